Source: an optimization exercise on an open RTL-to-GDS flow (aim: a short achievable clock period and few clock cycles). Production flows keep margins and buffers that such runs may drop. At most, simulation tests tie the RTL to the original design; equivalence was not proved. Runs are listed by start time; runs that overlapped did not see each other's results, and the first one shown may already differ from the original design. The series may have gaps, and a smaller design here may also do less where the tests do not look. Function not checked in runs 4, 7, 8, 12, 14 and 16 to 31: the RTL went through the layout flow alone. Power figures rest on the tool's default switching activity, not on a simulated workload.

==> design/flow/design.v <==
module minicomp_alu (
    input  wire [2:0] op,
    input  wire [7:0] a,
    input  wire [7:0] b,
    input  wire       cin,
    output reg  [7:0] c,
    output wire [3:0] f         
);
    localparam OP_ADD = 3'd0, OP_SHL = 3'd1, OP_SHR = 3'd2, OP_NOT = 3'd3,
               OP_AND = 3'd4, OP_OR  = 3'd5, OP_XOR = 3'd6, OP_CMP = 3'd7;
    reg carry;
    reg [8:0] sum;
    always @(*) begin
        sum   = {1'b0, a} + {1'b0, b} + {8'd0, cin};
        c     = 8'd0;
        carry = 1'b0;
        case (op)
            OP_ADD: begin c = sum[7:0];         carry = sum[8]; end
            OP_SHL: begin c = {a[6:0], cin};    carry = a[7];   end
            OP_SHR: begin c = {cin, a[7:1]};    carry = a[0];   end
            OP_NOT: c = ~a;
            OP_AND: c = a & b;
            OP_OR:  c = a | b;
            OP_XOR: c = a ^ b;
            default: c = 8'd0;                    
        endcase
    end
    wire zero    = (op != OP_CMP) && (c == 8'd0);
    wire equal   = (a == b);
    wire alarger = (a > b);
    assign f = {carry, alarger, equal, zero};
endmodule
module minicomp_core (
    input  wire       clk,
    input  wire       rst,           
    output wire [7:0] mem_addr,
    input  wire [7:0] mem_rdata,
    output wire       mem_we,
    output wire [7:0] mem_wdata,
    output wire [7:0] io_port,       
    output wire       io_rd,         
    input  wire [7:0] io_rdata,
    input  wire       io_present,    
    output wire       io_wr,         
    output wire [7:0] io_wdata
);
    localparam C_LD = 4'd0, C_ST = 4'd1, C_DATA = 4'd2, C_JMPR = 4'd3,
               C_JMP = 4'd4, C_JXXX = 4'd5, C_CLF = 4'd6, C_IO = 4'd7;
    localparam IO_IND = 2'd0, IO_INA = 2'd1, IO_OUTD = 2'd2, IO_OUTA = 2'd3;
    localparam OP_ADD = 3'd0, OP_CMP = 3'd7;
    reg [7:0] x [0:3];
    reg [7:0] pc, ir, mar, acc, tmp, ioaddr;
    reg [3:0] flags;
    reg [2:0] pos;
    wire [3:0] cls    = ir[7:4];
    wire [1:0] ra     = ir[3:2];
    wire [1:0] rb     = ir[1:0];
    wire       is_alu = ir[7];
    wire [2:0] alu_op = ir[6:4];
    wire [7:0] xa     = x[ra];
    wire [7:0] xb     = x[rb];
    wire       taken  = (flags & ir[3:0]) != 4'd0;
    reg  [2:0] u_op;
    reg  [7:0] u_a, u_b;
    reg        u_cin;
    wire [7:0] u_c;
    wire [3:0] u_f;
    always @(*) begin
        u_op  = OP_ADD;
        u_a   = pc;
        u_b   = 8'd1;
        u_cin = 1'b0;
        if (pos == 3'd3 && !is_alu && cls == C_CLF) begin
            u_a = 8'd0;                          
        end else if (pos == 3'd4 && is_alu) begin
            u_op  = alu_op;
            u_a   = xa;
            u_b   = tmp;
            u_cin = flags[3];
        end
    end
    minicomp_alu alu (
        .op(u_op), .a(u_a), .b(u_b), .cin(u_cin), .c(u_c), .f(u_f)
    );
    assign mem_addr  = mar;
    assign mem_wdata = xb;
    assign mem_we    = (pos == 3'd4) && !is_alu && (cls == C_ST);
    assign io_port   = ioaddr;
    assign io_wdata  = xb;
    assign io_rd     = (pos == 3'd3) && !is_alu && (cls == C_IO) && (ra == IO_IND);
    assign io_wr     = (pos == 3'd3) && !is_alu && (cls == C_IO) && (ra == IO_OUTD);
    integer i;
    always @(posedge clk) begin
        if (rst) begin
            for (i = 0; i < 4; i = i + 1) x[i] <= 8'd0;
            pc     <= 8'd0;
            ir     <= 8'd0;
            mar    <= 8'd0;
            acc    <= 8'd0;
            tmp    <= 8'd0;
            ioaddr <= 8'd0;
            flags  <= 4'd0;
            pos    <= 3'd0;
        end else begin
            pos <= (pos == 3'd6) ? 3'd0 : pos + 3'd1;
            case (pos)
                3'd0: begin
                    mar <= pc;
                    acc <= u_c;                  
                end
                3'd1: ir <= mem_rdata;
                3'd2: pc <= acc;
                3'd3: begin
                    if (is_alu) begin
                        tmp <= xb;
                    end else begin
                        case (cls)
                            C_LD, C_ST: mar <= xa;
                            C_DATA, C_JXXX: begin
                                mar <= pc;
                                acc <= u_c;      
                            end
                            C_JMPR: pc <= xb;
                            C_JMP:  mar <= pc;
                            C_CLF:  flags <= u_f;
                            C_IO: begin
                                case (ra)
                                    IO_IND:  if (io_present) x[rb] <= io_rdata;
                                    IO_INA:  x[rb] <= ioaddr;
                                    IO_OUTD: ;   
                                    IO_OUTA: ioaddr <= xb;
                                endcase
                            end
                            default: ;
                        endcase
                    end
                end
                3'd4: begin
                    if (is_alu) begin
                        acc   <= u_c;
                        flags <= u_f;
                    end else begin
                        case (cls)
                            C_LD, C_DATA: x[rb] <= mem_rdata;
                            C_JMP:        pc <= mem_rdata;
                            C_JXXX:       pc <= acc;
                            default: ;   
                        endcase
                    end
                end
                3'd5: begin
                    if (is_alu) begin
                        if (alu_op != OP_CMP) x[rb] <= acc;
                    end else begin
                        case (cls)
                            C_DATA: pc <= acc;
                            C_JXXX: if (taken) pc <= mem_rdata;
                            default: ;
                        endcase
                    end
                end
                default: ;                       
            endcase
        end
    end
endmodule
==> design/flow/run.sh <==
#!/bin/bash
# synth_recipe.tcl (not shown) runs the flow's synth.tcl, then flattens the netlist and writes it again
# the make line also repeats each setting of config.mk as NAME=value (left out here)
make -C /OpenROAD-flow-scripts/flow DESIGN_CONFIG=/design/flow/config.mk WORK_HOME=/design/flow/orfs CLKGATE_MAP_FILE= SYNTH_SCRIPT=/design/flow/synth_recipe.tcl finish
==> design/flow/config.mk <==
export PLATFORM = sky130hd
export DESIGN_NAME = minicomp_core
export DESIGN_NICKNAME = minicomp_core
export VERILOG_FILES = /design/flow/design.v
export SDC_FILE = /design/flow/constraint.sdc
export NUM_CORES = 4
export LEC_CHECK = 0
export CAP_MARGIN = 20
export CORE_MARGIN = 2
export CORE_UTILIZATION = 40
export PLACE_DENSITY = 0.6
export SLEW_MARGIN = 20
==> design/flow/constraint.sdc <==
create_clock -name core_clock -period 5.0 [get_ports {clk}]
set_input_delay 1.0000 -clock core_clock [delete_from_list [all_inputs] [get_ports {clk}]]
set_output_delay 1.0000 -clock core_clock [all_outputs]
set_load 0.01 [all_outputs]
==> notes.md, run 1 <==
----------------------------------------------------
[Run status]
  Result of the run ... timing/DRC/antenna clean

[Worst setup path]
  Worst setup path category ... reg -> reg
  Register-to-register path setup slack ... 0.89 ns
  Count of buffering cells on the critical path with inverters included ... 2
  Category of the worst setup path capture point ... flop
  Worst path slowest cell ... fa_1
  Largest fanout on the critical path ... 19
  Cell family with most CP delay ... adder cells
  CP Cell Sequence ... inv_1, ha_1, nand3_2, nand2_1, o21a_1, inv_1, fa_1, fa_1, and3b_1, a311oi_2, xor2_1, a211oi_1, and4_1, a31o_1
  Arrival time at the worst endpoint ... 4.40 ns
  Delay of the slowest cell on the worst path ... 0.47 ns
  Worst endpoint required time ... 5.28 ns
  Worst Setup Start Kind ... flop

[Detailed routing]
  Average detailed-routed wire length per instance ... 20.2 µm
  Antenna Violating Nets Remaining ... 0
  Avg Vias per Cell ... 5.83
  Top Metal Used ... met4
  1st-iter DRT viols ... 457
  Post-route met1 wirelength ... 7.82 mm
  Length of the first detailed-routing pass in iterations ... 5
  Routed wire length on met2 ... 8.21 mm
  Vias ... 5000
  Routed length on met3 ... 779 µm
  DRC violation count after routing ... 0
  Routed Wire Length ... 17.4 mm

[Clock network]
  Number of H-tree branching levels ... 3
  Insertion delay of the later-clocked pin in the worst-skew pair ... 0.34 ns
  Hold-fix buffer count after cts ... 0
  Number of sinks handled by clock tree synthesis ... 91
  Post-CTS sizing ... 0
  Clock tree from TritonCTS ... done
  Maximum clock path buffer count ... 2
  Post-CTS Setup Inserts ... 0
  Number of buffers inserted during clock tree synthesis ... 9
  Clock transition at the registers of the reported paths ... 0.07 ns
  Clock Root Buffer ... clkbuf_16

[Timing]
  Clock skew ... 0.00870 ns
  Count of final max-slew check failures ... 0
  Slew @ Worst Pin ... 0.992 ns
  Hold Violations, Final ... 0
  Max_slew headroom ... 0.337
  Maximum clock rate ... 243 MHz
  Clock period minus final worst setup slack ... 4.11 ns
  Unrepaired setup endpoints after global routing ... false
  Setup Total Neg Slack ... 0 ns
  Period utilization ... 0.823
  Final Setup Violations ... 0

[Cells and area]
  Area growth, synth to finish ... 16.7%
  Layout cell share with drive strength beyond 1 ... 0.0796
  Number of nets at the end of the flow ... 721
  Final antenna diode count ... 0
  Layout fillers ... 1378

[Synthesis]
  Number of flops mapped to enable cells by yosys ... 32
  Mux share of post-synthesis cell area ... 0.139
  Async set-or-reset flop fraction in the synthesized netlist ... 0
  Yosys synthesis warning count ... 2
  Xor and xnor fraction of the mapped netlist area ... 0.00454
  Mean instance size in the synthesized netlist ... 8.95 µm²
  Yosys reg bits ... 91
  Post-synth top area cell ... dfxtp_1
  Most frequent cell after synthesis ... nor2_1
  Simple-Gate Fraction of Synth Area ... 0.191
  Post-Synthesis Net Count ... 695
  Ranking of synthesized cells by instance count ... nor2_1, nand2_1, dfxtp_1, a21oi_1, mux2i_1
  Synth top area cells ... dfxtp_1, edfxtp_1, mux2i_1, nor2_1, ha_1
  Cell area after synthesis ... 0.00579 mm²
  Combinational family with the most area after synthesis ... simple AND/OR/NAND/NOR gates
  Yosys top cell area share ... 0.204
  Primary flip-flop cell chosen by synthesis mapping ... dfxtp_1
  Synth Instances ... 647
  Number of distinct library cells after synthesis ... 65
  Complex-gate fraction of the synthesized area ... 0.170
  Share of the yosys chip area belonging to registers ... 0.370
  Arithmetic-cell share of the synthesized area counting full adders, half adders and majority gates ... 0.0653

[Placed design]
  RD Place Congestion ... 0.896
  Count of input and output buffers ... 53
  HPWL reported at the end of detailed placement ... 13.1 mm

[Power and ir drop]
  Worst vdd ir ... 0.223 mV
  Net switching fraction of the power ... 0.292
  Sequential power share ... 0.404
  Power consumption ... 2150 µW
  Part of the total power dissipated in the clock network ... 0.361
  Part of the power in combinational logic ... 0.234
  Internal power consumption ... 1520 µW
  Net switching power of the design ... 628 µW
  Power density of the placed cells ... 318 mW/mm²
  Static leakage power ... 0.00267 µW

[Global routing]
  Antenna violations before repair ... 0
  Largest net degree at the start of global routing ... 53
  All-Layer GR Usage ... 0.223
  Number of global-route vias before repair ... 4832
  Wire length of the first global-routing pass ... 27.2 mm
  Overflow left after global routing ... 0

[Floorplan]
  Number of rows created at floorplan ... 43
  Effective utilization at floorplan ... 0.414
  DIE AREA ... 0.0154 mm²
  Top-level port count ... 54
  Vertical die dimension ... 124 µm
  Core area ... 0.0140 mm²
  Die Wd ... 124 µm

[Worst hold path]
  Worst Hold Class ... reg -> reg

[Flow run]
  Count of max-cap constraint violations ... 0

----------------------------------------------------
==> layout by cell type (no fill, tap or decap), types with 20 or more instances in the layout <==
| cell type | n |
|---|---|
| a211oi_1 | 31 |
| a21oi_1 | 41 |
| clkdlybuf4s50_1 | 52 |
| dfxtp_1 | 59 |
| edfxtp_1 | 32 |
| ha_1 | 27 |
| inv_1 | 28 |
| mux2i_1 | 39 |
| nand2_1 | 69 |
| nor2_1 | 104 |
| o21ai_0 | 20 |
==> power groups by stage <==
stage,logic [µW],registers [µW],clock network (µW)
5_1_grt,550,877,816
6_report,504,869,778
3_3_place_gp,494,883,0
2_1_floorplan,340,866,0
3_5_place_dp,497,885,0
4_1_cts,501,869,784
==> cell families (layout without fill, tap and decap cells) <==
group	after synthesis	in the layout
AND/OR/NAND/NOR	243	243
AO/OA/AOI/OAI	143	143
flip-flops	91	91
buffers and inverters	80	111
multiplexers	58	58
adder cells (fa/ha/maj)	29	29
XOR/XNOR	3	3
==> registers in the layout, summed over array words and instances, names as in the netlist, named ones only <==
register and count:
pos 3, acc 8, flags 4, x 32
ioaddr 8, tmp 8, ir 8, pc 8
mar 8
==> routing by layer <==
| layer | vias to the layer above | GRT usage |
|---|---|---|
| met5 | - | 0 |
| met4 | 0 | 0.0760 |
| met3 | 37 | 0.0228 |
| met2 | 162 | 0.371 |
| met1 | 2420 | 0.304 |
| li1 | 2381 | - |
==> per-stage QoR <==
stage / area (µm²) / hold slack (ns) / util / instances / setup slack (ns)
finish: 6760 / 0.463 / 0.483 / 858 / 0.886
global route: 6760 / 0.485 / 0.483 / 858 / 0.549
CTS: 6750 / 0.468 / 0.482 / 857 / 0.913
detailed placement: 6400 / 0.458 / 0.457 / 841 / 0.942
global placement: 6400 / 0.449 / 0.457 / 841 / 1.10
floorplan: 5790 / 0.431 / - / 647 / 1.37
==> path summary, 6_finish.rpt <==
check                                    startpoint                     to  cells after the start
worst max register to register    pos[0]$_SDFF_PP0_  flags[0]$_SDFFE_PP0P_                     14
worst min register to register  tmp[5]$_SDFFE_PP0P_    tmp[5]$_SDFFE_PP0P_                      2
worst min-delay path            tmp[5]$_SDFFE_PP0P_    tmp[5]$_SDFFE_PP0P_                      2
worst max-delay path              pos[0]$_SDFF_PP0_  flags[0]$_SDFFE_PP0P_                     14
==> tightest hold or removal path, cell delays in order (launching register included) <==
cell     delay (ns)
dfxtp_1        0.31
nand2_1        0.05
a21oi_1        0.05
==> layout make-up <==
class / instances / area [µm²] / area share
Clock inverter: 4 / 77.6 / 0.0115
Tap cell: 180 / 225 / 0.0333
Sequential cell: 91 / 2140 / 0.317
Clock buffer: 12 / 269 / 0.0398
Multi-Input combinational cell: 476 / 3310 / 0.489
Inverter: 28 / 105 / 0.0156
Timing Repair Buffer: 67 / 631 / 0.0933
Testbench counts, summed over its fixed seeds: cycles 458,083.
==> run 2: changes to the inputs <==
==> design/flow/design.v (replaced) <==
module minicomp_core (
    input  wire       clk,
    input  wire       rst,           
    output wire [7:0] mem_addr,
    input  wire [7:0] mem_rdata,
    output wire       mem_we,
    output wire [7:0] mem_wdata,
    output wire [7:0] io_port,       
    output wire       io_rd,         
    input  wire [7:0] io_rdata,
    input  wire       io_present,    
    output wire       io_wr,         
    output wire [7:0] io_wdata
);
    localparam M_FETCH = 2'd0, M_NORMAL = 2'd1, M_MEMOP = 2'd2, M_JIMM = 2'd3;
    reg [7:0] x0, x1, x2, x3;
    reg [7:0] addr_q, ir, ipc, nb, ioaddr, wdata_q;
    reg [1:0] mode;
    reg       we_q, rd_q, wr_q;
    reg       cy;
    reg [7:0] fa, fb, fres;
    reg       fv, zen;
    wire [7:0] b = mem_rdata;
    wire [1:0] ra = ir[3:2];
    wire [1:0] rb = ir[1:0];
    wire is_alu  = ir[7];
    wire is_ld   = ir[7:4] == 4'd0;
    wire is_st   = ir[7:4] == 4'd1;
    wire is_data = ir[7:4] == 4'd2;
    wire is_jmpr = ir[7:4] == 4'd3;
    wire is_jmp  = ir[7:4] == 4'd4;
    wire is_jxxx = ir[7:4] == 4'd5;
    wire is_clf  = ir[7:4] == 4'd6;
    wire is_ind  = ir[7:2] == 6'b011100;
    wire is_ina  = ir[7:2] == 6'b011101;
    wire is_outd = ir[7:2] == 6'b011110;
    wire is_outa = ir[7:2] == 6'b011111;
    wire [2:0] op = ir[6:4];
    reg [7:0] xa, xb;
    always @(*) begin
        case (ra)
            2'd0: xa = x0;
            2'd1: xa = x1;
            2'd2: xa = x2;
            default: xa = x3;
        endcase
        case (rb)
            2'd0: xb = x0;
            2'd1: xb = x1;
            2'd2: xb = x2;
            default: xb = x3;
        endcase
    end
    wire [8:0] sum = {1'b0, xa} + {1'b0, xb} + {8'd0, cy};
    reg  [7:0] c;
    reg        cout;
    always @(*) begin
        cout = 1'b0;
        case (op)
            3'd0: begin c = sum[7:0];        cout = sum[8]; end
            3'd1: begin c = {xa[6:0], cy};   cout = xa[7];  end
            3'd2: begin c = {cy, xa[7:1]};   cout = xa[0];  end
            3'd3: c = ~xa;
            3'd4: c = xa & xb;
            3'd5: c = xa | xb;
            3'd6: c = xa ^ xb;
            default: c = 8'd0;
        endcase
    end
    wire f_al  = fv & (fa > fb);
    wire f_eq  = fv & (fa == fb);
    wire f_z   = zen & (fres == 8'd0);
    wire taken = |(ir[3:0] & {cy, f_al, f_eq, f_z});
    wire m_fetch  = mode == M_FETCH;
    wire m_normal = mode == M_NORMAL;
    wire m_memop  = mode == M_MEMOP;
    wire m_jimm   = mode == M_JIMM;
    wire [7:0] a1 = addr_q + 8'd1;
    wire [7:0] a2 = addr_q + 8'd2;
    wire [7:0] i1 = ipc + 8'd1;
    wire [7:0] i2 = ipc + 8'd2;
    wire b_j  = b[7:4] == 4'd5;
    wire nb_j = nb[7:4] == 4'd5;
    wire n_seq  = is_alu | is_clf | is_ind | is_ina | is_outa | (is_jxxx & ~taken);
    wire n_mem  = is_ld | is_st | is_outd;
    wire st_hit = is_st & (addr_q == ipc);
    wire       load_b  = m_fetch | (m_normal & n_seq);
    wire       load_nb = m_memop & ~st_hit;
    wire [7:0] ir_nx   = load_b ? b : nb;
    reg        xw;
    reg  [7:0] xd;
    always @(*) begin
        xw = 1'b0;
        xd = c;
        if (m_normal) begin
            if (is_alu) begin
                xw = op != 3'd7;
                xd = c;
            end else if (is_data) begin
                xw = 1'b1;
                xd = b;
            end else if (is_ind) begin
                xw = io_present;
                xd = io_rdata;
            end else if (is_ina) begin
                xw = 1'b1;
                xd = ioaddr;
            end
        end else if (m_memop && is_ld) begin
            xw = 1'b1;
            xd = b;
        end
    end
    always @(posedge clk) begin
        if (rst) begin
            x0 <= 8'd0; x1 <= 8'd0; x2 <= 8'd0; x3 <= 8'd0;
            addr_q <= 8'd0;
            ir <= 8'd0;
            ipc <= 8'd0;
            nb <= 8'd0;
            ioaddr <= 8'd0;
            wdata_q <= 8'd0;
            mode <= M_FETCH;
            we_q <= 1'b0; rd_q <= 1'b0; wr_q <= 1'b0;
            cy <= 1'b0; fa <= 8'd0; fb <= 8'd0; fres <= 8'd0; fv <= 1'b0; zen <= 1'b0;
        end else begin
            if (xw) begin
                case (rb)
                    2'd0: x0 <= xd;
                    2'd1: x1 <= xd;
                    2'd2: x2 <= xd;
                    default: x3 <= xd;
                endcase
            end
            if (m_normal && is_alu) begin
                cy <= cout; fa <= xa; fb <= xb; fres <= c; fv <= 1'b1; zen <= op != 3'd7;
            end
            if (m_normal && is_clf) begin
                cy <= 1'b0; fv <= 1'b0; zen <= 1'b0;
            end
            if (m_normal && is_outa) ioaddr <= xb;
            if (load_b | load_nb) ir <= ir_nx;
            if (load_b) ipc <= a1;
            else if (load_nb) ipc <= i1;
            we_q <= 1'b0;
            wr_q <= 1'b0;
            rd_q <= (load_b | load_nb) & (ir_nx[7:2] == 6'b011100);
            case (mode)
                M_FETCH: begin
                    addr_q <= b_j ? a2 : a1;
                    mode <= M_NORMAL;
                end
                M_NORMAL: begin
                    if (n_seq) begin
                        addr_q <= b_j ? a2 : a1;
                    end else if (n_mem) begin
                        nb <= b;
                        wdata_q <= xb;
                        addr_q <= xa;
                        we_q <= is_st;
                        wr_q <= is_outd;
                        mode <= M_MEMOP;
                    end else if (is_jxxx) begin          
                        addr_q <= ipc;
                        mode <= M_JIMM;
                    end else if (is_data) begin
                        addr_q <= a1;
                        mode <= M_FETCH;
                    end else if (is_jmp) begin
                        addr_q <= b;
                        mode <= M_FETCH;
                    end else begin                       
                        addr_q <= xb;
                        mode <= M_FETCH;
                    end
                end
                M_MEMOP: begin
                    if (st_hit) begin                    
                        addr_q <= ipc;
                        mode <= M_FETCH;
                    end else begin
                        addr_q <= nb_j ? i2 : i1;
                        mode <= M_NORMAL;
                    end
                end
                default: begin                           
                    addr_q <= b;
                    mode <= M_FETCH;
                end
            endcase
        end
    end
    assign mem_addr  = addr_q;
    assign mem_we    = we_q;
    assign mem_wdata = wdata_q;
    assign io_port   = ioaddr;
    assign io_rd     = rd_q;
    assign io_wr     = wr_q;
    assign io_wdata  = wdata_q;
endmodule
==> notes.md, run 2 <==
----------------------------------------------------
[Detailed routing]
  Vias ... 7247
  1st-iter DRT viols ... 691
  Avg Vias per Cell ... 6.10
  Antenna Violating Nets Remaining ... 0
  Average detailed-routed wire length per instance ... 21.8 µm
  Routed Wire Length ... 25.9 mm
  DRC violation count after routing ... 0
  Length of the first detailed-routing pass in iterations ... 5

[Cells and area]
  Number of nets at the end of the flow ... 997
  Layout Cells excl Fill ... 1188
  Layout cell share with drive strength beyond 1 ... 0.0818
  Leading cell type in the layout, fill and taps excluded ... nor2_1
  Layout fillers ... 1836
  Area growth, synth to finish ... 11.7%
  Utilization after layout ... 0.455
  Top library cells by usage in the layout, fill and taps aside ... nor2_1, dfxtp_1, nand2_1
  Final antenna diode count ... 0

[Clock network]
  Number of sinks handled by clock tree synthesis ... 112
  Number of buffers inserted during clock tree synthesis ... 9
  Hold-fix buffer count after cts ... 0
  Post-CTS sizing ... 0
  Clock tree from TritonCTS ... done
  Clock transition at the registers of the reported paths ... 0.08 ns
  Post-CTS Setup Inserts ... 0
  Number of H-tree branching levels ... 3
  Maximum clock path buffer count ... 2
  Clock Root Buffer ... clkbuf_16
  Insertion delay of the later-clocked pin in the worst-skew pair ... 0.37 ns

[Synthesis]
  Cell area after synthesis ... 0.00762 mm²
  Synth Instances ... 952
  Number of flops mapped to enable cells by yosys ... 0
  Number of distinct library cells after synthesis ... 72
  Synth top area cells ... dfxtp_1, nor2_1, mux2i_1, mux4_2, a21oi_1
  Post-synth top area cell ... dfxtp_1
  Most frequent cell after synthesis ... nor2_1
  Mean instance size in the synthesized netlist ... 8.01 µm²
  Post-Synthesis Net Count ... 1000
  Share of the yosys chip area belonging to registers ... 0.294
  Yosys reg bits ... 112
  Yosys top cell area share ... 0.294
  Async set-or-reset flop fraction in the synthesized netlist ... 0
  Primary flip-flop cell chosen by synthesis mapping ... dfxtp_1
  Yosys synthesis warning count ... 1
  Ranking of synthesized cells by instance count ... nor2_1, dfxtp_1, nand2_1, a21oi_1, clkbuf_1

[Flow run]
  Count of max-cap constraint violations ... 0

[Placed design]
  HPWL reported at the end of detailed placement ... 18.5 mm
  Total placed cells including tap cells ... 1172
  Count of input and output buffers ... 53
  RD Place Congestion ... 0.970

[Timing]
  Unrepaired setup endpoints after global routing ... false
  Count of final max-slew check failures ... 0
  Maximum clock rate ... 254 MHz
  Max_slew headroom ... 0.277
  Clock skew ... 0.00728 ns
  Hold Violations, Final ... 0
  Final Setup Violations ... 0
  Clock period minus final worst setup slack ... 3.93 ns
  Slew @ Worst Pin ... 1.08 ns
  Period utilization ... 0.786
  Setup Total Neg Slack ... 0 ns

[Run status]
  Result of the run ... timing/DRC/antenna clean

[Worst setup path]
  Worst setup path category ... reg -> reg
  Largest fanout on the critical path ... 21
  Worst Setup Start Kind ... flop
  Register-to-register path setup slack ... 1.07 ns
  Category of the worst setup path capture point ... flop
  Worst endpoint required time ... 5.22 ns
  Cells on worst reg2reg path ... 10
  Arrival time at the worst endpoint ... 4.15 ns

[Global routing]
  Wire length of the first global-routing pass ... 39.9 mm
  Largest net degree at the start of global routing ... 70
  All-Layer GR Usage ... 0.259
  Number of global-route vias before repair ... 6582
  Overflow left after global routing ... 0
  Antenna violations before repair ... 0

[Floorplan]
  Effective utilization at floorplan ... 0.408
  Number of rows created at floorplan ... 50
  Core area ... 0.0187 mm²
  Die Wd ... 142 µm
  DIE AREA ... 0.0202 mm²
  Vertical die dimension ... 142 µm
  Top-level port count ... 54

[Power and ir drop]
  Static leakage power ... 0.00306 µW
  Power density of the placed cells ... 312 mW/mm²
  Worst vdd ir ... 0.170 mV

[Worst hold path]
  Worst Hold Class ... reg -> reg
  Worst hold path cell count ... 2

----------------------------------------------------
run 2: changes by cell type in the layout (fill, tap and decap cells not counted), sizes merged, moves of 9 or more:
cell,before,now
dfxtp,59,112
edfxtp,32,0
a21oi,41,71
o21ai,23,48
nor3,9,30
nand2,69,89
xor2,2,19
inv,30,45
xnor2,1,16
a211oi,31,17
nor2,104,118
nand3b,1,14
o221ai,1,11
o22ai,0,9
run 2: area by class of cell:
class	instances	area [µm²]	area share
clock inverter	7	86.3	0.0101
timing repair buffer	71	663	0.0779
inverter	42	158	0.0185
clock buffer	9	225	0.0264
sequential	112	2240	0.263
tap	234	293	0.0344
multi-input combinational	713	4850	0.569
run 2: metrics by stage:
stage          hold WS, ns  cell area [µm²]  total power [µW]  worst slack [ns]
2_1_floorplan        0.436             7620              1620              1.89
3_3_place_gp         0.445             8210              1880              1.21
3_5_place_dp         0.448             8210              1870              1.19
4_1_cts              0.459             8520              2650              1.17
5_1_grt              0.471             8520              2770             0.823
6_report             0.459             8520              2650              1.07
run 2: kinds of logic (layout without fill, tap and decap cells):
group                    after synthesis  after routing  synth area share
flip-flops                           112            112             0.294
multiplexers                          67             67             0.117
AO/OA/AOI/OAI                        247            247             0.222
adder cells (fa/ha/maj)               29             29            0.0486
AND/OR/NAND/NOR                      335            335             0.208
buffers and inverters                127            129            0.0698
XOR/XNOR                              35             35            0.0402
run 2: worst paths after layout:
kind / end / startpoint
min: fb[5]$_SDFFE_PP0P_ / fb[5]$_SDFFE_PP0P_
max reg2reg: x0[7]$_SDFFE_PP0P_ / ir[3]$_SDFFE_PP0P_
max: x0[7]$_SDFFE_PP0P_ / ir[3]$_SDFFE_PP0P_
min reg2reg: fb[5]$_SDFFE_PP0P_ / fb[5]$_SDFFE_PP0P_
run 2: worst max-delay path, stage by stage (launching register included):
cell and delay (ns):
dfxtp_1 1.02, mux4_2 0.76, ha_1 0.38, o21ai_0 0.09
nand2b_1 0.15, o311ai_4 0.13, a21oi_1 0.18, xnor2_1 0.14
o221ai_1 0.28, a221oi_2 0.50, a211oi_1 0.14
run 2: where the power goes:
part           switching [µW]  leakage (µW)  internal (µW)  total, µW
combinational             487       0.00200            319        807
sequential                117      0.000908            947       1060
clock                     384      0.000154            399        783
total                     988       0.00306           1670       2650
run 2: routing by layer:
| layer | up-vias | track usage | share of wire |
|---|---|---|---|
| li1 | 3408 | - | - |
| met1 | 3419 | 0.352 | 0.43 |
| met2 | 357 | 0.397 | 0.44 |
| met3 | 63 | 0.0555 | 0.088 |
| met4 | 0 | 0.111 | 0.037 |
| met5 | - | 0 | 0 |
Testbench counts for the RTL of run 2, summed over its fixed seeds: cycles 99,460.
==> run 3: changes to the inputs <==
--- a/design/flow/config.mk
+++ b/design/flow/config.mk
@@ -6,7 +6,9 @@
 export NUM_CORES = 4
 export LEC_CHECK = 0
+export ABC_CLOCK_PERIOD_IN_PS = 1000
 export CAP_MARGIN = 20
 export CORE_MARGIN = 2
 export CORE_UTILIZATION = 40
 export PLACE_DENSITY = 0.6
+export SETUP_SLACK_MARGIN = 3.5
 export SLEW_MARGIN = 20
==> notes.md, run 3 <==
----------------------------------------------------
[Run status]
  Result of the run ... timing/DRC/antenna clean

[Detailed routing]
  Average detailed-routed wire length per instance ... 23.8 µm
  Routed Wire Length ... 32.0 mm
  DRC violation count after routing ... 0
  Avg Vias per Cell ... 6.29
  Length of the first detailed-routing pass in iterations ... 8
  Vias ... 8479
  1st-iter DRT viols ... 1025
  Antenna Violating Nets Remaining ... 0

[Power and ir drop]
  Net switching power of the design ... 1240 µW
  Internal power consumption ... 1960 µW
  Net switching fraction of the power ... 0.387
  Part of the power in combinational logic ... 0.433
  Sequential power share ... 0.329
  Worst vdd ir ... 0.203 mV
  Power density of the placed cells ... 281 mW/mm²
  Static leakage power ... 0.00435 µW
  Part of the total power dissipated in the clock network ... 0.238

[Worst setup path]
  Launch instance of the worst register-to-register path ... ir[2]$_SDFFE_PP0P_
  Worst setup path category ... reg -> reg
  Worst reg2reg endpoint ... x2[5]$_SDFFE_PP0P_
  Cells on worst reg2reg path ... 11
  Register-to-register path setup slack ... 1.90 ns
  Category of the worst setup path capture point ... flop
  Arrival time at the worst endpoint ... 3.41 ns
  Largest fanout on the critical path ... 4
  Worst Setup Start Kind ... flop
  Worst endpoint required time ... 5.31 ns

[Cells and area]
  Number of nets at the end of the flow ... 1155
  Top library cells by usage in the layout, fill and taps aside ... nor2_1, buf_4, buf_6
  Layout cell share with drive strength beyond 1 ... 0.440
  Leading cell type in the layout, fill and taps excluded ... nor2_1
  Area growth, synth to finish ... 49.0%

[Synthesis]
  Post-Synthesis Net Count ... 1000
  Synth Instances ... 952
  Number of flops mapped to enable cells by yosys ... 0
  Most frequent cell after synthesis ... nor2_1
  Yosys reg bits ... 112
  Ranking of synthesized cells by instance count ... nor2_1, dfxtp_1, nand2_1, a21oi_1, clkbuf_1
  Post-synth top area cell ... dfxtp_1
  Primary flip-flop cell chosen by synthesis mapping ... dfxtp_1
  Share of the yosys chip area belonging to registers ... 0.294
  Yosys synthesis warning count ... 1
  Mean instance size in the synthesized netlist ... 8.01 µm²
  Synth top area cells ... dfxtp_1, nor2_1, mux2i_1, mux4_2, a21oi_1
  Async set-or-reset flop fraction in the synthesized netlist ... 0
  Number of distinct library cells after synthesis ... 72
  Cell area after synthesis ... 0.00762 mm²
  Yosys top cell area share ... 0.294

[Clock network]
  Number of sinks handled by clock tree synthesis ... 112
  Insertion delay of the later-clocked pin in the worst-skew pair ... 0.38 ns
  Hold-fix buffer count after cts ... 0
  Clock Root Buffer ... clkbuf_16
  Clock transition at the registers of the reported paths ... 0.08 ns
  Maximum clock path buffer count ... 2
  Clock tree from TritonCTS ... done
  Number of H-tree branching levels ... 3
  Number of buffers inserted during clock tree synthesis ... 9

[Timing]
  Clock skew ... 0.0167 ns
  Count of final max-slew check failures ... 0
  Unrepaired setup endpoints after global routing ... true
  Hold Violations, Final ... 0
  Maximum clock rate ... 323 MHz
  Slew @ Worst Pin ... 0.699 ns
  Clock period minus final worst setup slack ... 3.10 ns
  Max_slew headroom ... 0.533
  Final Setup Violations ... 0
  Setup Total Neg Slack ... 0 ns
  Period utilization ... 0.620
  Min setup slack post-route ... 1.90 ns

[Global routing]
  Overflow left after global routing ... 0
  All-Layer GR Usage ... 0.299
  Largest net degree at the start of global routing ... 70
  Wire length of the first global-routing pass ... 45.9 mm
  Number of global-route vias before repair ... 7752
  Antenna violations before repair ... 1

[Placed design]
  Count of input and output buffers ... 53
  RD Place Congestion ... 0.952
  HPWL reported at the end of detailed placement ... 18.3 mm
  Post-place setup slack ... 1.37 ns

[Floorplan]
  Die Wd ... 142 µm
  Effective utilization at floorplan ... 0.408
  Vertical die dimension ... 142 µm
  Top-level port count ... 54
  Core area ... 0.0187 mm²
  DIE AREA ... 0.0202 mm²
  Number of rows created at floorplan ... 50

[Worst hold path]
  Launch instance of the worst min-delay path ... zen$_SDFFE_PP0P_
  Terminating pin of the worst hold path ... zen$_SDFFE_PP0P_
  Worst Hold Class ... reg -> reg
  Worst hold path cell count ... 2

[Flow run]
  Count of max-cap constraint violations ... 0

----------------------------------------------------
## run 3: logic make-up (layout without fill, tap and decap cells)
kind of cell / after synthesis / count (layout) / synth area share
xor+xnor: 35 / 35 / 0.0402
fa+ha+maj: 29 / 29 / 0.0486
simple gates: 335 / 337 / 0.208
compound gates: 247 / 247 / 0.222
other cells: 0 / 1 / 0
mux: 67 / 67 / 0.117
buf+inv: 127 / 285 / 0.0698
flops: 112 / 112 / 0.294
## run 3: per-layer routing
metal	global-route usage	part of all wire	vias to the layer above
met3	0.0545	0.098	137
met2	0.461	0.44	519
met1	0.401	0.40	4093
met4	0.150	0.060	0
met5	0	0	-
li1	-	-	3730
## run 3: final cells by class
type | count | area, µm²
Multi-Input combinational cell | 715 | 5920
Inverter | 42 | 158
Sequential cell | 112 | 2350
Tap cell | 234 | 293
Antenna cell | 1 | 2.50
Clock buffer | 9 | 225
Fill cell | 1549 | 7350
Clock inverter | 7 | 77.6
Timing Repair Buffer | 227 | 2330
## run 3: how the worst max path moves through the flow
stage / startpoint / end / slack [ns]
floorplan: ir[2]$_SDFFE_PP0P_ / x2[6]$_SDFFE_PP0P_ / 2.13
global placement: ir[1]$_SDFFE_PP0P_ / x1[4]$_SDFFE_PP0P_ / 1.39
detailed placement: ir[1]$_SDFFE_PP0P_ / x2[4]$_SDFFE_PP0P_ / 1.37
CTS: ir[2]$_SDFFE_PP0P_ / x2[5]$_SDFFE_PP0P_ / 1.96
global route: ir[2]$_SDFFE_PP0P_ / x2[5]$_SDFFE_PP0P_ / 1.80
finish: ir[2]$_SDFFE_PP0P_ / x2[5]$_SDFFE_PP0P_ / 1.90
## run 3: critical path, cell delays in order, from the launching register on
cell	delay, ns
dfxtp_4	0.42
buf_12	0.12
mux4_2	0.57
inv_2	0.12
ha_4	0.21
a22o_4	0.25
o311ai_4	0.30
a21boi_1	0.11
o31a_1	0.33
o41ai_4	0.34
nor2_2	0.11
o21ai_1	0.13
## run 3: per-stage QoR
| step | hold slack, ns | instance area, µm² | power (µW) | utilization | std cells |
|---|---|---|---|---|---|
| after floorplan | 0.435 | 8240 | 1700 | - | 952 |
| final | 0.463 | 11400 | 3200 | 0.607 | 1347 |
| after global routing | 0.480 | 11400 | 3300 | 0.607 | 1347 |
| after detailed placement | 0.451 | 8470 | 1910 | 0.453 | 1166 |
| after CTS | 0.461 | 10400 | 2970 | 0.557 | 1290 |
| after global placement | 0.445 | 8470 | 1900 | 0.453 | 1166 |
## run 3: timing repair
action | 4_1_cts | 5_1_grt
pin swaps | 47 | 48
setup buffers | 103 | 53
gates cloned | 5 | 3
gates resized for setup | 380 | 105
endpoints found under the setup margin | 147 | 147
## run 3: power groups by stage
stage               clock, µW  sequential (µW)  combinational, µW
floorplan                   0             1010                694
global placement            0             1110                797
detailed placement          0             1110                798
CTS                       757             1050               1160
global route              790             1060               1450
finish                    760             1050               1390
==> run 4: changes to the inputs <==
==> design/flow/design.v (replaced) <==
module minicomp_core (
    input  wire       clk,
    input  wire       rst,           
    output wire [7:0] mem_addr,
    input  wire [7:0] mem_rdata,
    output wire       mem_we,
    output wire [7:0] mem_wdata,
    output wire [7:0] io_port,       
    output wire       io_rd,         
    input  wire [7:0] io_rdata,
    input  wire       io_present,    
    output wire       io_wr,         
    output wire [7:0] io_wdata
);
    reg [7:0] x0, x1, x2, x3;
    reg [7:0] addr_q, ir, ipc, nb, ioaddr, wdata_q;
    reg       m_fetch, m_normal, m_memop, m_jimm;
    reg       we_q, rd_q, wr_q;
    reg [3:0] sa, sb;                
    reg e_add, e_shl, e_shr, e_not, e_and, e_or, e_xor, e_alu, e_aluw;
    reg e_clf, e_data, e_ind, e_ina, e_outa, e_jmp, e_jmpr, e_jxxx, e_mem, e_st, e_outd;
    reg mo_ld, mo_st;                
    reg       cy, f_al, f_eq, zen;
    reg [7:0] fres;
    wire [7:0] b = mem_rdata;
    wire [7:0] xa = ({8{sa[0]}} & x0) | ({8{sa[1]}} & x1) | ({8{sa[2]}} & x2) | ({8{sa[3]}} & x3);
    wire [7:0] xb = ({8{sb[0]}} & x0) | ({8{sb[1]}} & x1) | ({8{sb[2]}} & x2) | ({8{sb[3]}} & x3);
    wire [7:0] g0 = xa & xb;
    wire [7:0] p0 = xa ^ xb;
    reg  [8:0] gg, pp;
    reg  [8:0] gn, pn;
    integer k, d;
    always @(*) begin
        gg = {g0, cy};
        pp = {p0, 1'b0};
        for (d = 1; d < 9; d = d * 2) begin
            gn = gg;
            pn = pp;
            for (k = d; k < 9; k = k + 1) begin
                gn[k] = gg[k] | (pp[k] & gg[k - d]);
                pn[k] = pp[k] & pp[k - d];
            end
            gg = gn;
            pp = pn;
        end
    end
    wire [7:0] sum  = p0 ^ gg[7:0];
    wire       sum8 = gg[8];
    wire [7:0] c = ({8{e_add}} & sum)
                 | ({8{e_shl}} & {xa[6:0], cy})
                 | ({8{e_shr}} & {cy, xa[7:1]})
                 | ({8{e_not}} & ~xa)
                 | ({8{e_and}} & g0)
                 | ({8{e_or}}  & (xa | xb))
                 | ({8{e_xor}} & p0);
    wire cout = (e_add & sum8) | (e_shl & xa[7]) | (e_shr & xa[0]);
    wire f_z   = zen & (fres == 8'd0);
    wire taken = |(ir[3:0] & {cy, f_al, f_eq, f_z});
    wire [7:0] a1 = addr_q + 8'd1;
    wire [7:0] a2 = addr_q + 8'd2;
    wire [7:0] i1 = ipc + 8'd1;
    wire [7:0] i2 = ipc + 8'd2;
    wire b_j  = b[7:4] == 4'd5;
    wire nb_j = nb[7:4] == 4'd5;
    wire e_seq  = e_alu | e_clf | e_ind | e_ina | e_outa;
    wire n_seq  = m_normal & (e_seq | (e_jxxx & ~taken));
    wire st_hit = mo_st & (addr_q == ipc);
    wire       load_b  = m_fetch | n_seq;
    wire       load_nb = m_memop & ~st_hit;
    wire       load    = load_b | load_nb;
    wire [7:0] ir_nx   = load_b ? b : nb;
    wire       w_oth = (m_normal & (e_data | e_ina | (e_ind & io_present))) | (m_memop & mo_ld);
    wire [7:0] od    = e_ind ? io_rdata : e_ina ? ioaddr : b;
    wire [7:0] xd    = e_aluw ? c : od;
    wire [3:0] xw    = sb & {4{e_aluw | w_oth}};
    always @(posedge clk) begin
        if (rst) begin
            x0 <= 8'd0; x1 <= 8'd0; x2 <= 8'd0; x3 <= 8'd0;
            addr_q <= 8'd0;
            ir <= 8'd0;
            ipc <= 8'd0;
            nb <= 8'd0;
            ioaddr <= 8'd0;
            wdata_q <= 8'd0;
            m_fetch <= 1'b1; m_normal <= 1'b0; m_memop <= 1'b0; m_jimm <= 1'b0;
            we_q <= 1'b0; rd_q <= 1'b0; wr_q <= 1'b0;
            sa <= 4'd0; sb <= 4'd0;
            e_add <= 1'b0; e_shl <= 1'b0; e_shr <= 1'b0; e_not <= 1'b0; e_and <= 1'b0;
            e_or <= 1'b0; e_xor <= 1'b0; e_alu <= 1'b0; e_aluw <= 1'b0;
            e_clf <= 1'b0; e_data <= 1'b0; e_ind <= 1'b0; e_ina <= 1'b0; e_outa <= 1'b0;
            e_jmp <= 1'b0; e_jmpr <= 1'b0; e_jxxx <= 1'b0; e_mem <= 1'b0; e_st <= 1'b0;
            e_outd <= 1'b0;
            mo_ld <= 1'b0; mo_st <= 1'b0;
            cy <= 1'b0; f_al <= 1'b0; f_eq <= 1'b0; zen <= 1'b0; fres <= 8'd0;
        end else begin
            if (xw[0]) x0 <= xd;
            if (xw[1]) x1 <= xd;
            if (xw[2]) x2 <= xd;
            if (xw[3]) x3 <= xd;
            if (e_alu) begin
                cy <= cout; f_al <= xa > xb; f_eq <= xa == xb; fres <= c; zen <= e_aluw;
            end
            if (e_clf) begin
                cy <= 1'b0; f_al <= 1'b0; f_eq <= 1'b0; zen <= 1'b0;
            end
            if (e_outa) ioaddr <= xb;
            if (load) begin
                ir <= ir_nx;
                sa <= 4'b0001 << ir_nx[3:2];
                sb <= 4'b0001 << ir_nx[1:0];
            end
            if (load_b) ipc <= a1;
            else if (load_nb) ipc <= i1;
            e_alu  <= load & ir_nx[7];
            e_aluw <= load & ir_nx[7] & (ir_nx[6:4] != 3'd7);
            e_add  <= load & (ir_nx[7:4] == 4'd8);
            e_shl  <= load & (ir_nx[7:4] == 4'd9);
            e_shr  <= load & (ir_nx[7:4] == 4'd10);
            e_not  <= load & (ir_nx[7:4] == 4'd11);
            e_and  <= load & (ir_nx[7:4] == 4'd12);
            e_or   <= load & (ir_nx[7:4] == 4'd13);
            e_xor  <= load & (ir_nx[7:4] == 4'd14);
            e_mem  <= load & ((ir_nx[7:5] == 3'd0) | (ir_nx[7:2] == 6'b011110));
            e_st   <= load & (ir_nx[7:4] == 4'd1);
            e_outd <= load & (ir_nx[7:2] == 6'b011110);
            e_data <= load & (ir_nx[7:4] == 4'd2);
            e_jmpr <= load & (ir_nx[7:4] == 4'd3);
            e_jmp  <= load & (ir_nx[7:4] == 4'd4);
            e_jxxx <= load & (ir_nx[7:4] == 4'd5);
            e_clf  <= load & (ir_nx[7:4] == 4'd6);
            e_ind  <= load & (ir_nx[7:2] == 6'b011100);
            e_ina  <= load & (ir_nx[7:2] == 6'b011101);
            e_outa <= load & (ir_nx[7:2] == 6'b011111);
            rd_q   <= load & (ir_nx[7:2] == 6'b011100);
            we_q <= 1'b0;
            wr_q <= 1'b0;
            m_fetch  <= 1'b0;
            m_normal <= load;
            m_memop  <= 1'b0;
            m_jimm   <= 1'b0;
            if (m_fetch) begin
                addr_q <= b_j ? a2 : a1;
            end
            if (m_normal) begin
                if (n_seq) begin
                    addr_q <= b_j ? a2 : a1;
                end else if (e_mem) begin
                    nb <= b;
                    wdata_q <= xb;
                    addr_q <= xa;
                    we_q <= e_st;
                    wr_q <= e_outd;
                    mo_ld <= ~e_st & ~e_outd;
                    mo_st <= e_st;
                    m_memop <= 1'b1;
                end else if (e_jxxx) begin           
                    addr_q <= ipc;
                    m_jimm <= 1'b1;
                end else if (e_data) begin
                    addr_q <= a1;
                    m_fetch <= 1'b1;
                end else if (e_jmp) begin
                    addr_q <= b;
                    m_fetch <= 1'b1;
                end else begin                       
                    addr_q <= xb;
                    m_fetch <= 1'b1;
                end
            end
            if (m_memop) begin
                mo_ld <= 1'b0;
                mo_st <= 1'b0;
                if (st_hit) begin                    
                    addr_q <= ipc;
                    m_fetch <= 1'b1;
                end else begin
                    addr_q <= nb_j ? i2 : i1;
                end
            end
            if (m_jimm) begin
                addr_q <= b;
                m_fetch <= 1'b1;
            end
        end
    end
    assign mem_addr  = addr_q;
    assign mem_we    = we_q;
    assign mem_wdata = wdata_q;
    assign io_port   = ioaddr;
    assign io_rd     = rd_q;
    assign io_wr     = wr_q;
    assign io_wdata  = wdata_q;
endmodule
==> notes.md, run 4 <==
----------------------------------------------------
[Run status]
  Result of the run ... timing/DRC/antenna clean

[Worst setup path]
  Worst Setup Start Kind ... flop
  Register-to-register path setup slack ... 2.35 ns
  Worst endpoint required time ... 5.36 ns
  Worst setup path category ... reg -> reg
  Category of the worst setup path capture point ... flop
  Worst reg2reg endpoint ... x3[7]$_SDFFE_PP0P_
  Launch instance of the worst register-to-register path ... sb[2]$_SDFFE_PP0P_
  Arrival time at the worst endpoint ... 3.01 ns
  Largest fanout on the critical path ... 9
  Cells on worst reg2reg path ... 11

[Detailed routing]
  Routed wire length on met2 ... 14.3 mm
  Vias ... 8651
  Post-route met1 wirelength ... 13.5 mm
  Routed Wire Length ... 32.5 mm
  1st-iter DRT viols ... 937
  Average detailed-routed wire length per instance ... 23.9 µm
  Routed length on met3 ... 3.47 mm
  DRC violation count after routing ... 0
  Top Metal Used ... met4
  Avg Vias per Cell ... 6.36
  Length of the first detailed-routing pass in iterations ... 6
  Antenna Violating Nets Remaining ... 0

[Placed design]
  RD Place Congestion ... 0.904
  Count of input and output buffers ... 53
  Post-place setup slack ... 1.71 ns
  HPWL reported at the end of detailed placement ... 19.5 mm

[Clock network]
  Clock tree from TritonCTS ... done
  Clock transition at the registers of the reported paths ... 0.06 ns
  Maximum clock path buffer count ... 2
  Insertion delay of the later-clocked pin in the worst-skew pair ... 0.44 ns
  Number of sinks handled by clock tree synthesis ... 123
  Number of buffers inserted during clock tree synthesis ... 17
  Number of H-tree branching levels ... 4
  Clock Root Buffer ... clkbuf_16
  Hold-fix buffer count after cts ... 0

[Cells and area]
  Leading cell type in the layout, fill and taps excluded ... buf_4
  Layout fillers ... 1375
  Layout cell share with drive strength beyond 1 ... 0.515
  Area growth, synth to finish ... 60.8%
  Number of nets at the end of the flow ... 1161
  Final antenna diode count ... 0
  Top library cells by usage in the layout, fill and taps aside ... buf_4, buf_6, nor2_1

[Floorplan]
  Number of rows created at floorplan ... 50
  Top-level port count ... 54
  Vertical die dimension ... 142 µm
  DIE AREA ... 0.0201 mm²
  Die Wd ... 142 µm
  Effective utilization at floorplan ... 0.408
  Core area ... 0.0186 mm²

[Synthesis]
  Async set-or-reset flop fraction in the synthesized netlist ... 0
  Primary flip-flop cell chosen by synthesis mapping ... dfxtp_1
  Post-Synthesis Net Count ... 992
  Number of distinct library cells after synthesis ... 77
  Synth Instances ... 944
  Number of flops mapped to enable cells by yosys ... 0
  Yosys reg bits ... 123
  Cell area after synthesis ... 0.00760 mm²
  Synth top area cells ... dfxtp_1, nor2_1, ha_1, a211oi_1, a21oi_1
  Post-synth top area cell ... dfxtp_1
  Most frequent cell after synthesis ... dfxtp_1
  Share of the yosys chip area belonging to registers ... 0.324
  Yosys top cell area share ... 0.324
  Mean instance size in the synthesized netlist ... 8.05 µm²
  Yosys synthesis warning count ... 1
  Ranking of synthesized cells by instance count ... dfxtp_1, nor2_1, nand2_1, a21oi_1, clkbuf_1

[Power and ir drop]
  Worst vdd ir ... 0.279 mV
  Power density of the placed cells ... 257 mW/mm²
  Static leakage power ... 0.00456 µW
  Power consumption ... 3130 µW

[Flow run]
  Count of max-cap constraint violations ... 0

[Worst hold path]
  Worst Hold Class ... reg -> reg
  Terminating pin of the worst hold path ... ir[0]$_SDFFE_PP0P_
  Launch instance of the worst min-delay path ... ir[0]$_SDFFE_PP0P_
  Worst hold path cell count ... 1

[Global routing]
  Largest net degree at the start of global routing ... 50
  Number of global-route vias before repair ... 7832
  Overflow left after global routing ... 0
  Wire length of the first global-routing pass ... 47.0 mm
  All-Layer GR Usage ... 0.307
  Antenna violations before repair ... 0

[Timing]
  Setup Total Neg Slack ... 0 ns
  Hold Violations, Final ... 0
  Count of final max-slew check failures ... 0
  Slew @ Worst Pin ... 0.969 ns
  Worst hold margin ... 0.466 ns
  Max_slew headroom ... 0.349
  Unrepaired setup endpoints after global routing ... true
  Period utilization ... 0.529
  Final Setup Violations ... 0
  Maximum clock rate ... 378 MHz
  Min setup slack post-route ... 2.35 ns
  Clock skew ... 0.0141 ns
  Clock period minus final worst setup slack ... 2.65 ns

----------------------------------------------------
## run 4: changes by cell type in the layout (fill, tap and decap cells not counted), moves of 14 or more
cell / change
nand2_1: -35
a211oi_2: +26
nor2_1: -22
a22oi_1: +17
mux4_2: -17
nand3_1: +16
mux2i_1: -15
and2_4: +14
## run 4: how the worst max path moves through the flow
stage | cells past startpoint | endpoint | start
after floorplan | 10 | x0[5]$_SDFFE_PP0P_ | sb[3]$_SDFFE_PP0P_
after global placement | 6 | mo_ld$_SDFFE_PP0P_ | e_alu$_SDFF_PP0_
after detailed placement | 8 | addr_q[6]$_SDFFE_PP0P_ | mem_rdata[7]
after CTS | 10 | x0[5]$_SDFFE_PP0P_ | sb[3]$_SDFFE_PP0P_
after global routing | 11 | x3[7]$_SDFFE_PP0P_ | sb[2]$_SDFFE_PP0P_
final | 11 | x3[7]$_SDFFE_PP0P_ | sb[2]$_SDFFE_PP0P_
## run 4: layout make-up
type	instances	area (µm²)	share of cell area
multi-input cells	699	6230	0.510
flip-flops and latches	123	2620	0.214
repair buffers	229	2270	0.186
clock buffers	19	453	0.0371
well taps	234	293	0.0240
clock inverters	13	190	0.0156
inverters	43	166	0.0136
## run 4: critical path, stage by stage, from the launching register on
cell and delay, ns:
dfxtp_4 0.38, buf_6 0.13, a22oi_1 0.18, and2_4 0.20, inv_1 0.07, ha_4 0.32
nor2_1 0.06, o21a_1 0.24, or4b_4 0.55, o211ai_1 0.15, a21oi_2 0.15, o21ai_1 0.16
## run 4: cells by family (layout without fill, tap and decap cells)
group / count (synthesis) / count (layout) / share of synthesized area
buf+inv: 126 / 304 / 0.0753
flops: 123 / 123 / 0.324
fa+ha+maj: 29 / 29 / 0.0487
mux: 33 / 33 / 0.0461
xor+xnor: 31 / 31 / 0.0357
compound gates: 299 / 300 / 0.275
simple gates: 303 / 306 / 0.195
## run 4: per-stage QoR
| stage | area (µm²) | utilization | instances |
|---|---|---|---|
| after floorplan | 8480 | - | 944 |
| after global placement | 8550 | 0.459 | 1153 |
| after detailed placement | 8550 | 0.459 | 1153 |
| after CTS | 11400 | 0.613 | 1324 |
| after global routing | 12200 | 0.655 | 1360 |
| final | 12200 | 0.655 | 1360 |
## run 4: per-layer routing
| metal | GRT usage | vias up |
|---|---|---|
| met5 | 0 | - |
| met4 | 0.103 | 0 |
| met3 | 0.0742 | 99 |
| met1 | 0.432 | 4149 |
| met2 | 0.462 | 597 |
| li1 | - | 3806 |
## run 4: power breakdown
group / internal, µW / switching (µW) / total [µW]
logic: 319 / 346 / 665
registers: 1020 / 94.8 / 1110
clock network: 863 / 492 / 1360
## run 4: what timing repair did
| action | CTS | global route |
|---|---|---|
| gates resized for setup | 493 | 123 |
| pin swaps | 92 | 77 |
| gates cloned | 6 | 0 |
| setup buffers | 133 | 36 |
| endpoints found under the setup margin | 158 | 158 |
==> run 5: changes to the inputs <==
--- a/design/flow/design.v
+++ b/design/flow/design.v
@@ -17,5 +17,6 @@
     reg       m_fetch, m_normal, m_memop, m_jimm;
     reg       we_q, rd_q, wr_q;
-    reg [3:0] sa, sb;                
+    reg [3:0] sb;                    
+    reg [7:0] xa, xb;                
     reg e_add, e_shl, e_shr, e_not, e_and, e_or, e_xor, e_alu, e_aluw;
     reg e_clf, e_data, e_ind, e_ina, e_outa, e_jmp, e_jmpr, e_jxxx, e_mem, e_st, e_outd;
@@ -24,6 +25,4 @@
     reg [7:0] fres;
     wire [7:0] b = mem_rdata;
-    wire [7:0] xa = ({8{sa[0]}} & x0) | ({8{sa[1]}} & x1) | ({8{sa[2]}} & x2) | ({8{sa[3]}} & x3);
-    wire [7:0] xb = ({8{sb[0]}} & x0) | ({8{sb[1]}} & x1) | ({8{sb[2]}} & x2) | ({8{sb[3]}} & x3);
     wire [7:0] g0 = xa & xb;
     wire [7:0] p0 = xa ^ xb;
@@ -69,9 +68,15 @@
     wire       load_nb = m_memop & ~st_hit;
     wire       load    = load_b | load_nb;
-    wire [7:0] ir_nx   = load_b ? b : nb;
+    wire [7:0] ir_nx   = m_memop ? nb : b;
     wire       w_oth = (m_normal & (e_data | e_ina | (e_ind & io_present))) | (m_memop & mo_ld);
     wire [7:0] od    = e_ind ? io_rdata : e_ina ? ioaddr : b;
     wire [7:0] xd    = e_aluw ? c : od;
     wire [3:0] xw    = sb & {4{e_aluw | w_oth}};
+    wire [3:0] na = 4'b0001 << ir_nx[3:2];
+    wire [3:0] nbs = 4'b0001 << ir_nx[1:0];
+    wire [7:0] xsa = ({8{na[0]}} & x0) | ({8{na[1]}} & x1) | ({8{na[2]}} & x2) | ({8{na[3]}} & x3);
+    wire [7:0] xsb = ({8{nbs[0]}} & x0) | ({8{nbs[1]}} & x1) | ({8{nbs[2]}} & x2) | ({8{nbs[3]}} & x3);
+    wire       fwa = |(xw & na);
+    wire       fwb = |(xw & nbs);
     always @(posedge clk) begin
         if (rst) begin
@@ -85,5 +90,5 @@
             m_fetch <= 1'b1; m_normal <= 1'b0; m_memop <= 1'b0; m_jimm <= 1'b0;
             we_q <= 1'b0; rd_q <= 1'b0; wr_q <= 1'b0;
-            sa <= 4'd0; sb <= 4'd0;
+            sb <= 4'd0; xa <= 8'd0; xb <= 8'd0;
             e_add <= 1'b0; e_shl <= 1'b0; e_shr <= 1'b0; e_not <= 1'b0; e_and <= 1'b0;
             e_or <= 1'b0; e_xor <= 1'b0; e_alu <= 1'b0; e_aluw <= 1'b0;
@@ -107,7 +112,8 @@
             if (load) begin
                 ir <= ir_nx;
-                sa <= 4'b0001 << ir_nx[3:2];
-                sb <= 4'b0001 << ir_nx[1:0];
+                sb <= nbs;
             end
+            xa <= fwa ? xd : xsa;
+            xb <= fwb ? xd : xsb;
             if (load_b) ipc <= a1;
             else if (load_nb) ipc <= i1;
--- a/design/flow/config.mk
+++ b/design/flow/config.mk
@@ -6,9 +6,9 @@
 export NUM_CORES = 4
 export LEC_CHECK = 0
-export ABC_CLOCK_PERIOD_IN_PS = 1000
+export ABC_CLOCK_PERIOD_IN_PS = 1500
 export CAP_MARGIN = 20
 export CORE_MARGIN = 2
 export CORE_UTILIZATION = 40
 export PLACE_DENSITY = 0.6
-export SETUP_SLACK_MARGIN = 3.5
+export SETUP_SLACK_MARGIN = 3.0
 export SLEW_MARGIN = 20
==> notes.md, run 5 <==
----------------------------------------------------
[Run status]
  Result of the run ... timing/DRC/antenna clean

[Power and ir drop]
  Sequential power share ... 0.381
  Power density of the placed cells ... 280 mW/mm²
  Part of the total power dissipated in the clock network ... 0.423
  Net switching power of the design ... 918 µW
  Static leakage power ... 0.00414 µW
  Part of the power in combinational logic ... 0.195
  Worst vdd ir ... 0.238 mV
  Internal power consumption ... 2200 µW
  Net switching fraction of the power ... 0.295

[Synthesis]
  Mux share of post-synthesis cell area ... 0.0923
  Xor and xnor fraction of the mapped netlist area ... 0.0377
  Post-synth top area cell ... dfxtp_1
  Mean instance size in the synthesized netlist ... 8.06 µm²
  Synth top area cells ... dfxtp_1, mux2i_1, a21oi_1, nor2_1, nand2_1
  Combinational family with the most area after synthesis ... compound AO/OA/AOI/OAI gates
  Synth Instances ... 981
  Yosys reg bits ... 135
  Share of the yosys chip area belonging to registers ... 0.342
  Complex-gate fraction of the synthesized area ... 0.223
  Number of flops mapped to enable cells by yosys ... 0
  Yosys synthesis warning count ... 1
  Simple-Gate Fraction of Synth Area ... 0.193
  Yosys top cell area share ... 0.342
  Most frequent cell after synthesis ... dfxtp_1
  Post-Synthesis Net Count ... 1029
  Async set-or-reset flop fraction in the synthesized netlist ... 0
  Primary flip-flop cell chosen by synthesis mapping ... dfxtp_1
  Number of distinct library cells after synthesis ... 72
  Arithmetic-cell share of the synthesized area counting full adders, half adders and majority gates ... 0.0469
  Ranking of synthesized cells by instance count ... dfxtp_1, nor2_1, nand2_1, a21oi_1, mux2i_1
  Cell area after synthesis ... 0.00790 mm²

[Detailed routing]
  1st-iter DRT viols ... 811
  Antenna Violating Nets Remaining ... 0
  Routed Wire Length ... 29.0 mm
  Average detailed-routed wire length per instance ... 21.3 µm
  Length of the first detailed-routing pass in iterations ... 9
  Vias ... 8094
  DRC violation count after routing ... 0
  Avg Vias per Cell ... 5.94

[Worst setup path]
  Largest fanout on the critical path ... 6
  Delay of the slowest cell on the worst path ... 0.41 ns
  Launch instance of the worst register-to-register path ... xa[0]$_SDFF_PP0_
  Count of buffering cells on the critical path with inverters included ... 0
  Worst Setup Start Kind ... flop
  Cell family with most CP delay ... compound AO/OA/AOI/OAI gates
  Worst endpoint required time ... 5.33 ns
  CP Cell Sequence ... fa_2, a21o_1, a21oi_4, o211ai_1, and3_1, o31ai_4, o21ai_4, o31ai_1
  Register-to-register path setup slack ... 2.67 ns
  Number of gates on the worst path with buffers counted ... 8
  Worst setup path category ... reg -> reg
  Category of the worst setup path capture point ... flop
  Worst reg2reg endpoint ... xb[7]$_SDFF_PP0_
  Worst path slowest cell ... fa_2
  Arrival time at the worst endpoint ... 2.66 ns
  Cells on worst reg2reg path ... 8

[Floorplan]
  Top-level port count ... 54
  Vertical die dimension ... 145 µm
  DIE AREA ... 0.0209 mm²
  Number of rows created at floorplan ... 51
  Die Wd ... 145 µm
  Core area ... 0.0194 mm²
  Effective utilization at floorplan ... 0.407

[Global routing]
  Antenna violations before repair ... 0
  All-Layer GR Usage ... 0.277
  Number of global-route vias before repair ... 7604
  Largest net degree at the start of global routing ... 64
  Overflow left after global routing ... 0
  Wire length of the first global-routing pass ... 43.3 mm

[Timing]
  Setup Total Neg Slack ... 0 ns
  Count of final max-slew check failures ... 0
  Clock period minus final worst setup slack ... 2.33 ns
  Final Setup Violations ... 0
  Clock skew ... 0.00915 ns
  Hold Violations, Final ... 0
  Maximum clock rate ... 430 MHz
  Slew @ Worst Pin ... 0.872 ns
  Min setup slack post-route ... 2.67 ns
  Unrepaired setup endpoints after global routing ... true
  Max_slew headroom ... 0.418
  Period utilization ... 0.466

[Clock network]
  Number of sinks handled by clock tree synthesis ... 135
  Maximum clock path buffer count ... 2
  Clock Root Buffer ... clkbuf_16
  Insertion delay of the later-clocked pin in the worst-skew pair ... 0.43 ns
  Number of H-tree branching levels ... 4
  Hold-fix buffer count after cts ... 0
  Clock tree from TritonCTS ... done
  Number of buffers inserted during clock tree synthesis ... 17
  Clock transition at the registers of the reported paths ... 0.06 ns

[Worst hold path]
  Worst hold path cell count ... 2
  Terminating pin of the worst hold path ... sb[0]$_SDFFE_PP0P_
  Worst Hold Class ... reg -> reg
  Launch instance of the worst min-delay path ... sb[0]$_SDFFE_PP0P_

[Cells and area]
  Layout fillers ... 1694
  Number of nets at the end of the flow ... 1132
  Layout cell share with drive strength beyond 1 ... 0.391
  Area growth, synth to finish ... 41.0%
  Leading cell type in the layout, fill and taps excluded ... nor2_1
  Top library cells by usage in the layout, fill and taps aside ... nor2_1, dfxtp_1, nand2_1
  Final antenna diode count ... 0
  Register cell area after layout ... 0.00283 mm²
  Area used by multi-input combinational logic ... 0.00584 mm²

[Flow run]
  Count of max-cap constraint violations ... 0

[Placed design]
  Count of input and output buffers ... 53
  Post-place setup slack ... 1.23 ns
  RD Place Congestion ... 0.893
  HPWL reported at the end of detailed placement ... 17.7 mm

----------------------------------------------------
## run 5: worst reg2reg max path: cells and delay by family, from the launching register on
family | cells | cell delay (ns)
adders and majority gates | 1 | 0.41
and+or+nand+nor | 1 | 0.20
DFF | 1 | 0.37
AOI/OAI and AO/OA | 6 | 1.25
## run 5: how the worst max path moves through the flow
stage	start	end	slack (ns)
6_report	xa[0]$_SDFF_PP0_	xb[7]$_SDFF_PP0_	2.67
5_1_grt	xa[0]$_SDFF_PP0_	xb[5]$_SDFF_PP0_	2.61
4_1_cts	xb[0]$_SDFF_PP0_	xa[5]$_SDFF_PP0_	2.74
3_5_place_dp	io_present	xa[5]$_SDFF_PP0_	1.23
3_3_place_gp	io_present	xa[0]$_SDFF_PP0_	1.28
2_1_floorplan	mem_rdata[5]	addr_q[4]$_SDFFE_PP0P_	2.61
## run 5: final cells by class
cell class,count,area share
tap,265,0.0297
timing repair buffer,160,0.124
inverter,38,0.0132
multi-input combinational,732,0.524
clock buffer,19,0.0397
sequential,135,0.254
clock inverter,13,0.0153
## run 5: power groups by stage
stage | clock network (µW) | logic [µW] | registers [µW]
after global placement | 0 | 391 | 1220
after CTS | 1330 | 554 | 1180
after detailed placement | 0 | 391 | 1220
after floorplan | 0 | 308 | 1180
final | 1320 | 609 | 1190
after global routing | 1380 | 647 | 1190
## run 5: cells by family after synthesis
family / count (synthesis)
xor gates and xnor gates: 34
muxes: 68
adders and majority gates: 29
AOI/OAI and AO/OA: 267
buffers and inverters: 121
and+or+nand+nor: 327
DFF: 135
## run 5: repair_timing
item                                    CTS  global route
gates cloned                              7             1
setup buffers                            88             9
gates resized for setup                 376            87
pin swaps                                63            41
endpoints found under the setup margin  157           132
## run 5: per-stage QoR
step           hold slack, ns  total power (µW)   util  cell area, µm²  cells
5_1_grt                 0.498              3220  0.575           11100   1362
6_report                0.465              3120  0.575           11100   1362
3_3_place_gp            0.455              1620  0.450            8730   1225
3_5_place_dp            0.460              1610  0.450            8730   1225
4_1_cts                 0.474              3070  0.558           10800   1352
2_1_floorplan           0.427              1490      -            8330    981
## run 5: routing by layer
metal | routed length, µm | GRT usage | vias to the layer above | share of wire
met3 | 2400 | 0.0546 | 89 | 0.082
met5 | 0 | 0 | - | 0
met2 | 13700 | 0.455 | 412 | 0.47
li1 | - | - | 3713 | -
met4 | 1310 | 0.124 | 0 | 0.045
met1 | 11600 | 0.351 | 3880 | 0.40
Testbench counts for the RTL of run 5, summed over its fixed seeds: cycles 99,460.
==> run 6: changes to the inputs <==
--- a/design/flow/config.mk
+++ b/design/flow/config.mk
@@ -6,9 +6,9 @@
 export NUM_CORES = 4
 export LEC_CHECK = 0
-export ABC_CLOCK_PERIOD_IN_PS = 1500
+export ABC_CLOCK_PERIOD_IN_PS = 1000
 export CAP_MARGIN = 20
 export CORE_MARGIN = 2
 export CORE_UTILIZATION = 40
 export PLACE_DENSITY = 0.6
-export SETUP_SLACK_MARGIN = 3.0
+export SETUP_SLACK_MARGIN = 3.5
 export SLEW_MARGIN = 20
==> notes.md, run 6 <==
----------------------------------------------------
[Power and ir drop]
  Static leakage power ... 0.00441 µW
  Power density of the placed cells ... 267 mW/mm²
  Worst vdd ir ... 0.262 mV
  Sequential power share ... 0.376
  Part of the total power dissipated in the clock network ... 0.413
  Part of the power in combinational logic ... 0.211
  Net switching fraction of the power ... 0.301
  Internal power consumption ... 2200 µW
  Net switching power of the design ... 948 µW

[Timing]
  Period utilization ... 0.454
  Count of final max-slew check failures ... 0
  Hold Violations, Final ... 0
  Final Setup Violations ... 0
  Slew @ Worst Pin ... 0.657 ns
  Maximum clock rate ... 441 MHz
  Clock skew ... 0.00880 ns
  Max_slew headroom ... 0.553
  Unrepaired setup endpoints after global routing ... true
  Clock period minus final worst setup slack ... 2.27 ns
  Setup Total Neg Slack ... 0 ns

[Worst setup path]
  Arrival time at the worst endpoint ... 2.57 ns
  Worst setup startpoint ... xa[0]$_SDFF_PP0_
  Worst path slowest cell ... fa_2
  Delay of the slowest cell on the worst path ... 0.39 ns
  Worst Setup Start Kind ... flop
  Cells on worst reg2reg path ... 9
  Register-to-register path setup slack ... 2.73 ns
  Worst endpoint required time ... 5.31 ns
  CP Cell Sequence ... fa_2, a21o_1, a21oi_4, nor4_2, nor3_2, nand4_1, buf_6, o21ai_4, a21oi_1
  Largest fanout on the critical path ... 6
  Worst setup path category ... reg -> reg
  Worst reg2reg endpoint ... x3[5]$_SDFFE_PP0P_
  Category of the worst setup path capture point ... flop
  Launch instance of the worst register-to-register path ... xa[0]$_SDFF_PP0_

[Global routing]
  Number of global-route vias before repair ... 7685
  Antenna violations before repair ... 0
  Overflow left after global routing ... 0
  Largest net degree at the start of global routing ... 64
  All-Layer GR Usage ... 0.279
  Wire length of the first global-routing pass ... 43.8 mm

[Synthesis]
  Post-Synthesis Net Count ... 1029
  Yosys synthesis warning count ... 1
  Primary flip-flop cell chosen by synthesis mapping ... dfxtp_1
  Ranking of synthesized cells by instance count ... dfxtp_1, nor2_1, nand2_1, a21oi_1, mux2i_1
  Mean instance size in the synthesized netlist ... 8.06 µm²
  Post-synth top area cell ... dfxtp_1
  Synth Instances ... 981
  Yosys reg bits ... 135
  Yosys top cell area share ... 0.342
  Async set-or-reset flop fraction in the synthesized netlist ... 0
  Most frequent cell after synthesis ... dfxtp_1
  Cell area after synthesis ... 0.00790 mm²
  Share of the yosys chip area belonging to registers ... 0.342
  Synth top area cells ... dfxtp_1, mux2i_1, a21oi_1, nor2_1, nand2_1
  Number of flops mapped to enable cells by yosys ... 0
  Number of distinct library cells after synthesis ... 72

[Clock network]
  Clock tree from TritonCTS ... done
  Number of buffers inserted during clock tree synthesis ... 17
  Clock Root Buffer ... clkbuf_16
  Insertion delay of the later-clocked pin in the worst-skew pair ... 0.43 ns
  Number of sinks handled by clock tree synthesis ... 135
  Clock transition at the registers of the reported paths ... 0.06 ns
  Number of H-tree branching levels ... 4
  Maximum clock path buffer count ... 2
  Hold-fix buffer count after cts ... 0

[Worst hold path]
  Terminating pin of the worst hold path ... fres[5]$_SDFFE_PP0P_
  Launch instance of the worst min-delay path ... fres[5]$_SDFFE_PP0P_
  Worst Hold Class ... reg -> reg
  Worst hold path cell count ... 2

[Detailed routing]
  Length of the first detailed-routing pass in iterations ... 7
  Routed Wire Length ... 29.7 mm
  DRC violation count after routing ... 0
  1st-iter DRT viols ... 852
  Antenna Violating Nets Remaining ... 0
  Vias ... 8284
  Average detailed-routed wire length per instance ... 21.3 µm
  Avg Vias per Cell ... 5.92

[Floorplan]
  Effective utilization at floorplan ... 0.407
  Die Wd ... 145 µm
  Top-level port count ... 54
  Vertical die dimension ... 145 µm
  Number of rows created at floorplan ... 51
  Core area ... 0.0194 mm²
  DIE AREA ... 0.0209 mm²

[Cells and area]
  Number of nets at the end of the flow ... 1169
  Area growth, synth to finish ... 49.4%
  Final antenna diode count ... 0
  Leading cell type in the layout, fill and taps excluded ... buf_4
  Top library cells by usage in the layout, fill and taps aside ... buf_4, nand2_1, nor2_1
  Layout cell share with drive strength beyond 1 ... 0.432
  Utilization after layout ... 0.609

[Placed design]
  HPWL reported at the end of detailed placement ... 17.8 mm
  RD Place Congestion ... 0.895
  Count of input and output buffers ... 53

[Run status]
  Result of the run ... timing/DRC/antenna clean

[Flow run]
  Count of max-cap constraint violations ... 0

----------------------------------------------------
## run 6: layout make-up
class / count / area [µm²]
inverters: 38 / 164
multi-input cells: 731 / 5870
clock buffers: 20 / 457
repair inverters: 1 / 7.51
flip-flops and latches: 135 / 2850
repair buffers: 197 / 1990
fillers: 1615 / 7590
clock inverters: 12 / 140
well taps: 265 / 332
## run 6: power by group through the flow
stage | Clock [µW] | Sequential (µW) | Combinational (µW)
finish | 1300 | 1190 | 663
global placement | 0 | 1230 | 400
floorplan | 0 | 1180 | 328
global route | 1360 | 1190 | 705
detailed placement | 0 | 1220 | 402
CTS | 1310 | 1180 | 596
## run 6: metal layers
metal / up-vias / part of all wire / GRT usage
met4: 0 / 0.052 / 0.136
met3: 97 / 0.078 / 0.0437
met2: 421 / 0.46 / 0.446
met5: - / 0 / 0
li1: 3796 / - / -
met1: 3970 / 0.41 / 0.366
## run 6: worst max-delay path by stage
| stage | to | slack [ns] | cells after the start |
|---|---|---|---|
| floorplan | addr_q[4]$_SDFFE_PP0P_ | 2.61 | 9 |
| global placement | xa[0]$_SDFF_PP0_ | 1.21 | 8 |
| detailed placement | xa[2]$_SDFF_PP0_ | 1.14 | 8 |
| CTS | xb[4]$_SDFF_PP0_ | 2.80 | 10 |
| global route | xb[5]$_SDFF_PP0_ | 2.65 | 10 |
| finish | x3[5]$_SDFFE_PP0P_ | 2.73 | 9 |
## run 6: cells by family after synthesis
logic type / Yosys count / synth area share
adders and majority gates: 29 / 0.0469
AOI/OAI and AO/OA: 267 / 0.223
buffers and inverters: 121 / 0.0652
xor gates and xnor gates: 34 / 0.0377
DFF: 135 / 0.342
muxes: 68 / 0.0923
and+or+nand+nor: 327 / 0.193
## run 6: repair_timing
| action | 4_1_cts | 5_1_grt |
|---|---|---|
| pin swaps | 74 | 39 |
| setup endpoints to repair | 165 | 165 |
| resized for setup | 431 | 82 |
| setup buffers | 116 | 17 |
| gates cloned | 6 | 3 |
## run 6: stage by stage
step	cell area (µm²)	total power [µW]	hold WS [ns]	instances	setup slack, ns
after floorplan	8650	1510	0.426	981	2.61
after global placement	8880	1630	0.443	1225	1.21
after detailed placement	8880	1630	0.450	1225	1.14
after CTS	11300	3080	0.465	1379	2.80
after global routing	11800	3250	0.490	1399	2.65
final	11800	3150	0.470	1399	2.73
## run 6: worst max-delay path: cells and delay by family (launching register included)
family,cells,cell delay (ns)
adder cells (fa/ha/maj),1,0.39
buffers and inverters,1,0.16
AO/OA/AOI/OAI,4,0.78
flip-flops,1,0.37
AND/OR/NAND/NOR,3,0.43
==> run 7: changes to the inputs <==
--- a/design/flow/design.v
+++ b/design/flow/design.v
@@ -14,5 +14,5 @@
 );
     reg [7:0] x0, x1, x2, x3;
-    reg [7:0] addr_q, ir, ipc, nb, ioaddr, wdata_q;
+    reg [7:0] addr_q, s1, s2, ir, ipc, nb, ioaddr, wdata_q;
     reg       m_fetch, m_normal, m_memop, m_jimm;
     reg       we_q, rd_q, wr_q;
@@ -26,5 +26,5 @@
     wire [7:0] b = mem_rdata;
     wire [7:0] g0 = xa & xb;
-    wire [7:0] p0 = xa ^ xb;
+    wire [7:0] t0 = xa | xb;
     reg  [8:0] gg, pp;
     reg  [8:0] gn, pn;
@@ -32,5 +32,5 @@
     always @(*) begin
         gg = {g0, cy};
-        pp = {p0, 1'b0};
+        pp = {t0, 1'b0};
         for (d = 1; d < 9; d = d * 2) begin
             gn = gg;
@@ -44,6 +44,25 @@
         end
     end
-    wire [7:0] sum  = p0 ^ gg[7:0];
+    wire [7:0] sum  = (xa ^ gg[7:0]) ^ xb;
     wire       sum8 = gg[8];
+    wire [7:0] hg = xa & ~xb;
+    wire [7:0] ht = xa | ~xb;
+    reg  [7:0] cg, cp, cgn, cpn;
+    always @(*) begin
+        cg = hg;
+        cp = ht;
+        for (d = 1; d < 8; d = d * 2) begin
+            cgn = cg;
+            cpn = cp;
+            for (k = d; k < 8; k = k + 1) begin
+                cgn[k] = cg[k] | (cp[k] & cg[k - d]);
+                cpn[k] = cp[k] & cp[k - d];
+            end
+            cg = cgn;
+            cp = cpn;
+        end
+    end
+    wire a_gt_b = cg[7];
+    wire a_eq_b = &(ht & (~xa | xb));
     wire [7:0] c = ({8{e_add}} & sum)
                  | ({8{e_shl}} & {xa[6:0], cy})
@@ -52,12 +71,8 @@
                  | ({8{e_and}} & g0)
                  | ({8{e_or}}  & (xa | xb))
-                 | ({8{e_xor}} & p0);
+                 | ({8{e_xor}} & xa & ~xb) | ({8{e_xor}} & ~xa & xb);
     wire cout = (e_add & sum8) | (e_shl & xa[7]) | (e_shr & xa[0]);
     wire f_z   = zen & (fres == 8'd0);
     wire taken = |(ir[3:0] & {cy, f_al, f_eq, f_z});
-    wire [7:0] a1 = addr_q + 8'd1;
-    wire [7:0] a2 = addr_q + 8'd2;
-    wire [7:0] i1 = ipc + 8'd1;
-    wire [7:0] i2 = ipc + 8'd2;
     wire b_j  = b[7:4] == 4'd5;
     wire nb_j = nb[7:4] == 4'd5;
@@ -65,10 +80,41 @@
     wire n_seq  = m_normal & (e_seq | (e_jxxx & ~taken));
     wire st_hit = mo_st & (addr_q == ipc);
+    wire [7:0] s2p1 = s2 + 8'd1;
+    wire [7:0] s2p2 = s2 + 8'd2;
+    wire [7:0] i1 = ipc + 8'd1;
+    wire [7:0] i2 = ipc + 8'd2;
+    wire [7:0] i3 = ipc + 8'd3;
+    wire [7:0] i4 = ipc + 8'd4;
+    wire [7:0] bp1 = b + 8'd1;
+    wire [7:0] bp2 = b + 8'd2;
+    wire [7:0] xbp1 = xb + 8'd1;
+    wire [7:0] xbp2 = xb + 8'd2;
+    wire sel_seq = m_fetch | n_seq;
+    reg  [7:0] ao, s1o, s2o;        
+    always @(*) begin
+        ao = ipc; s1o = i1; s2o = i2;                    
+        if (m_normal & e_mem) begin
+            ao = xa;
+        end else if (m_normal & e_data) begin
+            ao = s1; s1o = s2; s2o = s2p1;
+        end else if ((m_normal & e_jmp) | m_jimm) begin
+            ao = b; s1o = bp1; s2o = bp2;
+        end else if (m_normal & e_jmpr) begin
+            ao = xb; s1o = xbp1; s2o = xbp2;
+        end else if (m_memop & ~st_hit) begin
+            ao  = nb_j ? i2 : i1;
+            s1o = nb_j ? i3 : i2;
+            s2o = nb_j ? i4 : i3;
+        end
+    end
+    wire [7:0] addr_n = sel_seq ? (b_j ? s2 : s1) : ao;
+    wire [7:0] s1_n   = sel_seq ? (b_j ? s2p1 : s2) : s1o;
+    wire [7:0] s2_n   = sel_seq ? (b_j ? s2p2 : s2p1) : s2o;
     wire       load_b  = m_fetch | n_seq;
     wire       load_nb = m_memop & ~st_hit;
     wire       load    = load_b | load_nb;
     wire [7:0] ir_nx   = m_memop ? nb : b;
-    wire       w_oth = (m_normal & (e_data | e_ina | (e_ind & io_present))) | (m_memop & mo_ld);
-    wire [7:0] od    = e_ind ? io_rdata : e_ina ? ioaddr : b;
+    wire       w_oth = e_data | e_ina | e_ind | mo_ld;
+    wire [7:0] od    = e_ind ? (io_present ? io_rdata : xb) : e_ina ? ioaddr : b;
     wire [7:0] xd    = e_aluw ? c : od;
     wire [3:0] xw    = sb & {4{e_aluw | w_oth}};
@@ -83,12 +129,9 @@
             x0 <= 8'd0; x1 <= 8'd0; x2 <= 8'd0; x3 <= 8'd0;
             addr_q <= 8'd0;
-            ir <= 8'd0;
-            ipc <= 8'd0;
-            nb <= 8'd0;
+            s1 <= 8'd1;
+            s2 <= 8'd2;
             ioaddr <= 8'd0;
-            wdata_q <= 8'd0;
             m_fetch <= 1'b1; m_normal <= 1'b0; m_memop <= 1'b0; m_jimm <= 1'b0;
             we_q <= 1'b0; rd_q <= 1'b0; wr_q <= 1'b0;
-            sb <= 4'd0; xa <= 8'd0; xb <= 8'd0;
             e_add <= 1'b0; e_shl <= 1'b0; e_shr <= 1'b0; e_not <= 1'b0; e_and <= 1'b0;
             e_or <= 1'b0; e_xor <= 1'b0; e_alu <= 1'b0; e_aluw <= 1'b0;
@@ -97,5 +140,5 @@
             e_outd <= 1'b0;
             mo_ld <= 1'b0; mo_st <= 1'b0;
-            cy <= 1'b0; f_al <= 1'b0; f_eq <= 1'b0; zen <= 1'b0; fres <= 8'd0;
+            cy <= 1'b0; f_al <= 1'b0; f_eq <= 1'b0; zen <= 1'b0;
         end else begin
             if (xw[0]) x0 <= xd;
@@ -104,5 +147,5 @@
             if (xw[3]) x3 <= xd;
             if (e_alu) begin
-                cy <= cout; f_al <= xa > xb; f_eq <= xa == xb; fres <= c; zen <= e_aluw;
+                cy <= cout; f_al <= a_gt_b; f_eq <= a_eq_b; zen <= e_aluw;
             end
             if (e_clf) begin
@@ -110,12 +153,4 @@
             end
             if (e_outa) ioaddr <= xb;
-            if (load) begin
-                ir <= ir_nx;
-                sb <= nbs;
-            end
-            xa <= fwa ? xd : xsa;
-            xb <= fwb ? xd : xsb;
-            if (load_b) ipc <= a1;
-            else if (load_nb) ipc <= i1;
             e_alu  <= load & ir_nx[7];
             e_aluw <= load & ir_nx[7] & (ir_nx[6:4] != 3'd7);
@@ -145,14 +180,10 @@
             m_memop  <= 1'b0;
             m_jimm   <= 1'b0;
-            if (m_fetch) begin
-                addr_q <= b_j ? a2 : a1;
-            end
+            addr_q <= addr_n;
+            s1 <= s1_n;
+            s2 <= s2_n;
             if (m_normal) begin
                 if (n_seq) begin
-                    addr_q <= b_j ? a2 : a1;
                 end else if (e_mem) begin
-                    nb <= b;
-                    wdata_q <= xb;
-                    addr_q <= xa;
                     we_q <= e_st;
                     wr_q <= e_outd;
@@ -161,14 +192,10 @@
                     m_memop <= 1'b1;
                 end else if (e_jxxx) begin           
-                    addr_q <= ipc;
                     m_jimm <= 1'b1;
                 end else if (e_data) begin
-                    addr_q <= a1;
                     m_fetch <= 1'b1;
                 end else if (e_jmp) begin
-                    addr_q <= b;
                     m_fetch <= 1'b1;
                 end else begin                       
-                    addr_q <= xb;
                     m_fetch <= 1'b1;
                 end
@@ -177,15 +204,22 @@
                 mo_ld <= 1'b0;
                 mo_st <= 1'b0;
-                if (st_hit) begin                    
-                    addr_q <= ipc;
-                    m_fetch <= 1'b1;
-                end else begin
-                    addr_q <= nb_j ? i2 : i1;
-                end
-            end
-            if (m_jimm) begin
-                addr_q <= b;
-                m_fetch <= 1'b1;
-            end
+                if (st_hit) m_fetch <= 1'b1;         
+            end
+            if (m_jimm) m_fetch <= 1'b1;
+        end
+    end
+    always @(posedge clk) begin
+        if (e_alu) fres <= c;
+        if (load) begin
+            ir <= ir_nx;
+            sb <= nbs;
+        end
+        xa <= fwa ? xd : xsa;
+        xb <= fwb ? xd : xsb;
+        if (load_b) ipc <= s1;
+        else if (load_nb) ipc <= i1;
+        if (e_mem) begin
+            nb <= b;
+            wdata_q <= xb;
         end
     end
==> notes.md, run 7 <==
----------------------------------------------------
[Synthesis]
  Yosys reg bits ... 152
  Mean instance size in the synthesized netlist ... 8.11 µm²
  Post-Synthesis Net Count ... 1301
  Yosys top cell area share ... 0.223
  Primary flip-flop cell chosen by synthesis mapping ... dfxtp_1
  Cell area after synthesis ... 0.0100 mm²
  Share of the yosys chip area belonging to registers ... 0.343
  Synth top area cells ... dfxtp_1, edfxtp_1, nand2_1, mux2i_1, ha_1
  Number of flops mapped to enable cells by yosys ... 40
  Synth Instances ... 1238
  Post-synth top area cell ... dfxtp_1
  Most frequent cell after synthesis ... nand2_1
  Async set-or-reset flop fraction in the synthesized netlist ... 0
  Number of distinct library cells after synthesis ... 76
  Ranking of synthesized cells by instance count ... nand2_1, dfxtp_1, nor2_1, clkbuf_1, a21oi_1
  Yosys synthesis warning count ... 1

[Placed design]
  RD Place Congestion ... 0.999
  Post-place setup slack ... 1.49 ns
  HPWL reported at the end of detailed placement ... 24.4 mm
  Count of input and output buffers ... 53

[Detailed routing]
  1st-iter DRT viols ... 1508
  Antenna Violating Nets Remaining ... 0
  Avg Vias per Cell ... 6.27
  Routed Wire Length ... 43.3 mm
  Average detailed-routed wire length per instance ... 24.5 µm
  Vias ... 11100
  Length of the first detailed-routing pass in iterations ... 9
  DRC violation count after routing ... 0

[Power and ir drop]
  Power density of the placed cells ... 296 mW/mm²
  Static leakage power ... 0.00575 µW
  Worst vdd ir ... 0.235 mV
  Power consumption ... 4470 µW

[Run status]
  Result of the run ... timing/DRC/antenna clean

[Clock network]
  Number of buffers inserted during clock tree synthesis ... 17
  Number of sinks handled by clock tree synthesis ... 152
  Clock tree from TritonCTS ... done
  Maximum clock path buffer count ... 2
  Hold-fix buffer count after cts ... 0
  Clock Root Buffer ... clkbuf_16
  Insertion delay of the later-clocked pin in the worst-skew pair ... 0.44 ns
  Clock transition at the registers of the reported paths ... 0.08 ns
  Number of H-tree branching levels ... 4

[Timing]
  Clock skew ... 0.0183 ns
  Period utilization ... 0.485
  Maximum clock rate ... 412 MHz
  Clock period minus final worst setup slack ... 2.43 ns
  Max_slew headroom ... 0.370
  Unrepaired setup endpoints after global routing ... true
  Min setup slack post-route ... 2.57 ns
  Count of final max-slew check failures ... 0
  Setup Total Neg Slack ... 0 ns
  Hold Violations, Final ... 0
  Final Setup Violations ... 0
  Slew @ Worst Pin ... 0.942 ns

[Worst setup path]
  Worst setup path category ... reg -> reg
  Category of the worst setup path capture point ... flop
  Arrival time at the worst endpoint ... 2.75 ns
  Worst endpoint required time ... 5.32 ns
  Cells on worst reg2reg path ... 8
  Largest fanout on the critical path ... 4
  Worst Setup Start Kind ... flop
  Register-to-register path setup slack ... 2.57 ns

[Cells and area]
  Area growth, synth to finish ... 50.7%
  Area used by multi-input combinational logic ... 0.00771 mm²
  Layout fillers ... 1917
  Final antenna diode count ... 0
  Leading cell type in the layout, fill and taps excluded ... nand2_1
  Number of nets at the end of the flow ... 1490
  Top library cells by usage in the layout, fill and taps aside ... nand2_1, buf_4, nor2_1
  Layout cell share with drive strength beyond 1 ... 0.439
  Register cell area after layout ... 0.00356 mm²

[Global routing]
  All-Layer GR Usage ... 0.314
  Number of global-route vias before repair ... 10200
  Overflow left after global routing ... 0
  Antenna violations before repair ... 0
  Wire length of the first global-routing pass ... 62.6 mm
  Largest net degree at the start of global routing ... 42

[Worst hold path]
  Worst Hold Class ... reg -> reg
  Worst hold path cell count ... 1

[Floorplan]
  Effective utilization at floorplan ... 0.410
  DIE AREA ... 0.0264 mm²
  Vertical die dimension ... 162 µm
  Die Wd ... 162 µm
  Core area ... 0.0245 mm²
  Top-level port count ... 54
  Number of rows created at floorplan ... 57

[Flow run]
  Count of max-cap constraint violations ... 0

----------------------------------------------------
==> run 7: cell count changes in the layout (fill, tap and decap cells not counted), moves of 17 or more <==
cell and change:
edfxtp_1 +40, buf_4 +28, a21oi_1 -17, nand3_1 +22, nand2_1 +82, xor2_1 +17
xnor2_1 +20
==> run 7: critical path: stages (launching register included) <==
cell      delay (ns)
edfxtp_1        0.48
xnor2_2         0.21
and4_4          0.23
a31oi_4         0.28
buf_6           0.16
o211ai_1        0.20
a31oi_4         0.26
a32oi_2         0.12
a311o_1         0.37
==> run 7: per-layer routing <==
metal	track usage	share of wire
met3	0.0774	0.12
met1	0.427	0.39
met4	0.157	0.057
met5	0	0
met2	0.465	0.43
==> run 7: cell families after synthesis <==
group                      share of synthesized area
AOI/OAI and AO/OA                              0.206
xor gates and xnor gates                      0.0698
adders and majority gates                     0.0556
buffers and inverters                         0.0642
DFF                                            0.343
muxes                                         0.0584
and+or+nand+nor                                0.203
==> run 7: layout make-up <==
class,count,share of cell area
multi-input combinational,950,0.510
tap,324,0.0268
inverter,43,0.0132
clock buffer,19,0.0314
sequential,152,0.235
clock inverter,13,0.00952
timing repair buffer,263,0.174
==> run 7: per-stage QoR <==
stage	hold slack, ns	instance area (µm²)	std cells	utilization
2_1_floorplan	0.429	10800	1238	-
3_3_place_gp	0.406	11000	1522	0.448
3_5_place_dp	0.420	11000	1522	0.448
4_1_cts	0.492	14200	1721	0.580
5_1_grt	0.493	15100	1764	0.618
6_report	0.489	15100	1764	0.618
==> run 7: final timing paths <==
| path | start | end |
|---|---|---|
| setup / recovery | ipc[1]$_DFFE_PP_ | s2[1]$_SDFF_PP1_ |
| hold reg to reg | m_memop$_SDFF_PP0_ | mo_st$_SDFFE_PP0P_ |
| setup reg to reg | ipc[1]$_DFFE_PP_ | s2[1]$_SDFF_PP1_ |
| hold / removal | m_memop$_SDFF_PP0_ | mo_st$_SDFFE_PP0P_ |
==> run 7: where the power goes <==
group / leakage (µW) / total (µW) / switching (µW) / internal, µW
clock network: 0.000307 / 1370 / 639 / 730
registers: 0.00133 / 1540 / 171 / 1370
logic: 0.00411 / 1570 / 852 / 715
==> run 7: repair_timing <==
action                                  4_1_cts  5_1_grt
endpoints found under the hold margin         0        0
setup buffers                               149       43
endpoints found under the setup margin      193      182
gates cloned                                 18        0
pin swaps                                   108       62
resized for setup                           490      145
==> run 8: changes to the inputs <==
--- a/design/flow/config.mk
+++ b/design/flow/config.mk
@@ -11,4 +11,4 @@
 export CORE_UTILIZATION = 40
 export PLACE_DENSITY = 0.6
-export SETUP_SLACK_MARGIN = 3.5
+export SETUP_SLACK_MARGIN = 3.2
 export SLEW_MARGIN = 20
==> notes.md, run 8 <==
----------------------------------------------------
[Synthesis]
  Combinational family with the most area after synthesis ... compound AO/OA/AOI/OAI gates
  Arithmetic-cell share of the synthesized area counting full adders, half adders and majority gates ... 0.0556
  Yosys synthesis warning count ... 1
  Share of the yosys chip area belonging to registers ... 0.343
  Async set-or-reset flop fraction in the synthesized netlist ... 0
  Post-synth top area cell ... dfxtp_1
  Xor and xnor fraction of the mapped netlist area ... 0.0698
  Synth top area cells ... dfxtp_1, edfxtp_1, nand2_1, mux2i_1, ha_1
  Cell area after synthesis ... 0.0100 mm²
  Most frequent cell after synthesis ... nand2_1
  Post-Synthesis Net Count ... 1301
  Mux share of post-synthesis cell area ... 0.0584
  Yosys top cell area share ... 0.223
  Primary flip-flop cell chosen by synthesis mapping ... dfxtp_1
  Number of distinct library cells after synthesis ... 76
  Simple-Gate Fraction of Synth Area ... 0.203
  Mean instance size in the synthesized netlist ... 8.11 µm²
  Ranking of synthesized cells by instance count ... nand2_1, dfxtp_1, nor2_1, clkbuf_1, a21oi_1
  Yosys reg bits ... 152
  Complex-gate fraction of the synthesized area ... 0.206
  Number of flops mapped to enable cells by yosys ... 40
  Synth Instances ... 1238

[Floorplan]
  Top-level port count ... 54
  Effective utilization at floorplan ... 0.410
  Vertical die dimension ... 162 µm
  DIE AREA ... 0.0264 mm²
  Number of rows created at floorplan ... 57
  Die Wd ... 162 µm
  Core area ... 0.0245 mm²

[Cells and area]
  Area growth, synth to finish ... 45.1%
  Register cell area after layout ... 0.00354 mm²
  Final antenna diode count ... 0
  Area of all placed cells without fillers ... 0.0146 mm²
  Number of nets at the end of the flow ... 1435
  Layout fillers ... 2004
  Area used by multi-input combinational logic ... 0.00763 mm²
  Leading cell type in the layout, fill and taps excluded ... nand2_1
  Layout cell share with drive strength beyond 1 ... 0.404
  Top library cells by usage in the layout, fill and taps aside ... nand2_1, nor2_1, buf_4

[Timing]
  Clock skew ... 0.0139 ns
  Hold Violations, Final ... 0
  Setup Total Neg Slack ... 0 ns
  Maximum clock rate ... 414 MHz
  Slew @ Worst Pin ... 0.902 ns
  Unrepaired setup endpoints after global routing ... true
  Period utilization ... 0.484
  Max_slew headroom ... 0.397
  Clock period minus final worst setup slack ... 2.42 ns
  Final Setup Violations ... 0
  Worst hold margin ... 0.479 ns
  Count of final max-slew check failures ... 0

[Worst hold path]
  Worst Hold Class ... reg -> reg
  Worst hold path cell count ... 2

[Placed design]
  RD Place Congestion ... 0.963
  HPWL reported at the end of detailed placement ... 24.6 mm
  Count of input and output buffers ... 53
  Cell area after placement ... 0.0109 mm²

[Clock network]
  Insertion delay of the later-clocked pin in the worst-skew pair ... 0.45 ns
  Number of sinks handled by clock tree synthesis ... 152
  Hold-fix buffer count after cts ... 0
  Maximum clock path buffer count ... 2
  Number of H-tree branching levels ... 4
  Clock tree from TritonCTS ... done
  Clock transition at the registers of the reported paths ... 0.08 ns
  Number of buffers inserted during clock tree synthesis ... 17
  Clock Root Buffer ... clkbuf_16

[Detailed routing]
  Length of the first detailed-routing pass in iterations ... 8
  DRC violation count after routing ... 0
  Antenna Violating Nets Remaining ... 0
  Avg Vias per Cell ... 6.16
  Average detailed-routed wire length per instance ... 23.8 µm
  1st-iter DRT viols ... 1220
  Vias ... 10500
  Routed Wire Length ... 40.7 mm

[Global routing]
  Largest net degree at the start of global routing ... 33
  Antenna violations before repair ... 0
  Overflow left after global routing ... 0
  Number of global-route vias before repair ... 10000
  All-Layer GR Usage ... 0.302
  Wire length of the first global-routing pass ... 60.1 mm

[Power and ir drop]
  Worst vdd ir ... 0.199 mV
  Static leakage power ... 0.00548 µW
  Power density of the placed cells ... 301 mW/mm²

[Run status]
  Result of the run ... timing/DRC/antenna clean

[Worst setup path]
  Category of the worst setup path capture point ... flop
  Register-to-register path setup slack ... 2.58 ns
  Cells on worst reg2reg path ... 9
  Worst endpoint required time ... 5.34 ns
  Largest fanout on the critical path ... 4
  Arrival time at the worst endpoint ... 2.76 ns
  Worst Setup Start Kind ... flop
  Worst setup path category ... reg -> reg

[Flow run]
  Count of max-cap constraint violations ... 0

----------------------------------------------------
## run 8: kinds of logic (layout without fill, tap and decap cells)
kind of cell | after synthesis | after routing
and+or+nand+nor | 456 | 459
muxes | 58 | 61
xor gates and xnor gates | 80 | 80
buffers and inverters | 147 | 288
AOI/OAI and AO/OA | 301 | 301
DFF | 152 | 152
adders and majority gates | 44 | 44
## run 8: worst max-delay path: stages (launching register included)
cell and delay [ns]:
edfxtp_1 0.42, or4bb_4 0.64, buf_6 0.15, buf_6 0.12
a21oi_1 0.12, o31a_1 0.17, o32ai_2 0.11, mux2i_1 0.26
nand3_1 0.11, a31o_2 0.23
## run 8: final timing paths
path | from | endpoint
setup / recovery | nb[5]$_DFFE_PP_ | s2[5]$_SDFF_PP0_
hold reg to reg | x3[4]$_SDFFE_PP0P_ | x3[4]$_SDFFE_PP0P_
hold / removal | x3[4]$_SDFFE_PP0P_ | x3[4]$_SDFFE_PP0P_
setup reg to reg | nb[5]$_DFFE_PP_ | s2[5]$_SDFF_PP0_
## run 8: final cells by class
class	count	area share
multi-input cells	945	0.524
clock buffers	17	0.0292
inverters	43	0.0125
flip-flops and latches	152	0.243
well taps	324	0.0278
clock inverters	15	0.0132
repair buffers	213	0.151
## run 8: metrics by stage
stage / total power [µW] / setup slack (ns) / cells / util
after floorplan: 2210 / 2.74 / 1238 / -
after global placement: 2470 / 1.56 / 1525 / 0.446
after detailed placement: 2470 / 1.48 / 1525 / 0.446
after CTS: 4200 / 2.61 / 1690 / 0.569
after global routing: 4520 / 2.52 / 1709 / 0.595
final: 4380 / 2.58 / 1709 / 0.595
## run 8: power by group
part,switching [µW],internal [µW]
registers,163,1370
clock network,672,684
logic,817,677
## run 8: routing by layer
layer | track usage | up-vias | share of wire
met4 | 0.149 | 0 | 0.050
met3 | 0.0738 | 134 | 0.11
met2 | 0.448 | 660 | 0.43
li1 | - | 4689 | -
met1 | 0.411 | 5042 | 0.41
met5 | 0 | - | 0
## run 8: what timing repair did
item,4_1_cts,5_1_grt
pin swaps,122,82
gates cloned,9,1
setup endpoints to repair,176,175
hold endpoints to repair,0,0
resized for setup,498,103
setup buffers,124,18
==> run 9: changes to the inputs <==
--- a/design/flow/design.v
+++ b/design/flow/design.v
@@ -13,6 +13,7 @@
     output wire [7:0] io_wdata
 );
-    reg [7:0] x0, x1, x2, x3;
-    reg [7:0] addr_q, s1, s2, ir, ipc, nb, ioaddr, wdata_q;
+    reg [7:0] x0, x1, x2, x3;        
+    reg [3:0] xv;                    
+    reg [7:0] addr_q, ir, ipc, nb, ioaddr, wdata_q;
     reg       m_fetch, m_normal, m_memop, m_jimm;
     reg       we_q, rd_q, wr_q;
@@ -75,4 +76,8 @@
     wire f_z   = zen & (fres == 8'd0);
     wire taken = |(ir[3:0] & {cy, f_al, f_eq, f_z});
+    wire [7:0] a1 = addr_q + 8'd1;
+    wire [7:0] a2 = addr_q + 8'd2;
+    wire [7:0] i1 = ipc + 8'd1;
+    wire [7:0] i2 = ipc + 8'd2;
     wire b_j  = b[7:4] == 4'd5;
     wire nb_j = nb[7:4] == 4'd5;
@@ -80,55 +85,26 @@
     wire n_seq  = m_normal & (e_seq | (e_jxxx & ~taken));
     wire st_hit = mo_st & (addr_q == ipc);
-    wire [7:0] s2p1 = s2 + 8'd1;
-    wire [7:0] s2p2 = s2 + 8'd2;
-    wire [7:0] i1 = ipc + 8'd1;
-    wire [7:0] i2 = ipc + 8'd2;
-    wire [7:0] i3 = ipc + 8'd3;
-    wire [7:0] i4 = ipc + 8'd4;
-    wire [7:0] bp1 = b + 8'd1;
-    wire [7:0] bp2 = b + 8'd2;
-    wire [7:0] xbp1 = xb + 8'd1;
-    wire [7:0] xbp2 = xb + 8'd2;
-    wire sel_seq = m_fetch | n_seq;
-    reg  [7:0] ao, s1o, s2o;        
-    always @(*) begin
-        ao = ipc; s1o = i1; s2o = i2;                    
-        if (m_normal & e_mem) begin
-            ao = xa;
-        end else if (m_normal & e_data) begin
-            ao = s1; s1o = s2; s2o = s2p1;
-        end else if ((m_normal & e_jmp) | m_jimm) begin
-            ao = b; s1o = bp1; s2o = bp2;
-        end else if (m_normal & e_jmpr) begin
-            ao = xb; s1o = xbp1; s2o = xbp2;
-        end else if (m_memop & ~st_hit) begin
-            ao  = nb_j ? i2 : i1;
-            s1o = nb_j ? i3 : i2;
-            s2o = nb_j ? i4 : i3;
-        end
-    end
-    wire [7:0] addr_n = sel_seq ? (b_j ? s2 : s1) : ao;
-    wire [7:0] s1_n   = sel_seq ? (b_j ? s2p1 : s2) : s1o;
-    wire [7:0] s2_n   = sel_seq ? (b_j ? s2p2 : s2p1) : s2o;
     wire       load_b  = m_fetch | n_seq;
     wire       load_nb = m_memop & ~st_hit;
     wire       load    = load_b | load_nb;
     wire [7:0] ir_nx   = m_memop ? nb : b;
-    wire       w_oth = e_data | e_ina | e_ind | mo_ld;
-    wire [7:0] od    = e_ind ? (io_present ? io_rdata : xb) : e_ina ? ioaddr : b;
+    wire       w_oth = (m_normal & (e_data | e_ina | (e_ind & io_present))) | (m_memop & mo_ld);
+    wire [7:0] od    = e_ind ? io_rdata : e_ina ? ioaddr : b;
     wire [7:0] xd    = e_aluw ? c : od;
     wire [3:0] xw    = sb & {4{e_aluw | w_oth}};
     wire [3:0] na = 4'b0001 << ir_nx[3:2];
     wire [3:0] nbs = 4'b0001 << ir_nx[1:0];
-    wire [7:0] xsa = ({8{na[0]}} & x0) | ({8{na[1]}} & x1) | ({8{na[2]}} & x2) | ({8{na[3]}} & x3);
-    wire [7:0] xsb = ({8{nbs[0]}} & x0) | ({8{nbs[1]}} & x1) | ({8{nbs[2]}} & x2) | ({8{nbs[3]}} & x3);
+    wire [7:0] r0 = x0 & {8{xv[0]}};
+    wire [7:0] r1 = x1 & {8{xv[1]}};
+    wire [7:0] r2 = x2 & {8{xv[2]}};
+    wire [7:0] r3 = x3 & {8{xv[3]}};
+    wire [7:0] xsa = ({8{na[0]}} & r0) | ({8{na[1]}} & r1) | ({8{na[2]}} & r2) | ({8{na[3]}} & r3);
+    wire [7:0] xsb = ({8{nbs[0]}} & r0) | ({8{nbs[1]}} & r1) | ({8{nbs[2]}} & r2) | ({8{nbs[3]}} & r3);
     wire       fwa = |(xw & na);
     wire       fwb = |(xw & nbs);
     always @(posedge clk) begin
         if (rst) begin
-            x0 <= 8'd0; x1 <= 8'd0; x2 <= 8'd0; x3 <= 8'd0;
+            xv <= 4'd0;
             addr_q <= 8'd0;
-            s1 <= 8'd1;
-            s2 <= 8'd2;
             ioaddr <= 8'd0;
             m_fetch <= 1'b1; m_normal <= 1'b0; m_memop <= 1'b0; m_jimm <= 1'b0;
@@ -142,8 +118,5 @@
             cy <= 1'b0; f_al <= 1'b0; f_eq <= 1'b0; zen <= 1'b0;
         end else begin
-            if (xw[0]) x0 <= xd;
-            if (xw[1]) x1 <= xd;
-            if (xw[2]) x2 <= xd;
-            if (xw[3]) x3 <= xd;
+            xv <= xv | xw;
             if (e_alu) begin
                 cy <= cout; f_al <= a_gt_b; f_eq <= a_eq_b; zen <= e_aluw;
@@ -180,10 +153,12 @@
             m_memop  <= 1'b0;
             m_jimm   <= 1'b0;
-            addr_q <= addr_n;
-            s1 <= s1_n;
-            s2 <= s2_n;
+            if (m_fetch) begin
+                addr_q <= b_j ? a2 : a1;
+            end
             if (m_normal) begin
                 if (n_seq) begin
+                    addr_q <= b_j ? a2 : a1;
                 end else if (e_mem) begin
+                    addr_q <= xa;
                     we_q <= e_st;
                     wr_q <= e_outd;
@@ -192,10 +167,14 @@
                     m_memop <= 1'b1;
                 end else if (e_jxxx) begin           
+                    addr_q <= ipc;
                     m_jimm <= 1'b1;
                 end else if (e_data) begin
+                    addr_q <= a1;
                     m_fetch <= 1'b1;
                 end else if (e_jmp) begin
+                    addr_q <= b;
                     m_fetch <= 1'b1;
                 end else begin                       
+                    addr_q <= xb;
                     m_fetch <= 1'b1;
                 end
@@ -204,10 +183,22 @@
                 mo_ld <= 1'b0;
                 mo_st <= 1'b0;
-                if (st_hit) m_fetch <= 1'b1;         
-            end
-            if (m_jimm) m_fetch <= 1'b1;
+                if (st_hit) begin                    
+                    addr_q <= ipc;
+                    m_fetch <= 1'b1;
+                end else begin
+                    addr_q <= nb_j ? i2 : i1;
+                end
+            end
+            if (m_jimm) begin
+                addr_q <= b;
+                m_fetch <= 1'b1;
+            end
         end
     end
     always @(posedge clk) begin
+        if (xw[0]) x0 <= xd;
+        if (xw[1]) x1 <= xd;
+        if (xw[2]) x2 <= xd;
+        if (xw[3]) x3 <= xd;
         if (e_alu) fres <= c;
         if (load) begin
@@ -217,5 +208,5 @@
         xa <= fwa ? xd : xsa;
         xb <= fwb ? xd : xsb;
-        if (load_b) ipc <= s1;
+        if (load_b) ipc <= a1;
         else if (load_nb) ipc <= i1;
         if (e_mem) begin
--- a/design/flow/config.mk
+++ b/design/flow/config.mk
@@ -11,4 +11,4 @@
 export CORE_UTILIZATION = 40
 export PLACE_DENSITY = 0.6
-export SETUP_SLACK_MARGIN = 3.2
+export SETUP_SLACK_MARGIN = 3.5
 export SLEW_MARGIN = 20
==> notes.md, run 9 <==
----------------------------------------------------
[Timing]
  Clock period minus final worst setup slack ... 2.19 ns
  Hold Violations, Final ... 0
  Maximum clock rate ... 456 MHz
  Unrepaired setup endpoints after global routing ... true
  Setup Total Neg Slack ... 0 ns
  Final Setup Violations ... 0
  Count of final max-slew check failures ... 0
  Max_slew headroom ... 0.512
  Period utilization ... 0.439
  Clock skew ... 0.0117 ns
  Slew @ Worst Pin ... 0.731 ns
  Worst hold margin ... 0.507 ns

[Placed design]
  HPWL reported at the end of detailed placement ... 18.2 mm
  RD Place Congestion ... 0.909
  Count of input and output buffers ... 53

[Cells and area]
  Layout cell share with drive strength beyond 1 ... 0.410
  Final antenna diode count ... 0
  Area growth, synth to finish ... 38.1%
  Top library cells by usage in the layout, fill and taps aside ... buf_4, nor2_1, edfxtp_1
  Number of nets at the end of the flow ... 1031
  Leading cell type in the layout, fill and taps excluded ... buf_4

[Power and ir drop]
  Static leakage power ... 0.00428 µW
  Worst vdd ir ... 0.313 mV
  Net switching power of the design ... 1060 µW
  Sequential power share ... 0.407
  Net switching fraction of the power ... 0.320
  Part of the total power dissipated in the clock network ... 0.388
  Power density of the placed cells ... 295 mW/mm²
  Part of the power in combinational logic ... 0.205
  Internal power consumption ... 2260 µW

[Synthesis]
  Yosys reg bits ... 139
  Ranking of synthesized cells by instance count ... nor2_1, edfxtp_1, nand2_1, dfxtp_1, mux2i_1
  Post-Synthesis Net Count ... 904
  Synth Instances ... 849
  Async set-or-reset flop fraction in the synthesized netlist ... 0
  Synth top area cells ... edfxtp_1, dfxtp_1, mux2i_1, ha_1, nor2_1
  Number of distinct library cells after synthesis ... 77
  Cell area after synthesis ... 0.00814 mm²
  Mean instance size in the synthesized netlist ... 9.59 µm²
  Post-synth top area cell ... edfxtp_1
  Yosys top cell area share ... 0.266
  Most frequent cell after synthesis ... nor2_1
  Yosys synthesis warning count ... 1
  Primary flip-flop cell chosen by synthesis mapping ... edfxtp_1
  Number of flops mapped to enable cells by yosys ... 72
  Share of the yosys chip area belonging to registers ... 0.430

[Worst setup path]
  Largest fanout on the critical path ... 4
  Worst endpoint required time ... 5.13 ns
  Worst setup path category ... reg -> reg
  Worst Setup Start Kind ... flop
  Arrival time at the worst endpoint ... 2.32 ns
  Category of the worst setup path capture point ... flop

[Clock network]
  Maximum clock path buffer count ... 2
  Clock tree from TritonCTS ... done
  Number of sinks handled by clock tree synthesis ... 139
  Clock transition at the registers of the reported paths ... 0.07 ns
  Number of buffers inserted during clock tree synthesis ... 17
  Hold-fix buffer count after cts ... 0
  Insertion delay of the later-clocked pin in the worst-skew pair ... 0.43 ns
  Number of H-tree branching levels ... 4
  Clock Root Buffer ... clkbuf_16

[Run status]
  Result of the run ... timing/DRC/antenna clean

[Detailed routing]
  Avg Vias per Cell ... 5.83
  DRC violation count after routing ... 0
  Average detailed-routed wire length per instance ... 22.4 µm
  1st-iter DRT viols ... 827
  Routed Wire Length ... 28.3 mm
  Length of the first detailed-routing pass in iterations ... 7
  Antenna Violating Nets Remaining ... 0
  Vias ... 7334

[Flow run]
  Count of max-cap constraint violations ... 0

[Global routing]
  All-Layer GR Usage ... 0.261
  Antenna violations before repair ... 0
  Overflow left after global routing ... 0
  Largest net degree at the start of global routing ... 27
  Number of global-route vias before repair ... 7117
  Wire length of the first global-routing pass ... 42.8 mm

[Floorplan]
  Die Wd ... 147 µm
  Number of rows created at floorplan ... 52
  Core area ... 0.0201 mm²
  Top-level port count ... 54
  Effective utilization at floorplan ... 0.405
  DIE AREA ... 0.0215 mm²
  Vertical die dimension ... 147 µm

[Worst hold path]
  Worst Hold Class ... reg -> reg

----------------------------------------------------
==> run 9: cell count changes after synthesis, sizes merged, moves of 12 or more <==
| cell | before | now |
|---|---|---|
| a311oi | 5 | 20 |
| clkbuf | 70 | 26 |
| xnor2 | 52 | 20 |
| a21oi | 67 | 39 |
| a211oi | 49 | 10 |
| nor3 | 35 | 23 |
| edfxtp | 40 | 72 |
| nor2 | 111 | 83 |
| inv | 41 | 54 |
| dfxtp | 112 | 67 |
| nand3 | 46 | 15 |
| nand2 | 193 | 70 |
| o21ai | 66 | 27 |
==> run 9: power by group through the flow <==
stage          logic, µW  registers [µW]  clock network [µW]
5_1_grt              724            1360                1350
4_1_cts              614            1350                1300
3_5_place_dp         436            1420                   0
6_report             679            1350                1290
3_3_place_gp         433            1420                   0
2_1_floorplan        370            1340                   0
==> run 9: area by class of cell <==
| class | count | area (µm²) |
|---|---|---|
| fillers | 1691 | 8860 |
| multi-input cells | 601 | 4970 |
| flip-flops and latches | 139 | 3620 |
| repair buffers | 161 | 1440 |
| clock buffers | 17 | 425 |
| well taps | 270 | 338 |
| inverters | 54 | 239 |
| clock inverters | 15 | 194 |
| repair inverters | 2 | 22.5 |
==> run 9: per-stage QoR <==
| stage | worst slack (ns) | area, µm² | utilization | cells | power (µW) |
|---|---|---|---|---|---|
| after CTS | 2.85 | 10900 | 0.540 | 1240 | 3270 |
| after global routing | 2.75 | 11200 | 0.559 | 1259 | 3430 |
| final | 2.81 | 11200 | 0.559 | 1259 | 3320 |
| after global placement | 1.91 | 9160 | 0.456 | 1119 | 1850 |
| after floorplan | 2.66 | 8680 | - | 849 | 1710 |
| after detailed placement | 1.86 | 9160 | 0.456 | 1119 | 1850 |
==> run 9: path summary, 6_finish.rpt <==
check,from,to,slack (ns),depth (start not counted)
hold / removal,e_outd$_SDFF_PP0_,wr_q$_SDFF_PP0_,0.51,1
setup reg to reg,cy$_SDFFE_PP0P_,x2[7]$_DFFE_PP_,2.81,7
hold reg to reg,e_outd$_SDFF_PP0_,wr_q$_SDFF_PP0_,0.51,1
setup / recovery,cy$_SDFFE_PP0P_,x2[7]$_DFFE_PP_,2.81,7
==> run 9: kinds of logic (layout without fill, tap and decap cells) <==
logic type | Yosys count | after routing | synth area share
simple gates | 270 | 274 | 0.164
compound gates | 188 | 188 | 0.163
flops | 139 | 139 | 0.430
buf+inv | 113 | 249 | 0.0624
mux | 64 | 64 | 0.0815
xor+xnor | 39 | 39 | 0.0420
fa+ha+maj | 36 | 36 | 0.0563
==> run 9: routing by layer <==
metal  track usage  share of wire
met5             0              0
met4        0.0903          0.028
met3        0.0497          0.077
met2         0.424           0.47
met1         0.350           0.42
==> run 9: worst max-delay path, cell delays in order, from the launching register on <==
cell      delay, ns
dfxtp_4        0.37
fa_2           0.40
nor2b_4        0.14
o211ai_1       0.22
nand3_1        0.16
mux2i_2        0.20
o21ai_2        0.24
o21ai_2        0.16
==> run 9: timing repair <==
item                                    4_1_cts  5_1_grt
gates cloned                                  4        2
pin swaps                                    41       25
endpoints found under the setup margin      213      193
setup buffers                                85       17
resized for setup                           344       49
Testbench counts for the RTL of run 9, summed over its fixed seeds: cycles 99,460.
==> run 10: changes to the inputs <==
--- a/design/flow/design.v
+++ b/design/flow/design.v
@@ -13,6 +13,5 @@
     output wire [7:0] io_wdata
 );
-    reg [7:0] x0, x1, x2, x3;        
-    reg [3:0] xv;                    
+    reg [7:0] x0, x1, x2, x3;
     reg [7:0] addr_q, ir, ipc, nb, ioaddr, wdata_q;
     reg       m_fetch, m_normal, m_memop, m_jimm;
@@ -89,21 +88,17 @@
     wire       load    = load_b | load_nb;
     wire [7:0] ir_nx   = m_memop ? nb : b;
-    wire       w_oth = (m_normal & (e_data | e_ina | (e_ind & io_present))) | (m_memop & mo_ld);
-    wire [7:0] od    = e_ind ? io_rdata : e_ina ? ioaddr : b;
+    wire       w_oth = e_data | e_ina | e_ind | mo_ld;
+    wire [7:0] od    = e_ind ? (io_present ? io_rdata : xb) : e_ina ? ioaddr : b;
     wire [7:0] xd    = e_aluw ? c : od;
     wire [3:0] xw    = sb & {4{e_aluw | w_oth}};
     wire [3:0] na = 4'b0001 << ir_nx[3:2];
     wire [3:0] nbs = 4'b0001 << ir_nx[1:0];
-    wire [7:0] r0 = x0 & {8{xv[0]}};
-    wire [7:0] r1 = x1 & {8{xv[1]}};
-    wire [7:0] r2 = x2 & {8{xv[2]}};
-    wire [7:0] r3 = x3 & {8{xv[3]}};
-    wire [7:0] xsa = ({8{na[0]}} & r0) | ({8{na[1]}} & r1) | ({8{na[2]}} & r2) | ({8{na[3]}} & r3);
-    wire [7:0] xsb = ({8{nbs[0]}} & r0) | ({8{nbs[1]}} & r1) | ({8{nbs[2]}} & r2) | ({8{nbs[3]}} & r3);
+    wire [7:0] xsa = ({8{na[0]}} & x0) | ({8{na[1]}} & x1) | ({8{na[2]}} & x2) | ({8{na[3]}} & x3);
+    wire [7:0] xsb = ({8{nbs[0]}} & x0) | ({8{nbs[1]}} & x1) | ({8{nbs[2]}} & x2) | ({8{nbs[3]}} & x3);
     wire       fwa = |(xw & na);
     wire       fwb = |(xw & nbs);
     always @(posedge clk) begin
         if (rst) begin
-            xv <= 4'd0;
+            x0 <= 8'd0; x1 <= 8'd0; x2 <= 8'd0; x3 <= 8'd0;
             addr_q <= 8'd0;
             ioaddr <= 8'd0;
@@ -118,5 +113,8 @@
             cy <= 1'b0; f_al <= 1'b0; f_eq <= 1'b0; zen <= 1'b0;
         end else begin
-            xv <= xv | xw;
+            if (xw[0]) x0 <= xd;
+            if (xw[1]) x1 <= xd;
+            if (xw[2]) x2 <= xd;
+            if (xw[3]) x3 <= xd;
             if (e_alu) begin
                 cy <= cout; f_al <= a_gt_b; f_eq <= a_eq_b; zen <= e_aluw;
@@ -197,8 +195,4 @@
     end
     always @(posedge clk) begin
-        if (xw[0]) x0 <= xd;
-        if (xw[1]) x1 <= xd;
-        if (xw[2]) x2 <= xd;
-        if (xw[3]) x3 <= xd;
         if (e_alu) fres <= c;
         if (load) begin
--- a/design/flow/config.mk
+++ b/design/flow/config.mk
@@ -9,6 +9,6 @@
 export CAP_MARGIN = 20
 export CORE_MARGIN = 2
-export CORE_UTILIZATION = 40
-export PLACE_DENSITY = 0.6
+export CORE_UTILIZATION = 55
+export PLACE_DENSITY = 0.75
 export SETUP_SLACK_MARGIN = 3.5
 export SLEW_MARGIN = 20
==> notes.md, run 10 <==
----------------------------------------------------
[Run status]
  Result of the run ... timing/DRC/antenna clean

[Cells and area]
  Number of nets at the end of the flow ... 1218
  Leading cell type in the layout, fill and taps excluded ... buf_4
  Layout cell share with drive strength beyond 1 ... 0.447
  Area growth, synth to finish ... 50.4%
  Final antenna diode count ... 0
  Layout fillers ... 608
  Layout Cells excl Fill ... 1360
  Top library cells by usage in the layout, fill and taps aside ... buf_4, nand2_1, nor2_1
  Area of all placed cells without fillers ... 0.0125 mm²

[Synthesis]
  Yosys synthesis warning count ... 1
  Mean instance size in the synthesized netlist ... 8.57 µm²
  Share of the yosys chip area belonging to registers ... 0.373
  Post-synth top area cell ... dfxtp_1
  Most frequent cell after synthesis ... nand2_1
  Async set-or-reset flop fraction in the synthesized netlist ... 0
  Number of flops mapped to enable cells by yosys ... 40
  Number of distinct library cells after synthesis ... 80
  Yosys top cell area share ... 0.228
  Cell area after synthesis ... 0.00832 mm²
  Yosys reg bits ... 135
  Primary flip-flop cell chosen by synthesis mapping ... dfxtp_1
  Synth top area cells ... dfxtp_1, edfxtp_1, nand2_1, ha_1, mux2i_1
  Ranking of synthesized cells by instance count ... nand2_1, nor2_1, dfxtp_1, a211oi_1, clkbuf_1
  Synth Instances ... 971
  Post-Synthesis Net Count ... 1026

[Detailed routing]
  Antenna Violating Nets Remaining ... 0
  Vias ... 10100
  Average detailed-routed wire length per instance ... 28.8 µm
  Length of the first detailed-routing pass in iterations ... 11
  DRC violation count after routing ... 0
  Avg Vias per Cell ... 7.39
  Routed Wire Length ... 39.2 mm
  1st-iter DRT viols ... 2284

[Placed design]
  RD Place Congestion ... 0.943
  Count of input and output buffers ... 53
  Total placed cells including tap cells ... 1146
  HPWL reported at the end of detailed placement ... 17.8 mm
  Cell area after placement ... 0.00930 mm²

[Clock network]
  Number of buffers inserted during clock tree synthesis ... 17
  Maximum clock path buffer count ... 2
  Clock tree from TritonCTS ... done
  Number of H-tree branching levels ... 4
  Hold-fix buffer count after cts ... 0
  Insertion delay of the later-clocked pin in the worst-skew pair ... 0.44 ns
  Clock Root Buffer ... clkbuf_16
  Clock transition at the registers of the reported paths ... 0.07 ns
  Number of sinks handled by clock tree synthesis ... 135

[Flow run]
  Count of max-cap constraint violations ... 0

[Global routing]
  Antenna violations before repair ... 1
  Wire length of the first global-routing pass ... 46.9 mm
  Number of global-route vias before repair ... 8268
  Overflow left after global routing ... 0
  Largest net degree at the start of global routing ... 47
  All-Layer GR Usage ... 0.379

[Timing]
  Period utilization ... 0.504
  Max_slew headroom ... 0.493
  Worst hold margin ... 0.529 ns
  Unrepaired setup endpoints after global routing ... true
  Count of final max-slew check failures ... 0
  Setup Total Neg Slack ... 0 ns
  Clock skew ... 0.0149 ns
  Hold Violations, Final ... 0
  Clock period minus final worst setup slack ... 2.52 ns
  Slew @ Worst Pin ... 0.758 ns
  Maximum clock rate ... 397 MHz
  Final Setup Violations ... 0

[Power and ir drop]
  Part of the power in combinational logic ... 0.322
  Part of the total power dissipated in the clock network ... 0.331
  Sequential power share ... 0.346
  Worst vdd ir ... 0.282 mV
  Internal power consumption ... 2560 µW
  Net switching power of the design ... 1370 µW
  Power density of the placed cells ... 314 mW/mm²
  Net switching fraction of the power ... 0.349
  Static leakage power ... 0.00483 µW

[Worst setup path]
  Arrival time at the worst endpoint ... 2.90 ns
  Worst path slowest cell ... nor4b_2
  Worst endpoint required time ... 5.38 ns
  Category of the worst setup path capture point ... flop
  Worst Setup Start Kind ... flop
  CP Cell Sequence ... buf_12, nor4b_2, nand4b_1, buf_4, a21boi_4, buf_4, o21ai_0, o211ai_1, a32o_1
  Largest fanout on the critical path ... 8
  Cell family with most CP delay ... compound AO/OA/AOI/OAI gates
  Delay of the slowest cell on the worst path ... 0.40 ns
  Worst setup path category ... reg -> reg
  Count of buffering cells on the critical path with inverters included ... 3
  Crit path top cell by count ... buf_4

[Floorplan]
  Effective utilization at floorplan ... 0.568
  Top-level port count ... 54
  DIE AREA ... 0.0161 mm²
  Core area ... 0.0146 mm²
  Vertical die dimension ... 127 µm
  Number of rows created at floorplan ... 44
  Die Wd ... 127 µm

[Worst hold path]
  Worst Hold Class ... reg -> reg

----------------------------------------------------
[run 10: changes by cell type in the layout (fill, tap and decap cells not counted), moves of 12 or more]
| cell | before | now |
|---|---|---|
| a311oi_1 | 13 | 1 |
| buf_6 | 36 | 55 |
| edfxtp_1 | 72 | 40 |
| buf_4 | 87 | 130 |
| o22ai_1 | 18 | 0 |
| mux2i_1 | 44 | 31 |
| a211oi_2 | 4 | 23 |
| dfxtp_1 | 24 | 51 |
| nand2_1 | 64 | 109 |
| o211ai_1 | 7 | 19 |
| a211oi_1 | 6 | 29 |
| nand3_1 | 13 | 32 |
[run 10: cell families (layout without fill, tap and decap cells)]
kind of cell / after synthesis / after routing / share of synthesized area
AO/OA/AOI/OAI: 237 / 238 / 0.200
AND/OR/NAND/NOR: 372 / 375 / 0.211
multiplexers: 51 / 51 / 0.0660
flip-flops: 135 / 135 / 0.373
adder cells (fa/ha/maj): 36 / 36 / 0.0550
XOR/XNOR: 34 / 34 / 0.0358
buffers and inverters: 106 / 307 / 0.0598
[run 10: routing by layer]
| layer | wire length, µm | vias up | part of all wire | track usage |
|---|---|---|---|---|
| li1 | - | 3895 | - | - |
| met1 | 13600 | 4626 | 0.35 | 0.501 |
| met2 | 16200 | 1116 | 0.41 | 0.574 |
| met3 | 5790 | 416 | 0.15 | 0.0984 |
| met4 | 3510 | 2 | 0.090 | 0.200 |
| met5 | 45 | - | 0.0011 | 0 |
[run 10: through the flow]
stage / power [µW] / utilization / setup slack [ns]
finish: 3930 / 0.855 / 2.48
global route: 4000 / 0.855 / 2.54
CTS: 3590 / 0.785 / 2.83
detailed placement: 2090 / 0.635 / 1.38
global placement: 2080 / 0.635 / 1.55
floorplan: 1890 / - / 2.68
[run 10: worst min-delay path, cell delays in order, from the launching register on]
cell and delay (ns):
dfxtp_1 0.33, nand2_1 0.09, a211oi_2 0.06
[run 10: cell type report]
class                           count  area (µm²)  share of cell area
Multi-Input combinational cell    734        6050               0.483
Sequential cell                   135        3250               0.259
Timing Repair Buffer              237        2220               0.177
Clock buffer                       25         508              0.0406
Tap cell                          184         230              0.0184
Inverter                           36         171              0.0137
Clock inverter                      7        80.1             0.00640
Timing Repair inverter              2        15.0             0.00120
[run 10: final timing paths]
path / from / to / slack, ns / depth (start not counted)
hold / removal: mo_ld$_SDFFE_PP0P_ / mo_ld$_SDFFE_PP0P_ / 0.53 / 2
setup / recovery: rd_q$_SDFF_PP0_ / addr_q[3]$_SDFFE_PP0P_ / 2.48 / 9
hold reg to reg: mo_ld$_SDFFE_PP0P_ / mo_ld$_SDFFE_PP0P_ / 0.53 / 2
setup reg to reg: rd_q$_SDFF_PP0_ / addr_q[3]$_SDFFE_PP0P_ / 2.48 / 9
[run 10: power by group through the flow]
stage / Sequential, µW / Combinational (µW) / Clock (µW)
floorplan: 1320 / 569 / 0
global placement: 1410 / 666 / 0
detailed placement: 1410 / 676 / 0
CTS: 1340 / 980 / 1270
global route: 1360 / 1300 / 1340
finish: 1360 / 1270 / 1300
[run 10: repair_timing]
item,4_1_cts,5_1_grt
setup endpoints to repair,163,161
pin swaps,63,50
cloned,6,3
resized for setup,381,124
setup buffers,114,59
Testbench counts for the RTL of run 10, summed over its fixed seeds: cycles 99,460.
==> run 11: changes to the inputs <==
--- a/design/flow/config.mk
+++ b/design/flow/config.mk
@@ -9,6 +9,6 @@
 export CAP_MARGIN = 20
 export CORE_MARGIN = 2
-export CORE_UTILIZATION = 55
-export PLACE_DENSITY = 0.75
+export CORE_UTILIZATION = 40
+export PLACE_DENSITY = 0.6
 export SETUP_SLACK_MARGIN = 3.5
 export SLEW_MARGIN = 20
==> notes.md, run 11 <==
----------------------------------------------------
[Floorplan]
  Top-level port count ... 54
  Number of rows created at floorplan ... 52
  DIE AREA ... 0.0220 mm²
  Vertical die dimension ... 148 µm
  Die Wd ... 148 µm
  Effective utilization at floorplan ... 0.410
  Core area ... 0.0203 mm²

[Synthesis]
  Synth Instances ... 971
  Post-synth top area cell ... dfxtp_1
  Ranking of synthesized cells by instance count ... nand2_1, nor2_1, dfxtp_1, a211oi_1, clkbuf_1
  Simple-Gate Fraction of Synth Area ... 0.211
  Mux share of post-synthesis cell area ... 0.0660
  Primary flip-flop cell chosen by synthesis mapping ... dfxtp_1
  Number of distinct library cells after synthesis ... 80
  Xor and xnor fraction of the mapped netlist area ... 0.0358
  Most frequent cell after synthesis ... nand2_1
  Synth top area cells ... dfxtp_1, edfxtp_1, nand2_1, ha_1, mux2i_1
  Yosys reg bits ... 135
  Complex-gate fraction of the synthesized area ... 0.200
  Arithmetic-cell share of the synthesized area counting full adders, half adders and majority gates ... 0.0550
  Combinational family with the most area after synthesis ... simple AND/OR/NAND/NOR gates
  Yosys top cell area share ... 0.228
  Post-Synthesis Net Count ... 1026
  Async set-or-reset flop fraction in the synthesized netlist ... 0
  Yosys synthesis warning count ... 1
  Cell area after synthesis ... 0.00832 mm²
  Number of flops mapped to enable cells by yosys ... 40
  Share of the yosys chip area belonging to registers ... 0.373
  Mean instance size in the synthesized netlist ... 8.57 µm²

[Detailed routing]
  Routed length on met3 ... 3.09 mm
  Vias ... 8598
  Antenna Violating Nets Remaining ... 0
  Top Metal Used ... met4
  Post-route met1 wirelength ... 13.4 mm
  Routed wire length on met2 ... 13.9 mm
  Average detailed-routed wire length per instance ... 22.0 µm
  Avg Vias per Cell ... 6.01
  Length of the first detailed-routing pass in iterations ... 7
  Routed Wire Length ... 31.5 mm
  DRC violation count after routing ... 0
  1st-iter DRT viols ... 1103

[Global routing]
  Antenna violations before repair ... 0
  Overflow left after global routing ... 0
  Number of global-route vias before repair ... 7916
  Wire length of the first global-routing pass ... 46.1 mm
  Largest net degree at the start of global routing ... 59
  All-Layer GR Usage ... 0.275

[Worst setup path]
  Worst setup startpoint ... xa[0]$_DFF_P_
  Category of the worst setup path capture point ... flop
  Worst reg2reg endpoint ... fres[6]$_DFFE_PP_
  Register-to-register path setup slack ... 2.84 ns
  Arrival time at the worst endpoint ... 2.34 ns
  Worst setup path category ... reg -> reg
  Largest fanout on the critical path ... 5
  Cells on worst reg2reg path ... 8
  Worst Setup Start Kind ... flop
  Launch instance of the worst register-to-register path ... xa[0]$_DFF_P_
  Worst endpoint required time ... 5.17 ns

[Placed design]
  HPWL reported at the end of detailed placement ... 19.0 mm
  Count of input and output buffers ... 53
  Post-place setup slack ... 1.38 ns
  RD Place Congestion ... 0.919

[Cells and area]
  Number of nets at the end of the flow ... 1203
  Area used by multi-input combinational logic ... 0.00600 mm²
  Top library cells by usage in the layout, fill and taps aside ... buf_4, nand2_1, nor2_1
  Utilization after layout ... 0.610
  Layout cell share with drive strength beyond 1 ... 0.444
  Final antenna diode count ... 0
  Register cell area after layout ... 0.00325 mm²
  Area growth, synth to finish ... 48.9%
  Layout fillers ... 1685
  Leading cell type in the layout, fill and taps excluded ... buf_4

[Clock network]
  Number of buffers inserted during clock tree synthesis ... 17
  Number of H-tree branching levels ... 4
  Maximum clock path buffer count ... 2
  Clock Root Buffer ... clkbuf_16
  Clock tree from TritonCTS ... done
  Clock transition at the registers of the reported paths ... 0.06 ns
  Insertion delay of the later-clocked pin in the worst-skew pair ... 0.43 ns
  Number of sinks handled by clock tree synthesis ... 135

[Worst hold path]
  Launch instance of the worst min-delay path ... mo_ld$_SDFFE_PP0P_
  Worst Hold Class ... reg -> reg
  Terminating pin of the worst hold path ... mo_ld$_SDFFE_PP0P_
  Worst hold path cell count ... 2

[Timing]
  Slew @ Worst Pin ... 0.777 ns
  Unrepaired setup endpoints after global routing ... true
  Period utilization ... 0.433
  Clock skew ... 0.0147 ns
  Setup Total Neg Slack ... 0 ns
  Max_slew headroom ... 0.481
  Hold Violations, Final ... 0
  Final Setup Violations ... 0
  Count of final max-slew check failures ... 0
  Maximum clock rate ... 462 MHz
  Min setup slack post-route ... 2.84 ns
  Clock period minus final worst setup slack ... 2.16 ns

[Power and ir drop]
  Worst vdd ir ... 0.258 mV
  Power density of the placed cells ... 303 mW/mm²
  Static leakage power ... 0.00470 µW

[Flow run]
  Count of max-cap constraint violations ... 0

[Run status]
  Result of the run ... timing/DRC/antenna clean

----------------------------------------------------
==> run 11: layout make-up <==
cell class | instances | share of cell area
multi-input combinational | 734 | 0.484
sequential | 135 | 0.262
timing repair buffer | 222 | 0.164
clock buffer | 24 | 0.0407
tap | 270 | 0.0273
inverter | 36 | 0.0135
clock inverter | 8 | 0.00687
timing repair inverter | 2 | 0.00182
==> run 11: critical path, stage by stage, from the launching register on <==
cell       delay, ns
dfxtp_4         0.39
inv_4           0.05
ha_4            0.15
nand2b_4        0.15
a2111oi_4       0.28
buf_4           0.19
nor3_4          0.07
a211o_4         0.39
or2_4           0.23
==> run 11: cell families (layout without fill, tap and decap cells) <==
group / Yosys count / after routing
DFF: 135 / 135
adders and majority gates: 36 / 36
and+or+nand+nor: 372 / 376
xor gates and xnor gates: 34 / 34
muxes: 51 / 51
buffers and inverters: 106 / 292
AOI/OAI and AO/OA: 237 / 237
==> run 11: metal layers <==
layer,vias up,track usage
li1,3873,-
met1,4138,0.390
met2,508,0.418
met3,79,0.0546
met4,0,0.0943
met5,-,0
==> run 11: report_power, final <==
part           internal, µW  switching (µW)
sequential             1220             127
combinational           543             600
clock                   761             501
==> run 11: what timing repair did <==
action / in CTS / in global routing
hold endpoints to repair: 0 / 0
resized for setup: 389 / 120
setup buffers: 128 / 33
gates cloned: 3 / 4
hold buffers: 0 / 0
pin swaps: 51 / 68
endpoints found under the setup margin: 170 / 160
==> run 11: metrics by stage <==
| step | hold slack, ns | cells | power [µW] | instance area [µm²] |
|---|---|---|---|---|
| 2_1_floorplan | 0.440 | 971 | 1890 | 9000 |
| 3_3_place_gp | 0.478 | 1231 | 2100 | 9400 |
| 3_5_place_dp | 0.485 | 1231 | 2100 | 9400 |
| 4_1_cts | 0.499 | 1394 | 3570 | 11600 |
| 5_1_grt | 0.529 | 1431 | 3890 | 12400 |
| 6_report | 0.494 | 1431 | 3750 | 12400 |
==> run 11: worst max path at each step <==
stage,end,cells after the start,slack (ns)
after CTS,fres[6]$_DFFE_PP_,8,2.84
after global routing,x3[6]$_SDFFE_PP0P_,9,2.76
after detailed placement,xa[4]$_DFF_P_,6,1.38
after global placement,xb[4]$_DFF_P_,6,1.52
after floorplan,addr_q[6]$_SDFFE_PP0P_,7,2.68
final,fres[6]$_DFFE_PP_,8,2.84
==> run 12: changes to the inputs <==
--- a/design/flow/design.v
+++ b/design/flow/design.v
@@ -1,2 +1,61 @@
+module minicomp_alu (
+    input  wire [7:0] xa,
+    input  wire [7:0] xb,
+    input  wire       cy,
+    input  wire       e_add, e_shl, e_shr, e_not, e_and, e_or, e_xor,
+    output wire [7:0] c,
+    output wire       cout,
+    output wire       a_gt_b,
+    output wire       a_eq_b
+);
+    wire [7:0] g0 = xa & xb;
+    wire [7:0] t0 = xa | xb;
+    reg  [8:0] gg, pp;
+    reg  [8:0] gn, pn;
+    integer k, d;
+    always @(*) begin
+        gg = {g0, cy};
+        pp = {t0, 1'b0};
+        for (d = 1; d < 9; d = d * 2) begin
+            gn = gg;
+            pn = pp;
+            for (k = d; k < 9; k = k + 1) begin
+                gn[k] = gg[k] | (pp[k] & gg[k - d]);
+                pn[k] = pp[k] & pp[k - d];
+            end
+            gg = gn;
+            pp = pn;
+        end
+    end
+    wire [7:0] sum  = (xa ^ gg[7:0]) ^ xb;
+    wire       sum8 = gg[8];
+    wire [7:0] hg = xa & ~xb;
+    wire [7:0] ht = xa | ~xb;
+    reg  [7:0] cg, cp, cgn, cpn;
+    always @(*) begin
+        cg = hg;
+        cp = ht;
+        for (d = 1; d < 8; d = d * 2) begin
+            cgn = cg;
+            cpn = cp;
+            for (k = d; k < 8; k = k + 1) begin
+                cgn[k] = cg[k] | (cp[k] & cg[k - d]);
+                cpn[k] = cp[k] & cp[k - d];
+            end
+            cg = cgn;
+            cp = cpn;
+        end
+    end
+    assign a_gt_b = cg[7];
+    assign a_eq_b = &(ht & (~xa | xb));
+    assign c = ({8{e_add}} & sum)
+                 | ({8{e_shl}} & {xa[6:0], cy})
+                 | ({8{e_shr}} & {cy, xa[7:1]})
+                 | ({8{e_not}} & ~xa)
+                 | ({8{e_and}} & g0)
+                 | ({8{e_or}}  & (xa | xb))
+                 | ({8{e_xor}} & xa & ~xb) | ({8{e_xor}} & ~xa & xb);
+    assign cout = (e_add & sum8) | (e_shl & xa[7]) | (e_shr & xa[0]);
+endmodule
 module minicomp_core (
     input  wire       clk,
@@ -25,52 +84,12 @@
     reg [7:0] fres;
     wire [7:0] b = mem_rdata;
-    wire [7:0] g0 = xa & xb;
-    wire [7:0] t0 = xa | xb;
-    reg  [8:0] gg, pp;
-    reg  [8:0] gn, pn;
-    integer k, d;
-    always @(*) begin
-        gg = {g0, cy};
-        pp = {t0, 1'b0};
-        for (d = 1; d < 9; d = d * 2) begin
-            gn = gg;
-            pn = pp;
-            for (k = d; k < 9; k = k + 1) begin
-                gn[k] = gg[k] | (pp[k] & gg[k - d]);
-                pn[k] = pp[k] & pp[k - d];
-            end
-            gg = gn;
-            pp = pn;
-        end
-    end
-    wire [7:0] sum  = (xa ^ gg[7:0]) ^ xb;
-    wire       sum8 = gg[8];
-    wire [7:0] hg = xa & ~xb;
-    wire [7:0] ht = xa | ~xb;
-    reg  [7:0] cg, cp, cgn, cpn;
-    always @(*) begin
-        cg = hg;
-        cp = ht;
-        for (d = 1; d < 8; d = d * 2) begin
-            cgn = cg;
-            cpn = cp;
-            for (k = d; k < 8; k = k + 1) begin
-                cgn[k] = cg[k] | (cp[k] & cg[k - d]);
-                cpn[k] = cp[k] & cp[k - d];
-            end
-            cg = cgn;
-            cp = cpn;
-        end
-    end
-    wire a_gt_b = cg[7];
-    wire a_eq_b = &(ht & (~xa | xb));
-    wire [7:0] c = ({8{e_add}} & sum)
-                 | ({8{e_shl}} & {xa[6:0], cy})
-                 | ({8{e_shr}} & {cy, xa[7:1]})
-                 | ({8{e_not}} & ~xa)
-                 | ({8{e_and}} & g0)
-                 | ({8{e_or}}  & (xa | xb))
-                 | ({8{e_xor}} & xa & ~xb) | ({8{e_xor}} & ~xa & xb);
-    wire cout = (e_add & sum8) | (e_shl & xa[7]) | (e_shr & xa[0]);
+    wire [7:0] c;
+    wire       cout, a_gt_b, a_eq_b;
+    minicomp_alu alu (
+        .xa(xa), .xb(xb), .cy(cy),
+        .e_add(e_add), .e_shl(e_shl), .e_shr(e_shr), .e_not(e_not),
+        .e_and(e_and), .e_or(e_or), .e_xor(e_xor),
+        .c(c), .cout(cout), .a_gt_b(a_gt_b), .a_eq_b(a_eq_b)
+    );
     wire f_z   = zen & (fres == 8'd0);
     wire taken = |(ir[3:0] & {cy, f_al, f_eq, f_z});
--- a/design/flow/config.mk
+++ b/design/flow/config.mk
@@ -13,2 +13,4 @@
 export SETUP_SLACK_MARGIN = 3.5
 export SLEW_MARGIN = 20
+export SYNTH_HIERARCHICAL = 1
+export SYNTH_MINIMUM_KEEP_SIZE = 0
==> notes.md, run 12 <==
----------------------------------------------------
[Clock network]
  Number of sinks handled by clock tree synthesis ... 135
  Number of buffers inserted during clock tree synthesis ... 17
  Clock transition at the registers of the reported paths ... 0.06 ns
  Maximum clock path buffer count ... 2
  Clock Root Buffer ... clkbuf_16
  Number of H-tree branching levels ... 4
  Insertion delay of the later-clocked pin in the worst-skew pair ... 0.43 ns
  Clock tree from TritonCTS ... done
  Hold-fix buffer count after cts ... 0

[Placed design]
  Count of input and output buffers ... 53
  HPWL reported at the end of detailed placement ... 17.3 mm
  RD Place Congestion ... 0.866

[Floorplan]
  Core area ... 0.0196 mm²
  Top-level port count ... 54
  Die Wd ... 146 µm
  Vertical die dimension ... 146 µm
  Number of rows created at floorplan ... 51
  DIE AREA ... 0.0213 mm²
  Effective utilization at floorplan ... 0.411

[Timing]
  Count of final max-slew check failures ... 0
  Final Setup Violations ... 0
  Clock period minus final worst setup slack ... 2.18 ns
  Hold Violations, Final ... 0
  Maximum clock rate ... 459 MHz
  Max_slew headroom ... 0.518
  Setup Total Neg Slack ... 0 ns
  Unrepaired setup endpoints after global routing ... true
  Clock skew ... 0.0104 ns
  Slew @ Worst Pin ... 0.721 ns
  Period utilization ... 0.436

[Synthesis]
  Primary flip-flop cell chosen by synthesis mapping ... dfxtp_1
  Yosys top cell area share ... 0.236
  Xor and xnor fraction of the mapped netlist area ... 0.0435
  Number of flops mapped to enable cells by yosys ... 40
  Ranking of synthesized cells by instance count ... nand2_1, dfxtp_1, nor2_1, a211oi_1, mux2i_1
  Arithmetic-cell share of the synthesized area counting full adders, half adders and majority gates ... 0.0568
  Combinational family with the most area after synthesis ... compound AO/OA/AOI/OAI gates
  Complex-gate fraction of the synthesized area ... 0.192
  Mux share of post-synthesis cell area ... 0.0770
  Simple-Gate Fraction of Synth Area ... 0.182
  Post-synth top area cell ... dfxtp_1
  Mean instance size in the synthesized netlist ... 8.68 µm²
  Most frequent cell after synthesis ... nand2_1
  Share of the yosys chip area belonging to registers ... 0.385
  Async set-or-reset flop fraction in the synthesized netlist ... 0
  Yosys reg bits ... 135
  Number of distinct library cells after synthesis ... 70
  Post-Synthesis Net Count ... 983
  Cell area after synthesis ... 0.00806 mm²
  Synth Instances ... 928
  Synth top area cells ... dfxtp_1, edfxtp_1, mux2i_1, nand2_1, a211oi_1
  Yosys synthesis warning count ... 8

[Detailed routing]
  Antenna Violating Nets Remaining ... 0
  DRC violation count after routing ... 0
  Vias ... 8072
  Average detailed-routed wire length per instance ... 22.3 µm
  Avg Vias per Cell ... 5.92
  Length of the first detailed-routing pass in iterations ... 6
  1st-iter DRT viols ... 899
  Routed Wire Length ... 30.4 mm

[Cells and area]
  Utilization after layout ... 0.588
  Number of nets at the end of the flow ... 1141
  Top library cells by usage in the layout, fill and taps aside ... nand2_1, buf_4, nor2_1
  Layout fillers ... 1639
  Final antenna diode count ... 0
  Layout cell share with drive strength beyond 1 ... 0.395
  Area growth, synth to finish ... 43.1%
  Leading cell type in the layout, fill and taps excluded ... nand2_1

[Global routing]
  Wire length of the first global-routing pass ... 45.8 mm
  All-Layer GR Usage ... 0.279
  Largest net degree at the start of global routing ... 62
  Overflow left after global routing ... 0
  Antenna violations before repair ... 0
  Number of global-route vias before repair ... 7709

[Worst hold path]
  Worst Hold Class ... reg -> reg

[Power and ir drop]
  Static leakage power ... 0.00450 µW
  Power consumption ... 3600 µW
  Power density of the placed cells ... 313 mW/mm²
  Worst vdd ir ... 0.268 mV

[Worst setup path]
  CP Cell Sequence ... inv_4, ha_4, nor3b_4, o311ai_2, o211ai_1, buf_4, mux2i_1, a211o_1, a21oi_4, a211oi_1
  Largest fanout on the critical path ... 6
  Delay of the slowest cell on the worst path ... 0.38 ns
  Worst Setup Start Kind ... flop
  Worst setup path category ... reg -> reg
  Arrival time at the worst endpoint ... 2.47 ns
  Cell family with most CP delay ... compound AO/OA/AOI/OAI gates
  Category of the worst setup path capture point ... flop
  Count of buffering cells on the critical path with inverters included ... 2
  Worst path slowest cell ... dfxtp_4
  Worst endpoint required time ... 5.29 ns

[Run status]
  Result of the run ... timing/DRC/antenna clean

[Flow run]
  Count of max-cap constraint violations ... 0

----------------------------------------------------
-- run 12: changes by cell type in the layout (fill, tap and decap cells not counted), sizes merged, moves of 12 or more --
cell	delta
nor2b	-17
nand3	-13
nor2	-29
mux2i	+12
o211ai	-13
buf	-18
-- run 12: worst register-to-register path: stages, from the launching register on --
cell,delay [ns]
dfxtp_4,0.38
inv_4,0.07
ha_4,0.17
nor3b_4,0.06
o311ai_2,0.26
o211ai_1,0.12
buf_4,0.17
mux2i_1,0.11
a211o_1,0.31
a21oi_4,0.27
a211oi_1,0.11
-- run 12: worst paths after layout --
| check | endpoint | slack [ns] | start | cells past startpoint |
|---|---|---|---|---|
| min reg2reg | f_al$_SDFFE_PP0P_ | 0.50 | e_clf$_SDFF_PP0_ | 1 |
| min | f_al$_SDFFE_PP0P_ | 0.50 | e_clf$_SDFF_PP0_ | 1 |
| max reg2reg | x0[6]$_SDFFE_PP0P_ | 2.82 | xb[1]$_DFF_P_ | 10 |
| max | x0[6]$_SDFFE_PP0P_ | 2.82 | xb[1]$_DFF_P_ | 10 |
-- run 12: final cells by class --
cell class                      instances  area [µm²]  share of cell area
Sequential cell                       135        3240               0.281
Clock inverter                         10        78.8             0.00684
Timing Repair inverter                  2        15.0             0.00130
Multi-Input combinational cell        686        5350               0.464
Inverter                               40         180              0.0156
Clock buffer                           22         529              0.0459
Tap cell                              265         332              0.0288
Timing Repair Buffer                  204        1800               0.156
-- run 12: cells by family (layout without fill, tap and decap cells) --
kind of cell | Yosys count | in the layout
and+or+nand+nor | 320 | 321
AOI/OAI and AO/OA | 221 | 226
DFF | 135 | 135
buffers and inverters | 115 | 278
muxes | 61 | 63
xor gates and xnor gates | 40 | 40
adders and majority gates | 36 | 36
-- run 12: stage by stage --
| stage | area [µm²] | hold slack, ns | setup slack (ns) | std cells |
|---|---|---|---|---|
| final | 11500 | 0.497 | 2.82 | 1364 |
| after global routing | 11500 | 0.512 | 2.73 | 1364 |
| after CTS | 11200 | 0.506 | 2.78 | 1346 |
| after detailed placement | 8950 | 0.508 | 1.66 | 1178 |
| after global placement | 8950 | 0.506 | 1.77 | 1178 |
| after floorplan | 8600 | 0.436 | 2.68 | 928 |
-- run 12: Yosys stat by module (local to each module, per instance) --
| module | times used | cells inside |
|---|---|---|
| minicomp_alu | 1 | 163 |
| minicomp_core | 1 | 765 |
-- run 12: what timing repair did --
item / in CTS / in global routing
resized for setup: 385 / 42
cloned: 12 / 0
pin swaps: 48 / 23
setup endpoints to repair: 161 / 168
setup buffers: 124 / 18
-- run 12: per-layer routing --
layer / routed length [µm] / track usage / part of all wire / vias to the layer above
met5: 0 / 0 / 0 / -
met4: 1160 / 0.105 / 0.038 / 0
met3: 2690 / 0.0589 / 0.089 / 99
met2: 13800 / 0.443 / 0.45 / 449
met1: 12800 / 0.373 / 0.42 / 3872
li1: - / - / - / 3652
-- run 12: where the power goes --
group	internal (µW)	total, µW	leakage, µW	switching (µW)
Sequential	1220	1320	0.00119	102
Clock	759	1270	0.000298	506
Combinational	471	1020	0.00302	548
==> run 13: changes to the inputs <==
==> design/flow/design.v: back to that of run 10 <==
--- a/design/flow/config.mk
+++ b/design/flow/config.mk
@@ -9,8 +9,6 @@
 export CAP_MARGIN = 20
 export CORE_MARGIN = 2
-export CORE_UTILIZATION = 40
-export PLACE_DENSITY = 0.6
+export CORE_UTILIZATION = 30
+export PLACE_DENSITY = 0.5
 export SETUP_SLACK_MARGIN = 3.5
 export SLEW_MARGIN = 20
-export SYNTH_HIERARCHICAL = 1
-export SYNTH_MINIMUM_KEEP_SIZE = 0
==> notes.md, run 13 <==
----------------------------------------------------
[Synthesis]
  Share of the yosys chip area belonging to registers ... 0.373
  Complex-gate fraction of the synthesized area ... 0.200
  Synth top area cells ... dfxtp_1, edfxtp_1, nand2_1, ha_1, mux2i_1
  Simple-Gate Fraction of Synth Area ... 0.211
  Combinational family with the most area after synthesis ... simple AND/OR/NAND/NOR gates
  Yosys reg bits ... 135
  Xor and xnor fraction of the mapped netlist area ... 0.0358
  Post-synth top area cell ... dfxtp_1
  Number of distinct library cells after synthesis ... 80
  Yosys top cell area share ... 0.228
  Mean instance size in the synthesized netlist ... 8.57 µm²
  Synth Instances ... 971
  Ranking of synthesized cells by instance count ... nand2_1, nor2_1, dfxtp_1, a211oi_1, clkbuf_1
  Yosys synthesis warning count ... 1
  Most frequent cell after synthesis ... nand2_1
  Async set-or-reset flop fraction in the synthesized netlist ... 0
  Number of flops mapped to enable cells by yosys ... 40
  Cell area after synthesis ... 0.00832 mm²
  Post-Synthesis Net Count ... 1026
  Mux share of post-synthesis cell area ... 0.0660
  Arithmetic-cell share of the synthesized area counting full adders, half adders and majority gates ... 0.0550
  Primary flip-flop cell chosen by synthesis mapping ... dfxtp_1

[Floorplan]
  DIE AREA ... 0.0291 mm²
  Vertical die dimension ... 171 µm
  Core area ... 0.0271 mm²
  Top-level port count ... 54
  Effective utilization at floorplan ... 0.307
  Number of rows created at floorplan ... 60
  Die Wd ... 171 µm

[Timing]
  Final Setup Violations ... 0
  Min setup slack post-route ... 2.83 ns
  Period utilization ... 0.434
  Worst hold margin ... 0.489 ns
  Slew @ Worst Pin ... 0.742 ns
  Clock period minus final worst setup slack ... 2.17 ns
  Count of final max-slew check failures ... 0
  Hold Violations, Final ... 0
  Maximum clock rate ... 461 MHz
  Max_slew headroom ... 0.503
  Clock skew ... 0.0120 ns
  Unrepaired setup endpoints after global routing ... true
  Setup Total Neg Slack ... 0 ns

[Power and ir drop]
  Power consumption ... 3770 µW
  Internal power consumption ... 2550 µW
  Sequential power share ... 0.358
  Static leakage power ... 0.00466 µW
  Net switching fraction of the power ... 0.324
  Net switching power of the design ... 1220 µW
  Part of the power in combinational logic ... 0.294
  Power density of the placed cells ... 301 mW/mm²
  Part of the total power dissipated in the clock network ... 0.348
  Worst vdd ir ... 0.149 mV

[Clock network]
  Number of sinks handled by clock tree synthesis ... 135
  Clock Root Buffer ... clkbuf_16
  Insertion delay of the later-clocked pin in the worst-skew pair ... 0.43 ns
  Maximum clock path buffer count ... 2
  Clock transition at the registers of the reported paths ... 0.06 ns
  Clock tree from TritonCTS ... done
  Number of buffers inserted during clock tree synthesis ... 17
  Number of H-tree branching levels ... 4
  Hold-fix buffer count after cts ... 0

[Worst setup path]
  CP Cell Sequence ... ha_4, a222oi_1, o221ai_1, a211o_1, o32a_4, mux2_4
  Delay of the slowest cell on the worst path ... 0.47 ns
  Arrival time at the worst endpoint ... 2.47 ns
  Worst setup startpoint ... xb[4]$_DFF_P_
  Worst Setup Start Kind ... flop
  Cells on worst reg2reg path ... 6
  Register-to-register path setup slack ... 2.83 ns
  Category of the worst setup path capture point ... flop
  Worst endpoint required time ... 5.30 ns
  Launch instance of the worst register-to-register path ... xb[4]$_DFF_P_
  Worst setup path category ... reg -> reg
  Largest fanout on the critical path ... 6
  Worst path slowest cell ... o32a_4
  Worst reg2reg endpoint ... xb[4]$_DFF_P_

[Detailed routing]
  1st-iter DRT viols ... 581
  Average detailed-routed wire length per instance ... 21.0 µm
  Vias ... 8197
  Avg Vias per Cell ... 5.41
  Length of the first detailed-routing pass in iterations ... 5
  DRC violation count after routing ... 0
  Antenna Violating Nets Remaining ... 0
  Routed Wire Length ... 31.9 mm

[Global routing]
  Antenna violations before repair ... 0
  All-Layer GR Usage ... 0.219
  Number of global-route vias before repair ... 7798
  Largest net degree at the start of global routing ... 42
  Overflow left after global routing ... 0
  Wire length of the first global-routing pass ... 48.0 mm

[Cells and area]
  Layout fillers ... 2560
  Layout cell share with drive strength beyond 1 ... 0.435
  Leading cell type in the layout, fill and taps excluded ... nand2_1
  Area used by multi-input combinational logic ... 0.00600 mm²
  Register cell area after layout ... 0.00325 mm²
  Top library cells by usage in the layout, fill and taps aside ... nand2_1, buf_4, nor2_1
  Number of nets at the end of the flow ... 1185
  Area growth, synth to finish ... 50.2%
  Final antenna diode count ... 0

[Placed design]
  Post-place setup slack ... 1.39 ns
  HPWL reported at the end of detailed placement ... 20.4 mm
  Count of input and output buffers ... 53
  RD Place Congestion ... 0.851

[Run status]
  Result of the run ... timing/DRC/antenna clean

[Worst hold path]
  Terminating pin of the worst hold path ... mo_ld$_SDFFE_PP0P_
  Worst Hold Class ... reg -> reg
  Launch instance of the worst min-delay path ... mo_ld$_SDFFE_PP0P_
  Worst hold path cell count ... 2

[Flow run]
  Count of max-cap constraint violations ... 0

----------------------------------------------------
run 13: changes by cell type after synthesis, moves of 6 or more:
cell | before | now
mux2i_1 | 53 | 40
xnor2_1 | 26 | 18
a211oi_1 | 62 | 51
and3_1 | 3 | 9
nand3_1 | 23 | 36
o211ai_1 | 6 | 19
o21ai_0 | 44 | 38
nand2_1 | 131 | 118
nor2b_1 | 12 | 26
o21ai_1 | 0 | 7
nor2_1 | 73 | 102
run 13: per-layer routing:
layer / vias to the layer above / track usage / share of wire
li1: 3828 / - / -
met1: 4015 / 0.310 / 0.46
met2: 313 / 0.348 / 0.46
met3: 41 / 0.0303 / 0.061
met4: 0 / 0.0598 / 0.018
met5: - / 0 / 0
run 13: worst max-delay path by stage:
stage / to / slack [ns] / depth (start not counted)
after floorplan: addr_q[6]$_SDFFE_PP0P_ / 2.68 / 7
after global placement: xa[4]$_DFF_P_ / 1.50 / 6
after detailed placement: xa[4]$_DFF_P_ / 1.39 / 6
after CTS: xb[4]$_DFF_P_ / 2.87 / 8
after global routing: fres[6]$_DFFE_PP_ / 2.80 / 8
final: xb[4]$_DFF_P_ / 2.83 / 6
run 13: what timing repair did:
item                                   in CTS  in global routing
pin swaps                                  69                 31
setup buffers                             122                 20
endpoints found under the hold margin       0                  0
resized for setup                         416                 74
setup endpoints to repair                 162                159
cloned                                      3                  1
run 13: through the flow:
step / utilization / instances / instance area, µm²
after floorplan: - / 971 / 9000
after global placement: 0.353 / 1337 / 9570
after detailed placement: 0.353 / 1337 / 9570
after CTS: 0.442 / 1494 / 12000
after global routing: 0.461 / 1515 / 12500
final: 0.461 / 1515 / 12500
run 13: kinds of logic (layout without fill, tap and decap cells):
kind of cell / count (synthesis) / after routing
buffers and inverters: 106 / 277
muxes: 51 / 51
adders and majority gates: 36 / 36
AOI/OAI and AO/OA: 237 / 237
xor gates and xnor gates: 34 / 34
and+or+nand+nor: 372 / 373
DFF: 135 / 135
run 13: layout make-up:
| class | instances | share of cell area |
|---|---|---|
| Clock buffer | 24 | 0.0429 |
| Multi-Input combinational cell | 731 | 0.480 |
| Sequential cell | 135 | 0.260 |
| Tap cell | 372 | 0.0372 |
| Clock inverter | 8 | 0.00630 |
| Inverter | 36 | 0.0138 |
| Timing Repair Buffer | 209 | 0.160 |
run 13: critical path: cells and delay by family (launching register included):
family | cells | cell delay (ns)
muxes | 1 | 0.29
DFF | 1 | 0.37
adders and majority gates | 1 | 0.16
AOI/OAI and AO/OA | 4 | 1.22
run 13: power by group through the flow:
stage | clock [µW] | sequential (µW) | combinational [µW]
after floorplan | 0 | 1320 | 569
after global placement | 0 | 1420 | 692
after detailed placement | 0 | 1420 | 694
after CTS | 1320 | 1340 | 1010
after global routing | 1370 | 1360 | 1180
final | 1310 | 1350 | 1110
Testbench counts for the RTL of run 13, summed over its fixed seeds: cycles 99,460.
==> run 14: changes to the inputs <==
--- a/design/flow/design.v
+++ b/design/flow/design.v
@@ -17,9 +17,11 @@
     reg       m_fetch, m_normal, m_memop, m_jimm;
     reg       we_q, rd_q, wr_q;
+    reg [3:0] wadd;                  
+    reg [3:0] wfast;                 
     reg [3:0] sb;                    
     reg [7:0] xa, xb;                
     reg e_add, e_shl, e_shr, e_not, e_and, e_or, e_xor, e_alu, e_aluw;
-    reg e_clf, e_data, e_ind, e_ina, e_outa, e_jmp, e_jmpr, e_jxxx, e_mem, e_st, e_outd;
-    reg mo_ld, mo_st;                
+    reg e_clf, e_data, e_in, e_outa, e_jmp, e_jmpr, e_jxxx, e_mem, e_st, e_outd;
+    reg mo_ld, mo_hit;               
     reg       cy, f_al, f_eq, zen;
     reg [7:0] fres;
@@ -65,11 +67,11 @@
     wire a_gt_b = cg[7];
     wire a_eq_b = &(ht & (~xa | xb));
-    wire [7:0] c = ({8{e_add}} & sum)
-                 | ({8{e_shl}} & {xa[6:0], cy})
-                 | ({8{e_shr}} & {cy, xa[7:1]})
-                 | ({8{e_not}} & ~xa)
-                 | ({8{e_and}} & g0)
-                 | ({8{e_or}}  & (xa | xb))
-                 | ({8{e_xor}} & xa & ~xb) | ({8{e_xor}} & ~xa & xb);
+    wire [7:0] c_oth = ({8{e_shl}} & {xa[6:0], cy})
+                     | ({8{e_shr}} & {cy, xa[7:1]})
+                     | ({8{e_not}} & ~xa)
+                     | ({8{e_and}} & g0)
+                     | ({8{e_or}}  & t0)
+                     | ({8{e_xor}} & xa & ~xb) | ({8{e_xor}} & ~xa & xb);
+    wire [7:0] c    = e_add ? sum : c_oth;
     wire cout = (e_add & sum8) | (e_shl & xa[7]) | (e_shr & xa[0]);
     wire f_z   = zen & (fres == 8'd0);
@@ -81,21 +83,26 @@
     wire b_j  = b[7:4] == 4'd5;
     wire nb_j = nb[7:4] == 4'd5;
-    wire e_seq  = e_alu | e_clf | e_ind | e_ina | e_outa;
+    wire e_seq  = e_alu | e_clf | e_in | e_outa;
     wire n_seq  = m_normal & (e_seq | (e_jxxx & ~taken));
-    wire st_hit = mo_st & (addr_q == ipc);
     wire       load_b  = m_fetch | n_seq;
-    wire       load_nb = m_memop & ~st_hit;
+    wire       load_nb = m_memop & ~mo_hit;
     wire       load    = load_b | load_nb;
     wire [7:0] ir_nx   = m_memop ? nb : b;
-    wire       w_oth = e_data | e_ina | e_ind | mo_ld;
-    wire [7:0] od    = e_ind ? (io_present ? io_rdata : xb) : e_ina ? ioaddr : b;
-    wire [7:0] xd    = e_aluw ? c : od;
-    wire [3:0] xw    = sb & {4{e_aluw | w_oth}};
-    wire [3:0] na = 4'b0001 << ir_nx[3:2];
+    wire [7:0] xf = c_oth
+                  | ({8{e_in & ir[2]}} & ioaddr)
+                  | ({8{e_in & ~ir[2] & io_present}} & io_rdata)
+                  | ({8{e_in & ~ir[2] & ~io_present}} & xb)
+                  | ({8{e_data | mo_ld}} & b);
+    wire [3:0] na  = 4'b0001 << ir_nx[3:2];
     wire [3:0] nbs = 4'b0001 << ir_nx[1:0];
     wire [7:0] xsa = ({8{na[0]}} & x0) | ({8{na[1]}} & x1) | ({8{na[2]}} & x2) | ({8{na[3]}} & x3);
     wire [7:0] xsb = ({8{nbs[0]}} & x0) | ({8{nbs[1]}} & x1) | ({8{nbs[2]}} & x2) | ({8{nbs[3]}} & x3);
-    wire       fwa = |(xw & na);
-    wire       fwb = |(xw & nbs);
+    wire       fa_add = |(wadd & na);
+    wire       fa_f   = |(wfast & na);
+    wire       fb_add = |(wadd & nbs);
+    wire       fb_f   = |(wfast & nbs);
+    wire nx_add  = ir_nx[7:4] == 4'd8;
+    wire nx_aluw = ir_nx[7] & (ir_nx[6:4] != 3'd7);
+    wire nx_fast = (nx_aluw & ~nx_add) | (ir_nx[7:4] == 4'd2) | (ir_nx[7:3] == 5'b01110);
     always @(posedge clk) begin
         if (rst) begin
@@ -105,18 +112,19 @@
             m_fetch <= 1'b1; m_normal <= 1'b0; m_memop <= 1'b0; m_jimm <= 1'b0;
             we_q <= 1'b0; rd_q <= 1'b0; wr_q <= 1'b0;
+            wadd <= 4'd0; wfast <= 4'd0;
             e_add <= 1'b0; e_shl <= 1'b0; e_shr <= 1'b0; e_not <= 1'b0; e_and <= 1'b0;
             e_or <= 1'b0; e_xor <= 1'b0; e_alu <= 1'b0; e_aluw <= 1'b0;
-            e_clf <= 1'b0; e_data <= 1'b0; e_ind <= 1'b0; e_ina <= 1'b0; e_outa <= 1'b0;
+            e_clf <= 1'b0; e_data <= 1'b0; e_in <= 1'b0; e_outa <= 1'b0;
             e_jmp <= 1'b0; e_jmpr <= 1'b0; e_jxxx <= 1'b0; e_mem <= 1'b0; e_st <= 1'b0;
             e_outd <= 1'b0;
-            mo_ld <= 1'b0; mo_st <= 1'b0;
-            cy <= 1'b0; f_al <= 1'b0; f_eq <= 1'b0; zen <= 1'b0;
+            mo_ld <= 1'b0; mo_hit <= 1'b0;
+            cy <= 1'b0; f_al <= 1'b0; f_eq <= 1'b0; zen <= 1'b0; fres <= 8'd0;
         end else begin
-            if (xw[0]) x0 <= xd;
-            if (xw[1]) x1 <= xd;
-            if (xw[2]) x2 <= xd;
-            if (xw[3]) x3 <= xd;
+            if (wadd[0]) x0 <= sum; else if (wfast[0]) x0 <= xf;
+            if (wadd[1]) x1 <= sum; else if (wfast[1]) x1 <= xf;
+            if (wadd[2]) x2 <= sum; else if (wfast[2]) x2 <= xf;
+            if (wadd[3]) x3 <= sum; else if (wfast[3]) x3 <= xf;
             if (e_alu) begin
-                cy <= cout; f_al <= a_gt_b; f_eq <= a_eq_b; zen <= e_aluw;
+                cy <= cout; f_al <= a_gt_b; f_eq <= a_eq_b; zen <= e_aluw; fres <= c;
             end
             if (e_clf) begin
@@ -124,7 +132,10 @@
             end
             if (e_outa) ioaddr <= xb;
+            wadd   <= {4{load & nx_add}} & nbs;
+            wfast  <= ({4{load & nx_fast}} & nbs)
+                    | ({4{m_normal & e_mem & ~e_st & ~e_outd}} & sb);   
             e_alu  <= load & ir_nx[7];
-            e_aluw <= load & ir_nx[7] & (ir_nx[6:4] != 3'd7);
-            e_add  <= load & (ir_nx[7:4] == 4'd8);
+            e_aluw <= load & nx_aluw;
+            e_add  <= load & nx_add;
             e_shl  <= load & (ir_nx[7:4] == 4'd9);
             e_shr  <= load & (ir_nx[7:4] == 4'd10);
@@ -141,10 +152,11 @@
             e_jxxx <= load & (ir_nx[7:4] == 4'd5);
             e_clf  <= load & (ir_nx[7:4] == 4'd6);
-            e_ind  <= load & (ir_nx[7:2] == 6'b011100);
-            e_ina  <= load & (ir_nx[7:2] == 6'b011101);
+            e_in   <= load & (ir_nx[7:3] == 5'b01110);
             e_outa <= load & (ir_nx[7:2] == 6'b011111);
             rd_q   <= load & (ir_nx[7:2] == 6'b011100);
             we_q <= 1'b0;
             wr_q <= 1'b0;
+            mo_ld <= 1'b0;
+            mo_hit <= 1'b0;
             m_fetch  <= 1'b0;
             m_normal <= load;
@@ -162,5 +174,5 @@
                     wr_q <= e_outd;
                     mo_ld <= ~e_st & ~e_outd;
-                    mo_st <= e_st;
+                    mo_hit <= e_st & (xa == ipc);    
                     m_memop <= 1'b1;
                 end else if (e_jxxx) begin           
@@ -179,7 +191,5 @@
             end
             if (m_memop) begin
-                mo_ld <= 1'b0;
-                mo_st <= 1'b0;
-                if (st_hit) begin                    
+                if (mo_hit) begin                    
                     addr_q <= ipc;
                     m_fetch <= 1'b1;
@@ -195,11 +205,10 @@
     end
     always @(posedge clk) begin
-        if (e_alu) fres <= c;
         if (load) begin
             ir <= ir_nx;
             sb <= nbs;
         end
-        xa <= fwa ? xd : xsa;
-        xb <= fwb ? xd : xsb;
+        xa <= fa_add ? sum : fa_f ? xf : xsa;
+        xb <= fb_add ? sum : fb_f ? xf : xsb;
         if (load_b) ipc <= a1;
         else if (load_nb) ipc <= i1;
--- a/design/flow/config.mk
+++ b/design/flow/config.mk
@@ -9,6 +9,6 @@
 export CAP_MARGIN = 20
 export CORE_MARGIN = 2
-export CORE_UTILIZATION = 30
-export PLACE_DENSITY = 0.5
+export CORE_UTILIZATION = 40
+export PLACE_DENSITY = 0.6
 export SETUP_SLACK_MARGIN = 3.5
 export SLEW_MARGIN = 20
==> notes.md, run 14 <==
----------------------------------------------------
[Clock network]
  Insertion delay of the later-clocked pin in the worst-skew pair ... 0.45 ns
  Clock transition at the registers of the reported paths ... 0.07 ns
  Clock tree from TritonCTS ... done
  Number of buffers inserted during clock tree synthesis ... 17
  Clock Root Buffer ... clkbuf_16
  Maximum clock path buffer count ... 2
  Number of sinks handled by clock tree synthesis ... 143
  Hold-fix buffer count after cts ... 0
  Number of H-tree branching levels ... 4

[Global routing]
  Antenna violations before repair ... 0
  Largest net degree at the start of global routing ... 39
  Wire length of the first global-routing pass ... 50.1 mm
  Overflow left after global routing ... 0
  Number of global-route vias before repair ... 8305
  All-Layer GR Usage ... 0.276

[Detailed routing]
  DRC violation count after routing ... 0
  1st-iter DRT viols ... 910
  Average detailed-routed wire length per instance ... 22.2 µm
  Antenna Violating Nets Remaining ... 0
  Vias ... 8723
  Routed Wire Length ... 32.9 mm
  Avg Vias per Cell ... 5.88
  Length of the first detailed-routing pass in iterations ... 6

[Synthesis]
  Most frequent cell after synthesis ... nand2_1
  Simple-Gate Fraction of Synth Area ... 0.205
  Synth top area cells ... dfxtp_1, edfxtp_1, nand2_1, mux2i_1, ha_1
  Arithmetic-cell share of the synthesized area counting full adders, half adders and majority gates ... 0.0507
  Number of flops mapped to enable cells by yosys ... 32
  Yosys synthesis warning count ... 1
  Post-synth top area cell ... dfxtp_1
  Combinational family with the most area after synthesis ... simple AND/OR/NAND/NOR gates
  Mean instance size in the synthesized netlist ... 8.47 µm²
  Yosys reg bits ... 143
  Ranking of synthesized cells by instance count ... nand2_1, dfxtp_1, nor2_1, a21oi_1, mux2i_1
  Number of distinct library cells after synthesis ... 89
  Async set-or-reset flop fraction in the synthesized netlist ... 0
  Synth Instances ... 1067
  Post-Synthesis Net Count ... 1122
  Xor and xnor fraction of the mapped netlist area ... 0.0415
  Complex-gate fraction of the synthesized area ... 0.195
  Cell area after synthesis ... 0.00903 mm²
  Mux share of post-synthesis cell area ... 0.0868
  Primary flip-flop cell chosen by synthesis mapping ... dfxtp_1
  Share of the yosys chip area belonging to registers ... 0.352
  Yosys top cell area share ... 0.246

[Cells and area]
  Top library cells by usage in the layout, fill and taps aside ... nand2_1, buf_4, dfxtp_1
  Final antenna diode count ... 0
  Layout cell share with drive strength beyond 1 ... 0.390
  Utilization after layout ... 0.579
  Number of nets at the end of the flow ... 1245
  Area of all placed cells without fillers ... 0.0128 mm²
  Area growth, synth to finish ... 41.2%
  Layout fillers ... 1869
  Leading cell type in the layout, fill and taps excluded ... nand2_1

[Timing]
  Clock period minus final worst setup slack ... 2.20 ns
  Hold Violations, Final ... 0
  Unrepaired setup endpoints after global routing ... true
  Count of final max-slew check failures ... 0
  Period utilization ... 0.440
  Final Setup Violations ... 0
  Max_slew headroom ... 0.455
  Slew @ Worst Pin ... 0.816 ns
  Clock skew ... 0.0139 ns
  Maximum clock rate ... 455 MHz
  Setup Total Neg Slack ... 0 ns

[Worst setup path]
  Cells on worst reg2reg path ... 9
  Largest fanout on the critical path ... 8
  Worst endpoint required time ... 5.33 ns
  Worst reg2reg endpoint ... xb[1]$_DFF_P_
  Worst Setup Start Kind ... primary input
  Worst path slowest cell ... a2111oi_4
  Register-to-register path setup slack ... 2.89 ns
  Delay of the slowest cell on the worst path ... 0.45 ns
  Worst setup path category ... in -> reg
  Launch instance of the worst register-to-register path ... m_memop$_SDFF_PP0_
  CP Cell Sequence ... buf_8, and3b_2, a2111oi_4, nand4_1, buf_6, mux2i_2, mux2_4, nor2_2
  Arrival time at the worst endpoint ... 2.53 ns
  Category of the worst setup path capture point ... flop

[Worst hold path]
  Worst hold path cell count ... 1
  Worst Hold Class ... reg -> reg
  Terminating pin of the worst hold path ... wfast[1]$_SDFF_PP0_
  Launch instance of the worst min-delay path ... sb[1]$_DFFE_PP_

[Floorplan]
  Top-level port count ... 54
  DIE AREA ... 0.0238 mm²
  Number of rows created at floorplan ... 54
  Core area ... 0.0220 mm²
  Vertical die dimension ... 154 µm
  Effective utilization at floorplan ... 0.410
  Die Wd ... 154 µm

[Power and ir drop]
  Power consumption ... 4750 µW
  Power density of the placed cells ... 372 mW/mm²
  Worst vdd ir ... 0.282 mV
  Static leakage power ... 0.00478 µW

[Placed design]
  Cell area after placement ... 0.0100 mm²
  RD Place Congestion ... 0.913
  Count of input and output buffers ... 53
  HPWL reported at the end of detailed placement ... 21.1 mm

[Flow run]
  Count of max-cap constraint violations ... 0

[Run status]
  Result of the run ... timing/DRC/antenna clean

----------------------------------------------------
## run 14: cell families after synthesis
group / after synthesis
AOI/OAI and AO/OA: 242
DFF: 143
adders and majority gates: 36
and+or+nand+nor: 395
buffers and inverters: 137
muxes: 72
xor gates and xnor gates: 42
## run 14: layout make-up
type	count	area (µm²)	share of cell area
sequential	143	3300	0.259
timing repair inverter	2	20.0	0.00157
tap	280	350	0.0275
clock inverter	15	185	0.0145
clock buffer	17	425	0.0333
timing repair buffer	184	1790	0.140
inverter	51	260	0.0204
multi-input combinational	791	6430	0.504
## run 14: report_power, final
group          switching, µW  internal, µW
Combinational            987           883
Sequential               259          1320
Clock                    625           678
## run 14: timing repair
action,in CTS,in global routing
pin swaps,89,78
setup endpoints to repair,179,163
cloned,6,1
setup buffers,101,26
resized for setup,415,62
endpoints found under the hold margin,0,0
## run 14: per-stage QoR
| stage | instances | hold WS (ns) | worst slack [ns] |
|---|---|---|---|
| 3_3_place_gp | 1317 | 0.437 | 1.54 |
| 3_5_place_dp | 1317 | 0.445 | 1.46 |
| 5_1_grt | 1483 | 0.478 | 2.76 |
| 4_1_cts | 1456 | 0.465 | 2.81 |
| 6_report | 1483 | 0.462 | 2.80 |
| 2_1_floorplan | 1067 | 0.428 | 2.68 |
## run 14: critical path: cells and delay by family
family | cells | cell delay [ns]
compound gates | 1 | 0.45
buf+inv | 2 | 0.27
mux | 2 | 0.33
simple gates | 3 | 0.48
## run 14: how the worst max path moves through the flow
stage                  from            endpoint  slack [ns]
6_report         io_present  x2[2]$_SDFFE_PP0P_        2.80
5_1_grt          io_present  x2[2]$_SDFFE_PP0P_        2.76
4_1_cts          io_present  x2[2]$_SDFFE_PP0P_        2.81
3_5_place_dp   mem_rdata[1]       xb[1]$_DFF_P_        1.46
3_3_place_gp   mem_rdata[1]       xb[3]$_DFF_P_        1.54
2_1_floorplan  mem_rdata[2]       xa[6]$_DFF_P_        2.68
## run 14: per-layer routing
layer  share of wire  global-route usage  up-vias
li1                -                   -     4062
met1            0.43               0.373     4204
met2            0.46               0.435      405
met3           0.081              0.0580       52
met4           0.030               0.103        0
met5               0                   0        -
==> run 15: changes to the inputs <==
==> design/flow/design.v: back to that of run 10 <==
--- a/design/flow/config.mk
+++ b/design/flow/config.mk
@@ -11,4 +11,4 @@
 export CORE_UTILIZATION = 40
 export PLACE_DENSITY = 0.6
-export SETUP_SLACK_MARGIN = 3.5
+export SETUP_SLACK_MARGIN = 3.0
 export SLEW_MARGIN = 20
==> notes.md, run 15 <==
----------------------------------------------------
[Run status]
  Result of the run ... timing/DRC/antenna clean

[Synthesis]
  Number of distinct library cells after synthesis ... 80
  Ranking of synthesized cells by instance count ... nand2_1, nor2_1, dfxtp_1, a211oi_1, clkbuf_1
  Post-Synthesis Net Count ... 1026
  Yosys top cell area share ... 0.228
  Primary flip-flop cell chosen by synthesis mapping ... dfxtp_1
  Most frequent cell after synthesis ... nand2_1
  Mean instance size in the synthesized netlist ... 8.57 µm²
  Synth Instances ... 971
  Synth top area cells ... dfxtp_1, edfxtp_1, nand2_1, ha_1, mux2i_1
  Number of flops mapped to enable cells by yosys ... 40
  Post-synth top area cell ... dfxtp_1
  Cell area after synthesis ... 0.00832 mm²
  Yosys synthesis warning count ... 1
  Yosys reg bits ... 135
  Async set-or-reset flop fraction in the synthesized netlist ... 0
  Share of the yosys chip area belonging to registers ... 0.373

[Global routing]
  Met1 global-route usage ... 0.373
  Largest net degree at the start of global routing ... 41
  Highest-utilization routing layer at the global route stage ... met2
  Antenna violations before repair ... 0
  Wire length of the first global-routing pass ... 44.4 mm
  All-Layer GR Usage ... 0.265
  Overflow left after global routing ... 0
  Fraction of met2 tracks used by global routing ... 0.402
  Number of global-route vias before repair ... 7539
  Met3 Track Usage GR ... 0.0534

[Timing]
  Unrepaired setup endpoints after global routing ... true
  Clock skew ... 0.0126 ns
  Final Setup Violations ... 0
  Count of final max-slew check failures ... 0
  Period utilization ... 0.458
  Maximum clock rate ... 436 MHz
  Slew @ Worst Pin ... 0.765 ns
  Hold Violations, Final ... 0
  Setup Total Neg Slack ... 0 ns
  Max_slew headroom ... 0.488
  Clock period minus final worst setup slack ... 2.29 ns
  Worst hold margin ... 0.475 ns

[Detailed routing]
  DRC violation count after routing ... 0
  Routed Wire Length ... 30.3 mm
  Antenna Violating Nets Remaining ... 0
  Vias ... 8338
  Average detailed-routed wire length per instance ... 21.6 µm
  Avg Vias per Cell ... 5.93
  1st-iter DRT viols ... 920
  Length of the first detailed-routing pass in iterations ... 7

[Placed design]
  RD Place Congestion ... 0.943
  Count of input and output buffers ... 53
  Total placed cells including tap cells ... 1233
  Cell area after placement ... 0.00915 mm²
  HPWL reported at the end of detailed placement ... 19.0 mm

[Floorplan]
  Effective utilization at floorplan ... 0.410
  DIE AREA ... 0.0220 mm²
  Top-level port count ... 54
  Core area ... 0.0203 mm²
  Die Wd ... 148 µm
  Vertical die dimension ... 148 µm
  Number of rows created at floorplan ... 52

[Worst setup path]
  Category of the worst setup path capture point ... flop
  Worst endpoint required time ... 5.33 ns
  Worst path slowest cell ... o41ai_4
  CP Cell Sequence ... clkinvlp_4, ha_4, nor3_4, o21ai_2, and3b_2, o41ai_4, a221oi_4, buf_12, a211oi_1
  Arrival time at the worst endpoint ... 2.62 ns
  Worst setup path category ... reg -> reg
  Count of buffering cells on the critical path with inverters included ... 2
  Delay of the slowest cell on the worst path ... 0.43 ns
  Cell family with most CP delay ... compound AO/OA/AOI/OAI gates
  Register-to-register path setup slack ... 2.71 ns
  Largest fanout on the critical path ... 6
  Worst Setup Start Kind ... flop

[Power and ir drop]
  Power density of the placed cells ... 311 mW/mm²
  Power consumption ... 3680 µW
  Static leakage power ... 0.00450 µW
  Worst vdd ir ... 0.277 mV

[Clock network]
  Number of H-tree branching levels ... 4
  Number of buffers inserted during clock tree synthesis ... 17
  Insertion delay of the later-clocked pin in the worst-skew pair ... 0.43 ns
  Number of sinks handled by clock tree synthesis ... 135
  Clock transition at the registers of the reported paths ... 0.06 ns
  Clock Root Buffer ... clkbuf_16
  Clock tree from TritonCTS ... done
  Maximum clock path buffer count ... 2
  Hold-fix buffer count after cts ... 0

[Cells and area]
  Register cell area after layout ... 0.00323 mm²
  Layout Cells excl Fill ... 1405
  Area used by multi-input combinational logic ... 0.00583 mm²
  Area growth, synth to finish ... 42.2%
  Area of all placed cells without fillers ... 0.0118 mm²
  Final antenna diode count ... 0
  Top library cells by usage in the layout, fill and taps aside ... nand2_1, buf_4, nor2_1
  Leading cell type in the layout, fill and taps excluded ... nand2_1
  Number of nets at the end of the flow ... 1177
  Layout cell share with drive strength beyond 1 ... 0.386
  Layout fillers ... 1733

[Flow run]
  Count of max-cap constraint violations ... 0

[Worst hold path]
  Worst Hold Class ... reg -> reg

----------------------------------------------------
[run 15: cell types whose count changed in the layout (fill, tap and decap cells not counted), moves of 22 or more]
cell and change:
nand2_1 -60, nor2_1 +24, a211o_1 -25, a211oi_1 +22
[run 15: final timing paths]
check,endpoint,depth (start not counted),start
max,x2[5]$_SDFFE_PP0P_,9,xb[2]$_DFF_P_
min,mo_ld$_SDFFE_PP0P_,2,mo_ld$_SDFFE_PP0P_
max reg2reg,x2[5]$_SDFFE_PP0P_,9,xb[2]$_DFF_P_
min reg2reg,mo_ld$_SDFFE_PP0P_,2,mo_ld$_SDFFE_PP0P_
[run 15: cell type report]
class | instances | area share
tap | 270 | 0.0285
timing repair inverter | 1 | 0.000317
multi-input combinational | 732 | 0.492
inverter | 36 | 0.0132
clock buffer | 19 | 0.0384
sequential | 135 | 0.272
clock inverter | 13 | 0.00983
timing repair buffer | 199 | 0.145
[run 15: repair_timing]
action,4_1_cts,5_1_grt
setup buffers,84,53
pin swaps,49,61
cloned,2,1
setup endpoints to repair,158,112
resized for setup,360,105
[run 15: worst min-delay path, cell delays in order, from the launching register on]
cell,delay (ns)
dfxtp_1,0.31
nand2_1,0.06
a211oi_2,0.05
[run 15: metrics by stage]
step / util / setup slack (ns)
floorplan: - / 2.68
global placement: 0.451 / 1.58
detailed placement: 0.451 / 1.47
finish: 0.583 / 2.71
global route: 0.583 / 2.69
CTS: 0.540 / 2.78
[run 15: kinds of logic after synthesis]
family | share of synthesized area
and+or+nand+nor | 0.211
AOI/OAI and AO/OA | 0.200
DFF | 0.373
buffers and inverters | 0.0598
muxes | 0.0660
adders and majority gates | 0.0550
xor gates and xnor gates | 0.0358
[run 15: per-layer routing]
| layer | vias to the layer above | part of all wire |
|---|---|---|
| met3 | 79 | 0.087 |
| met2 | 476 | 0.44 |
| met1 | 3974 | 0.44 |
| met5 | - | 0 |
| li1 | 3809 | - |
| met4 | 0 | 0.029 |
[run 15: where the power goes]
| group | total (µW) | switching [µW] | leakage [µW] | internal (µW) |
|---|---|---|---|---|
| Clock | 1230 | 515 | 0.000284 | 718 |
| Combinational | 1100 | 576 | 0.00303 | 524 |
| Sequential | 1350 | 129 | 0.00119 | 1220 |
| Total | 3680 | 1220 | 0.00450 | 2460 |
Testbench counts for the RTL of run 15, summed over its fixed seeds: cycles 99,460.
==> run 16: changes to the inputs <==
==> design/flow/design.v: back to that of run 14 <==
--- a/design/flow/config.mk
+++ b/design/flow/config.mk
@@ -11,4 +11,4 @@
 export CORE_UTILIZATION = 40
 export PLACE_DENSITY = 0.6
-export SETUP_SLACK_MARGIN = 3.0
+export SETUP_SLACK_MARGIN = 5.0
 export SLEW_MARGIN = 20
==> notes.md, run 16 <==
----------------------------------------------------
[Run status]
  Result of the run ... timing/DRC/antenna clean

[Clock network]
  Number of sinks handled by clock tree synthesis ... 143
  Insertion delay of the later-clocked pin in the worst-skew pair ... 0.44 ns
  Maximum clock path buffer count ... 2
  Clock transition at the registers of the reported paths ... 0.07 ns
  Clock Root Buffer ... clkbuf_16
  Number of buffers inserted during clock tree synthesis ... 17
  Clock tree from TritonCTS ... done
  Number of H-tree branching levels ... 4

[Global routing]
  Largest net degree at the start of global routing ... 26
  Antenna violations before repair ... 0
  Wire length of the first global-routing pass ... 51.7 mm
  All-Layer GR Usage ... 0.286
  Number of global-route vias before repair ... 8491
  Overflow left after global routing ... 0

[Cells and area]
  Layout Cells excl Fill ... 1529
  Number of nets at the end of the flow ... 1290
  Area growth, synth to finish ... 49.5%
  Top library cells by usage in the layout, fill and taps aside ... nand2_1, buf_4, buf_6
  Layout cell share with drive strength beyond 1 ... 0.427
  Leading cell type in the layout, fill and taps excluded ... nand2_1

[Timing]
  Count of final max-slew check failures ... 0
  Period utilization ... 0.465
  Hold Violations, Final ... 0
  Unrepaired setup endpoints after global routing ... true
  Clock skew ... 0.0183 ns
  Clock period minus final worst setup slack ... 2.32 ns
  Min setup slack post-route ... 2.68 ns
  Final Setup Violations ... 0
  Setup Total Neg Slack ... 0 ns
  Maximum clock rate ... 430 MHz
  Slew @ Worst Pin ... 0.782 ns
  Max_slew headroom ... 0.469

[Detailed routing]
  Average detailed-routed wire length per instance ... 23.5 µm
  DRC violation count after routing ... 0
  Routed wire length on met2 ... 16.5 mm
  1st-iter DRT viols ... 1181
  Routed length on met3 ... 3.10 mm
  Top Metal Used ... met4
  Antenna Violating Nets Remaining ... 0
  Routed Wire Length ... 35.9 mm
  Avg Vias per Cell ... 6.10
  Length of the first detailed-routing pass in iterations ... 8
  Post-route met1 wirelength ... 14.5 mm
  Vias ... 9332

[Synthesis]
  Yosys top cell area share ... 0.246
  Post-synth top area cell ... dfxtp_1
  Mean instance size in the synthesized netlist ... 8.47 µm²
  Share of the yosys chip area belonging to registers ... 0.352
  Primary flip-flop cell chosen by synthesis mapping ... dfxtp_1
  Yosys reg bits ... 143
  Ranking of synthesized cells by instance count ... nand2_1, dfxtp_1, nor2_1, a21oi_1, mux2i_1
  Number of flops mapped to enable cells by yosys ... 32
  Synth Instances ... 1067
  Async set-or-reset flop fraction in the synthesized netlist ... 0
  Most frequent cell after synthesis ... nand2_1
  Post-Synthesis Net Count ... 1122
  Cell area after synthesis ... 0.00903 mm²
  Synth top area cells ... dfxtp_1, edfxtp_1, nand2_1, mux2i_1, ha_1
  Yosys synthesis warning count ... 1
  Number of distinct library cells after synthesis ... 89

[Placed design]
  RD Place Congestion ... 0.888
  HPWL reported at the end of detailed placement ... 21.0 mm
  Total placed cells including tap cells ... 1317
  Count of input and output buffers ... 53
  Post-place setup slack ... 1.36 ns

[Worst setup path]
  Largest fanout on the critical path ... 7
  Worst endpoint required time ... 5.32 ns
  Arrival time at the worst endpoint ... 2.65 ns
  Worst setup path category ... in -> reg
  Category of the worst setup path capture point ... flop
  Worst Setup Start Kind ... primary input

[Floorplan]
  Number of rows created at floorplan ... 54
  Top-level port count ... 54
  Core area ... 0.0220 mm²
  DIE AREA ... 0.0238 mm²
  Die Wd ... 154 µm
  Effective utilization at floorplan ... 0.410
  Vertical die dimension ... 154 µm

[Power and ir drop]
  Power density of the placed cells ... 360 mW/mm²
  Static leakage power ... 0.00511 µW
  Worst vdd ir ... 0.314 mV

[Worst hold path]
  Worst Hold Class ... reg -> reg

[Flow run]
  Count of max-cap constraint violations ... 0

----------------------------------------------------
==> run 16: cell count changes after synthesis, sizes merged, moves of 10 or more <==
| cell | delta |
|---|---|
| nor2b | -18 |
| xor2 | +10 |
| mux2 | +13 |
| and3 | +11 |
| nand2 | +60 |
| a211oi | -37 |
| dfxtp | +16 |
| buf | +19 |
| inv | +13 |
| a21oi | +10 |
| nand3 | -15 |
| a222oi | +10 |
| nor2 | -21 |
| a211o | +24 |
==> run 16: final cells by class <==
cell class | count | area (µm²)
clock inverters | 15 | 169
multi-input cells | 791 | 6470
flip-flops and latches | 143 | 3320
inverters | 51 | 270
fillers | 1720 | 8510
repair buffers | 229 | 2480
repair inverters | 2 | 27.5
well taps | 280 | 350
diodes | 1 | 2.50
clock buffers | 17 | 425
==> run 16: what timing repair did <==
| action | in CTS | in global routing |
|---|---|---|
| resized for setup | 430 | 103 |
| cloned | 11 | 5 |
| setup endpoints to repair | 210 | 210 |
| hold buffers | 0 | 0 |
| pin swaps | 84 | 55 |
| setup buffers | 118 | 45 |
==> run 16: cells by family (layout without fill, tap and decap cells) <==
kind of cell | after synthesis | count (layout) | synth area share
AO/OA/AOI/OAI | 242 | 244 | 0.195
flip-flops | 143 | 143 | 0.352
buffers and inverters | 137 | 314 | 0.0683
adder cells (fa/ha/maj) | 36 | 36 | 0.0507
other | 0 | 1 | 0
XOR/XNOR | 42 | 42 | 0.0415
multiplexers | 72 | 73 | 0.0868
AND/OR/NAND/NOR | 395 | 396 | 0.205
==> run 16: power by group <==
| group | total (µW) | switching (µW) | internal, µW |
|---|---|---|---|
| clock network | 1310 | 597 | 712 |
| logic | 2000 | 1060 | 935 |
| registers | 1560 | 239 | 1320 |
==> run 16: worst paths after layout <==
path	startpoint	to	slack (ns)	cells after the start
max	io_present	xb[0]$_DFF_P_	2.68	7
min reg2reg	sb[2]$_DFFE_PP_	wfast[2]$_SDFF_PP0_	0.45	1
min	sb[2]$_DFFE_PP_	wfast[2]$_SDFF_PP0_	0.45	1
max reg2reg	ir[2]$_DFFE_PP_	xb[0]$_DFF_P_	2.78	6
==> run 16: worst max-delay path: stages <==
cell and delay (ns):
buf_8 0.09, and3b_2 0.28, a222oi_1 0.49, nand2_1 0.26, nor2_4 0.22, nor2b_1 0.07, o31a_1 0.23
==> run 16: metrics by stage <==
step / util / power (µW) / area (µm²) / hold WS, ns
2_1_floorplan: - / 2430 / 9880 / 0.428
3_3_place_gp: 0.458 / 2820 / 10100 / 0.440
3_5_place_dp: 0.458 / 2830 / 10100 / 0.443
4_1_cts: 0.573 / 4590 / 12600 / 0.460
5_1_grt: 0.613 / 5040 / 13500 / 0.484
6_report: 0.613 / 4870 / 13500 / 0.453
==> run 16: layer usage <==
| metal | track usage | vias to the layer above |
|---|---|---|
| met5 | 0 | - |
| met4 | 0.153 | 0 |
| met3 | 0.0524 | 119 |
| met2 | 0.444 | 582 |
| met1 | 0.380 | 4487 |
| li1 | - | 4144 |
==> run 17: changes to the inputs <==
--- a/design/flow/config.mk
+++ b/design/flow/config.mk
@@ -11,4 +11,4 @@
 export CORE_UTILIZATION = 40
 export PLACE_DENSITY = 0.6
-export SETUP_SLACK_MARGIN = 5.0
+export SETUP_SLACK_MARGIN = 4.0
 export SLEW_MARGIN = 20
==> notes.md, run 17 <==
----------------------------------------------------
[Worst hold path]
  Worst hold path cell count ... 1
  Worst Hold Class ... reg -> reg
  Terminating pin of the worst hold path ... wfast[3]$_SDFF_PP0_
  Launch instance of the worst min-delay path ... sb[3]$_DFFE_PP_

[Cells and area]
  Top library cells by usage in the layout, fill and taps aside ... nand2_1, buf_4, buf_6
  Leading cell type in the layout, fill and taps excluded ... nand2_1
  Number of nets at the end of the flow ... 1275
  Area of all placed cells without fillers ... 0.0133 mm²
  Final antenna diode count ... 0
  Layout cell share with drive strength beyond 1 ... 0.417
  Area growth, synth to finish ... 46.9%
  Layout fillers ... 1772

[Synthesis]
  Number of flops mapped to enable cells by yosys ... 32
  Post-synth top area cell ... dfxtp_1
  Synth Instances ... 1067
  Yosys synthesis warning count ... 1
  Most frequent cell after synthesis ... nand2_1
  Post-Synthesis Net Count ... 1122
  Cell area after synthesis ... 0.00903 mm²
  Mean instance size in the synthesized netlist ... 8.47 µm²
  Share of the yosys chip area belonging to registers ... 0.352
  Primary flip-flop cell chosen by synthesis mapping ... dfxtp_1
  Yosys top cell area share ... 0.246
  Ranking of synthesized cells by instance count ... nand2_1, dfxtp_1, nor2_1, a21oi_1, mux2i_1
  Async set-or-reset flop fraction in the synthesized netlist ... 0
  Yosys reg bits ... 143
  Synth top area cells ... dfxtp_1, edfxtp_1, nand2_1, mux2i_1, ha_1
  Number of distinct library cells after synthesis ... 89

[Timing]
  Hold Violations, Final ... 0
  Setup Total Neg Slack ... 0 ns
  Unrepaired setup endpoints after global routing ... true
  Final Setup Violations ... 0
  Maximum clock rate ... 443 MHz
  Slew @ Worst Pin ... 0.793 ns
  Clock skew ... 0.0151 ns
  Count of final max-slew check failures ... 0
  Clock period minus final worst setup slack ... 2.26 ns
  Period utilization ... 0.452
  Max_slew headroom ... 0.470

[Clock network]
  Number of buffers inserted during clock tree synthesis ... 17
  Insertion delay of the later-clocked pin in the worst-skew pair ... 0.44 ns
  Maximum clock path buffer count ... 2
  Number of sinks handled by clock tree synthesis ... 143
  Clock transition at the registers of the reported paths ... 0.07 ns
  Hold-fix buffer count after cts ... 0
  Clock tree from TritonCTS ... done
  Number of H-tree branching levels ... 4
  Clock Root Buffer ... clkbuf_16

[Placed design]
  HPWL reported at the end of detailed placement ... 20.9 mm
  Cell area after placement ... 0.0101 mm²
  Count of input and output buffers ... 53
  RD Place Congestion ... 0.887

[Worst setup path]
  Cells on worst reg2reg path ... 8
  Largest fanout on the critical path ... 7
  Delay of the slowest cell on the worst path ... 0.33 ns
  Worst Setup Start Kind ... primary input
  Category of the worst setup path capture point ... flop
  Worst endpoint required time ... 5.30 ns
  Worst reg2reg endpoint ... xa[6]$_DFF_P_
  Worst path slowest cell ... a222oi_1
  Count of buffering cells on the critical path with inverters included ... 2
  CP Cell Sequence ... buf_6, and3b_2, buf_4, a222oi_1, nand2_1, nor2_4, mux2_4, o21ai_1
  Launch instance of the worst register-to-register path ... m_memop$_SDFF_PP0_
  Register-to-register path setup slack ... 2.82 ns
  Arrival time at the worst endpoint ... 2.56 ns
  Cell family with most CP delay ... simple AND/OR/NAND/NOR gates
  Worst setup path category ... in -> reg

[Global routing]
  Largest net degree at the start of global routing ... 31
  Wire length of the first global-routing pass ... 50.9 mm
  Overflow left after global routing ... 0
  All-Layer GR Usage ... 0.281
  Number of global-route vias before repair ... 8426
  Antenna violations before repair ... 0

[Floorplan]
  DIE AREA ... 0.0238 mm²
  Top-level port count ... 54
  Number of rows created at floorplan ... 54
  Core area ... 0.0220 mm²
  Effective utilization at floorplan ... 0.410
  Vertical die dimension ... 154 µm
  Die Wd ... 154 µm

[Detailed routing]
  Avg Vias per Cell ... 5.91
  Routed Wire Length ... 33.9 mm
  DRC violation count after routing ... 0
  Average detailed-routed wire length per instance ... 22.4 µm
  1st-iter DRT viols ... 970
  Vias ... 8945
  Length of the first detailed-routing pass in iterations ... 7
  Antenna Violating Nets Remaining ... 0

[Run status]
  Result of the run ... timing/DRC/antenna clean

[Flow run]
  Count of max-cap constraint violations ... 0

[Power and ir drop]
  Worst vdd ir ... 0.197 mV
  Power density of the placed cells ... 367 mW/mm²
  Static leakage power ... 0.00502 µW

----------------------------------------------------
[run 17: changes by cell type in the layout (fill, tap and decap cells not counted), moves of 3 or more]
| cell | delta |
|---|---|
| a211oi_2 | +3 |
| buf_12 | -6 |
| buf_4 | -7 |
| buf_6 | +3 |
| clkbuf_16 | -4 |
| mux2i_1 | +3 |
| mux2i_2 | -4 |
| o21ai_1 | +3 |
[run 17: metal layers]
metal	GRT usage	vias to the layer above	routed length (µm)
li1	-	4126	-
met1	0.377	4301	14300
met2	0.448	451	15700
met3	0.0563	67	2890
met4	0.105	0	1060
met5	0	-	0
[run 17: worst max-delay path by stage]
stage                     depth (start not counted)            end    startpoint  slack, ns
after floorplan                                   6  xa[6]$_DFF_P_  mem_rdata[2]       2.68
after global placement                            7  xb[0]$_DFF_P_  mem_rdata[0]       1.61
after detailed placement                          8  xb[3]$_DFF_P_  mem_rdata[1]       1.56
after CTS                                         7  xb[1]$_DFF_P_    io_present       2.80
after global routing                              7  xa[0]$_DFF_P_    io_present       2.75
final                                             8  xb[3]$_DFF_P_    io_present       2.74
[run 17: cell families after synthesis]
| kind of cell | count (synthesis) | share of synthesized area |
|---|---|---|
| AO/OA/AOI/OAI | 242 | 0.195 |
| XOR/XNOR | 42 | 0.0415 |
| adder cells (fa/ha/maj) | 36 | 0.0507 |
| buffers and inverters | 137 | 0.0683 |
| flip-flops | 143 | 0.352 |
| multiplexers | 72 | 0.0868 |
| AND/OR/NAND/NOR | 395 | 0.205 |
[run 17: worst register-to-register path, delay by kind of cell (launching register included)]
kind,cells,cell delay (ns)
flip-flops,1,0.38
AND/OR/NAND/NOR,2,0.27
buffers and inverters,2,0.32
AO/OA/AOI/OAI,1,0.30
multiplexers,3,0.82
[run 17: power by group]
part / internal (µW) / switching [µW]
clock network: 712 / 583
registers: 1320 / 204
logic: 952 / 1100
total: 2980 / 1880
[run 17: final cells by class]
class,instances,area (µm²),share of cell area
timing repair buffer,216,2280,0.172
clock inverter,15,166,0.0125
clock buffer,17,425,0.0321
timing repair inverter,1,11.3,0.000848
tap,280,350,0.0264
multi-input combinational,790,6460,0.486
inverter,51,264,0.0199
sequential,143,3310,0.250
[run 17: repair_timing]
item | in CTS | in global routing
resized for setup | 456 | 64
setup buffers | 128 | 24
pin swaps | 89 | 62
cloned | 10 | 0
setup endpoints to repair | 203 | 185
[run 17: stage by stage]
stage                util  hold slack (ns)  setup slack, ns  total power [µW]  instances
finish              0.603            0.456             2.74              4870       1513
detailed placement  0.458            0.442             1.56              2830       1319
global placement    0.458            0.438             1.61              2820       1319
CTS                 0.579            0.459             2.80              4700       1489
global route        0.603            0.487             2.75              5050       1513
floorplan               -            0.428             2.68              2430       1067
==> run 18: changes to the inputs <==
--- a/design/flow/design.v
+++ b/design/flow/design.v
@@ -22,6 +22,8 @@
     reg [7:0] xa, xb;                
     reg e_add, e_shl, e_shr, e_not, e_and, e_or, e_xor, e_alu, e_aluw;
-    reg e_clf, e_data, e_in, e_outa, e_jmp, e_jmpr, e_jxxx, e_mem, e_st, e_outd;
+    reg e_sq, e_clf, e_data, e_in, e_outa, e_jmp, e_jmpr, e_jxxx, e_mem, e_st;
     reg mo_ld, mo_hit;               
+    reg [3:0] nb_na, nb_nb;          
+    reg       mo_fa, mo_fb;          
     reg       cy, f_al, f_eq, zen;
     reg [7:0] fres;
@@ -83,6 +85,5 @@
     wire b_j  = b[7:4] == 4'd5;
     wire nb_j = nb[7:4] == 4'd5;
-    wire e_seq  = e_alu | e_clf | e_in | e_outa;
-    wire n_seq  = m_normal & (e_seq | (e_jxxx & ~taken));
+    wire n_seq  = m_normal & (e_sq | (e_jxxx & ~taken));
     wire       load_b  = m_fetch | n_seq;
     wire       load_nb = m_memop & ~mo_hit;
@@ -94,12 +95,15 @@
                   | ({8{e_in & ~ir[2] & ~io_present}} & xb)
                   | ({8{e_data | mo_ld}} & b);
-    wire [3:0] na  = 4'b0001 << ir_nx[3:2];
-    wire [3:0] nbs = 4'b0001 << ir_nx[1:0];
-    wire [7:0] xsa = ({8{na[0]}} & x0) | ({8{na[1]}} & x1) | ({8{na[2]}} & x2) | ({8{na[3]}} & x3);
-    wire [7:0] xsb = ({8{nbs[0]}} & x0) | ({8{nbs[1]}} & x1) | ({8{nbs[2]}} & x2) | ({8{nbs[3]}} & x3);
-    wire       fa_add = |(wadd & na);
-    wire       fa_f   = |(wfast & na);
-    wire       fb_add = |(wadd & nbs);
-    wire       fb_f   = |(wfast & nbs);
+    wire [3:0] ba  = 4'b0001 << b[3:2];
+    wire [3:0] bb  = 4'b0001 << b[1:0];
+    wire [3:0] nbs = m_memop ? nb_nb : bb;
+    wire [7:0] xsa = ({8{ba[0]}} & x0) | ({8{ba[1]}} & x1) | ({8{ba[2]}} & x2) | ({8{ba[3]}} & x3);
+    wire [7:0] xsb = ({8{bb[0]}} & x0) | ({8{bb[1]}} & x1) | ({8{bb[2]}} & x2) | ({8{bb[3]}} & x3);
+    wire [7:0] msa = ({8{nb_na[0]}} & x0) | ({8{nb_na[1]}} & x1) | ({8{nb_na[2]}} & x2) | ({8{nb_na[3]}} & x3);
+    wire [7:0] msb = ({8{nb_nb[0]}} & x0) | ({8{nb_nb[1]}} & x1) | ({8{nb_nb[2]}} & x2) | ({8{nb_nb[3]}} & x3);
+    wire       fa_add = |(wadd & ba);
+    wire       fa_f   = |(wfast & ba);
+    wire       fb_add = |(wadd & bb);
+    wire       fb_f   = |(wfast & bb);
     wire nx_add  = ir_nx[7:4] == 4'd8;
     wire nx_aluw = ir_nx[7] & (ir_nx[6:4] != 3'd7);
@@ -115,7 +119,6 @@
             e_add <= 1'b0; e_shl <= 1'b0; e_shr <= 1'b0; e_not <= 1'b0; e_and <= 1'b0;
             e_or <= 1'b0; e_xor <= 1'b0; e_alu <= 1'b0; e_aluw <= 1'b0;
-            e_clf <= 1'b0; e_data <= 1'b0; e_in <= 1'b0; e_outa <= 1'b0;
+            e_sq <= 1'b0; e_clf <= 1'b0; e_data <= 1'b0; e_in <= 1'b0; e_outa <= 1'b0;
             e_jmp <= 1'b0; e_jmpr <= 1'b0; e_jxxx <= 1'b0; e_mem <= 1'b0; e_st <= 1'b0;
-            e_outd <= 1'b0;
             mo_ld <= 1'b0; mo_hit <= 1'b0;
             cy <= 1'b0; f_al <= 1'b0; f_eq <= 1'b0; zen <= 1'b0; fres <= 8'd0;
@@ -134,5 +137,5 @@
             wadd   <= {4{load & nx_add}} & nbs;
             wfast  <= ({4{load & nx_fast}} & nbs)
-                    | ({4{m_normal & e_mem & ~e_st & ~e_outd}} & sb);   
+                    | ({4{m_normal & e_mem & ~e_st}} & sb);   
             e_alu  <= load & ir_nx[7];
             e_aluw <= load & nx_aluw;
@@ -144,7 +147,7 @@
             e_or   <= load & (ir_nx[7:4] == 4'd13);
             e_xor  <= load & (ir_nx[7:4] == 4'd14);
-            e_mem  <= load & ((ir_nx[7:5] == 3'd0) | (ir_nx[7:2] == 6'b011110));
+            e_sq   <= load & (ir_nx[7] | (ir_nx[7:5] == 3'b011));
+            e_mem  <= load & (ir_nx[7:5] == 3'd0);
             e_st   <= load & (ir_nx[7:4] == 4'd1);
-            e_outd <= load & (ir_nx[7:2] == 6'b011110);
             e_data <= load & (ir_nx[7:4] == 4'd2);
             e_jmpr <= load & (ir_nx[7:4] == 4'd3);
@@ -155,6 +158,6 @@
             e_outa <= load & (ir_nx[7:2] == 6'b011111);
             rd_q   <= load & (ir_nx[7:2] == 6'b011100);
+            wr_q   <= load & (ir_nx[7:2] == 6'b011110);
             we_q <= 1'b0;
-            wr_q <= 1'b0;
             mo_ld <= 1'b0;
             mo_hit <= 1'b0;
@@ -172,6 +175,5 @@
                     addr_q <= xa;
                     we_q <= e_st;
-                    wr_q <= e_outd;
-                    mo_ld <= ~e_st & ~e_outd;
+                    mo_ld <= ~e_st;
                     mo_hit <= e_st & (xa == ipc);    
                     m_memop <= 1'b1;
@@ -209,10 +211,14 @@
             sb <= nbs;
         end
-        xa <= fa_add ? sum : fa_f ? xf : xsa;
-        xb <= fb_add ? sum : fb_f ? xf : xsb;
+        xa <= m_memop ? (mo_fa ? b : msa) : fa_add ? sum : fa_f ? xf : xsa;
+        xb <= m_memop ? (mo_fb ? b : msb) : fb_add ? sum : fb_f ? xf : xsb;
         if (load_b) ipc <= a1;
         else if (load_nb) ipc <= i1;
         if (e_mem) begin
             nb <= b;
+            nb_na <= ba;
+            nb_nb <= bb;
+            mo_fa <= ~e_st & |(ba & sb);
+            mo_fb <= ~e_st & |(bb & sb);
             wdata_q <= xb;
         end
@@ -224,4 +230,4 @@
     assign io_rd     = rd_q;
     assign io_wr     = wr_q;
-    assign io_wdata  = wdata_q;
+    assign io_wdata  = xb;
 endmodule
--- a/design/flow/config.mk
+++ b/design/flow/config.mk
@@ -11,4 +11,4 @@
 export CORE_UTILIZATION = 40
 export PLACE_DENSITY = 0.6
-export SETUP_SLACK_MARGIN = 4.0
+export SETUP_SLACK_MARGIN = 3.7
 export SLEW_MARGIN = 20
==> notes.md, run 18 <==
----------------------------------------------------
[Power and ir drop]
  Part of the power in combinational logic ... 0.246
  Internal power consumption ... 2460 µW
  Worst vdd ir ... 0.230 mV
  Net switching power of the design ... 1140 µW
  Part of the total power dissipated in the clock network ... 0.358
  Static leakage power ... 0.00551 µW
  Net switching fraction of the power ... 0.317
  Sequential power share ... 0.396
  Power density of the placed cells ... 245 mW/mm²
  Power consumption ... 3600 µW

[Cells and area]
  Layout cell share with drive strength beyond 1 ... 0.472
  Number of nets at the end of the flow ... 1325
  Top library cells by usage in the layout, fill and taps aside ... buf_4, buf_6, nand2_1
  Final antenna diode count ... 0
  Area growth, synth to finish ... 51.1%
  Leading cell type in the layout, fill and taps excluded ... buf_4
  Area of all placed cells without fillers ... 0.0147 mm²
  Layout Cells excl Fill ... 1607

[Placed design]
  Cell area after placement ... 0.0109 mm²
  Total placed cells including tap cells ... 1382
  RD Place Congestion ... 0.913
  HPWL reported at the end of detailed placement ... 24.3 mm
  Count of input and output buffers ... 53

[Global routing]
  Largest net degree at the start of global routing ... 56
  Overflow left after global routing ... 0
  Number of global-route vias before repair ... 9770
  All-Layer GR Usage ... 0.310
  Antenna violations before repair ... 0
  Wire length of the first global-routing pass ... 60.5 mm

[Worst setup path]
  Launch instance of the worst register-to-register path ... xb[0]$_DFF_P_
  Crit path top cell by count ... buf_6
  Register-to-register path setup slack ... 2.76 ns
  Number of gates on the worst path with buffers counted ... 10
  Worst setup path category ... reg -> reg
  Worst path slowest cell ... dfxtp_4
  Cells on worst reg2reg path ... 10
  Largest fanout on the critical path ... 4
  Count of buffering cells on the critical path with inverters included ... 3
  CP Cell Sequence ... buf_6, buf_6, ha_4, nor2_2, a221o_1, a311o_1, a21oi_4, buf_6, o21ai_1, a21oi_1
  Worst reg2reg endpoint ... x1[6]$_SDFFE_PP0P_
  Category of the worst setup path capture point ... flop
  Worst endpoint required time ... 5.36 ns
  Delay of the slowest cell on the worst path ... 0.41 ns
  Worst Setup Start Kind ... flop
  Cell family with most CP delay ... compound AO/OA/AOI/OAI gates
  Arrival time at the worst endpoint ... 2.60 ns
  Worst setup startpoint ... xb[0]$_DFF_P_
  Critical path endpoint ... x1[6]$_SDFFE_PP0P_

[Flow run]
  Count of max-cap constraint violations ... 0

[Clock network]
  Clock transition at the registers of the reported paths ... 0.08 ns
  Clock tree from TritonCTS ... done
  Insertion delay of the later-clocked pin in the worst-skew pair ... 0.44 ns
  Maximum clock path buffer count ... 2
  Number of sinks handled by clock tree synthesis ... 153
  Number of buffers inserted during clock tree synthesis ... 17
  Clock Root Buffer ... clkbuf_16
  Number of H-tree branching levels ... 4
  Hold-fix buffer count after cts ... 0

[Floorplan]
  DIE AREA ... 0.0256 mm²
  Vertical die dimension ... 160 µm
  Top-level port count ... 54
  Number of rows created at floorplan ... 57
  Die Wd ... 160 µm
  Effective utilization at floorplan ... 0.404
  Core area ... 0.0241 mm²

[Synthesis]
  Primary flip-flop cell chosen by synthesis mapping ... dfxtp_1
  Most frequent cell after synthesis ... dfxtp_1
  Post-Synthesis Net Count ... 1135
  Number of distinct library cells after synthesis ... 77
  Post-synth top area cell ... dfxtp_1
  Share of the yosys chip area belonging to registers ... 0.357
  Yosys synthesis warning count ... 1
  Cell area after synthesis ... 0.00975 mm²
  Yosys reg bits ... 153
  Async set-or-reset flop fraction in the synthesized netlist ... 0
  Ranking of synthesized cells by instance count ... dfxtp_1, nand2_1, nor2_1, a21oi_1, clkbuf_1
  Synth top area cells ... dfxtp_1, edfxtp_1, mux2i_1, mux4_2, ha_1
  Mean instance size in the synthesized netlist ... 9.02 µm²
  Synth Instances ... 1080
  Yosys top cell area share ... 0.228
  Number of flops mapped to enable cells by yosys ... 42

[Detailed routing]
  1st-iter DRT viols ... 1087
  Avg Vias per Cell ... 6.30
  Vias ... 10100
  Average detailed-routed wire length per instance ... 25.6 µm
  Antenna Violating Nets Remaining ... 0
  Routed Wire Length ... 41.1 mm
  DRC violation count after routing ... 0
  Length of the first detailed-routing pass in iterations ... 6

[Run status]
  Result of the run ... timing/DRC/antenna clean

[Timing]
  Final Setup Violations ... 0
  Unrepaired setup endpoints after global routing ... true
  Max_slew headroom ... 0.365
  Clock skew ... 0.0195 ns
  Setup Total Neg Slack ... 0 ns
  Slew @ Worst Pin ... 0.953 ns
  Maximum clock rate ... 446 MHz
  Period utilization ... 0.448
  Count of final max-slew check failures ... 0
  Clock period minus final worst setup slack ... 2.24 ns
  Hold Violations, Final ... 0

[Worst hold path]
  Worst Hold Class ... reg -> reg

----------------------------------------------------
## run 18: kinds of logic (layout without fill, tap and decap cells)
group / count (synthesis) / after routing / synth area share
simple gates: 327 / 327 / 0.170
compound gates: 302 / 303 / 0.218
mux: 85 / 86 / 0.115
flops: 153 / 153 / 0.357
buf+inv: 136 / 337 / 0.0561
fa+ha+maj: 36 / 36 / 0.0470
xor+xnor: 41 / 41 / 0.0368
## run 18: final cells by class
| type | count | area (µm²) |
|---|---|---|
| Fill cell | 1985 | 9380 |
| Clock buffer | 17 | 425 |
| Sequential cell | 153 | 3610 |
| Inverter | 45 | 214 |
| Clock inverter | 15 | 139 |
| Tap cell | 324 | 405 |
| Timing Repair Buffer | 260 | 2740 |
| Multi-Input combinational cell | 793 | 7190 |
## run 18: power by group through the flow
| stage | registers, µW | clock network, µW | logic, µW |
|---|---|---|---|
| floorplan | 1410 | 0 | 407 |
| global placement | 1490 | 0 | 496 |
| detailed placement | 1480 | 0 | 501 |
| CTS | 1420 | 1300 | 780 |
| global route | 1430 | 1350 | 934 |
| finish | 1430 | 1290 | 888 |
## run 18: per-stage QoR
step | hold WS, ns | utilization | setup WS [ns]
global placement | 0.461 | 0.452 | 1.50
global route | 0.512 | 0.611 | 2.70
finish | 0.498 | 0.611 | 2.76
CTS | 0.489 | 0.581 | 2.83
detailed placement | 0.475 | 0.452 | 1.49
floorplan | 0.439 | - | 2.50
## run 18: worst min-delay path by stage
| stage | from | endpoint | slack, ns | cells after the start |
|---|---|---|---|---|
| after CTS | fres[5]$_SDFFE_PP0P_ | fres[5]$_SDFFE_PP0P_ | 0.49 | 2 |
| after global routing | fres[4]$_SDFFE_PP0P_ | fres[4]$_SDFFE_PP0P_ | 0.51 | 2 |
| final | fres[5]$_SDFFE_PP0P_ | fres[5]$_SDFFE_PP0P_ | 0.50 | 2 |
| after floorplan | fres[5]$_SDFFE_PP0P_ | fres[5]$_SDFFE_PP0P_ | 0.44 | 2 |
| after global placement | fres[5]$_SDFFE_PP0P_ | fres[5]$_SDFFE_PP0P_ | 0.46 | 2 |
| after detailed placement | fres[2]$_SDFFE_PP0P_ | fres[2]$_SDFFE_PP0P_ | 0.48 | 2 |
## run 18: timing repair
item / in CTS / in global routing
gates resized for setup: 493 / 101
pin swaps: 108 / 86
endpoints found under the setup margin: 214 / 176
gates cloned: 7 / 0
setup buffers: 158 / 28
## run 18: worst reg2reg max path, delay by kind of cell (launching register included)
| family | cells | cell delay [ns] |
|---|---|---|
| adders and majority gates | 1 | 0.14 |
| DFF | 1 | 0.41 |
| AOI/OAI and AO/OA | 5 | 1.20 |
| and+or+nand+nor | 1 | 0.05 |
| buffers and inverters | 3 | 0.38 |
## run 18: per-layer routing
| metal | GRT usage | wire [µm] | vias up |
|---|---|---|---|
| met1 | 0.386 | 15800 | 4935 |
| met4 | 0.168 | 2420 | 0 |
| met3 | 0.0751 | 3810 | 162 |
| li1 | - | - | 4390 |
| met5 | 0 | 0 | - |
| met2 | 0.496 | 19000 | 643 |
==> run 19: changes to the inputs <==
--- a/design/flow/config.mk
+++ b/design/flow/config.mk
@@ -11,4 +11,4 @@
 export CORE_UTILIZATION = 40
 export PLACE_DENSITY = 0.6
-export SETUP_SLACK_MARGIN = 3.7
+export SETUP_SLACK_MARGIN = 3.5
 export SLEW_MARGIN = 20
==> notes.md, run 19 <==
----------------------------------------------------
[Worst setup path]
  Cell family with most CP delay ... compound AO/OA/AOI/OAI gates
  Worst path slowest cell ... o31a_1
  Delay of the slowest cell on the worst path ... 0.33 ns
  Worst Setup Start Kind ... primary input
  Cells on worst reg2reg path ... 9
  Worst endpoint required time ... 5.30 ns
  Number of gates on the worst path with buffers counted ... 10
  Category of the worst setup path capture point ... flop
  CP Cell Sequence ... buf_6, buf_6, buf_4, buf_6, mux2_4, nand2_8, nor2_2, o31a_1, a32oi_1, nor2_1
  Arrival time at the worst endpoint ... 2.50 ns
  Count of buffering cells on the critical path with inverters included ... 4
  Crit path top cell by count ... buf_6
  Worst setup path category ... in -> reg
  Largest fanout on the critical path ... 4

[Synthesis]
  Number of flops mapped to enable cells by yosys ... 42
  Yosys top cell area share ... 0.228
  Synth Instances ... 1080
  Ranking of synthesized cells by instance count ... dfxtp_1, nand2_1, nor2_1, a21oi_1, clkbuf_1
  Mean instance size in the synthesized netlist ... 9.02 µm²
  Yosys reg bits ... 153
  Async set-or-reset flop fraction in the synthesized netlist ... 0
  Post-synth top area cell ... dfxtp_1
  Primary flip-flop cell chosen by synthesis mapping ... dfxtp_1
  Yosys synthesis warning count ... 1
  Most frequent cell after synthesis ... dfxtp_1
  Synth top area cells ... dfxtp_1, edfxtp_1, mux2i_1, mux4_2, ha_1
  Post-Synthesis Net Count ... 1135
  Share of the yosys chip area belonging to registers ... 0.357
  Number of distinct library cells after synthesis ... 77
  Cell area after synthesis ... 0.00975 mm²

[Timing]
  Setup Total Neg Slack ... 0 ns
  Count of final max-slew check failures ... 0
  Slew @ Worst Pin ... 1.13 ns
  Period utilization ... 0.440
  Final Setup Violations ... 0
  Hold Violations, Final ... 0
  Maximum clock rate ... 454 MHz
  Clock skew ... 0.0142 ns
  Clock period minus final worst setup slack ... 2.20 ns
  Max_slew headroom ... 0.242
  Unrepaired setup endpoints after global routing ... true

[Clock network]
  Clock tree from TritonCTS ... done
  Insertion delay of the later-clocked pin in the worst-skew pair ... 0.44 ns
  Number of H-tree branching levels ... 4
  Number of buffers inserted during clock tree synthesis ... 17
  Hold-fix buffer count after cts ... 0
  Clock transition at the registers of the reported paths ... 0.06 ns
  Number of sinks handled by clock tree synthesis ... 153
  Maximum clock path buffer count ... 2
  Clock Root Buffer ... clkbuf_16

[Global routing]
  Largest net degree at the start of global routing ... 33
  Number of global-route vias before repair ... 9151
  Overflow left after global routing ... 0
  All-Layer GR Usage ... 0.285
  Antenna violations before repair ... 1
  Wire length of the first global-routing pass ... 56.0 mm

[Placed design]
  Cell area after placement ... 0.0108 mm²
  HPWL reported at the end of detailed placement ... 22.9 mm
  RD Place Congestion ... 0.914
  Total placed cells including tap cells ... 1379
  Count of input and output buffers ... 53

[Cells and area]
  Layout fillers ... 1998
  Final antenna diode count ... 0
  Layout Cells excl Fill ... 1598
  Layout cell share with drive strength beyond 1 ... 0.442
  Area growth, synth to finish ... 48.3%
  Leading cell type in the layout, fill and taps excluded ... buf_4
  Utilization after layout ... 0.600
  Area of all placed cells without fillers ... 0.0145 mm²
  Top library cells by usage in the layout, fill and taps aside ... buf_4, buf_6, nand2_1
  Number of nets at the end of the flow ... 1316

[Detailed routing]
  1st-iter DRT viols ... 1267
  Length of the first detailed-routing pass in iterations ... 6
  Antenna Violating Nets Remaining ... 0
  Average detailed-routed wire length per instance ... 24.1 µm
  Routed Wire Length ... 38.6 mm
  Vias ... 9933
  DRC violation count after routing ... 0
  Avg Vias per Cell ... 6.22

[Floorplan]
  Number of rows created at floorplan ... 57
  Vertical die dimension ... 160 µm
  Core area ... 0.0241 mm²
  Effective utilization at floorplan ... 0.404
  Top-level port count ... 54
  Die Wd ... 160 µm
  DIE AREA ... 0.0256 mm²

[Power and ir drop]
  Power density of the placed cells ... 250 mW/mm²
  Worst vdd ir ... 0.169 mV
  Static leakage power ... 0.00540 µW

[Run status]
  Result of the run ... timing/DRC/antenna clean

[Flow run]
  Count of max-cap constraint violations ... 0

[Worst hold path]
  Worst hold path cell count ... 2
  Worst Hold Class ... reg -> reg

----------------------------------------------------
run 19: cell counts after synthesis:
No cell type changed its count.
run 19: path summary, 6_finish.rpt:
path | from | to | slack (ns)
max | mem_rdata[5] | wfast[3]$_SDFF_PP0_ | 2.80
min | fres[5]$_SDFFE_PP0P_ | fres[5]$_SDFFE_PP0P_ | 0.48
max reg2reg | xb[0]$_DFF_P_ | xb[6]$_DFF_P_ | 2.80
min reg2reg | fres[5]$_SDFFE_PP0P_ | fres[5]$_SDFFE_PP0P_ | 0.48
run 19: cell families after synthesis:
| kind of cell | Yosys count | synth area share |
|---|---|---|
| adders and majority gates | 36 | 0.0470 |
| buffers and inverters | 136 | 0.0561 |
| xor gates and xnor gates | 41 | 0.0368 |
| and+or+nand+nor | 327 | 0.170 |
| muxes | 85 | 0.115 |
| AOI/OAI and AO/OA | 302 | 0.218 |
| DFF | 153 | 0.357 |
run 19: per-layer routing:
layer	part of all wire	track usage	vias to the layer above
met3	0.10	0.0699	106
met2	0.45	0.432	615
met5	0.00029	0	-
li1	-	-	4369
met4	0.038	0.113	2
met1	0.40	0.391	4841
run 19: worst min-delay path, stage by stage, from the launching register on:
cell and delay [ns]:
dfxtp_1 0.31, nand2_1 0.06, a21oi_1 0.06
run 19: repair_timing:
item,4_1_cts,5_1_grt
setup buffers,130,52
endpoints found under the setup margin,188,184
pin swaps,108,74
gates resized for setup,448,132
cloned,4,1
run 19: per-stage QoR:
step | power [µW] | hold WS [ns] | setup WS [ns]
floorplan | 1820 | 0.439 | 2.50
global placement | 1970 | 0.463 | 1.50
detailed placement | 1980 | 0.468 | 1.48
CTS | 3490 | 0.486 | 2.79
global route | 3720 | 0.501 | 2.73
finish | 3610 | 0.482 | 2.80
run 19: cell type report:
class | count | area [µm²] | share of cell area
multi-input cells | 794 | 7090 | 0.491
clock buffers | 24 | 568 | 0.0393
inverters | 45 | 203 | 0.0140
clock inverters | 8 | 62.6 | 0.00433
flip-flops and latches | 153 | 3600 | 0.249
repair buffers | 250 | 2520 | 0.175
well taps | 324 | 405 | 0.0280
run 19: report_power, final:
part,switching (µW),total [µW],internal [µW]
clock,580,1390,806
sequential,95.3,1430,1330
combinational,420,802,383
total,1090,3610,2520
==> run 20: changes to the inputs <==
==> design/flow/design.v (replaced) <==
module minicomp_amux (
    input  wire       sj,            
    input  wire       sn,            
    input  wire       so,            
    input  wire [7:0] a1,
    input  wire [7:0] a2,
    input  wire [7:0] ao,
    output wire [7:0] y
);
    assign y = ({8{sj}} & a2) | ({8{sn}} & a1) | ({8{so}} & ao);
endmodule
module minicomp_core (
    input  wire       clk,
    input  wire       rst,           
    output wire [7:0] mem_addr,
    input  wire [7:0] mem_rdata,
    output wire       mem_we,
    output wire [7:0] mem_wdata,
    output wire [7:0] io_port,       
    output wire       io_rd,         
    input  wire [7:0] io_rdata,
    input  wire       io_present,    
    output wire       io_wr,         
    output wire [7:0] io_wdata
);
    reg [7:0] x0, x1, x2, x3;
    reg [7:0] addr_q, ir, ipc, nb, ioaddr, wdata_q;
    reg       m_fetch, m_normal, m_memop, m_jimm;
    reg       we_q, rd_q, wr_q;
    reg [3:0] wadd;                  
    reg [3:0] wfast;                 
    reg [3:0] wb;                    
    reg [3:0] sb;                    
    reg [7:0] xa, xb;                
    reg       lfa, lfb;              
    reg [7:0] res_q;                 
    reg e_add, e_shl, e_shr, e_not, e_and, e_or, e_xor, e_alu, e_aluw;
    reg e_clf, e_data, e_in, e_outa, e_jmp, e_jmpr, e_jxxx, e_mem, e_st, e_outd;
    reg mo_ld, mo_hit;               
    reg [3:0] nb_na, nb_nb;          
    reg       mo_fa, mo_fb;          
    reg       cy, f_al, f_eq, zen;
    reg [7:0] fres;
    wire [7:0] b = mem_rdata;
    wire [7:0] g0 = xa & xb;
    wire [7:0] t0 = xa | xb;
    reg  [8:0] gg, pp;
    reg  [8:0] gn, pn;
    integer k, d;
    always @(*) begin
        gg = {g0, cy};
        pp = {t0, 1'b0};
        for (d = 1; d < 9; d = d * 2) begin
            gn = gg;
            pn = pp;
            for (k = d; k < 9; k = k + 1) begin
                gn[k] = gg[k] | (pp[k] & gg[k - d]);
                pn[k] = pp[k] & pp[k - d];
            end
            gg = gn;
            pp = pn;
        end
    end
    wire [7:0] sum  = (xa ^ gg[7:0]) ^ xb;
    wire       sum8 = gg[8];
    wire [7:0] hg = xa & ~xb;
    wire [7:0] ht = xa | ~xb;
    reg  [7:0] cg, cp, cgn, cpn;
    always @(*) begin
        cg = hg;
        cp = ht;
        for (d = 1; d < 8; d = d * 2) begin
            cgn = cg;
            cpn = cp;
            for (k = d; k < 8; k = k + 1) begin
                cgn[k] = cg[k] | (cp[k] & cg[k - d]);
                cpn[k] = cp[k] & cp[k - d];
            end
            cg = cgn;
            cp = cpn;
        end
    end
    wire a_gt_b = cg[7];
    wire a_eq_b = &(ht & (~xa | xb));
    wire [7:0] c_oth = ({8{e_shl}} & {xa[6:0], cy})
                     | ({8{e_shr}} & {cy, xa[7:1]})
                     | ({8{e_not}} & ~xa)
                     | ({8{e_and}} & g0)
                     | ({8{e_or}}  & t0)
                     | ({8{e_xor}} & xa & ~xb) | ({8{e_xor}} & ~xa & xb);
    wire cout = (e_add & sum8) | (e_shl & xa[7]) | (e_shr & xa[0]);
    wire [7:0] ra = lfa ? res_q : xa;
    wire [7:0] rb = lfb ? res_q : xb;
    wire       wbq   = |wb;
    wire [7:0] zsrc  = wbq ? res_q : fres;
    wire f_z   = zen & (zsrc == 8'd0);
    wire taken = |(ir[3:0] & {cy, f_al, f_eq, f_z});
    wire [7:0] a1 = addr_q + 8'd1;
    wire [7:0] a2 = addr_q + 8'd2;
    wire [7:0] i1 = ipc + 8'd1;
    wire [7:0] i2 = ipc + 8'd2;
    wire b_j  = b[7:4] == 4'd5;
    wire nb_j = nb[7:4] == 4'd5;
    wire [3:0] ba = 4'b0001 << b[3:2];
    wire [3:0] bb = 4'b0001 << b[1:0];
    wire e_seq  = e_alu | e_clf | e_in | e_outa;
    wire n_seq  = m_normal & (e_seq | (e_jxxx & ~taken));
    wire haz    = e_add & b[7] & (|(wadd & ba) | |(wadd & bb));
    wire       load_b  = m_fetch | (n_seq & ~haz);
    wire       load_nb = m_memop & ~mo_hit;
    wire       load    = load_b | load_nb;
    wire [7:0] ir_nx   = m_memop ? nb : b;
    wire [3:0] nbs     = m_memop ? nb_nb : bb;
    reg  [7:0] ao;
    always @(*) begin
        ao = addr_q;
        if (m_normal & e_mem)                   ao = ra;
        else if (m_normal & e_jxxx)             ao = ipc;      
        else if (m_normal & e_data)             ao = a1;
        else if ((m_normal & e_jmp) | m_jimm)   ao = b;
        else if (m_normal & e_jmpr)             ao = rb;
        else if (m_memop & mo_hit)              ao = ipc;
        else if (m_memop)                       ao = nb_j ? i2 : i1;
    end
    wire       seq = m_fetch | n_seq;
    wire [7:0] addr_n;
    minicomp_amux amux (
        .sj(seq & b_j), .sn(seq & ~b_j), .so(~seq),
        .a1(a1), .a2(a2), .ao(ao), .y(addr_n)
    );
    wire [7:0] xf = c_oth
                  | ({8{e_in & ir[2]}} & ioaddr)
                  | ({8{e_in & ~ir[2] & io_present}} & io_rdata)
                  | ({8{e_in & ~ir[2] & ~io_present}} & rb)
                  | ({8{e_data | mo_ld}} & b);
    wire [7:0] xsa = ({8{ba[0]}} & x0) | ({8{ba[1]}} & x1) | ({8{ba[2]}} & x2) | ({8{ba[3]}} & x3);
    wire [7:0] xsb = ({8{bb[0]}} & x0) | ({8{bb[1]}} & x1) | ({8{bb[2]}} & x2) | ({8{bb[3]}} & x3);
    wire [7:0] msa = ({8{nb_na[0]}} & x0) | ({8{nb_na[1]}} & x1) | ({8{nb_na[2]}} & x2) | ({8{nb_na[3]}} & x3);
    wire [7:0] msb = ({8{nb_nb[0]}} & x0) | ({8{nb_nb[1]}} & x1) | ({8{nb_nb[2]}} & x2) | ({8{nb_nb[3]}} & x3);
    wire       fa_f  = |(wfast & ba);
    wire       fb_f  = |(wfast & bb);
    wire       fa_wb = |(wb & ba);
    wire       fb_wb = |(wb & bb);
    wire       ma_wb = |(wb & nb_na);
    wire       mb_wb = |(wb & nb_nb);
    wire nx_add  = ir_nx[7:4] == 4'd8;
    wire nx_aluw = ir_nx[7] & (ir_nx[6:4] != 3'd7);
    wire nx_fast = (nx_aluw & ~nx_add) | (ir_nx[7:4] == 4'd2) | (ir_nx[7:3] == 5'b01110);
    always @(posedge clk) begin
        if (rst) begin
            x0 <= 8'd0; x1 <= 8'd0; x2 <= 8'd0; x3 <= 8'd0;
            addr_q <= 8'd0;
            ioaddr <= 8'd0;
            m_fetch <= 1'b1; m_normal <= 1'b0; m_memop <= 1'b0; m_jimm <= 1'b0;
            we_q <= 1'b0; rd_q <= 1'b0; wr_q <= 1'b0;
            wadd <= 4'd0; wfast <= 4'd0; wb <= 4'd0;
            e_add <= 1'b0; e_shl <= 1'b0; e_shr <= 1'b0; e_not <= 1'b0; e_and <= 1'b0;
            e_or <= 1'b0; e_xor <= 1'b0; e_alu <= 1'b0; e_aluw <= 1'b0;
            e_clf <= 1'b0; e_data <= 1'b0; e_in <= 1'b0; e_outa <= 1'b0;
            e_jmp <= 1'b0; e_jmpr <= 1'b0; e_jxxx <= 1'b0; e_mem <= 1'b0; e_st <= 1'b0;
            e_outd <= 1'b0;
            mo_ld <= 1'b0; mo_hit <= 1'b0;
            cy <= 1'b0; f_al <= 1'b0; f_eq <= 1'b0; zen <= 1'b0; fres <= 8'd0;
        end else begin
            if (wfast[0]) x0 <= xf; else if (wb[0]) x0 <= res_q;
            if (wfast[1]) x1 <= xf; else if (wb[1]) x1 <= res_q;
            if (wfast[2]) x2 <= xf; else if (wb[2]) x2 <= res_q;
            if (wfast[3]) x3 <= xf; else if (wb[3]) x3 <= res_q;
            wb <= wadd;
            if (e_alu) begin
                cy <= cout; f_al <= a_gt_b; f_eq <= a_eq_b; zen <= e_aluw;
            end
            if (e_alu & ~e_add) fres <= c_oth;
            else if (wbq) fres <= res_q;
            if (e_clf) begin
                cy <= 1'b0; f_al <= 1'b0; f_eq <= 1'b0; zen <= 1'b0;
            end
            if (e_outa) ioaddr <= rb;
            wadd   <= {4{load & nx_add}} & nbs;
            wfast  <= ({4{load & nx_fast}} & nbs)
                    | ({4{m_normal & e_mem & ~e_st & ~e_outd}} & sb);   
            e_alu  <= load & ir_nx[7];
            e_aluw <= load & nx_aluw;
            e_add  <= load & nx_add;
            e_shl  <= load & (ir_nx[7:4] == 4'd9);
            e_shr  <= load & (ir_nx[7:4] == 4'd10);
            e_not  <= load & (ir_nx[7:4] == 4'd11);
            e_and  <= load & (ir_nx[7:4] == 4'd12);
            e_or   <= load & (ir_nx[7:4] == 4'd13);
            e_xor  <= load & (ir_nx[7:4] == 4'd14);
            e_mem  <= load & ((ir_nx[7:5] == 3'd0) | (ir_nx[7:2] == 6'b011110));
            e_st   <= load & (ir_nx[7:4] == 4'd1);
            e_outd <= load & (ir_nx[7:2] == 6'b011110);
            e_data <= load & (ir_nx[7:4] == 4'd2);
            e_jmpr <= load & (ir_nx[7:4] == 4'd3);
            e_jmp  <= load & (ir_nx[7:4] == 4'd4);
            e_jxxx <= load & (ir_nx[7:4] == 4'd5);
            e_clf  <= load & (ir_nx[7:4] == 4'd6);
            e_in   <= load & (ir_nx[7:3] == 5'b01110);
            e_outa <= load & (ir_nx[7:2] == 6'b011111);
            rd_q   <= load & (ir_nx[7:2] == 6'b011100);
            addr_q <= addr_n;
            we_q <= 1'b0;
            wr_q <= 1'b0;
            mo_ld <= 1'b0;
            mo_hit <= 1'b0;
            m_fetch  <= 1'b0;
            m_normal <= load;
            m_memop  <= 1'b0;
            m_jimm   <= 1'b0;
            if (m_normal) begin
                if (haz) begin                       
                    m_memop <= 1'b1;
                end else if (n_seq) begin
                end else if (e_mem) begin
                    we_q <= e_st;
                    wr_q <= e_outd;
                    mo_ld <= ~e_st & ~e_outd;
                    mo_hit <= e_st & (ra == ipc);    
                    m_memop <= 1'b1;
                end else if (e_jxxx) begin           
                    m_jimm <= 1'b1;
                end else begin                       
                    m_fetch <= 1'b1;
                end
            end
            if (m_memop & mo_hit) m_fetch <= 1'b1;   
            if (m_jimm) m_fetch <= 1'b1;
        end
    end
    always @(posedge clk) begin
        res_q <= sum;
        if (load) begin
            ir <= ir_nx;
            sb <= nbs;
        end
        xa <= m_memop ? (mo_fa ? b : ma_wb ? res_q : msa)
                      : (fa_f ? xf : fa_wb ? res_q : xsa);
        xb <= m_memop ? (mo_fb ? b : mb_wb ? res_q : msb)
                      : (fb_f ? xf : fb_wb ? res_q : xsb);
        lfa <= e_add & |(wadd & ba);
        lfb <= e_add & |(wadd & bb);
        if (load_b) ipc <= a1;
        else if (load_nb) ipc <= i1;
        if (m_normal & (e_mem | haz)) begin
            nb <= b;
            nb_na <= ba;
            nb_nb <= bb;
            mo_fa <= e_mem & ~e_st & ~e_outd & |(ba & sb);
            mo_fb <= e_mem & ~e_st & ~e_outd & |(bb & sb);
            wdata_q <= rb;
        end
    end
    assign mem_addr  = addr_q;
    assign mem_we    = we_q;
    assign mem_wdata = wdata_q;
    assign io_port   = ioaddr;
    assign io_rd     = rd_q;
    assign io_wr     = wr_q;
    assign io_wdata  = wdata_q;
endmodule
--- a/design/flow/config.mk
+++ b/design/flow/config.mk
@@ -13,2 +13,4 @@
 export SETUP_SLACK_MARGIN = 3.5
 export SLEW_MARGIN = 20
+export SYNTH_HIERARCHICAL = 1
+export SYNTH_MINIMUM_KEEP_SIZE = 0
==> notes.md, run 20 <==
----------------------------------------------------
[Cells and area]
  Top library cells by usage in the layout, fill and taps aside ... buf_4, nand2_1, dfxtp_1
  Final antenna diode count ... 0
  Layout cell share with drive strength beyond 1 ... 0.444
  Leading cell type in the layout, fill and taps excluded ... buf_4
  Area growth, synth to finish ... 43.2%
  Utilization after layout ... 0.578
  Number of nets at the end of the flow ... 1341
  Layout fillers ... 2113

[Timing]
  Clock period minus final worst setup slack ... 2.60 ns
  Slew @ Worst Pin ... 1.04 ns
  Clock skew ... 0.0145 ns
  Count of final max-slew check failures ... 0
  Unrepaired setup endpoints after global routing ... true
  Hold Violations, Final ... 0
  Final Setup Violations ... 0
  Setup Total Neg Slack ... 0 ns
  Maximum clock rate ... 384 MHz
  Period utilization ... 0.520
  Max_slew headroom ... 0.305

[Detailed routing]
  Routed Wire Length ... 39.2 mm
  Length of the first detailed-routing pass in iterations ... 6
  1st-iter DRT viols ... 1228
  Average detailed-routed wire length per instance ... 24.0 µm
  Vias ... 10200
  DRC violation count after routing ... 0
  Avg Vias per Cell ... 6.25
  Antenna Violating Nets Remaining ... 0

[Synthesis]
  Post-Synthesis Net Count ... 1195
  Mean instance size in the synthesized netlist ... 9.14 µm²
  Yosys synthesis warning count ... 7
  Yosys top cell area share ... 0.242
  Ranking of synthesized cells by instance count ... dfxtp_1, nand2_1, a211oi_1, clkbuf_1, mux2i_1
  Most frequent cell after synthesis ... dfxtp_1
  Share of the yosys chip area belonging to registers ... 0.363
  Number of flops mapped to enable cells by yosys ... 42
  Post-synth top area cell ... dfxtp_1
  Cell area after synthesis ... 0.0104 mm²
  Yosys reg bits ... 168
  Async set-or-reset flop fraction in the synthesized netlist ... 0
  Synth top area cells ... dfxtp_1, edfxtp_1, a211oi_1, mux2i_1, mux4_2
  Primary flip-flop cell chosen by synthesis mapping ... dfxtp_1
  Number of distinct library cells after synthesis ... 61
  Synth Instances ... 1140

[Global routing]
  Wire length of the first global-routing pass ... 58.0 mm
  All-Layer GR Usage ... 0.283
  Overflow left after global routing ... 0
  Antenna violations before repair ... 0
  Fraction of met2 tracks used by global routing ... 0.460
  Met1 global-route usage ... 0.364
  Met3 Track Usage GR ... 0.0495
  Highest-utilization routing layer at the global route stage ... met2
  Largest net degree at the start of global routing ... 60
  Number of global-route vias before repair ... 9713

[Worst setup path]
  Count of buffering cells on the critical path with inverters included ... 2
  Largest fanout on the critical path ... 8
  Worst Setup Start Kind ... primary input
  Worst setup startpoint ... mem_rdata[2]
  CP Cell Sequence ... buf_12, mux4_2, o211ai_4, inv_2, a211o_4, a2111o_2, nor3b_2
  Worst endpoint required time ... 5.36 ns
  Cell family with most CP delay ... compound AO/OA/AOI/OAI gates
  Arrival time at the worst endpoint ... 2.96 ns
  Delay of the slowest cell on the worst path ... 0.54 ns
  Worst setup path category ... in -> reg
  Register-to-register path setup slack ... 2.55 ns
  Category of the worst setup path capture point ... flop
  Cells on worst reg2reg path ... 8
  Launch instance of the worst register-to-register path ... res_q[6]$_DFF_P_
  Worst reg2reg endpoint ... ipc[1]$_DFFE_PP_
  Worst path slowest cell ... mux4_2

[Floorplan]
  Top-level port count ... 54
  Vertical die dimension ... 165 µm
  Number of rows created at floorplan ... 59
  DIE AREA ... 0.0274 mm²
  Core area ... 0.0258 mm²
  Effective utilization at floorplan ... 0.403
  Die Wd ... 165 µm

[Worst hold path]
  Launch instance of the worst min-delay path ... e_outd$_SDFF_PP0_
  Worst hold path cell count ... 2
  Terminating pin of the worst hold path ... wr_q$_SDFF_PP0_
  Worst Hold Class ... reg -> reg

[Clock network]
  Clock tree from TritonCTS ... done
  Number of H-tree branching levels ... 4
  Insertion delay of the later-clocked pin in the worst-skew pair ... 0.44 ns
  Clock Root Buffer ... clkbuf_16
  Number of buffers inserted during clock tree synthesis ... 17
  Maximum clock path buffer count ... 2
  Clock transition at the registers of the reported paths ... 0.07 ns
  Number of sinks handled by clock tree synthesis ... 168

[Placed design]
  HPWL reported at the end of detailed placement ... 23.4 mm
  RD Place Congestion ... 0.899
  Count of input and output buffers ... 53

[Power and ir drop]
  Worst vdd ir ... 0.181 mV
  Static leakage power ... 0.00564 µW
  Power density of the placed cells ... 242 mW/mm²

[Flow run]
  Count of max-cap constraint violations ... 0

[Run status]
  Result of the run ... timing/DRC/antenna clean

----------------------------------------------------
run 20: cell types whose count changed after synthesis, sizes merged, moves of 14 or more:
| cell | before | now |
|---|---|---|
| inv | 44 | 58 |
| nor2 | 79 | 60 |
| nand3 | 25 | 11 |
| o22ai | 16 | 1 |
| nor2b | 24 | 56 |
| nand2b | 20 | 5 |
| dfxtp | 111 | 126 |
| a211oi | 17 | 95 |
| mux2 | 12 | 27 |
| a21oi | 64 | 32 |
| clkbuf | 58 | 82 |
run 20: stage by stage:
step                      power, µW  instance area (µm²)  setup WS [ns]  hold WS (ns)  instances
final                          3620                14900           2.40         0.486       1634
after global routing           3730                14900           2.36         0.509       1634
after CTS                      3550                14200           2.38         0.499       1593
after detailed placement       2070                11400           1.29         0.460       1432
after global placement         2060                11400           1.35         0.458       1432
after floorplan                1930                11100           2.18         0.423       1140
run 20: metal layers:
layer	wire length (µm)	up-vias
met3	3490	141
met4	1700	0
met5	0	-
met1	15600	4986
li1	-	4485
met2	18500	603
run 20: power breakdown:
part / switching (µW) / leakage [µW] / internal, µW
clock network: 602 / 0.000280 / 727
logic: 348 / 0.00390 / 345
registers: 140 / 0.00146 / 1450
total: 1090 / 0.00564 / 2530
run 20: logic make-up after synthesis:
| logic type | after synthesis | synth area share |
|---|---|---|
| adder cells (fa/ha/maj) | 36 | 0.0439 |
| AND/OR/NAND/NOR | 308 | 0.146 |
| flip-flops | 168 | 0.363 |
| XOR/XNOR | 44 | 0.0370 |
| multiplexers | 116 | 0.143 |
| AO/OA/AOI/OAI | 301 | 0.202 |
| buffers and inverters | 167 | 0.0641 |
run 20: layout make-up:
cell class / instances / area, µm² / area share
inverter: 58 / 245 / 0.0164
tap: 335 / 419 / 0.0281
timing repair buffer: 230 / 2330 / 0.156
sequential: 168 / 3920 / 0.262
clock buffer: 21 / 462 / 0.0309
multi-input combinational: 811 / 7450 / 0.499
clock inverter: 11 / 113 / 0.00754
run 20: modules after synthesis, one instance, submodules excluded:
module / area, µm² / cells / copies in the design
minicomp_amux: 120 / 18 / 1
minicomp_core: 10300 / 1122 / 1
run 20: how the worst max path moves through the flow:
stage,end,slack [ns],cells after the start
2_1_floorplan,wadd[0]$_SDFF_PP0_,2.18,6
3_3_place_gp,wfast[0]$_SDFF_PP0_,1.35,7
3_5_place_dp,wfast[3]$_SDFF_PP0_,1.29,7
4_1_cts,wadd[1]$_SDFF_PP0_,2.38,7
5_1_grt,wadd[3]$_SDFF_PP0_,2.36,7
6_report,wadd[3]$_SDFF_PP0_,2.40,7
run 20: timing repair:
action,in CTS,in global routing
hold buffers,0,0
pin swaps,70,48
endpoints found under the setup margin,241,220
gates resized for setup,509,108
setup buffers,119,39
gates cloned,10,2
run 20: worst register-to-register path, cell delays in order, from the launching register on:
cell      delay, ns
dfxtp_1        0.51
nor4_1         0.36
nand4b_1       0.16
nand3b_1       0.20
buf_4          0.16
a21oi_4        0.06
buf_4          0.16
a21oi_4        0.23
mux2_2         0.37
==> run 21: changes to the inputs <==
--- a/design/flow/config.mk
+++ b/design/flow/config.mk
@@ -13,4 +13,2 @@
 export SETUP_SLACK_MARGIN = 3.5
 export SLEW_MARGIN = 20
-export SYNTH_HIERARCHICAL = 1
-export SYNTH_MINIMUM_KEEP_SIZE = 0
==> notes.md, run 21 <==
----------------------------------------------------
[Timing]
  Hold Violations, Final ... 0
  Period utilization ... 0.494
  Clock period minus final worst setup slack ... 2.47 ns
  Slew @ Worst Pin ... 0.935 ns
  Final Setup Violations ... 0
  Maximum clock rate ... 405 MHz
  Count of final max-slew check failures ... 0
  Unrepaired setup endpoints after global routing ... true
  Min setup slack post-route ... 2.53 ns
  Setup Total Neg Slack ... 0 ns
  Clock skew ... 0.0130 ns
  Max_slew headroom ... 0.377

[Synthesis]
  Post-Synthesis Net Count ... 1206
  Ranking of synthesized cells by instance count ... dfxtp_1, nand2_1, a211oi_1, clkbuf_1, nor2_1
  Yosys reg bits ... 168
  Yosys top cell area share ... 0.238
  Number of flops mapped to enable cells by yosys ... 42
  Mean instance size in the synthesized netlist ... 9.22 µm²
  Yosys synthesis warning count ... 1
  Cell area after synthesis ... 0.0106 mm²
  Share of the yosys chip area belonging to registers ... 0.357
  Most frequent cell after synthesis ... dfxtp_1
  Async set-or-reset flop fraction in the synthesized netlist ... 0
  Post-synth top area cell ... dfxtp_1
  Primary flip-flop cell chosen by synthesis mapping ... dfxtp_1
  Synth top area cells ... dfxtp_1, edfxtp_1, a211oi_1, mux2i_1, mux4_2
  Synth Instances ... 1151
  Number of distinct library cells after synthesis ... 76

[Worst hold path]
  Launch instance of the worst min-delay path ... wadd[1]$_SDFF_PP0_
  Worst hold path cell count ... 1
  Terminating pin of the worst hold path ... wb[1]$_SDFF_PP0_
  Worst Hold Class ... reg -> reg

[Floorplan]
  DIE AREA ... 0.0278 mm²
  Number of rows created at floorplan ... 59
  Die Wd ... 167 µm
  Vertical die dimension ... 167 µm
  Top-level port count ... 54
  Effective utilization at floorplan ... 0.407
  Core area ... 0.0261 mm²

[Cells and area]
  Area used by multi-input combinational logic ... 0.00771 mm²
  Register cell area after layout ... 0.00392 mm²
  Final antenna diode count ... 0
  Layout cell share with drive strength beyond 1 ... 0.464
  Number of nets at the end of the flow ... 1386
  Area growth, synth to finish ... 48.3%
  Utilization after layout ... 0.604
  Leading cell type in the layout, fill and taps excluded ... buf_4
  Layout fillers ... 2031
  Top library cells by usage in the layout, fill and taps aside ... buf_4, nand2_1, dfxtp_1, buf_6, a211oi_2

[Worst setup path]
  Cells on worst reg2reg path ... 10
  Category of the worst setup path capture point ... flop
  Register-to-register path setup slack ... 2.53 ns
  Worst reg2reg endpoint ... sb[1]$_DFFE_PP_
  Arrival time at the worst endpoint ... 2.67 ns
  Worst endpoint required time ... 5.20 ns
  Launch instance of the worst register-to-register path ... wb[2]$_SDFF_PP0_
  Worst Setup Start Kind ... flop
  Worst setup path category ... reg -> reg
  Largest fanout on the critical path ... 8

[Flow run]
  Count of max-cap constraint violations ... 0

[Global routing]
  Overflow left after global routing ... 0
  Fraction of met2 tracks used by global routing ... 0.456
  Largest net degree at the start of global routing ... 83
  Highest-utilization routing layer at the global route stage ... met2
  All-Layer GR Usage ... 0.287
  Antenna violations before repair ... 1
  Number of global-route vias before repair ... 9918
  Wire length of the first global-routing pass ... 61.5 mm
  Met3 Track Usage GR ... 0.0492
  Met1 global-route usage ... 0.390

[Placed design]
  RD Place Congestion ... 0.891
  Post-place setup slack ... 1.40 ns
  HPWL reported at the end of detailed placement ... 23.8 mm
  Count of input and output buffers ... 53

[Detailed routing]
  Vias ... 10600
  Antenna Violating Nets Remaining ... 0
  Avg Vias per Cell ... 6.33
  Routed Wire Length ... 41.9 mm
  Length of the first detailed-routing pass in iterations ... 8
  Average detailed-routed wire length per instance ... 25.0 µm
  DRC violation count after routing ... 0
  1st-iter DRT viols ... 1275

[Power and ir drop]
  Worst vdd ir ... 0.183 mV
  Power consumption ... 3770 µW
  Power density of the placed cells ... 239 mW/mm²
  Static leakage power ... 0.00590 µW

[Clock network]
  Maximum clock path buffer count ... 2
  Number of H-tree branching levels ... 4
  Number of sinks handled by clock tree synthesis ... 168
  Insertion delay of the later-clocked pin in the worst-skew pair ... 0.44 ns
  Number of buffers inserted during clock tree synthesis ... 17
  Clock Root Buffer ... clkbuf_16
  Clock transition at the registers of the reported paths ... 0.06 ns
  Clock tree from TritonCTS ... done

[Run status]
  Result of the run ... timing/DRC/antenna clean

----------------------------------------------------
-- run 21: critical path, stage by stage (launching register included) --
cell and delay (ns):
dfxtp_4 0.35, buf_12 0.13, nor4_4 0.30, buf_4 0.20, nand3_4 0.11, a21oi_4 0.21
o21ai_4 0.09, a211oi_4 0.39, buf_12 0.18, clkinvlp_4 0.11, buf_8 0.16
-- run 21: cell type report --
class                      instances  share of cell area
multi-input combinational        829               0.490
sequential                       168               0.249
timing repair buffer             267               0.187
clock buffer                      21              0.0280
tap                              335              0.0266
inverter                          48              0.0133
clock inverter                    11             0.00628
-- run 21: repair_timing --
action,CTS,global route
hold buffers,0,0
endpoints found under the setup margin,239,215
gates resized for setup,562,93
setup buffers,145,41
cloned,14,2
pin swaps,91,54
-- run 21: worst max path at each step --
stage / from / to / slack [ns] / cells past startpoint
after floorplan: mem_rdata[2] / ipc[0]$_DFFE_PP_ / 2.31 / 6
after global placement: mem_rdata[2] / ipc[2]$_DFFE_PP_ / 1.44 / 7
after detailed placement: mem_rdata[2] / ipc[4]$_DFFE_PP_ / 1.40 / 7
after CTS: wb[2]$_SDFF_PP0_ / sb[1]$_DFFE_PP_ / 2.55 / 10
after global routing: wb[2]$_SDFF_PP0_ / ipc[0]$_DFFE_PP_ / 2.50 / 10
final: wb[2]$_SDFF_PP0_ / sb[1]$_DFFE_PP_ / 2.53 / 10
-- run 21: kinds of logic (layout without fill, tap and decap cells) --
kind of cell               count (synthesis)  in the layout  share of synthesized area
AOI/OAI and AO/OA                        314            314                      0.209
xor gates and xnor gates                  42             42                     0.0347
adders and majority gates                 36             36                     0.0432
buffers and inverters                    158            347                     0.0624
DFF                                      168            168                      0.357
muxes                                    115            117                      0.142
and+or+nand+nor                          318            320                      0.152
-- run 21: where the power goes --
group	switching [µW]	internal, µW
clock	586	686
combinational	436	436
sequential	159	1460
-- run 21: through the flow --
stage | area (µm²) | std cells | hold WS [ns]
final | 15700 | 1679 | 0.476
after global routing | 15700 | 1679 | 0.501
after CTS | 15000 | 1636 | 0.474
after detailed placement | 11500 | 1445 | 0.475
after global placement | 11500 | 1445 | 0.473
after floorplan | 11200 | 1151 | 0.449
-- run 21: per-layer routing --
layer	routed length (µm)	part of all wire
met4	1670	0.040
met3	3840	0.092
met1	16900	0.40
met2	19500	0.47
met5	0	0
==> run 22: changes to the inputs <==
==> design/flow/design.v: back to that of run 14 <==
--- a/design/flow/config.mk
+++ b/design/flow/config.mk
@@ -11,4 +11,4 @@
 export CORE_UTILIZATION = 40
 export PLACE_DENSITY = 0.6
-export SETUP_SLACK_MARGIN = 3.5
+export SETUP_SLACK_MARGIN = 3.3
 export SLEW_MARGIN = 20
==> notes.md, run 22 <==
----------------------------------------------------
[Synthesis]
  Yosys reg bits ... 143
  Number of flops mapped to enable cells by yosys ... 32
  Most frequent cell after synthesis ... nand2_1
  Share of the yosys chip area belonging to registers ... 0.352
  Synth Instances ... 1067
  Yosys synthesis warning count ... 1
  Ranking of synthesized cells by instance count ... nand2_1, dfxtp_1, nor2_1, a21oi_1, mux2i_1
  Mean instance size in the synthesized netlist ... 8.47 µm²
  Synth top area cells ... dfxtp_1, edfxtp_1, nand2_1, mux2i_1, ha_1
  Cell area after synthesis ... 0.00903 mm²
  Primary flip-flop cell chosen by synthesis mapping ... dfxtp_1
  Post-Synthesis Net Count ... 1122
  Number of distinct library cells after synthesis ... 89
  Async set-or-reset flop fraction in the synthesized netlist ... 0
  Yosys top cell area share ... 0.246
  Post-synth top area cell ... dfxtp_1

[Global routing]
  Antenna violations before repair ... 0
  Number of global-route vias before repair ... 8390
  Wire length of the first global-routing pass ... 50.6 mm
  Overflow left after global routing ... 0
  Largest net degree at the start of global routing ... 37
  All-Layer GR Usage ... 0.277

[Run status]
  Result of the run ... timing/DRC/antenna clean

[Power and ir drop]
  Power density of the placed cells ... 375 mW/mm²
  Static leakage power ... 0.00489 µW
  Worst vdd ir ... 0.231 mV

[Cells and area]
  Area of all placed cells without fillers ... 0.0130 mm²
  Layout cell share with drive strength beyond 1 ... 0.412
  Layout Cells excl Fill ... 1507
  Top library cells by usage in the layout, fill and taps aside ... nand2_1, buf_4, dfxtp_1
  Area growth, synth to finish ... 43.6%
  Leading cell type in the layout, fill and taps excluded ... nand2_1
  Utilization after layout ... 0.589
  Number of nets at the end of the flow ... 1269
  Final antenna diode count ... 0

[Detailed routing]
  Antenna Violating Nets Remaining ... 0
  Avg Vias per Cell ... 6.10
  Vias ... 9196
  Average detailed-routed wire length per instance ... 23.3 µm
  DRC violation count after routing ... 0
  1st-iter DRT viols ... 1096
  Length of the first detailed-routing pass in iterations ... 6
  Routed Wire Length ... 35.1 mm

[Clock network]
  Hold-fix buffer count after cts ... 0
  Number of buffers inserted during clock tree synthesis ... 17
  Clock transition at the registers of the reported paths ... 0.07 ns
  Number of H-tree branching levels ... 4
  Maximum clock path buffer count ... 2
  Clock Root Buffer ... clkbuf_16
  Insertion delay of the later-clocked pin in the worst-skew pair ... 0.43 ns
  Number of sinks handled by clock tree synthesis ... 143
  Clock tree from TritonCTS ... done

[Timing]
  Maximum clock rate ... 439 MHz
  Hold Violations, Final ... 0
  Final Setup Violations ... 0
  Unrepaired setup endpoints after global routing ... true
  Max_slew headroom ... 0.434
  Slew @ Worst Pin ... 0.847 ns
  Clock period minus final worst setup slack ... 2.28 ns
  Period utilization ... 0.455
  Count of final max-slew check failures ... 0
  Clock skew ... 0.0118 ns
  Setup Total Neg Slack ... 0 ns

[Floorplan]
  Die Wd ... 154 µm
  Top-level port count ... 54
  Core area ... 0.0220 mm²
  Vertical die dimension ... 154 µm
  DIE AREA ... 0.0238 mm²
  Effective utilization at floorplan ... 0.410
  Number of rows created at floorplan ... 54

[Placed design]
  Cell area after placement ... 0.00982 mm²
  Count of input and output buffers ... 53
  HPWL reported at the end of detailed placement ... 21.3 mm
  RD Place Congestion ... 0.866
  Total placed cells including tap cells ... 1318

[Worst hold path]
  Worst Hold Class ... reg -> reg

[Worst setup path]
  Largest fanout on the critical path ... 4
  Worst setup path category ... in -> reg
  Worst Setup Start Kind ... primary input
  Arrival time at the worst endpoint ... 2.58 ns
  Worst endpoint required time ... 5.30 ns
  Category of the worst setup path capture point ... flop

[Flow run]
  Count of max-cap constraint violations ... 0

----------------------------------------------------
==> run 22: cell type report <==
cell class              instances  area [µm²]
well taps                     280         350
flip-flops and latches        143        3300
repair buffers                207        1960
fillers                      1836        9060
repair inverters                2        7.51
inverters                      51         248
multi-input cells             792        6500
clock buffers                  17         425
clock inverters                15         175
==> run 22: path summary, 6_finish.rpt <==
path / endpoint / startpoint / depth (start not counted) / slack (ns)
max: x0[0]$_SDFFE_PP0P_ / io_present / 9 / 2.72
min reg2reg: wfast[3]$_SDFF_PP0_ / sb[3]$_DFFE_PP_ / 1 / 0.46
max reg2reg: wadd[0]$_SDFF_PP0_ / ir[1]$_DFFE_PP_ / 8 / 2.77
min: wfast[3]$_SDFF_PP0_ / sb[3]$_DFFE_PP_ / 1 / 0.46
==> run 22: worst max-delay path, stage by stage <==
cell      delay [ns]
buf_6           0.09
and3b_2         0.26
buf_12          0.15
a222oi_1        0.35
nand2_1         0.20
nor2_4          0.22
buf_12          0.13
a211o_1         0.11
a21oi_1         0.06
==> run 22: routing by layer <==
layer	wire length, µm	part of all wire	vias up	global-route usage
li1	-	-	4111	-
met1	14200	0.41	4443	0.370
met2	16400	0.47	539	0.442
met3	2830	0.081	103	0.0521
met4	1630	0.046	0	0.116
met5	0	0	-	0
==> run 22: through the flow <==
stage / total power [µW] / setup slack, ns / hold WS (ns)
2_1_floorplan: 2340 / 2.68 / 0.412
3_3_place_gp: 2750 / 1.39 / 0.438
3_5_place_dp: 2760 / 1.31 / 0.443
4_1_cts: 4510 / 2.77 / 0.460
5_1_grt: 5050 / 2.69 / 0.476
6_report: 4870 / 2.72 / 0.459
==> run 22: cell families after synthesis <==
| group | Yosys count | synth area share |
|---|---|---|
| buffers and inverters | 137 | 0.0683 |
| AOI/OAI and AO/OA | 242 | 0.195 |
| DFF | 143 | 0.352 |
| xor gates and xnor gates | 42 | 0.0415 |
| muxes | 72 | 0.0868 |
| adders and majority gates | 36 | 0.0507 |
| and+or+nand+nor | 395 | 0.205 |
==> run 22: report_power, final <==
group / switching, µW / internal (µW)
combinational: 1060 / 920
clock: 571 / 752
sequential: 240 / 1320
==> run 22: repair_timing <==
item | 4_1_cts | 5_1_grt
gates resized for setup | 383 | 143
setup endpoints to repair | 176 | 170
setup buffers | 90 | 57
pin swaps | 62 | 94
gates cloned | 8 | 2
hold endpoints to repair | 0 | 0
==> run 23: changes to the inputs <==
--- a/design/flow/config.mk
+++ b/design/flow/config.mk
@@ -11,4 +11,4 @@
 export CORE_UTILIZATION = 40
 export PLACE_DENSITY = 0.6
-export SETUP_SLACK_MARGIN = 3.3
+export SETUP_SLACK_MARGIN = 3.7
 export SLEW_MARGIN = 20
==> notes.md, run 23 <==
----------------------------------------------------
[Timing]
  Slew @ Worst Pin ... 0.802 ns
  Count of final max-slew check failures ... 0
  Hold Violations, Final ... 0
  Clock period minus final worst setup slack ... 2.19 ns
  Clock skew ... 0.0158 ns
  Final Setup Violations ... 0
  Period utilization ... 0.439
  Setup Total Neg Slack ... 0 ns
  Worst hold margin ... 0.456 ns
  Unrepaired setup endpoints after global routing ... true
  Max_slew headroom ... 0.465
  Maximum clock rate ... 456 MHz

[Synthesis]
  Most frequent cell after synthesis ... nand2_1
  Post-Synthesis Net Count ... 1122
  Complex-gate fraction of the synthesized area ... 0.195
  Post-synth top area cell ... dfxtp_1
  Combinational family with the most area after synthesis ... simple AND/OR/NAND/NOR gates
  Simple-Gate Fraction of Synth Area ... 0.205
  Number of distinct library cells after synthesis ... 89
  Mux share of post-synthesis cell area ... 0.0868
  Yosys top cell area share ... 0.246
  Number of flops mapped to enable cells by yosys ... 32
  Primary flip-flop cell chosen by synthesis mapping ... dfxtp_1
  Share of the yosys chip area belonging to registers ... 0.352
  Yosys reg bits ... 143
  Synth Instances ... 1067
  Mean instance size in the synthesized netlist ... 8.47 µm²
  Synth top area cells ... dfxtp_1, edfxtp_1, nand2_1, mux2i_1, ha_1
  Yosys synthesis warning count ... 1
  Cell area after synthesis ... 0.00903 mm²
  Async set-or-reset flop fraction in the synthesized netlist ... 0
  Xor and xnor fraction of the mapped netlist area ... 0.0415
  Arithmetic-cell share of the synthesized area counting full adders, half adders and majority gates ... 0.0507
  Ranking of synthesized cells by instance count ... nand2_1, dfxtp_1, nor2_1, a21oi_1, mux2i_1

[Clock network]
  Maximum clock path buffer count ... 2
  Clock transition at the registers of the reported paths ... 0.07 ns
  Number of H-tree branching levels ... 4
  Insertion delay of the later-clocked pin in the worst-skew pair ... 0.44 ns
  Clock tree from TritonCTS ... done
  Clock Root Buffer ... clkbuf_16
  Number of buffers inserted during clock tree synthesis ... 17
  Hold-fix buffer count after cts ... 0
  Number of sinks handled by clock tree synthesis ... 143

[Floorplan]
  DIE AREA ... 0.0238 mm²
  Effective utilization at floorplan ... 0.410
  Vertical die dimension ... 154 µm
  Top-level port count ... 54
  Number of rows created at floorplan ... 54
  Core area ... 0.0220 mm²
  Die Wd ... 154 µm

[Run status]
  Result of the run ... timing/DRC/antenna clean

[Worst setup path]
  Worst Setup Start Kind ... primary input
  Register-to-register path setup slack ... 2.85 ns
  Arrival time at the worst endpoint ... 2.51 ns
  Largest fanout on the critical path ... 8
  Worst setup path category ... in -> reg
  Worst endpoint required time ... 5.31 ns
  Cells on worst reg2reg path ... 7
  Category of the worst setup path capture point ... flop

[Placed design]
  RD Place Congestion ... 0.887
  HPWL reported at the end of detailed placement ... 20.9 mm
  Cell area after placement ... 0.0101 mm²
  Count of input and output buffers ... 53

[Power and ir drop]
  Part of the power in combinational logic ... 0.416
  Worst vdd ir ... 0.199 mV
  Sequential power share ... 0.316
  Net switching power of the design ... 1870 µW
  Internal power consumption ... 2960 µW
  Static leakage power ... 0.00490 µW
  Part of the total power dissipated in the clock network ... 0.269
  Net switching fraction of the power ... 0.388
  Power density of the placed cells ... 372 mW/mm²

[Detailed routing]
  Length of the first detailed-routing pass in iterations ... 6
  Antenna Violating Nets Remaining ... 0
  1st-iter DRT viols ... 1001
  DRC violation count after routing ... 0
  Average detailed-routed wire length per instance ... 22.1 µm
  Vias ... 8874
  Routed Wire Length ... 33.2 mm
  Avg Vias per Cell ... 5.90

[Cells and area]
  Final antenna diode count ... 0
  Number of nets at the end of the flow ... 1266
  Area of all placed cells without fillers ... 0.0130 mm²
  Leading cell type in the layout, fill and taps excluded ... nand2_1
  Utilization after layout ... 0.590
  Area growth, synth to finish ... 43.8%
  Layout cell share with drive strength beyond 1 ... 0.413
  Top library cells by usage in the layout, fill and taps aside ... nand2_1, buf_4, dfxtp_1

[Global routing]
  Number of global-route vias before repair ... 8333
  All-Layer GR Usage ... 0.273
  Overflow left after global routing ... 0
  Antenna violations before repair ... 0
  Wire length of the first global-routing pass ... 49.8 mm
  Largest net degree at the start of global routing ... 38

[Worst hold path]
  Worst hold path cell count ... 1
  Worst Hold Class ... reg -> reg

[Flow run]
  Count of max-cap constraint violations ... 0

----------------------------------------------------
==> run 23: changes by cell type in the layout (fill, tap and decap cells not counted), sizes merged <==
cell           delta
bufbuf            -1
inv               +3
clkinv            +2
clkdlybuf4s50     -2
clkbuf            -2
buf               +3
mux2i             -2
dlygate4sd2       +2
clkinvlp          -5
bufinv            -1
==> run 23: repair_timing <==
item	CTS	global route
gates cloned	6	0
pin swaps	89	60
gates resized for setup	438	60
endpoints found under the setup margin	186	172
setup buffers	123	24
==> run 23: final cells by class <==
type | instances | area, µm²
tap | 280 | 350
multi-input combinational | 790 | 6450
inverter | 51 | 259
clock buffer | 17 | 425
timing repair inverter | 1 | 11.3
fill | 1819 | 9030
timing repair buffer | 207 | 2020
sequential | 143 | 3310
clock inverter | 15 | 166
==> run 23: worst max-delay path: stages <==
cell and delay [ns]:
buf_6 0.09, and3b_2 0.28, buf_4 0.17, a222oi_1 0.31
nand2_1 0.18, nor2_4 0.23, mux2_4 0.19, o21ai_1 0.05
==> run 23: cells by family after synthesis <==
group | Yosys count
adders and majority gates | 36
xor gates and xnor gates | 42
buffers and inverters | 137
and+or+nand+nor | 395
muxes | 72
AOI/OAI and AO/OA | 242
DFF | 143
==> run 23: routing by layer <==
metal,vias up,part of all wire,global-route usage
met3,76,0.083,0.0588
li1,4111,-,-
met5,-,0,0
met2,412,0.47,0.442
met1,4275,0.42,0.366
met4,0,0.029,0.0877
==> run 23: per-stage QoR <==
step / std cells / setup WS (ns) / total power, µW
2_1_floorplan: 1067 / 2.68 / 2430
3_3_place_gp: 1319 / 1.61 / 2820
3_5_place_dp: 1319 / 1.56 / 2830
4_1_cts: 1480 / 2.80 / 4670
5_1_grt: 1504 / 2.76 / 5010
6_report: 1504 / 2.81 / 4830
==> run 23: power by group through the flow <==
stage / Combinational [µW] / Clock [µW] / Sequential (µW)
after floorplan: 1000 / 0 / 1430
after global placement: 1200 / 0 / 1620
after detailed placement: 1210 / 0 / 1620
after CTS: 1860 / 1300 / 1510
after global routing: 2120 / 1360 / 1530
final: 2010 / 1300 / 1520
==> run 23: path summary, 6_finish.rpt <==
| kind | to | startpoint |
|---|---|---|
| worst min-delay path | wfast[3]$_SDFF_PP0_ | sb[3]$_DFFE_PP_ |
| worst max register to register | ir[2]$_DFFE_PP_ | fres[7]$_SDFFE_PP0P_ |
| worst max-delay path | xb[4]$_DFF_P_ | io_present |
| worst min register to register | wfast[3]$_SDFF_PP0_ | sb[3]$_DFFE_PP_ |
==> run 24: changes to the inputs <==
--- a/design/flow/config.mk
+++ b/design/flow/config.mk
@@ -11,4 +11,5 @@
 export CORE_UTILIZATION = 40
 export PLACE_DENSITY = 0.6
-export SETUP_SLACK_MARGIN = 3.7
+export SETUP_SLACK_MARGIN = 3.5
 export SLEW_MARGIN = 20
+export TNS_END_PERCENT = 10
==> notes.md, run 24 <==
----------------------------------------------------
[Timing]
  Setup Total Neg Slack ... 0 ns
  Clock period minus final worst setup slack ... 2.25 ns
  Final Setup Violations ... 0
  Worst hold margin ... 0.461 ns
  Clock skew ... 0.0157 ns
  Count of final max-slew check failures ... 0
  Hold Violations, Final ... 0
  Slew @ Worst Pin ... 0.850 ns
  Max_slew headroom ... 0.429
  Period utilization ... 0.450
  Unrepaired setup endpoints after global routing ... true
  Maximum clock rate ... 444 MHz

[Floorplan]
  Core area ... 0.0220 mm²
  Number of rows created at floorplan ... 54
  Vertical die dimension ... 154 µm
  DIE AREA ... 0.0238 mm²
  Top-level port count ... 54
  Die Wd ... 154 µm
  Effective utilization at floorplan ... 0.410

[Detailed routing]
  Top Metal Used ... met4
  Antenna Violating Nets Remaining ... 0
  Routed Wire Length ... 30.8 mm
  Avg Vias per Cell ... 6.02
  Vias ... 8489
  DRC violation count after routing ... 0
  Length of the first detailed-routing pass in iterations ... 5
  Average detailed-routed wire length per instance ... 21.8 µm
  Routed length on met3 ... 2.42 mm
  Post-route met1 wirelength ... 13.4 mm
  Routed wire length on met2 ... 13.8 mm
  1st-iter DRT viols ... 939

[Worst setup path]
  CP Cell Sequence ... clkdlybuf4s50_1
  Worst path slowest cell ... clkdlybuf4s50_1
  Count of buffering cells on the critical path with inverters included ... 1
  Worst endpoint required time ... 4.00 ns
  Cells on worst reg2reg path ... 7
  Worst Setup Start Kind ... flop
  Largest fanout on the critical path ... 1
  Worst reg2reg endpoint ... e_in$_SDFF_PP0_
  Cell family with most CP delay ... buffers and inverters
  Register-to-register path setup slack ... 2.80 ns
  Launch instance of the worst register-to-register path ... fres[1]$_SDFFE_PP0P_
  Arrival time at the worst endpoint ... 1.25 ns
  Category of the worst setup path capture point ... output port
  Delay of the slowest cell on the worst path ... 0.52 ns
  Worst setup path category ... reg -> out

[Synthesis]
  Synth top area cells ... dfxtp_1, edfxtp_1, nand2_1, mux2i_1, ha_1
  Yosys synthesis warning count ... 1
  Primary flip-flop cell chosen by synthesis mapping ... dfxtp_1
  Combinational family with the most area after synthesis ... simple AND/OR/NAND/NOR gates
  Number of distinct library cells after synthesis ... 89
  Synth Instances ... 1067
  Post-Synthesis Net Count ... 1122
  Yosys reg bits ... 143
  Yosys top cell area share ... 0.246
  Complex-gate fraction of the synthesized area ... 0.195
  Arithmetic-cell share of the synthesized area counting full adders, half adders and majority gates ... 0.0507
  Ranking of synthesized cells by instance count ... nand2_1, dfxtp_1, nor2_1, a21oi_1, mux2i_1
  Mux share of post-synthesis cell area ... 0.0868
  Post-synth top area cell ... dfxtp_1
  Share of the yosys chip area belonging to registers ... 0.352
  Async set-or-reset flop fraction in the synthesized netlist ... 0
  Simple-Gate Fraction of Synth Area ... 0.205
  Most frequent cell after synthesis ... nand2_1
  Cell area after synthesis ... 0.00903 mm²
  Mean instance size in the synthesized netlist ... 8.47 µm²
  Number of flops mapped to enable cells by yosys ... 32
  Xor and xnor fraction of the mapped netlist area ... 0.0415

[Clock network]
  Clock Root Buffer ... clkbuf_16
  Number of sinks handled by clock tree synthesis ... 143
  Insertion delay of the later-clocked pin in the worst-skew pair ... 0.44 ns
  Clock transition at the registers of the reported paths ... 0.07 ns
  Hold-fix buffer count after cts ... 0
  Maximum clock path buffer count ... 2
  Clock tree from TritonCTS ... done
  Number of buffers inserted during clock tree synthesis ... 17
  Number of H-tree branching levels ... 4

[Worst hold path]
  Worst hold path cell count ... 1
  Terminating pin of the worst hold path ... wfast[0]$_SDFF_PP0_
  Worst Hold Class ... reg -> reg
  Launch instance of the worst min-delay path ... sb[0]$_DFFE_PP_

[Placed design]
  RD Place Congestion ... 0.917
  HPWL reported at the end of detailed placement ... 20.7 mm
  Count of input and output buffers ... 53

[Cells and area]
  Number of nets at the end of the flow ... 1172
  Top library cells by usage in the layout, fill and taps aside ... nand2_1, dfxtp_1, nor2_1
  Final antenna diode count ... 0
  Utilization after layout ... 0.509
  Area growth, synth to finish ... 24.2%
  Leading cell type in the layout, fill and taps excluded ... nand2_1
  Layout cell share with drive strength beyond 1 ... 0.212

[Global routing]
  Largest net degree at the start of global routing ... 35
  All-Layer GR Usage ... 0.257
  Number of global-route vias before repair ... 7984
  Overflow left after global routing ... 0
  Antenna violations before repair ... 0
  Wire length of the first global-routing pass ... 47.4 mm

[Flow run]
  Count of max-cap constraint violations ... 0

[Run status]
  Result of the run ... timing/DRC/antenna clean

[Power and ir drop]
  Static leakage power ... 0.00424 µW
  Worst vdd ir ... 0.283 mV
  Power density of the placed cells ... 385 mW/mm²

----------------------------------------------------
==> run 24: cell count changes in the layout (fill, tap and decap cells not counted), sizes merged <==
cell           delta
clkbuf            +2
dlygate4sd2      +31
clkinvlp          +1
buf             -134
or2               -1
clkdlybuf4s50     +3
clkdlybuf4s15     +1
a31oi             +1
mux2i             +2
dlymetal6s2s      +1
a21boi            -1
==> run 24: cell families after synthesis <==
logic type | after synthesis
adder cells (fa/ha/maj) | 36
AND/OR/NAND/NOR | 395
XOR/XNOR | 42
AO/OA/AOI/OAI | 242
flip-flops | 143
buffers and inverters | 137
multiplexers | 72
==> run 24: worst max-delay path by stage <==
stage                          from                 end  cells past startpoint
floorplan              mem_rdata[2]       xa[6]$_DFF_P_                      6
global placement       mem_rdata[1]       xb[3]$_DFF_P_                      8
detailed placement     mem_rdata[1]       xb[0]$_DFF_P_                      8
CTS                      io_present  x1[2]$_SDFFE_PP0P_                      9
global route            io_rdata[0]       xb[0]$_DFF_P_                      6
finish              we_q$_SDFF_PP0_              mem_we                      1
==> run 24: area by class of cell <==
class	count	area, µm²
fillers	2068	10800
repair buffers	111	1100
clock inverters	15	171
clock buffers	17	425
well taps	280	350
inverters	51	215
flip-flops and latches	143	3240
multi-input cells	791	5710
repair inverters	2	7.51
==> run 24: routing by layer <==
metal	global-route usage	up-vias
li1	-	3910
met2	0.408	403
met3	0.0378	68
met1	0.352	4108
met4	0.102	0
met5	0	-
==> run 24: through the flow <==
stage	setup WS, ns	total power (µW)	cells	area, µm²
4_1_cts	2.73	4250	1398	10900
2_1_floorplan	2.68	2270	1067	9110
3_5_place_dp	1.39	2690	1318	9570
3_3_place_gp	1.47	2690	1318	9570
6_report	2.75	4320	1410	11200
5_1_grt	2.68	4480	1410	11200
==> run 24: power breakdown <==
part	switching, µW	internal, µW
Sequential	283	1310
Clock	591	714
Combinational	811	610
==> run 24: repair_timing <==
action / in CTS / in global routing
endpoints found under the setup margin: 175 / 169
resized for setup: 177 / 57
gates cloned: 7 / 2
pin swaps: 32 / 22
setup buffers: 41 / 10
==> run 25: changes to the inputs <==
--- a/design/flow/config.mk
+++ b/design/flow/config.mk
@@ -13,3 +13,3 @@
 export SETUP_SLACK_MARGIN = 3.5
 export SLEW_MARGIN = 20
-export TNS_END_PERCENT = 10
+export TNS_END_PERCENT = 40
==> notes.md, run 25 <==
----------------------------------------------------
[Worst hold path]
  Launch instance of the worst min-delay path ... e_outd$_SDFF_PP0_
  Terminating pin of the worst hold path ... mo_ld$_SDFF_PP0_
  Worst Hold Class ... reg -> reg
  Worst hold path cell count ... 1

[Worst setup path]
  Largest fanout on the critical path ... 6
  Worst Setup Start Kind ... primary input
  Category of the worst setup path capture point ... flop
  Cell family with most CP delay ... simple AND/OR/NAND/NOR gates
  Launch instance of the worst register-to-register path ... e_data$_SDFF_PP0_
  Delay of the slowest cell on the worst path ... 0.46 ns
  Worst reg2reg endpoint ... xa[5]$_DFF_P_
  Count of buffering cells on the critical path with inverters included ... 1
  Worst endpoint required time ... 5.31 ns
  Cells on worst reg2reg path ... 6
  Worst path slowest cell ... a222oi_1
  Arrival time at the worst endpoint ... 2.49 ns
  Worst setup path category ... in -> reg
  Register-to-register path setup slack ... 2.86 ns
  CP Cell Sequence ... buf_6, and3b_2, a222oi_1, nand2_1, nor2_4, mux2_4, o21ai_2

[Synthesis]
  Yosys top cell area share ... 0.246
  Combinational family with the most area after synthesis ... simple AND/OR/NAND/NOR gates
  Synth Instances ... 1067
  Complex-gate fraction of the synthesized area ... 0.195
  Yosys synthesis warning count ... 1
  Cell area after synthesis ... 0.00903 mm²
  Synth top area cells ... dfxtp_1, edfxtp_1, nand2_1, mux2i_1, ha_1
  Arithmetic-cell share of the synthesized area counting full adders, half adders and majority gates ... 0.0507
  Yosys reg bits ... 143
  Async set-or-reset flop fraction in the synthesized netlist ... 0
  Mux share of post-synthesis cell area ... 0.0868
  Most frequent cell after synthesis ... nand2_1
  Number of distinct library cells after synthesis ... 89
  Number of flops mapped to enable cells by yosys ... 32
  Xor and xnor fraction of the mapped netlist area ... 0.0415
  Share of the yosys chip area belonging to registers ... 0.352
  Post-Synthesis Net Count ... 1122
  Post-synth top area cell ... dfxtp_1
  Ranking of synthesized cells by instance count ... nand2_1, dfxtp_1, nor2_1, a21oi_1, mux2i_1
  Primary flip-flop cell chosen by synthesis mapping ... dfxtp_1
  Mean instance size in the synthesized netlist ... 8.47 µm²
  Simple-Gate Fraction of Synth Area ... 0.205

[Power and ir drop]
  Static leakage power ... 0.00445 µW
  Power consumption ... 4520 µW
  Worst vdd ir ... 0.286 mV
  Power density of the placed cells ... 384 mW/mm²

[Cells and area]
  Area used by multi-input combinational logic ... 0.00600 mm²
  Leading cell type in the layout, fill and taps excluded ... nand2_1
  Layout Cells excl Fill ... 1446
  Area growth, synth to finish ... 30.4%
  Top library cells by usage in the layout, fill and taps aside ... nand2_1, dfxtp_1, buf_4
  Layout fillers ... 1982
  Register cell area after layout ... 0.00328 mm²
  Number of nets at the end of the flow ... 1208
  Layout cell share with drive strength beyond 1 ... 0.307
  Final antenna diode count ... 0

[Clock network]
  Clock transition at the registers of the reported paths ... 0.06 ns
  Number of H-tree branching levels ... 4
  Number of buffers inserted during clock tree synthesis ... 17
  Number of sinks handled by clock tree synthesis ... 143
  Clock tree from TritonCTS ... done
  Hold-fix buffer count after cts ... 0
  Maximum clock path buffer count ... 2
  Clock Root Buffer ... clkbuf_16
  Insertion delay of the later-clocked pin in the worst-skew pair ... 0.43 ns

[Global routing]
  Wire length of the first global-routing pass ... 47.6 mm
  Antenna violations before repair ... 0
  Number of global-route vias before repair ... 7882
  Overflow left after global routing ... 0
  Largest net degree at the start of global routing ... 40
  All-Layer GR Usage ... 0.262

[Floorplan]
  Effective utilization at floorplan ... 0.410
  Number of rows created at floorplan ... 54
  Die Wd ... 154 µm
  Core area ... 0.0220 mm²
  DIE AREA ... 0.0238 mm²
  Vertical die dimension ... 154 µm
  Top-level port count ... 54

[Timing]
  Worst hold margin ... 0.459 ns
  Maximum clock rate ... 460 MHz
  Setup Total Neg Slack ... 0 ns
  Count of final max-slew check failures ... 0
  Period utilization ... 0.435
  Clock skew ... 0.0166 ns
  Clock period minus final worst setup slack ... 2.18 ns
  Final Setup Violations ... 0
  Max_slew headroom ... 0.423
  Unrepaired setup endpoints after global routing ... true
  Slew @ Worst Pin ... 0.864 ns
  Hold Violations, Final ... 0

[Detailed routing]
  Antenna Violating Nets Remaining ... 0
  Routed Wire Length ... 31.3 mm
  DRC violation count after routing ... 0
  Vias ... 8571
  Average detailed-routed wire length per instance ... 21.7 µm
  Length of the first detailed-routing pass in iterations ... 9
  1st-iter DRT viols ... 880
  Avg Vias per Cell ... 5.93

[Placed design]
  RD Place Congestion ... 0.884
  Count of input and output buffers ... 53
  Total placed cells including tap cells ... 1321
  HPWL reported at the end of detailed placement ... 20.9 mm

[Flow run]
  Count of max-cap constraint violations ... 0

[Run status]
  Result of the run ... timing/DRC/antenna clean

----------------------------------------------------
-- run 25: cell counts after synthesis --
Identical to the previous run, type by type.
-- run 25: what timing repair did --
action                                  4_1_cts  5_1_grt
endpoints found under the setup margin      180      172
setup buffers                                70       20
pin swaps                                    61       40
gates cloned                                  3        0
gates resized for setup                     281      100
-- run 25: layout make-up --
cell class,instances,share of cell area
Clock inverter,14,0.0125
Inverter,51,0.0189
Clock buffer,18,0.0364
Timing Repair Buffer,151,0.114
Sequential cell,143,0.278
Multi-Input combinational cell,789,0.510
Tap cell,280,0.0297
-- run 25: worst max path at each step --
stage | slack (ns) | endpoint | cells after the start | startpoint
after floorplan | 2.68 | xa[6]$_DFF_P_ | 6 | mem_rdata[2]
after global placement | 1.57 | xb[0]$_DFF_P_ | 8 | mem_rdata[1]
after detailed placement | 1.54 | xb[0]$_DFF_P_ | 8 | mem_rdata[1]
after CTS | 2.82 | xa[5]$_DFF_P_ | 7 | io_present
after global routing | 2.76 | xa[5]$_DFF_P_ | 7 | io_present
final | 2.82 | xa[5]$_DFF_P_ | 7 | io_present
-- run 25: cells by family after synthesis --
family	count (synthesis)
adder cells (fa/ha/maj)	36
XOR/XNOR	42
buffers and inverters	137
AO/OA/AOI/OAI	242
AND/OR/NAND/NOR	395
multiplexers	72
flip-flops	143
-- run 25: per-layer routing --
metal | GRT usage | up-vias | share of wire
met5 | 0 | - | 0
met1 | 0.352 | 4119 | 0.42
met3 | 0.0563 | 57 | 0.089
met4 | 0.0970 | 0 | 0.032
met2 | 0.416 | 418 | 0.46
li1 | - | 3977 | -
-- run 25: worst register-to-register path, stage by stage (launching register included) --
cell      delay [ns]
dfxtp_1         0.54
or2_4           0.40
a222oi_1        0.42
nand2_1         0.18
nor2_4          0.24
mux2_4          0.20
o21ai_2         0.05
-- run 25: stage by stage --
step	area, µm²	setup WS, ns	util
final	11800	2.82	0.535
after global routing	11800	2.76	0.535
after CTS	11400	2.82	0.520
after detailed placement	9710	1.54	0.441
after global placement	9710	1.57	0.441
after floorplan	9230	2.68	-
-- run 25: power breakdown --
group | internal [µW] | switching [µW]
clock network | 706 | 568
logic | 770 | 916
registers | 1310 | 253
==> run 26: changes to the inputs <==
==> design/flow/flow/run.sh (new file) <==
#!/bin/bash
# Standard layout, with its script kept for reference.
cp standard.sh standard_sh.txt
bash standard.sh > standard.log 2>&1
==> design/flow/standard.sh (new file) <==
#!/bin/bash
# synth_recipe.tcl (not shown) runs the flow's synth.tcl, then flattens the netlist and writes it again
# the make line also repeats each setting of config.mk as NAME=value (left out here)
make -C /OpenROAD-flow-scripts/flow DESIGN_CONFIG=/design/flow/config.mk WORK_HOME=/design/flow/orfs CLKGATE_MAP_FILE= SYNTH_SCRIPT=/design/flow/synth_recipe.tcl "${@:-finish}"
--- a/design/flow/config.mk
+++ b/design/flow/config.mk
@@ -13,3 +13,2 @@
 export SETUP_SLACK_MARGIN = 3.5
 export SLEW_MARGIN = 20
-export TNS_END_PERCENT = 40
removed: design/flow/run.sh
==> notes.md, run 26 <==
----------------------------------------------------
[Detailed routing]
  Length of the first detailed-routing pass in iterations ... 6
  Routed Wire Length ... 32.9 mm
  Antenna Violating Nets Remaining ... 0
  Vias ... 8723
  1st-iter DRT viols ... 910
  Avg Vias per Cell ... 5.88
  DRC violation count after routing ... 0
  Average detailed-routed wire length per instance ... 22.2 µm

[Floorplan]
  Core area ... 0.0220 mm²
  Die Wd ... 154 µm
  Top-level port count ... 54
  Number of rows created at floorplan ... 54
  DIE AREA ... 0.0238 mm²
  Vertical die dimension ... 154 µm
  Effective utilization at floorplan ... 0.410

[Synthesis]
  Ranking of synthesized cells by instance count ... nand2_1, dfxtp_1, nor2_1, a21oi_1, mux2i_1
  Yosys synthesis warning count ... 1
  Mean instance size in the synthesized netlist ... 8.47 µm²
  Cell area after synthesis ... 0.00903 mm²
  Synth top area cells ... dfxtp_1, edfxtp_1, nand2_1, mux2i_1, ha_1
  Async set-or-reset flop fraction in the synthesized netlist ... 0
  Synth Instances ... 1067
  Most frequent cell after synthesis ... nand2_1
  Yosys reg bits ... 143
  Yosys top cell area share ... 0.246
  Post-Synthesis Net Count ... 1122
  Share of the yosys chip area belonging to registers ... 0.352
  Primary flip-flop cell chosen by synthesis mapping ... dfxtp_1
  Number of distinct library cells after synthesis ... 89
  Post-synth top area cell ... dfxtp_1
  Number of flops mapped to enable cells by yosys ... 32

[Worst setup path]
  Worst path slowest cell ... a2111oi_4
  Cells on worst reg2reg path ... 9
  Category of the worst setup path capture point ... flop
  Largest fanout on the critical path ... 8
  Worst Setup Start Kind ... primary input
  CP Cell Sequence ... buf_8, and3b_2, a2111oi_4, nand4_1, buf_6, mux2i_2, mux2_4, nor2_2
  Arrival time at the worst endpoint ... 2.53 ns
  Worst reg2reg endpoint ... xb[1]$_DFF_P_
  Worst endpoint required time ... 5.33 ns
  Register-to-register path setup slack ... 2.89 ns
  Delay of the slowest cell on the worst path ... 0.45 ns
  Worst setup path category ... in -> reg
  Launch instance of the worst register-to-register path ... m_memop$_SDFF_PP0_

[Clock network]
  Clock tree from TritonCTS ... done
  Clock Root Buffer ... clkbuf_16
  Number of H-tree branching levels ... 4
  Hold-fix buffer count after cts ... 0
  Number of buffers inserted during clock tree synthesis ... 17
  Clock transition at the registers of the reported paths ... 0.07 ns
  Number of sinks handled by clock tree synthesis ... 143
  Maximum clock path buffer count ... 2
  Insertion delay of the later-clocked pin in the worst-skew pair ... 0.45 ns

[Cells and area]
  Number of nets at the end of the flow ... 1245
  Top library cells by usage in the layout, fill and taps aside ... nand2_1, buf_4, dfxtp_1
  Final antenna diode count ... 0
  Layout cell share with drive strength beyond 1 ... 0.390
  Area growth, synth to finish ... 41.2%
  Area of all placed cells without fillers ... 0.0128 mm²
  Layout fillers ... 1869
  Utilization after layout ... 0.579
  Leading cell type in the layout, fill and taps excluded ... nand2_1

[Worst hold path]
  Worst hold path cell count ... 1
  Terminating pin of the worst hold path ... wfast[1]$_SDFF_PP0_
  Launch instance of the worst min-delay path ... sb[1]$_DFFE_PP_
  Worst Hold Class ... reg -> reg

[Timing]
  Max_slew headroom ... 0.455
  Worst hold margin ... 0.462 ns
  Maximum clock rate ... 455 MHz
  Slew @ Worst Pin ... 0.816 ns
  Clock skew ... 0.0139 ns
  Hold Violations, Final ... 0
  Count of final max-slew check failures ... 0
  Unrepaired setup endpoints after global routing ... true
  Setup Total Neg Slack ... 0 ns
  Clock period minus final worst setup slack ... 2.20 ns
  Final Setup Violations ... 0
  Period utilization ... 0.440

[Placed design]
  HPWL reported at the end of detailed placement ... 21.1 mm
  Cell area after placement ... 0.0100 mm²
  Count of input and output buffers ... 53
  RD Place Congestion ... 0.913

[Global routing]
  Wire length of the first global-routing pass ... 50.1 mm
  All-Layer GR Usage ... 0.276
  Antenna violations before repair ... 0
  Largest net degree at the start of global routing ... 39
  Number of global-route vias before repair ... 8305
  Overflow left after global routing ... 0

[Power and ir drop]
  Power density of the placed cells ... 372 mW/mm²
  Worst vdd ir ... 0.282 mV
  Static leakage power ... 0.00478 µW

[Flow run]
  Count of max-cap constraint violations ... 0

[Run status]
  Result of the run ... timing/DRC/antenna clean

----------------------------------------------------
==> run 26: cell counts after synthesis <==
Identical to the previous run, type by type.
==> run 26: cells by family (layout without fill, tap and decap cells) <==
family	Yosys count	count (layout)	synth area share
AND/OR/NAND/NOR	395	396	0.205
AO/OA/AOI/OAI	242	244	0.195
multiplexers	72	73	0.0868
flip-flops	143	143	0.352
XOR/XNOR	42	42	0.0415
buffers and inverters	137	269	0.0683
adder cells (fa/ha/maj)	36	36	0.0507
==> run 26: worst max-delay path by stage <==
stage | start | cells past startpoint | endpoint | slack [ns]
finish | io_present | 8 | x2[2]$_SDFFE_PP0P_ | 2.80
global route | io_present | 8 | x2[2]$_SDFFE_PP0P_ | 2.76
CTS | io_present | 8 | x2[2]$_SDFFE_PP0P_ | 2.81
detailed placement | mem_rdata[1] | 8 | xb[1]$_DFF_P_ | 1.46
global placement | mem_rdata[1] | 8 | xb[3]$_DFF_P_ | 1.54
floorplan | mem_rdata[2] | 6 | xa[6]$_DFF_P_ | 2.68
==> run 26: repair_timing <==
action | in CTS | in global routing
resized for setup | 415 | 62
setup endpoints to repair | 179 | 163
pin swaps | 89 | 78
cloned | 6 | 1
setup buffers | 101 | 26
==> run 26: critical path: cells and delay by family <==
family	cells	cell delay (ns)
and+or+nand+nor	3	0.48
muxes	2	0.33
AOI/OAI and AO/OA	1	0.45
buffers and inverters	2	0.27
==> run 26: area by class of cell <==
type	instances	area [µm²]	area share
clock buffer	17	425	0.0333
clock inverter	15	185	0.0145
inverter	51	260	0.0204
multi-input combinational	791	6430	0.504
sequential	143	3300	0.259
tap	280	350	0.0275
timing repair buffer	184	1790	0.140
timing repair inverter	2	20.0	0.00157
==> run 26: stage by stage <==
step	total power [µW]	worst slack [ns]	cells
after floorplan	2420	2.68	1067
after global placement	2820	1.54	1317
after detailed placement	2830	1.46	1317
after CTS	4570	2.81	1456
after global routing	4960	2.76	1483
final	4750	2.80	1483
==> run 26: layer usage <==
metal  vias to the layer above  GRT usage  share of wire
met5                         -          0              0
met4                         0      0.103          0.030
met3                        52     0.0580          0.081
met2                       405      0.435           0.46
met1                      4204      0.373           0.43
li1                       4062          -              -
==> run 26: where the power goes <==
| part | internal (µW) | leakage, µW | switching, µW |
|---|---|---|---|
| combinational | 883 | 0.00324 | 987 |
| clock | 678 | 0.000293 | 625 |
| sequential | 1320 | 0.00124 | 259 |
| total | 2880 | 0.00478 | 1870 |
==> run 27: changes to the inputs <==
--- a/design/flow/design.v
+++ b/design/flow/design.v
@@ -24,4 +24,10 @@
     reg e_clf, e_data, e_in, e_outa, e_jmp, e_jmpr, e_jxxx, e_mem, e_st, e_outd;
     reg mo_ld, mo_hit;               
+    reg mo_hit1;                     
+    reg [63:0]  ic_v;
+    reg [127:0] ic_t;
+    reg [511:0] ic_d;
+    reg         e_ic;                
+    reg [7:0]   imm_q;               
     reg       cy, f_al, f_eq, zen;
     reg [7:0] fres;
@@ -77,4 +83,13 @@
     wire f_z   = zen & (fres == 8'd0);
     wire taken = |(ir[3:0] & {cy, f_al, f_eq, f_z});
+    wire [7:0]   key  = m_memop ? ipc : addr_q;
+    wire [63:0]  v_s  = {ic_v[0], ic_v[63:1]};           
+    wire [127:0] t_s  = {ic_t[1:0], ic_t[127:2]};
+    wire [511:0] d_s  = {ic_d[7:0], ic_d[511:8]};
+    wire         lk_v = v_s[key[5:0]];
+    wire [1:0]   lk_t = t_s[2*key[5:0] +: 2];
+    wire [7:0]   lk_d = d_s[8*key[5:0] +: 8];
+    wire [1:0]   tag1 = key[7:6] + {1'b0, &key[5:0]};
+    wire         lk_hit = lk_v & (lk_t == tag1) & ~(m_memop & mo_hit1);
     wire [7:0] a1 = addr_q + 8'd1;
     wire [7:0] a2 = addr_q + 8'd2;
@@ -83,6 +98,12 @@
     wire b_j  = b[7:4] == 4'd5;
     wire nb_j = nb[7:4] == 4'd5;
-    wire e_seq  = e_alu | e_clf | e_in | e_outa;
+    wire e_seq  = e_alu | e_clf | e_in | e_outa | (e_ic & (e_data | e_jmp));
     wire n_seq  = m_normal & (e_seq | (e_jxxx & ~taken));
+    wire b_d  = b[7:4] == 4'd2;
+    wire b_m  = b[7:4] == 4'd4;
+    wire nb_d = nb[7:4] == 4'd2;
+    wire nb_m = nb[7:4] == 4'd4;
+    wire [7:0] b_seq  = (b_m & lk_hit) ? lk_d : (b_j | (b_d & lk_hit)) ? a2 : a1;
+    wire [7:0] nb_seq = (nb_m & lk_hit) ? lk_d : (nb_j | (nb_d & lk_hit)) ? i2 : i1;
     wire       load_b  = m_fetch | n_seq;
     wire       load_nb = m_memop & ~mo_hit;
@@ -93,5 +114,6 @@
                   | ({8{e_in & ~ir[2] & io_present}} & io_rdata)
                   | ({8{e_in & ~ir[2] & ~io_present}} & xb)
-                  | ({8{e_data | mo_ld}} & b);
+                  | ({8{e_data & e_ic}} & imm_q)
+                  | ({8{(e_data & ~e_ic) | mo_ld}} & b);
     wire [3:0] na  = 4'b0001 << ir_nx[3:2];
     wire [3:0] nbs = 4'b0001 << ir_nx[1:0];
@@ -118,5 +140,6 @@
             e_jmp <= 1'b0; e_jmpr <= 1'b0; e_jxxx <= 1'b0; e_mem <= 1'b0; e_st <= 1'b0;
             e_outd <= 1'b0;
-            mo_ld <= 1'b0; mo_hit <= 1'b0;
+            mo_ld <= 1'b0; mo_hit <= 1'b0; mo_hit1 <= 1'b0;
+            ic_v <= 64'd0; e_ic <= 1'b0;
             cy <= 1'b0; f_al <= 1'b0; f_eq <= 1'b0; zen <= 1'b0; fres <= 8'd0;
         end else begin
@@ -155,8 +178,17 @@
             e_outa <= load & (ir_nx[7:2] == 6'b011111);
             rd_q   <= load & (ir_nx[7:2] == 6'b011100);
+            e_ic   <= load & lk_hit & ((ir_nx[7:4] == 4'd2) | (ir_nx[7:4] == 4'd4) | (ir_nx[7:4] == 4'd5));
+            if ((m_normal & ~e_ic & (e_data | e_jmp)) | m_jimm) begin
+                ic_v[addr_q[5:0]] <= 1'b1;
+                ic_t[2*addr_q[5:0] +: 2] <= addr_q[7:6];
+                ic_d[8*addr_q[5:0] +: 8] <= b;
+            end
+            if (m_memop & we_q & ic_v[addr_q[5:0]] & (ic_t[2*addr_q[5:0] +: 2] == addr_q[7:6]))
+                ic_d[8*addr_q[5:0] +: 8] <= wdata_q;
             we_q <= 1'b0;
             wr_q <= 1'b0;
             mo_ld <= 1'b0;
             mo_hit <= 1'b0;
+            mo_hit1 <= 1'b0;
             m_fetch  <= 1'b0;
             m_normal <= load;
@@ -164,9 +196,9 @@
             m_jimm   <= 1'b0;
             if (m_fetch) begin
-                addr_q <= b_j ? a2 : a1;
+                addr_q <= b_seq;
             end
             if (m_normal) begin
                 if (n_seq) begin
-                    addr_q <= b_j ? a2 : a1;
+                    addr_q <= b_seq;
                 end else if (e_mem) begin
                     addr_q <= xa;
@@ -175,5 +207,9 @@
                     mo_ld <= ~e_st & ~e_outd;
                     mo_hit <= e_st & (xa == ipc);    
+                    mo_hit1 <= e_st & (xa == i1);
                     m_memop <= 1'b1;
+                end else if (e_jxxx & e_ic) begin    
+                    addr_q <= imm_q;
+                    m_fetch <= 1'b1;
                 end else if (e_jxxx) begin           
                     addr_q <= ipc;
@@ -195,5 +231,5 @@
                     m_fetch <= 1'b1;
                 end else begin
-                    addr_q <= nb_j ? i2 : i1;
+                    addr_q <= nb_seq;
                 end
             end
@@ -213,4 +249,5 @@
         if (load_b) ipc <= a1;
         else if (load_nb) ipc <= i1;
+        if (load) imm_q <= lk_d;
         if (e_mem) begin
             nb <= b;
==> design/flow/run.sh (new file) <==
#!/bin/bash
# synth_recipe.tcl (not shown) runs the flow's synth.tcl, then flattens the netlist and writes it again
# the make line also repeats each setting of config.mk as NAME=value (left out here)
make -C /OpenROAD-flow-scripts/flow DESIGN_CONFIG=/design/flow/config.mk WORK_HOME=/design/flow/orfs CLKGATE_MAP_FILE= SYNTH_SCRIPT=/design/flow/synth_recipe.tcl finish
removed: design/flow/flow/run.sh
removed: design/flow/standard.sh
==> notes.md, run 27 <==
----------------------------------------------------
[Clock network]
  Maximum clock path buffer count ... 3
  Clock tree from TritonCTS ... done
  Insertion delay of the later-clocked pin in the worst-skew pair ... 0.79 ns
  Number of H-tree branching levels ... 3
  Clock transition at the registers of the reported paths ... 0.08 ns
  Clock Root Buffer ... clkbuf_16
  Number of buffers inserted during clock tree synthesis ... 101
  Number of sinks handled by clock tree synthesis ... 857

[Placed design]
  Count of input and output buffers ... 53
  RD Place Congestion ... 1.01
  HPWL reported at the end of detailed placement ... 148 mm
  Cell area after placement ... 0.0539 mm²
  Post-place setup slack ... 0.290 ns

[Cells and area]
  Layout cell share with drive strength beyond 1 ... 0.468
  Leading cell type in the layout, fill and taps excluded ... nand2_1
  Max FFs per register ... 512
  Register cell area after layout ... 0.0241 mm²
  Area of all placed cells without fillers ... 0.0751 mm²
  Layout fillers ... 9357
  Area growth, synth to finish ... 50.7%
  Number of nets at the end of the flow ... 6048
  Area used by multi-input combinational logic ... 0.0318 mm²
  Top library cells by usage in the layout, fill and taps aside ... nand2_1, edfxtp_1, buf_4

[Worst setup path]
  Arrival time at the worst endpoint ... 4.77 ns
  Worst setup startpoint ... ic_t[97]$_DFFE_PP_
  CP Cell Sequence ... mux4_4, mux4_2, mux2i_4, a221oi_2, xnor2_2, and3_4, and2_4, buf_6, buf_8, nand2_8, buf_12, nor2_4, a21oi_2, o21ai_1
  Worst setup path category ... reg -> reg
  Category of the worst setup path capture point ... flop
  Delay of the slowest cell on the worst path ... 0.65 ns
  Worst endpoint required time ... 5.57 ns
  Largest fanout on the critical path ... 8
  Worst Setup Start Kind ... flop
  Worst path slowest cell ... mux4_4
  Launch instance of the worst register-to-register path ... ic_t[97]$_DFFE_PP_

[Timing]
  Min setup slack post-route ... 0.805 ns
  Maximum clock rate ... 238 MHz
  Count of final max-slew check failures ... 0
  Hold Violations, Final ... 0
  Worst hold margin ... 0.468 ns
  Final Setup Violations ... 0
  Unrepaired setup endpoints after global routing ... true
  Max_slew headroom ... 0.258
  Period utilization ... 0.839
  Clock period minus final worst setup slack ... 4.20 ns
  Clock skew ... 0.0406 ns
  Slew @ Worst Pin ... 1.11 ns
  Setup Total Neg Slack ... 0 ns

[Synthesis]
  Most frequent cell after synthesis ... nand2_1
  Mean instance size in the synthesized netlist ... 9.71 µm²
  Yosys reg bits ... 857
  Async set-or-reset flop fraction in the synthesized netlist ... 0
  Combinational family with the most area after synthesis ... compound AO/OA/AOI/OAI gates
  Complex-gate fraction of the synthesized area ... 0.199
  Cell area after synthesis ... 0.0498 mm²
  Post-Synthesis Net Count ... 5191
  Number of distinct library cells after synthesis ... 96
  Yosys synthesis warning count ... 1
  Yosys top cell area share ... 0.410
  Simple-Gate Fraction of Synth Area ... 0.147
  Share of the yosys chip area belonging to registers ... 0.481
  Synth top area cells ... edfxtp_1, nand2_1, mux4_2, dfxtp_1, o21ai_0
  Ranking of synthesized cells by instance count ... nand2_1, edfxtp_1, o21ai_0, a21oi_1, nor2_1
  Post-synth top area cell ... edfxtp_1
  Arithmetic-cell share of the synthesized area counting full adders, half adders and majority gates ... 0.0102
  Mux share of post-synthesis cell area ... 0.113
  Xor and xnor fraction of the mapped netlist area ... 0.00967
  Synth Instances ... 5132
  Number of flops mapped to enable cells by yosys ... 680
  Primary flip-flop cell chosen by synthesis mapping ... edfxtp_1

[Floorplan]
  Die Wd ... 357 µm
  Effective utilization at floorplan ... 0.403
  Vertical die dimension ... 357 µm
  Top-level port count ... 54
  Core area ... 0.124 mm²
  Number of rows created at floorplan ... 129
  DIE AREA ... 0.127 mm²

[Detailed routing]
  Length of the first detailed-routing pass in iterations ... 14
  Vias ... 53600
  1st-iter DRT viols ... 9490
  DRC violation count after routing ... 0
  Avg Vias per Cell ... 6.94
  Average detailed-routed wire length per instance ... 33.8 µm
  Antenna Violating Nets Remaining ... 0
  Routed Wire Length ... 261 mm

[Global routing]
  Wire length of the first global-routing pass ... 344 mm
  Largest net degree at the start of global routing ... 88
  Number of global-route vias before repair ... 48300
  Overflow left after global routing ... 0
  All-Layer GR Usage ... 0.369
  Antenna violations before repair ... 20

[Power and ir drop]
  Power consumption ... 29300 µW
  Net switching fraction of the power ... 0.400
  Worst vdd ir ... 0.339 mV
  Internal power consumption ... 17600 µW
  Part of the total power dissipated in the clock network ... 0.261
  Static leakage power ... 0.0274 µW
  Part of the power in combinational logic ... 0.447
  Power density of the placed cells ... 390 mW/mm²
  Sequential power share ... 0.292
  Net switching power of the design ... 11700 µW

[Worst hold path]
  Launch instance of the worst min-delay path ... rst
  Worst Hold Class ... in -> reg

[Run status]
  Result of the run ... timing/DRC/antenna clean

[Flow run]
  Count of max-cap constraint violations ... 0

----------------------------------------------------
-- run 27: power groups by stage --
stage          Combinational, µW  Sequential [µW]  Clock, µW
6_report                   13100             8550       7660
5_1_grt                    13000             8560       7890
4_1_cts                    10500             8510       7590
3_5_place_dp                6730             8750          0
3_3_place_gp                6700             8740          0
2_1_floorplan               4000             8500          0
-- run 27: stage by stage --
stage	std cells	utilization
after floorplan	5132	-
after global placement	6736	0.436
after detailed placement	6736	0.436
after CTS	7459	0.556
after global routing	7717	0.607
final	7724	0.608
-- run 27: metal layers --
layer / GRT usage / wire length, µm / vias to the layer above
met3: 0.147 / 43300 / 1688
met1: 0.471 / 87600 / 25800
met5: 0 / 423 / -
met4: 0.232 / 24700 / 28
met2: 0.522 / 105000 / 4939
li1: - / - / 21100
-- run 27: layout make-up --
type,instances,share of cell area
inverters,61,0.00375
repair inverters,1,0.0000999
repair buffers,1129,0.180
flip-flops and latches,857,0.321
well taps,1637,0.0273
diodes,10,0.000333
clock inverters,60,0.00715
multi-input cells,3838,0.424
clock buffers,131,0.0369
-- run 27: logic make-up after synthesis --
kind of cell	after synthesis
compound gates	1628
fa+ha+maj	40
buf+inv	460
xor+xnor	55
simple gates	1755
mux	337
flops	857
-- run 27: what timing repair did --
action	in CTS	in global routing
hold buffers	0	0
gates cloned	78	13
setup endpoints to repair	1540	1206
resized for setup	1866	1186
setup buffers	454	242
pin swaps	332	452
-- run 27: path summary, 6_finish.rpt --
path                           endpoint  slack (ns)  cells past startpoint
setup / recovery    ic_d[175]$_DFFE_PN_        0.80                     14
hold / removal    ic_v[57]$_SDFFE_PP0N_        0.47                      2
setup reg to reg    ic_d[175]$_DFFE_PN_        0.80                     14
hold reg to reg     wfast[3]$_SDFF_PP0_        0.49                      2
-- run 27: critical path, delay by kind of cell (launching register included) --
family	cells	cell delay, ns
multiplexers	3	1.43
AND/OR/NAND/NOR	4	0.92
flip-flops	1	0.57
AO/OA/AOI/OAI	3	0.45
buffers and inverters	3	0.41
XOR/XNOR	1	0.17
==> run 28: changes to the inputs <==
--- a/design/flow/design.v
+++ b/design/flow/design.v
@@ -25,7 +25,19 @@
     reg mo_ld, mo_hit;               
     reg mo_hit1;                     
-    reg [63:0]  ic_v;
-    reg [127:0] ic_t;
-    reg [511:0] ic_d;
+    reg [31:0]  ic_v;
+    reg [95:0]  ic_t;
+    reg [255:0] ic_d;
+    reg         iw_en, iw_all;       
+    reg [4:0]   iw_idx, iw_idxm1;
+    reg [2:0]   iw_tag;
+    reg [7:0]   iw_d;
+    reg [15:0]  dc_v;
+    reg [63:0]  dc_t;
+    reg [127:0] dc_d;
+    reg         dw_en;
+    reg [3:0]   dw_idx;
+    reg [3:0]   dw_tag;
+    reg [7:0]   dw_d;
+    reg         e_ld;
     reg         e_ic;                
     reg [7:0]   imm_q;               
@@ -37,5 +49,5 @@
     reg  [8:0] gg, pp;
     reg  [8:0] gn, pn;
-    integer k, d;
+    integer k, d, j;
     always @(*) begin
         gg = {g0, cy};
@@ -84,12 +96,13 @@
     wire taken = |(ir[3:0] & {cy, f_al, f_eq, f_z});
     wire [7:0]   key  = m_memop ? ipc : addr_q;
-    wire [63:0]  v_s  = {ic_v[0], ic_v[63:1]};           
-    wire [127:0] t_s  = {ic_t[1:0], ic_t[127:2]};
-    wire [511:0] d_s  = {ic_d[7:0], ic_d[511:8]};
-    wire         lk_v = v_s[key[5:0]];
-    wire [1:0]   lk_t = t_s[2*key[5:0] +: 2];
-    wire [7:0]   lk_d = d_s[8*key[5:0] +: 8];
-    wire [1:0]   tag1 = key[7:6] + {1'b0, &key[5:0]};
-    wire         lk_hit = lk_v & (lk_t == tag1) & ~(m_memop & mo_hit1);
+    wire [31:0]  v_s  = {ic_v[0], ic_v[31:1]};           
+    wire [95:0]  t_s  = {ic_t[2:0], ic_t[95:3]};
+    wire [255:0] d_s  = {ic_d[7:0], ic_d[255:8]};
+    wire         lk_v = v_s[key[4:0]];
+    wire [2:0]   lk_t = t_s[3*key[4:0] +: 3];
+    wire [7:0]   lk_d = d_s[8*key[4:0] +: 8];
+    wire [2:0]   tag1 = key[7:5] + {2'b0, &key[4:0]};
+    wire         lk_hit = lk_v & (lk_t == tag1) & ~(m_memop & mo_hit1)
+                        & ~(iw_en & (iw_idxm1 == key[4:0]));
     wire [7:0] a1 = addr_q + 8'd1;
     wire [7:0] a2 = addr_q + 8'd2;
@@ -98,5 +111,9 @@
     wire b_j  = b[7:4] == 4'd5;
     wire nb_j = nb[7:4] == 4'd5;
-    wire e_seq  = e_alu | e_clf | e_in | e_outa | (e_ic & (e_data | e_jmp));
+    wire         dl_v = dc_v[xa[3:0]];
+    wire [3:0]   dl_t = dc_t[4*xa[3:0] +: 4];
+    wire [7:0]   dl_d = dc_d[8*xa[3:0] +: 8];
+    wire         dl_hit = dl_v & (dl_t == xa[7:4]) & ~(dw_en & (dw_idx == xa[3:0]));
+    wire e_seq  = e_alu | e_clf | e_in | e_outa | (e_ic & (e_data | e_jmp)) | (e_ld & dl_hit);
     wire n_seq  = m_normal & (e_seq | (e_jxxx & ~taken));
     wire b_d  = b[7:4] == 4'd2;
@@ -115,4 +132,6 @@
                   | ({8{e_in & ~ir[2] & ~io_present}} & xb)
                   | ({8{e_data & e_ic}} & imm_q)
+                  | ({8{e_ld & dl_hit}} & dl_d)
+                  | ({8{e_ld & ~dl_hit}} & xb)
                   | ({8{(e_data & ~e_ic) | mo_ld}} & b);
     wire [3:0] na  = 4'b0001 << ir_nx[3:2];
@@ -126,5 +145,6 @@
     wire nx_add  = ir_nx[7:4] == 4'd8;
     wire nx_aluw = ir_nx[7] & (ir_nx[6:4] != 3'd7);
-    wire nx_fast = (nx_aluw & ~nx_add) | (ir_nx[7:4] == 4'd2) | (ir_nx[7:3] == 5'b01110);
+    wire nx_fast = (nx_aluw & ~nx_add) | (ir_nx[7:4] == 4'd2) | (ir_nx[7:3] == 5'b01110)
+                 | (ir_nx[7:4] == 4'd0);
     always @(posedge clk) begin
         if (rst) begin
@@ -141,5 +161,6 @@
             e_outd <= 1'b0;
             mo_ld <= 1'b0; mo_hit <= 1'b0; mo_hit1 <= 1'b0;
-            ic_v <= 64'd0; e_ic <= 1'b0;
+            ic_v <= 32'd0; e_ic <= 1'b0; dc_v <= 16'd0; e_ld <= 1'b0;
+            iw_en <= 1'b0; dw_en <= 1'b0;
             cy <= 1'b0; f_al <= 1'b0; f_eq <= 1'b0; zen <= 1'b0; fres <= 8'd0;
         end else begin
@@ -157,5 +178,5 @@
             wadd   <= {4{load & nx_add}} & nbs;
             wfast  <= ({4{load & nx_fast}} & nbs)
-                    | ({4{m_normal & e_mem & ~e_st & ~e_outd}} & sb);   
+                    | ({4{m_normal & e_ld & ~dl_hit}} & sb);   
             e_alu  <= load & ir_nx[7];
             e_aluw <= load & nx_aluw;
@@ -169,4 +190,5 @@
             e_mem  <= load & ((ir_nx[7:5] == 3'd0) | (ir_nx[7:2] == 6'b011110));
             e_st   <= load & (ir_nx[7:4] == 4'd1);
+            e_ld   <= load & (ir_nx[7:4] == 4'd0);
             e_outd <= load & (ir_nx[7:2] == 6'b011110);
             e_data <= load & (ir_nx[7:4] == 4'd2);
@@ -179,11 +201,19 @@
             rd_q   <= load & (ir_nx[7:2] == 6'b011100);
             e_ic   <= load & lk_hit & ((ir_nx[7:4] == 4'd2) | (ir_nx[7:4] == 4'd4) | (ir_nx[7:4] == 4'd5));
-            if ((m_normal & ~e_ic & (e_data | e_jmp)) | m_jimm) begin
-                ic_v[addr_q[5:0]] <= 1'b1;
-                ic_t[2*addr_q[5:0] +: 2] <= addr_q[7:6];
-                ic_d[8*addr_q[5:0] +: 8] <= b;
-            end
-            if (m_memop & we_q & ic_v[addr_q[5:0]] & (ic_t[2*addr_q[5:0] +: 2] == addr_q[7:6]))
-                ic_d[8*addr_q[5:0] +: 8] <= wdata_q;
+            iw_en  <= (m_normal & ~e_ic & (e_data | e_jmp)) | m_jimm | (m_memop & we_q);
+            iw_all <= ~m_memop;
+            dw_en  <= m_memop & (we_q | mo_ld);
+            for (j = 0; j < 32; j = j + 1)
+                if (iw_en & (iw_idx == j) & (iw_all | (ic_v[j] & (ic_t[3*j +: 3] == iw_tag)))) begin
+                    ic_v[j] <= 1'b1;
+                    ic_t[3*j +: 3] <= iw_tag;
+                    ic_d[8*j +: 8] <= iw_d;
+                end
+            for (j = 0; j < 16; j = j + 1)
+                if (dw_en & (dw_idx == j)) begin
+                    dc_v[j] <= 1'b1;
+                    dc_t[4*j +: 4] <= dw_tag;
+                    dc_d[8*j +: 8] <= dw_d;
+                end
             we_q <= 1'b0;
             wr_q <= 1'b0;
@@ -250,4 +280,11 @@
         else if (load_nb) ipc <= i1;
         if (load) imm_q <= lk_d;
+        iw_idx   <= addr_q[4:0];
+        iw_idxm1 <= addr_q[4:0] - 5'd1;
+        iw_tag   <= addr_q[7:5];
+        iw_d     <= m_memop ? wdata_q : b;
+        dw_idx   <= addr_q[3:0];
+        dw_tag   <= addr_q[7:4];
+        dw_d     <= we_q ? wdata_q : b;
         if (e_mem) begin
             nb <= b;
==> notes.md, run 28 <==
----------------------------------------------------
[Synthesis]
  Cell area after synthesis ... 0.0355 mm²
  Number of flops mapped to enable cells by yosys ... 585
  Mean instance size in the synthesized netlist ... 12.9 µm²
  Yosys reg bits ... 778
  Post-synth top area cell ... edfxtp_1
  Share of the yosys chip area belonging to registers ... 0.603
  Number of distinct library cells after synthesis ... 86
  Synth Instances ... 2750
  Primary flip-flop cell chosen by synthesis mapping ... edfxtp_1
  Post-Synthesis Net Count ... 2810
  Async set-or-reset flop fraction in the synthesized netlist ... 0
  Synth top area cells ... edfxtp_1, dfxtp_1, mux4_2, xnor2_1, nand2_1
  Most frequent cell after synthesis ... edfxtp_1
  Yosys top cell area share ... 0.494
  Ranking of synthesized cells by instance count ... edfxtp_1, nand2_1, dfxtp_1, nor2_1, xnor2_1
  Yosys synthesis warning count ... 1

[Flow run]
  Count of max-cap constraint violations ... 0

[Clock network]
  Insertion delay of the later-clocked pin in the worst-skew pair ... 0.66 ns
  Clock tree from TritonCTS ... done
  Maximum clock path buffer count ... 3
  Clock Root Buffer ... clkbuf_16
  Number of H-tree branching levels ... 3
  Number of sinks handled by clock tree synthesis ... 778
  Clock transition at the registers of the reported paths ... 0.06 ns
  Number of buffers inserted during clock tree synthesis ... 84

[Timing]
  Hold Violations, Final ... 0
  Period utilization ... 0.716
  Unrepaired setup endpoints after global routing ... true
  Count of final max-slew check failures ... 0
  Setup Total Neg Slack ... 0 ns
  Min setup slack post-route ... 1.42 ns
  Max_slew headroom ... 0.261
  Final Setup Violations ... 0
  Clock period minus final worst setup slack ... 3.58 ns
  Maximum clock rate ... 280 MHz
  Clock skew ... 0.0394 ns
  Slew @ Worst Pin ... 1.11 ns

[Worst setup path]
  Launch instance of the worst register-to-register path ... ipc[0]$_DFFE_PP_
  Largest fanout on the critical path ... 8
  Worst path slowest cell ... mux4_2
  Arrival time at the worst endpoint ... 4.08 ns
  CP Cell Sequence ... buf_6, mux2i_4, buf_12, buf_4, mux4_2, a32oi_1, nand4_1, and3_4, nand3_4, buf_12, buf_8, nor2_2, a221o_1, a21oi_2, o211ai_1
  Worst setup path category ... reg -> reg
  Crit path top cell by count ... buf_12
  Worst setup startpoint ... ipc[0]$_DFFE_PP_
  Worst Setup Start Kind ... flop
  Category of the worst setup path capture point ... flop
  Delay of the slowest cell on the worst path ... 0.52 ns
  Worst endpoint required time ... 5.50 ns

[Detailed routing]
  Antenna Violating Nets Remaining ... 0
  Average detailed-routed wire length per instance ... 29.6 µm
  Avg Vias per Cell ... 6.10
  1st-iter DRT viols ... 3884
  Routed Wire Length ... 132 mm
  DRC violation count after routing ... 0
  Vias ... 27300
  Length of the first detailed-routing pass in iterations ... 8

[Placed design]
  Cell area after placement ... 0.0382 mm²
  RD Place Congestion ... 0.980
  Count of input and output buffers ... 53
  HPWL reported at the end of detailed placement ... 72.8 mm
  Post-place setup slack ... 0.820 ns

[Cells and area]
  Layout cell share with drive strength beyond 1 ... 0.385
  Layout fillers ... 6769
  Max FFs per register ... 256
  Register cell area after layout ... 0.0215 mm²
  Area of all placed cells without fillers ... 0.0494 mm²
  Number of nets at the end of the flow ... 3307
  Area growth, synth to finish ... 38.9%
  Top library cells by usage in the layout, fill and taps aside ... edfxtp_1, nand2_1, buf_4
  Area used by multi-input combinational logic ... 0.0158 mm²
  Leading cell type in the layout, fill and taps excluded ... edfxtp_1

[Run status]
  Result of the run ... timing/DRC/antenna clean

[Floorplan]
  Top-level port count ... 54
  Effective utilization at floorplan ... 0.403
  Core area ... 0.0882 mm²
  DIE AREA ... 0.0913 mm²
  Die Wd ... 302 µm
  Number of rows created at floorplan ... 109
  Vertical die dimension ... 302 µm

[Global routing]
  Number of global-route vias before repair ... 26300
  All-Layer GR Usage ... 0.277
  Largest net degree at the start of global routing ... 48
  Wire length of the first global-routing pass ... 184 mm
  Antenna violations before repair ... 5
  Overflow left after global routing ... 0

[Power and ir drop]
  Power consumption ... 18600 µW
  Power density of the placed cells ... 376 mW/mm²
  Worst vdd ir ... 0.328 mV
  Static leakage power ... 0.0175 µW

[Worst hold path]
  Worst Hold Class ... reg -> reg
  Launch instance of the worst min-delay path ... addr_q[5]$_SDFFE_PP0P_

----------------------------------------------------
==> run 28: cell types whose count changed after synthesis, sizes merged, moves of 95 or more <==
cell    previous run  this run
xnor2             32       139
a21oi            458       118
nand2           1040       315
o21ai            616        93
edfxtp           680       585
nor2             374       193
clkbuf           266       121
==> run 28: layout make-up <==
class                   instances  area share
repair inverters                2    0.000355
multi-input cells            1720       0.320
clock buffers                 115      0.0491
well taps                    1165      0.0295
inverters                      64     0.00654
diodes                          1   0.0000507
flip-flops and latches        778       0.436
clock inverters                40     0.00702
repair buffers                597       0.151
==> run 28: cell families after synthesis <==
group	Yosys count	share of synthesized area
adder cells (fa/ha/maj)	41	0.0146
buffers and inverters	262	0.0319
XOR/XNOR	160	0.0394
AO/OA/AOI/OAI	542	0.106
multiplexers	241	0.116
flip-flops	778	0.603
AND/OR/NAND/NOR	726	0.0899
==> run 28: report_power, final <==
| part | switching (µW) | leakage [µW] | total, µW | internal (µW) |
|---|---|---|---|---|
| registers | 372 | 0.00692 | 7510 | 7140 |
| logic | 2590 | 0.00922 | 4780 | 2190 |
| clock network | 2660 | 0.00136 | 6280 | 3610 |
==> run 28: timing repair <==
action | in CTS | in global routing
setup buffers | 330 | 113
hold endpoints to repair | 0 | 0
gates cloned | 29 | 16
hold buffers | 0 | 0
pin swaps | 127 | 118
gates resized for setup | 616 | 258
setup endpoints to repair | 850 | 789
==> run 28: routing by layer <==
metal	GRT usage	routed length, µm
met5	0	26
met4	0.137	7830
met3	0.0566	13300
met2	0.438	61300
met1	0.365	49900
==> run 28: final timing paths <==
kind | endpoint | slack, ns | cells after the start
min | dw_tag[1]$_DFF_P_ | 0.42 | 0
max | addr_q[7]$_SDFFE_PP0P_ | 1.42 | 15
max reg2reg | addr_q[7]$_SDFFE_PP0P_ | 1.42 | 15
min reg2reg | dw_tag[1]$_DFF_P_ | 0.42 | 0
==> run 28: critical path, delay by kind of cell, from the launching register on <==
family / cells / cell delay [ns]
AOI/OAI and AO/OA: 4 / 0.75
buffers and inverters: 5 / 0.77
DFF: 1 / 0.39
muxes: 2 / 0.78
and+or+nand+nor: 4 / 0.70
==> run 28: through the flow <==
| step | util | hold slack (ns) | std cells |
|---|---|---|---|
| after floorplan | - | 0.382 | 2750 |
| after global placement | 0.432 | 0.414 | 3837 |
| after detailed placement | 0.432 | 0.421 | 3837 |
| after CTS | 0.533 | 0.423 | 4351 |
| after global routing | 0.560 | 0.426 | 4482 |
| final | 0.560 | 0.422 | 4482 |
==> run 29: changes to the inputs <==
--- a/design/flow/design.v
+++ b/design/flow/design.v
@@ -32,12 +32,6 @@
     reg [2:0]   iw_tag;
     reg [7:0]   iw_d;
-    reg [15:0]  dc_v;
-    reg [63:0]  dc_t;
-    reg [127:0] dc_d;
-    reg         dw_en;
-    reg [3:0]   dw_idx;
-    reg [3:0]   dw_tag;
-    reg [7:0]   dw_d;
-    reg         e_ld;
+    reg         nb_hit;              
+    reg [7:0]   nb_imm;              
     reg         e_ic;                
     reg [7:0]   imm_q;               
@@ -95,5 +89,5 @@
     wire f_z   = zen & (fres == 8'd0);
     wire taken = |(ir[3:0] & {cy, f_al, f_eq, f_z});
-    wire [7:0]   key  = m_memop ? ipc : addr_q;
+    wire [7:0]   key  = addr_q;
     wire [31:0]  v_s  = {ic_v[0], ic_v[31:1]};           
     wire [95:0]  t_s  = {ic_t[2:0], ic_t[95:3]};
@@ -103,6 +97,7 @@
     wire [7:0]   lk_d = d_s[8*key[4:0] +: 8];
     wire [2:0]   tag1 = key[7:5] + {2'b0, &key[4:0]};
-    wire         lk_hit = lk_v & (lk_t == tag1) & ~(m_memop & mo_hit1)
-                        & ~(iw_en & (iw_idxm1 == key[4:0]));
+    wire         lk_hit = lk_v & (lk_t == tag1) & ~(iw_en & (iw_idxm1 == key[4:0]));
+    wire         ld_hit = m_memop ? (nb_hit & ~mo_hit1) : lk_hit;
+    wire [7:0]   ld_imm = m_memop ? nb_imm : lk_d;
     wire [7:0] a1 = addr_q + 8'd1;
     wire [7:0] a2 = addr_q + 8'd2;
@@ -111,9 +106,5 @@
     wire b_j  = b[7:4] == 4'd5;
     wire nb_j = nb[7:4] == 4'd5;
-    wire         dl_v = dc_v[xa[3:0]];
-    wire [3:0]   dl_t = dc_t[4*xa[3:0] +: 4];
-    wire [7:0]   dl_d = dc_d[8*xa[3:0] +: 8];
-    wire         dl_hit = dl_v & (dl_t == xa[7:4]) & ~(dw_en & (dw_idx == xa[3:0]));
-    wire e_seq  = e_alu | e_clf | e_in | e_outa | (e_ic & (e_data | e_jmp)) | (e_ld & dl_hit);
+    wire e_seq  = e_alu | e_clf | e_in | e_outa | (e_ic & (e_data | e_jmp));
     wire n_seq  = m_normal & (e_seq | (e_jxxx & ~taken));
     wire b_d  = b[7:4] == 4'd2;
@@ -122,5 +113,6 @@
     wire nb_m = nb[7:4] == 4'd4;
     wire [7:0] b_seq  = (b_m & lk_hit) ? lk_d : (b_j | (b_d & lk_hit)) ? a2 : a1;
-    wire [7:0] nb_seq = (nb_m & lk_hit) ? lk_d : (nb_j | (nb_d & lk_hit)) ? i2 : i1;
+    wire       nbh    = nb_hit & ~mo_hit1;
+    wire [7:0] nb_seq = (nb_m & nbh) ? nb_imm : (nb_j | (nb_d & nbh)) ? i2 : i1;
     wire       load_b  = m_fetch | n_seq;
     wire       load_nb = m_memop & ~mo_hit;
@@ -132,6 +124,4 @@
                   | ({8{e_in & ~ir[2] & ~io_present}} & xb)
                   | ({8{e_data & e_ic}} & imm_q)
-                  | ({8{e_ld & dl_hit}} & dl_d)
-                  | ({8{e_ld & ~dl_hit}} & xb)
                   | ({8{(e_data & ~e_ic) | mo_ld}} & b);
     wire [3:0] na  = 4'b0001 << ir_nx[3:2];
@@ -145,6 +135,5 @@
     wire nx_add  = ir_nx[7:4] == 4'd8;
     wire nx_aluw = ir_nx[7] & (ir_nx[6:4] != 3'd7);
-    wire nx_fast = (nx_aluw & ~nx_add) | (ir_nx[7:4] == 4'd2) | (ir_nx[7:3] == 5'b01110)
-                 | (ir_nx[7:4] == 4'd0);
+    wire nx_fast = (nx_aluw & ~nx_add) | (ir_nx[7:4] == 4'd2) | (ir_nx[7:3] == 5'b01110);
     always @(posedge clk) begin
         if (rst) begin
@@ -161,6 +150,6 @@
             e_outd <= 1'b0;
             mo_ld <= 1'b0; mo_hit <= 1'b0; mo_hit1 <= 1'b0;
-            ic_v <= 32'd0; e_ic <= 1'b0; dc_v <= 16'd0; e_ld <= 1'b0;
-            iw_en <= 1'b0; dw_en <= 1'b0;
+            ic_v <= 32'd0; e_ic <= 1'b0;
+            iw_en <= 1'b0;
             cy <= 1'b0; f_al <= 1'b0; f_eq <= 1'b0; zen <= 1'b0; fres <= 8'd0;
         end else begin
@@ -178,5 +167,5 @@
             wadd   <= {4{load & nx_add}} & nbs;
             wfast  <= ({4{load & nx_fast}} & nbs)
-                    | ({4{m_normal & e_ld & ~dl_hit}} & sb);   
+                    | ({4{m_normal & e_mem & ~e_st & ~e_outd}} & sb);   
             e_alu  <= load & ir_nx[7];
             e_aluw <= load & nx_aluw;
@@ -190,5 +179,4 @@
             e_mem  <= load & ((ir_nx[7:5] == 3'd0) | (ir_nx[7:2] == 6'b011110));
             e_st   <= load & (ir_nx[7:4] == 4'd1);
-            e_ld   <= load & (ir_nx[7:4] == 4'd0);
             e_outd <= load & (ir_nx[7:2] == 6'b011110);
             e_data <= load & (ir_nx[7:4] == 4'd2);
@@ -200,8 +188,7 @@
             e_outa <= load & (ir_nx[7:2] == 6'b011111);
             rd_q   <= load & (ir_nx[7:2] == 6'b011100);
-            e_ic   <= load & lk_hit & ((ir_nx[7:4] == 4'd2) | (ir_nx[7:4] == 4'd4) | (ir_nx[7:4] == 4'd5));
+            e_ic   <= load & ld_hit & ((ir_nx[7:4] == 4'd2) | (ir_nx[7:4] == 4'd4) | (ir_nx[7:4] == 4'd5));
             iw_en  <= (m_normal & ~e_ic & (e_data | e_jmp)) | m_jimm | (m_memop & we_q);
             iw_all <= ~m_memop;
-            dw_en  <= m_memop & (we_q | mo_ld);
             for (j = 0; j < 32; j = j + 1)
                 if (iw_en & (iw_idx == j) & (iw_all | (ic_v[j] & (ic_t[3*j +: 3] == iw_tag)))) begin
@@ -209,10 +196,4 @@
                     ic_t[3*j +: 3] <= iw_tag;
                     ic_d[8*j +: 8] <= iw_d;
-                end
-            for (j = 0; j < 16; j = j + 1)
-                if (dw_en & (dw_idx == j)) begin
-                    dc_v[j] <= 1'b1;
-                    dc_t[4*j +: 4] <= dw_tag;
-                    dc_d[8*j +: 8] <= dw_d;
                 end
             we_q <= 1'b0;
@@ -279,14 +260,13 @@
         if (load_b) ipc <= a1;
         else if (load_nb) ipc <= i1;
-        if (load) imm_q <= lk_d;
+        if (load) imm_q <= ld_imm;
         iw_idx   <= addr_q[4:0];
         iw_idxm1 <= addr_q[4:0] - 5'd1;
         iw_tag   <= addr_q[7:5];
         iw_d     <= m_memop ? wdata_q : b;
-        dw_idx   <= addr_q[3:0];
-        dw_tag   <= addr_q[7:4];
-        dw_d     <= we_q ? wdata_q : b;
         if (e_mem) begin
             nb <= b;
+            nb_hit <= lk_hit;
+            nb_imm <= lk_d;
             wdata_q <= xb;
         end
==> notes.md, run 29 <==
----------------------------------------------------
[Run status]
  Result of the run ... timing/DRC/antenna clean

[Detailed routing]
  Vias ... 21500
  Routed Wire Length ... 99.8 mm
  Average detailed-routed wire length per instance ... 28.6 µm
  DRC violation count after routing ... 0
  Length of the first detailed-routing pass in iterations ... 8
  Antenna Violating Nets Remaining ... 0
  1st-iter DRT viols ... 2643
  Avg Vias per Cell ... 6.16

[Cells and area]
  Leading cell type in the layout, fill and taps excluded ... edfxtp_1
  Register cell area after layout ... 0.0156 mm²
  Layout fillers ... 4719
  Final antenna diode count ... 0
  Area used by multi-input combinational logic ... 0.0135 mm²
  Area growth, synth to finish ... 45.7%
  Layout cell share with drive strength beyond 1 ... 0.460
  Number of nets at the end of the flow ... 2638
  Max FFs per register ... 256
  Area of all placed cells without fillers ... 0.0387 mm²
  Top library cells by usage in the layout, fill and taps aside ... edfxtp_1, buf_4, nand2_1
  Layout Cells excl Fill ... 3493

[Floorplan]
  Top-level port count ... 54
  Effective utilization at floorplan ... 0.405
  DIE AREA ... 0.0686 mm²
  Number of rows created at floorplan ... 94
  Core area ... 0.0657 mm²
  Die Wd ... 262 µm
  Vertical die dimension ... 262 µm

[Timing]
  Clock skew ... 0.0814 ns
  Unrepaired setup endpoints after global routing ... true
  Count of final max-slew check failures ... 0
  Final Setup Violations ... 0
  Max_slew headroom ... 0.208
  Setup Total Neg Slack ... 0 ns
  Worst hold margin ... 0.480 ns
  Slew @ Worst Pin ... 1.19 ns
  Period utilization ... 0.666
  Clock period minus final worst setup slack ... 3.33 ns
  Maximum clock rate ... 300 MHz
  Hold Violations, Final ... 0

[Synthesis]
  Yosys top cell area share ... 0.454
  Post-synth top area cell ... edfxtp_1
  Synth Instances ... 2161
  Mean instance size in the synthesized netlist ... 12.3 µm²
  Synth top area cells ... edfxtp_1, dfxtp_1, mux4_2, xnor2_1, mux2i_1
  Primary flip-flop cell chosen by synthesis mapping ... edfxtp_1
  Yosys synthesis warning count ... 1
  Async set-or-reset flop fraction in the synthesized netlist ... 0
  Number of flops mapped to enable cells by yosys ... 402
  Most frequent cell after synthesis ... edfxtp_1
  Ranking of synthesized cells by instance count ... edfxtp_1, nand2_1, dfxtp_1, nor2_1, xnor2_1
  Post-Synthesis Net Count ... 2222
  Number of distinct library cells after synthesis ... 75
  Cell area after synthesis ... 0.0266 mm²
  Share of the yosys chip area belonging to registers ... 0.580
  Yosys reg bits ... 569

[Clock network]
  Maximum clock path buffer count ... 3
  Clock transition at the registers of the reported paths ... 0.06 ns
  Number of buffers inserted during clock tree synthesis ... 61
  Number of sinks handled by clock tree synthesis ... 569
  Clock tree from TritonCTS ... done
  Clock Root Buffer ... clkbuf_16
  Insertion delay of the later-clocked pin in the worst-skew pair ... 0.68 ns
  Number of H-tree branching levels ... 2

[Worst setup path]
  Arrival time at the worst endpoint ... 3.93 ns
  Count of buffering cells on the critical path with inverters included ... 3
  Launch instance of the worst register-to-register path ... addr_q[0]$_SDFFE_PP0P_
  Cell family with most CP delay ... compound AO/OA/AOI/OAI gates
  CP Cell Sequence ... buf_12, mux4_2, a22o_1, a211oi_2, nor3_1, nor4b_4, buf_4, a31oi_4, buf_4, mux2i_1, mux2i_1, nand2_1, a21oi_1
  Worst Setup Start Kind ... flop
  Largest fanout on the critical path ... 8
  Critical path endpoint ... addr_q[4]$_SDFFE_PP0P_
  Worst endpoint required time ... 5.59 ns
  Worst setup path category ... reg -> reg
  Cells on worst reg2reg path ... 13
  Delay of the slowest cell on the worst path ... 0.52 ns
  Register-to-register path setup slack ... 1.67 ns
  Category of the worst setup path capture point ... flop
  Worst reg2reg endpoint ... addr_q[4]$_SDFFE_PP0P_
  Worst setup startpoint ... addr_q[0]$_SDFFE_PP0P_
  Worst path slowest cell ... mux4_2
  Number of gates on the worst path with buffers counted ... 13

[Power and ir drop]
  Power density of the placed cells ... 370 mW/mm²
  Worst vdd ir ... 0.298 mV
  Static leakage power ... 0.0139 µW

[Global routing]
  Wire length of the first global-routing pass ... 138 mm
  Largest net degree at the start of global routing ... 63
  All-Layer GR Usage ... 0.273
  Overflow left after global routing ... 0
  Number of global-route vias before repair ... 20700
  Antenna violations before repair ... 0

[Placed design]
  Count of input and output buffers ... 53
  Cell area after placement ... 0.0290 mm²
  HPWL reported at the end of detailed placement ... 52.1 mm
  RD Place Congestion ... 0.908
  Total placed cells including tap cells ... 2947

[Worst hold path]
  Worst Hold Class ... reg -> reg

[Flow run]
  Count of max-cap constraint violations ... 0

----------------------------------------------------
-- run 29: cell count changes in the layout (fill, tap and decap cells not counted), sizes merged, moves of 26 or more --
cell    delta
buf       -79
clkbuf    -52
dfxtp     -26
edfxtp   -183
mux4      -49
nand2    -102
nor2      -32
-- run 29: final cells by class --
type	count	share of cell area
multi-input cells	1371	0.349
clock inverters	39	0.0114
inverters	64	0.00924
clock buffers	76	0.0411
flip-flops and latches	569	0.402
repair buffers	505	0.158
well taps	864	0.0279
repair inverters	5	0.00110
-- run 29: timing repair --
item	CTS	global route
pin swaps	146	128
setup buffers	282	110
endpoints found under the hold margin	0	0
cloned	30	9
hold buffers	0	0
resized for setup	618	270
setup endpoints to repair	594	584
-- run 29: how the worst min path moves through the flow --
stage,startpoint,to,slack [ns],cells past startpoint
CTS,e_outd$_SDFF_PP0_,mo_ld$_SDFF_PP0_,0.47,1
floorplan,addr_q[2]$_SDFFE_PP0P_,iw_idx[2]$_DFF_P_,0.39,0
detailed placement,e_outd$_SDFF_PP0_,mo_ld$_SDFF_PP0_,0.46,1
finish,e_outd$_SDFF_PP0_,mo_ld$_SDFF_PP0_,0.48,1
global placement,ic_v[0]$_SDFFE_PP0P_,ic_v[0]$_SDFFE_PP0P_,0.46,1
global route,addr_q[6]$_SDFFE_PP0P_,iw_tag[1]$_DFF_P_,0.50,1
-- run 29: kinds of logic (layout without fill, tap and decap cells) --
| kind of cell | Yosys count | after routing | synth area share |
|---|---|---|---|
| AOI/OAI and AO/OA | 437 | 437 | 0.112 |
| xor gates and xnor gates | 150 | 150 | 0.0494 |
| adders and majority gates | 42 | 42 | 0.0200 |
| buffers and inverters | 226 | 689 | 0.0379 |
| DFF | 569 | 569 | 0.580 |
| muxes | 184 | 184 | 0.109 |
| and+or+nand+nor | 553 | 558 | 0.0919 |
-- run 29: through the flow --
stage | power [µW] | util | setup WS, ns
floorplan | 7270 | - | 1.86
global placement | 8000 | 0.441 | 1.30
detailed placement | 8030 | 0.441 | 1.26
CTS | 13700 | 0.555 | 1.93
global route | 14700 | 0.589 | 1.64
finish | 14300 | 0.589 | 1.67
-- run 29: per-layer routing --
metal,part of all wire,global-route usage
met5,0,0
met4,0.064,0.143
met3,0.10,0.0548
met2,0.46,0.429
met1,0.37,0.358
-- run 29: report_power, final --
group	switching (µW)	total, µW	internal (µW)
Sequential	320	5580	5260
Combinational	2190	4130	1940
Clock	1980	4620	2630
Total	4490	14300	9830
==> run 30: changes to the inputs <==
--- a/design/flow/design.v
+++ b/design/flow/design.v
@@ -32,4 +32,6 @@
     reg [2:0]   iw_tag;
     reg [7:0]   iw_d;
+    reg         rl_hit;              
+    reg [7:0]   rl_d;                
     reg         nb_hit;              
     reg [7:0]   nb_imm;              
@@ -89,15 +91,24 @@
     wire f_z   = zen & (fres == 8'd0);
     wire taken = |(ir[3:0] & {cy, f_al, f_eq, f_z});
-    wire [7:0]   key  = addr_q;
-    wire [31:0]  v_s  = {ic_v[0], ic_v[31:1]};           
-    wire [95:0]  t_s  = {ic_t[2:0], ic_t[95:3]};
-    wire [255:0] d_s  = {ic_d[7:0], ic_d[255:8]};
-    wire         lk_v = v_s[key[4:0]];
-    wire [2:0]   lk_t = t_s[3*key[4:0] +: 3];
-    wire [7:0]   lk_d = d_s[8*key[4:0] +: 8];
-    wire [2:0]   tag1 = key[7:5] + {2'b0, &key[4:0]};
-    wire         lk_hit = lk_v & (lk_t == tag1) & ~(iw_en & (iw_idxm1 == key[4:0]));
+    wire [31:0]  v_2  = {ic_v[1:0], ic_v[31:2]};
+    wire [95:0]  t_2  = {ic_t[5:0], ic_t[95:6]};
+    wire [255:0] d_2  = {ic_d[15:0], ic_d[255:16]};
+    wire [31:0]  v_3  = {ic_v[2:0], ic_v[31:3]};
+    wire [95:0]  t_3  = {ic_t[8:0], ic_t[95:9]};
+    wire [255:0] d_3  = {ic_d[23:0], ic_d[255:24]};
+    wire [7:0]   a3   = addr_q + 8'd3;
+    wire [7:0]   i3   = ipc + 8'd3;
+    wire         la2_h = v_2[addr_q[4:0]] & (t_2[3*addr_q[4:0] +: 3] == a2[7:5]);
+    wire [7:0]   la2_d = d_2[8*addr_q[4:0] +: 8];
+    wire         la3_h = v_3[addr_q[4:0]] & (t_3[3*addr_q[4:0] +: 3] == a3[7:5]);
+    wire [7:0]   la3_d = d_3[8*addr_q[4:0] +: 8];
+    wire         li2_h = v_2[ipc[4:0]] & (t_2[3*ipc[4:0] +: 3] == i2[7:5]);
+    wire [7:0]   li2_d = d_2[8*ipc[4:0] +: 8];
+    wire         li3_h = v_3[ipc[4:0]] & (t_3[3*ipc[4:0] +: 3] == i3[7:5]);
+    wire [7:0]   li3_d = d_3[8*ipc[4:0] +: 8];
+    wire         upd   = (iw_en & ~iw_all) | (m_memop & we_q);
+    wire         lk_hit = rl_hit;
     wire         ld_hit = m_memop ? (nb_hit & ~mo_hit1) : lk_hit;
-    wire [7:0]   ld_imm = m_memop ? nb_imm : lk_d;
+    wire [7:0]   ld_imm = m_memop ? nb_imm : rl_d;
     wire [7:0] a1 = addr_q + 8'd1;
     wire [7:0] a2 = addr_q + 8'd2;
@@ -112,5 +123,5 @@
     wire nb_d = nb[7:4] == 4'd2;
     wire nb_m = nb[7:4] == 4'd4;
-    wire [7:0] b_seq  = (b_m & lk_hit) ? lk_d : (b_j | (b_d & lk_hit)) ? a2 : a1;
+    wire [7:0] b_seq  = (b_m & lk_hit) ? rl_d : (b_j | (b_d & lk_hit)) ? a2 : a1;
     wire       nbh    = nb_hit & ~mo_hit1;
     wire [7:0] nb_seq = (nb_m & nbh) ? nb_imm : (nb_j | (nb_d & nbh)) ? i2 : i1;
@@ -152,4 +163,5 @@
             ic_v <= 32'd0; e_ic <= 1'b0;
             iw_en <= 1'b0;
+            rl_hit <= 1'b0;
             cy <= 1'b0; f_al <= 1'b0; f_eq <= 1'b0; zen <= 1'b0; fres <= 8'd0;
         end else begin
@@ -188,4 +200,12 @@
             e_outa <= load & (ir_nx[7:2] == 6'b011111);
             rd_q   <= load & (ir_nx[7:2] == 6'b011100);
+            if ((m_fetch | n_seq) & ~(b_m & lk_hit))
+                rl_hit <= ~upd & ((b_j | (b_d & lk_hit)) ? la3_h : la2_h);
+            else if (m_normal & e_data)
+                rl_hit <= ~upd & la2_h;
+            else if (m_memop & ~mo_hit)
+                rl_hit <= ~upd & ~(nb_m & nbh) & ((nb_j | (nb_d & nbh)) ? li3_h : li2_h);
+            else
+                rl_hit <= 1'b0;
             e_ic   <= load & ld_hit & ((ir_nx[7:4] == 4'd2) | (ir_nx[7:4] == 4'd4) | (ir_nx[7:4] == 4'd5));
             iw_en  <= (m_normal & ~e_ic & (e_data | e_jmp)) | m_jimm | (m_memop & we_q);
@@ -261,4 +281,11 @@
         else if (load_nb) ipc <= i1;
         if (load) imm_q <= ld_imm;
+        if ((m_fetch | n_seq) & ~(b_m & lk_hit)) begin
+            rl_d <= (b_j | (b_d & lk_hit)) ? la3_d : la2_d;
+        end else if (m_normal & e_data) begin
+            rl_d <= la2_d;
+        end else begin
+            rl_d <= (nb_j | (nb_d & nbh)) ? li3_d : li2_d;
+        end
         iw_idx   <= addr_q[4:0];
         iw_idxm1 <= addr_q[4:0] - 5'd1;
@@ -267,6 +294,6 @@
         if (e_mem) begin
             nb <= b;
-            nb_hit <= lk_hit;
-            nb_imm <= lk_d;
+            nb_hit <= rl_hit;
+            nb_imm <= rl_d;
             wdata_q <= xb;
         end
==> notes.md, run 30 <==
----------------------------------------------------
[Worst setup path]
  Worst endpoint required time ... 5.52 ns
  Category of the worst setup path capture point ... flop
  Delay of the slowest cell on the worst path ... 0.55 ns
  Arrival time at the worst endpoint ... 3.30 ns
  Largest fanout on the critical path ... 8
  Crit path top cell by count ... buf_6
  Worst path slowest cell ... or4b_1
  CP Cell Sequence ... buf_6, o31ai_4, buf_6, nand2_8, buf_12, nand2_1, and3_1, a311oi_1, or4b_1, o211ai_1, a31oi_1
  Worst setup path category ... reg -> reg
  Worst Setup Start Kind ... flop

[Synthesis]
  Yosys reg bits ... 573
  Synth Instances ... 3588
  Number of flops mapped to enable cells by yosys ... 402
  Async set-or-reset flop fraction in the synthesized netlist ... 0
  Most frequent cell after synthesis ... nand2_1
  Synth top area cells ... edfxtp_1, mux4_2, dfxtp_1, nand2_1, mux2i_1
  Number of distinct library cells after synthesis ... 86
  Yosys synthesis warning count ... 1
  Yosys top cell area share ... 0.325
  Ranking of synthesized cells by instance count ... nand2_1, edfxtp_1, mux2i_1, nand3_1, mux4_2
  Primary flip-flop cell chosen by synthesis mapping ... edfxtp_1
  Mean instance size in the synthesized netlist ... 10.4 µm²
  Post-synth top area cell ... edfxtp_1
  Cell area after synthesis ... 0.0372 mm²
  Share of the yosys chip area belonging to registers ... 0.417
  Post-Synthesis Net Count ... 3647

[Cells and area]
  Number of nets at the end of the flow ... 4070
  Top library cells by usage in the layout, fill and taps aside ... nand2_1, edfxtp_1, buf_4
  Area growth, synth to finish ... 41.2%
  Max FFs per register ... 256
  Leading cell type in the layout, fill and taps excluded ... nand2_1
  Utilization after layout ... 0.571
  Layout cell share with drive strength beyond 1 ... 0.384
  Layout Cells excl Fill ... 5313

[Detailed routing]
  Avg Vias per Cell ... 6.77
  Antenna Violating Nets Remaining ... 0
  1st-iter DRT viols ... 6016
  Routed Wire Length ... 179 mm
  Vias ... 36000
  Length of the first detailed-routing pass in iterations ... 10
  Average detailed-routed wire length per instance ... 33.6 µm
  DRC violation count after routing ... 0

[Timing]
  Hold Violations, Final ... 0
  Min setup slack post-route ... 2.23 ns
  Max_slew headroom ... 0.289
  Final Setup Violations ... 0
  Setup Total Neg Slack ... 0 ns
  Maximum clock rate ... 361 MHz
  Unrepaired setup endpoints after global routing ... true
  Period utilization ... 0.554
  Slew @ Worst Pin ... 1.07 ns
  Clock period minus final worst setup slack ... 2.77 ns
  Clock skew ... 0.0291 ns
  Count of final max-slew check failures ... 0

[Clock network]
  Clock tree from TritonCTS ... done
  Hold-fix buffer count after cts ... 0
  Clock Root Buffer ... clkbuf_16
  Maximum clock path buffer count ... 3
  Clock transition at the registers of the reported paths ... 0.06 ns
  Number of buffers inserted during clock tree synthesis ... 70
  Number of H-tree branching levels ... 3
  Number of sinks handled by clock tree synthesis ... 573
  Insertion delay of the later-clocked pin in the worst-skew pair ... 0.67 ns

[Placed design]
  Post-place setup slack ... 1.38 ns
  RD Place Congestion ... 0.944
  Count of input and output buffers ... 53
  Total placed cells including tap cells ... 4665
  HPWL reported at the end of detailed placement ... 92.0 mm

[Power and ir drop]
  Power consumption ... 17800 µW
  Worst vdd ir ... 0.278 mV
  Static leakage power ... 0.0191 µW
  Power density of the placed cells ... 340 mW/mm²

[Floorplan]
  Number of rows created at floorplan ... 111
  Core area ... 0.0918 mm²
  Vertical die dimension ... 309 µm
  Die Wd ... 309 µm
  Effective utilization at floorplan ... 0.405
  DIE AREA ... 0.0954 mm²
  Top-level port count ... 54

[Global routing]
  Overflow left after global routing ... 0
  Number of global-route vias before repair ... 32800
  Wire length of the first global-routing pass ... 245 mm
  Largest net degree at the start of global routing ... 110
  All-Layer GR Usage ... 0.358
  Antenna violations before repair ... 3

[Flow run]
  Count of max-cap constraint violations ... 0

[Run status]
  Result of the run ... timing/DRC/antenna clean

[Worst hold path]
  Worst Hold Class ... reg -> reg

----------------------------------------------------
[run 30: cell types whose count changed after synthesis, sizes merged, moves of 33 or more]
cell	previous run	this run
nand2	217	680
nand3	31	231
mux2i	83	237
mux4	82	213
buf	62	186
a21oi	98	140
clkbuf	100	133
o21ai	82	115
[run 30: timing repair]
item                       4_1_cts  5_1_grt
pin swaps                      198      120
setup buffers                  346       88
gates cloned                    72       11
gates resized for setup        863      240
setup endpoints to repair      615      568
[run 30: cells by family (layout without fill, tap and decap cells)]
kind of cell               after synthesis  after routing  synth area share
adders and majority gates               40             40            0.0137
AOI/OAI and AO/OA                      657            657             0.122
xor gates and xnor gates               165            165            0.0389
DFF                                    573            573             0.417
buffers and inverters                  374            841            0.0510
muxes                                  489            489             0.205
and+or+nand+nor                       1290           1301             0.153
other                                    0              4                 0
[run 30: worst max-delay path, delay by kind of cell (launching register included)]
kind	cells	cell delay [ns]
flops	1	0.47
buf+inv	3	0.59
simple gates	4	0.91
compound gates	4	0.63
[run 30: layer usage]
layer / track usage / vias up / wire length [µm]
li1: - / 14400 / -
met1: 0.459 / 17400 / 61900
met2: 0.507 / 3291 / 73300
met3: 0.143 / 832 / 29300
met4: 0.213 / 0 / 14000
met5: 0 / - / 0
[run 30: layout make-up]
| cell class | count | area [µm²] |
|---|---|---|
| Antenna cell | 4 | 10.0 |
| Clock buffer | 93 | 1990 |
| Clock inverter | 34 | 343 |
| Fill cell | 7096 | 39300 |
| Inverter | 55 | 310 |
| Multi-Input combinational cell | 2652 | 23700 |
| Sequential cell | 573 | 15700 |
| Tap cell | 1243 | 1560 |
| Timing Repair Buffer | 655 | 8890 |
| Timing Repair inverter | 4 | 37.5 |
[run 30: final timing paths]
| kind | startpoint | endpoint | slack (ns) | depth (start not counted) |
|---|---|---|---|---|
| min reg2reg | e_outd$_SDFF_PP0_ | mo_ld$_SDFF_PP0_ | 0.49 | 1 |
| max | nb[4]$_DFFE_PP_ | rl_d[5]$_DFF_P_ | 2.23 | 11 |
| min | e_outd$_SDFF_PP0_ | mo_ld$_SDFF_PP0_ | 0.49 | 1 |
| max reg2reg | nb[4]$_DFFE_PP_ | rl_d[5]$_DFF_P_ | 2.23 | 11 |
[run 30: metrics by stage]
stage	area, µm²	hold slack [ns]
after CTS	50200	0.491
after detailed placement	39800	0.462
after global placement	39800	0.460
after floorplan	39100	0.384
after global routing	52500	0.508
final	52500	0.491
[run 30: power breakdown]
part	leakage (µW)	switching [µW]	internal (µW)	total, µW
combinational	0.0128	3840	2990	6840
sequential	0.00509	360	5310	5670
clock	0.00114	2200	3110	5310
total	0.0191	6400	11400	17800
==> run 31: changes to the inputs <==
--- a/design/flow/design.v
+++ b/design/flow/design.v
@@ -45,5 +45,5 @@
     reg  [8:0] gg, pp;
     reg  [8:0] gn, pn;
-    integer k, d, j;
+    integer k, d, j, m;
     always @(*) begin
         gg = {g0, cy};
@@ -212,9 +212,5 @@
             iw_all <= ~m_memop;
             for (j = 0; j < 32; j = j + 1)
-                if (iw_en & (iw_idx == j) & (iw_all | (ic_v[j] & (ic_t[3*j +: 3] == iw_tag)))) begin
-                    ic_v[j] <= 1'b1;
-                    ic_t[3*j +: 3] <= iw_tag;
-                    ic_d[8*j +: 8] <= iw_d;
-                end
+                if (iw_en & (iw_idx == j) & iw_all) ic_v[j] <= 1'b1;
             we_q <= 1'b0;
             wr_q <= 1'b0;
@@ -280,4 +276,9 @@
         if (load_b) ipc <= a1;
         else if (load_nb) ipc <= i1;
+        for (m = 0; m < 32; m = m + 1)
+            if (iw_en & (iw_idx == m) & (iw_all | (ic_v[m] & (ic_t[3*m +: 3] == iw_tag)))) begin
+                ic_t[3*m +: 3] <= iw_tag;
+                ic_d[8*m +: 8] <= iw_d;
+            end
         if (load) imm_q <= ld_imm;
         if ((m_fetch | n_seq) & ~(b_m & lk_hit)) begin
==> notes.md, run 31 <==
----------------------------------------------------
[Run status]
  Result of the run ... timing/DRC/antenna clean

[Floorplan]
  Core area ... 0.0918 mm²
  Top-level port count ... 54
  Vertical die dimension ... 309 µm
  Number of rows created at floorplan ... 111
  DIE AREA ... 0.0952 mm²
  Effective utilization at floorplan ... 0.404
  Die Wd ... 309 µm

[Cells and area]
  Layout cell share with drive strength beyond 1 ... 0.424
  Leading cell type in the layout, fill and taps excluded ... mux2i_1
  Layout Cells excl Fill ... 4820
  Top library cells by usage in the layout, fill and taps aside ... mux2i_1, edfxtp_1, mux4_2
  Max FFs per register ... 256
  Layout fillers ... 7235
  Final antenna diode count ... 0
  Number of nets at the end of the flow ... 3581
  Area growth, synth to finish ... 36.9%

[Synthesis]
  Share of the yosys chip area belonging to registers ... 0.417
  Combinational family with the most area after synthesis ... multiplexers
  Async set-or-reset flop fraction in the synthesized netlist ... 0
  Post-synth top area cell ... edfxtp_1
  Ranking of synthesized cells by instance count ... mux2i_1, edfxtp_1, mux4_2, nand2_1, nor2_1
  Post-Synthesis Net Count ... 3194
  Cell area after synthesis ... 0.0371 mm²
  Simple-Gate Fraction of Synth Area ... 0.0837
  Number of distinct library cells after synthesis ... 78
  Yosys synthesis warning count ... 1
  Arithmetic-cell share of the synthesized area counting full adders, half adders and majority gates ... 0.0137
  Most frequent cell after synthesis ... mux2i_1
  Synth Instances ... 3135
  Synth top area cells ... edfxtp_1, mux4_2, mux2i_1, dfxtp_1, xnor2_1
  Complex-gate fraction of the synthesized area ... 0.102
  Mux share of post-synthesis cell area ... 0.303
  Xor and xnor fraction of the mapped netlist area ... 0.0368
  Yosys reg bits ... 573
  Number of flops mapped to enable cells by yosys ... 402
  Mean instance size in the synthesized netlist ... 11.8 µm²
  Yosys top cell area share ... 0.325
  Primary flip-flop cell chosen by synthesis mapping ... edfxtp_1

[Global routing]
  Number of global-route vias before repair ... 30000
  Antenna violations before repair ... 7
  Wire length of the first global-routing pass ... 216 mm
  All-Layer GR Usage ... 0.315
  Overflow left after global routing ... 0
  Largest net degree at the start of global routing ... 67

[Worst setup path]
  Worst Setup Start Kind ... flop
  Arrival time at the worst endpoint ... 3.67 ns
  Worst setup path category ... reg -> reg
  Largest fanout on the critical path ... 7
  CP Cell Sequence ... nor2b_1, nand2_1, a21oi_1, a211oi_2, xnor2_1, or4_4, or3_1, o211ai_1, o311a_1
  Count of buffering cells on the critical path with inverters included ... 0
  Delay of the slowest cell on the worst path ... 0.73 ns
  Worst path slowest cell ... nor2b_1
  Category of the worst setup path capture point ... flop
  Worst endpoint required time ... 5.57 ns
  Cell family with most CP delay ... simple AND/OR/NAND/NOR gates

[Power and ir drop]
  Power density of the placed cells ... 335 mW/mm²
  Worst vdd ir ... 0.225 mV
  Static leakage power ... 0.0176 µW

[Clock network]
  Clock transition at the registers of the reported paths ... 0.06 ns
  Number of H-tree branching levels ... 3
  Hold-fix buffer count after cts ... 0
  Number of buffers inserted during clock tree synthesis ... 67
  Number of sinks handled by clock tree synthesis ... 573
  Clock tree from TritonCTS ... done
  Clock Root Buffer ... clkbuf_16
  Maximum clock path buffer count ... 3
  Insertion delay of the later-clocked pin in the worst-skew pair ... 0.63 ns

[Detailed routing]
  Post-route met1 wirelength ... 58.6 mm
  Routed Wire Length ... 157 mm
  Routed wire length on met2 ... 69.4 mm
  1st-iter DRT viols ... 4370
  Length of the first detailed-routing pass in iterations ... 8
  Avg Vias per Cell ... 6.65
  DRC violation count after routing ... 0
  Routed length on met3 ... 17.8 mm
  Antenna Violating Nets Remaining ... 0
  Average detailed-routed wire length per instance ... 32.6 µm
  Top Metal Used ... met5
  Vias ... 32000

[Timing]
  Unrepaired setup endpoints after global routing ... true
  Hold Violations, Final ... 0
  Final Setup Violations ... 0
  Setup Total Neg Slack ... 0 ns
  Count of final max-slew check failures ... 0
  Maximum clock rate ... 323 MHz
  Max_slew headroom ... 0.213
  Slew @ Worst Pin ... 1.18 ns
  Clock skew ... 0.0262 ns
  Clock period minus final worst setup slack ... 3.10 ns
  Period utilization ... 0.620

[Placed design]
  Total placed cells including tap cells ... 4238
  HPWL reported at the end of detailed placement ... 92.5 mm
  Count of input and output buffers ... 53
  RD Place Congestion ... 0.956

[Flow run]
  Count of max-cap constraint violations ... 0

[Worst hold path]
  Worst Hold Class ... reg -> reg

----------------------------------------------------
-- run 31: path summary, 6_finish.rpt --
| path | cells past startpoint | end | slack, ns | from |
|---|---|---|---|---|
| setup reg to reg | 9 | rl_hit$_SDFF_PP0_ | 1.90 | ipc[3]$_DFFE_PP_ |
| hold reg to reg | 0 | nb_imm[0]$_DFFE_PP_ | 0.49 | rl_d[0]$_DFF_P_ |
| setup / recovery | 9 | rl_hit$_SDFF_PP0_ | 1.90 | ipc[3]$_DFFE_PP_ |
| hold / removal | 0 | nb_imm[0]$_DFFE_PP_ | 0.49 | rl_d[0]$_DFF_P_ |
-- run 31: stage by stage --
stage                     setup WS, ns  utilization  instance area [µm²]  hold WS (ns)  power, µW
after floorplan                   2.18            -                39900         0.382       9020
after global placement            1.18        0.441                40500         0.473      10100
after detailed placement          1.18        0.442                40600         0.474      10200
after CTS                         1.95        0.528                48500         0.478      16400
after global routing              1.82        0.554                50800         0.494      17500
final                             1.90        0.554                50800         0.488      17000
-- run 31: logic make-up after synthesis --
group	after synthesis
compound gates	570
buf+inv	337
xor+xnor	156
flops	573
fa+ha+maj	40
mux	760
simple gates	699
-- run 31: final cells by class --
class / count / area, µm² / area share
Clock buffer: 95 / 1970 / 0.0387
Clock inverter: 29 / 340 / 0.00670
Multi-Input combinational cell: 2232 / 23300 / 0.459
Timing Repair inverter: 3 / 36.3 / 0.000714
Timing Repair Buffer: 587 / 7580 / 0.149
Tap cell: 1243 / 1560 / 0.0306
Sequential cell: 573 / 15700 / 0.308
Inverter: 58 / 343 / 0.00674
-- run 31: worst reg2reg max path, delay by kind of cell, from the launching register on --
| kind | cells | cell delay [ns] |
|---|---|---|
| AND/OR/NAND/NOR | 4 | 1.65 |
| XOR/XNOR | 1 | 0.15 |
| flip-flops | 1 | 0.57 |
| AO/OA/AOI/OAI | 4 | 0.68 |
-- run 31: metal layers --
layer | GRT usage | vias to the layer above
met1 | 0.420 | 16100
li1 | - | 13000
met4 | 0.177 | 12
met5 | 0 | -
met3 | 0.0681 | 566
met2 | 0.476 | 2322
-- run 31: timing repair --
item	4_1_cts	5_1_grt
gates resized for setup	662	194
gates cloned	35	21
pin swaps	164	143
setup buffers	290	112
setup endpoints to repair	664	564
-- run 31: power breakdown --
group / internal, µW / total (µW) / switching [µW] / leakage [µW]
Sequential: 5310 / 5660 / 348 / 0.00508
Clock: 3080 / 5200 / 2120 / 0.00113
Combinational: 2900 / 6180 / 3280 / 0.0114
Total: 11300 / 17000 / 5750 / 0.0176
==> run 32: changes to the inputs <==
--- a/design/flow/design.v
+++ b/design/flow/design.v
@@ -32,6 +32,8 @@
     reg [2:0]   iw_tag;
     reg [7:0]   iw_d;
-    reg         rl_hit;              
-    reg [7:0]   rl_d;                
+    reg [3:0]   rl_h;                
+    reg [31:0]  rl_dd;               
+    reg [3:0]   rl_s;                
+    reg         rl_u;                
     reg         nb_hit;              
     reg [7:0]   nb_imm;              
@@ -108,5 +110,7 @@
     wire [7:0]   li3_d = d_3[8*ipc[4:0] +: 8];
     wire         upd   = (iw_en & ~iw_all) | (m_memop & we_q);
-    wire         lk_hit = rl_hit;
+    wire         lk_hit = ~rl_u & |(rl_s & rl_h);
+    wire [7:0]   rl_d   = ({8{rl_s[0]}} & rl_dd[7:0])   | ({8{rl_s[1]}} & rl_dd[15:8])
+                        | ({8{rl_s[2]}} & rl_dd[23:16]) | ({8{rl_s[3]}} & rl_dd[31:24]);
     wire         ld_hit = m_memop ? (nb_hit & ~mo_hit1) : lk_hit;
     wire [7:0]   ld_imm = m_memop ? nb_imm : rl_d;
@@ -163,5 +167,5 @@
             ic_v <= 32'd0; e_ic <= 1'b0;
             iw_en <= 1'b0;
-            rl_hit <= 1'b0;
+            rl_s <= 4'd0;
             cy <= 1'b0; f_al <= 1'b0; f_eq <= 1'b0; zen <= 1'b0; fres <= 8'd0;
         end else begin
@@ -201,11 +205,11 @@
             rd_q   <= load & (ir_nx[7:2] == 6'b011100);
             if ((m_fetch | n_seq) & ~(b_m & lk_hit))
-                rl_hit <= ~upd & ((b_j | (b_d & lk_hit)) ? la3_h : la2_h);
+                rl_s <= (b_j | (b_d & lk_hit)) ? 4'b0010 : 4'b0001;
             else if (m_normal & e_data)
-                rl_hit <= ~upd & la2_h;
-            else if (m_memop & ~mo_hit)
-                rl_hit <= ~upd & ~(nb_m & nbh) & ((nb_j | (nb_d & nbh)) ? li3_h : li2_h);
+                rl_s <= 4'b0001;
+            else if (m_memop & ~mo_hit & ~(nb_m & nbh))
+                rl_s <= (nb_j | (nb_d & nbh)) ? 4'b1000 : 4'b0100;
             else
-                rl_hit <= 1'b0;
+                rl_s <= 4'b0000;
             e_ic   <= load & ld_hit & ((ir_nx[7:4] == 4'd2) | (ir_nx[7:4] == 4'd4) | (ir_nx[7:4] == 4'd5));
             iw_en  <= (m_normal & ~e_ic & (e_data | e_jmp)) | m_jimm | (m_memop & we_q);
@@ -282,11 +286,7 @@
             end
         if (load) imm_q <= ld_imm;
-        if ((m_fetch | n_seq) & ~(b_m & lk_hit)) begin
-            rl_d <= (b_j | (b_d & lk_hit)) ? la3_d : la2_d;
-        end else if (m_normal & e_data) begin
-            rl_d <= la2_d;
-        end else begin
-            rl_d <= (nb_j | (nb_d & nbh)) ? li3_d : li2_d;
-        end
+        rl_h  <= {li3_h, li2_h, la3_h, la2_h};
+        rl_dd <= {li3_d, li2_d, la3_d, la2_d};
+        rl_u  <= upd;
         iw_idx   <= addr_q[4:0];
         iw_idxm1 <= addr_q[4:0] - 5'd1;
@@ -295,5 +295,5 @@
         if (e_mem) begin
             nb <= b;
-            nb_hit <= rl_hit;
+            nb_hit <= lk_hit;
             nb_imm <= rl_d;
             wdata_q <= xb;
==> notes.md, run 32 <==
----------------------------------------------------
[Synthesis]
  Ranking of synthesized cells by instance count ... edfxtp_1, mux2i_1, mux4_2, nand2_1, nor2_1
  Most frequent cell after synthesis ... edfxtp_1
  Number of flops mapped to enable cells by yosys ... 402
  Yosys reg bits ... 605
  Yosys top cell area share ... 0.323
  Synth top area cells ... edfxtp_1, mux4_2, dfxtp_1, mux2i_1, xnor2_1
  Number of distinct library cells after synthesis ... 81
  Synth Instances ... 3164
  Primary flip-flop cell chosen by synthesis mapping ... edfxtp_1
  Post-Synthesis Net Count ... 3223
  Cell area after synthesis ... 0.0374 mm²
  Yosys synthesis warning count ... 1
  Share of the yosys chip area belonging to registers ... 0.432
  Post-synth top area cell ... edfxtp_1
  Mean instance size in the synthesized netlist ... 11.8 µm²
  Async set-or-reset flop fraction in the synthesized netlist ... 0

[Clock network]
  Number of sinks handled by clock tree synthesis ... 605
  Maximum clock path buffer count ... 3
  Number of buffers inserted during clock tree synthesis ... 71
  Clock tree from TritonCTS ... done
  Insertion delay of the later-clocked pin in the worst-skew pair ... 0.66 ns
  Number of H-tree branching levels ... 3
  Clock Root Buffer ... clkbuf_16
  Clock transition at the registers of the reported paths ... 0.06 ns

[Detailed routing]
  1st-iter DRT viols ... 5175
  Vias ... 33700
  Antenna Violating Nets Remaining ... 0
  DRC violation count after routing ... 0
  Average detailed-routed wire length per instance ... 33.9 µm
  Length of the first detailed-routing pass in iterations ... 10
  Avg Vias per Cell ... 6.77
  Routed Wire Length ... 169 mm

[Timing]
  Min setup slack post-route ... 2.54 ns
  Max_slew headroom ... 0.261
  Slew @ Worst Pin ... 1.11 ns
  Final Setup Violations ... 0
  Setup Total Neg Slack ... 0 ns
  Maximum clock rate ... 407 MHz
  Count of final max-slew check failures ... 0
  Clock skew ... 0.0656 ns
  Unrepaired setup endpoints after global routing ... true
  Period utilization ... 0.491
  Hold Violations, Final ... 0
  Clock period minus final worst setup slack ... 2.46 ns

[Global routing]
  Largest net degree at the start of global routing ... 72
  All-Layer GR Usage ... 0.335
  Overflow left after global routing ... 0
  Number of global-route vias before repair ... 32200
  Antenna violations before repair ... 5
  Wire length of the first global-routing pass ... 231 mm

[Placed design]
  Count of input and output buffers ... 53
  RD Place Congestion ... 0.990
  HPWL reported at the end of detailed placement ... 90.6 mm
  Post-place setup slack ... 1.49 ns
  Cell area after placement ... 0.0404 mm²

[Floorplan]
  Vertical die dimension ... 310 µm
  Effective utilization at floorplan ... 0.402
  Die Wd ... 310 µm
  Number of rows created at floorplan ... 112
  DIE AREA ... 0.0959 mm²
  Core area ... 0.0929 mm²
  Top-level port count ... 54

[Cells and area]
  Layout cell share with drive strength beyond 1 ... 0.495
  Utilization after layout ... 0.582
  Area growth, synth to finish ... 44.8%
  Top library cells by usage in the layout, fill and taps aside ... edfxtp_1, mux2i_1, buf_4
  Number of nets at the end of the flow ... 3717
  Area of all placed cells without fillers ... 0.0541 mm²
  Leading cell type in the layout, fill and taps excluded ... edfxtp_1
  Max FFs per register ... 256

[Worst hold path]
  Worst Hold Class ... reg -> reg
  Launch instance of the worst min-delay path ... sb[2]$_DFFE_PP_

[Power and ir drop]
  Internal power consumption ... 13400 µW
  Sequential power share ... 0.293
  Part of the power in combinational logic ... 0.432
  Power density of the placed cells ... 384 mW/mm²
  Net switching fraction of the power ... 0.355
  Power consumption ... 20800 µW
  Part of the total power dissipated in the clock network ... 0.276
  Worst vdd ir ... 0.280 mV
  Net switching power of the design ... 7390 µW
  Static leakage power ... 0.0191 µW

[Worst setup path]
  Arrival time at the worst endpoint ... 3.00 ns
  Worst setup path category ... reg -> reg
  Launch instance of the worst register-to-register path ... ipc[0]$_DFFE_PP_
  Worst endpoint required time ... 5.55 ns
  Worst Setup Start Kind ... flop
  Largest fanout on the critical path ... 6
  Category of the worst setup path capture point ... flop
  Worst setup startpoint ... ipc[0]$_DFFE_PP_

[Run status]
  Result of the run ... timing/DRC/antenna clean

[Flow run]
  Count of max-cap constraint violations ... 0

----------------------------------------------------
==> run 32: layer usage <==
layer / up-vias / routed length (µm) / global-route usage
met5: - / 124 / 0
li1: 13300 / - / -
met4: 6 / 10500 / 0.155
met3: 685 / 25500 / 0.105
met2: 2855 / 71800 / 0.498
met1: 16800 / 60600 / 0.446
==> run 32: final timing paths <==
kind / to / slack, ns / cells past startpoint
worst min register to register: wfast[2]$_SDFF_PP0_ / 0.47 / 1
worst max-delay path: rl_h[3]$_DFF_P_ / 2.54 / 10
worst max register to register: rl_h[3]$_DFF_P_ / 2.54 / 10
worst min-delay path: wfast[2]$_SDFF_PP0_ / 0.47 / 1
==> run 32: timing repair <==
action / CTS / global route
endpoints found under the setup margin: 669 / 592
hold buffers: 0 / 0
pin swaps: 237 / 162
setup buffers: 389 / 119
gates cloned: 62 / 16
gates resized for setup: 994 / 294
==> run 32: kinds of logic after synthesis <==
group                      after synthesis  synth area share
AOI/OAI and AO/OA                      638             0.119
adders and majority gates               40            0.0136
xor gates and xnor gates               163            0.0382
buffers and inverters                  352            0.0494
muxes                                  625             0.257
DFF                                    605             0.432
and+or+nand+nor                        741            0.0907
==> run 32: metrics by stage <==
step / hold slack (ns) / instances
after floorplan: 0.382 / 3164
after global placement: 0.451 / 4249
after detailed placement: 0.451 / 4253
after CTS: 0.464 / 4836
after global routing: 0.483 / 4971
final: 0.469 / 4973
==> run 32: cell type report <==
| class | instances | area, µm² |
|---|---|---|
| Fill cell | 6897 | 38800 |
| Antenna cell | 2 | 5.00 |
| Timing Repair inverter | 2 | 12.5 |
| Timing Repair Buffer | 703 | 9350 |
| Multi-Input combinational cell | 2216 | 24000 |
| Tap cell | 1254 | 1570 |
| Sequential cell | 605 | 16300 |
| Clock inverter | 45 | 587 |
| Inverter | 59 | 310 |
| Clock buffer | 87 | 1960 |
==> run 32: critical path, cell delays in order (launching register included) <==
cell      delay (ns)
edfxtp_1        0.35
buf_6           0.15
buf_8           0.15
buf_12          0.13
buf_8           0.11
mux4_2          0.50
a22o_1          0.25
a211oi_4        0.33
a21oi_2         0.06
xnor2_1         0.14
nor3_1          0.18
==> run 32: power groups by stage <==
| stage | combinational, µW | sequential [µW] | clock [µW] |
|---|---|---|---|
| 6_report | 8970 | 6090 | 5730 |
| 5_1_grt | 9170 | 6090 | 5940 |
| 4_1_cts | 7850 | 6050 | 5760 |
| 3_5_place_dp | 5260 | 6330 | 0 |
| 3_3_place_gp | 5200 | 6330 | 0 |
| 2_1_floorplan | 4530 | 5910 | 0 |
Testbench counts for the RTL of run 32, summed over its fixed seeds: cycles 81,712.
==> run 33: changes to the inputs <==
--- a/design/flow/config.mk
+++ b/design/flow/config.mk
@@ -10,4 +10,6 @@
 export CORE_MARGIN = 2
 export CORE_UTILIZATION = 40
+export CTS_CLUSTER_DIAMETER = 60
+export CTS_CLUSTER_SIZE = 24
 export PLACE_DENSITY = 0.6
 export SETUP_SLACK_MARGIN = 3.5
==> notes.md, run 33 <==
----------------------------------------------------
[Timing]
  Max_slew headroom ... 0.262
  Unrepaired setup endpoints after global routing ... true
  Final Setup Violations ... 0
  Hold Violations, Final ... 0
  Worst hold margin ... 0.423 ns
  Maximum clock rate ... 394 MHz
  Period utilization ... 0.508
  Slew @ Worst Pin ... 1.11 ns
  Setup Total Neg Slack ... 0 ns
  Clock skew ... 0.0467 ns
  Count of final max-slew check failures ... 0
  Clock period minus final worst setup slack ... 2.54 ns

[Worst setup path]
  Category of the worst setup path capture point ... flop
  Launch instance of the worst register-to-register path ... ipc[2]$_DFFE_PP_
  Worst setup startpoint ... ipc[2]$_DFFE_PP_
  Worst setup path category ... reg -> reg
  Largest fanout on the critical path ... 14
  Worst Setup Start Kind ... flop
  Arrival time at the worst endpoint ... 3.15 ns
  Worst endpoint required time ... 5.61 ns

[Power and ir drop]
  Sequential power share ... 0.297
  Net switching power of the design ... 7830 µW
  Part of the power in combinational logic ... 0.457
  Net switching fraction of the power ... 0.384
  Power density of the placed cells ... 377 mW/mm²
  Static leakage power ... 0.0191 µW
  Part of the total power dissipated in the clock network ... 0.246
  Internal power consumption ... 12500 µW
  Worst vdd ir ... 0.356 mV

[Cells and area]
  Top library cells by usage in the layout, fill and taps aside ... edfxtp_1, mux2i_1, buf_4
  Area used by multi-input combinational logic ... 0.0240 mm²
  Utilization after layout ... 0.581
  Layout fillers ... 6922
  Max FFs per register ... 256
  Leading cell type in the layout, fill and taps excluded ... edfxtp_1
  Layout cell share with drive strength beyond 1 ... 0.495
  Final antenna diode count ... 0
  Area growth, synth to finish ... 44.4%
  Register cell area after layout ... 0.0163 mm²
  Number of nets at the end of the flow ... 3717

[Detailed routing]
  Routed Wire Length ... 172 mm
  Antenna Violating Nets Remaining ... 0
  Vias ... 33900
  Length of the first detailed-routing pass in iterations ... 6
  DRC violation count after routing ... 0
  1st-iter DRT viols ... 4858
  Average detailed-routed wire length per instance ... 34.7 µm
  Avg Vias per Cell ... 6.84

[Synthesis]
  Number of flops mapped to enable cells by yosys ... 402
  Yosys synthesis warning count ... 1
  Primary flip-flop cell chosen by synthesis mapping ... edfxtp_1
  Post-synth top area cell ... edfxtp_1
  Ranking of synthesized cells by instance count ... edfxtp_1, mux2i_1, mux4_2, nand2_1, nor2_1
  Synth top area cells ... edfxtp_1, mux4_2, dfxtp_1, mux2i_1, xnor2_1
  Number of distinct library cells after synthesis ... 81
  Yosys reg bits ... 605
  Mean instance size in the synthesized netlist ... 11.8 µm²
  Most frequent cell after synthesis ... edfxtp_1
  Yosys top cell area share ... 0.323
  Post-Synthesis Net Count ... 3223
  Cell area after synthesis ... 0.0374 mm²
  Synth Instances ... 3164
  Async set-or-reset flop fraction in the synthesized netlist ... 0
  Share of the yosys chip area belonging to registers ... 0.432

[Global routing]
  Overflow left after global routing ... 0
  Number of global-route vias before repair ... 31500
  All-Layer GR Usage ... 0.332
  Antenna violations before repair ... 3
  Wire length of the first global-routing pass ... 228 mm
  Largest net degree at the start of global routing ... 63

[Placed design]
  HPWL reported at the end of detailed placement ... 90.6 mm
  Count of input and output buffers ... 53
  RD Place Congestion ... 0.990

[Worst hold path]
  Launch instance of the worst min-delay path ... addr_q[4]$_SDFFE_PP0P_
  Worst Hold Class ... reg -> reg

[Clock network]
  Clock tree from TritonCTS ... done
  Maximum clock path buffer count ... 3
  Number of buffers inserted during clock tree synthesis ... 58
  Clock transition at the registers of the reported paths ... 0.09 ns
  Number of sinks handled by clock tree synthesis ... 605
  Clock Root Buffer ... clkbuf_16
  Insertion delay of the later-clocked pin in the worst-skew pair ... 0.71 ns
  Number of H-tree branching levels ... 2
  Hold-fix buffer count after cts ... 0

[Floorplan]
  Core area ... 0.0929 mm²
  Die Wd ... 310 µm
  DIE AREA ... 0.0959 mm²
  Top-level port count ... 54
  Effective utilization at floorplan ... 0.402
  Vertical die dimension ... 310 µm
  Number of rows created at floorplan ... 112

[Flow run]
  Count of max-cap constraint violations ... 0

[Run status]
  Result of the run ... timing/DRC/antenna clean

----------------------------------------------------
[run 33: cell counts after synthesis]
Identical to the previous run, type by type.
[run 33: power groups by stage]
stage               clock, µW  sequential, µW  combinational [µW]
finish                   5010            6050                9300
global route             5190            6060                9480
detailed placement          0            6330                5260
floorplan                   0            5910                4530
CTS                      5000            6030                7800
global placement            0            6330                5200
[run 33: metrics by stage]
step	cells	instance area [µm²]	setup WS, ns	total power (µW)
after floorplan	3164	40200	2.63	10400
after global placement	4249	40300	1.56	11500
after detailed placement	4253	40400	1.49	11600
after CTS	4761	50200	2.61	18800
after global routing	4962	54000	2.46	20700
final	4962	54000	2.46	20400
[run 33: worst paths after layout]
kind                                           to  slack, ns  cells after the start
worst min-delay path            iw_idx[4]$_DFF_P_       0.42                      0
worst min register to register  iw_idx[4]$_DFF_P_       0.42                      0
worst max-delay path              rl_h[2]$_DFF_P_       2.46                      9
worst max register to register    rl_h[2]$_DFF_P_       2.46                      9
[run 33: worst max-delay path, stage by stage, from the launching register on]
cell	delay [ns]
edfxtp_1	0.48
buf_6	0.17
buf_16	0.17
nand3b_1	0.25
buf_4	0.31
o221ai_1	0.17
a211oi_2	0.35
a21oi_1	0.17
xnor2_1	0.17
nor3_2	0.20
[run 33: final cells by class]
| type | instances | share of cell area |
|---|---|---|
| multi-input cells | 2218 | 0.445 |
| flip-flops and latches | 605 | 0.302 |
| repair buffers | 714 | 0.177 |
| well taps | 1254 | 0.0291 |
| clock buffers | 62 | 0.0273 |
| clock inverters | 48 | 0.0127 |
| inverters | 59 | 0.00570 |
| repair inverters | 2 | 0.000278 |
[run 33: logic make-up after synthesis]
group,share of synthesized area
XOR/XNOR,0.0382
AO/OA/AOI/OAI,0.119
buffers and inverters,0.0494
adder cells (fa/ha/maj),0.0136
multiplexers,0.257
AND/OR/NAND/NOR,0.0907
flip-flops,0.432
[run 33: timing repair]
item	in CTS	in global routing
setup buffers	342	173
endpoints found under the setup margin	665	585
pin swaps	202	181
gates resized for setup	947	323
gates cloned	56	28
[run 33: per-layer routing]
metal,routed length [µm],track usage
met3,25800,0.103
met1,61600,0.441
met2,72300,0.491
met4,12700,0.163
met5,34,0
==> run 34: changes to the inputs <==
--- a/design/flow/config.mk
+++ b/design/flow/config.mk
@@ -10,7 +10,5 @@
 export CORE_MARGIN = 2
 export CORE_UTILIZATION = 40
-export CTS_CLUSTER_DIAMETER = 60
-export CTS_CLUSTER_SIZE = 24
 export PLACE_DENSITY = 0.6
-export SETUP_SLACK_MARGIN = 3.5
+export SETUP_SLACK_MARGIN = 3.3
 export SLEW_MARGIN = 20
==> notes.md, run 34 <==
----------------------------------------------------
[Run status]
  Result of the run ... timing/DRC/antenna clean

[Floorplan]
  Vertical die dimension ... 310 µm
  Die Wd ... 310 µm
  DIE AREA ... 0.0959 mm²
  Top-level port count ... 54
  Number of rows created at floorplan ... 112
  Core area ... 0.0929 mm²
  Effective utilization at floorplan ... 0.402

[Worst setup path]
  Worst setup path category ... reg -> reg
  Category of the worst setup path capture point ... flop
  Largest fanout on the critical path ... 6
  Worst setup startpoint ... ipc[0]$_DFFE_PP_
  Register-to-register path setup slack ... 2.45 ns
  Worst Setup Start Kind ... flop
  Worst endpoint required time ... 5.53 ns
  Cells on worst reg2reg path ... 10
  Worst reg2reg endpoint ... rl_h[2]$_DFF_P_
  Launch instance of the worst register-to-register path ... ipc[0]$_DFFE_PP_
  Arrival time at the worst endpoint ... 3.08 ns

[Worst hold path]
  Terminating pin of the worst hold path ... wfast[2]$_SDFF_PP0_
  Worst Hold Class ... reg -> reg
  Launch instance of the worst min-delay path ... sb[2]$_DFFE_PP_
  Worst hold path cell count ... 1

[Clock network]
  Hold-fix buffer count after cts ... 0
  Number of buffers inserted during clock tree synthesis ... 70
  Clock tree from TritonCTS ... done
  Maximum clock path buffer count ... 3
  Insertion delay of the later-clocked pin in the worst-skew pair ... 0.66 ns
  Clock Root Buffer ... clkbuf_16
  Number of H-tree branching levels ... 3
  Number of sinks handled by clock tree synthesis ... 605
  Clock transition at the registers of the reported paths ... 0.06 ns

[Detailed routing]
  DRC violation count after routing ... 0
  Avg Vias per Cell ... 6.78
  Length of the first detailed-routing pass in iterations ... 9
  Routed Wire Length ... 171 mm
  Vias ... 33400
  Average detailed-routed wire length per instance ... 34.7 µm
  Antenna Violating Nets Remaining ... 0
  1st-iter DRT viols ... 5494

[Synthesis]
  Synth top area cells ... edfxtp_1, mux4_2, dfxtp_1, mux2i_1, xnor2_1
  Yosys synthesis warning count ... 1
  Yosys top cell area share ... 0.323
  Number of distinct library cells after synthesis ... 81
  Most frequent cell after synthesis ... edfxtp_1
  Post-Synthesis Net Count ... 3223
  Number of flops mapped to enable cells by yosys ... 402
  Mean instance size in the synthesized netlist ... 11.8 µm²
  Synth Instances ... 3164
  Post-synth top area cell ... edfxtp_1
  Ranking of synthesized cells by instance count ... edfxtp_1, mux2i_1, mux4_2, nand2_1, nor2_1
  Async set-or-reset flop fraction in the synthesized netlist ... 0
  Cell area after synthesis ... 0.0374 mm²
  Yosys reg bits ... 605
  Primary flip-flop cell chosen by synthesis mapping ... edfxtp_1
  Share of the yosys chip area belonging to registers ... 0.432

[Flow run]
  Count of max-cap constraint violations ... 0

[Cells and area]
  Top library cells by usage in the layout, fill and taps aside ... edfxtp_1, mux2i_1, buf_4
  Number of nets at the end of the flow ... 3670
  Area growth, synth to finish ... 41.8%
  Max FFs per register ... 256
  Layout cell share with drive strength beyond 1 ... 0.465
  Leading cell type in the layout, fill and taps excluded ... edfxtp_1
  Layout fillers ... 7070
  Utilization after layout ... 0.571

[Global routing]
  Largest net degree at the start of global routing ... 61
  Antenna violations before repair ... 2
  All-Layer GR Usage ... 0.338
  Wire length of the first global-routing pass ... 232 mm
  Number of global-route vias before repair ... 32000
  Overflow left after global routing ... 0

[Power and ir drop]
  Power density of the placed cells ... 384 mW/mm²
  Worst vdd ir ... 0.277 mV
  Static leakage power ... 0.0187 µW

[Timing]
  Max_slew headroom ... 0.309
  Setup Total Neg Slack ... 0 ns
  Clock period minus final worst setup slack ... 2.55 ns
  Period utilization ... 0.510
  Maximum clock rate ... 392 MHz
  Final Setup Violations ... 0
  Clock skew ... 0.0521 ns
  Count of final max-slew check failures ... 0
  Hold Violations, Final ... 0
  Unrepaired setup endpoints after global routing ... true
  Slew @ Worst Pin ... 1.03 ns

[Placed design]
  HPWL reported at the end of detailed placement ... 89.3 mm
  RD Place Congestion ... 0.978
  Count of input and output buffers ... 53

----------------------------------------------------
run 34: what timing repair did:
item	4_1_cts	5_1_grt
gates cloned	68	21
pin swaps	224	174
setup endpoints to repair	588	565
gates resized for setup	875	231
setup buffers	352	104
run 34: through the flow:
stage | power (µW) | instance area, µm² | setup WS [ns] | hold slack, ns | instances
floorplan | 10400 | 39900 | 2.63 | 0.382 | 3164
global route | 20800 | 53000 | 2.45 | 0.500 | 4922
CTS | 19100 | 50500 | 2.63 | 0.470 | 4797
global placement | 11500 | 40100 | 1.57 | 0.438 | 4242
detailed placement | 11500 | 40200 | 1.51 | 0.443 | 4248
finish | 20400 | 53000 | 2.45 | 0.490 | 4925
run 34: worst max-delay path, cell delays in order, from the launching register on:
cell	delay, ns
edfxtp_1	0.38
buf_6	0.16
buf_16	0.15
buf_12	0.16
buf_4	0.12
mux4_2	0.49
a22o_1	0.27
a211oi_2	0.32
a21oi_2	0.10
xnor2_1	0.21
nor3_2	0.05
run 34: worst max path at each step:
stage	to	slack [ns]	depth (start not counted)
finish	rl_h[2]$_DFF_P_	2.45	10
global placement	xa[0]$_DFF_P_	1.57	9
floorplan	xb[1]$_DFF_P_	2.63	9
global route	rl_h[2]$_DFF_P_	2.45	10
detailed placement	xb[4]$_DFF_P_	1.51	9
CTS	rl_h[3]$_DFF_P_	2.63	9
run 34: layer usage:
layer,vias up,global-route usage,share of wire
met5,-,0,0.00039
met4,6,0.201,0.071
met1,16700,0.443,0.36
met2,2798,0.487,0.42
met3,671,0.111,0.15
li1,13200,-,-
run 34: layout make-up:
class                      instances  area, µm²  share of cell area
multi-input combinational       2218      23600               0.445
sequential                       605      16300               0.307
timing repair buffer             655       8950               0.169
clock buffer                      90       1910              0.0360
tap                             1254       1570              0.0296
clock inverter                    39        354             0.00668
inverter                          59        305             0.00576
timing repair inverter             2       12.5            0.000236
antenna                            3       7.51            0.000142
run 34: logic make-up (layout without fill, tap and decap cells):
kind of cell             count (synthesis)  in the layout  synth area share
AO/OA/AOI/OAI                          638            639             0.119
XOR/XNOR                               163            163            0.0382
adder cells (fa/ha/maj)                 40             40            0.0136
buffers and inverters                  352            845            0.0494
flip-flops                             605            605             0.432
multiplexers                           625            625             0.257
other                                    0              3                 0
AND/OR/NAND/NOR                        741            751            0.0907
run 34: where the power goes:
| part | leakage [µW] | internal, µW | switching, µW | total (µW) |
|---|---|---|---|---|
| sequential | 0.00536 | 5670 | 396 | 6060 |
| clock | 0.00111 | 2940 | 2270 | 5210 |
| combinational | 0.0122 | 4350 | 4740 | 9080 |
| total | 0.0187 | 12900 | 7400 | 20400 |
==> run 35: changes to the inputs <==
--- a/design/flow/config.mk
+++ b/design/flow/config.mk
@@ -11,4 +11,4 @@
 export CORE_UTILIZATION = 40
 export PLACE_DENSITY = 0.6
-export SETUP_SLACK_MARGIN = 3.3
+export SETUP_SLACK_MARGIN = 3.8
 export SLEW_MARGIN = 20
==> notes.md, run 35 <==
----------------------------------------------------
[Run status]
  Result of the run ... timing/DRC/antenna clean

[Worst setup path]
  Worst Setup Start Kind ... flop
  Worst path slowest cell ... and2b_2
  Worst endpoint required time ... 5.56 ns
  CP Cell Sequence ... buf_12, buf_4, and2b_2, a211oi_1, a21oi_2, xnor2_1, nand3_1, nor3_1
  Cell family with most CP delay ... simple AND/OR/NAND/NOR gates
  Count of buffering cells on the critical path with inverters included ... 2
  Category of the worst setup path capture point ... flop
  Delay of the slowest cell on the worst path ... 0.60 ns
  Arrival time at the worst endpoint ... 3.05 ns
  Largest fanout on the critical path ... 12
  Worst setup path category ... reg -> reg

[Power and ir drop]
  Internal power consumption ... 12900 µW
  Net switching fraction of the power ... 0.361
  Worst vdd ir ... 0.295 mV
  Sequential power share ... 0.301
  Power density of the placed cells ... 382 mW/mm²
  Power consumption ... 20300 µW
  Part of the total power dissipated in the clock network ... 0.280
  Static leakage power ... 0.0186 µW
  Part of the power in combinational logic ... 0.419
  Net switching power of the design ... 7310 µW

[Detailed routing]
  Length of the first detailed-routing pass in iterations ... 8
  Avg Vias per Cell ... 6.85
  Routed Wire Length ... 173 mm
  DRC violation count after routing ... 0
  Average detailed-routed wire length per instance ... 35.3 µm
  1st-iter DRT viols ... 5375
  Antenna Violating Nets Remaining ... 0
  Vias ... 33500

[Cells and area]
  Number of nets at the end of the flow ... 3641
  Max FFs per register ... 256
  Area growth, synth to finish ... 42.0%
  Utilization after layout ... 0.571
  Layout cell share with drive strength beyond 1 ... 0.477
  Top library cells by usage in the layout, fill and taps aside ... edfxtp_1, mux2i_1, mux4_2
  Leading cell type in the layout, fill and taps excluded ... edfxtp_1
  Layout Cells excl Fill ... 4898
  Layout fillers ... 7027

[Synthesis]
  Synth top area cells ... edfxtp_1, mux4_2, dfxtp_1, mux2i_1, xnor2_1
  Number of distinct library cells after synthesis ... 81
  Primary flip-flop cell chosen by synthesis mapping ... edfxtp_1
  Share of the yosys chip area belonging to registers ... 0.432
  Yosys reg bits ... 605
  Async set-or-reset flop fraction in the synthesized netlist ... 0
  Cell area after synthesis ... 0.0374 mm²
  Most frequent cell after synthesis ... edfxtp_1
  Post-Synthesis Net Count ... 3223
  Mean instance size in the synthesized netlist ... 11.8 µm²
  Number of flops mapped to enable cells by yosys ... 402
  Yosys synthesis warning count ... 1
  Ranking of synthesized cells by instance count ... edfxtp_1, mux2i_1, mux4_2, nand2_1, nor2_1
  Synth Instances ... 3164
  Yosys top cell area share ... 0.323
  Post-synth top area cell ... edfxtp_1

[Flow run]
  Count of max-cap constraint violations ... 0

[Timing]
  Unrepaired setup endpoints after global routing ... true
  Final Setup Violations ... 0
  Max_slew headroom ... 0.204
  Maximum clock rate ... 402 MHz
  Slew @ Worst Pin ... 1.19 ns
  Period utilization ... 0.498
  Count of final max-slew check failures ... 0
  Setup Total Neg Slack ... 0 ns
  Hold Violations, Final ... 0
  Clock skew ... 0.0601 ns
  Clock period minus final worst setup slack ... 2.49 ns

[Placed design]
  HPWL reported at the end of detailed placement ... 89.3 mm
  RD Place Congestion ... 0.959
  Total placed cells including tap cells ... 4247
  Count of input and output buffers ... 53

[Global routing]
  Antenna violations before repair ... 4
  All-Layer GR Usage ... 0.342
  Largest net degree at the start of global routing ... 77
  Wire length of the first global-routing pass ... 235 mm
  Overflow left after global routing ... 0
  Number of global-route vias before repair ... 32100

[Clock network]
  Clock tree from TritonCTS ... done
  Clock Root Buffer ... clkbuf_16
  Number of sinks handled by clock tree synthesis ... 605
  Number of H-tree branching levels ... 3
  Maximum clock path buffer count ... 3
  Insertion delay of the later-clocked pin in the worst-skew pair ... 0.67 ns
  Number of buffers inserted during clock tree synthesis ... 73
  Clock transition at the registers of the reported paths ... 0.06 ns
  Hold-fix buffer count after cts ... 0

[Floorplan]
  Number of rows created at floorplan ... 112
  Effective utilization at floorplan ... 0.402
  Vertical die dimension ... 310 µm
  Core area ... 0.0929 mm²
  Die Wd ... 310 µm
  DIE AREA ... 0.0959 mm²
  Top-level port count ... 54

[Worst hold path]
  Worst Hold Class ... reg -> reg

----------------------------------------------------
[run 35: final cells by class]
type                    instances  area (µm²)  share of cell area
well taps                    1254        1570              0.0296
clock buffers                 103        2070              0.0391
inverters                      59         327             0.00615
diodes                          1        2.50           0.0000472
repair inverters                2        20.0            0.000377
repair buffers                623        8430               0.159
multi-input cells            2218       23900               0.451
flip-flops and latches        605       16300               0.307
clock inverters                33         410             0.00773
[run 35: path summary, 6_finish.rpt]
path / start / end / slack [ns] / cells past startpoint
setup / recovery: ipc[3]$_DFFE_PP_ / rl_h[3]$_DFF_P_ / 2.51 / 8
hold / removal: sb[1]$_DFFE_PP_ / wfast[1]$_SDFF_PP0_ / 0.47 / 1
setup reg to reg: ipc[3]$_DFFE_PP_ / rl_h[3]$_DFF_P_ / 2.51 / 8
hold reg to reg: sb[1]$_DFFE_PP_ / wfast[1]$_SDFF_PP0_ / 0.47 / 1
[run 35: power by group through the flow]
stage | registers, µW | clock network [µW] | logic (µW)
3_3_place_gp | 6350 | 0 | 5140
5_1_grt | 6110 | 5880 | 8670
2_1_floorplan | 5920 | 0 | 4540
3_5_place_dp | 6360 | 0 | 5210
4_1_cts | 6080 | 5650 | 7590
6_report | 6100 | 5680 | 8480
[run 35: logic make-up (layout without fill, tap and decap cells)]
family                     count (synthesis)  count (layout)  share of synthesized area
muxes                                    625             625                      0.257
xor gates and xnor gates                 163             163                     0.0382
DFF                                      605             605                      0.432
adders and majority gates                 40              40                     0.0136
AOI/OAI and AO/OA                        638             639                      0.119
other                                      0               1                          0
and+or+nand+nor                          741             751                     0.0907
buffers and inverters                    352             820                     0.0494
[run 35: metrics by stage]
| stage | hold WS (ns) | worst slack [ns] | instance area (µm²) |
|---|---|---|---|
| after floorplan | 0.369 | 2.63 | 40300 |
| after global routing | 0.481 | 2.45 | 53100 |
| after detailed placement | 0.437 | 1.42 | 40400 |
| final | 0.470 | 2.51 | 53100 |
| after CTS | 0.457 | 2.60 | 50800 |
| after global placement | 0.444 | 1.44 | 40300 |
[run 35: timing repair]
action                                  CTS  global route
endpoints found under the setup margin  979           641
setup buffers                           343            91
pin swaps                               216           145
resized for setup                       933           233
gates cloned                             67            13
[run 35: layer usage]
metal  wire (µm)  part of all wire  track usage  vias up
met2       72400              0.42        0.494     2812
met3       26200              0.15        0.121      819
met4       13500             0.078        0.210        2
met5          12          0.000069            0        -
met1       60700              0.35        0.439    16700
li1            -                 -            -    13200
[run 35: worst register-to-register path: cells and delay by family (launching register included)]
kind            cells  cell delay (ns)
buf+inv             2             0.45
xor+xnor            1             0.17
simple gates        3             0.81
compound gates      2             0.56
flops               1             0.41
==> run 36: changes to the inputs <==
--- a/design/flow/config.mk
+++ b/design/flow/config.mk
@@ -9,6 +9,6 @@
 export CAP_MARGIN = 20
 export CORE_MARGIN = 2
-export CORE_UTILIZATION = 40
-export PLACE_DENSITY = 0.6
-export SETUP_SLACK_MARGIN = 3.8
+export CORE_UTILIZATION = 32
+export PLACE_DENSITY = 0.55
+export SETUP_SLACK_MARGIN = 3.5
 export SLEW_MARGIN = 20
==> notes.md, run 36 <==
----------------------------------------------------
[Run status]
  Result of the run ... timing/DRC/antenna clean

[Timing]
  Setup Total Neg Slack ... 0 ns
  Worst hold margin ... 0.467 ns
  Unrepaired setup endpoints after global routing ... true
  Clock skew ... 0.0448 ns
  Final Setup Violations ... 0
  Slew @ Worst Pin ... 1.09 ns
  Clock period minus final worst setup slack ... 2.62 ns
  Maximum clock rate ... 382 MHz
  Count of final max-slew check failures ... 0
  Period utilization ... 0.524
  Hold Violations, Final ... 0
  Max_slew headroom ... 0.272

[Placed design]
  Total placed cells including tap cells ... 4518
  RD Place Congestion ... 0.959
  HPWL reported at the end of detailed placement ... 89.9 mm
  Count of input and output buffers ... 53

[Clock network]
  Clock transition at the registers of the reported paths ... 0.07 ns
  Clock tree from TritonCTS ... done
  Number of sinks handled by clock tree synthesis ... 605
  Maximum clock path buffer count ... 3
  Clock Root Buffer ... clkbuf_16
  Number of buffers inserted during clock tree synthesis ... 70
  Insertion delay of the later-clocked pin in the worst-skew pair ... 0.66 ns
  Number of H-tree branching levels ... 3

[Synthesis]
  Simple-Gate Fraction of Synth Area ... 0.0907
  Synth top area cells ... edfxtp_1, mux4_2, dfxtp_1, mux2i_1, xnor2_1
  Yosys top cell area share ... 0.323
  Yosys synthesis warning count ... 1
  Post-Synthesis Net Count ... 3223
  Post-synth top area cell ... edfxtp_1
  Synth Instances ... 3164
  Share of the yosys chip area belonging to registers ... 0.432
  Yosys reg bits ... 605
  Ranking of synthesized cells by instance count ... edfxtp_1, mux2i_1, mux4_2, nand2_1, nor2_1
  Number of flops mapped to enable cells by yosys ... 402
  Primary flip-flop cell chosen by synthesis mapping ... edfxtp_1
  Xor and xnor fraction of the mapped netlist area ... 0.0382
  Most frequent cell after synthesis ... edfxtp_1
  Mean instance size in the synthesized netlist ... 11.8 µm²
  Number of distinct library cells after synthesis ... 81
  Complex-gate fraction of the synthesized area ... 0.119
  Combinational family with the most area after synthesis ... multiplexers
  Mux share of post-synthesis cell area ... 0.257
  Cell area after synthesis ... 0.0374 mm²
  Arithmetic-cell share of the synthesized area counting full adders, half adders and majority gates ... 0.0136
  Async set-or-reset flop fraction in the synthesized netlist ... 0

[Global routing]
  Number of global-route vias before repair ... 31600
  All-Layer GR Usage ... 0.277
  Wire length of the first global-routing pass ... 240 mm
  Largest net degree at the start of global routing ... 51
  Antenna violations before repair ... 4
  Overflow left after global routing ... 0

[Worst setup path]
  Category of the worst setup path capture point ... flop
  Largest fanout on the critical path ... 6
  Worst Setup Start Kind ... flop
  Register-to-register path setup slack ... 2.38 ns
  Worst endpoint required time ... 5.56 ns
  Arrival time at the worst endpoint ... 3.19 ns
  Worst setup path category ... reg -> reg

[Cells and area]
  Number of nets at the end of the flow ... 3741
  Utilization after layout ... 0.474
  Max FFs per register ... 256
  Layout cell share with drive strength beyond 1 ... 0.501
  Top library cells by usage in the layout, fill and taps aside ... edfxtp_1, mux2i_1, buf_4
  Leading cell type in the layout, fill and taps excluded ... edfxtp_1
  Layout Cells excl Fill ... 5264
  Area growth, synth to finish ... 47.1%

[Power and ir drop]
  Worst vdd ir ... 0.240 mV
  Power density of the placed cells ... 382 mW/mm²
  Static leakage power ... 0.0192 µW
  Power consumption ... 21000 µW

[Worst hold path]
  Worst Hold Class ... reg -> reg

[Floorplan]
  DIE AREA ... 0.120 mm²
  Top-level port count ... 54
  Die Wd ... 346 µm
  Vertical die dimension ... 346 µm
  Number of rows created at floorplan ... 125
  Effective utilization at floorplan ... 0.322
  Core area ... 0.116 mm²

[Detailed routing]
  1st-iter DRT viols ... 5573
  DRC violation count after routing ... 0
  Length of the first detailed-routing pass in iterations ... 10
  Vias ... 34100
  Avg Vias per Cell ... 6.48
  Routed Wire Length ... 182 mm
  Average detailed-routed wire length per instance ... 34.6 µm
  Antenna Violating Nets Remaining ... 0

[Flow run]
  Count of max-cap constraint violations ... 0

----------------------------------------------------
run 36: cell counts after synthesis:
Identical to the previous run, type by type.
run 36: critical path, stage by stage, from the launching register on:
cell,delay (ns)
dfxtp_4,0.43
buf_16,0.18
buf_6,0.15
mux4_2,0.53
a22oi_2,0.61
a22oi_1,0.25
xnor2_1,0.17
nor4_1,0.21
run 36: where the power goes:
group	total, µW	switching [µW]	internal (µW)
Clock	5400	2290	3110
Sequential	6070	393	5670
Combinational	9530	4930	4600
run 36: metal layers:
| metal | vias to the layer above | track usage | part of all wire |
|---|---|---|---|
| li1 | 13400 | - | - |
| met1 | 17100 | 0.361 | 0.36 |
| met2 | 2792 | 0.396 | 0.41 |
| met3 | 870 | 0.105 | 0.15 |
| met4 | 7 | 0.149 | 0.078 |
| met5 | - | 0 | 0.00077 |
run 36: kinds of logic after synthesis:
group,count (synthesis)
simple gates,741
compound gates,638
buf+inv,352
mux,625
fa+ha+maj,40
xor+xnor,163
flops,605
run 36: area by class of cell:
| type | instances | area, µm² |
|---|---|---|
| inverter | 59 | 309 |
| multi-input combinational | 2216 | 24100 |
| sequential | 605 | 16300 |
| antenna | 2 | 5.00 |
| fill | 9753 | 61100 |
| tap | 1524 | 1910 |
| timing repair inverter | 2 | 17.5 |
| timing repair buffer | 728 | 9980 |
| clock inverter | 44 | 457 |
| clock buffer | 84 | 1880 |
run 36: per-stage QoR:
step | worst slack (ns) | cell area, µm²
floorplan | 2.63 | 40200
global placement | 1.55 | 40700
detailed placement | 1.49 | 40700
CTS | 2.67 | 51400
global route | 2.28 | 55000
finish | 2.38 | 55000
run 36: path summary, 6_finish.rpt:
check                                            start             endpoint  depth (start not counted)
worst max-delay path            addr_q[0]$_SDFFE_PP0P_      rl_h[1]$_DFF_P_                          7
worst min-delay path                   sb[0]$_DFFE_PP_  wfast[0]$_SDFF_PP0_                          1
worst max register to register  addr_q[0]$_SDFFE_PP0P_      rl_h[1]$_DFF_P_                          7
worst min register to register         sb[0]$_DFFE_PP_  wfast[0]$_SDFF_PP0_                          1
run 36: timing repair:
action | 4_1_cts | 5_1_grt
setup buffers | 386 | 141
hold buffers | 0 | 0
pin swaps | 197 | 169
resized for setup | 971 | 367
endpoints found under the setup margin | 680 | 582
cloned | 70 | 19
==> run 37: changes to the inputs <==
--- a/design/flow/config.mk
+++ b/design/flow/config.mk
@@ -9,6 +9,6 @@
 export CAP_MARGIN = 20
 export CORE_MARGIN = 2
-export CORE_UTILIZATION = 32
-export PLACE_DENSITY = 0.55
+export CORE_UTILIZATION = 50
+export PLACE_DENSITY = 0.65
 export SETUP_SLACK_MARGIN = 3.5
 export SLEW_MARGIN = 20
==> notes.md, run 37 <==
----------------------------------------------------
[Run status]
  Result of the run ... timing/DRC/antenna clean

[Timing]
  Max_slew headroom ... 0.266
  Maximum clock rate ... 375 MHz
  Setup Total Neg Slack ... 0 ns
  Period utilization ... 0.533
  Count of final max-slew check failures ... 0
  Final Setup Violations ... 0
  Hold Violations, Final ... 0
  Clock period minus final worst setup slack ... 2.66 ns
  Unrepaired setup endpoints after global routing ... true
  Slew @ Worst Pin ... 1.10 ns
  Min setup slack post-route ... 2.34 ns
  Clock skew ... 0.0393 ns

[Cells and area]
  Max FFs per register ... 256
  Area growth, synth to finish ... 46.1%
  Layout Cells excl Fill ... 4722
  Number of nets at the end of the flow ... 3750
  Leading cell type in the layout, fill and taps excluded ... edfxtp_1
  Layout fillers ... 4336
  Area of all placed cells without fillers ... 0.0546 mm²
  Top library cells by usage in the layout, fill and taps aside ... edfxtp_1, mux2i_1, buf_4
  Layout cell share with drive strength beyond 1 ... 0.501

[Worst hold path]
  Worst Hold Class ... reg -> reg

[Clock network]
  Insertion delay of the later-clocked pin in the worst-skew pair ... 0.66 ns
  Number of H-tree branching levels ... 3
  Hold-fix buffer count after cts ... 0
  Clock tree from TritonCTS ... done
  Clock Root Buffer ... clkbuf_16
  Maximum clock path buffer count ... 3
  Number of sinks handled by clock tree synthesis ... 605
  Clock transition at the registers of the reported paths ... 0.07 ns
  Number of buffers inserted during clock tree synthesis ... 70

[Detailed routing]
  Avg Vias per Cell ... 7.58
  Length of the first detailed-routing pass in iterations ... 11
  Antenna Violating Nets Remaining ... 0
  1st-iter DRT viols ... 6649
  DRC violation count after routing ... 0
  Average detailed-routed wire length per instance ... 39.6 µm
  Routed Wire Length ... 187 mm
  Vias ... 35800

[Synthesis]
  Number of flops mapped to enable cells by yosys ... 402
  Mean instance size in the synthesized netlist ... 11.8 µm²
  Yosys top cell area share ... 0.323
  Yosys reg bits ... 605
  Async set-or-reset flop fraction in the synthesized netlist ... 0
  Post-Synthesis Net Count ... 3223
  Synth top area cells ... edfxtp_1, mux4_2, dfxtp_1, mux2i_1, xnor2_1
  Yosys synthesis warning count ... 1
  Ranking of synthesized cells by instance count ... edfxtp_1, mux2i_1, mux4_2, nand2_1, nor2_1
  Most frequent cell after synthesis ... edfxtp_1
  Post-synth top area cell ... edfxtp_1
  Share of the yosys chip area belonging to registers ... 0.432
  Number of distinct library cells after synthesis ... 81
  Cell area after synthesis ... 0.0374 mm²
  Primary flip-flop cell chosen by synthesis mapping ... edfxtp_1
  Synth Instances ... 3164

[Floorplan]
  Number of rows created at floorplan ... 100
  Die Wd ... 277 µm
  Core area ... 0.0742 mm²
  Top-level port count ... 54
  DIE AREA ... 0.0770 mm²
  Vertical die dimension ... 277 µm
  Effective utilization at floorplan ... 0.504

[Worst setup path]
  Count of buffering cells on the critical path with inverters included ... 3
  Register-to-register path setup slack ... 2.34 ns
  Worst endpoint required time ... 5.53 ns
  Largest fanout on the critical path ... 28
  Delay of the slowest cell on the worst path ... 0.42 ns
  Worst Setup Start Kind ... flop
  Arrival time at the worst endpoint ... 3.19 ns
  CP Cell Sequence ... buf_6, buf_4, bufbuf_16, mux2i_1, o22ai_1, a211oi_1, a21oi_1, xnor2_1, nor3_2
  Category of the worst setup path capture point ... flop
  Worst path slowest cell ... edfxtp_1
  Cell family with most CP delay ... buffers and inverters
  Worst setup path category ... reg -> reg

[Placed design]
  Cell area after placement ... 0.0400 mm²
  Total placed cells including tap cells ... 3960
  Post-place setup slack ... 1.46 ns
  RD Place Congestion ... 0.994
  Count of input and output buffers ... 53
  HPWL reported at the end of detailed placement ... 89.2 mm

[Global routing]
  Largest net degree at the start of global routing ... 57
  Antenna violations before repair ... 6
  Wire length of the first global-routing pass ... 244 mm
  All-Layer GR Usage ... 0.444
  Overflow left after global routing ... 0
  Number of global-route vias before repair ... 33100

[Power and ir drop]
  Worst vdd ir ... 0.302 mV
  Power consumption ... 21200 µW
  Static leakage power ... 0.0194 µW
  Power density of the placed cells ... 388 mW/mm²

[Flow run]
  Count of max-cap constraint violations ... 0

----------------------------------------------------
[run 37: cell counts after synthesis]
Identical to the previous run, type by type.
[run 37: cells by family after synthesis]
group | after synthesis | share of synthesized area
simple gates | 741 | 0.0907
xor+xnor | 163 | 0.0382
fa+ha+maj | 40 | 0.0136
flops | 605 | 0.432
buf+inv | 352 | 0.0494
compound gates | 638 | 0.119
mux | 625 | 0.257
[run 37: layout make-up]
| cell class | count | area, µm² | share of cell area |
|---|---|---|---|
| multi-input cells | 2218 | 24300 | 0.446 |
| flip-flops and latches | 605 | 16300 | 0.299 |
| repair buffers | 735 | 10100 | 0.185 |
| clock buffers | 95 | 1950 | 0.0357 |
| well taps | 969 | 1210 | 0.0222 |
| clock inverters | 34 | 353 | 0.00646 |
| inverters | 59 | 317 | 0.00580 |
| repair inverters | 2 | 12.5 | 0.000229 |
| diodes | 5 | 12.5 | 0.000229 |
[run 37: timing repair]
action | CTS | global route
endpoints found under the setup margin | 655 | 596
gates cloned | 79 | 13
gates resized for setup | 974 | 336
pin swaps | 242 | 195
setup buffers | 381 | 155
[run 37: where the power goes]
part           switching, µW  internal (µW)
logic                   5180           4600
registers                398           5670
clock network           2270           3060
[run 37: final timing paths]
check | from | endpoint | cells after the start
max | ipc[0]$_DFFE_PP_ | rl_h[2]$_DFF_P_ | 9
min reg2reg | e_outd$_SDFF_PP0_ | mo_ld$_SDFF_PP0_ | 1
min | e_outd$_SDFF_PP0_ | mo_ld$_SDFF_PP0_ | 1
max reg2reg | ipc[0]$_DFFE_PP_ | rl_h[2]$_DFF_P_ | 9
[run 37: layer usage]
layer  track usage  share of wire  routed length [µm]
met5             0         0.0021                 395
met4         0.323           0.11               19800
met3         0.183           0.17               30900
met2         0.646           0.41               76600
met1         0.531           0.32               59200
[run 37: metrics by stage]
step	hold slack [ns]	utilization
after floorplan	0.382	-
after global placement	0.454	0.538
after detailed placement	0.463	0.539
after CTS	0.464	0.693
after global routing	0.472	0.736
final	0.459	0.736

-- what the ideal ports hide --
The results above use ideal ports. As a check the final layouts listed here were re-extracted and re-timed, cells and wires unchanged.
Step 1 assumes that a clkbuf_16 drives the clock port and a buf_2 every other input.
Step 2 moves the port delays by t, midway between the first and last clock arrival at a register: inputs arrive t later, outputs are due t later. That takes back most of the time a late clock gives input paths.
a / b / c = ideal / step 1 / step 2; a / b = the first two.
run | t, ns | setup WS [ns] | worst setup path at the end | clock arrival spread, ns | pins driven straight from the clock port
run 1 | 0.372 | 0.886 / 0.886 / 0.886 | register to register | 0.009 / 0.008 | 1
run 2 | 0.417 | 1.070 / 1.070 / 1.070 | register to register | 0.007 / 0.008 | 1
run 3 | 0.419 | 1.900 / 1.900 / 1.892 | input to register | 0.017 / 0.017 | 1
run 4 | 0.477 | 2.355 / 2.355 / 2.152 | input to register | 0.014 / 0.014 | 1
run 5 | 0.471 | 2.672 / 2.672 / 2.295 | input to register | 0.010 / 0.009 | 1
run 6 | 0.474 | 2.732 / 2.732 / 2.344 | input to register | 0.010 / 0.010 | 1
run 7 | 0.485 | 2.575 / 2.575 / 2.348 | input to register | 0.019 / 0.019 | 1
run 8 | 0.491 | 2.582 / 2.582 / 2.215 | input to register | 0.014 / 0.014 | 1
run 9 | 0.470 | 2.807 / 2.807 / 2.380 | input to register | 0.011 / 0.012 | 1
run 10 | 0.478 | 2.481 / 2.481 / 2.297 | input to register | 0.016 / 0.015 | 1
run 11 | 0.470 | 2.836 / 2.826 / 2.429 | input to register | 0.015 / 0.015 | 1
run 12 | 0.471 | 2.822 / 2.822 / 2.485 | input to register | 0.010 / 0.010 | 1
run 13 | 0.468 | 2.830 / 2.830 / 2.446 | input to register | 0.014 / 0.014 | 1
run 14 | 0.484 | 2.802 / 2.806 / 2.322 | input to register | 0.018 / 0.017 | 1
run 15 | 0.465 | 2.708 / 2.708 / 2.367 | input to register | 0.013 / 0.013 | 1
run 16 | 0.476 | 2.676 / 2.684 / 2.208 | input to register | 0.019 / 0.019 | 1
run 17 | 0.476 | 2.741 / 2.757 / 2.281 | input to register | 0.016 / 0.016 | 1
run 18 | 0.476 | 2.758 / 2.758 / 2.353 | input to register | 0.020 / 0.020 | 1
run 19 | 0.481 | 2.799 / 2.804 / 2.334 | input to register | 0.015 / 0.014 | 1
run 20 | 0.479 | 2.399 / 2.381 / 1.902 | input to register | 0.014 / 0.014 | 1
run 21 | 0.487 | 2.531 / 2.531 / 2.047 | input to register | 0.014 / 0.014 | 1
run 22 | 0.475 | 2.723 / 2.740 / 2.265 | input to register | 0.012 / 0.013 | 1
run 23 | 0.486 | 2.806 / 2.827 / 2.341 | input to register | 0.017 / 0.016 | 1
run 24 | 0.477 | 2.748 / 2.701 / 2.305 | input to register | 0.017 / 0.017 | 1
run 25 | 0.469 | 2.825 / 2.831 / 2.362 | input to register | 0.019 / 0.019 | 1
run 26 | 0.484 | 2.802 / 2.806 / 2.322 | input to register | 0.018 / 0.017 | 1
run 27 | 0.847 | 0.805 / 0.805 / 0.805 | register to register | 0.040 / 0.041 | 1
run 28 | 0.710 | 1.422 / 1.422 / 1.422 | register to register | 0.040 / 0.039 | 1
run 29 | 0.699 | 1.669 / 1.669 / 1.669 | register to register | 0.081 / 0.082 | 1
run 30 | 0.731 | 2.229 / 2.229 / 1.856 | input to register | 0.032 / 0.032 | 1
run 31 | 0.685 | 1.901 / 1.901 / 1.901 | register to register | 0.027 / 0.027 | 1
run 32 | 0.701 | 2.545 / 2.534 / 2.190 | input to register | 0.068 / 0.069 | 1
run 33 | 0.764 | 2.461 / 2.461 / 2.159 | input to register | 0.053 / 0.053 | 1
run 34 | 0.700 | 2.451 / 2.451 / 2.162 | input to register | 0.059 / 0.059 | 1
run 35 | 0.712 | 2.512 / 2.504 / 2.118 | input to register | 0.062 / 0.062 | 1
run 36 | 0.714 | 2.379 / 2.379 / 2.126 | input to register | 0.046 / 0.047 | 1
run 37 | 0.705 | 2.336 / 2.336 / 2.224 | input to register | 0.041 / 0.041 | 1
After both steps setup and hold are still met in every run listed. For run 20, which loses most, drivers alone change the setup slack by -0.018 ns; drivers and shift together by -0.497 ns.
